This is an optimization exercise on Yosys and OpenROAD, whose aim is a short achievable clock period and few clock cycles, not a production implementation.
Function was checked by simulation only, so behaviour that the tests miss may differ from the original.
Order is by start time. A run may have started before the one above it ended, and the first run may already hold edits.
Some runs may be left out. An edit can pass the tests and still lose a function that they never use.
Power figures rest on the tool's default switching activity, not on a simulated workload.

## design.v

```verilog
module tc_decoder (
    input  wire [31:0] opcode,
    output reg         valid,
    output reg  [2:0]  operation,
    output reg  [1:0]  mode
);
    localparam OP_ADD = 3'd0, OP_MUL = 3'd1, OP_COPY = 3'd2, OP_GT = 3'd3, OP_EQ = 3'd4;
    localparam M_RR = 2'd0, M_RI = 2'd1, M_IR = 2'd2;
    always @* begin
        valid = 1'b1;
        case (opcode)
            32'd0:   begin operation = OP_ADD;  mode = M_RR; end  
            32'd1:   begin operation = OP_ADD;  mode = M_RI; end  
            32'd2:   begin operation = OP_MUL;  mode = M_RR; end  
            32'd3:   begin operation = OP_MUL;  mode = M_RI; end  
            32'd4:   begin operation = OP_COPY; mode = M_RI; end  
            32'd5:   begin operation = OP_COPY; mode = M_IR; end  
            32'd6:   begin operation = OP_GT;   mode = M_IR; end  
            32'd7:   begin operation = OP_GT;   mode = M_RI; end  
            32'd8:   begin operation = OP_GT;   mode = M_RR; end  
            32'd9:   begin operation = OP_EQ;   mode = M_IR; end  
            32'd10:  begin operation = OP_EQ;   mode = M_RI; end  
            32'd11:  begin operation = OP_EQ;   mode = M_RR; end  
            default: begin operation = OP_ADD;  mode = M_RR; valid = 1'b0; end
        endcase
    end
endmodule
module tc_resolver (
    input  wire [1:0]  mode,
    input  wire [31:0] a,
    input  wire [31:0] b,
    input  wire [31:0] x0,
    input  wire [31:0] x1,
    input  wire [31:0] x2,
    input  wire [31:0] x3,
    output reg  [31:0] v1,
    output reg  [31:0] v2,
    output wire        fault
);
    localparam M_RR = 2'd0, M_RI = 2'd1, M_IR = 2'd2;
    wire a_is_reg = (mode == M_RR) || (mode == M_RI);
    wire b_is_reg = (mode == M_RR) || (mode == M_IR);
    wire a_ok = (a[31:2] == 30'd0);    
    wire b_ok = (b[31:2] == 30'd0);
    reg [31:0] xa, xb;
    always @* begin
        case (a[1:0])
            2'd0: xa = x0;
            2'd1: xa = x1;
            2'd2: xa = x2;
            default: xa = x3;
        endcase
        case (b[1:0])
            2'd0: xb = x0;
            2'd1: xb = x1;
            2'd2: xb = x2;
            default: xb = x3;
        endcase
        v1 = a_is_reg ? xa : a;
        v2 = b_is_reg ? xb : b;
    end
    assign fault = (a_is_reg && !a_ok) || (b_is_reg && !b_ok);
endmodule
module tc_alu (
    input  wire [2:0]  operation,
    input  wire [31:0] v1,
    input  wire [31:0] v2,
    output reg  [31:0] result
);
    localparam OP_ADD = 3'd0, OP_MUL = 3'd1, OP_COPY = 3'd2, OP_GT = 3'd3, OP_EQ = 3'd4;
    always @* begin
        case (operation)
            OP_ADD:  result = v1 + v2;
            OP_MUL:  result = v1 * v2;
            OP_COPY: result = v2;
            OP_GT:   result = {31'd0, $signed(v1) > $signed(v2)};
            OP_EQ:   result = {31'd0, v1 == v2};
            default: result = 32'd0;
        endcase
    end
endmodule
module tc_core (
    input  wire         clk,
    input  wire         rst,         
    input  wire [31:0]  prog_len,
    output wire [31:0]  imem_addr,
    input  wire [127:0] imem_data,
    output wire [1:0]   run_state,
    output wire [1:0]   cause,
    output wire [31:0]  r0,
    output wire [31:0]  r1,
    output wire [31:0]  r2,
    output wire [31:0]  r3
);
    localparam RUNNING = 2'd0, HALT_NORMAL = 2'd1, HALT_FAULT = 2'd2;
    reg [31:0] ip;
    reg [31:0] x0, x1, x2, x3;
    reg [1:0]  run;
    wire [31:0] f_op = imem_data[127:96];
    wire [31:0] f_a  = imem_data[95:64];
    wire [31:0] f_b  = imem_data[63:32];
    wire [31:0] f_c  = imem_data[31:0];
    wire ip_out = $signed(ip) < 0 || $signed(ip) >= $signed(prog_len);
    wire       valid;
    wire [2:0] operation;
    wire [1:0] mode;
    tc_decoder u_dec (.opcode(f_op), .valid(valid), .operation(operation), .mode(mode));
    wire [31:0] v1, v2;
    wire        src_fault;
    tc_resolver u_res (.mode(mode), .a(f_a), .b(f_b), .x0(ip), .x1(x1), .x2(x2), .x3(x3),
                       .v1(v1), .v2(v2), .fault(src_fault));
    wire [31:0] result;
    tc_alu u_alu (.operation(operation), .v1(v1), .v2(v2), .result(result));
    wire dst_fault = (f_c[31:2] != 30'd0);
    wire fault     = src_fault || dst_fault;
    wire [31:0] x0_after = (f_c[1:0] == 2'd0) ? result : ip;
    always @(posedge clk) begin
        if (rst) begin
            ip  <= 32'd0;
            x0  <= 32'd0;
            x1  <= 32'd0;
            x2  <= 32'd0;
            x3  <= 32'd0;
            run <= RUNNING;
        end else if (run == RUNNING) begin
            x0 <= ip;                                    
            if (ip_out) begin
                run <= HALT_NORMAL;                      
            end else if (!valid) begin
                ip <= ip + 32'd1;                        
            end else if (fault) begin
                run <= HALT_FAULT;
            end else begin
                case (f_c[1:0])
                    2'd0: x0 <= result;
                    2'd1: x1 <= result;
                    2'd2: x2 <= result;
                    default: x3 <= result;
                endcase
                ip <= x0_after + 32'd1;
            end
        end
    end
    assign imem_addr = ip;
    assign run_state = run;
    assign cause     = (run == HALT_FAULT) ? 2'd1 : 2'd0;
    assign r0 = x0;
    assign r1 = x1;
    assign r2 = x2;
    assign r3 = x3;
endmodule
```

## run.sh

```bash
#!/bin/bash
# synth_recipe.tcl (not shown) runs the flow's synth.tcl, then flattens the netlist and writes it again
# the make line also repeats each setting of config.mk as NAME=value (left out here)
make -C /OpenROAD-flow-scripts/flow DESIGN_CONFIG=/design/flow/config.mk WORK_HOME=/design/flow/orfs CLKGATE_MAP_FILE= SYNTH_SCRIPT=/design/flow/synth_recipe.tcl finish
```

## config.mk

```make
export PLATFORM = sky130hd
export DESIGN_NAME = tc_core
export DESIGN_NICKNAME = tc_core
export VERILOG_FILES = /design/flow/design.v
export SDC_FILE = /design/flow/constraint.sdc
export NUM_CORES = 4
export LEC_CHECK = 0
export CAP_MARGIN = 20
export CORE_MARGIN = 2
export CORE_UTILIZATION = 40
export PLACE_DENSITY = 0.6
export SLEW_MARGIN = 20
```

## constraint.sdc

```tcl
create_clock -name core_clock -period 12.0 [get_ports {clk}]
set_input_delay 2.4000 -clock core_clock [delete_from_list [all_inputs] [get_ports {clk}]]
set_output_delay 2.4000 -clock core_clock [all_outputs]
set_load 0.01 [all_outputs]
```

==> results.json, run 1 <==
{
  "portBuffers": 324,
  "root_buffer": "clkbuf_16",
  "synth.cell_area_mm2": 0.02926,
  "syn_inst": 3454,
  "cts_tree": "done",
  "grt-ovfl-total": 0,
  "stdcell_count": 5065,
  "cts_buffer_depth": 2,
  "critical_path.max_fanout": 11,
  "whs_ns": 0.4563,
  "clock-sinks": 162,
  "drv_slew": 0,
  "leakage_nw": 17.20,
  "cp.arrival_ns": 12.18,
  "fin_crit_sh": 0.9839,
  "most-common-layout-cells": "nor2_1 (503), inv_1 (503), buf_4 (427)",
  "slowest_delay_ns": 0.59,
  "synth_fp_nets": 4248,
  "totalNegativeSetupSlack_ns": 0,
  "synth_compound_area_frac": 0.1141,
  "placed_cell_area_mm2": 0.03653,
  "seq_area_frac_synth": 0.1109,
  "initial_core_util": 0.4024,
  "holdPathStages": 2,
  "track_usage": 0.3334,
  "cp_common_cell": "fa_1",
  "htree_levels": 4,
  "critPathLaunchType": "primary input",
  "synthAdderAreaFrac": 0.3752,
  "dieArea_mm2": 0.07532,
  "dr_total_vias": 28470,
  "hp-class": "reg -> reg",
  "antenna_cells": 0,
  "rows": 99,
  "core_mm2": 0.07271,
  "synth_flop_cell": "dfxtp_1",
  "gp_congestion": 1.002,
  "grt_first_pass_wirelength_mm": 185.9,
  "peakVddDrop_mv": 0.08592,
  "cts_buffers": 17,
  "ant_nets": 0,
  "dr.first_iter.drc_count": 2715,
  "synthSimpleGateAreaFrac": 0.1669,
  "nets": 4887,
  "first_pass_iters": 6,
  "totalWireLength_mm": 124.7,
  "synth-edff-count": 0,
  "synth_mux_area_frac": 0.1084,
  "die_h_um": 274.4,
  "clkSlewWorstSetupHoldPaths_ns": 0.07,
  "fmax_mhz": 84.70,
  "synth_comb_area_leader": "adder cells",
  "tightest_slew_ns": 1.084,
  "slew_headroom": 0.2776,
  "final_area_mm2": 0.03786,
  "use_met2": 0.5349,
  "grt_busiest_layer": "met2",
  "grtUsageMet3": 0.05762,
  "vias_per_cell": 5.621,
  "status": "no timing/DRC/antenna violations",
  "ys_warn_count": 4,
  "skew_ns": 0.01357,
  "yosys.area_share.xor_xnor": 0.03190,
  "synth.avg_cell_area_um2": 8.470,
  "synth_top_area_frac": 0.2799,
  "critPathKind": "in -> reg",
  "synth_area_leaders": "fa_1 (28%), dfxtp_1 (11%), ha_1 (9.5%)",
  "grt_start_max_net_pins": 94,
  "maxCapViolations": 0,
  "ys_ff_latch": 162,
  "area_growth_pct": 29.40,
  "rr_worst_depth": 33,
  "die_x_um": 274.4,
  "cp_slowest_cell": "fa_1",
  "antenna_found_initial": 3,
  "yosys.area.top_type": "fa_1",
  "grt_pass1_vias": 28739,
  "place_inst": 4999,
  "synthArstFlopShare": 0,
  "grtUsageMet1": 0.4484,
  "fin_crit_ns": 11.81,
  "hpwl_mm": 104.2,
  "cp-end-kind": "flip-flop",
  "setup_violations": 0,
  "critical_path_required_ns": 12.38,
  "synth.distinct_cells": 96,
  "clk-insertion-delay-late_ns": 0.46,
  "wl_per_cell_um": 24.63,
  "io_pins": 326,
  "timing_hold_violations_final": 0,
  "power.density_mw_per_mm2": 34.33,
  "drc_errors": 0,
  "p_total_mw": 1.300,
  "drive_gt1_frac": 0.1732
}
repair_timing:
action | in CTS | in global routing
hold buffers | 0 | 0
pin swaps | 0 | 38
resized for setup | 7 | 108
setup endpoints to repair | 7 | 26
setup buffers | 0 | 34
gates cloned | 0 | 1
synth_stat cells, types with 15 or more instances:
| library cell | number |
|---|---|
| a211oi_1 | 21 |
| a21o_1 | 35 |
| a21oi_1 | 152 |
| a31oi_1 | 29 |
| and2_1 | 22 |
| and3_1 | 15 |
| buf_1 | 19 |
| buf_2 | 15 |
| clkbuf_1 | 120 |
| clkinv_1 | 19 |
| dfxtp_1 | 162 |
| fa_1 | 409 |
| ha_1 | 223 |
| inv_1 | 513 |
| mux2_2 | 39 |
| mux2i_1 | 132 |
| mux4_2 | 62 |
| nand2_1 | 359 |
| nand2b_1 | 30 |
| nand3_1 | 40 |
| nand4_1 | 26 |
| nor2_1 | 505 |
| nor3_1 | 20 |
| nor4_1 | 38 |
| o211ai_1 | 43 |
| o21a_1 | 18 |
| o21ai_0 | 65 |
| o21bai_1 | 18 |
| xnor2_1 | 84 |
| xor2_1 | 20 |
per-layer routing:
metal / vias up / wire (um)
met4: 2 / 5860
met3: 256 / 10990
met2: 1390 / 56430
met5: - / 16
li1: 12619 / -
met1: 14203 / 51430
final timing paths:
kind                        from  endpoint  slack (ns)
hold / removal             x0[6]     x0[6]        0.46
hold reg to reg            x0[6]     x0[6]        0.46
setup / recovery  imem_data[113]    ip[30]        0.19
setup reg to reg           ip[3]    ip[30]        2.66
registers in the layout (all words and copies together) (netlist names):
signal and count:
ip 32, x0 32, x1 32, x2 32, x3 32, run 2
kinds of logic (layout without fill, tap and decap cells):
group | Yosys count | in the layout
AOI/OAI and AO/OA | 502 | 502
xor gates and xnor gates | 105 | 105
adders and majority gates | 632 | 632
buffers and inverters | 698 | 1350
DFF | 162 | 162
muxes | 234 | 234
other | 1 | 1
and+or+nand+nor | 1120 | 1120
final cells by class:
cell class | instances | area [um^2]
Fill cell | 6959 | 34850
Multi-Input combinational cell | 2594 | 23740
Timing Repair Buffer | 785 | 7083
Sequential cell | 162 | 3243
Inverter | 533 | 2017
Tap cell | 959 | 1200
Clock buffer | 18 | 429.2
Clock inverter | 14 | 150.1
power by group:
part           internal (mW)  switching [mW]  leakage, nW
Clock                  0.293           0.268        0.273
Sequential             0.539         0.00300         1.31
Combinational         0.0896           0.108         15.6
Total                  0.921           0.379         17.2
through the flow:
step,util,worst slack [ns]
detailed placement,0.5025,-0.6922
global placement,0.5025,-0.6571
CTS,0.5108,0.01644
finish,0.5207,0.1937
global route,0.5207,-0.09064
floorplan,-,0.008781
worst max-delay path, delay by kind of cell:
family	cells	cell delay (ns)
mux	1	0.22
buf+inv	11	1.75
xor+xnor	1	0.35
compound gates	7	1.24
simple gates	7	1.71
fa+ha+maj	9	4.49
Testbench counts, summed over its fixed seeds: cycles 64,340.
==> run 2: too many edits to list; what changed since run 1 <==
design.v: 151 -> 2037 lines; modules unchanged: 0
  tc_core: edited, 70 -> 207 lines
  tc_mul_s1: new, 1242 lines, shown in part
  tc_csa_m: new, 262 lines
  tc_csa_f: new, 326 lines, not shown
  removed: tc_decoder, tc_resolver, tc_alu
==> module tc_core as of run 2 <==
module tc_core (
    input  wire         clk,
    input  wire         rst,         
    input  wire [31:0]  prog_len,
    output wire [31:0]  imem_addr,
    input  wire [127:0] imem_data,
    output wire [1:0]   run_state,
    output wire [1:0]   cause,
    output wire [31:0]  r0,
    output wire [31:0]  r1,
    output wire [31:0]  r2,
    output wire [31:0]  r3
);
    localparam RUNNING = 2'd0, HALT_NORMAL = 2'd1, HALT_FAULT = 2'd2;
    localparam R = 6;
    reg [1:0]  run;
    reg [31:0] x0, x1, x2, x3;
    reg        first;            
    reg [31:0] plen;
    reg [31:0] fpc;
    reg        fstop;            
    reg        rd_go;            
    reg [31:0] rd_val;
    reg        idv;              
    reg [31:0] id_ip;
    reg        id_oor;           
    reg        id_fault;         
    reg        id_exec;          
    reg        id_add, id_mul, id_copy, id_gt, id_eq;
    reg [3:0]  id_s1, id_s2;     
    reg [31:0] id_c1, id_c2;     
    reg [2:0]  id_d;             
    reg        id_pred;          
    reg        id_gj;            
    reg        id_dep;           
    reg        id_f1, id_f2;     
    reg            m2v;
    reg [32*R-1:0] m2rows;
    reg [2:0]      m2d;
    reg            m2gj;
    wire [31:0] f_op = imem_data[127:96];
    wire [31:0] f_a  = imem_data[95:64];
    wire [31:0] f_b  = imem_data[63:32];
    wire [31:0] f_c  = imem_data[31:0];
    wire op_hi0 = (f_op[31:4] == 28'd0);
    wire [3:0] o = f_op[3:0];
    wire op_ok  = op_hi0 && (o <= 4'd11);
    wire is_add  = op_hi0 && (o == 4'd0 || o == 4'd1);
    wire is_mul  = op_hi0 && (o == 4'd2 || o == 4'd3);
    wire is_copy = op_hi0 && (o == 4'd4 || o == 4'd5);
    wire is_gt   = op_hi0 && (o == 4'd6 || o == 4'd7 || o == 4'd8);
    wire is_eq   = op_hi0 && (o == 4'd9 || o == 4'd10 || o == 4'd11);
    wire is_setr = op_hi0 && (o == 4'd4);
    wire a_reg = (o == 4'd0) || (o == 4'd1) || (o == 4'd2) || (o == 4'd3) || (o == 4'd4) ||
                 (o == 4'd7) || (o == 4'd8) || (o == 4'd10) || (o == 4'd11);
    wire b_reg = (o == 4'd0) || (o == 4'd2) || (o == 4'd5) || (o == 4'd6) || (o == 4'd8) ||
                 (o == 4'd9) || (o == 4'd11);
    wire a_ok = (f_a[31:2] == 30'd0);
    wire b_ok = (f_b[31:2] == 30'd0);
    wire c_ok = (f_c[31:2] == 30'd0);
    wire f_fault = op_ok && ((a_reg && !a_ok) || (b_reg && !b_ok) || !c_ok);
    wire c_zero = c_ok && (f_c[1:0] == 2'd0);
    wire f_jump = op_ok && !f_fault && c_zero;            
    wire f_fold = f_jump && is_setr;                       
    wire f_pred = f_jump && (is_gt || is_eq);
    wire f_gj   = f_jump && !is_setr && !is_gt && !is_eq;
    wire f_exec = op_ok && !f_fault && !f_fold;
    wire [1:0] ra = f_a[1:0];
    wire [1:0] rb = f_b[1:0];
    wire [3:0] s1 = !a_reg ? 4'b1000 :
                    (ra == 2'd1) ? 4'b0001 : (ra == 2'd2) ? 4'b0010 : (ra == 2'd3) ? 4'b0100 : 4'b1000;
    wire [3:0] s2 = !b_reg ? 4'b1000 :
                    (rb == 2'd1) ? 4'b0001 : (rb == 2'd2) ? 4'b0010 : (rb == 2'd3) ? 4'b0100 : 4'b1000;
    wire [31:0] c1 = (a_reg) ? fpc : f_a;      
    wire [31:0] c2 = (b_reg) ? fpc : f_b;
    wire [2:0] dsel = {f_c[1:0] == 2'd3, f_c[1:0] == 2'd2, f_c[1:0] == 2'd1};
    wire pend = idv && id_exec && id_mul && !id_gj;    
    wire rd1 = (s1[2:0] & id_d) != 3'd0;               
    wire rd2 = (s2[2:0] & id_d) != 3'd0;
    wire f_f1  = pend && is_add && rd1 && !rd2;
    wire f_f2  = pend && is_add && rd2 && !rd1;
    wire f_dep = pend && (rd1 || rd2) && !f_f1 && !f_f2;
    wire f_oor = first ? ($signed(prog_len) <= 32'sd0)
                       : ($signed(fpc) < 32'sd0 || $signed(fpc) >= $signed(plen));
    wire [31:0] fpc_inc = fpc + 32'd1;
    wire [31:0] b_inc   = f_b + 32'd1;
    wire [31:0] v1 = ({32{id_s1[0]}} & x1) | ({32{id_s1[1]}} & x2) |
                     ({32{id_s1[2]}} & x3) | ({32{id_s1[3]}} & id_c1);
    wire [31:0] v2 = ({32{id_s2[0]}} & x1) | ({32{id_s2[1]}} & x2) |
                     ({32{id_s2[2]}} & x3) | ({32{id_s2[3]}} & id_c2);
    wire [31:0] sum_n = v1 + v2;
    wire [31:0] other = id_f1 ? v2 : v1;
    wire [31:0] sum_f;
    tc_csa_f u_fuse (.rows({other, m2rows}), .sum(sum_f));
    wire [31:0] mres;
    tc_csa_m u_mres (.rows(m2rows), .sum(mres));
    wire gt = $signed(v1) > $signed(v2);
    wire eq = (v1 == v2);
    wire [31:0] sum = (id_f1 || id_f2) ? sum_f : sum_n;
    wire [31:0] eres = ({32{id_add}}  & sum) |
                       ({32{id_copy}} & v2) |
                       {31'd0, (id_gt & gt) | (id_eq & eq)};
    wire [32*R-1:0] rows;
    tc_mul_s1 u_mul (.a(v1), .b(v2), .rows(rows));
    wire running = (run == RUNNING);
    wire stall   = idv && id_dep && m2v;
    wire e_go    = running && idv && !stall;            
    wire e_halt  = e_go && id_oor;
    wire e_fault = e_go && id_fault;
    wire e_do    = e_go && id_exec;
    wire e_wr    = e_do && !id_mul && !id_gj && !id_pred;
    wire mispred = e_do && id_pred && !(id_gt ? gt : eq);
    wire e_safe  = !idv || (!id_oor && !id_fault && !id_pred && !id_gj && !stall &&
                            !(id_exec && id_mul));
    wire f_live  = running && !fstop && !rd_go;
    wire f_halt  = f_live && f_oor && e_safe;           
    always @(posedge clk) begin
        if (rst) begin
            run    <= RUNNING;
            x0     <= 32'd0;
            x1     <= 32'd0;
            x2     <= 32'd0;
            x3     <= 32'd0;
            first  <= 1'b1;
            plen   <= 32'd0;
            fpc    <= 32'd0;
            fstop  <= 1'b0;
            rd_go  <= 1'b0;
            rd_val <= 32'd0;
            idv    <= 1'b0;
            id_dep <= 1'b0;
            id_f1  <= 1'b0;
            id_f2  <= 1'b0;
            m2v    <= 1'b0;
            m2gj   <= 1'b0;
        end else begin
            if (first) plen <= prog_len;
            first <= 1'b0;
            if (e_wr && id_d[0]) x1 <= eres; else if (m2v && m2d[0]) x1 <= mres;
            if (e_wr && id_d[1]) x2 <= eres; else if (m2v && m2d[1]) x2 <= mres;
            if (e_wr && id_d[2]) x3 <= eres; else if (m2v && m2d[2]) x3 <= mres;
            m2v    <= e_do && id_mul;
            m2rows <= rows;
            m2d    <= id_gj ? 3'd0 : id_d;
            m2gj   <= e_do && id_mul && id_gj;
            if (e_halt || e_fault || f_halt) x0 <= e_go && (id_oor || id_fault) ? id_ip : fpc;
            if (e_halt || f_halt) run <= HALT_NORMAL;
            else if (e_fault) run <= HALT_FAULT;
            rd_go <= 1'b0;
            if (e_do && id_gj && !id_mul) begin
                rd_go  <= 1'b1;
                rd_val <= eres;
            end
            if (m2gj) begin
                rd_go  <= 1'b1;
                rd_val <= mres;
            end
            if (stall) begin
                id_dep <= 1'b0;
                id_f1  <= 1'b0;
                id_f2  <= 1'b0;
            end else if (mispred) begin
                idv   <= 1'b0;
                fpc   <= 32'd1;
                fstop <= 1'b0;
            end else if (rd_go) begin
                idv   <= 1'b0;
                fpc   <= rd_val + 32'd1;
                fstop <= 1'b0;
            end else if (!f_live) begin
                idv   <= 1'b0;
            end else begin
                idv      <= 1'b1;
                id_ip    <= fpc;
                id_oor   <= f_oor;
                id_fault <= !f_oor && f_fault;
                id_exec  <= !f_oor && f_exec;
                id_add   <= is_add;
                id_mul   <= is_mul;
                id_copy  <= is_copy;
                id_gt    <= is_gt;
                id_eq    <= is_eq;
                id_s1    <= s1;
                id_s2    <= s2;
                id_c1    <= c1;
                id_c2    <= c2;
                id_d     <= c_zero ? 3'd0 : dsel;
                id_pred  <= !f_oor && f_pred;
                id_gj    <= !f_oor && f_gj;
                id_dep   <= !f_oor && f_exec && f_dep;
                id_f1    <= !f_oor && f_exec && f_f1;
                id_f2    <= !f_oor && f_exec && f_f2;
                if (f_oor || f_fault || f_gj) fstop <= 1'b1;
                else if (f_fold) fpc <= b_inc;
                else if (f_pred) fpc <= 32'd2;
                else fpc <= fpc_inc;
            end
        end
    end
    assign imem_addr = fpc;
    assign run_state = run;
    assign cause     = (run == HALT_FAULT) ? 2'd1 : 2'd0;
    assign r0 = x0;
    assign r1 = x1;
    assign r2 = x2;
    assign r3 = x3;
endmodule
==> module tc_mul_s1 as of run 2, first 61 of 1242 lines <==
module tc_mul_s1 (
    input  wire [31:0] a,
    input  wire [31:0] b,
    output wire [191:0] rows
);
    wire m1_0 = a[0] & b[0];
    wire m1_1 = a[0] & b[1];
    wire m1_2 = a[1] & b[0];
    wire m1_3 = a[0] & b[2];
    wire m1_4 = a[1] & b[1];
    wire m1_5 = a[2] & b[0];
    wire m1_6 = a[0] & b[3];
    wire m1_7 = a[1] & b[2];
    wire m1_8 = a[2] & b[1];
    wire m1_9 = a[3] & b[0];
    wire m1_10 = a[0] & b[4];
    wire m1_11 = a[1] & b[3];
    wire m1_12 = a[2] & b[2];
    wire m1_13 = a[3] & b[1];
    wire m1_14 = a[4] & b[0];
    wire m1_15 = a[0] & b[5];
    wire m1_16 = a[1] & b[4];
    wire m1_17 = a[2] & b[3];
    wire m1_18 = a[3] & b[2];
    wire m1_19 = a[4] & b[1];
    wire m1_20 = a[5] & b[0];
    wire m1_21 = a[0] & b[6];
    wire m1_22 = a[1] & b[5];
    wire m1_23 = a[2] & b[4];
    wire m1_24 = a[3] & b[3];
    wire m1_25 = a[4] & b[2];
    wire m1_26 = a[5] & b[1];
    wire m1_27 = a[6] & b[0];
    wire m1_28 = a[0] & b[7];
    wire m1_29 = a[1] & b[6];
    wire m1_30 = a[2] & b[5];
    wire m1_31 = a[3] & b[4];
    wire m1_32 = a[4] & b[3];
    wire m1_33 = a[5] & b[2];
    wire m1_34 = a[6] & b[1];
    wire m1_35 = a[7] & b[0];
    wire m1_36 = a[0] & b[8];
    wire m1_37 = a[1] & b[7];
    wire m1_38 = a[2] & b[6];
    wire m1_39 = a[3] & b[5];
    wire m1_40 = a[4] & b[4];
    wire m1_41 = a[5] & b[3];
    wire m1_42 = a[6] & b[2];
    wire m1_43 = a[7] & b[1];
    wire m1_44 = a[8] & b[0];
    wire m1_45 = a[0] & b[9];
    wire m1_46 = a[1] & b[8];
    wire m1_47 = a[2] & b[7];
    wire m1_48 = a[3] & b[6];
    wire m1_49 = a[4] & b[5];
    wire m1_50 = a[5] & b[4];
    wire m1_51 = a[6] & b[3];
    wire m1_52 = a[7] & b[2];
    wire m1_53 = a[8] & b[1];
    wire m1_54 = a[9] & b[0];
    wire m1_55 = a[0] & b[10];
==> module tc_csa_m as of run 2 <==
module tc_csa_m (
    input  wire [191:0] rows,
    output wire [31:0] sum
);
    wire m2_0 = rows[0] ^ rows[32] ^ rows[64];
    wire m2_1 = (rows[0] & rows[32]) | (rows[0] & rows[64]) | (rows[32] & rows[64]);
    wire m2_2 = rows[1] ^ rows[33] ^ rows[65];
    wire m2_3 = (rows[1] & rows[33]) | (rows[1] & rows[65]) | (rows[33] & rows[65]);
    wire m2_4 = rows[97] ^ rows[129];
    wire m2_5 = rows[97] & rows[129];
    wire m2_6 = rows[2] ^ rows[34] ^ rows[66];
    wire m2_7 = (rows[2] & rows[34]) | (rows[2] & rows[66]) | (rows[34] & rows[66]);
    wire m2_8 = rows[98] ^ rows[130] ^ rows[162];
    wire m2_9 = (rows[98] & rows[130]) | (rows[98] & rows[162]) | (rows[130] & rows[162]);
    wire m2_10 = rows[3] ^ rows[35] ^ rows[67];
    wire m2_11 = (rows[3] & rows[35]) | (rows[3] & rows[67]) | (rows[35] & rows[67]);
    wire m2_12 = rows[99] ^ rows[131] ^ rows[163];
    wire m2_13 = (rows[99] & rows[131]) | (rows[99] & rows[163]) | (rows[131] & rows[163]);
    wire m2_14 = rows[4] ^ rows[36] ^ rows[68];
    wire m2_15 = (rows[4] & rows[36]) | (rows[4] & rows[68]) | (rows[36] & rows[68]);
    wire m2_16 = rows[100] ^ rows[132] ^ rows[164];
    wire m2_17 = (rows[100] & rows[132]) | (rows[100] & rows[164]) | (rows[132] & rows[164]);
    wire m2_18 = rows[5] ^ rows[37] ^ rows[69];
    wire m2_19 = (rows[5] & rows[37]) | (rows[5] & rows[69]) | (rows[37] & rows[69]);
    wire m2_20 = rows[101] ^ rows[133] ^ rows[165];
    wire m2_21 = (rows[101] & rows[133]) | (rows[101] & rows[165]) | (rows[133] & rows[165]);
    wire m2_22 = rows[6] ^ rows[38] ^ rows[70];
    wire m2_23 = (rows[6] & rows[38]) | (rows[6] & rows[70]) | (rows[38] & rows[70]);
    wire m2_24 = rows[102] ^ rows[134] ^ rows[166];
    wire m2_25 = (rows[102] & rows[134]) | (rows[102] & rows[166]) | (rows[134] & rows[166]);
    wire m2_26 = rows[7] ^ rows[39] ^ rows[71];
    wire m2_27 = (rows[7] & rows[39]) | (rows[7] & rows[71]) | (rows[39] & rows[71]);
    wire m2_28 = rows[103] ^ rows[135] ^ rows[167];
    wire m2_29 = (rows[103] & rows[135]) | (rows[103] & rows[167]) | (rows[135] & rows[167]);
    wire m2_30 = rows[8] ^ rows[40] ^ rows[72];
    wire m2_31 = (rows[8] & rows[40]) | (rows[8] & rows[72]) | (rows[40] & rows[72]);
    wire m2_32 = rows[104] ^ rows[136] ^ rows[168];
    wire m2_33 = (rows[104] & rows[136]) | (rows[104] & rows[168]) | (rows[136] & rows[168]);
    wire m2_34 = rows[9] ^ rows[41] ^ rows[73];
    wire m2_35 = (rows[9] & rows[41]) | (rows[9] & rows[73]) | (rows[41] & rows[73]);
    wire m2_36 = rows[105] ^ rows[137] ^ rows[169];
    wire m2_37 = (rows[105] & rows[137]) | (rows[105] & rows[169]) | (rows[137] & rows[169]);
    wire m2_38 = rows[10] ^ rows[42] ^ rows[74];
    wire m2_39 = (rows[10] & rows[42]) | (rows[10] & rows[74]) | (rows[42] & rows[74]);
    wire m2_40 = rows[106] ^ rows[138] ^ rows[170];
    wire m2_41 = (rows[106] & rows[138]) | (rows[106] & rows[170]) | (rows[138] & rows[170]);
    wire m2_42 = rows[11] ^ rows[43] ^ rows[75];
    wire m2_43 = (rows[11] & rows[43]) | (rows[11] & rows[75]) | (rows[43] & rows[75]);
    wire m2_44 = rows[107] ^ rows[139] ^ rows[171];
    wire m2_45 = (rows[107] & rows[139]) | (rows[107] & rows[171]) | (rows[139] & rows[171]);
    wire m2_46 = rows[12] ^ rows[44] ^ rows[76];
    wire m2_47 = (rows[12] & rows[44]) | (rows[12] & rows[76]) | (rows[44] & rows[76]);
    wire m2_48 = rows[108] ^ rows[140] ^ rows[172];
    wire m2_49 = (rows[108] & rows[140]) | (rows[108] & rows[172]) | (rows[140] & rows[172]);
    wire m2_50 = rows[13] ^ rows[45] ^ rows[77];
    wire m2_51 = (rows[13] & rows[45]) | (rows[13] & rows[77]) | (rows[45] & rows[77]);
    wire m2_52 = rows[109] ^ rows[141] ^ rows[173];
    wire m2_53 = (rows[109] & rows[141]) | (rows[109] & rows[173]) | (rows[141] & rows[173]);
    wire m2_54 = rows[14] ^ rows[46] ^ rows[78];
    wire m2_55 = (rows[14] & rows[46]) | (rows[14] & rows[78]) | (rows[46] & rows[78]);
    wire m2_56 = rows[110] ^ rows[142] ^ rows[174];
    wire m2_57 = (rows[110] & rows[142]) | (rows[110] & rows[174]) | (rows[142] & rows[174]);
    wire m2_58 = rows[15] ^ rows[47] ^ rows[79];
    wire m2_59 = (rows[15] & rows[47]) | (rows[15] & rows[79]) | (rows[47] & rows[79]);
    wire m2_60 = rows[111] ^ rows[143] ^ rows[175];
    wire m2_61 = (rows[111] & rows[143]) | (rows[111] & rows[175]) | (rows[143] & rows[175]);
    wire m2_62 = rows[16] ^ rows[48] ^ rows[80];
    wire m2_63 = (rows[16] & rows[48]) | (rows[16] & rows[80]) | (rows[48] & rows[80]);
    wire m2_64 = rows[112] ^ rows[144] ^ rows[176];
    wire m2_65 = (rows[112] & rows[144]) | (rows[112] & rows[176]) | (rows[144] & rows[176]);
    wire m2_66 = rows[17] ^ rows[49] ^ rows[81];
    wire m2_67 = (rows[17] & rows[49]) | (rows[17] & rows[81]) | (rows[49] & rows[81]);
    wire m2_68 = rows[113] ^ rows[145] ^ rows[177];
    wire m2_69 = (rows[113] & rows[145]) | (rows[113] & rows[177]) | (rows[145] & rows[177]);
    wire m2_70 = rows[18] ^ rows[50] ^ rows[82];
    wire m2_71 = (rows[18] & rows[50]) | (rows[18] & rows[82]) | (rows[50] & rows[82]);
    wire m2_72 = rows[114] ^ rows[146] ^ rows[178];
    wire m2_73 = (rows[114] & rows[146]) | (rows[114] & rows[178]) | (rows[146] & rows[178]);
    wire m2_74 = rows[19] ^ rows[51] ^ rows[83];
    wire m2_75 = (rows[19] & rows[51]) | (rows[19] & rows[83]) | (rows[51] & rows[83]);
    wire m2_76 = rows[115] ^ rows[147] ^ rows[179];
    wire m2_77 = (rows[115] & rows[147]) | (rows[115] & rows[179]) | (rows[147] & rows[179]);
    wire m2_78 = rows[20] ^ rows[52] ^ rows[84];
    wire m2_79 = (rows[20] & rows[52]) | (rows[20] & rows[84]) | (rows[52] & rows[84]);
    wire m2_80 = rows[116] ^ rows[148] ^ rows[180];
    wire m2_81 = (rows[116] & rows[148]) | (rows[116] & rows[180]) | (rows[148] & rows[180]);
    wire m2_82 = rows[21] ^ rows[53] ^ rows[85];
    wire m2_83 = (rows[21] & rows[53]) | (rows[21] & rows[85]) | (rows[53] & rows[85]);
    wire m2_84 = rows[117] ^ rows[149] ^ rows[181];
    wire m2_85 = (rows[117] & rows[149]) | (rows[117] & rows[181]) | (rows[149] & rows[181]);
    wire m2_86 = rows[22] ^ rows[54] ^ rows[86];
    wire m2_87 = (rows[22] & rows[54]) | (rows[22] & rows[86]) | (rows[54] & rows[86]);
    wire m2_88 = rows[118] ^ rows[150] ^ rows[182];
    wire m2_89 = (rows[118] & rows[150]) | (rows[118] & rows[182]) | (rows[150] & rows[182]);
    wire m2_90 = rows[23] ^ rows[55] ^ rows[87];
    wire m2_91 = (rows[23] & rows[55]) | (rows[23] & rows[87]) | (rows[55] & rows[87]);
    wire m2_92 = rows[119] ^ rows[151] ^ rows[183];
    wire m2_93 = (rows[119] & rows[151]) | (rows[119] & rows[183]) | (rows[151] & rows[183]);
    wire m2_94 = rows[24] ^ rows[56] ^ rows[88];
    wire m2_95 = (rows[24] & rows[56]) | (rows[24] & rows[88]) | (rows[56] & rows[88]);
    wire m2_96 = rows[120] ^ rows[152] ^ rows[184];
    wire m2_97 = (rows[120] & rows[152]) | (rows[120] & rows[184]) | (rows[152] & rows[184]);
    wire m2_98 = rows[25] ^ rows[57] ^ rows[89];
    wire m2_99 = (rows[25] & rows[57]) | (rows[25] & rows[89]) | (rows[57] & rows[89]);
    wire m2_100 = rows[121] ^ rows[153] ^ rows[185];
    wire m2_101 = (rows[121] & rows[153]) | (rows[121] & rows[185]) | (rows[153] & rows[185]);
    wire m2_102 = rows[26] ^ rows[58] ^ rows[90];
    wire m2_103 = (rows[26] & rows[58]) | (rows[26] & rows[90]) | (rows[58] & rows[90]);
    wire m2_104 = rows[122] ^ rows[154] ^ rows[186];
    wire m2_105 = (rows[122] & rows[154]) | (rows[122] & rows[186]) | (rows[154] & rows[186]);
    wire m2_106 = rows[27] ^ rows[59] ^ rows[91];
    wire m2_107 = (rows[27] & rows[59]) | (rows[27] & rows[91]) | (rows[59] & rows[91]);
    wire m2_108 = rows[123] ^ rows[155] ^ rows[187];
    wire m2_109 = (rows[123] & rows[155]) | (rows[123] & rows[187]) | (rows[155] & rows[187]);
    wire m2_110 = rows[28] ^ rows[60] ^ rows[92];
    wire m2_111 = (rows[28] & rows[60]) | (rows[28] & rows[92]) | (rows[60] & rows[92]);
    wire m2_112 = rows[124] ^ rows[156] ^ rows[188];
    wire m2_113 = (rows[124] & rows[156]) | (rows[124] & rows[188]) | (rows[156] & rows[188]);
    wire m2_114 = rows[29] ^ rows[61] ^ rows[93];
    wire m2_115 = (rows[29] & rows[61]) | (rows[29] & rows[93]) | (rows[61] & rows[93]);
    wire m2_116 = rows[125] ^ rows[157] ^ rows[189];
    wire m2_117 = (rows[125] & rows[157]) | (rows[125] & rows[189]) | (rows[157] & rows[189]);
    wire m2_118 = rows[30] ^ rows[62] ^ rows[94];
    wire m2_119 = (rows[30] & rows[62]) | (rows[30] & rows[94]) | (rows[62] & rows[94]);
    wire m2_120 = rows[126] ^ rows[158] ^ rows[190];
    wire m2_121 = (rows[126] & rows[158]) | (rows[126] & rows[190]) | (rows[158] & rows[190]);
    wire m2_122 = rows[31] ^ rows[63] ^ rows[95];
    wire m2_123 = (rows[31] & rows[63]) | (rows[31] & rows[95]) | (rows[63] & rows[95]);
    wire m2_124 = rows[127] ^ rows[159] ^ rows[191];
    wire m2_125 = (rows[127] & rows[159]) | (rows[127] & rows[191]) | (rows[159] & rows[191]);
    wire m2_126 = rows[96] ^ rows[128];
    wire m2_127 = rows[96] & rows[128];
    wire m2_128 = rows[161] ^ m2_2 ^ m2_4;
    wire m2_129 = (rows[161] & m2_2) | (rows[161] & m2_4) | (m2_2 & m2_4);
    wire m2_130 = m2_6 ^ m2_8 ^ m2_3;
    wire m2_131 = (m2_6 & m2_8) | (m2_6 & m2_3) | (m2_8 & m2_3);
    wire m2_132 = m2_10 ^ m2_12 ^ m2_7;
    wire m2_133 = (m2_10 & m2_12) | (m2_10 & m2_7) | (m2_12 & m2_7);
    wire m2_134 = m2_14 ^ m2_16 ^ m2_11;
    wire m2_135 = (m2_14 & m2_16) | (m2_14 & m2_11) | (m2_16 & m2_11);
    wire m2_136 = m2_18 ^ m2_20 ^ m2_15;
    wire m2_137 = (m2_18 & m2_20) | (m2_18 & m2_15) | (m2_20 & m2_15);
    wire m2_138 = m2_22 ^ m2_24 ^ m2_19;
    wire m2_139 = (m2_22 & m2_24) | (m2_22 & m2_19) | (m2_24 & m2_19);
    wire m2_140 = m2_26 ^ m2_28 ^ m2_23;
    wire m2_141 = (m2_26 & m2_28) | (m2_26 & m2_23) | (m2_28 & m2_23);
    wire m2_142 = m2_30 ^ m2_32 ^ m2_27;
    wire m2_143 = (m2_30 & m2_32) | (m2_30 & m2_27) | (m2_32 & m2_27);
    wire m2_144 = m2_34 ^ m2_36 ^ m2_31;
    wire m2_145 = (m2_34 & m2_36) | (m2_34 & m2_31) | (m2_36 & m2_31);
    wire m2_146 = m2_38 ^ m2_40 ^ m2_35;
    wire m2_147 = (m2_38 & m2_40) | (m2_38 & m2_35) | (m2_40 & m2_35);
    wire m2_148 = m2_42 ^ m2_44 ^ m2_39;
    wire m2_149 = (m2_42 & m2_44) | (m2_42 & m2_39) | (m2_44 & m2_39);
    wire m2_150 = m2_46 ^ m2_48 ^ m2_43;
    wire m2_151 = (m2_46 & m2_48) | (m2_46 & m2_43) | (m2_48 & m2_43);
    wire m2_152 = m2_50 ^ m2_52 ^ m2_47;
    wire m2_153 = (m2_50 & m2_52) | (m2_50 & m2_47) | (m2_52 & m2_47);
    wire m2_154 = m2_54 ^ m2_56 ^ m2_51;
    wire m2_155 = (m2_54 & m2_56) | (m2_54 & m2_51) | (m2_56 & m2_51);
    wire m2_156 = m2_58 ^ m2_60 ^ m2_55;
    wire m2_157 = (m2_58 & m2_60) | (m2_58 & m2_55) | (m2_60 & m2_55);
    wire m2_158 = m2_62 ^ m2_64 ^ m2_59;
    wire m2_159 = (m2_62 & m2_64) | (m2_62 & m2_59) | (m2_64 & m2_59);
    wire m2_160 = m2_66 ^ m2_68 ^ m2_63;
    wire m2_161 = (m2_66 & m2_68) | (m2_66 & m2_63) | (m2_68 & m2_63);
    wire m2_162 = m2_70 ^ m2_72 ^ m2_67;
    wire m2_163 = (m2_70 & m2_72) | (m2_70 & m2_67) | (m2_72 & m2_67);
    wire m2_164 = m2_74 ^ m2_76 ^ m2_71;
    wire m2_165 = (m2_74 & m2_76) | (m2_74 & m2_71) | (m2_76 & m2_71);
    wire m2_166 = m2_78 ^ m2_80 ^ m2_75;
    wire m2_167 = (m2_78 & m2_80) | (m2_78 & m2_75) | (m2_80 & m2_75);
    wire m2_168 = m2_82 ^ m2_84 ^ m2_79;
    wire m2_169 = (m2_82 & m2_84) | (m2_82 & m2_79) | (m2_84 & m2_79);
    wire m2_170 = m2_86 ^ m2_88 ^ m2_83;
    wire m2_171 = (m2_86 & m2_88) | (m2_86 & m2_83) | (m2_88 & m2_83);
    wire m2_172 = m2_90 ^ m2_92 ^ m2_87;
    wire m2_173 = (m2_90 & m2_92) | (m2_90 & m2_87) | (m2_92 & m2_87);
    wire m2_174 = m2_94 ^ m2_96 ^ m2_91;
    wire m2_175 = (m2_94 & m2_96) | (m2_94 & m2_91) | (m2_96 & m2_91);
    wire m2_176 = m2_98 ^ m2_100 ^ m2_95;
    wire m2_177 = (m2_98 & m2_100) | (m2_98 & m2_95) | (m2_100 & m2_95);
    wire m2_178 = m2_102 ^ m2_104 ^ m2_99;
    wire m2_179 = (m2_102 & m2_104) | (m2_102 & m2_99) | (m2_104 & m2_99);
    wire m2_180 = m2_106 ^ m2_108 ^ m2_103;
    wire m2_181 = (m2_106 & m2_108) | (m2_106 & m2_103) | (m2_108 & m2_103);
    wire m2_182 = m2_110 ^ m2_112 ^ m2_107;
    wire m2_183 = (m2_110 & m2_112) | (m2_110 & m2_107) | (m2_112 & m2_107);
    wire m2_184 = m2_114 ^ m2_116 ^ m2_111;
    wire m2_185 = (m2_114 & m2_116) | (m2_114 & m2_111) | (m2_116 & m2_111);
    wire m2_186 = m2_118 ^ m2_120 ^ m2_115;
    wire m2_187 = (m2_118 & m2_120) | (m2_118 & m2_115) | (m2_120 & m2_115);
    wire m2_188 = m2_122 ^ m2_124 ^ m2_119;
    wire m2_189 = (m2_122 & m2_124) | (m2_122 & m2_119) | (m2_124 & m2_119);
    wire m2_190 = rows[160] ^ m2_0;
    wire m2_191 = rows[160] & m2_0;
    wire m2_192 = m2_1 ^ m2_128 ^ m2_127;
    wire m2_193 = (m2_1 & m2_128) | (m2_1 & m2_127) | (m2_128 & m2_127);
    wire m2_194 = m2_5 ^ m2_130 ^ m2_129;
    wire m2_195 = (m2_5 & m2_130) | (m2_5 & m2_129) | (m2_130 & m2_129);
    wire m2_196 = m2_9 ^ m2_132 ^ m2_131;
    wire m2_197 = (m2_9 & m2_132) | (m2_9 & m2_131) | (m2_132 & m2_131);
    wire m2_198 = m2_13 ^ m2_134 ^ m2_133;
    wire m2_199 = (m2_13 & m2_134) | (m2_13 & m2_133) | (m2_134 & m2_133);
    wire m2_200 = m2_17 ^ m2_136 ^ m2_135;
    wire m2_201 = (m2_17 & m2_136) | (m2_17 & m2_135) | (m2_136 & m2_135);
    wire m2_202 = m2_21 ^ m2_138 ^ m2_137;
    wire m2_203 = (m2_21 & m2_138) | (m2_21 & m2_137) | (m2_138 & m2_137);
    wire m2_204 = m2_25 ^ m2_140 ^ m2_139;
    wire m2_205 = (m2_25 & m2_140) | (m2_25 & m2_139) | (m2_140 & m2_139);
    wire m2_206 = m2_29 ^ m2_142 ^ m2_141;
    wire m2_207 = (m2_29 & m2_142) | (m2_29 & m2_141) | (m2_142 & m2_141);
    wire m2_208 = m2_33 ^ m2_144 ^ m2_143;
    wire m2_209 = (m2_33 & m2_144) | (m2_33 & m2_143) | (m2_144 & m2_143);
    wire m2_210 = m2_37 ^ m2_146 ^ m2_145;
    wire m2_211 = (m2_37 & m2_146) | (m2_37 & m2_145) | (m2_146 & m2_145);
    wire m2_212 = m2_41 ^ m2_148 ^ m2_147;
    wire m2_213 = (m2_41 & m2_148) | (m2_41 & m2_147) | (m2_148 & m2_147);
    wire m2_214 = m2_45 ^ m2_150 ^ m2_149;
    wire m2_215 = (m2_45 & m2_150) | (m2_45 & m2_149) | (m2_150 & m2_149);
    wire m2_216 = m2_49 ^ m2_152 ^ m2_151;
    wire m2_217 = (m2_49 & m2_152) | (m2_49 & m2_151) | (m2_152 & m2_151);
    wire m2_218 = m2_53 ^ m2_154 ^ m2_153;
    wire m2_219 = (m2_53 & m2_154) | (m2_53 & m2_153) | (m2_154 & m2_153);
    wire m2_220 = m2_57 ^ m2_156 ^ m2_155;
    wire m2_221 = (m2_57 & m2_156) | (m2_57 & m2_155) | (m2_156 & m2_155);
    wire m2_222 = m2_61 ^ m2_158 ^ m2_157;
    wire m2_223 = (m2_61 & m2_158) | (m2_61 & m2_157) | (m2_158 & m2_157);
    wire m2_224 = m2_65 ^ m2_160 ^ m2_159;
    wire m2_225 = (m2_65 & m2_160) | (m2_65 & m2_159) | (m2_160 & m2_159);
    wire m2_226 = m2_69 ^ m2_162 ^ m2_161;
    wire m2_227 = (m2_69 & m2_162) | (m2_69 & m2_161) | (m2_162 & m2_161);
    wire m2_228 = m2_73 ^ m2_164 ^ m2_163;
    wire m2_229 = (m2_73 & m2_164) | (m2_73 & m2_163) | (m2_164 & m2_163);
    wire m2_230 = m2_77 ^ m2_166 ^ m2_165;
    wire m2_231 = (m2_77 & m2_166) | (m2_77 & m2_165) | (m2_166 & m2_165);
    wire m2_232 = m2_81 ^ m2_168 ^ m2_167;
    wire m2_233 = (m2_81 & m2_168) | (m2_81 & m2_167) | (m2_168 & m2_167);
    wire m2_234 = m2_85 ^ m2_170 ^ m2_169;
    wire m2_235 = (m2_85 & m2_170) | (m2_85 & m2_169) | (m2_170 & m2_169);
    wire m2_236 = m2_89 ^ m2_172 ^ m2_171;
    wire m2_237 = (m2_89 & m2_172) | (m2_89 & m2_171) | (m2_172 & m2_171);
    wire m2_238 = m2_93 ^ m2_174 ^ m2_173;
    wire m2_239 = (m2_93 & m2_174) | (m2_93 & m2_173) | (m2_174 & m2_173);
    wire m2_240 = m2_97 ^ m2_176 ^ m2_175;
    wire m2_241 = (m2_97 & m2_176) | (m2_97 & m2_175) | (m2_176 & m2_175);
    wire m2_242 = m2_101 ^ m2_178 ^ m2_177;
    wire m2_243 = (m2_101 & m2_178) | (m2_101 & m2_177) | (m2_178 & m2_177);
    wire m2_244 = m2_105 ^ m2_180 ^ m2_179;
    wire m2_245 = (m2_105 & m2_180) | (m2_105 & m2_179) | (m2_180 & m2_179);
    wire m2_246 = m2_109 ^ m2_182 ^ m2_181;
    wire m2_247 = (m2_109 & m2_182) | (m2_109 & m2_181) | (m2_182 & m2_181);
    wire m2_248 = m2_113 ^ m2_184 ^ m2_183;
    wire m2_249 = (m2_113 & m2_184) | (m2_113 & m2_183) | (m2_184 & m2_183);
    wire m2_250 = m2_117 ^ m2_186 ^ m2_185;
    wire m2_251 = (m2_117 & m2_186) | (m2_117 & m2_185) | (m2_186 & m2_185);
    wire m2_252 = m2_121 ^ m2_188 ^ m2_187;
    wire m2_253 = (m2_121 & m2_188) | (m2_121 & m2_187) | (m2_188 & m2_187);
    wire [31:0] s0 = {m2_252, m2_250, m2_248, m2_246, m2_244, m2_242, m2_240, m2_238, m2_236, m2_234, m2_232, m2_230, m2_228, m2_226, m2_224, m2_222, m2_220, m2_218, m2_216, m2_214, m2_212, m2_210, m2_208, m2_206, m2_204, m2_202, m2_200, m2_198, m2_196, m2_194, m2_192, m2_126};
    wire [31:0] s1 = {m2_251, m2_249, m2_247, m2_245, m2_243, m2_241, m2_239, m2_237, m2_235, m2_233, m2_231, m2_229, m2_227, m2_225, m2_223, m2_221, m2_219, m2_217, m2_215, m2_213, m2_211, m2_209, m2_207, m2_205, m2_203, m2_201, m2_199, m2_197, m2_195, m2_193, m2_191, m2_190};
    assign sum = s0 + s1;
endmodule
==> results.json, run 2 <==
{
  "totalNegativeSetupSlack_ns": 0,
  "timing_hold_violations_final": 0,
  "htree_levels": 2,
  "fmax_mhz": 141.0,
  "hp-class": "reg -> reg",
  "path_cells": "buf_4 > a22oi_1 > and2_1 > buf_4 > clkinv_1 > nor2_1 > a21oi_1 > fa_1 > fa_1 > inv_1 > fa_1 > inv_1 > ha_1 > inv_1 > a221oi_1 > o2111ai_1 > a21o_1 > nand4_1 > a21oi_1 > a221oi_1 > a21oi_1 > a21o_1",
  "hpwl_mm": 145.6,
  "placed_cell_area_mm2": 0.05121,
  "critical_path.max_fanout": 32,
  "antenna_found_initial": 9,
  "post-cts-setup-buffers": 0,
  "ys_warn_count": 1,
  "cp-end-kind": "flip-flop",
  "dieArea_mm2": 0.1178,
  "slew_headroom": 0.1822,
  "ant_nets": 0,
  "grt_pass1_vias": 39887,
  "first_pass_iters": 6,
  "regMostFlops": "m2rows",
  "maxCapViolations": 0,
  "critPathLaunchType": "flip-flop",
  "yosys.area.top_type": "fa_1",
  "synth.distinct_cells": 82,
  "critPathKind": "reg -> reg",
  "synthArstFlopShare": 0,
  "ys_ff_latch": 532,
  "synth_fp_nets": 5871,
  "io_pins": 326,
  "totalWireLength_mm": 193.0,
  "synth_top_area_frac": 0.2144,
  "dr_total_vias": 40229,
  "cts_resized": 0,
  "clkSlewWorstSetupHoldPaths_ns": 0.07,
  "critical-path-top-delay-family": "compound AO/OA/AOI/OAI gates",
  "cts_tree": "done",
  "dp_slack_ns": 5.227,
  "drive_gt1_frac": 0.05708,
  "grt_start_max_net_pins": 130,
  "cp.arrival_ns": 7.69,
  "setup_slack_ns": 4.906,
  "area_growth_pct": 15.72,
  "synth_common_cells": "inv_1 (694), nor2_1 (618), nand2_1 (532)",
  "slowest_delay_ns": 0.79,
  "setup_violations": 0,
  "die_h_um": 343.3,
  "track_usage": 0.3259,
  "largest_reg_flops": 177,
  "root_buffer": "clkbuf_16",
  "grt-ovfl-total": 0,
  "nFillCells": 11073,
  "drc_errors": 0,
  "final_common_cell": "inv_1",
  "cts_buffers": 61,
  "critical_path_required_ns": 12.59,
  "gp_congestion": 1.037,
  "synth-edff-count": 297,
  "holdBufCountCts": 0,
  "fin_crit_ns": 7.094,
  "seq_area_frac_synth": 0.2959,
  "synth.cell_area_mm2": 0.04604,
  "drv_slew": 0,
  "fin_crit_sh": 0.5911,
  "clock-sinks": 532,
  "skew_ns": 0.05621,
  "cp_num_buf_inv": 6,
  "stdcell_count": 6824,
  "rows": 124,
  "clk-insertion-delay-late_ns": 0.73,
  "wl_per_cell_um": 28.29,
  "tightest_slew_ns": 1.218,
  "rsz0062_at_grt": "false",
  "dr.first_iter.drc_count": 5153,
  "die_x_um": 343.3,
  "grt_first_pass_wirelength_mm": 279.0,
  "vias_per_cell": 5.895,
  "place_inst": 6705,
  "most-common-layout-cells": "inv_1 (693), nor2_1 (618), nand2_1 (532)",
  "core_mm2": 0.1142,
  "cts_buffer_depth": 3,
  "cp_slowest_cell": "a221oi_1",
  "final_area_mm2": 0.05328,
  "synth.most_common_cell": "inv_1",
  "portBuffers": 324,
  "synth.avg_cell_area_um2": 9.168,
  "synth_flop_cell": "edfxtp_1",
  "status": "no timing/DRC/antenna violations",
  "nets": 6105,
  "synth_area_leaders": "fa_1 (21%), edfxtp_1 (19%), dfxtp_1 (10%)",
  "syn_inst": 5022,
  "initial_core_util": 0.4032
}
[run 2: cell count changes after synthesis, moves of 73 or more]
cell and change:
a211oi_1 +73, a221oi_1 +79, clkbuf_1 +109, dfxtp_1 +73
edfxtp_1 +297, fa_1 +84, inv_1 +181, nand2_1 +173
nor2_1 +113, o21ai_0 +92
[run 2: final timing paths]
path	endpoint	slack (ns)	cells past startpoint	from
worst max-delay path	rd_val[27]	4.91	22	id_s1[2]
worst min-delay path	x0[25]	0.45	2	id_ip[25]
worst max register to register	rd_val[27]	4.91	22	id_s1[2]
worst min register to register	x0[25]	0.45	2	id_ip[25]
[run 2: routing by layer]
layer / GRT usage / wire length (um) / up-vias
met2: 0.4817 / 81160 / 2670
li1: - / - / 17293
met5: 0 / 37 / -
met4: 0.1585 / 10860 / 6
met1: 0.4385 / 76550 / 19741
met3: 0.09295 / 24430 / 519
[run 2: logic make-up after synthesis]
group | count (synthesis) | synth area share
AND/OR/NAND/NOR | 1578 | 0.1506
multiplexers | 146 | 0.03277
adder cells (fa/ha/maj) | 688 | 0.2673
flip-flops | 532 | 0.2959
buffers and inverters | 974 | 0.08065
other | 1 | 0.00008145
AO/OA/AOI/OAI | 888 | 0.1319
XOR/XNOR | 215 | 0.04090
[run 2: area by class of cell]
| class | count | area, um^2 | share of cell area |
|---|---|---|---|
| inverter | 706 | 2658 | 0.04988 |
| multi-input combinational | 3516 | 28950 | 0.5433 |
| antenna | 4 | 10.01 | 0.0001879 |
| clock buffer | 81 | 1685 | 0.03163 |
| sequential | 532 | 13630 | 0.2558 |
| clock inverter | 34 | 341.6 | 0.006411 |
| timing repair buffer | 439 | 4120 | 0.07733 |
| tap | 1512 | 1892 | 0.03551 |
[run 2: worst reg2reg max path, cell delays in order (launching register included)]
cell       delay (ns)
edfxtp_1         0.36
buf_4            0.30
a22oi_1          0.25
and2_1           0.14
buf_4            0.37
clkinv_1         0.45
nor2_1           0.19
a21oi_1          0.08
fa_1             0.54
fa_1             0.56
inv_1            0.06
fa_1             0.52
inv_1            0.05
ha_1             0.36
inv_1            0.09
a221oi_1         0.60
o2111ai_1        0.38
a21o_1           0.35
nand4_1          0.12
a21oi_1          0.08
a221oi_1         0.79
a21oi_1          0.14
a21o_1           0.19
[run 2: metrics by stage]
stage                     hold WS [ns]  utilization
after floorplan                 0.4178            -
after global placement          0.4222       0.4484
after detailed placement        0.4328       0.4485
after CTS                       0.4500       0.4662
after global routing            0.4760       0.4666
final                           0.4467       0.4666
Testbench counts for the RTL of run 2, summed over its fixed seeds: cycles 65,130.
Power of run 2 is left out: the tool's default activity adds up to more than one toggle a clock period on the data nets, which glitch-free logic cannot reach.
==> run 3, diff against run 2 <==
--- a/design.v
+++ b/design.v
@@ -23,2 +23,8 @@
     reg [31:0] rd_val;
+    localparam NJ = 4;
+    reg [NJ-1:0] jv;
+    reg [31:0]   ja [0:NJ-1];
+    reg [31:0]   jt [0:NJ-1];
+    reg [1:0]    jp;
+    integer      i;
     reg        idv;              
@@ -86,2 +92,13 @@
     wire [31:0] b_inc   = f_b + 32'd1;
+    reg        hs, h1, h2;
+    reg [31:0] ts, t1, t2;
+    always @* begin
+        hs = 1'b0; h1 = 1'b0; h2 = 1'b0;
+        ts = 32'd0; t1 = 32'd0; t2 = 32'd0;
+        for (i = 0; i < NJ; i = i + 1) begin
+            if (jv[i] && ja[i] == fpc_inc) begin hs = 1'b1; ts = ts | jt[i]; end
+            if (jv[i] && ja[i] == 32'd1)   begin h1 = 1'b1; t1 = t1 | jt[i]; end
+            if (jv[i] && ja[i] == 32'd2)   begin h2 = 1'b1; t2 = t2 | jt[i]; end
+        end
+    end
     wire [31:0] v1 = ({32{id_s1[0]}} & x1) | ({32{id_s1[1]}} & x2) |
@@ -135,2 +152,4 @@
             m2gj   <= 1'b0;
+            jv     <= {NJ{1'b0}};
+            jp     <= 2'd0;
         end else begin
@@ -148,2 +167,8 @@
             else if (e_fault) run <= HALT_FAULT;
+            if (f_live && !f_oor && f_fold) begin
+                jv[jp] <= 1'b1;
+                ja[jp] <= fpc;
+                jt[jp] <= b_inc;
+                jp     <= jp + 2'd1;
+            end
             rd_go <= 1'b0;
@@ -163,3 +188,3 @@
                 idv   <= 1'b0;
-                fpc   <= 32'd1;
+                fpc   <= h1 ? t1 : 32'd1;
                 fstop <= 1'b0;
@@ -194,4 +219,4 @@
                 else if (f_fold) fpc <= b_inc;
-                else if (f_pred) fpc <= 32'd2;
-                else fpc <= fpc_inc;
+                else if (f_pred) fpc <= h2 ? t2 : 32'd2;
+                else fpc <= hs ? ts : fpc_inc;
             end
==> results.json, run 3 <==
{
  "critPathKind": "reg -> reg",
  "clkSlewWorstSetupHoldPaths_ns": 0.06,
  "ys_ff_latch": 794,
  "status": "no timing/DRC/antenna violations",
  "ant_nets": 0,
  "vias_per_cell": 6.199,
  "cp.arrival_ns": 9.25,
  "synth_fp_nets": 7114,
  "area_growth_pct": 15.59,
  "nFillCells": 14189,
  "holdPathEnd": "jv[0]",
  "synth.distinct_cells": 98,
  "largest_reg_flops": 177,
  "rows": 142,
  "nets": 7342,
  "cp_common_cell": "a21oi_1",
  "synth.cell_area_mm2": 0.06011,
  "maxCapViolations": 0,
  "first_pass_iters": 6,
  "grt_start_max_net_pins": 92,
  "synth.most_common_cell": "nor2_1",
  "critPathLaunchType": "flip-flop",
  "reg.largest.list": "m2rows x177, ja x128, jt x128",
  "skew_ns": 0.07339,
  "synth_area_leaders": "edfxtp_1 (28%), fa_1 (16%), dfxtp_1 (8.0%)",
  "setup_violations": 0,
  "cp-end-kind": "flip-flop",
  "gp_congestion": 1.046,
  "timing_hold_violations_final": 0,
  "track_usage": 0.3569,
  "synth_common_cells": "nor2_1 (780), inv_1 (721), edfxtp_1 (553)",
  "antenna_found_initial": 18,
  "synth_flop_cell": "edfxtp_1",
  "io_pins": 326,
  "cts_buffers": 94,
  "r2r_end": "rd_val[29]",
  "tightest_slew_ns": 1.259,
  "synth_top_area_frac": 0.2762,
  "yosys.area.top_type": "edfxtp_1",
  "htree_levels": 3,
  "rsz0062_at_grt": "false",
  "slew_headroom": 0.1607,
  "grt_pass1_vias": 52480,
  "dieArea_mm2": 0.1534,
  "synthArstFlopShare": 0,
  "regMostFlops": "m2rows",
  "wl_per_cell_um": 32.19,
  "totalNegativeSetupSlack_ns": 0,
  "drv_slew": 0,
  "hp-class": "reg -> reg",
  "core_mm2": 0.1496,
  "holdBufCountCts": 0,
  "grt_first_pass_wirelength_mm": 389.9,
  "reg2reg_from": "id_s2[2]",
  "critical_path.max_fanout": 32,
  "cp_slowest_cell": "clkinv_1",
  "grt-ovfl-total": 0,
  "root_buffer": "clkbuf_16",
  "ys_warn_count": 1,
  "synth.avg_cell_area_um2": 9.603,
  "drive_gt1_frac": 0.06896,
  "cts_resized": 0,
  "synth-edff-count": 553,
  "slowest_delay_ns": 0.76,
  "post-cts-setup-buffers": 0,
  "min_from": "jv[0]",
  "most-common-layout-cells": "nor2_1 (778), inv_1 (720), edfxtp_1 (553)",
  "cts_buffer_depth": 3,
  "initial_core_util": 0.4018,
  "cts_tree": "done",
  "clk-insertion-delay-late_ns": 0.78,
  "fmax_mhz": 115.1,
  "hpwl_mm": 203.4,
  "final_common_cell": "nor2_1",
  "syn_inst": 6260,
  "totalWireLength_mm": 276.6,
  "clock-sinks": 794,
  "dr.first_iter.drc_count": 7297,
  "drc_errors": 0,
  "rrSetupSlack_ns": 3.31,
  "portBuffers": 324,
  "dr_total_vias": 53268,
  "holdPathStages": 1,
  "seq_area_frac_synth": 0.3565,
  "fin_crit_sh": 0.7240,
  "die_h_um": 391.7,
  "rr_worst_depth": 25,
  "die_x_um": 391.7,
  "critical_path_required_ns": 12.57,
  "fin_crit_ns": 8.688
}
## run 3: cell count changes in the layout (fill, tap and decap cells not counted), sizes merged, moves of 57 or more
| cell | delta |
|---|---|
| a21oi | +57 |
| a22oi | +123 |
| nor2 | +163 |
| buf | +58 |
| xnor2 | +80 |
| edfxtp | +256 |
| nor4 | +58 |
## run 3: cell type report
class,count,area [um^2],share of cell area
clock buffers,117,2509,0.03610
diodes,8,20.02,0.0002881
repair buffers,498,4551,0.06549
flip-flops and latches,794,21430,0.3085
clock inverters,60,827.0,0.01190
well taps,2016,2522,0.03630
inverters,733,2759,0.03971
multi-input cells,4367,34860,0.5017
## run 3: worst max-delay path by stage
| stage | cells after the start | start | slack (ns) | endpoint |
|---|---|---|---|---|
| final | 25 | id_s2[2] | 3.31 | rd_val[29] |
| after global routing | 25 | id_s2[2] | 3.06 | rd_val[29] |
| after CTS | 25 | id_s2[2] | 3.46 | rd_val[29] |
| after detailed placement | 25 | id_s2[2] | 3.61 | rd_val[29] |
| after global placement | 25 | id_s2[2] | 3.74 | rd_val[29] |
| after floorplan | 17 | id_s1[0] | 2.98 | id_add |
## run 3: kinds of logic after synthesis
kind of cell	after synthesis	synth area share
adder cells (fa/ha/maj)	693	0.2058
XOR/XNOR	331	0.04939
AO/OA/AOI/OAI	1300	0.1507
other	1	0.00006238
buffers and inverters	1099	0.06987
multiplexers	123	0.02111
AND/OR/NAND/NOR	1919	0.1466
flip-flops	794	0.3565
## run 3: critical path, delay by kind of cell (launching register included)
kind            cells  cell delay [ns]
compound gates     14             4.17
xor+xnor            1             0.09
fa+ha+maj           4             1.96
buf+inv             5             1.48
flops               1             0.32
simple gates        1             0.45
## run 3: metal layers
layer	wire [um]	global-route usage	vias up	part of all wire
met2	120500	0.5424	3673	0.44
met5	73	0	-	0.00026
met3	30910	0.08782	876	0.11
met1	105700	0.4617	26455	0.38
li1	-	-	22252	-
met4	19440	0.2097	12	0.070
## run 3: stage by stage
| stage | area (um^2) | hold WS, ns | std cells | utilization | worst slack, ns |
|---|---|---|---|---|---|
| finish | 69480 | 0.4806 | 8593 | 0.4645 | 3.312 |
| CTS | 69460 | 0.4782 | 8584 | 0.4643 | 3.464 |
| global placement | 66090 | 0.4611 | 8407 | 0.4418 | 3.739 |
| global route | 69460 | 0.5053 | 8585 | 0.4643 | 3.061 |
| floorplan | 60120 | 0.4405 | 6260 | - | 2.977 |
| detailed placement | 66120 | 0.4643 | 8407 | 0.4420 | 3.609 |
Testbench counts for the RTL of run 3, summed over its fixed seeds: cycles 56,466.
Power of run 3 is left out for the same reason.
==> run 4, diff against run 3 <==
==> design.v (replaced) <==
module tc_core (
    input  wire         clk,
    input  wire         rst,         
    input  wire [31:0]  prog_len,
    output wire [31:0]  imem_addr,
    input  wire [127:0] imem_data,
    output wire [1:0]   run_state,
    output wire [1:0]   cause,
    output wire [31:0]  r0,
    output wire [31:0]  r1,
    output wire [31:0]  r2,
    output wire [31:0]  r3
);
    localparam RUNNING = 2'd0, HALT_NORMAL = 2'd1, HALT_FAULT = 2'd2;
    localparam R = 4;
    reg [1:0]  run;
    reg [31:0] x0, x1, x2, x3;
    reg        first;            
    reg [31:0] plen;
    reg [31:0] fpc;
    reg        fstop;            
    reg        rd_go;            
    reg [31:0] rd_val;
    localparam NJ = 4;
    reg [NJ-1:0] jv;
    reg [31:0]   ja [0:NJ-1];
    reg [31:0]   jt [0:NJ-1];
    reg [1:0]    jp;
    integer      i;
    localparam NC = 4;
    reg [NC-1:0] cv;
    reg [31:0]   ca  [0:NC-1];
    reg          cgt [0:NC-1];
    reg [3:0]    cs1 [0:NC-1];
    reg [3:0]    cs2 [0:NC-1];
    reg [31:0]   cc1 [0:NC-1];
    reg [31:0]   cc2 [0:NC-1];
    reg [1:0]    cp;
    reg          sc_v;
    reg          sc_gt;
    reg [3:0]    sc_s1, sc_s2;
    reg [31:0]   sc_c1, sc_c2;
    reg        idv;              
    reg [31:0] id_ip;
    reg        id_oor;           
    reg        id_fault;         
    reg        id_exec;          
    reg        id_add, id_mul, id_copy, id_gt, id_eq;
    reg [3:0]  id_s1, id_s2;     
    reg [31:0] id_c1, id_c2;     
    reg [2:0]  id_d;             
    reg        id_pred;          
    reg        id_gj;            
    reg        id_dep;           
    reg        id_f1, id_f2;     
    reg [3:0]  id_so;            
    reg [31:0] id_co;
    reg        id_sv;            
    reg        id_sgt;
    reg [3:0]  id_ss1, id_ss2;
    reg [31:0] id_sc1, id_sc2;
    reg            m2v;
    reg [32*R-1:0] m2rows;
    reg [2:0]      m2d;
    reg            m2gj;
    wire [31:0] f_op = imem_data[127:96];
    wire [31:0] f_a  = imem_data[95:64];
    wire [31:0] f_b  = imem_data[63:32];
    wire [31:0] f_c  = imem_data[31:0];
    wire op_hi0 = (f_op[31:4] == 28'd0);
    wire [3:0] o = f_op[3:0];
    wire op_ok  = op_hi0 && (o <= 4'd11);
    wire is_add  = op_hi0 && (o == 4'd0 || o == 4'd1);
    wire is_mul  = op_hi0 && (o == 4'd2 || o == 4'd3);
    wire is_copy = op_hi0 && (o == 4'd4 || o == 4'd5);
    wire is_gt   = op_hi0 && (o == 4'd6 || o == 4'd7 || o == 4'd8);
    wire is_eq   = op_hi0 && (o == 4'd9 || o == 4'd10 || o == 4'd11);
    wire is_setr = op_hi0 && (o == 4'd4);
    wire a_reg = (o == 4'd0) || (o == 4'd1) || (o == 4'd2) || (o == 4'd3) || (o == 4'd4) ||
                 (o == 4'd7) || (o == 4'd8) || (o == 4'd10) || (o == 4'd11);
    wire b_reg = (o == 4'd0) || (o == 4'd2) || (o == 4'd5) || (o == 4'd6) || (o == 4'd8) ||
                 (o == 4'd9) || (o == 4'd11);
    wire a_ok = (f_a[31:2] == 30'd0);
    wire b_ok = (f_b[31:2] == 30'd0);
    wire c_ok = (f_c[31:2] == 30'd0);
    wire f_fault = op_ok && ((a_reg && !a_ok) || (b_reg && !b_ok) || !c_ok);
    wire c_zero = c_ok && (f_c[1:0] == 2'd0);
    wire f_jump = op_ok && !f_fault && c_zero;            
    wire f_fold = f_jump && is_setr;                       
    wire f_pred = f_jump && (is_gt || is_eq);
    wire f_gj   = f_jump && !is_setr && !is_gt && !is_eq;
    wire f_exec = op_ok && !f_fault && !f_fold;
    wire [1:0] ra = f_a[1:0];
    wire [1:0] rb = f_b[1:0];
    wire [3:0] s1 = !a_reg ? 4'b1000 :
                    (ra == 2'd1) ? 4'b0001 : (ra == 2'd2) ? 4'b0010 : (ra == 2'd3) ? 4'b0100 : 4'b1000;
    wire [3:0] s2 = !b_reg ? 4'b1000 :
                    (rb == 2'd1) ? 4'b0001 : (rb == 2'd2) ? 4'b0010 : (rb == 2'd3) ? 4'b0100 : 4'b1000;
    wire [31:0] c1 = (a_reg) ? fpc : f_a;      
    wire [31:0] c2 = (b_reg) ? fpc : f_b;
    wire [2:0] dsel = {f_c[1:0] == 2'd3, f_c[1:0] == 2'd2, f_c[1:0] == 2'd1};
    wire pend = idv && id_exec && id_mul && !id_gj;    
    wire rd1 = (s1[2:0] & id_d) != 3'd0;               
    wire rd2 = (s2[2:0] & id_d) != 3'd0;
    wire f_f1  = pend && is_add && rd1 && !rd2;
    wire f_f2  = pend && is_add && rd2 && !rd1;
    wire sdep = pend && sc_v && (((sc_s1[2:0] | sc_s2[2:0]) & id_d) != 3'd0);
    wire f_dep = pend && (rd1 || rd2) && !f_f1 && !f_f2;
    wire f_oor = first ? ($signed(prog_len) <= 32'sd0)
                       : ($signed(fpc) < 32'sd0 || $signed(fpc) >= $signed(plen));
    wire [31:0] fpc_inc = fpc + 32'd1;
    wire [31:0] b_inc   = f_b + 32'd1;
    reg        hs, h1, h2;
    reg [31:0] ts, t1, t2;
    always @* begin
        hs = 1'b0; h1 = 1'b0; h2 = 1'b0;
        ts = 32'd0; t1 = 32'd0; t2 = 32'd0;
        for (i = 0; i < NJ; i = i + 1) begin
            if (jv[i] && ja[i] == fpc_inc) begin hs = 1'b1; ts = ts | jt[i]; end
            if (jv[i] && ja[i] == 32'd1)   begin h1 = 1'b1; t1 = t1 | jt[i]; end
            if (jv[i] && ja[i] == 32'd2)   begin h2 = 1'b1; t2 = t2 | jt[i]; end
        end
    end
    wire [31:0] nseq = hs ? ts : fpc_inc;
    wire [31:0] ptgt = h2 ? t2 : 32'd2;        
    reg         hc;
    reg         hc_gt;
    reg [3:0]   hc_s1, hc_s2;
    reg [31:0]  hc_c1, hc_c2;
    always @* begin
        hc = 1'b0; hc_gt = 1'b0; hc_s1 = 4'd0; hc_s2 = 4'd0; hc_c1 = 32'd0; hc_c2 = 32'd0;
        for (i = 0; i < NC; i = i + 1) begin
            if (cv[i] && ca[i] == nseq) begin
                hc = 1'b1;
                hc_gt = hc_gt | cgt[i];
                hc_s1 = hc_s1 | cs1[i];
                hc_s2 = hc_s2 | cs2[i];
                hc_c1 = hc_c1 | cc1[i];
                hc_c2 = hc_c2 | cc2[i];
            end
        end
    end
    wire [31:0] v1 = ({32{id_s1[0]}} & x1) | ({32{id_s1[1]}} & x2) |
                     ({32{id_s1[2]}} & x3) | ({32{id_s1[3]}} & id_c1);
    wire [31:0] v2 = ({32{id_s2[0]}} & x1) | ({32{id_s2[1]}} & x2) |
                     ({32{id_s2[2]}} & x3) | ({32{id_s2[3]}} & id_c2);
    wire [31:0] sum_n = v1 + v2;
    wire [31:0] other = ({32{id_so[0]}} & x1) | ({32{id_so[1]}} & x2) |
                        ({32{id_so[2]}} & x3) | ({32{id_so[3]}} & id_co);
    wire [31:0] sum_f;
    tc_csa_f u_fuse (.rows({other, m2rows}), .sum(sum_f));
    wire [31:0] mres;
    tc_csa_m u_mres (.rows(m2rows), .sum(mres));
    wire gt = $signed(v1) > $signed(v2);
    wire eq = (v1 == v2);
    wire [31:0] sum = (id_f1 || id_f2) ? sum_f : sum_n;
    wire [31:0] eres = ({32{id_add}}  & sum) |
                       ({32{id_copy}} & v2) |
                       {31'd0, (id_gt & gt) | (id_eq & eq)};
    wire [32*R-1:0] rows;
    tc_mul_s1 u_mul (.a(v1), .b(v2), .rows(rows));
    wire [31:0] sv1 = ({32{id_ss1[0]}} & x1) | ({32{id_ss1[1]}} & x2) |
                      ({32{id_ss1[2]}} & x3) | ({32{id_ss1[3]}} & id_sc1);
    wire [31:0] sv2 = ({32{id_ss2[0]}} & x1) | ({32{id_ss2[1]}} & x2) |
                      ({32{id_ss2[2]}} & x3) | ({32{id_ss2[3]}} & id_sc2);
    wire sres = id_sgt ? ($signed(sv1) > $signed(sv2)) : (sv1 == sv2);
    wire running = (run == RUNNING);
    wire stall   = idv && id_dep && m2v;
    wire s_go    = running && idv && !stall;
    wire smis    = s_go && id_sv && !sres;              
    wire e_go    = s_go && !smis;                       
    wire e_halt  = e_go && id_oor;
    wire e_fault = e_go && id_fault;
    wire e_do    = e_go && id_exec;
    wire e_wr    = e_do && !id_mul && !id_gj && !id_pred;
    wire mispred = e_do && id_pred && !(id_gt ? gt : eq);
    wire e_safe  = !idv || (!id_oor && !id_fault && !id_pred && !id_gj && !stall && !id_sv &&
                            !(id_exec && id_mul));
    wire f_live  = running && !fstop && !rd_go;
    wire f_halt  = f_live && f_oor && e_safe;           
    always @(posedge clk) begin
        if (rst) begin
            run    <= RUNNING;
            x0     <= 32'd0;
            x1     <= 32'd0;
            x2     <= 32'd0;
            x3     <= 32'd0;
            first  <= 1'b1;
            plen   <= 32'd0;
            fpc    <= 32'd0;
            fstop  <= 1'b0;
            rd_go  <= 1'b0;
            rd_val <= 32'd0;
            idv    <= 1'b0;
            id_dep <= 1'b0;
            id_f1  <= 1'b0;
            id_f2  <= 1'b0;
            m2v    <= 1'b0;
            m2gj   <= 1'b0;
            jv     <= {NJ{1'b0}};
            cv     <= {NC{1'b0}};
            cp     <= 2'd0;
            sc_v   <= 1'b0;
            jp     <= 2'd0;
        end else begin
            if (first) plen <= prog_len;
            first <= 1'b0;
            if (e_wr && id_d[0]) x1 <= eres; else if (m2v && m2d[0]) x1 <= mres;
            if (e_wr && id_d[1]) x2 <= eres; else if (m2v && m2d[1]) x2 <= mres;
            if (e_wr && id_d[2]) x3 <= eres; else if (m2v && m2d[2]) x3 <= mres;
            m2v    <= e_do && id_mul;
            m2rows <= rows;
            m2d    <= id_gj ? 3'd0 : id_d;
            m2gj   <= e_do && id_mul && id_gj;
            if (e_halt || e_fault || f_halt) x0 <= e_go && (id_oor || id_fault) ? id_ip : fpc;
            if (e_halt || f_halt) run <= HALT_NORMAL;
            else if (e_fault) run <= HALT_FAULT;
            if (f_live && !f_oor && f_fold) begin
                jv[jp] <= 1'b1;
                ja[jp] <= fpc;
                jt[jp] <= b_inc;
                jp     <= jp + 2'd1;
            end
            if (f_live && !f_oor && f_pred) begin
                cv[cp]  <= 1'b1;
                ca[cp]  <= fpc;
                cgt[cp] <= is_gt;
                cs1[cp] <= s1;
                cs2[cp] <= s2;
                cc1[cp] <= c1;
                cc2[cp] <= c2;
                cp      <= cp + 2'd1;
            end
            rd_go <= 1'b0;
            if (e_do && id_gj && !id_mul) begin
                rd_go  <= 1'b1;
                rd_val <= eres;
            end
            if (m2gj) begin
                rd_go  <= 1'b1;
                rd_val <= mres;
            end
            if (stall) begin
                id_dep <= 1'b0;
                id_f1  <= 1'b0;
                id_f2  <= 1'b0;
            end else if (smis || mispred) begin
                idv   <= 1'b0;
                fpc   <= h1 ? t1 : 32'd1;
                fstop <= 1'b0;
                sc_v  <= 1'b0;
            end else if (rd_go) begin
                idv   <= 1'b0;
                fpc   <= rd_val + 32'd1;
                fstop <= 1'b0;
                sc_v  <= 1'b0;
            end else if (!f_live) begin
                idv   <= 1'b0;
                sc_v  <= 1'b0;
            end else begin
                idv      <= 1'b1;
                id_ip    <= fpc;
                id_oor   <= f_oor;
                id_fault <= !f_oor && f_fault;
                id_exec  <= !f_oor && f_exec;
                id_add   <= is_add;
                id_mul   <= is_mul;
                id_copy  <= is_copy;
                id_gt    <= is_gt;
                id_eq    <= is_eq;
                id_s1    <= s1;
                id_s2    <= s2;
                id_c1    <= c1;
                id_c2    <= c2;
                id_d     <= c_zero ? 3'd0 : dsel;
                id_pred  <= !f_oor && f_pred;
                id_gj    <= !f_oor && f_gj;
                id_dep   <= (!f_oor && f_exec && f_dep) || sdep;
                id_sv    <= sc_v;
                id_sgt   <= sc_gt;
                id_ss1   <= sc_s1;
                id_ss2   <= sc_s2;
                id_sc1   <= sc_c1;
                id_sc2   <= sc_c2;
                sc_v     <= 1'b0;
                id_f1    <= !f_oor && f_exec && f_f1;
                id_f2    <= !f_oor && f_exec && f_f2;
                id_so    <= f_f1 ? s2 : s1;
                id_co    <= f_f1 ? c2 : c1;
                if (f_oor || f_fault || f_gj) fstop <= 1'b1;
                else if (f_fold) fpc <= b_inc;
                else if (f_pred) fpc <= h2 ? t2 : 32'd2;
                else if (hc) begin
                    fpc   <= ptgt;
                    sc_v  <= 1'b1;
                    sc_gt <= hc_gt;
                    sc_s1 <= hc_s1;
                    sc_s2 <= hc_s2;
                    sc_c1 <= hc_c1;
                    sc_c2 <= hc_c2;
                end
                else fpc <= nseq;
            end
        end
    end
    assign imem_addr = fpc;
    assign run_state = run;
    assign cause     = (run == HALT_FAULT) ? 2'd1 : 2'd0;
    assign r0 = x0;
    assign r1 = x1;
    assign r2 = x2;
    assign r3 = x3;
endmodule
module tc_mul_s1 (
    input  wire [31:0] a,
    input  wire [31:0] b,
    output wire [127:0] rows
);
    wire m1_0 = a[0] ^ 1'b0;
    wire m1_1 = (a[1] & ~a[0] & ~1'b0) | (~a[1] & a[0] & 1'b0);
    wire m1_2 = a[1];
    wire m1_3 = (((m1_0) & b[0]) | ((m1_1) & 1'b0)) ^ m1_2;
    wire m1_4 = (((m1_0) & b[1]) | ((m1_1) & b[0])) ^ m1_2;
    wire m1_5 = (((m1_0) & b[2]) | ((m1_1) & b[1])) ^ m1_2;
    wire m1_6 = (((m1_0) & b[3]) | ((m1_1) & b[2])) ^ m1_2;
    wire m1_7 = (((m1_0) & b[4]) | ((m1_1) & b[3])) ^ m1_2;
    wire m1_8 = (((m1_0) & b[5]) | ((m1_1) & b[4])) ^ m1_2;
    wire m1_9 = (((m1_0) & b[6]) | ((m1_1) & b[5])) ^ m1_2;
    wire m1_10 = (((m1_0) & b[7]) | ((m1_1) & b[6])) ^ m1_2;
    wire m1_11 = (((m1_0) & b[8]) | ((m1_1) & b[7])) ^ m1_2;
    wire m1_12 = (((m1_0) & b[9]) | ((m1_1) & b[8])) ^ m1_2;
    wire m1_13 = (((m1_0) & b[10]) | ((m1_1) & b[9])) ^ m1_2;
    wire m1_14 = (((m1_0) & b[11]) | ((m1_1) & b[10])) ^ m1_2;
    wire m1_15 = (((m1_0) & b[12]) | ((m1_1) & b[11])) ^ m1_2;
    wire m1_16 = (((m1_0) & b[13]) | ((m1_1) & b[12])) ^ m1_2;
    wire m1_17 = (((m1_0) & b[14]) | ((m1_1) & b[13])) ^ m1_2;
    wire m1_18 = (((m1_0) & b[15]) | ((m1_1) & b[14])) ^ m1_2;
    wire m1_19 = (((m1_0) & b[16]) | ((m1_1) & b[15])) ^ m1_2;
    wire m1_20 = (((m1_0) & b[17]) | ((m1_1) & b[16])) ^ m1_2;
    wire m1_21 = (((m1_0) & b[18]) | ((m1_1) & b[17])) ^ m1_2;
    wire m1_22 = (((m1_0) & b[19]) | ((m1_1) & b[18])) ^ m1_2;
    wire m1_23 = (((m1_0) & b[20]) | ((m1_1) & b[19])) ^ m1_2;
    wire m1_24 = (((m1_0) & b[21]) | ((m1_1) & b[20])) ^ m1_2;
    wire m1_25 = (((m1_0) & b[22]) | ((m1_1) & b[21])) ^ m1_2;
    wire m1_26 = (((m1_0) & b[23]) | ((m1_1) & b[22])) ^ m1_2;
    wire m1_27 = (((m1_0) & b[24]) | ((m1_1) & b[23])) ^ m1_2;
    wire m1_28 = (((m1_0) & b[25]) | ((m1_1) & b[24])) ^ m1_2;
    wire m1_29 = (((m1_0) & b[26]) | ((m1_1) & b[25])) ^ m1_2;
    wire m1_30 = (((m1_0) & b[27]) | ((m1_1) & b[26])) ^ m1_2;
    wire m1_31 = (((m1_0) & b[28]) | ((m1_1) & b[27])) ^ m1_2;
    wire m1_32 = (((m1_0) & b[29]) | ((m1_1) & b[28])) ^ m1_2;
    wire m1_33 = (((m1_0) & b[30]) | ((m1_1) & b[29])) ^ m1_2;
    wire m1_34 = (((m1_0) & b[31]) | ((m1_1) & b[30])) ^ m1_2;
    wire m1_35 = a[2] ^ a[1];
    wire m1_36 = (a[3] & ~a[2] & ~a[1]) | (~a[3] & a[2] & a[1]);
    wire m1_37 = a[3];
    wire m1_38 = (((m1_35) & b[0]) | ((m1_36) & 1'b0)) ^ m1_37;
    wire m1_39 = (((m1_35) & b[1]) | ((m1_36) & b[0])) ^ m1_37;
    wire m1_40 = (((m1_35) & b[2]) | ((m1_36) & b[1])) ^ m1_37;
    wire m1_41 = (((m1_35) & b[3]) | ((m1_36) & b[2])) ^ m1_37;
    wire m1_42 = (((m1_35) & b[4]) | ((m1_36) & b[3])) ^ m1_37;
    wire m1_43 = (((m1_35) & b[5]) | ((m1_36) & b[4])) ^ m1_37;
    wire m1_44 = (((m1_35) & b[6]) | ((m1_36) & b[5])) ^ m1_37;
    wire m1_45 = (((m1_35) & b[7]) | ((m1_36) & b[6])) ^ m1_37;
    wire m1_46 = (((m1_35) & b[8]) | ((m1_36) & b[7])) ^ m1_37;
    wire m1_47 = (((m1_35) & b[9]) | ((m1_36) & b[8])) ^ m1_37;
    wire m1_48 = (((m1_35) & b[10]) | ((m1_36) & b[9])) ^ m1_37;
    wire m1_49 = (((m1_35) & b[11]) | ((m1_36) & b[10])) ^ m1_37;
    wire m1_50 = (((m1_35) & b[12]) | ((m1_36) & b[11])) ^ m1_37;
    wire m1_51 = (((m1_35) & b[13]) | ((m1_36) & b[12])) ^ m1_37;
    wire m1_52 = (((m1_35) & b[14]) | ((m1_36) & b[13])) ^ m1_37;
    wire m1_53 = (((m1_35) & b[15]) | ((m1_36) & b[14])) ^ m1_37;
    wire m1_54 = (((m1_35) & b[16]) | ((m1_36) & b[15])) ^ m1_37;
    wire m1_55 = (((m1_35) & b[17]) | ((m1_36) & b[16])) ^ m1_37;
    wire m1_56 = (((m1_35) & b[18]) | ((m1_36) & b[17])) ^ m1_37;
    wire m1_57 = (((m1_35) & b[19]) | ((m1_36) & b[18])) ^ m1_37;
    wire m1_58 = (((m1_35) & b[20]) | ((m1_36) & b[19])) ^ m1_37;
    wire m1_59 = (((m1_35) & b[21]) | ((m1_36) & b[20])) ^ m1_37;
    wire m1_60 = (((m1_35) & b[22]) | ((m1_36) & b[21])) ^ m1_37;
    wire m1_61 = (((m1_35) & b[23]) | ((m1_36) & b[22])) ^ m1_37;
    wire m1_62 = (((m1_35) & b[24]) | ((m1_36) & b[23])) ^ m1_37;
    wire m1_63 = (((m1_35) & b[25]) | ((m1_36) & b[24])) ^ m1_37;
    wire m1_64 = (((m1_35) & b[26]) | ((m1_36) & b[25])) ^ m1_37;
    wire m1_65 = (((m1_35) & b[27]) | ((m1_36) & b[26])) ^ m1_37;
    wire m1_66 = (((m1_35) & b[28]) | ((m1_36) & b[27])) ^ m1_37;
    wire m1_67 = (((m1_35) & b[29]) | ((m1_36) & b[28])) ^ m1_37;
    wire m1_68 = a[4] ^ a[3];
    wire m1_69 = (a[5] & ~a[4] & ~a[3]) | (~a[5] & a[4] & a[3]);
    wire m1_70 = a[5];
    wire m1_71 = (((m1_68) & b[0]) | ((m1_69) & 1'b0)) ^ m1_70;
    wire m1_72 = (((m1_68) & b[1]) | ((m1_69) & b[0])) ^ m1_70;
    wire m1_73 = (((m1_68) & b[2]) | ((m1_69) & b[1])) ^ m1_70;
    wire m1_74 = (((m1_68) & b[3]) | ((m1_69) & b[2])) ^ m1_70;
    wire m1_75 = (((m1_68) & b[4]) | ((m1_69) & b[3])) ^ m1_70;
    wire m1_76 = (((m1_68) & b[5]) | ((m1_69) & b[4])) ^ m1_70;
    wire m1_77 = (((m1_68) & b[6]) | ((m1_69) & b[5])) ^ m1_70;
    wire m1_78 = (((m1_68) & b[7]) | ((m1_69) & b[6])) ^ m1_70;
    wire m1_79 = (((m1_68) & b[8]) | ((m1_69) & b[7])) ^ m1_70;
    wire m1_80 = (((m1_68) & b[9]) | ((m1_69) & b[8])) ^ m1_70;
    wire m1_81 = (((m1_68) & b[10]) | ((m1_69) & b[9])) ^ m1_70;
    wire m1_82 = (((m1_68) & b[11]) | ((m1_69) & b[10])) ^ m1_70;
    wire m1_83 = (((m1_68) & b[12]) | ((m1_69) & b[11])) ^ m1_70;
    wire m1_84 = (((m1_68) & b[13]) | ((m1_69) & b[12])) ^ m1_70;
    wire m1_85 = (((m1_68) & b[14]) | ((m1_69) & b[13])) ^ m1_70;
    wire m1_86 = (((m1_68) & b[15]) | ((m1_69) & b[14])) ^ m1_70;
    wire m1_87 = (((m1_68) & b[16]) | ((m1_69) & b[15])) ^ m1_70;
    wire m1_88 = (((m1_68) & b[17]) | ((m1_69) & b[16])) ^ m1_70;
    wire m1_89 = (((m1_68) & b[18]) | ((m1_69) & b[17])) ^ m1_70;
    wire m1_90 = (((m1_68) & b[19]) | ((m1_69) & b[18])) ^ m1_70;
    wire m1_91 = (((m1_68) & b[20]) | ((m1_69) & b[19])) ^ m1_70;
    wire m1_92 = (((m1_68) & b[21]) | ((m1_69) & b[20])) ^ m1_70;
    wire m1_93 = (((m1_68) & b[22]) | ((m1_69) & b[21])) ^ m1_70;
    wire m1_94 = (((m1_68) & b[23]) | ((m1_69) & b[22])) ^ m1_70;
    wire m1_95 = (((m1_68) & b[24]) | ((m1_69) & b[23])) ^ m1_70;
    wire m1_96 = (((m1_68) & b[25]) | ((m1_69) & b[24])) ^ m1_70;
    wire m1_97 = (((m1_68) & b[26]) | ((m1_69) & b[25])) ^ m1_70;
    wire m1_98 = (((m1_68) & b[27]) | ((m1_69) & b[26])) ^ m1_70;
    wire m1_99 = a[6] ^ a[5];
    wire m1_100 = (a[7] & ~a[6] & ~a[5]) | (~a[7] & a[6] & a[5]);
    wire m1_101 = a[7];
    wire m1_102 = (((m1_99) & b[0]) | ((m1_100) & 1'b0)) ^ m1_101;
    wire m1_103 = (((m1_99) & b[1]) | ((m1_100) & b[0])) ^ m1_101;
    wire m1_104 = (((m1_99) & b[2]) | ((m1_100) & b[1])) ^ m1_101;
    wire m1_105 = (((m1_99) & b[3]) | ((m1_100) & b[2])) ^ m1_101;
    wire m1_106 = (((m1_99) & b[4]) | ((m1_100) & b[3])) ^ m1_101;
    wire m1_107 = (((m1_99) & b[5]) | ((m1_100) & b[4])) ^ m1_101;
    wire m1_108 = (((m1_99) & b[6]) | ((m1_100) & b[5])) ^ m1_101;
    wire m1_109 = (((m1_99) & b[7]) | ((m1_100) & b[6])) ^ m1_101;
    wire m1_110 = (((m1_99) & b[8]) | ((m1_100) & b[7])) ^ m1_101;
    wire m1_111 = (((m1_99) & b[9]) | ((m1_100) & b[8])) ^ m1_101;
    wire m1_112 = (((m1_99) & b[10]) | ((m1_100) & b[9])) ^ m1_101;
    wire m1_113 = (((m1_99) & b[11]) | ((m1_100) & b[10])) ^ m1_101;
    wire m1_114 = (((m1_99) & b[12]) | ((m1_100) & b[11])) ^ m1_101;
    wire m1_115 = (((m1_99) & b[13]) | ((m1_100) & b[12])) ^ m1_101;
    wire m1_116 = (((m1_99) & b[14]) | ((m1_100) & b[13])) ^ m1_101;
    wire m1_117 = (((m1_99) & b[15]) | ((m1_100) & b[14])) ^ m1_101;
    wire m1_118 = (((m1_99) & b[16]) | ((m1_100) & b[15])) ^ m1_101;
    wire m1_119 = (((m1_99) & b[17]) | ((m1_100) & b[16])) ^ m1_101;
    wire m1_120 = (((m1_99) & b[18]) | ((m1_100) & b[17])) ^ m1_101;
    wire m1_121 = (((m1_99) & b[19]) | ((m1_100) & b[18])) ^ m1_101;
    wire m1_122 = (((m1_99) & b[20]) | ((m1_100) & b[19])) ^ m1_101;
    wire m1_123 = (((m1_99) & b[21]) | ((m1_100) & b[20])) ^ m1_101;
    wire m1_124 = (((m1_99) & b[22]) | ((m1_100) & b[21])) ^ m1_101;
    wire m1_125 = (((m1_99) & b[23]) | ((m1_100) & b[22])) ^ m1_101;
    wire m1_126 = (((m1_99) & b[24]) | ((m1_100) & b[23])) ^ m1_101;
    wire m1_127 = (((m1_99) & b[25]) | ((m1_100) & b[24])) ^ m1_101;
    wire m1_128 = a[8] ^ a[7];
    wire m1_129 = (a[9] & ~a[8] & ~a[7]) | (~a[9] & a[8] & a[7]);
    wire m1_130 = a[9];
    wire m1_131 = (((m1_128) & b[0]) | ((m1_129) & 1'b0)) ^ m1_130;
    wire m1_132 = (((m1_128) & b[1]) | ((m1_129) & b[0])) ^ m1_130;
    wire m1_133 = (((m1_128) & b[2]) | ((m1_129) & b[1])) ^ m1_130;
    wire m1_134 = (((m1_128) & b[3]) | ((m1_129) & b[2])) ^ m1_130;
    wire m1_135 = (((m1_128) & b[4]) | ((m1_129) & b[3])) ^ m1_130;
    wire m1_136 = (((m1_128) & b[5]) | ((m1_129) & b[4])) ^ m1_130;
    wire m1_137 = (((m1_128) & b[6]) | ((m1_129) & b[5])) ^ m1_130;
    wire m1_138 = (((m1_128) & b[7]) | ((m1_129) & b[6])) ^ m1_130;
    wire m1_139 = (((m1_128) & b[8]) | ((m1_129) & b[7])) ^ m1_130;
    wire m1_140 = (((m1_128) & b[9]) | ((m1_129) & b[8])) ^ m1_130;
    wire m1_141 = (((m1_128) & b[10]) | ((m1_129) & b[9])) ^ m1_130;
    wire m1_142 = (((m1_128) & b[11]) | ((m1_129) & b[10])) ^ m1_130;
    wire m1_143 = (((m1_128) & b[12]) | ((m1_129) & b[11])) ^ m1_130;
    wire m1_144 = (((m1_128) & b[13]) | ((m1_129) & b[12])) ^ m1_130;
    wire m1_145 = (((m1_128) & b[14]) | ((m1_129) & b[13])) ^ m1_130;
    wire m1_146 = (((m1_128) & b[15]) | ((m1_129) & b[14])) ^ m1_130;
    wire m1_147 = (((m1_128) & b[16]) | ((m1_129) & b[15])) ^ m1_130;
    wire m1_148 = (((m1_128) & b[17]) | ((m1_129) & b[16])) ^ m1_130;
    wire m1_149 = (((m1_128) & b[18]) | ((m1_129) & b[17])) ^ m1_130;
    wire m1_150 = (((m1_128) & b[19]) | ((m1_129) & b[18])) ^ m1_130;
    wire m1_151 = (((m1_128) & b[20]) | ((m1_129) & b[19])) ^ m1_130;
    wire m1_152 = (((m1_128) & b[21]) | ((m1_129) & b[20])) ^ m1_130;
    wire m1_153 = (((m1_128) & b[22]) | ((m1_129) & b[21])) ^ m1_130;
    wire m1_154 = (((m1_128) & b[23]) | ((m1_129) & b[22])) ^ m1_130;
    wire m1_155 = a[10] ^ a[9];
    wire m1_156 = (a[11] & ~a[10] & ~a[9]) | (~a[11] & a[10] & a[9]);
    wire m1_157 = a[11];
    wire m1_158 = (((m1_155) & b[0]) | ((m1_156) & 1'b0)) ^ m1_157;
    wire m1_159 = (((m1_155) & b[1]) | ((m1_156) & b[0])) ^ m1_157;
    wire m1_160 = (((m1_155) & b[2]) | ((m1_156) & b[1])) ^ m1_157;
    wire m1_161 = (((m1_155) & b[3]) | ((m1_156) & b[2])) ^ m1_157;
    wire m1_162 = (((m1_155) & b[4]) | ((m1_156) & b[3])) ^ m1_157;
    wire m1_163 = (((m1_155) & b[5]) | ((m1_156) & b[4])) ^ m1_157;
    wire m1_164 = (((m1_155) & b[6]) | ((m1_156) & b[5])) ^ m1_157;
    wire m1_165 = (((m1_155) & b[7]) | ((m1_156) & b[6])) ^ m1_157;
    wire m1_166 = (((m1_155) & b[8]) | ((m1_156) & b[7])) ^ m1_157;
    wire m1_167 = (((m1_155) & b[9]) | ((m1_156) & b[8])) ^ m1_157;
    wire m1_168 = (((m1_155) & b[10]) | ((m1_156) & b[9])) ^ m1_157;
    wire m1_169 = (((m1_155) & b[11]) | ((m1_156) & b[10])) ^ m1_157;
    wire m1_170 = (((m1_155) & b[12]) | ((m1_156) & b[11])) ^ m1_157;
    wire m1_171 = (((m1_155) & b[13]) | ((m1_156) & b[12])) ^ m1_157;
    wire m1_172 = (((m1_155) & b[14]) | ((m1_156) & b[13])) ^ m1_157;
    wire m1_173 = (((m1_155) & b[15]) | ((m1_156) & b[14])) ^ m1_157;
    wire m1_174 = (((m1_155) & b[16]) | ((m1_156) & b[15])) ^ m1_157;
    wire m1_175 = (((m1_155) & b[17]) | ((m1_156) & b[16])) ^ m1_157;
    wire m1_176 = (((m1_155) & b[18]) | ((m1_156) & b[17])) ^ m1_157;
    wire m1_177 = (((m1_155) & b[19]) | ((m1_156) & b[18])) ^ m1_157;
    wire m1_178 = (((m1_155) & b[20]) | ((m1_156) & b[19])) ^ m1_157;
    wire m1_179 = (((m1_155) & b[21]) | ((m1_156) & b[20])) ^ m1_157;
    wire m1_180 = a[12] ^ a[11];
    wire m1_181 = (a[13] & ~a[12] & ~a[11]) | (~a[13] & a[12] & a[11]);
    wire m1_182 = a[13];
    wire m1_183 = (((m1_180) & b[0]) | ((m1_181) & 1'b0)) ^ m1_182;
    wire m1_184 = (((m1_180) & b[1]) | ((m1_181) & b[0])) ^ m1_182;
    wire m1_185 = (((m1_180) & b[2]) | ((m1_181) & b[1])) ^ m1_182;
    wire m1_186 = (((m1_180) & b[3]) | ((m1_181) & b[2])) ^ m1_182;
    wire m1_187 = (((m1_180) & b[4]) | ((m1_181) & b[3])) ^ m1_182;
    wire m1_188 = (((m1_180) & b[5]) | ((m1_181) & b[4])) ^ m1_182;
    wire m1_189 = (((m1_180) & b[6]) | ((m1_181) & b[5])) ^ m1_182;
    wire m1_190 = (((m1_180) & b[7]) | ((m1_181) & b[6])) ^ m1_182;
    wire m1_191 = (((m1_180) & b[8]) | ((m1_181) & b[7])) ^ m1_182;
    wire m1_192 = (((m1_180) & b[9]) | ((m1_181) & b[8])) ^ m1_182;
    wire m1_193 = (((m1_180) & b[10]) | ((m1_181) & b[9])) ^ m1_182;
    wire m1_194 = (((m1_180) & b[11]) | ((m1_181) & b[10])) ^ m1_182;
    wire m1_195 = (((m1_180) & b[12]) | ((m1_181) & b[11])) ^ m1_182;
    wire m1_196 = (((m1_180) & b[13]) | ((m1_181) & b[12])) ^ m1_182;
    wire m1_197 = (((m1_180) & b[14]) | ((m1_181) & b[13])) ^ m1_182;
    wire m1_198 = (((m1_180) & b[15]) | ((m1_181) & b[14])) ^ m1_182;
    wire m1_199 = (((m1_180) & b[16]) | ((m1_181) & b[15])) ^ m1_182;
    wire m1_200 = (((m1_180) & b[17]) | ((m1_181) & b[16])) ^ m1_182;
    wire m1_201 = (((m1_180) & b[18]) | ((m1_181) & b[17])) ^ m1_182;
    wire m1_202 = (((m1_180) & b[19]) | ((m1_181) & b[18])) ^ m1_182;
    wire m1_203 = a[14] ^ a[13];
    wire m1_204 = (a[15] & ~a[14] & ~a[13]) | (~a[15] & a[14] & a[13]);
    wire m1_205 = a[15];
    wire m1_206 = (((m1_203) & b[0]) | ((m1_204) & 1'b0)) ^ m1_205;
    wire m1_207 = (((m1_203) & b[1]) | ((m1_204) & b[0])) ^ m1_205;
    wire m1_208 = (((m1_203) & b[2]) | ((m1_204) & b[1])) ^ m1_205;
    wire m1_209 = (((m1_203) & b[3]) | ((m1_204) & b[2])) ^ m1_205;
    wire m1_210 = (((m1_203) & b[4]) | ((m1_204) & b[3])) ^ m1_205;
    wire m1_211 = (((m1_203) & b[5]) | ((m1_204) & b[4])) ^ m1_205;
    wire m1_212 = (((m1_203) & b[6]) | ((m1_204) & b[5])) ^ m1_205;
    wire m1_213 = (((m1_203) & b[7]) | ((m1_204) & b[6])) ^ m1_205;
    wire m1_214 = (((m1_203) & b[8]) | ((m1_204) & b[7])) ^ m1_205;
    wire m1_215 = (((m1_203) & b[9]) | ((m1_204) & b[8])) ^ m1_205;
    wire m1_216 = (((m1_203) & b[10]) | ((m1_204) & b[9])) ^ m1_205;
    wire m1_217 = (((m1_203) & b[11]) | ((m1_204) & b[10])) ^ m1_205;
    wire m1_218 = (((m1_203) & b[12]) | ((m1_204) & b[11])) ^ m1_205;
    wire m1_219 = (((m1_203) & b[13]) | ((m1_204) & b[12])) ^ m1_205;
    wire m1_220 = (((m1_203) & b[14]) | ((m1_204) & b[13])) ^ m1_205;
    wire m1_221 = (((m1_203) & b[15]) | ((m1_204) & b[14])) ^ m1_205;
    wire m1_222 = (((m1_203) & b[16]) | ((m1_204) & b[15])) ^ m1_205;
    wire m1_223 = (((m1_203) & b[17]) | ((m1_204) & b[16])) ^ m1_205;
    wire m1_224 = a[16] ^ a[15];
    wire m1_225 = (a[17] & ~a[16] & ~a[15]) | (~a[17] & a[16] & a[15]);
    wire m1_226 = a[17];
    wire m1_227 = (((m1_224) & b[0]) | ((m1_225) & 1'b0)) ^ m1_226;
    wire m1_228 = (((m1_224) & b[1]) | ((m1_225) & b[0])) ^ m1_226;
    wire m1_229 = (((m1_224) & b[2]) | ((m1_225) & b[1])) ^ m1_226;
    wire m1_230 = (((m1_224) & b[3]) | ((m1_225) & b[2])) ^ m1_226;
    wire m1_231 = (((m1_224) & b[4]) | ((m1_225) & b[3])) ^ m1_226;
    wire m1_232 = (((m1_224) & b[5]) | ((m1_225) & b[4])) ^ m1_226;
    wire m1_233 = (((m1_224) & b[6]) | ((m1_225) & b[5])) ^ m1_226;
    wire m1_234 = (((m1_224) & b[7]) | ((m1_225) & b[6])) ^ m1_226;
    wire m1_235 = (((m1_224) & b[8]) | ((m1_225) & b[7])) ^ m1_226;
    wire m1_236 = (((m1_224) & b[9]) | ((m1_225) & b[8])) ^ m1_226;
    wire m1_237 = (((m1_224) & b[10]) | ((m1_225) & b[9])) ^ m1_226;
    wire m1_238 = (((m1_224) & b[11]) | ((m1_225) & b[10])) ^ m1_226;
    wire m1_239 = (((m1_224) & b[12]) | ((m1_225) & b[11])) ^ m1_226;
    wire m1_240 = (((m1_224) & b[13]) | ((m1_225) & b[12])) ^ m1_226;
    wire m1_241 = (((m1_224) & b[14]) | ((m1_225) & b[13])) ^ m1_226;
    wire m1_242 = (((m1_224) & b[15]) | ((m1_225) & b[14])) ^ m1_226;
    wire m1_243 = a[18] ^ a[17];
    wire m1_244 = (a[19] & ~a[18] & ~a[17]) | (~a[19] & a[18] & a[17]);
    wire m1_245 = a[19];
    wire m1_246 = (((m1_243) & b[0]) | ((m1_244) & 1'b0)) ^ m1_245;
    wire m1_247 = (((m1_243) & b[1]) | ((m1_244) & b[0])) ^ m1_245;
    wire m1_248 = (((m1_243) & b[2]) | ((m1_244) & b[1])) ^ m1_245;
    wire m1_249 = (((m1_243) & b[3]) | ((m1_244) & b[2])) ^ m1_245;
    wire m1_250 = (((m1_243) & b[4]) | ((m1_244) & b[3])) ^ m1_245;
    wire m1_251 = (((m1_243) & b[5]) | ((m1_244) & b[4])) ^ m1_245;
    wire m1_252 = (((m1_243) & b[6]) | ((m1_244) & b[5])) ^ m1_245;
    wire m1_253 = (((m1_243) & b[7]) | ((m1_244) & b[6])) ^ m1_245;
    wire m1_254 = (((m1_243) & b[8]) | ((m1_244) & b[7])) ^ m1_245;
    wire m1_255 = (((m1_243) & b[9]) | ((m1_244) & b[8])) ^ m1_245;
    wire m1_256 = (((m1_243) & b[10]) | ((m1_244) & b[9])) ^ m1_245;
    wire m1_257 = (((m1_243) & b[11]) | ((m1_244) & b[10])) ^ m1_245;
    wire m1_258 = (((m1_243) & b[12]) | ((m1_244) & b[11])) ^ m1_245;
    wire m1_259 = (((m1_243) & b[13]) | ((m1_244) & b[12])) ^ m1_245;
    wire m1_260 = a[20] ^ a[19];
    wire m1_261 = (a[21] & ~a[20] & ~a[19]) | (~a[21] & a[20] & a[19]);
    wire m1_262 = a[21];
    wire m1_263 = (((m1_260) & b[0]) | ((m1_261) & 1'b0)) ^ m1_262;
    wire m1_264 = (((m1_260) & b[1]) | ((m1_261) & b[0])) ^ m1_262;
    wire m1_265 = (((m1_260) & b[2]) | ((m1_261) & b[1])) ^ m1_262;
    wire m1_266 = (((m1_260) & b[3]) | ((m1_261) & b[2])) ^ m1_262;
    wire m1_267 = (((m1_260) & b[4]) | ((m1_261) & b[3])) ^ m1_262;
    wire m1_268 = (((m1_260) & b[5]) | ((m1_261) & b[4])) ^ m1_262;
    wire m1_269 = (((m1_260) & b[6]) | ((m1_261) & b[5])) ^ m1_262;
    wire m1_270 = (((m1_260) & b[7]) | ((m1_261) & b[6])) ^ m1_262;
    wire m1_271 = (((m1_260) & b[8]) | ((m1_261) & b[7])) ^ m1_262;
    wire m1_272 = (((m1_260) & b[9]) | ((m1_261) & b[8])) ^ m1_262;
    wire m1_273 = (((m1_260) & b[10]) | ((m1_261) & b[9])) ^ m1_262;
    wire m1_274 = (((m1_260) & b[11]) | ((m1_261) & b[10])) ^ m1_262;
    wire m1_275 = a[22] ^ a[21];
    wire m1_276 = (a[23] & ~a[22] & ~a[21]) | (~a[23] & a[22] & a[21]);
    wire m1_277 = a[23];
    wire m1_278 = (((m1_275) & b[0]) | ((m1_276) & 1'b0)) ^ m1_277;
    wire m1_279 = (((m1_275) & b[1]) | ((m1_276) & b[0])) ^ m1_277;
    wire m1_280 = (((m1_275) & b[2]) | ((m1_276) & b[1])) ^ m1_277;
    wire m1_281 = (((m1_275) & b[3]) | ((m1_276) & b[2])) ^ m1_277;
    wire m1_282 = (((m1_275) & b[4]) | ((m1_276) & b[3])) ^ m1_277;
    wire m1_283 = (((m1_275) & b[5]) | ((m1_276) & b[4])) ^ m1_277;
    wire m1_284 = (((m1_275) & b[6]) | ((m1_276) & b[5])) ^ m1_277;
    wire m1_285 = (((m1_275) & b[7]) | ((m1_276) & b[6])) ^ m1_277;
    wire m1_286 = (((m1_275) & b[8]) | ((m1_276) & b[7])) ^ m1_277;
    wire m1_287 = (((m1_275) & b[9]) | ((m1_276) & b[8])) ^ m1_277;
    wire m1_288 = a[24] ^ a[23];
    wire m1_289 = (a[25] & ~a[24] & ~a[23]) | (~a[25] & a[24] & a[23]);
    wire m1_290 = a[25];
    wire m1_291 = (((m1_288) & b[0]) | ((m1_289) & 1'b0)) ^ m1_290;
    wire m1_292 = (((m1_288) & b[1]) | ((m1_289) & b[0])) ^ m1_290;
    wire m1_293 = (((m1_288) & b[2]) | ((m1_289) & b[1])) ^ m1_290;
    wire m1_294 = (((m1_288) & b[3]) | ((m1_289) & b[2])) ^ m1_290;
    wire m1_295 = (((m1_288) & b[4]) | ((m1_289) & b[3])) ^ m1_290;
    wire m1_296 = (((m1_288) & b[5]) | ((m1_289) & b[4])) ^ m1_290;
    wire m1_297 = (((m1_288) & b[6]) | ((m1_289) & b[5])) ^ m1_290;
    wire m1_298 = (((m1_288) & b[7]) | ((m1_289) & b[6])) ^ m1_290;
    wire m1_299 = a[26] ^ a[25];
    wire m1_300 = (a[27] & ~a[26] & ~a[25]) | (~a[27] & a[26] & a[25]);
    wire m1_301 = a[27];
    wire m1_302 = (((m1_299) & b[0]) | ((m1_300) & 1'b0)) ^ m1_301;
    wire m1_303 = (((m1_299) & b[1]) | ((m1_300) & b[0])) ^ m1_301;
    wire m1_304 = (((m1_299) & b[2]) | ((m1_300) & b[1])) ^ m1_301;
    wire m1_305 = (((m1_299) & b[3]) | ((m1_300) & b[2])) ^ m1_301;
    wire m1_306 = (((m1_299) & b[4]) | ((m1_300) & b[3])) ^ m1_301;
    wire m1_307 = (((m1_299) & b[5]) | ((m1_300) & b[4])) ^ m1_301;
    wire m1_308 = a[28] ^ a[27];
    wire m1_309 = (a[29] & ~a[28] & ~a[27]) | (~a[29] & a[28] & a[27]);
    wire m1_310 = a[29];
    wire m1_311 = (((m1_308) & b[0]) | ((m1_309) & 1'b0)) ^ m1_310;
    wire m1_312 = (((m1_308) & b[1]) | ((m1_309) & b[0])) ^ m1_310;
    wire m1_313 = (((m1_308) & b[2]) | ((m1_309) & b[1])) ^ m1_310;
    wire m1_314 = (((m1_308) & b[3]) | ((m1_309) & b[2])) ^ m1_310;
    wire m1_315 = a[30] ^ a[29];
    wire m1_316 = (a[31] & ~a[30] & ~a[29]) | (~a[31] & a[30] & a[29]);
    wire m1_317 = a[31];
    wire m1_318 = (((m1_315) & b[0]) | ((m1_316) & 1'b0)) ^ m1_317;
    wire m1_319 = (((m1_315) & b[1]) | ((m1_316) & b[0])) ^ m1_317;
    wire m1_320 = m1_27 ^ m1_60;
    wire m1_321 = m1_27 & m1_60;
    wire m1_322 = m1_28 ^ m1_61;
    wire m1_323 = m1_28 & m1_61;
    wire m1_324 = m1_29 ^ m1_62 ^ m1_93;
    wire m1_325 = (m1_29 & m1_62) | (m1_29 & m1_93) | (m1_62 & m1_93);
    wire m1_326 = m1_122 ^ m1_149;
    wire m1_327 = m1_122 & m1_149;
    wire m1_328 = m1_30 ^ m1_63 ^ m1_94;
    wire m1_329 = (m1_30 & m1_63) | (m1_30 & m1_94) | (m1_63 & m1_94);
    wire m1_330 = m1_123 ^ m1_150;
    wire m1_331 = m1_123 & m1_150;
    wire m1_332 = m1_31 ^ m1_64 ^ m1_95;
    wire m1_333 = (m1_31 & m1_64) | (m1_31 & m1_95) | (m1_64 & m1_95);
    wire m1_334 = m1_124 ^ m1_151 ^ m1_176;
    wire m1_335 = (m1_124 & m1_151) | (m1_124 & m1_176) | (m1_151 & m1_176);
    wire m1_336 = m1_199 ^ m1_220;
    wire m1_337 = m1_199 & m1_220;
    wire m1_338 = m1_32 ^ m1_65 ^ m1_96;
    wire m1_339 = (m1_32 & m1_65) | (m1_32 & m1_96) | (m1_65 & m1_96);
    wire m1_340 = m1_125 ^ m1_152 ^ m1_177;
    wire m1_341 = (m1_125 & m1_152) | (m1_125 & m1_177) | (m1_152 & m1_177);
    wire m1_342 = m1_200 ^ m1_221;
    wire m1_343 = m1_200 & m1_221;
    wire m1_344 = m1_33 ^ m1_66 ^ m1_97;
    wire m1_345 = (m1_33 & m1_66) | (m1_33 & m1_97) | (m1_66 & m1_97);
    wire m1_346 = m1_126 ^ m1_153 ^ m1_178;
    wire m1_347 = (m1_126 & m1_153) | (m1_126 & m1_178) | (m1_153 & m1_178);
    wire m1_348 = m1_201 ^ m1_222 ^ m1_241;
    wire m1_349 = (m1_201 & m1_222) | (m1_201 & m1_241) | (m1_222 & m1_241);
    wire m1_350 = m1_258 ^ m1_273;
    wire m1_351 = m1_258 & m1_273;
    wire m1_352 = m1_34 ^ m1_67 ^ m1_98;
    wire m1_353 = (m1_34 & m1_67) | (m1_34 & m1_98) | (m1_67 & m1_98);
    wire m1_354 = m1_127 ^ m1_154 ^ m1_179;
    wire m1_355 = (m1_127 & m1_154) | (m1_127 & m1_179) | (m1_154 & m1_179);
    wire m1_356 = m1_202 ^ m1_223 ^ m1_242;
    wire m1_357 = (m1_202 & m1_223) | (m1_202 & m1_242) | (m1_223 & m1_242);
    wire m1_358 = m1_259 ^ m1_274;
    wire m1_359 = m1_259 & m1_274;
    wire m1_360 = m1_19 ^ m1_52;
    wire m1_361 = m1_19 & m1_52;
    wire m1_362 = m1_20 ^ m1_53;
    wire m1_363 = m1_20 & m1_53;
    wire m1_364 = m1_21 ^ m1_54 ^ m1_85;
    wire m1_365 = (m1_21 & m1_54) | (m1_21 & m1_85) | (m1_54 & m1_85);
    wire m1_366 = m1_114 ^ m1_141;
    wire m1_367 = m1_114 & m1_141;
    wire m1_368 = m1_22 ^ m1_55 ^ m1_86;
    wire m1_369 = (m1_22 & m1_55) | (m1_22 & m1_86) | (m1_55 & m1_86);
    wire m1_370 = m1_115 ^ m1_142;
    wire m1_371 = m1_115 & m1_142;
    wire m1_372 = m1_23 ^ m1_56 ^ m1_87;
    wire m1_373 = (m1_23 & m1_56) | (m1_23 & m1_87) | (m1_56 & m1_87);
    wire m1_374 = m1_116 ^ m1_143 ^ m1_168;
    wire m1_375 = (m1_116 & m1_143) | (m1_116 & m1_168) | (m1_143 & m1_168);
    wire m1_376 = m1_191 ^ m1_212;
    wire m1_377 = m1_191 & m1_212;
    wire m1_378 = m1_24 ^ m1_57 ^ m1_88;
    wire m1_379 = (m1_24 & m1_57) | (m1_24 & m1_88) | (m1_57 & m1_88);
    wire m1_380 = m1_117 ^ m1_144 ^ m1_169;
    wire m1_381 = (m1_117 & m1_144) | (m1_117 & m1_169) | (m1_144 & m1_169);
    wire m1_382 = m1_192 ^ m1_213;
    wire m1_383 = m1_192 & m1_213;
    wire m1_384 = m1_25 ^ m1_58 ^ m1_89;
    wire m1_385 = (m1_25 & m1_58) | (m1_25 & m1_89) | (m1_58 & m1_89);
    wire m1_386 = m1_118 ^ m1_145 ^ m1_170;
    wire m1_387 = (m1_118 & m1_145) | (m1_118 & m1_170) | (m1_145 & m1_170);
    wire m1_388 = m1_193 ^ m1_214 ^ m1_233;
    wire m1_389 = (m1_193 & m1_214) | (m1_193 & m1_233) | (m1_214 & m1_233);
    wire m1_390 = m1_250 ^ m1_265;
    wire m1_391 = m1_250 & m1_265;
    wire m1_392 = m1_26 ^ m1_59 ^ m1_90;
    wire m1_393 = (m1_26 & m1_59) | (m1_26 & m1_90) | (m1_59 & m1_90);
    wire m1_394 = m1_119 ^ m1_146 ^ m1_171;
    wire m1_395 = (m1_119 & m1_146) | (m1_119 & m1_171) | (m1_146 & m1_171);
    wire m1_396 = m1_194 ^ m1_215 ^ m1_234;
    wire m1_397 = (m1_194 & m1_215) | (m1_194 & m1_234) | (m1_215 & m1_234);
    wire m1_398 = m1_251 ^ m1_266;
    wire m1_399 = m1_251 & m1_266;
    wire m1_400 = m1_91 ^ m1_120 ^ m1_147;
    wire m1_401 = (m1_91 & m1_120) | (m1_91 & m1_147) | (m1_120 & m1_147);
    wire m1_402 = m1_172 ^ m1_195 ^ m1_216;
    wire m1_403 = (m1_172 & m1_195) | (m1_172 & m1_216) | (m1_195 & m1_216);
    wire m1_404 = m1_235 ^ m1_252 ^ m1_267;
    wire m1_405 = (m1_235 & m1_252) | (m1_235 & m1_267) | (m1_252 & m1_267);
    wire m1_406 = m1_280 ^ m1_291 ^ m1_290;
    wire m1_407 = (m1_280 & m1_291) | (m1_280 & m1_290) | (m1_291 & m1_290);
    wire m1_408 = m1_92 ^ m1_121 ^ m1_148;
    wire m1_409 = (m1_92 & m1_121) | (m1_92 & m1_148) | (m1_121 & m1_148);
    wire m1_410 = m1_173 ^ m1_196 ^ m1_217;
    wire m1_411 = (m1_173 & m1_196) | (m1_173 & m1_217) | (m1_196 & m1_217);
    wire m1_412 = m1_236 ^ m1_253 ^ m1_268;
    wire m1_413 = (m1_236 & m1_253) | (m1_236 & m1_268) | (m1_253 & m1_268);
    wire m1_414 = m1_281 ^ m1_292 ^ m1_322;
    wire m1_415 = (m1_281 & m1_292) | (m1_281 & m1_322) | (m1_292 & m1_322);
    wire m1_416 = m1_174 ^ m1_197 ^ m1_218;
    wire m1_417 = (m1_174 & m1_197) | (m1_174 & m1_218) | (m1_197 & m1_218);
    wire m1_418 = m1_237 ^ m1_254 ^ m1_269;
    wire m1_419 = (m1_237 & m1_254) | (m1_237 & m1_269) | (m1_254 & m1_269);
    wire m1_420 = m1_282 ^ m1_293 ^ m1_302;
    wire m1_421 = (m1_282 & m1_293) | (m1_282 & m1_302) | (m1_293 & m1_302);
    wire m1_422 = m1_301 ^ m1_324 ^ m1_326;
    wire m1_423 = (m1_301 & m1_324) | (m1_301 & m1_326) | (m1_324 & m1_326);
    wire m1_424 = m1_175 ^ m1_198 ^ m1_219;
    wire m1_425 = (m1_175 & m1_198) | (m1_175 & m1_219) | (m1_198 & m1_219);
    wire m1_426 = m1_238 ^ m1_255 ^ m1_270;
    wire m1_427 = (m1_238 & m1_255) | (m1_238 & m1_270) | (m1_255 & m1_270);
    wire m1_428 = m1_283 ^ m1_294 ^ m1_303;
    wire m1_429 = (m1_283 & m1_294) | (m1_283 & m1_303) | (m1_294 & m1_303);
    wire m1_430 = m1_328 ^ m1_330 ^ m1_325;
    wire m1_431 = (m1_328 & m1_330) | (m1_328 & m1_325) | (m1_330 & m1_325);
    wire m1_432 = m1_239 ^ m1_256 ^ m1_271;
    wire m1_433 = (m1_239 & m1_256) | (m1_239 & m1_271) | (m1_256 & m1_271);
    wire m1_434 = m1_284 ^ m1_295 ^ m1_304;
    wire m1_435 = (m1_284 & m1_295) | (m1_284 & m1_304) | (m1_295 & m1_304);
    wire m1_436 = m1_311 ^ m1_310 ^ m1_332;
    wire m1_437 = (m1_311 & m1_310) | (m1_311 & m1_332) | (m1_310 & m1_332);
    wire m1_438 = m1_334 ^ m1_336 ^ m1_329;
    wire m1_439 = (m1_334 & m1_336) | (m1_334 & m1_329) | (m1_336 & m1_329);
    wire m1_440 = m1_240 ^ m1_257 ^ m1_272;
    wire m1_441 = (m1_240 & m1_257) | (m1_240 & m1_272) | (m1_257 & m1_272);
    wire m1_442 = m1_285 ^ m1_296 ^ m1_305;
    wire m1_443 = (m1_285 & m1_296) | (m1_285 & m1_305) | (m1_296 & m1_305);
    wire m1_444 = m1_312 ^ m1_338 ^ m1_340;
    wire m1_445 = (m1_312 & m1_338) | (m1_312 & m1_340) | (m1_338 & m1_340);
    wire m1_446 = m1_342 ^ m1_333 ^ m1_335;
    wire m1_447 = (m1_342 & m1_333) | (m1_342 & m1_335) | (m1_333 & m1_335);
    wire m1_448 = m1_286 ^ m1_297 ^ m1_306;
    wire m1_449 = (m1_286 & m1_297) | (m1_286 & m1_306) | (m1_297 & m1_306);
    wire m1_450 = m1_313 ^ m1_318 ^ m1_317;
    wire m1_451 = (m1_313 & m1_318) | (m1_313 & m1_317) | (m1_318 & m1_317);
    wire m1_452 = m1_344 ^ m1_346 ^ m1_348;
    wire m1_453 = (m1_344 & m1_346) | (m1_344 & m1_348) | (m1_346 & m1_348);
    wire m1_454 = m1_350 ^ m1_339 ^ m1_341;
    wire m1_455 = (m1_350 & m1_339) | (m1_350 & m1_341) | (m1_339 & m1_341);
    wire m1_456 = m1_287 ^ m1_298 ^ m1_307;
    wire m1_457 = (m1_287 & m1_298) | (m1_287 & m1_307) | (m1_298 & m1_307);
    wire m1_458 = m1_314 ^ m1_319 ^ m1_352;
    wire m1_459 = (m1_314 & m1_319) | (m1_314 & m1_352) | (m1_319 & m1_352);
    wire m1_460 = m1_354 ^ m1_356 ^ m1_358;
    wire m1_461 = (m1_354 & m1_356) | (m1_354 & m1_358) | (m1_356 & m1_358);
    wire m1_462 = m1_345 ^ m1_347 ^ m1_349;
    wire m1_463 = (m1_345 & m1_347) | (m1_345 & m1_349) | (m1_347 & m1_349);
    wire m1_464 = m1_13 ^ m1_46;
    wire m1_465 = m1_13 & m1_46;
    wire m1_466 = m1_14 ^ m1_47;
    wire m1_467 = m1_14 & m1_47;
    wire m1_468 = m1_15 ^ m1_48 ^ m1_79;
    wire m1_469 = (m1_15 & m1_48) | (m1_15 & m1_79) | (m1_48 & m1_79);
    wire m1_470 = m1_108 ^ m1_135;
    wire m1_471 = m1_108 & m1_135;
    wire m1_472 = m1_16 ^ m1_49 ^ m1_80;
    wire m1_473 = (m1_16 & m1_49) | (m1_16 & m1_80) | (m1_49 & m1_80);
    wire m1_474 = m1_109 ^ m1_136;
    wire m1_475 = m1_109 & m1_136;
    wire m1_476 = m1_17 ^ m1_50 ^ m1_81;
    wire m1_477 = (m1_17 & m1_50) | (m1_17 & m1_81) | (m1_50 & m1_81);
    wire m1_478 = m1_110 ^ m1_137 ^ m1_162;
    wire m1_479 = (m1_110 & m1_137) | (m1_110 & m1_162) | (m1_137 & m1_162);
    wire m1_480 = m1_185 ^ m1_206;
    wire m1_481 = m1_185 & m1_206;
    wire m1_482 = m1_18 ^ m1_51 ^ m1_82;
    wire m1_483 = (m1_18 & m1_51) | (m1_18 & m1_82) | (m1_51 & m1_82);
    wire m1_484 = m1_111 ^ m1_138 ^ m1_163;
    wire m1_485 = (m1_111 & m1_138) | (m1_111 & m1_163) | (m1_138 & m1_163);
    wire m1_486 = m1_186 ^ m1_207;
    wire m1_487 = m1_186 & m1_207;
    wire m1_488 = m1_83 ^ m1_112 ^ m1_139;
    wire m1_489 = (m1_83 & m1_112) | (m1_83 & m1_139) | (m1_112 & m1_139);
    wire m1_490 = m1_164 ^ m1_187 ^ m1_208;
    wire m1_491 = (m1_164 & m1_187) | (m1_164 & m1_208) | (m1_187 & m1_208);
    wire m1_492 = m1_227 ^ m1_226 ^ m1_360;
    wire m1_493 = (m1_227 & m1_226) | (m1_227 & m1_360) | (m1_226 & m1_360);
    wire m1_494 = m1_84 ^ m1_113 ^ m1_140;
    wire m1_495 = (m1_84 & m1_113) | (m1_84 & m1_140) | (m1_113 & m1_140);
    wire m1_496 = m1_165 ^ m1_188 ^ m1_209;
    wire m1_497 = (m1_165 & m1_188) | (m1_165 & m1_209) | (m1_188 & m1_209);
    wire m1_498 = m1_228 ^ m1_362 ^ m1_361;
    wire m1_499 = (m1_228 & m1_362) | (m1_228 & m1_361) | (m1_362 & m1_361);
    wire m1_500 = m1_166 ^ m1_189 ^ m1_210;
    wire m1_501 = (m1_166 & m1_189) | (m1_166 & m1_210) | (m1_189 & m1_210);
    wire m1_502 = m1_229 ^ m1_246 ^ m1_245;
    wire m1_503 = (m1_229 & m1_246) | (m1_229 & m1_245) | (m1_246 & m1_245);
    wire m1_504 = m1_364 ^ m1_366 ^ m1_363;
    wire m1_505 = (m1_364 & m1_366) | (m1_364 & m1_363) | (m1_366 & m1_363);
    wire m1_506 = m1_167 ^ m1_190 ^ m1_211;
    wire m1_507 = (m1_167 & m1_190) | (m1_167 & m1_211) | (m1_190 & m1_211);
    wire m1_508 = m1_230 ^ m1_247 ^ m1_368;
    wire m1_509 = (m1_230 & m1_247) | (m1_230 & m1_368) | (m1_247 & m1_368);
    wire m1_510 = m1_370 ^ m1_365 ^ m1_367;
    wire m1_511 = (m1_370 & m1_365) | (m1_370 & m1_367) | (m1_365 & m1_367);
    wire m1_512 = m1_231 ^ m1_248 ^ m1_263;
    wire m1_513 = (m1_231 & m1_248) | (m1_231 & m1_263) | (m1_248 & m1_263);
    wire m1_514 = m1_262 ^ m1_372 ^ m1_374;
    wire m1_515 = (m1_262 & m1_372) | (m1_262 & m1_374) | (m1_372 & m1_374);
    wire m1_516 = m1_376 ^ m1_369 ^ m1_371;
    wire m1_517 = (m1_376 & m1_369) | (m1_376 & m1_371) | (m1_369 & m1_371);
    wire m1_518 = m1_232 ^ m1_249 ^ m1_264;
    wire m1_519 = (m1_232 & m1_249) | (m1_232 & m1_264) | (m1_249 & m1_264);
    wire m1_520 = m1_378 ^ m1_380 ^ m1_382;
    wire m1_521 = (m1_378 & m1_380) | (m1_378 & m1_382) | (m1_380 & m1_382);
    wire m1_522 = m1_373 ^ m1_375 ^ m1_377;
    wire m1_523 = (m1_373 & m1_375) | (m1_373 & m1_377) | (m1_375 & m1_377);
    wire m1_524 = m1_278 ^ m1_277 ^ m1_384;
    wire m1_525 = (m1_278 & m1_277) | (m1_278 & m1_384) | (m1_277 & m1_384);
    wire m1_526 = m1_386 ^ m1_388 ^ m1_390;
    wire m1_527 = (m1_386 & m1_388) | (m1_386 & m1_390) | (m1_388 & m1_390);
    wire m1_528 = m1_379 ^ m1_381 ^ m1_383;
    wire m1_529 = (m1_379 & m1_381) | (m1_379 & m1_383) | (m1_381 & m1_383);
    wire m1_530 = m1_279 ^ m1_392 ^ m1_394;
    wire m1_531 = (m1_279 & m1_392) | (m1_279 & m1_394) | (m1_392 & m1_394);
    wire m1_532 = m1_396 ^ m1_398 ^ m1_385;
    wire m1_533 = (m1_396 & m1_398) | (m1_396 & m1_385) | (m1_398 & m1_385);
    wire m1_534 = m1_387 ^ m1_389 ^ m1_391;
    wire m1_535 = (m1_387 & m1_389) | (m1_387 & m1_391) | (m1_389 & m1_391);
    wire m1_536 = m1_320 ^ m1_400 ^ m1_402;
    wire m1_537 = (m1_320 & m1_400) | (m1_320 & m1_402) | (m1_400 & m1_402);
    wire m1_538 = m1_404 ^ m1_406 ^ m1_393;
    wire m1_539 = (m1_404 & m1_406) | (m1_404 & m1_393) | (m1_406 & m1_393);
    wire m1_540 = m1_395 ^ m1_397 ^ m1_399;
    wire m1_541 = (m1_395 & m1_397) | (m1_395 & m1_399) | (m1_397 & m1_399);
    wire m1_542 = m1_321 ^ m1_408 ^ m1_410;
    wire m1_543 = (m1_321 & m1_408) | (m1_321 & m1_410) | (m1_408 & m1_410);
    wire m1_544 = m1_412 ^ m1_414 ^ m1_401;
    wire m1_545 = (m1_412 & m1_414) | (m1_412 & m1_401) | (m1_414 & m1_401);
    wire m1_546 = m1_403 ^ m1_405 ^ m1_407;
    wire m1_547 = (m1_403 & m1_405) | (m1_403 & m1_407) | (m1_405 & m1_407);
    wire m1_548 = m1_323 ^ m1_416 ^ m1_418;
    wire m1_549 = (m1_323 & m1_416) | (m1_323 & m1_418) | (m1_416 & m1_418);
    wire m1_550 = m1_420 ^ m1_422 ^ m1_409;
    wire m1_551 = (m1_420 & m1_422) | (m1_420 & m1_409) | (m1_422 & m1_409);
    wire m1_552 = m1_411 ^ m1_413 ^ m1_415;
    wire m1_553 = (m1_411 & m1_413) | (m1_411 & m1_415) | (m1_413 & m1_415);
    wire m1_554 = m1_327 ^ m1_424 ^ m1_426;
    wire m1_555 = (m1_327 & m1_424) | (m1_327 & m1_426) | (m1_424 & m1_426);
    wire m1_556 = m1_428 ^ m1_430 ^ m1_417;
    wire m1_557 = (m1_428 & m1_430) | (m1_428 & m1_417) | (m1_430 & m1_417);
    wire m1_558 = m1_419 ^ m1_421 ^ m1_423;
    wire m1_559 = (m1_419 & m1_421) | (m1_419 & m1_423) | (m1_421 & m1_423);
    wire m1_560 = m1_331 ^ m1_432 ^ m1_434;
    wire m1_561 = (m1_331 & m1_432) | (m1_331 & m1_434) | (m1_432 & m1_434);
    wire m1_562 = m1_436 ^ m1_438 ^ m1_425;
    wire m1_563 = (m1_436 & m1_438) | (m1_436 & m1_425) | (m1_438 & m1_425);
    wire m1_564 = m1_427 ^ m1_429 ^ m1_431;
    wire m1_565 = (m1_427 & m1_429) | (m1_427 & m1_431) | (m1_429 & m1_431);
    wire m1_566 = m1_337 ^ m1_440 ^ m1_442;
    wire m1_567 = (m1_337 & m1_440) | (m1_337 & m1_442) | (m1_440 & m1_442);
    wire m1_568 = m1_444 ^ m1_446 ^ m1_433;
    wire m1_569 = (m1_444 & m1_446) | (m1_444 & m1_433) | (m1_446 & m1_433);
    wire m1_570 = m1_435 ^ m1_437 ^ m1_439;
    wire m1_571 = (m1_435 & m1_437) | (m1_435 & m1_439) | (m1_437 & m1_439);
    wire m1_572 = m1_343 ^ m1_448 ^ m1_450;
    wire m1_573 = (m1_343 & m1_448) | (m1_343 & m1_450) | (m1_448 & m1_450);
    wire m1_574 = m1_452 ^ m1_454 ^ m1_441;
    wire m1_575 = (m1_452 & m1_454) | (m1_452 & m1_441) | (m1_454 & m1_441);
    wire m1_576 = m1_443 ^ m1_445 ^ m1_447;
    wire m1_577 = (m1_443 & m1_445) | (m1_443 & m1_447) | (m1_445 & m1_447);
    wire m1_578 = m1_351 ^ m1_456 ^ m1_458;
    wire m1_579 = (m1_351 & m1_456) | (m1_351 & m1_458) | (m1_456 & m1_458);
    wire m1_580 = m1_460 ^ m1_462 ^ m1_449;
    wire m1_581 = (m1_460 & m1_462) | (m1_460 & m1_449) | (m1_462 & m1_449);
    wire m1_582 = m1_451 ^ m1_453 ^ m1_455;
    wire m1_583 = (m1_451 & m1_453) | (m1_451 & m1_455) | (m1_453 & m1_455);
    wire m1_584 = m1_9 ^ m1_42;
    wire m1_585 = m1_9 & m1_42;
    wire m1_586 = m1_10 ^ m1_43;
    wire m1_587 = m1_10 & m1_43;
    wire m1_588 = m1_11 ^ m1_44 ^ m1_75;
    wire m1_589 = (m1_11 & m1_44) | (m1_11 & m1_75) | (m1_44 & m1_75);
    wire m1_590 = m1_104 ^ m1_131;
    wire m1_591 = m1_104 & m1_131;
    wire m1_592 = m1_12 ^ m1_45 ^ m1_76;
    wire m1_593 = (m1_12 & m1_45) | (m1_12 & m1_76) | (m1_45 & m1_76);
    wire m1_594 = m1_105 ^ m1_132;
    wire m1_595 = m1_105 & m1_132;
    wire m1_596 = m1_77 ^ m1_106 ^ m1_133;
    wire m1_597 = (m1_77 & m1_106) | (m1_77 & m1_133) | (m1_106 & m1_133);
    wire m1_598 = m1_158 ^ m1_157 ^ m1_464;
    wire m1_599 = (m1_158 & m1_157) | (m1_158 & m1_464) | (m1_157 & m1_464);
    wire m1_600 = m1_78 ^ m1_107 ^ m1_134;
    wire m1_601 = (m1_78 & m1_107) | (m1_78 & m1_134) | (m1_107 & m1_134);
    wire m1_602 = m1_159 ^ m1_466 ^ m1_465;
    wire m1_603 = (m1_159 & m1_466) | (m1_159 & m1_465) | (m1_466 & m1_465);
    wire m1_604 = m1_160 ^ m1_183 ^ m1_182;
    wire m1_605 = (m1_160 & m1_183) | (m1_160 & m1_182) | (m1_183 & m1_182);
    wire m1_606 = m1_468 ^ m1_470 ^ m1_467;
    wire m1_607 = (m1_468 & m1_470) | (m1_468 & m1_467) | (m1_470 & m1_467);
    wire m1_608 = m1_161 ^ m1_184 ^ m1_472;
    wire m1_609 = (m1_161 & m1_184) | (m1_161 & m1_472) | (m1_184 & m1_472);
    wire m1_610 = m1_474 ^ m1_469 ^ m1_471;
    wire m1_611 = (m1_474 & m1_469) | (m1_474 & m1_471) | (m1_469 & m1_471);
    wire m1_612 = m1_205 ^ m1_476 ^ m1_478;
    wire m1_613 = (m1_205 & m1_476) | (m1_205 & m1_478) | (m1_476 & m1_478);
    wire m1_614 = m1_480 ^ m1_473 ^ m1_475;
    wire m1_615 = (m1_480 & m1_473) | (m1_480 & m1_475) | (m1_473 & m1_475);
    wire m1_616 = m1_482 ^ m1_484 ^ m1_486;
    wire m1_617 = (m1_482 & m1_484) | (m1_482 & m1_486) | (m1_484 & m1_486);
    wire m1_618 = m1_477 ^ m1_479 ^ m1_481;
    wire m1_619 = (m1_477 & m1_479) | (m1_477 & m1_481) | (m1_479 & m1_481);
    wire m1_620 = m1_488 ^ m1_490 ^ m1_492;
    wire m1_621 = (m1_488 & m1_490) | (m1_488 & m1_492) | (m1_490 & m1_492);
    wire m1_622 = m1_483 ^ m1_485 ^ m1_487;
    wire m1_623 = (m1_483 & m1_485) | (m1_483 & m1_487) | (m1_485 & m1_487);
    wire m1_624 = m1_494 ^ m1_496 ^ m1_498;
    wire m1_625 = (m1_494 & m1_496) | (m1_494 & m1_498) | (m1_496 & m1_498);
    wire m1_626 = m1_489 ^ m1_491 ^ m1_493;
    wire m1_627 = (m1_489 & m1_491) | (m1_489 & m1_493) | (m1_491 & m1_493);
    wire m1_628 = m1_500 ^ m1_502 ^ m1_504;
    wire m1_629 = (m1_500 & m1_502) | (m1_500 & m1_504) | (m1_502 & m1_504);
    wire m1_630 = m1_495 ^ m1_497 ^ m1_499;
    wire m1_631 = (m1_495 & m1_497) | (m1_495 & m1_499) | (m1_497 & m1_499);
    wire m1_632 = m1_506 ^ m1_508 ^ m1_510;
    wire m1_633 = (m1_506 & m1_508) | (m1_506 & m1_510) | (m1_508 & m1_510);
    wire m1_634 = m1_501 ^ m1_503 ^ m1_505;
    wire m1_635 = (m1_501 & m1_503) | (m1_501 & m1_505) | (m1_503 & m1_505);
    wire m1_636 = m1_512 ^ m1_514 ^ m1_516;
    wire m1_637 = (m1_512 & m1_514) | (m1_512 & m1_516) | (m1_514 & m1_516);
    wire m1_638 = m1_507 ^ m1_509 ^ m1_511;
    wire m1_639 = (m1_507 & m1_509) | (m1_507 & m1_511) | (m1_509 & m1_511);
    wire m1_640 = m1_518 ^ m1_520 ^ m1_522;
    wire m1_641 = (m1_518 & m1_520) | (m1_518 & m1_522) | (m1_520 & m1_522);
    wire m1_642 = m1_513 ^ m1_515 ^ m1_517;
    wire m1_643 = (m1_513 & m1_515) | (m1_513 & m1_517) | (m1_515 & m1_517);
    wire m1_644 = m1_524 ^ m1_526 ^ m1_528;
    wire m1_645 = (m1_524 & m1_526) | (m1_524 & m1_528) | (m1_526 & m1_528);
    wire m1_646 = m1_519 ^ m1_521 ^ m1_523;
    wire m1_647 = (m1_519 & m1_521) | (m1_519 & m1_523) | (m1_521 & m1_523);
    wire m1_648 = m1_530 ^ m1_532 ^ m1_534;
    wire m1_649 = (m1_530 & m1_532) | (m1_530 & m1_534) | (m1_532 & m1_534);
    wire m1_650 = m1_525 ^ m1_527 ^ m1_529;
    wire m1_651 = (m1_525 & m1_527) | (m1_525 & m1_529) | (m1_527 & m1_529);
    wire m1_652 = m1_536 ^ m1_538 ^ m1_540;
    wire m1_653 = (m1_536 & m1_538) | (m1_536 & m1_540) | (m1_538 & m1_540);
    wire m1_654 = m1_531 ^ m1_533 ^ m1_535;
    wire m1_655 = (m1_531 & m1_533) | (m1_531 & m1_535) | (m1_533 & m1_535);
    wire m1_656 = m1_542 ^ m1_544 ^ m1_546;
    wire m1_657 = (m1_542 & m1_544) | (m1_542 & m1_546) | (m1_544 & m1_546);
    wire m1_658 = m1_537 ^ m1_539 ^ m1_541;
    wire m1_659 = (m1_537 & m1_539) | (m1_537 & m1_541) | (m1_539 & m1_541);
    wire m1_660 = m1_548 ^ m1_550 ^ m1_552;
    wire m1_661 = (m1_548 & m1_550) | (m1_548 & m1_552) | (m1_550 & m1_552);
    wire m1_662 = m1_543 ^ m1_545 ^ m1_547;
    wire m1_663 = (m1_543 & m1_545) | (m1_543 & m1_547) | (m1_545 & m1_547);
    wire m1_664 = m1_554 ^ m1_556 ^ m1_558;
    wire m1_665 = (m1_554 & m1_556) | (m1_554 & m1_558) | (m1_556 & m1_558);
    wire m1_666 = m1_549 ^ m1_551 ^ m1_553;
    wire m1_667 = (m1_549 & m1_551) | (m1_549 & m1_553) | (m1_551 & m1_553);
    wire m1_668 = m1_560 ^ m1_562 ^ m1_564;
    wire m1_669 = (m1_560 & m1_562) | (m1_560 & m1_564) | (m1_562 & m1_564);
    wire m1_670 = m1_555 ^ m1_557 ^ m1_559;
    wire m1_671 = (m1_555 & m1_557) | (m1_555 & m1_559) | (m1_557 & m1_559);
    wire m1_672 = m1_566 ^ m1_568 ^ m1_570;
    wire m1_673 = (m1_566 & m1_568) | (m1_566 & m1_570) | (m1_568 & m1_570);
    wire m1_674 = m1_561 ^ m1_563 ^ m1_565;
    wire m1_675 = (m1_561 & m1_563) | (m1_561 & m1_565) | (m1_563 & m1_565);
    wire m1_676 = m1_572 ^ m1_574 ^ m1_576;
    wire m1_677 = (m1_572 & m1_574) | (m1_572 & m1_576) | (m1_574 & m1_576);
    wire m1_678 = m1_567 ^ m1_569 ^ m1_571;
    wire m1_679 = (m1_567 & m1_569) | (m1_567 & m1_571) | (m1_569 & m1_571);
    wire m1_680 = m1_578 ^ m1_580 ^ m1_582;
    wire m1_681 = (m1_578 & m1_580) | (m1_578 & m1_582) | (m1_580 & m1_582);
    wire m1_682 = m1_573 ^ m1_575 ^ m1_577;
    wire m1_683 = (m1_573 & m1_575) | (m1_573 & m1_577) | (m1_575 & m1_577);
    assign rows[31:0] = {m1_680, m1_676, m1_672, m1_668, m1_664, m1_660, m1_656, m1_652, m1_648, m1_644, m1_640, m1_636, m1_632, m1_628, m1_624, m1_620, m1_616, m1_612, m1_608, m1_604, m1_600, m1_596, m1_592, m1_130, m1_74, m1_73, m1_8, m1_7, m1_6, m1_5, m1_4, m1_3};
    assign rows[63:32] = {m1_682, m1_678, m1_674, m1_670, m1_666, m1_662, m1_658, m1_654, m1_650, m1_646, m1_642, m1_638, m1_634, m1_630, m1_626, m1_622, m1_618, m1_614, m1_610, m1_606, m1_602, m1_598, m1_594, m1_588, m1_103, m1_102, m1_41, m1_40, m1_39, m1_38, 1'b0, m1_2};
    assign rows[95:64] = {m1_677, m1_673, m1_669, m1_665, m1_661, m1_657, m1_653, m1_649, m1_645, m1_641, m1_637, m1_633, m1_629, m1_625, m1_621, m1_617, m1_613, m1_609, m1_605, m1_601, m1_597, m1_593, m1_589, m1_590, m1_586, m1_101, m1_72, m1_71, 1'b0, m1_37, 1'b0, 1'b0};
    assign rows[127:96] = {m1_679, m1_675, m1_671, m1_667, m1_663, m1_659, m1_655, m1_651, m1_647, m1_643, m1_639, m1_635, m1_631, m1_627, m1_623, m1_619, m1_615, m1_611, m1_607, m1_603, m1_599, m1_595, m1_591, m1_587, m1_585, m1_584, 1'b0, m1_70, 1'b0, 1'b0, 1'b0, 1'b0};
endmodule
module tc_csa_m (
    input  wire [127:0] rows,
    output wire [31:0] sum
);
    wire m2_0 = rows[0] ^ rows[32];
    wire m2_1 = rows[0] & rows[32];
    wire m2_2 = rows[1] ^ rows[33] ^ rows[65];
    wire m2_3 = (rows[1] & rows[33]) | (rows[1] & rows[65]) | (rows[33] & rows[65]);
    wire m2_4 = rows[2] ^ rows[34] ^ rows[66];
    wire m2_5 = (rows[2] & rows[34]) | (rows[2] & rows[66]) | (rows[34] & rows[66]);
    wire m2_6 = rows[3] ^ rows[35] ^ rows[67];
    wire m2_7 = (rows[3] & rows[35]) | (rows[3] & rows[67]) | (rows[35] & rows[67]);
    wire m2_8 = rows[4] ^ rows[36] ^ rows[68];
    wire m2_9 = (rows[4] & rows[36]) | (rows[4] & rows[68]) | (rows[36] & rows[68]);
    wire m2_10 = rows[5] ^ rows[37] ^ rows[69];
    wire m2_11 = (rows[5] & rows[37]) | (rows[5] & rows[69]) | (rows[37] & rows[69]);
    wire m2_12 = rows[6] ^ rows[38] ^ rows[70];
    wire m2_13 = (rows[6] & rows[38]) | (rows[6] & rows[70]) | (rows[38] & rows[70]);
    wire m2_14 = rows[7] ^ rows[39] ^ rows[71];
    wire m2_15 = (rows[7] & rows[39]) | (rows[7] & rows[71]) | (rows[39] & rows[71]);
    wire m2_16 = rows[8] ^ rows[40] ^ rows[72];
    wire m2_17 = (rows[8] & rows[40]) | (rows[8] & rows[72]) | (rows[40] & rows[72]);
    wire m2_18 = rows[9] ^ rows[41] ^ rows[73];
    wire m2_19 = (rows[9] & rows[41]) | (rows[9] & rows[73]) | (rows[41] & rows[73]);
    wire m2_20 = rows[10] ^ rows[42] ^ rows[74];
    wire m2_21 = (rows[10] & rows[42]) | (rows[10] & rows[74]) | (rows[42] & rows[74]);
    wire m2_22 = rows[11] ^ rows[43] ^ rows[75];
    wire m2_23 = (rows[11] & rows[43]) | (rows[11] & rows[75]) | (rows[43] & rows[75]);
    wire m2_24 = rows[12] ^ rows[44] ^ rows[76];
    wire m2_25 = (rows[12] & rows[44]) | (rows[12] & rows[76]) | (rows[44] & rows[76]);
    wire m2_26 = rows[13] ^ rows[45] ^ rows[77];
    wire m2_27 = (rows[13] & rows[45]) | (rows[13] & rows[77]) | (rows[45] & rows[77]);
    wire m2_28 = rows[14] ^ rows[46] ^ rows[78];
    wire m2_29 = (rows[14] & rows[46]) | (rows[14] & rows[78]) | (rows[46] & rows[78]);
    wire m2_30 = rows[15] ^ rows[47] ^ rows[79];
    wire m2_31 = (rows[15] & rows[47]) | (rows[15] & rows[79]) | (rows[47] & rows[79]);
    wire m2_32 = rows[16] ^ rows[48] ^ rows[80];
    wire m2_33 = (rows[16] & rows[48]) | (rows[16] & rows[80]) | (rows[48] & rows[80]);
    wire m2_34 = rows[17] ^ rows[49] ^ rows[81];
    wire m2_35 = (rows[17] & rows[49]) | (rows[17] & rows[81]) | (rows[49] & rows[81]);
    wire m2_36 = rows[18] ^ rows[50] ^ rows[82];
    wire m2_37 = (rows[18] & rows[50]) | (rows[18] & rows[82]) | (rows[50] & rows[82]);
    wire m2_38 = rows[19] ^ rows[51] ^ rows[83];
    wire m2_39 = (rows[19] & rows[51]) | (rows[19] & rows[83]) | (rows[51] & rows[83]);
    wire m2_40 = rows[20] ^ rows[52] ^ rows[84];
    wire m2_41 = (rows[20] & rows[52]) | (rows[20] & rows[84]) | (rows[52] & rows[84]);
    wire m2_42 = rows[21] ^ rows[53] ^ rows[85];
    wire m2_43 = (rows[21] & rows[53]) | (rows[21] & rows[85]) | (rows[53] & rows[85]);
    wire m2_44 = rows[22] ^ rows[54] ^ rows[86];
    wire m2_45 = (rows[22] & rows[54]) | (rows[22] & rows[86]) | (rows[54] & rows[86]);
    wire m2_46 = rows[23] ^ rows[55] ^ rows[87];
    wire m2_47 = (rows[23] & rows[55]) | (rows[23] & rows[87]) | (rows[55] & rows[87]);
    wire m2_48 = rows[24] ^ rows[56] ^ rows[88];
    wire m2_49 = (rows[24] & rows[56]) | (rows[24] & rows[88]) | (rows[56] & rows[88]);
    wire m2_50 = rows[25] ^ rows[57] ^ rows[89];
    wire m2_51 = (rows[25] & rows[57]) | (rows[25] & rows[89]) | (rows[57] & rows[89]);
    wire m2_52 = rows[26] ^ rows[58] ^ rows[90];
    wire m2_53 = (rows[26] & rows[58]) | (rows[26] & rows[90]) | (rows[58] & rows[90]);
    wire m2_54 = rows[27] ^ rows[59] ^ rows[91];
    wire m2_55 = (rows[27] & rows[59]) | (rows[27] & rows[91]) | (rows[59] & rows[91]);
    wire m2_56 = rows[28] ^ rows[60] ^ rows[92];
    wire m2_57 = (rows[28] & rows[60]) | (rows[28] & rows[92]) | (rows[60] & rows[92]);
    wire m2_58 = rows[29] ^ rows[61] ^ rows[93];
    wire m2_59 = (rows[29] & rows[61]) | (rows[29] & rows[93]) | (rows[61] & rows[93]);
    wire m2_60 = rows[30] ^ rows[62] ^ rows[94];
    wire m2_61 = (rows[30] & rows[62]) | (rows[30] & rows[94]) | (rows[62] & rows[94]);
    wire m2_62 = rows[31] ^ rows[63] ^ rows[95];
    wire m2_63 = (rows[31] & rows[63]) | (rows[31] & rows[95]) | (rows[63] & rows[95]);
    wire m2_64 = rows[64] ^ rows[96];
    wire m2_65 = rows[64] & rows[96];
    wire m2_66 = rows[97] ^ m2_2 ^ m2_1;
    wire m2_67 = (rows[97] & m2_2) | (rows[97] & m2_1) | (m2_2 & m2_1);
    wire m2_68 = rows[98] ^ m2_4 ^ m2_3;
    wire m2_69 = (rows[98] & m2_4) | (rows[98] & m2_3) | (m2_4 & m2_3);
    wire m2_70 = rows[99] ^ m2_6 ^ m2_5;
    wire m2_71 = (rows[99] & m2_6) | (rows[99] & m2_5) | (m2_6 & m2_5);
    wire m2_72 = rows[100] ^ m2_8 ^ m2_7;
    wire m2_73 = (rows[100] & m2_8) | (rows[100] & m2_7) | (m2_8 & m2_7);
    wire m2_74 = rows[101] ^ m2_10 ^ m2_9;
    wire m2_75 = (rows[101] & m2_10) | (rows[101] & m2_9) | (m2_10 & m2_9);
    wire m2_76 = rows[102] ^ m2_12 ^ m2_11;
    wire m2_77 = (rows[102] & m2_12) | (rows[102] & m2_11) | (m2_12 & m2_11);
    wire m2_78 = rows[103] ^ m2_14 ^ m2_13;
    wire m2_79 = (rows[103] & m2_14) | (rows[103] & m2_13) | (m2_14 & m2_13);
    wire m2_80 = rows[104] ^ m2_16 ^ m2_15;
    wire m2_81 = (rows[104] & m2_16) | (rows[104] & m2_15) | (m2_16 & m2_15);
    wire m2_82 = rows[105] ^ m2_18 ^ m2_17;
    wire m2_83 = (rows[105] & m2_18) | (rows[105] & m2_17) | (m2_18 & m2_17);
    wire m2_84 = rows[106] ^ m2_20 ^ m2_19;
    wire m2_85 = (rows[106] & m2_20) | (rows[106] & m2_19) | (m2_20 & m2_19);
    wire m2_86 = rows[107] ^ m2_22 ^ m2_21;
    wire m2_87 = (rows[107] & m2_22) | (rows[107] & m2_21) | (m2_22 & m2_21);
    wire m2_88 = rows[108] ^ m2_24 ^ m2_23;
    wire m2_89 = (rows[108] & m2_24) | (rows[108] & m2_23) | (m2_24 & m2_23);
    wire m2_90 = rows[109] ^ m2_26 ^ m2_25;
    wire m2_91 = (rows[109] & m2_26) | (rows[109] & m2_25) | (m2_26 & m2_25);
    wire m2_92 = rows[110] ^ m2_28 ^ m2_27;
    wire m2_93 = (rows[110] & m2_28) | (rows[110] & m2_27) | (m2_28 & m2_27);
    wire m2_94 = rows[111] ^ m2_30 ^ m2_29;
    wire m2_95 = (rows[111] & m2_30) | (rows[111] & m2_29) | (m2_30 & m2_29);
    wire m2_96 = rows[112] ^ m2_32 ^ m2_31;
    wire m2_97 = (rows[112] & m2_32) | (rows[112] & m2_31) | (m2_32 & m2_31);
    wire m2_98 = rows[113] ^ m2_34 ^ m2_33;
    wire m2_99 = (rows[113] & m2_34) | (rows[113] & m2_33) | (m2_34 & m2_33);
    wire m2_100 = rows[114] ^ m2_36 ^ m2_35;
    wire m2_101 = (rows[114] & m2_36) | (rows[114] & m2_35) | (m2_36 & m2_35);
    wire m2_102 = rows[115] ^ m2_38 ^ m2_37;
    wire m2_103 = (rows[115] & m2_38) | (rows[115] & m2_37) | (m2_38 & m2_37);
    wire m2_104 = rows[116] ^ m2_40 ^ m2_39;
    wire m2_105 = (rows[116] & m2_40) | (rows[116] & m2_39) | (m2_40 & m2_39);
    wire m2_106 = rows[117] ^ m2_42 ^ m2_41;
    wire m2_107 = (rows[117] & m2_42) | (rows[117] & m2_41) | (m2_42 & m2_41);
    wire m2_108 = rows[118] ^ m2_44 ^ m2_43;
    wire m2_109 = (rows[118] & m2_44) | (rows[118] & m2_43) | (m2_44 & m2_43);
    wire m2_110 = rows[119] ^ m2_46 ^ m2_45;
    wire m2_111 = (rows[119] & m2_46) | (rows[119] & m2_45) | (m2_46 & m2_45);
    wire m2_112 = rows[120] ^ m2_48 ^ m2_47;
    wire m2_113 = (rows[120] & m2_48) | (rows[120] & m2_47) | (m2_48 & m2_47);
    wire m2_114 = rows[121] ^ m2_50 ^ m2_49;
    wire m2_115 = (rows[121] & m2_50) | (rows[121] & m2_49) | (m2_50 & m2_49);
    wire m2_116 = rows[122] ^ m2_52 ^ m2_51;
    wire m2_117 = (rows[122] & m2_52) | (rows[122] & m2_51) | (m2_52 & m2_51);
    wire m2_118 = rows[123] ^ m2_54 ^ m2_53;
    wire m2_119 = (rows[123] & m2_54) | (rows[123] & m2_53) | (m2_54 & m2_53);
    wire m2_120 = rows[124] ^ m2_56 ^ m2_55;
    wire m2_121 = (rows[124] & m2_56) | (rows[124] & m2_55) | (m2_56 & m2_55);
    wire m2_122 = rows[125] ^ m2_58 ^ m2_57;
    wire m2_123 = (rows[125] & m2_58) | (rows[125] & m2_57) | (m2_58 & m2_57);
    wire m2_124 = rows[126] ^ m2_60 ^ m2_59;
    wire m2_125 = (rows[126] & m2_60) | (rows[126] & m2_59) | (m2_60 & m2_59);
    wire m2_126 = rows[127] ^ m2_62 ^ m2_61;
    wire m2_127 = (rows[127] & m2_62) | (rows[127] & m2_61) | (m2_62 & m2_61);
    wire [31:0] s0 = {m2_126, m2_124, m2_122, m2_120, m2_118, m2_116, m2_114, m2_112, m2_110, m2_108, m2_106, m2_104, m2_102, m2_100, m2_98, m2_96, m2_94, m2_92, m2_90, m2_88, m2_86, m2_84, m2_82, m2_80, m2_78, m2_76, m2_74, m2_72, m2_70, m2_68, m2_66, m2_0};
    wire [31:0] s1 = {m2_125, m2_123, m2_121, m2_119, m2_117, m2_115, m2_113, m2_111, m2_109, m2_107, m2_105, m2_103, m2_101, m2_99, m2_97, m2_95, m2_93, m2_91, m2_89, m2_87, m2_85, m2_83, m2_81, m2_79, m2_77, m2_75, m2_73, m2_71, m2_69, m2_67, m2_65, m2_64};
    assign sum = s0 + s1;
endmodule
module tc_csa_f (
    input  wire [159:0] rows,
    output wire [31:0] sum
);
    wire m2_0 = rows[0] ^ rows[32];
    wire m2_1 = rows[0] & rows[32];
    wire m2_2 = rows[1] ^ rows[33] ^ rows[65];
    wire m2_3 = (rows[1] & rows[33]) | (rows[1] & rows[65]) | (rows[33] & rows[65]);
    wire m2_4 = rows[2] ^ rows[34] ^ rows[66];
    wire m2_5 = (rows[2] & rows[34]) | (rows[2] & rows[66]) | (rows[34] & rows[66]);
    wire m2_6 = rows[3] ^ rows[35] ^ rows[67];
    wire m2_7 = (rows[3] & rows[35]) | (rows[3] & rows[67]) | (rows[35] & rows[67]);
    wire m2_8 = rows[4] ^ rows[36] ^ rows[68];
    wire m2_9 = (rows[4] & rows[36]) | (rows[4] & rows[68]) | (rows[36] & rows[68]);
    wire m2_10 = rows[5] ^ rows[37] ^ rows[69];
    wire m2_11 = (rows[5] & rows[37]) | (rows[5] & rows[69]) | (rows[37] & rows[69]);
    wire m2_12 = rows[6] ^ rows[38] ^ rows[70];
    wire m2_13 = (rows[6] & rows[38]) | (rows[6] & rows[70]) | (rows[38] & rows[70]);
    wire m2_14 = rows[7] ^ rows[39] ^ rows[71];
    wire m2_15 = (rows[7] & rows[39]) | (rows[7] & rows[71]) | (rows[39] & rows[71]);
    wire m2_16 = rows[8] ^ rows[40] ^ rows[72];
    wire m2_17 = (rows[8] & rows[40]) | (rows[8] & rows[72]) | (rows[40] & rows[72]);
    wire m2_18 = rows[9] ^ rows[41] ^ rows[73];
    wire m2_19 = (rows[9] & rows[41]) | (rows[9] & rows[73]) | (rows[41] & rows[73]);
    wire m2_20 = rows[10] ^ rows[42] ^ rows[74];
    wire m2_21 = (rows[10] & rows[42]) | (rows[10] & rows[74]) | (rows[42] & rows[74]);
    wire m2_22 = rows[11] ^ rows[43] ^ rows[75];
    wire m2_23 = (rows[11] & rows[43]) | (rows[11] & rows[75]) | (rows[43] & rows[75]);
    wire m2_24 = rows[12] ^ rows[44] ^ rows[76];
    wire m2_25 = (rows[12] & rows[44]) | (rows[12] & rows[76]) | (rows[44] & rows[76]);
    wire m2_26 = rows[13] ^ rows[45] ^ rows[77];
    wire m2_27 = (rows[13] & rows[45]) | (rows[13] & rows[77]) | (rows[45] & rows[77]);
    wire m2_28 = rows[14] ^ rows[46] ^ rows[78];
    wire m2_29 = (rows[14] & rows[46]) | (rows[14] & rows[78]) | (rows[46] & rows[78]);
    wire m2_30 = rows[15] ^ rows[47] ^ rows[79];
    wire m2_31 = (rows[15] & rows[47]) | (rows[15] & rows[79]) | (rows[47] & rows[79]);
    wire m2_32 = rows[16] ^ rows[48] ^ rows[80];
    wire m2_33 = (rows[16] & rows[48]) | (rows[16] & rows[80]) | (rows[48] & rows[80]);
    wire m2_34 = rows[17] ^ rows[49] ^ rows[81];
    wire m2_35 = (rows[17] & rows[49]) | (rows[17] & rows[81]) | (rows[49] & rows[81]);
    wire m2_36 = rows[18] ^ rows[50] ^ rows[82];
    wire m2_37 = (rows[18] & rows[50]) | (rows[18] & rows[82]) | (rows[50] & rows[82]);
    wire m2_38 = rows[19] ^ rows[51] ^ rows[83];
    wire m2_39 = (rows[19] & rows[51]) | (rows[19] & rows[83]) | (rows[51] & rows[83]);
    wire m2_40 = rows[20] ^ rows[52] ^ rows[84];
    wire m2_41 = (rows[20] & rows[52]) | (rows[20] & rows[84]) | (rows[52] & rows[84]);
    wire m2_42 = rows[21] ^ rows[53] ^ rows[85];
    wire m2_43 = (rows[21] & rows[53]) | (rows[21] & rows[85]) | (rows[53] & rows[85]);
    wire m2_44 = rows[22] ^ rows[54] ^ rows[86];
    wire m2_45 = (rows[22] & rows[54]) | (rows[22] & rows[86]) | (rows[54] & rows[86]);
    wire m2_46 = rows[23] ^ rows[55] ^ rows[87];
    wire m2_47 = (rows[23] & rows[55]) | (rows[23] & rows[87]) | (rows[55] & rows[87]);
    wire m2_48 = rows[24] ^ rows[56] ^ rows[88];
    wire m2_49 = (rows[24] & rows[56]) | (rows[24] & rows[88]) | (rows[56] & rows[88]);
    wire m2_50 = rows[25] ^ rows[57] ^ rows[89];
    wire m2_51 = (rows[25] & rows[57]) | (rows[25] & rows[89]) | (rows[57] & rows[89]);
    wire m2_52 = rows[26] ^ rows[58] ^ rows[90];
    wire m2_53 = (rows[26] & rows[58]) | (rows[26] & rows[90]) | (rows[58] & rows[90]);
    wire m2_54 = rows[27] ^ rows[59] ^ rows[91];
    wire m2_55 = (rows[27] & rows[59]) | (rows[27] & rows[91]) | (rows[59] & rows[91]);
    wire m2_56 = rows[28] ^ rows[60] ^ rows[92];
    wire m2_57 = (rows[28] & rows[60]) | (rows[28] & rows[92]) | (rows[60] & rows[92]);
    wire m2_58 = rows[29] ^ rows[61] ^ rows[93];
    wire m2_59 = (rows[29] & rows[61]) | (rows[29] & rows[93]) | (rows[61] & rows[93]);
    wire m2_60 = rows[30] ^ rows[62] ^ rows[94];
    wire m2_61 = (rows[30] & rows[62]) | (rows[30] & rows[94]) | (rows[62] & rows[94]);
    wire m2_62 = rows[31] ^ rows[63] ^ rows[95];
    wire m2_63 = (rows[31] & rows[63]) | (rows[31] & rows[95]) | (rows[63] & rows[95]);
    wire m2_64 = rows[64] ^ rows[96];
    wire m2_65 = rows[64] & rows[96];
    wire m2_66 = rows[97] ^ rows[129] ^ m2_2;
    wire m2_67 = (rows[97] & rows[129]) | (rows[97] & m2_2) | (rows[129] & m2_2);
    wire m2_68 = rows[98] ^ rows[130] ^ m2_4;
    wire m2_69 = (rows[98] & rows[130]) | (rows[98] & m2_4) | (rows[130] & m2_4);
    wire m2_70 = rows[99] ^ rows[131] ^ m2_6;
    wire m2_71 = (rows[99] & rows[131]) | (rows[99] & m2_6) | (rows[131] & m2_6);
    wire m2_72 = rows[100] ^ rows[132] ^ m2_8;
    wire m2_73 = (rows[100] & rows[132]) | (rows[100] & m2_8) | (rows[132] & m2_8);
    wire m2_74 = rows[101] ^ rows[133] ^ m2_10;
    wire m2_75 = (rows[101] & rows[133]) | (rows[101] & m2_10) | (rows[133] & m2_10);
    wire m2_76 = rows[102] ^ rows[134] ^ m2_12;
    wire m2_77 = (rows[102] & rows[134]) | (rows[102] & m2_12) | (rows[134] & m2_12);
    wire m2_78 = rows[103] ^ rows[135] ^ m2_14;
    wire m2_79 = (rows[103] & rows[135]) | (rows[103] & m2_14) | (rows[135] & m2_14);
    wire m2_80 = rows[104] ^ rows[136] ^ m2_16;
    wire m2_81 = (rows[104] & rows[136]) | (rows[104] & m2_16) | (rows[136] & m2_16);
    wire m2_82 = rows[105] ^ rows[137] ^ m2_18;
    wire m2_83 = (rows[105] & rows[137]) | (rows[105] & m2_18) | (rows[137] & m2_18);
    wire m2_84 = rows[106] ^ rows[138] ^ m2_20;
    wire m2_85 = (rows[106] & rows[138]) | (rows[106] & m2_20) | (rows[138] & m2_20);
    wire m2_86 = rows[107] ^ rows[139] ^ m2_22;
    wire m2_87 = (rows[107] & rows[139]) | (rows[107] & m2_22) | (rows[139] & m2_22);
    wire m2_88 = rows[108] ^ rows[140] ^ m2_24;
    wire m2_89 = (rows[108] & rows[140]) | (rows[108] & m2_24) | (rows[140] & m2_24);
    wire m2_90 = rows[109] ^ rows[141] ^ m2_26;
    wire m2_91 = (rows[109] & rows[141]) | (rows[109] & m2_26) | (rows[141] & m2_26);
    wire m2_92 = rows[110] ^ rows[142] ^ m2_28;
    wire m2_93 = (rows[110] & rows[142]) | (rows[110] & m2_28) | (rows[142] & m2_28);
    wire m2_94 = rows[111] ^ rows[143] ^ m2_30;
    wire m2_95 = (rows[111] & rows[143]) | (rows[111] & m2_30) | (rows[143] & m2_30);
    wire m2_96 = rows[112] ^ rows[144] ^ m2_32;
    wire m2_97 = (rows[112] & rows[144]) | (rows[112] & m2_32) | (rows[144] & m2_32);
    wire m2_98 = rows[113] ^ rows[145] ^ m2_34;
    wire m2_99 = (rows[113] & rows[145]) | (rows[113] & m2_34) | (rows[145] & m2_34);
    wire m2_100 = rows[114] ^ rows[146] ^ m2_36;
    wire m2_101 = (rows[114] & rows[146]) | (rows[114] & m2_36) | (rows[146] & m2_36);
    wire m2_102 = rows[115] ^ rows[147] ^ m2_38;
    wire m2_103 = (rows[115] & rows[147]) | (rows[115] & m2_38) | (rows[147] & m2_38);
    wire m2_104 = rows[116] ^ rows[148] ^ m2_40;
    wire m2_105 = (rows[116] & rows[148]) | (rows[116] & m2_40) | (rows[148] & m2_40);
    wire m2_106 = rows[117] ^ rows[149] ^ m2_42;
    wire m2_107 = (rows[117] & rows[149]) | (rows[117] & m2_42) | (rows[149] & m2_42);
    wire m2_108 = rows[118] ^ rows[150] ^ m2_44;
    wire m2_109 = (rows[118] & rows[150]) | (rows[118] & m2_44) | (rows[150] & m2_44);
    wire m2_110 = rows[119] ^ rows[151] ^ m2_46;
    wire m2_111 = (rows[119] & rows[151]) | (rows[119] & m2_46) | (rows[151] & m2_46);
    wire m2_112 = rows[120] ^ rows[152] ^ m2_48;
    wire m2_113 = (rows[120] & rows[152]) | (rows[120] & m2_48) | (rows[152] & m2_48);
    wire m2_114 = rows[121] ^ rows[153] ^ m2_50;
    wire m2_115 = (rows[121] & rows[153]) | (rows[121] & m2_50) | (rows[153] & m2_50);
    wire m2_116 = rows[122] ^ rows[154] ^ m2_52;
    wire m2_117 = (rows[122] & rows[154]) | (rows[122] & m2_52) | (rows[154] & m2_52);
    wire m2_118 = rows[123] ^ rows[155] ^ m2_54;
    wire m2_119 = (rows[123] & rows[155]) | (rows[123] & m2_54) | (rows[155] & m2_54);
    wire m2_120 = rows[124] ^ rows[156] ^ m2_56;
    wire m2_121 = (rows[124] & rows[156]) | (rows[124] & m2_56) | (rows[156] & m2_56);
    wire m2_122 = rows[125] ^ rows[157] ^ m2_58;
    wire m2_123 = (rows[125] & rows[157]) | (rows[125] & m2_58) | (rows[157] & m2_58);
    wire m2_124 = rows[126] ^ rows[158] ^ m2_60;
    wire m2_125 = (rows[126] & rows[158]) | (rows[126] & m2_60) | (rows[158] & m2_60);
    wire m2_126 = rows[127] ^ rows[159] ^ m2_62;
    wire m2_127 = (rows[127] & rows[159]) | (rows[127] & m2_62) | (rows[159] & m2_62);
    wire m2_128 = rows[128] ^ m2_0;
    wire m2_129 = rows[128] & m2_0;
    wire m2_130 = m2_1 ^ m2_66 ^ m2_65;
    wire m2_131 = (m2_1 & m2_66) | (m2_1 & m2_65) | (m2_66 & m2_65);
    wire m2_132 = m2_3 ^ m2_68 ^ m2_67;
    wire m2_133 = (m2_3 & m2_68) | (m2_3 & m2_67) | (m2_68 & m2_67);
    wire m2_134 = m2_5 ^ m2_70 ^ m2_69;
    wire m2_135 = (m2_5 & m2_70) | (m2_5 & m2_69) | (m2_70 & m2_69);
    wire m2_136 = m2_7 ^ m2_72 ^ m2_71;
    wire m2_137 = (m2_7 & m2_72) | (m2_7 & m2_71) | (m2_72 & m2_71);
    wire m2_138 = m2_9 ^ m2_74 ^ m2_73;
    wire m2_139 = (m2_9 & m2_74) | (m2_9 & m2_73) | (m2_74 & m2_73);
    wire m2_140 = m2_11 ^ m2_76 ^ m2_75;
    wire m2_141 = (m2_11 & m2_76) | (m2_11 & m2_75) | (m2_76 & m2_75);
    wire m2_142 = m2_13 ^ m2_78 ^ m2_77;
    wire m2_143 = (m2_13 & m2_78) | (m2_13 & m2_77) | (m2_78 & m2_77);
    wire m2_144 = m2_15 ^ m2_80 ^ m2_79;
    wire m2_145 = (m2_15 & m2_80) | (m2_15 & m2_79) | (m2_80 & m2_79);
    wire m2_146 = m2_17 ^ m2_82 ^ m2_81;
    wire m2_147 = (m2_17 & m2_82) | (m2_17 & m2_81) | (m2_82 & m2_81);
    wire m2_148 = m2_19 ^ m2_84 ^ m2_83;
    wire m2_149 = (m2_19 & m2_84) | (m2_19 & m2_83) | (m2_84 & m2_83);
    wire m2_150 = m2_21 ^ m2_86 ^ m2_85;
    wire m2_151 = (m2_21 & m2_86) | (m2_21 & m2_85) | (m2_86 & m2_85);
    wire m2_152 = m2_23 ^ m2_88 ^ m2_87;
    wire m2_153 = (m2_23 & m2_88) | (m2_23 & m2_87) | (m2_88 & m2_87);
    wire m2_154 = m2_25 ^ m2_90 ^ m2_89;
    wire m2_155 = (m2_25 & m2_90) | (m2_25 & m2_89) | (m2_90 & m2_89);
    wire m2_156 = m2_27 ^ m2_92 ^ m2_91;
    wire m2_157 = (m2_27 & m2_92) | (m2_27 & m2_91) | (m2_92 & m2_91);
    wire m2_158 = m2_29 ^ m2_94 ^ m2_93;
    wire m2_159 = (m2_29 & m2_94) | (m2_29 & m2_93) | (m2_94 & m2_93);
    wire m2_160 = m2_31 ^ m2_96 ^ m2_95;
    wire m2_161 = (m2_31 & m2_96) | (m2_31 & m2_95) | (m2_96 & m2_95);
    wire m2_162 = m2_33 ^ m2_98 ^ m2_97;
    wire m2_163 = (m2_33 & m2_98) | (m2_33 & m2_97) | (m2_98 & m2_97);
    wire m2_164 = m2_35 ^ m2_100 ^ m2_99;
    wire m2_165 = (m2_35 & m2_100) | (m2_35 & m2_99) | (m2_100 & m2_99);
    wire m2_166 = m2_37 ^ m2_102 ^ m2_101;
    wire m2_167 = (m2_37 & m2_102) | (m2_37 & m2_101) | (m2_102 & m2_101);
    wire m2_168 = m2_39 ^ m2_104 ^ m2_103;
    wire m2_169 = (m2_39 & m2_104) | (m2_39 & m2_103) | (m2_104 & m2_103);
    wire m2_170 = m2_41 ^ m2_106 ^ m2_105;
    wire m2_171 = (m2_41 & m2_106) | (m2_41 & m2_105) | (m2_106 & m2_105);
    wire m2_172 = m2_43 ^ m2_108 ^ m2_107;
    wire m2_173 = (m2_43 & m2_108) | (m2_43 & m2_107) | (m2_108 & m2_107);
    wire m2_174 = m2_45 ^ m2_110 ^ m2_109;
    wire m2_175 = (m2_45 & m2_110) | (m2_45 & m2_109) | (m2_110 & m2_109);
    wire m2_176 = m2_47 ^ m2_112 ^ m2_111;
    wire m2_177 = (m2_47 & m2_112) | (m2_47 & m2_111) | (m2_112 & m2_111);
    wire m2_178 = m2_49 ^ m2_114 ^ m2_113;
    wire m2_179 = (m2_49 & m2_114) | (m2_49 & m2_113) | (m2_114 & m2_113);
    wire m2_180 = m2_51 ^ m2_116 ^ m2_115;
    wire m2_181 = (m2_51 & m2_116) | (m2_51 & m2_115) | (m2_116 & m2_115);
    wire m2_182 = m2_53 ^ m2_118 ^ m2_117;
    wire m2_183 = (m2_53 & m2_118) | (m2_53 & m2_117) | (m2_118 & m2_117);
    wire m2_184 = m2_55 ^ m2_120 ^ m2_119;
    wire m2_185 = (m2_55 & m2_120) | (m2_55 & m2_119) | (m2_120 & m2_119);
    wire m2_186 = m2_57 ^ m2_122 ^ m2_121;
    wire m2_187 = (m2_57 & m2_122) | (m2_57 & m2_121) | (m2_122 & m2_121);
    wire m2_188 = m2_59 ^ m2_124 ^ m2_123;
    wire m2_189 = (m2_59 & m2_124) | (m2_59 & m2_123) | (m2_124 & m2_123);
    wire m2_190 = m2_61 ^ m2_126 ^ m2_125;
    wire m2_191 = (m2_61 & m2_126) | (m2_61 & m2_125) | (m2_126 & m2_125);
    wire [31:0] s0 = {m2_190, m2_188, m2_186, m2_184, m2_182, m2_180, m2_178, m2_176, m2_174, m2_172, m2_170, m2_168, m2_166, m2_164, m2_162, m2_160, m2_158, m2_156, m2_154, m2_152, m2_150, m2_148, m2_146, m2_144, m2_142, m2_140, m2_138, m2_136, m2_134, m2_132, m2_130, m2_64};
    wire [31:0] s1 = {m2_189, m2_187, m2_185, m2_183, m2_181, m2_179, m2_177, m2_175, m2_173, m2_171, m2_169, m2_167, m2_165, m2_163, m2_161, m2_159, m2_157, m2_155, m2_153, m2_151, m2_149, m2_147, m2_145, m2_143, m2_141, m2_139, m2_137, m2_135, m2_133, m2_131, m2_129, m2_128};
    assign sum = s0 + s1;
endmodule
--- a/config.mk
+++ b/config.mk
@@ -7,2 +7,3 @@
 export LEC_CHECK = 0
+export ABC_CLOCK_PERIOD_IN_PS = 3500
 export CAP_MARGIN = 20
@@ -10,3 +11,5 @@
 export CORE_UTILIZATION = 40
+export GPL_TIMING_DRIVEN = 1
 export PLACE_DENSITY = 0.6
+export SETUP_SLACK_MARGIN = 5
 export SLEW_MARGIN = 20
==> results.json, run 4 <==
{
  "clk-insertion-delay-late_ns": 0.84,
  "totalNegativeSetupSlack_ns": 0,
  "synth_top_area_frac": 0.3840,
  "synth_flop_cell": "edfxtp_1",
  "vias_per_cell": 6.920,
  "most-common-layout-cells": "edfxtp_1 (1,098), nand2_1 (711), inv_1 (528)",
  "cts_buffers": 156,
  "grt-ovfl-total": 0,
  "drv_slew": 0,
  "grt_start_max_net_pins": 134,
  "fin_crit_sh": 0.5928,
  "grt_first_pass_wirelength_mm": 653.0,
  "critPathLaunchType": "flip-flop",
  "htree_levels": 4,
  "slowest_delay_ns": 0.85,
  "track_usage": 0.4344,
  "synth.most_common_cell": "edfxtp_1",
  "synth_fp_nets": 9194,
  "setup_slack_ns": 4.886,
  "holdBufCountCts": 0,
  "synth-edff-count": 1098,
  "slew_headroom": 0.1190,
  "syn_inst": 8548,
  "synthArstFlopShare": 0,
  "ys_warn_count": 1,
  "ant_nets": 0,
  "dieArea_mm2": 0.2184,
  "core_mm2": 0.2140,
  "cp.arrival_ns": 7.77,
  "rsz0062_at_grt": "true",
  "drc_errors": 0,
  "synth_common_cells": "edfxtp_1 (1,098), nand2_1 (732), clkbuf_1 (535)",
  "gp_congestion": 1.063,
  "synth.distinct_cells": 107,
  "totalWireLength_mm": 490.7,
  "drive_gt1_frac": 0.1283,
  "synth_area_leaders": "edfxtp_1 (38%), dfxtp_1 (5.8%), fa_1 (5.7%)",
  "io_pins": 326,
  "cp-end-kind": "flip-flop",
  "timing_hold_violations_final": 0,
  "yosys.area.top_type": "edfxtp_1",
  "root_buffer": "clkbuf_16",
  "area_growth_pct": 18.30,
  "dr_total_vias": 81855,
  "first_pass_iters": 7,
  "synth.avg_cell_area_um2": 10.04,
  "path_cells": "nand3_1 > or4_4 > nor4_4 > nor2_1 > a2111o_1 > or4_4 > nor4_4 > buf_4 > buf_12 > nand4_1 > nand4_1 > xor2_1 > a2111oi_0 > o2111ai_1 > nor3_2 > and4_4 > buf_4 > a22oi_1 > o221ai_1",
  "dp_slack_ns": 2.204,
  "portBuffers": 324,
  "clkSlewWorstSetupHoldPaths_ns": 0.07,
  "critical_path_required_ns": 12.66,
  "skew_ns": 0.07918,
  "setup_violations": 0,
  "antenna_found_initial": 41,
  "nets": 9478,
  "die_h_um": 467.3,
  "critPathKind": "reg -> reg",
  "critical_path.max_fanout": 50,
  "seq_area_frac_synth": 0.4418,
  "status": "no timing/DRC/antenna violations",
  "fmax_mhz": 140.6,
  "rows": 170,
  "final_util": 0.4747,
  "synth.cell_area_mm2": 0.08586,
  "initial_core_util": 0.4013,
  "cts_tree": "done",
  "final_common_cell": "edfxtp_1",
  "die_x_um": 467.3,
  "grt_pass1_vias": 75375,
  "wl_per_cell_um": 41.48,
  "fin_crit_ns": 7.114,
  "clock-sinks": 1346,
  "hpwl_mm": 358.3,
  "tightest_slew_ns": 1.312,
  "cts_buffer_depth": 3,
  "hp-class": "reg -> reg",
  "maxCapViolations": 0,
  "dr.first_iter.drc_count": 13722,
  "cp_slowest_cell": "and4_4",
  "ys_ff_latch": 1346
}
==> run 4: cell types whose count changed in the layout (fill, tap and decap cells not counted), moves of 192 or more <==
cell and delta:
o221ai_1 +206, inv_1 -192, fa_1 -247, edfxtp_1 +545, a21oi_1 +265, nor2_1 -298, a22oi_1 +286
==> run 4: routing by layer <==
layer,wire length (um),global-route usage,vias up,share of wire
li1,-,-,33010,-
met1,176900,0.5352,40601,0.36
met2,209700,0.6498,6639,0.43
met3,62580,0.1447,1575,0.13
met4,41060,0.2801,30,0.084
met5,376,0.006148,-,0.00077
==> run 4: worst paths after layout <==
kind / start / to / slack (ns) / depth (start not counted)
worst min register to register: sc_c1[24] / id_sc1[24] / 0.41 / 0
worst max register to register: fpc[24] / sc_c2[15] / 4.89 / 19
worst max-delay path: fpc[24] / sc_c2[15] / 4.89 / 19
worst min-delay path: sc_c1[24] / id_sc1[24] / 0.41 / 0
==> run 4: through the flow <==
| stage | hold slack, ns | instances | instance area [um^2] |
|---|---|---|---|
| 2_1_floorplan | 0.4003 | 8548 | 86220 |
| 3_3_place_gp | 0.4006 | 11365 | 92940 |
| 3_5_place_dp | 0.4045 | 11366 | 92980 |
| 4_1_cts | 0.4111 | 11739 | 100400 |
| 5_1_grt | 0.4243 | 11801 | 101500 |
| 6_report | 0.4142 | 11829 | 101600 |
==> run 4: repair_timing <==
action	CTS	global route
endpoints found under the setup margin	564	946
setup buffers	77	52
pin swaps	44	41
resized for setup	299	121
cloned	8	8
==> run 4: worst max-delay path: cells and delay by family, from the launching register on <==
family / cells / cell delay (ns)
simple gates: 10 / 4.09
buf+inv: 3 / 0.76
xor+xnor: 1 / 0.13
flops: 1 / 0.49
compound gates: 5 / 1.30
==> run 4: cells by family after synthesis <==
family / count (synthesis) / synth area share
AOI/OAI and AO/OA: 2679 / 0.2156
and+or+nand+nor: 2231 / 0.1286
DFF: 1346 / 0.4418
buffers and inverters: 1209 / 0.05450
adders and majority gates: 486 / 0.09227
xor gates and xnor gates: 427 / 0.04646
muxes: 169 / 0.02077
other: 1 / 0.00004367
==> run 4: layout make-up <==
| class | count | area, um^2 |
|---|---|---|
| clock buffers | 201 | 4204 |
| diodes | 29 | 72.57 |
| clock inverters | 87 | 1089 |
| well taps | 2838 | 3551 |
| fillers | 19806 | 112400 |
| repair buffers | 770 | 7402 |
| flip-flops and latches | 1346 | 38030 |
| inverters | 555 | 2103 |
| multi-input cells | 6003 | 45120 |
Testbench counts for the RTL of run 4, summed over its fixed seeds: cycles 47,802.
Power of run 4 is not shown: the default activity estimate is doubtful for this run.
==> run 5, diff against run 4 <==
==> design.v (replaced) <==
module tc_core (
    input  wire         clk,
    input  wire         rst,         
    input  wire [31:0]  prog_len,
    output wire [31:0]  imem_addr,
    input  wire [127:0] imem_data,
    output wire [1:0]   run_state,
    output wire [1:0]   cause,
    output wire [31:0]  r0,
    output wire [31:0]  r1,
    output wire [31:0]  r2,
    output wire [31:0]  r3
);
    localparam RUNNING = 2'd0, HALT_NORMAL = 2'd1, HALT_FAULT = 2'd2;
    localparam R = 3;
    localparam NTOP = 14;        
    reg [1:0]  run;
    reg [31:0] x0, x1, x2, x3;
    reg        first;            
    reg [31:0] plen;
    reg [31:0] fpc;
    reg        fstop;            
    reg        rd_go;            
    reg [31:0] rd_val;
    localparam NJ = 4;
    reg [NJ-1:0] jv;
    reg [31:0]   ja [0:NJ-1];      
    reg [31:0]   jt [0:NJ-1];
    reg [1:0]    jp;
    localparam NC = 4;
    reg [NC-1:0] cv;
    reg [31:0]   ca  [0:NC-1];
    reg [31:0]   cam [0:NC-1];     
    reg          cgt [0:NC-1];
    reg [3:0]    cs1 [0:NC-1];
    reg [3:0]    cs2 [0:NC-1];
    reg [31:0]   cc1 [0:NC-1];
    reg [31:0]   cc2 [0:NC-1];
    reg [1:0]    cp;
    reg          jf_v, cf_v, cf_gt;
    reg [31:0]   jf_a, jf_t, cf_a, cf_am, cf_c1, cf_c2;
    reg [3:0]    cf_s1, cf_s2;
    reg          sc_v;
    reg          sc_gt;
    reg [3:0]    sc_s1, sc_s2;
    reg [31:0]   sc_c1, sc_c2;
    reg        idv;              
    reg [31:0] id_ip;
    reg        id_oor;           
    reg        id_fault;         
    reg        id_exec;          
    reg        id_add, id_mul, id_copy, id_gt, id_eq;
    reg [3:0]  id_s1, id_s2;     
    reg [31:0] id_c1, id_c2;     
    reg [2:0]  id_d;             
    reg        id_pred;          
    reg        id_gj;            
    reg        id_dep;           
    reg        id_f1, id_f2;     
    reg [4:0]  id_so;            
    reg [3:0]  id_ms1, id_ms2;   
    reg [31:0] id_mc1, id_mc2;
    reg        id_sv;            
    reg        id_sgt;
    reg [3:0]  id_ss1, id_ss2;
    reg [31:0] id_sc1, id_sc2;
    reg            m2v;
    reg [32*R-1:0] m2rows;
    reg [NTOP-1:0] m2top;
    reg [2:0]      m2d;
    reg            m2gj;
    wire [31:0] f_op = imem_data[127:96];
    wire [31:0] f_a  = imem_data[95:64];
    wire [31:0] f_b  = imem_data[63:32];
    wire [31:0] f_c  = imem_data[31:0];
    wire op_hi0 = (f_op[31:4] == 28'd0);
    wire [3:0] o = f_op[3:0];
    wire op_ok  = op_hi0 && (o <= 4'd11);
    wire is_add  = op_hi0 && (o == 4'd0 || o == 4'd1);
    wire is_mul  = op_hi0 && (o == 4'd2 || o == 4'd3);
    wire is_copy = op_hi0 && (o == 4'd4 || o == 4'd5);
    wire is_gt   = op_hi0 && (o == 4'd6 || o == 4'd7 || o == 4'd8);
    wire is_eq   = op_hi0 && (o == 4'd9 || o == 4'd10 || o == 4'd11);
    wire is_setr = op_hi0 && (o == 4'd4);
    wire a_reg = (o == 4'd0) || (o == 4'd1) || (o == 4'd2) || (o == 4'd3) || (o == 4'd4) ||
                 (o == 4'd7) || (o == 4'd8) || (o == 4'd10) || (o == 4'd11);
    wire b_reg = (o == 4'd0) || (o == 4'd2) || (o == 4'd5) || (o == 4'd6) || (o == 4'd8) ||
                 (o == 4'd9) || (o == 4'd11);
    wire a_ok = (f_a[31:2] == 30'd0);
    wire b_ok = (f_b[31:2] == 30'd0);
    wire c_ok = (f_c[31:2] == 30'd0);
    wire f_fault = op_ok && ((a_reg && !a_ok) || (b_reg && !b_ok) || !c_ok);
    wire c_zero = c_ok && (f_c[1:0] == 2'd0);
    wire f_jump = op_ok && !f_fault && c_zero;            
    wire f_fold = f_jump && is_setr;                       
    wire f_pred = f_jump && (is_gt || is_eq);
    wire f_gj   = f_jump && !is_setr && !is_gt && !is_eq;
    wire f_exec = op_ok && !f_fault && !f_fold;
    wire c_is0  = (f_c == 32'd0);
    wire n_fold = is_setr && c_is0;
    wire n_pred = (is_gt || is_eq) && c_is0;
    wire n_stop = (is_add || is_mul || (op_hi0 && o == 4'd5)) && c_is0;
    wire [1:0] ra = f_a[1:0];
    wire [1:0] rb = f_b[1:0];
    wire [3:0] s1 = !a_reg ? 4'b1000 :
                    (ra == 2'd1) ? 4'b0001 : (ra == 2'd2) ? 4'b0010 : (ra == 2'd3) ? 4'b0100 : 4'b1000;
    wire [3:0] s2 = !b_reg ? 4'b1000 :
                    (rb == 2'd1) ? 4'b0001 : (rb == 2'd2) ? 4'b0010 : (rb == 2'd3) ? 4'b0100 : 4'b1000;
    wire [31:0] c1 = (a_reg) ? fpc : f_a;      
    wire [31:0] c2 = (b_reg) ? fpc : f_b;
    wire [2:0] dsel = {f_c[1:0] == 2'd3, f_c[1:0] == 2'd2, f_c[1:0] == 2'd1};
    wire pend = idv && id_exec && id_mul && !id_gj;    
    wire rd1 = (s1[2:0] & id_d) != 3'd0;               
    wire rd2 = (s2[2:0] & id_d) != 3'd0;
    wire f_f1  = pend && is_add && rd1 && !rd2;
    wire f_f2  = pend && is_add && rd2 && !rd1;
    wire sdep = pend && sc_v && (((sc_s1[2:0] | sc_s2[2:0]) & id_d) != 3'd0);
    wire f_dep = pend && (rd1 || rd2) && !f_f1 && !f_f2;
    wire f_oor = first ? ($signed(prog_len) <= 32'sd0)
                       : ($signed(fpc) < 32'sd0 || $signed(fpc) >= $signed(plen));
    wire [31:0] fpc_inc = fpc + 32'd1;
    wire [31:0] fpc_dec = fpc - 32'd1;
    wire [31:0] b_inc   = f_b + 32'd1;
    reg        hs, h1, h2;
    reg [31:0] ts, t1, t2;
    reg [NJ-1:0] hsi;
    always @* begin : jt_lookup
        integer i;
        hs = 1'b0; h1 = 1'b0; h2 = 1'b0;
        ts = 32'd0; t1 = 32'd0; t2 = 32'd0;
        for (i = 0; i < NJ; i = i + 1) begin
            hsi[i] = jv[i] && ja[i] == fpc;
            if (hsi[i])                    begin hs = 1'b1; ts = ts | jt[i]; end
            if (jv[i] && ja[i] == 32'd0)   begin h1 = 1'b1; t1 = t1 | jt[i]; end
            if (jv[i] && ja[i] == 32'd1)   begin h2 = 1'b1; t2 = t2 | jt[i]; end
        end
    end
    wire [31:0] nseq = hs ? ts : fpc_inc;
    wire [31:0] ptgt = h2 ? t2 : 32'd2;        
    wire [31:0] tgt1 = h1 ? t1 : 32'd1;        
    wire [31:0] rd_inc = rd_val + 32'd1;
    reg         hc;
    reg         hc_gt;
    reg [3:0]   hc_s1, hc_s2;
    reg [31:0]  hc_c1, hc_c2;
    reg [NC-1:0] hck;
    always @* begin : ct_lookup
        integer k, m;
        hc = 1'b0; hc_gt = 1'b0; hc_s1 = 4'd0; hc_s2 = 4'd0; hc_c1 = 32'd0; hc_c2 = 32'd0;
        for (k = 0; k < NC; k = k + 1) begin
            hck[k] = cv[k] && cam[k] == fpc;
            for (m = 0; m < NJ; m = m + 1)
                if (hsi[m] && cv[k] && ca[k] == jt[m]) hck[k] = 1'b1;
            if (hck[k]) begin
                hc = 1'b1;
                hc_gt = hc_gt | cgt[k];
                hc_s1 = hc_s1 | cs1[k];
                hc_s2 = hc_s2 | cs2[k];
                hc_c1 = hc_c1 | cc1[k];
                hc_c2 = hc_c2 | cc2[k];
            end
        end
    end
    wire [31:0] fpc_e = hc ? ptgt : nseq;      
    wire [31:0] v1 = ({32{id_s1[0]}} & x1) | ({32{id_s1[1]}} & x2) |
                     ({32{id_s1[2]}} & x3) | ({32{id_s1[3]}} & id_c1);
    wire [31:0] v2 = ({32{id_s2[0]}} & x1) | ({32{id_s2[1]}} & x2) |
                     ({32{id_s2[2]}} & x3) | ({32{id_s2[3]}} & id_c2);
    wire [31:0] sum_n;
    tc_add32 u_addn (.a(v1), .b(v2), .s(sum_n));
    wire [31:0] other = ({32{id_so[0]}} & x1) | ({32{id_so[1]}} & x2) |
                        ({32{id_so[2]}} & x3) | ({32{id_so[3]}} & id_c1) |
                        ({32{id_so[4]}} & id_c2);
    wire [31:0] pr0, pr1;
    tc_red_m u_red (.rows(m2rows), .top(m2top), .s0(pr0), .s1(pr1));
    wire [31:0] mres;
    tc_add32 u_mres (.a(pr0), .b(pr1), .s(mres));
    wire [31:0] fs0 = pr0 ^ pr1 ^ other;
    wire [31:0] fs1 = {(pr0[30:0] & pr1[30:0]) | (pr0[30:0] & other[30:0]) | (pr1[30:0] & other[30:0]), 1'b0};
    wire [31:0] sum_f;
    tc_add32 u_fuse (.a(fs0), .b(fs1), .s(sum_f));
    wire gt;
    tc_gt32 u_gt (.a(v1), .b(v2), .gt(gt));
    wire eq = (v1 == v2);
    wire [31:0] sum = (id_f1 || id_f2) ? sum_f : sum_n;
    wire [31:0] eres = ({32{id_add}}  & sum) |
                       ({32{id_copy}} & v2) |
                       {31'd0, (id_gt & gt) | (id_eq & eq)};
    wire [47:0] bd1, bd2, bd3, bdc;
    tc_booth_enc u_bd1 (.a(x1), .d(bd1));
    tc_booth_enc u_bd2 (.a(x2), .d(bd2));
    tc_booth_enc u_bd3 (.a(x3), .d(bd3));
    tc_booth_enc u_bdc (.a(id_mc1), .d(bdc));
    wire [47:0] mdig = ({48{id_ms1[0]}} & bd1) | ({48{id_ms1[1]}} & bd2) |
                       ({48{id_ms1[2]}} & bd3) | ({48{id_ms1[3]}} & bdc);
    wire [31:0] mv2 = ({32{id_ms2[0]}} & x1) | ({32{id_ms2[1]}} & x2) |
                      ({32{id_ms2[2]}} & x3) | ({32{id_ms2[3]}} & id_mc2);
    wire [32*R-1:0] rows;
    wire [NTOP-1:0] top;
    tc_mul_s1 u_mul (.d(mdig), .b(mv2), .rows(rows), .top(top));
    wire [31:0] sv1 = ({32{id_ss1[0]}} & x1) | ({32{id_ss1[1]}} & x2) |
                      ({32{id_ss1[2]}} & x3) | ({32{id_ss1[3]}} & id_sc1);
    wire [31:0] sv2 = ({32{id_ss2[0]}} & x1) | ({32{id_ss2[1]}} & x2) |
                      ({32{id_ss2[2]}} & x3) | ({32{id_ss2[3]}} & id_sc2);
    wire sgt;
    tc_gt32 u_sgt (.a(sv1), .b(sv2), .gt(sgt));
    wire sres = id_sgt ? sgt : (sv1 == sv2);
    wire running = (run == RUNNING);
    wire stall   = idv && id_dep && m2v;
    wire s_go    = running && idv && !stall;
    wire smis    = s_go && id_sv && !sres;              
    wire e_go    = s_go && !smis;                       
    wire e_halt  = e_go && id_oor;
    wire e_fault = e_go && id_fault;
    wire e_do    = e_go && id_exec;
    wire e_wr    = e_do && !id_mul && !id_gj && !id_pred;
    wire mispred = e_do && id_pred && !(id_gt ? gt : eq);
    wire e_safe  = !idv || (!id_oor && !id_fault && !id_pred && !id_gj && !stall && !id_sv &&
                            !(id_exec && id_mul));
    wire f_live  = running && !fstop && !rd_go;
    wire f_halt  = f_live && f_oor && e_safe;           
    always @(posedge clk) begin
        if (rst) begin
            run    <= RUNNING;
            x0     <= 32'd0;
            x1     <= 32'd0;
            x2     <= 32'd0;
            x3     <= 32'd0;
            first  <= 1'b1;
            fpc    <= 32'd0;
            fstop  <= 1'b0;
            rd_go  <= 1'b0;
            idv    <= 1'b0;
            m2v    <= 1'b0;
            m2gj   <= 1'b0;
            jv     <= {NJ{1'b0}};
            cv     <= {NC{1'b0}};
            jf_v   <= 1'b0;
            cf_v   <= 1'b0;
            cp     <= 2'd0;
            sc_v   <= 1'b0;
            jp     <= 2'd0;
        end else begin
            first <= 1'b0;
            if (e_wr && id_d[0]) x1 <= eres; else if (m2v && m2d[0]) x1 <= mres;
            if (e_wr && id_d[1]) x2 <= eres; else if (m2v && m2d[1]) x2 <= mres;
            if (e_wr && id_d[2]) x3 <= eres; else if (m2v && m2d[2]) x3 <= mres;
            m2v    <= e_do && id_mul;
            m2gj   <= e_do && id_mul && id_gj;
            if (e_halt || e_fault || f_halt) x0 <= e_go && (id_oor || id_fault) ? id_ip : fpc;
            if (e_halt || f_halt) run <= HALT_NORMAL;
            else if (e_fault) run <= HALT_FAULT;
            jf_v  <= f_live && !f_oor && f_fold;
            cf_v  <= f_live && !f_oor && f_pred;
            if (jf_v) begin
                jv[jp] <= 1'b1;
                jp     <= jp + 2'd1;
            end
            if (cf_v) begin
                cv[cp]  <= 1'b1;
                cp      <= cp + 2'd1;
            end
            rd_go <= (e_do && id_gj && !id_mul) || m2gj;
            if (!stall) begin
                if (smis || mispred)  fpc <= tgt1;
                else if (rd_go)       fpc <= rd_inc;
                else if (n_fold)      fpc <= b_inc;
                else if (n_pred)      fpc <= ptgt;
                else                  fpc <= fpc_e;
            end
            if (!stall) begin
                idv  <= f_live && !smis && !mispred && !rd_go;
                sc_v <= f_live && !smis && !mispred && !rd_go &&
                        !f_oor && !n_stop && !n_fold && !n_pred && hc;
                if (smis || mispred || rd_go) fstop <= 1'b0;
                else if (f_live && (f_oor || n_stop)) fstop <= 1'b1;
            end
        end
    end
    always @(posedge clk) begin
        if (first) plen <= prog_len;
        m2rows <= rows;
        m2top  <= top;
        m2d    <= id_gj ? 3'd0 : id_d;
        if (e_do && id_gj && !id_mul) rd_val <= eres;
        if (m2gj) rd_val <= mres;
        jf_a  <= fpc_dec;
        jf_t  <= b_inc;
        cf_a  <= fpc;
        cf_am <= fpc_dec;
        cf_gt <= is_gt;
        cf_s1 <= s1;
        cf_s2 <= s2;
        cf_c1 <= c1;
        cf_c2 <= c2;
        if (jf_v) begin
            ja[jp] <= jf_a;
            jt[jp] <= jf_t;
        end
        if (cf_v) begin
            ca[cp]  <= cf_a;
            cam[cp] <= cf_am;
            cgt[cp] <= cf_gt;
            cs1[cp] <= cf_s1;
            cs2[cp] <= cf_s2;
            cc1[cp] <= cf_c1;
            cc2[cp] <= cf_c2;
        end
        if (stall) begin
            id_dep <= 1'b0;
            id_f1  <= 1'b0;
            id_f2  <= 1'b0;
        end else begin
            id_ip    <= fpc;
            id_oor   <= f_oor;
            id_fault <= !f_oor && f_fault;
            id_exec  <= !f_oor && f_exec;
            id_add   <= is_add;
            id_mul   <= is_mul;
            id_copy  <= is_copy;
            id_gt    <= is_gt;
            id_eq    <= is_eq;
            id_s1    <= s1;
            id_s2    <= s2;
            id_c1    <= c1;
            id_c2    <= c2;
            id_ms1   <= is_mul ? s1 : 4'd0;    
            id_ms2   <= is_mul ? s2 : 4'd0;    
            id_mc1   <= is_mul ? c1 : 32'd0;
            id_mc2   <= is_mul ? c2 : 32'd0;
            id_d     <= c_zero ? 3'd0 : dsel;
            id_pred  <= !f_oor && f_pred;
            id_gj    <= !f_oor && f_gj;
            id_dep   <= (!f_oor && f_exec && f_dep) || sdep;
            id_f1    <= !f_oor && f_exec && f_f1;
            id_f2    <= !f_oor && f_exec && f_f2;
            id_so    <= rd1 ? {s2[3], 1'b0, s2[2:0]} : {1'b0, s1[3], s1[2:0]};    
            id_sv    <= sc_v;
            id_sgt   <= sc_gt;
            id_ss1   <= sc_s1;
            id_ss2   <= sc_s2;
            id_sc1   <= sc_c1;
            id_sc2   <= sc_c2;
        end
        if (!stall && hc) begin
            sc_gt <= hc_gt;
            sc_s1 <= hc_s1;
            sc_s2 <= hc_s2;
            sc_c1 <= hc_c1;
            sc_c2 <= hc_c2;
        end
    end
    assign imem_addr = fpc;
    assign run_state = run;
    assign cause     = (run == HALT_FAULT) ? 2'd1 : 2'd0;
    assign r0 = x0;
    assign r1 = x1;
    assign r2 = x2;
    assign r3 = x3;
endmodule
module tc_mul_s1 (
    input  wire [47:0] d,       
    input  wire [31:0] b,
    output wire [95:0] rows,
    output wire [13:0] top      
);
    wire m1_0 = (((d[0]) & b[0]) | ((d[16]) & 1'b0)) ^ d[32];
    wire m1_1 = (((d[0]) & b[1]) | ((d[16]) & b[0])) ^ d[32];
    wire m1_2 = (((d[0]) & b[2]) | ((d[16]) & b[1])) ^ d[32];
    wire m1_3 = (((d[0]) & b[3]) | ((d[16]) & b[2])) ^ d[32];
    wire m1_4 = (((d[0]) & b[4]) | ((d[16]) & b[3])) ^ d[32];
    wire m1_5 = (((d[0]) & b[5]) | ((d[16]) & b[4])) ^ d[32];
    wire m1_6 = (((d[0]) & b[6]) | ((d[16]) & b[5])) ^ d[32];
    wire m1_7 = (((d[0]) & b[7]) | ((d[16]) & b[6])) ^ d[32];
    wire m1_8 = (((d[0]) & b[8]) | ((d[16]) & b[7])) ^ d[32];
    wire m1_9 = (((d[0]) & b[9]) | ((d[16]) & b[8])) ^ d[32];
    wire m1_10 = (((d[0]) & b[10]) | ((d[16]) & b[9])) ^ d[32];
    wire m1_11 = (((d[0]) & b[11]) | ((d[16]) & b[10])) ^ d[32];
    wire m1_12 = (((d[0]) & b[12]) | ((d[16]) & b[11])) ^ d[32];
    wire m1_13 = (((d[0]) & b[13]) | ((d[16]) & b[12])) ^ d[32];
    wire m1_14 = (((d[0]) & b[14]) | ((d[16]) & b[13])) ^ d[32];
    wire m1_15 = (((d[0]) & b[15]) | ((d[16]) & b[14])) ^ d[32];
    wire m1_16 = (((d[0]) & b[16]) | ((d[16]) & b[15])) ^ d[32];
    wire m1_17 = (((d[0]) & b[17]) | ((d[16]) & b[16])) ^ d[32];
    wire m1_18 = (((d[0]) & b[18]) | ((d[16]) & b[17])) ^ d[32];
    wire m1_19 = (((d[0]) & b[19]) | ((d[16]) & b[18])) ^ d[32];
    wire m1_20 = (((d[0]) & b[20]) | ((d[16]) & b[19])) ^ d[32];
    wire m1_21 = (((d[0]) & b[21]) | ((d[16]) & b[20])) ^ d[32];
    wire m1_22 = (((d[0]) & b[22]) | ((d[16]) & b[21])) ^ d[32];
    wire m1_23 = (((d[0]) & b[23]) | ((d[16]) & b[22])) ^ d[32];
    wire m1_24 = (((d[0]) & b[24]) | ((d[16]) & b[23])) ^ d[32];
    wire m1_25 = (((d[0]) & b[25]) | ((d[16]) & b[24])) ^ d[32];
    wire m1_26 = (((d[0]) & b[26]) | ((d[16]) & b[25])) ^ d[32];
    wire m1_27 = (((d[0]) & b[27]) | ((d[16]) & b[26])) ^ d[32];
    wire m1_28 = (((d[0]) & b[28]) | ((d[16]) & b[27])) ^ d[32];
    wire m1_29 = (((d[0]) & b[29]) | ((d[16]) & b[28])) ^ d[32];
    wire m1_30 = (((d[0]) & b[30]) | ((d[16]) & b[29])) ^ d[32];
    wire m1_31 = (((d[0]) & b[31]) | ((d[16]) & b[30])) ^ d[32];
    wire m1_32 = (((d[1]) & b[0]) | ((d[17]) & 1'b0)) ^ d[33];
    wire m1_33 = (((d[1]) & b[1]) | ((d[17]) & b[0])) ^ d[33];
    wire m1_34 = (((d[1]) & b[2]) | ((d[17]) & b[1])) ^ d[33];
    wire m1_35 = (((d[1]) & b[3]) | ((d[17]) & b[2])) ^ d[33];
    wire m1_36 = (((d[1]) & b[4]) | ((d[17]) & b[3])) ^ d[33];
    wire m1_37 = (((d[1]) & b[5]) | ((d[17]) & b[4])) ^ d[33];
    wire m1_38 = (((d[1]) & b[6]) | ((d[17]) & b[5])) ^ d[33];
    wire m1_39 = (((d[1]) & b[7]) | ((d[17]) & b[6])) ^ d[33];
    wire m1_40 = (((d[1]) & b[8]) | ((d[17]) & b[7])) ^ d[33];
    wire m1_41 = (((d[1]) & b[9]) | ((d[17]) & b[8])) ^ d[33];
    wire m1_42 = (((d[1]) & b[10]) | ((d[17]) & b[9])) ^ d[33];
    wire m1_43 = (((d[1]) & b[11]) | ((d[17]) & b[10])) ^ d[33];
    wire m1_44 = (((d[1]) & b[12]) | ((d[17]) & b[11])) ^ d[33];
    wire m1_45 = (((d[1]) & b[13]) | ((d[17]) & b[12])) ^ d[33];
    wire m1_46 = (((d[1]) & b[14]) | ((d[17]) & b[13])) ^ d[33];
    wire m1_47 = (((d[1]) & b[15]) | ((d[17]) & b[14])) ^ d[33];
    wire m1_48 = (((d[1]) & b[16]) | ((d[17]) & b[15])) ^ d[33];
    wire m1_49 = (((d[1]) & b[17]) | ((d[17]) & b[16])) ^ d[33];
    wire m1_50 = (((d[1]) & b[18]) | ((d[17]) & b[17])) ^ d[33];
    wire m1_51 = (((d[1]) & b[19]) | ((d[17]) & b[18])) ^ d[33];
    wire m1_52 = (((d[1]) & b[20]) | ((d[17]) & b[19])) ^ d[33];
    wire m1_53 = (((d[1]) & b[21]) | ((d[17]) & b[20])) ^ d[33];
    wire m1_54 = (((d[1]) & b[22]) | ((d[17]) & b[21])) ^ d[33];
    wire m1_55 = (((d[1]) & b[23]) | ((d[17]) & b[22])) ^ d[33];
    wire m1_56 = (((d[1]) & b[24]) | ((d[17]) & b[23])) ^ d[33];
    wire m1_57 = (((d[1]) & b[25]) | ((d[17]) & b[24])) ^ d[33];
    wire m1_58 = (((d[1]) & b[26]) | ((d[17]) & b[25])) ^ d[33];
    wire m1_59 = (((d[1]) & b[27]) | ((d[17]) & b[26])) ^ d[33];
    wire m1_60 = (((d[1]) & b[28]) | ((d[17]) & b[27])) ^ d[33];
    wire m1_61 = (((d[1]) & b[29]) | ((d[17]) & b[28])) ^ d[33];
    wire m1_62 = (((d[2]) & b[0]) | ((d[18]) & 1'b0)) ^ d[34];
    wire m1_63 = (((d[2]) & b[1]) | ((d[18]) & b[0])) ^ d[34];
    wire m1_64 = (((d[2]) & b[2]) | ((d[18]) & b[1])) ^ d[34];
    wire m1_65 = (((d[2]) & b[3]) | ((d[18]) & b[2])) ^ d[34];
    wire m1_66 = (((d[2]) & b[4]) | ((d[18]) & b[3])) ^ d[34];
    wire m1_67 = (((d[2]) & b[5]) | ((d[18]) & b[4])) ^ d[34];
    wire m1_68 = (((d[2]) & b[6]) | ((d[18]) & b[5])) ^ d[34];
    wire m1_69 = (((d[2]) & b[7]) | ((d[18]) & b[6])) ^ d[34];
    wire m1_70 = (((d[2]) & b[8]) | ((d[18]) & b[7])) ^ d[34];
    wire m1_71 = (((d[2]) & b[9]) | ((d[18]) & b[8])) ^ d[34];
    wire m1_72 = (((d[2]) & b[10]) | ((d[18]) & b[9])) ^ d[34];
    wire m1_73 = (((d[2]) & b[11]) | ((d[18]) & b[10])) ^ d[34];
    wire m1_74 = (((d[2]) & b[12]) | ((d[18]) & b[11])) ^ d[34];
    wire m1_75 = (((d[2]) & b[13]) | ((d[18]) & b[12])) ^ d[34];
    wire m1_76 = (((d[2]) & b[14]) | ((d[18]) & b[13])) ^ d[34];
    wire m1_77 = (((d[2]) & b[15]) | ((d[18]) & b[14])) ^ d[34];
    wire m1_78 = (((d[2]) & b[16]) | ((d[18]) & b[15])) ^ d[34];
    wire m1_79 = (((d[2]) & b[17]) | ((d[18]) & b[16])) ^ d[34];
    wire m1_80 = (((d[2]) & b[18]) | ((d[18]) & b[17])) ^ d[34];
    wire m1_81 = (((d[2]) & b[19]) | ((d[18]) & b[18])) ^ d[34];
    wire m1_82 = (((d[2]) & b[20]) | ((d[18]) & b[19])) ^ d[34];
    wire m1_83 = (((d[2]) & b[21]) | ((d[18]) & b[20])) ^ d[34];
    wire m1_84 = (((d[2]) & b[22]) | ((d[18]) & b[21])) ^ d[34];
    wire m1_85 = (((d[2]) & b[23]) | ((d[18]) & b[22])) ^ d[34];
    wire m1_86 = (((d[2]) & b[24]) | ((d[18]) & b[23])) ^ d[34];
    wire m1_87 = (((d[2]) & b[25]) | ((d[18]) & b[24])) ^ d[34];
    wire m1_88 = (((d[2]) & b[26]) | ((d[18]) & b[25])) ^ d[34];
    wire m1_89 = (((d[2]) & b[27]) | ((d[18]) & b[26])) ^ d[34];
    wire m1_90 = (((d[3]) & b[0]) | ((d[19]) & 1'b0)) ^ d[35];
    wire m1_91 = (((d[3]) & b[1]) | ((d[19]) & b[0])) ^ d[35];
    wire m1_92 = (((d[3]) & b[2]) | ((d[19]) & b[1])) ^ d[35];
    wire m1_93 = (((d[3]) & b[3]) | ((d[19]) & b[2])) ^ d[35];
    wire m1_94 = (((d[3]) & b[4]) | ((d[19]) & b[3])) ^ d[35];
    wire m1_95 = (((d[3]) & b[5]) | ((d[19]) & b[4])) ^ d[35];
    wire m1_96 = (((d[3]) & b[6]) | ((d[19]) & b[5])) ^ d[35];
    wire m1_97 = (((d[3]) & b[7]) | ((d[19]) & b[6])) ^ d[35];
    wire m1_98 = (((d[3]) & b[8]) | ((d[19]) & b[7])) ^ d[35];
    wire m1_99 = (((d[3]) & b[9]) | ((d[19]) & b[8])) ^ d[35];
    wire m1_100 = (((d[3]) & b[10]) | ((d[19]) & b[9])) ^ d[35];
    wire m1_101 = (((d[3]) & b[11]) | ((d[19]) & b[10])) ^ d[35];
    wire m1_102 = (((d[3]) & b[12]) | ((d[19]) & b[11])) ^ d[35];
    wire m1_103 = (((d[3]) & b[13]) | ((d[19]) & b[12])) ^ d[35];
    wire m1_104 = (((d[3]) & b[14]) | ((d[19]) & b[13])) ^ d[35];
    wire m1_105 = (((d[3]) & b[15]) | ((d[19]) & b[14])) ^ d[35];
    wire m1_106 = (((d[3]) & b[16]) | ((d[19]) & b[15])) ^ d[35];
    wire m1_107 = (((d[3]) & b[17]) | ((d[19]) & b[16])) ^ d[35];
    wire m1_108 = (((d[3]) & b[18]) | ((d[19]) & b[17])) ^ d[35];
    wire m1_109 = (((d[3]) & b[19]) | ((d[19]) & b[18])) ^ d[35];
    wire m1_110 = (((d[3]) & b[20]) | ((d[19]) & b[19])) ^ d[35];
    wire m1_111 = (((d[3]) & b[21]) | ((d[19]) & b[20])) ^ d[35];
    wire m1_112 = (((d[3]) & b[22]) | ((d[19]) & b[21])) ^ d[35];
    wire m1_113 = (((d[3]) & b[23]) | ((d[19]) & b[22])) ^ d[35];
    wire m1_114 = (((d[3]) & b[24]) | ((d[19]) & b[23])) ^ d[35];
    wire m1_115 = (((d[3]) & b[25]) | ((d[19]) & b[24])) ^ d[35];
    wire m1_116 = (((d[4]) & b[0]) | ((d[20]) & 1'b0)) ^ d[36];
    wire m1_117 = (((d[4]) & b[1]) | ((d[20]) & b[0])) ^ d[36];
    wire m1_118 = (((d[4]) & b[2]) | ((d[20]) & b[1])) ^ d[36];
    wire m1_119 = (((d[4]) & b[3]) | ((d[20]) & b[2])) ^ d[36];
    wire m1_120 = (((d[4]) & b[4]) | ((d[20]) & b[3])) ^ d[36];
    wire m1_121 = (((d[4]) & b[5]) | ((d[20]) & b[4])) ^ d[36];
    wire m1_122 = (((d[4]) & b[6]) | ((d[20]) & b[5])) ^ d[36];
    wire m1_123 = (((d[4]) & b[7]) | ((d[20]) & b[6])) ^ d[36];
    wire m1_124 = (((d[4]) & b[8]) | ((d[20]) & b[7])) ^ d[36];
    wire m1_125 = (((d[4]) & b[9]) | ((d[20]) & b[8])) ^ d[36];
    wire m1_126 = (((d[4]) & b[10]) | ((d[20]) & b[9])) ^ d[36];
    wire m1_127 = (((d[4]) & b[11]) | ((d[20]) & b[10])) ^ d[36];
    wire m1_128 = (((d[4]) & b[12]) | ((d[20]) & b[11])) ^ d[36];
    wire m1_129 = (((d[4]) & b[13]) | ((d[20]) & b[12])) ^ d[36];
    wire m1_130 = (((d[4]) & b[14]) | ((d[20]) & b[13])) ^ d[36];
    wire m1_131 = (((d[4]) & b[15]) | ((d[20]) & b[14])) ^ d[36];
    wire m1_132 = (((d[4]) & b[16]) | ((d[20]) & b[15])) ^ d[36];
    wire m1_133 = (((d[4]) & b[17]) | ((d[20]) & b[16])) ^ d[36];
    wire m1_134 = (((d[4]) & b[18]) | ((d[20]) & b[17])) ^ d[36];
    wire m1_135 = (((d[4]) & b[19]) | ((d[20]) & b[18])) ^ d[36];
    wire m1_136 = (((d[4]) & b[20]) | ((d[20]) & b[19])) ^ d[36];
    wire m1_137 = (((d[4]) & b[21]) | ((d[20]) & b[20])) ^ d[36];
    wire m1_138 = (((d[4]) & b[22]) | ((d[20]) & b[21])) ^ d[36];
    wire m1_139 = (((d[4]) & b[23]) | ((d[20]) & b[22])) ^ d[36];
    wire m1_140 = (((d[5]) & b[0]) | ((d[21]) & 1'b0)) ^ d[37];
    wire m1_141 = (((d[5]) & b[1]) | ((d[21]) & b[0])) ^ d[37];
    wire m1_142 = (((d[5]) & b[2]) | ((d[21]) & b[1])) ^ d[37];
    wire m1_143 = (((d[5]) & b[3]) | ((d[21]) & b[2])) ^ d[37];
    wire m1_144 = (((d[5]) & b[4]) | ((d[21]) & b[3])) ^ d[37];
    wire m1_145 = (((d[5]) & b[5]) | ((d[21]) & b[4])) ^ d[37];
    wire m1_146 = (((d[5]) & b[6]) | ((d[21]) & b[5])) ^ d[37];
    wire m1_147 = (((d[5]) & b[7]) | ((d[21]) & b[6])) ^ d[37];
    wire m1_148 = (((d[5]) & b[8]) | ((d[21]) & b[7])) ^ d[37];
    wire m1_149 = (((d[5]) & b[9]) | ((d[21]) & b[8])) ^ d[37];
    wire m1_150 = (((d[5]) & b[10]) | ((d[21]) & b[9])) ^ d[37];
    wire m1_151 = (((d[5]) & b[11]) | ((d[21]) & b[10])) ^ d[37];
    wire m1_152 = (((d[5]) & b[12]) | ((d[21]) & b[11])) ^ d[37];
    wire m1_153 = (((d[5]) & b[13]) | ((d[21]) & b[12])) ^ d[37];
    wire m1_154 = (((d[5]) & b[14]) | ((d[21]) & b[13])) ^ d[37];
    wire m1_155 = (((d[5]) & b[15]) | ((d[21]) & b[14])) ^ d[37];
    wire m1_156 = (((d[5]) & b[16]) | ((d[21]) & b[15])) ^ d[37];
    wire m1_157 = (((d[5]) & b[17]) | ((d[21]) & b[16])) ^ d[37];
    wire m1_158 = (((d[5]) & b[18]) | ((d[21]) & b[17])) ^ d[37];
    wire m1_159 = (((d[5]) & b[19]) | ((d[21]) & b[18])) ^ d[37];
    wire m1_160 = (((d[5]) & b[20]) | ((d[21]) & b[19])) ^ d[37];
    wire m1_161 = (((d[5]) & b[21]) | ((d[21]) & b[20])) ^ d[37];
    wire m1_162 = (((d[6]) & b[0]) | ((d[22]) & 1'b0)) ^ d[38];
    wire m1_163 = (((d[6]) & b[1]) | ((d[22]) & b[0])) ^ d[38];
    wire m1_164 = (((d[6]) & b[2]) | ((d[22]) & b[1])) ^ d[38];
    wire m1_165 = (((d[6]) & b[3]) | ((d[22]) & b[2])) ^ d[38];
    wire m1_166 = (((d[6]) & b[4]) | ((d[22]) & b[3])) ^ d[38];
    wire m1_167 = (((d[6]) & b[5]) | ((d[22]) & b[4])) ^ d[38];
    wire m1_168 = (((d[6]) & b[6]) | ((d[22]) & b[5])) ^ d[38];
    wire m1_169 = (((d[6]) & b[7]) | ((d[22]) & b[6])) ^ d[38];
    wire m1_170 = (((d[6]) & b[8]) | ((d[22]) & b[7])) ^ d[38];
    wire m1_171 = (((d[6]) & b[9]) | ((d[22]) & b[8])) ^ d[38];
    wire m1_172 = (((d[6]) & b[10]) | ((d[22]) & b[9])) ^ d[38];
    wire m1_173 = (((d[6]) & b[11]) | ((d[22]) & b[10])) ^ d[38];
    wire m1_174 = (((d[6]) & b[12]) | ((d[22]) & b[11])) ^ d[38];
    wire m1_175 = (((d[6]) & b[13]) | ((d[22]) & b[12])) ^ d[38];
    wire m1_176 = (((d[6]) & b[14]) | ((d[22]) & b[13])) ^ d[38];
    wire m1_177 = (((d[6]) & b[15]) | ((d[22]) & b[14])) ^ d[38];
    wire m1_178 = (((d[6]) & b[16]) | ((d[22]) & b[15])) ^ d[38];
    wire m1_179 = (((d[6]) & b[17]) | ((d[22]) & b[16])) ^ d[38];
    wire m1_180 = (((d[6]) & b[18]) | ((d[22]) & b[17])) ^ d[38];
    wire m1_181 = (((d[6]) & b[19]) | ((d[22]) & b[18])) ^ d[38];
    wire m1_182 = (((d[7]) & b[0]) | ((d[23]) & 1'b0)) ^ d[39];
    wire m1_183 = (((d[7]) & b[1]) | ((d[23]) & b[0])) ^ d[39];
    wire m1_184 = (((d[7]) & b[2]) | ((d[23]) & b[1])) ^ d[39];
    wire m1_185 = (((d[7]) & b[3]) | ((d[23]) & b[2])) ^ d[39];
    wire m1_186 = (((d[7]) & b[4]) | ((d[23]) & b[3])) ^ d[39];
    wire m1_187 = (((d[7]) & b[5]) | ((d[23]) & b[4])) ^ d[39];
    wire m1_188 = (((d[7]) & b[6]) | ((d[23]) & b[5])) ^ d[39];
    wire m1_189 = (((d[7]) & b[7]) | ((d[23]) & b[6])) ^ d[39];
    wire m1_190 = (((d[7]) & b[8]) | ((d[23]) & b[7])) ^ d[39];
    wire m1_191 = (((d[7]) & b[9]) | ((d[23]) & b[8])) ^ d[39];
    wire m1_192 = (((d[7]) & b[10]) | ((d[23]) & b[9])) ^ d[39];
    wire m1_193 = (((d[7]) & b[11]) | ((d[23]) & b[10])) ^ d[39];
    wire m1_194 = (((d[7]) & b[12]) | ((d[23]) & b[11])) ^ d[39];
    wire m1_195 = (((d[7]) & b[13]) | ((d[23]) & b[12])) ^ d[39];
    wire m1_196 = (((d[7]) & b[14]) | ((d[23]) & b[13])) ^ d[39];
    wire m1_197 = (((d[7]) & b[15]) | ((d[23]) & b[14])) ^ d[39];
    wire m1_198 = (((d[7]) & b[16]) | ((d[23]) & b[15])) ^ d[39];
    wire m1_199 = (((d[7]) & b[17]) | ((d[23]) & b[16])) ^ d[39];
    wire m1_200 = (((d[8]) & b[0]) | ((d[24]) & 1'b0)) ^ d[40];
    wire m1_201 = (((d[8]) & b[1]) | ((d[24]) & b[0])) ^ d[40];
    wire m1_202 = (((d[8]) & b[2]) | ((d[24]) & b[1])) ^ d[40];
    wire m1_203 = (((d[8]) & b[3]) | ((d[24]) & b[2])) ^ d[40];
    wire m1_204 = (((d[8]) & b[4]) | ((d[24]) & b[3])) ^ d[40];
    wire m1_205 = (((d[8]) & b[5]) | ((d[24]) & b[4])) ^ d[40];
    wire m1_206 = (((d[8]) & b[6]) | ((d[24]) & b[5])) ^ d[40];
    wire m1_207 = (((d[8]) & b[7]) | ((d[24]) & b[6])) ^ d[40];
    wire m1_208 = (((d[8]) & b[8]) | ((d[24]) & b[7])) ^ d[40];
    wire m1_209 = (((d[8]) & b[9]) | ((d[24]) & b[8])) ^ d[40];
    wire m1_210 = (((d[8]) & b[10]) | ((d[24]) & b[9])) ^ d[40];
    wire m1_211 = (((d[8]) & b[11]) | ((d[24]) & b[10])) ^ d[40];
    wire m1_212 = (((d[8]) & b[12]) | ((d[24]) & b[11])) ^ d[40];
    wire m1_213 = (((d[8]) & b[13]) | ((d[24]) & b[12])) ^ d[40];
    wire m1_214 = (((d[8]) & b[14]) | ((d[24]) & b[13])) ^ d[40];
    wire m1_215 = (((d[8]) & b[15]) | ((d[24]) & b[14])) ^ d[40];
    wire m1_216 = (((d[9]) & b[0]) | ((d[25]) & 1'b0)) ^ d[41];
    wire m1_217 = (((d[9]) & b[1]) | ((d[25]) & b[0])) ^ d[41];
    wire m1_218 = (((d[9]) & b[2]) | ((d[25]) & b[1])) ^ d[41];
    wire m1_219 = (((d[9]) & b[3]) | ((d[25]) & b[2])) ^ d[41];
    wire m1_220 = (((d[9]) & b[4]) | ((d[25]) & b[3])) ^ d[41];
    wire m1_221 = (((d[9]) & b[5]) | ((d[25]) & b[4])) ^ d[41];
    wire m1_222 = (((d[9]) & b[6]) | ((d[25]) & b[5])) ^ d[41];
    wire m1_223 = (((d[9]) & b[7]) | ((d[25]) & b[6])) ^ d[41];
    wire m1_224 = (((d[9]) & b[8]) | ((d[25]) & b[7])) ^ d[41];
    wire m1_225 = (((d[9]) & b[9]) | ((d[25]) & b[8])) ^ d[41];
    wire m1_226 = (((d[9]) & b[10]) | ((d[25]) & b[9])) ^ d[41];
    wire m1_227 = (((d[9]) & b[11]) | ((d[25]) & b[10])) ^ d[41];
    wire m1_228 = (((d[9]) & b[12]) | ((d[25]) & b[11])) ^ d[41];
    wire m1_229 = (((d[9]) & b[13]) | ((d[25]) & b[12])) ^ d[41];
    wire m1_230 = (((d[10]) & b[0]) | ((d[26]) & 1'b0)) ^ d[42];
    wire m1_231 = (((d[10]) & b[1]) | ((d[26]) & b[0])) ^ d[42];
    wire m1_232 = (((d[10]) & b[2]) | ((d[26]) & b[1])) ^ d[42];
    wire m1_233 = (((d[10]) & b[3]) | ((d[26]) & b[2])) ^ d[42];
    wire m1_234 = (((d[10]) & b[4]) | ((d[26]) & b[3])) ^ d[42];
    wire m1_235 = (((d[10]) & b[5]) | ((d[26]) & b[4])) ^ d[42];
    wire m1_236 = (((d[10]) & b[6]) | ((d[26]) & b[5])) ^ d[42];
    wire m1_237 = (((d[10]) & b[7]) | ((d[26]) & b[6])) ^ d[42];
    wire m1_238 = (((d[10]) & b[8]) | ((d[26]) & b[7])) ^ d[42];
    wire m1_239 = (((d[10]) & b[9]) | ((d[26]) & b[8])) ^ d[42];
    wire m1_240 = (((d[10]) & b[10]) | ((d[26]) & b[9])) ^ d[42];
    wire m1_241 = (((d[10]) & b[11]) | ((d[26]) & b[10])) ^ d[42];
    wire m1_242 = (((d[11]) & b[0]) | ((d[27]) & 1'b0)) ^ d[43];
    wire m1_243 = (((d[11]) & b[1]) | ((d[27]) & b[0])) ^ d[43];
    wire m1_244 = (((d[11]) & b[2]) | ((d[27]) & b[1])) ^ d[43];
    wire m1_245 = (((d[11]) & b[3]) | ((d[27]) & b[2])) ^ d[43];
    wire m1_246 = (((d[11]) & b[4]) | ((d[27]) & b[3])) ^ d[43];
    wire m1_247 = (((d[11]) & b[5]) | ((d[27]) & b[4])) ^ d[43];
    wire m1_248 = (((d[11]) & b[6]) | ((d[27]) & b[5])) ^ d[43];
    wire m1_249 = (((d[11]) & b[7]) | ((d[27]) & b[6])) ^ d[43];
    wire m1_250 = (((d[11]) & b[8]) | ((d[27]) & b[7])) ^ d[43];
    wire m1_251 = (((d[11]) & b[9]) | ((d[27]) & b[8])) ^ d[43];
    wire m1_252 = (((d[12]) & b[0]) | ((d[28]) & 1'b0)) ^ d[44];
    wire m1_253 = (((d[12]) & b[1]) | ((d[28]) & b[0])) ^ d[44];
    wire m1_254 = (((d[12]) & b[2]) | ((d[28]) & b[1])) ^ d[44];
    wire m1_255 = (((d[12]) & b[3]) | ((d[28]) & b[2])) ^ d[44];
    wire m1_256 = (((d[12]) & b[4]) | ((d[28]) & b[3])) ^ d[44];
    wire m1_257 = (((d[12]) & b[5]) | ((d[28]) & b[4])) ^ d[44];
    wire m1_258 = (((d[12]) & b[6]) | ((d[28]) & b[5])) ^ d[44];
    wire m1_259 = (((d[12]) & b[7]) | ((d[28]) & b[6])) ^ d[44];
    wire m1_260 = (((d[13]) & b[0]) | ((d[29]) & 1'b0)) ^ d[45];
    wire m1_261 = (((d[13]) & b[1]) | ((d[29]) & b[0])) ^ d[45];
    wire m1_262 = (((d[13]) & b[2]) | ((d[29]) & b[1])) ^ d[45];
    wire m1_263 = (((d[13]) & b[3]) | ((d[29]) & b[2])) ^ d[45];
    wire m1_264 = (((d[13]) & b[4]) | ((d[29]) & b[3])) ^ d[45];
    wire m1_265 = (((d[13]) & b[5]) | ((d[29]) & b[4])) ^ d[45];
    wire m1_266 = (((d[14]) & b[0]) | ((d[30]) & 1'b0)) ^ d[46];
    wire m1_267 = (((d[14]) & b[1]) | ((d[30]) & b[0])) ^ d[46];
    wire m1_268 = (((d[14]) & b[2]) | ((d[30]) & b[1])) ^ d[46];
    wire m1_269 = (((d[14]) & b[3]) | ((d[30]) & b[2])) ^ d[46];
    wire m1_270 = (((d[15]) & b[0]) | ((d[31]) & 1'b0)) ^ d[47];
    wire m1_271 = (((d[15]) & b[1]) | ((d[31]) & b[0])) ^ d[47];
    wire m1_272 = m1_24 ^ m1_54;
    wire m1_273 = m1_24 & m1_54;
    wire m1_274 = m1_25 ^ m1_55;
    wire m1_275 = m1_25 & m1_55;
    wire m1_276 = m1_26 ^ m1_56 ^ m1_84;
    wire m1_277 = (m1_26 & m1_56) | (m1_26 & m1_84) | (m1_56 & m1_84);
    wire m1_278 = m1_110 ^ m1_134;
    wire m1_279 = m1_110 & m1_134;
    wire m1_280 = m1_27 ^ m1_57 ^ m1_85;
    wire m1_281 = (m1_27 & m1_57) | (m1_27 & m1_85) | (m1_57 & m1_85);
    wire m1_282 = m1_111 ^ m1_135;
    wire m1_283 = m1_111 & m1_135;
    wire m1_284 = m1_28 ^ m1_58 ^ m1_86;
    wire m1_285 = (m1_28 & m1_58) | (m1_28 & m1_86) | (m1_58 & m1_86);
    wire m1_286 = m1_112 ^ m1_136 ^ m1_158;
    wire m1_287 = (m1_112 & m1_136) | (m1_112 & m1_158) | (m1_136 & m1_158);
    wire m1_288 = m1_178 ^ m1_196;
    wire m1_289 = m1_178 & m1_196;
    wire m1_290 = m1_29 ^ m1_59 ^ m1_87;
    wire m1_291 = (m1_29 & m1_59) | (m1_29 & m1_87) | (m1_59 & m1_87);
    wire m1_292 = m1_113 ^ m1_137 ^ m1_159;
    wire m1_293 = (m1_113 & m1_137) | (m1_113 & m1_159) | (m1_137 & m1_159);
    wire m1_294 = m1_179 ^ m1_197;
    wire m1_295 = m1_179 & m1_197;
    wire m1_296 = m1_30 ^ m1_60 ^ m1_88;
    wire m1_297 = (m1_30 & m1_60) | (m1_30 & m1_88) | (m1_60 & m1_88);
    wire m1_298 = m1_114 ^ m1_138 ^ m1_160;
    wire m1_299 = (m1_114 & m1_138) | (m1_114 & m1_160) | (m1_138 & m1_160);
    wire m1_300 = m1_180 ^ m1_198 ^ m1_214;
    wire m1_301 = (m1_180 & m1_198) | (m1_180 & m1_214) | (m1_198 & m1_214);
    wire m1_302 = m1_228 ^ m1_240;
    wire m1_303 = m1_228 & m1_240;
    wire m1_304 = m1_16 ^ m1_46;
    wire m1_305 = m1_16 & m1_46;
    wire m1_306 = m1_17 ^ m1_47;
    wire m1_307 = m1_17 & m1_47;
    wire m1_308 = m1_18 ^ m1_48 ^ m1_76;
    wire m1_309 = (m1_18 & m1_48) | (m1_18 & m1_76) | (m1_48 & m1_76);
    wire m1_310 = m1_102 ^ m1_126;
    wire m1_311 = m1_102 & m1_126;
    wire m1_312 = m1_19 ^ m1_49 ^ m1_77;
    wire m1_313 = (m1_19 & m1_49) | (m1_19 & m1_77) | (m1_49 & m1_77);
    wire m1_314 = m1_103 ^ m1_127;
    wire m1_315 = m1_103 & m1_127;
    wire m1_316 = m1_20 ^ m1_50 ^ m1_78;
    wire m1_317 = (m1_20 & m1_50) | (m1_20 & m1_78) | (m1_50 & m1_78);
    wire m1_318 = m1_104 ^ m1_128 ^ m1_150;
    wire m1_319 = (m1_104 & m1_128) | (m1_104 & m1_150) | (m1_128 & m1_150);
    wire m1_320 = m1_170 ^ m1_188;
    wire m1_321 = m1_170 & m1_188;
    wire m1_322 = m1_21 ^ m1_51 ^ m1_79;
    wire m1_323 = (m1_21 & m1_51) | (m1_21 & m1_79) | (m1_51 & m1_79);
    wire m1_324 = m1_105 ^ m1_129 ^ m1_151;
    wire m1_325 = (m1_105 & m1_129) | (m1_105 & m1_151) | (m1_129 & m1_151);
    wire m1_326 = m1_171 ^ m1_189;
    wire m1_327 = m1_171 & m1_189;
    wire m1_328 = m1_22 ^ m1_52 ^ m1_80;
    wire m1_329 = (m1_22 & m1_52) | (m1_22 & m1_80) | (m1_52 & m1_80);
    wire m1_330 = m1_106 ^ m1_130 ^ m1_152;
    wire m1_331 = (m1_106 & m1_130) | (m1_106 & m1_152) | (m1_130 & m1_152);
    wire m1_332 = m1_172 ^ m1_190 ^ m1_206;
    wire m1_333 = (m1_172 & m1_190) | (m1_172 & m1_206) | (m1_190 & m1_206);
    wire m1_334 = m1_220 ^ m1_232;
    wire m1_335 = m1_220 & m1_232;
    wire m1_336 = m1_23 ^ m1_53 ^ m1_81;
    wire m1_337 = (m1_23 & m1_53) | (m1_23 & m1_81) | (m1_53 & m1_81);
    wire m1_338 = m1_107 ^ m1_131 ^ m1_153;
    wire m1_339 = (m1_107 & m1_131) | (m1_107 & m1_153) | (m1_131 & m1_153);
    wire m1_340 = m1_173 ^ m1_191 ^ m1_207;
    wire m1_341 = (m1_173 & m1_191) | (m1_173 & m1_207) | (m1_191 & m1_207);
    wire m1_342 = m1_221 ^ m1_233;
    wire m1_343 = m1_221 & m1_233;
    wire m1_344 = m1_82 ^ m1_108 ^ m1_132;
    wire m1_345 = (m1_82 & m1_108) | (m1_82 & m1_132) | (m1_108 & m1_132);
    wire m1_346 = m1_154 ^ m1_174 ^ m1_192;
    wire m1_347 = (m1_154 & m1_174) | (m1_154 & m1_192) | (m1_174 & m1_192);
    wire m1_348 = m1_208 ^ m1_222 ^ m1_234;
    wire m1_349 = (m1_208 & m1_222) | (m1_208 & m1_234) | (m1_222 & m1_234);
    wire m1_350 = m1_244 ^ m1_252 ^ d[44];
    wire m1_351 = (m1_244 & m1_252) | (m1_244 & d[44]) | (m1_252 & d[44]);
    wire m1_352 = m1_83 ^ m1_109 ^ m1_133;
    wire m1_353 = (m1_83 & m1_109) | (m1_83 & m1_133) | (m1_109 & m1_133);
    wire m1_354 = m1_155 ^ m1_175 ^ m1_193;
    wire m1_355 = (m1_155 & m1_175) | (m1_155 & m1_193) | (m1_175 & m1_193);
    wire m1_356 = m1_209 ^ m1_223 ^ m1_235;
    wire m1_357 = (m1_209 & m1_223) | (m1_209 & m1_235) | (m1_223 & m1_235);
    wire m1_358 = m1_245 ^ m1_253 ^ m1_274;
    wire m1_359 = (m1_245 & m1_253) | (m1_245 & m1_274) | (m1_253 & m1_274);
    wire m1_360 = m1_156 ^ m1_176 ^ m1_194;
    wire m1_361 = (m1_156 & m1_176) | (m1_156 & m1_194) | (m1_176 & m1_194);
    wire m1_362 = m1_210 ^ m1_224 ^ m1_236;
    wire m1_363 = (m1_210 & m1_224) | (m1_210 & m1_236) | (m1_224 & m1_236);
    wire m1_364 = m1_246 ^ m1_254 ^ m1_260;
    wire m1_365 = (m1_246 & m1_254) | (m1_246 & m1_260) | (m1_254 & m1_260);
    wire m1_366 = d[45] ^ m1_276 ^ m1_278;
    wire m1_367 = (d[45] & m1_276) | (d[45] & m1_278) | (m1_276 & m1_278);
    wire m1_368 = m1_157 ^ m1_177 ^ m1_195;
    wire m1_369 = (m1_157 & m1_177) | (m1_157 & m1_195) | (m1_177 & m1_195);
    wire m1_370 = m1_211 ^ m1_225 ^ m1_237;
    wire m1_371 = (m1_211 & m1_225) | (m1_211 & m1_237) | (m1_225 & m1_237);
    wire m1_372 = m1_247 ^ m1_255 ^ m1_261;
    wire m1_373 = (m1_247 & m1_255) | (m1_247 & m1_261) | (m1_255 & m1_261);
    wire m1_374 = m1_280 ^ m1_282 ^ m1_277;
    wire m1_375 = (m1_280 & m1_282) | (m1_280 & m1_277) | (m1_282 & m1_277);
    wire m1_376 = m1_212 ^ m1_226 ^ m1_238;
    wire m1_377 = (m1_212 & m1_226) | (m1_212 & m1_238) | (m1_226 & m1_238);
    wire m1_378 = m1_248 ^ m1_256 ^ m1_262;
    wire m1_379 = (m1_248 & m1_256) | (m1_248 & m1_262) | (m1_256 & m1_262);
    wire m1_380 = m1_266 ^ d[46] ^ m1_284;
    wire m1_381 = (m1_266 & d[46]) | (m1_266 & m1_284) | (d[46] & m1_284);
    wire m1_382 = m1_286 ^ m1_288 ^ m1_281;
    wire m1_383 = (m1_286 & m1_288) | (m1_286 & m1_281) | (m1_288 & m1_281);
    wire m1_384 = m1_213 ^ m1_227 ^ m1_239;
    wire m1_385 = (m1_213 & m1_227) | (m1_213 & m1_239) | (m1_227 & m1_239);
    wire m1_386 = m1_249 ^ m1_257 ^ m1_263;
    wire m1_387 = (m1_249 & m1_257) | (m1_249 & m1_263) | (m1_257 & m1_263);
    wire m1_388 = m1_267 ^ m1_290 ^ m1_292;
    wire m1_389 = (m1_267 & m1_290) | (m1_267 & m1_292) | (m1_290 & m1_292);
    wire m1_390 = m1_294 ^ m1_285 ^ m1_287;
    wire m1_391 = (m1_294 & m1_285) | (m1_294 & m1_287) | (m1_285 & m1_287);
    wire m1_392 = m1_250 ^ m1_258 ^ m1_264;
    wire m1_393 = (m1_250 & m1_258) | (m1_250 & m1_264) | (m1_258 & m1_264);
    wire m1_394 = m1_268 ^ m1_270 ^ d[47];
    wire m1_395 = (m1_268 & m1_270) | (m1_268 & d[47]) | (m1_270 & d[47]);
    wire m1_396 = m1_296 ^ m1_298 ^ m1_300;
    wire m1_397 = (m1_296 & m1_298) | (m1_296 & m1_300) | (m1_298 & m1_300);
    wire m1_398 = m1_302 ^ m1_291 ^ m1_293;
    wire m1_399 = (m1_302 & m1_291) | (m1_302 & m1_293) | (m1_291 & m1_293);
    wire m1_400 = m1_10 ^ m1_40;
    wire m1_401 = m1_10 & m1_40;
    wire m1_402 = m1_11 ^ m1_41;
    wire m1_403 = m1_11 & m1_41;
    wire m1_404 = m1_12 ^ m1_42 ^ m1_70;
    wire m1_405 = (m1_12 & m1_42) | (m1_12 & m1_70) | (m1_42 & m1_70);
    wire m1_406 = m1_96 ^ m1_120;
    wire m1_407 = m1_96 & m1_120;
    wire m1_408 = m1_13 ^ m1_43 ^ m1_71;
    wire m1_409 = (m1_13 & m1_43) | (m1_13 & m1_71) | (m1_43 & m1_71);
    wire m1_410 = m1_97 ^ m1_121;
    wire m1_411 = m1_97 & m1_121;
    wire m1_412 = m1_14 ^ m1_44 ^ m1_72;
    wire m1_413 = (m1_14 & m1_44) | (m1_14 & m1_72) | (m1_44 & m1_72);
    wire m1_414 = m1_98 ^ m1_122 ^ m1_144;
    wire m1_415 = (m1_98 & m1_122) | (m1_98 & m1_144) | (m1_122 & m1_144);
    wire m1_416 = m1_164 ^ m1_182;
    wire m1_417 = m1_164 & m1_182;
    wire m1_418 = m1_15 ^ m1_45 ^ m1_73;
    wire m1_419 = (m1_15 & m1_45) | (m1_15 & m1_73) | (m1_45 & m1_73);
    wire m1_420 = m1_99 ^ m1_123 ^ m1_145;
    wire m1_421 = (m1_99 & m1_123) | (m1_99 & m1_145) | (m1_123 & m1_145);
    wire m1_422 = m1_165 ^ m1_183;
    wire m1_423 = m1_165 & m1_183;
    wire m1_424 = m1_74 ^ m1_100 ^ m1_124;
    wire m1_425 = (m1_74 & m1_100) | (m1_74 & m1_124) | (m1_100 & m1_124);
    wire m1_426 = m1_146 ^ m1_166 ^ m1_184;
    wire m1_427 = (m1_146 & m1_166) | (m1_146 & m1_184) | (m1_166 & m1_184);
    wire m1_428 = m1_200 ^ d[40] ^ m1_304;
    wire m1_429 = (m1_200 & d[40]) | (m1_200 & m1_304) | (d[40] & m1_304);
    wire m1_430 = m1_75 ^ m1_101 ^ m1_125;
    wire m1_431 = (m1_75 & m1_101) | (m1_75 & m1_125) | (m1_101 & m1_125);
    wire m1_432 = m1_147 ^ m1_167 ^ m1_185;
    wire m1_433 = (m1_147 & m1_167) | (m1_147 & m1_185) | (m1_167 & m1_185);
    wire m1_434 = m1_201 ^ m1_306 ^ m1_305;
    wire m1_435 = (m1_201 & m1_306) | (m1_201 & m1_305) | (m1_306 & m1_305);
    wire m1_436 = m1_148 ^ m1_168 ^ m1_186;
    wire m1_437 = (m1_148 & m1_168) | (m1_148 & m1_186) | (m1_168 & m1_186);
    wire m1_438 = m1_202 ^ m1_216 ^ d[41];
    wire m1_439 = (m1_202 & m1_216) | (m1_202 & d[41]) | (m1_216 & d[41]);
    wire m1_440 = m1_308 ^ m1_310 ^ m1_307;
    wire m1_441 = (m1_308 & m1_310) | (m1_308 & m1_307) | (m1_310 & m1_307);
    wire m1_442 = m1_149 ^ m1_169 ^ m1_187;
    wire m1_443 = (m1_149 & m1_169) | (m1_149 & m1_187) | (m1_169 & m1_187);
    wire m1_444 = m1_203 ^ m1_217 ^ m1_312;
    wire m1_445 = (m1_203 & m1_217) | (m1_203 & m1_312) | (m1_217 & m1_312);
    wire m1_446 = m1_314 ^ m1_309 ^ m1_311;
    wire m1_447 = (m1_314 & m1_309) | (m1_314 & m1_311) | (m1_309 & m1_311);
    wire m1_448 = m1_204 ^ m1_218 ^ m1_230;
    wire m1_449 = (m1_204 & m1_218) | (m1_204 & m1_230) | (m1_218 & m1_230);
    wire m1_450 = d[42] ^ m1_316 ^ m1_318;
    wire m1_451 = (d[42] & m1_316) | (d[42] & m1_318) | (m1_316 & m1_318);
    wire m1_452 = m1_320 ^ m1_313 ^ m1_315;
    wire m1_453 = (m1_320 & m1_313) | (m1_320 & m1_315) | (m1_313 & m1_315);
    wire m1_454 = m1_205 ^ m1_219 ^ m1_231;
    wire m1_455 = (m1_205 & m1_219) | (m1_205 & m1_231) | (m1_219 & m1_231);
    wire m1_456 = m1_322 ^ m1_324 ^ m1_326;
    wire m1_457 = (m1_322 & m1_324) | (m1_322 & m1_326) | (m1_324 & m1_326);
    wire m1_458 = m1_317 ^ m1_319 ^ m1_321;
    wire m1_459 = (m1_317 & m1_319) | (m1_317 & m1_321) | (m1_319 & m1_321);
    wire m1_460 = m1_242 ^ d[43] ^ m1_328;
    wire m1_461 = (m1_242 & d[43]) | (m1_242 & m1_328) | (d[43] & m1_328);
    wire m1_462 = m1_330 ^ m1_332 ^ m1_334;
    wire m1_463 = (m1_330 & m1_332) | (m1_330 & m1_334) | (m1_332 & m1_334);
    wire m1_464 = m1_323 ^ m1_325 ^ m1_327;
    wire m1_465 = (m1_323 & m1_325) | (m1_323 & m1_327) | (m1_325 & m1_327);
    wire m1_466 = m1_243 ^ m1_336 ^ m1_338;
    wire m1_467 = (m1_243 & m1_336) | (m1_243 & m1_338) | (m1_336 & m1_338);
    wire m1_468 = m1_340 ^ m1_342 ^ m1_329;
    wire m1_469 = (m1_340 & m1_342) | (m1_340 & m1_329) | (m1_342 & m1_329);
    wire m1_470 = m1_331 ^ m1_333 ^ m1_335;
    wire m1_471 = (m1_331 & m1_333) | (m1_331 & m1_335) | (m1_333 & m1_335);
    wire m1_472 = m1_272 ^ m1_344 ^ m1_346;
    wire m1_473 = (m1_272 & m1_344) | (m1_272 & m1_346) | (m1_344 & m1_346);
    wire m1_474 = m1_348 ^ m1_350 ^ m1_337;
    wire m1_475 = (m1_348 & m1_350) | (m1_348 & m1_337) | (m1_350 & m1_337);
    wire m1_476 = m1_339 ^ m1_341 ^ m1_343;
    wire m1_477 = (m1_339 & m1_341) | (m1_339 & m1_343) | (m1_341 & m1_343);
    wire m1_478 = m1_273 ^ m1_352 ^ m1_354;
    wire m1_479 = (m1_273 & m1_352) | (m1_273 & m1_354) | (m1_352 & m1_354);
    wire m1_480 = m1_356 ^ m1_358 ^ m1_345;
    wire m1_481 = (m1_356 & m1_358) | (m1_356 & m1_345) | (m1_358 & m1_345);
    wire m1_482 = m1_347 ^ m1_349 ^ m1_351;
    wire m1_483 = (m1_347 & m1_349) | (m1_347 & m1_351) | (m1_349 & m1_351);
    wire m1_484 = m1_275 ^ m1_360 ^ m1_362;
    wire m1_485 = (m1_275 & m1_360) | (m1_275 & m1_362) | (m1_360 & m1_362);
    wire m1_486 = m1_364 ^ m1_366 ^ m1_353;
    wire m1_487 = (m1_364 & m1_366) | (m1_364 & m1_353) | (m1_366 & m1_353);
    wire m1_488 = m1_355 ^ m1_357 ^ m1_359;
    wire m1_489 = (m1_355 & m1_357) | (m1_355 & m1_359) | (m1_357 & m1_359);
    wire m1_490 = m1_279 ^ m1_368 ^ m1_370;
    wire m1_491 = (m1_279 & m1_368) | (m1_279 & m1_370) | (m1_368 & m1_370);
    wire m1_492 = m1_372 ^ m1_374 ^ m1_361;
    wire m1_493 = (m1_372 & m1_374) | (m1_372 & m1_361) | (m1_374 & m1_361);
    wire m1_494 = m1_363 ^ m1_365 ^ m1_367;
    wire m1_495 = (m1_363 & m1_365) | (m1_363 & m1_367) | (m1_365 & m1_367);
    wire m1_496 = m1_283 ^ m1_376 ^ m1_378;
    wire m1_497 = (m1_283 & m1_376) | (m1_283 & m1_378) | (m1_376 & m1_378);
    wire m1_498 = m1_380 ^ m1_382 ^ m1_369;
    wire m1_499 = (m1_380 & m1_382) | (m1_380 & m1_369) | (m1_382 & m1_369);
    wire m1_500 = m1_371 ^ m1_373 ^ m1_375;
    wire m1_501 = (m1_371 & m1_373) | (m1_371 & m1_375) | (m1_373 & m1_375);
    wire m1_502 = m1_289 ^ m1_384 ^ m1_386;
    wire m1_503 = (m1_289 & m1_384) | (m1_289 & m1_386) | (m1_384 & m1_386);
    wire m1_504 = m1_388 ^ m1_390 ^ m1_377;
    wire m1_505 = (m1_388 & m1_390) | (m1_388 & m1_377) | (m1_390 & m1_377);
    wire m1_506 = m1_379 ^ m1_381 ^ m1_383;
    wire m1_507 = (m1_379 & m1_381) | (m1_379 & m1_383) | (m1_381 & m1_383);
    wire m1_508 = m1_295 ^ m1_392 ^ m1_394;
    wire m1_509 = (m1_295 & m1_392) | (m1_295 & m1_394) | (m1_392 & m1_394);
    wire m1_510 = m1_396 ^ m1_398 ^ m1_385;
    wire m1_511 = (m1_396 & m1_398) | (m1_396 & m1_385) | (m1_398 & m1_385);
    wire m1_512 = m1_387 ^ m1_389 ^ m1_391;
    wire m1_513 = (m1_387 & m1_389) | (m1_387 & m1_391) | (m1_389 & m1_391);
    wire m1_514 = m1_6 ^ m1_36;
    wire m1_515 = m1_6 & m1_36;
    wire m1_516 = m1_7 ^ m1_37;
    wire m1_517 = m1_7 & m1_37;
    wire m1_518 = m1_8 ^ m1_38 ^ m1_66;
    wire m1_519 = (m1_8 & m1_38) | (m1_8 & m1_66) | (m1_38 & m1_66);
    wire m1_520 = m1_92 ^ m1_116;
    wire m1_521 = m1_92 & m1_116;
    wire m1_522 = m1_9 ^ m1_39 ^ m1_67;
    wire m1_523 = (m1_9 & m1_39) | (m1_9 & m1_67) | (m1_39 & m1_67);
    wire m1_524 = m1_93 ^ m1_117;
    wire m1_525 = m1_93 & m1_117;
    wire m1_526 = m1_68 ^ m1_94 ^ m1_118;
    wire m1_527 = (m1_68 & m1_94) | (m1_68 & m1_118) | (m1_94 & m1_118);
    wire m1_528 = m1_140 ^ d[37] ^ m1_400;
    wire m1_529 = (m1_140 & d[37]) | (m1_140 & m1_400) | (d[37] & m1_400);
    wire m1_530 = m1_69 ^ m1_95 ^ m1_119;
    wire m1_531 = (m1_69 & m1_95) | (m1_69 & m1_119) | (m1_95 & m1_119);
    wire m1_532 = m1_141 ^ m1_402 ^ m1_401;
    wire m1_533 = (m1_141 & m1_402) | (m1_141 & m1_401) | (m1_402 & m1_401);
    wire m1_534 = m1_142 ^ m1_162 ^ d[38];
    wire m1_535 = (m1_142 & m1_162) | (m1_142 & d[38]) | (m1_162 & d[38]);
    wire m1_536 = m1_404 ^ m1_406 ^ m1_403;
    wire m1_537 = (m1_404 & m1_406) | (m1_404 & m1_403) | (m1_406 & m1_403);
    wire m1_538 = m1_143 ^ m1_163 ^ m1_408;
    wire m1_539 = (m1_143 & m1_163) | (m1_143 & m1_408) | (m1_163 & m1_408);
    wire m1_540 = m1_410 ^ m1_405 ^ m1_407;
    wire m1_541 = (m1_410 & m1_405) | (m1_410 & m1_407) | (m1_405 & m1_407);
    wire m1_542 = d[39] ^ m1_412 ^ m1_414;
    wire m1_543 = (d[39] & m1_412) | (d[39] & m1_414) | (m1_412 & m1_414);
    wire m1_544 = m1_416 ^ m1_409 ^ m1_411;
    wire m1_545 = (m1_416 & m1_409) | (m1_416 & m1_411) | (m1_409 & m1_411);
    wire m1_546 = m1_418 ^ m1_420 ^ m1_422;
    wire m1_547 = (m1_418 & m1_420) | (m1_418 & m1_422) | (m1_420 & m1_422);
    wire m1_548 = m1_413 ^ m1_415 ^ m1_417;
    wire m1_549 = (m1_413 & m1_415) | (m1_413 & m1_417) | (m1_415 & m1_417);
    wire m1_550 = m1_424 ^ m1_426 ^ m1_428;
    wire m1_551 = (m1_424 & m1_426) | (m1_424 & m1_428) | (m1_426 & m1_428);
    wire m1_552 = m1_419 ^ m1_421 ^ m1_423;
    wire m1_553 = (m1_419 & m1_421) | (m1_419 & m1_423) | (m1_421 & m1_423);
    wire m1_554 = m1_430 ^ m1_432 ^ m1_434;
    wire m1_555 = (m1_430 & m1_432) | (m1_430 & m1_434) | (m1_432 & m1_434);
    wire m1_556 = m1_425 ^ m1_427 ^ m1_429;
    wire m1_557 = (m1_425 & m1_427) | (m1_425 & m1_429) | (m1_427 & m1_429);
    wire m1_558 = m1_436 ^ m1_438 ^ m1_440;
    wire m1_559 = (m1_436 & m1_438) | (m1_436 & m1_440) | (m1_438 & m1_440);
    wire m1_560 = m1_431 ^ m1_433 ^ m1_435;
    wire m1_561 = (m1_431 & m1_433) | (m1_431 & m1_435) | (m1_433 & m1_435);
    wire m1_562 = m1_442 ^ m1_444 ^ m1_446;
    wire m1_563 = (m1_442 & m1_444) | (m1_442 & m1_446) | (m1_444 & m1_446);
    wire m1_564 = m1_437 ^ m1_439 ^ m1_441;
    wire m1_565 = (m1_437 & m1_439) | (m1_437 & m1_441) | (m1_439 & m1_441);
    wire m1_566 = m1_448 ^ m1_450 ^ m1_452;
    wire m1_567 = (m1_448 & m1_450) | (m1_448 & m1_452) | (m1_450 & m1_452);
    wire m1_568 = m1_443 ^ m1_445 ^ m1_447;
    wire m1_569 = (m1_443 & m1_445) | (m1_443 & m1_447) | (m1_445 & m1_447);
    wire m1_570 = m1_454 ^ m1_456 ^ m1_458;
    wire m1_571 = (m1_454 & m1_456) | (m1_454 & m1_458) | (m1_456 & m1_458);
    wire m1_572 = m1_449 ^ m1_451 ^ m1_453;
    wire m1_573 = (m1_449 & m1_451) | (m1_449 & m1_453) | (m1_451 & m1_453);
    wire m1_574 = m1_460 ^ m1_462 ^ m1_464;
    wire m1_575 = (m1_460 & m1_462) | (m1_460 & m1_464) | (m1_462 & m1_464);
    wire m1_576 = m1_455 ^ m1_457 ^ m1_459;
    wire m1_577 = (m1_455 & m1_457) | (m1_455 & m1_459) | (m1_457 & m1_459);
    wire m1_578 = m1_466 ^ m1_468 ^ m1_470;
    wire m1_579 = (m1_466 & m1_468) | (m1_466 & m1_470) | (m1_468 & m1_470);
    wire m1_580 = m1_461 ^ m1_463 ^ m1_465;
    wire m1_581 = (m1_461 & m1_463) | (m1_461 & m1_465) | (m1_463 & m1_465);
    wire m1_582 = m1_472 ^ m1_474 ^ m1_476;
    wire m1_583 = (m1_472 & m1_474) | (m1_472 & m1_476) | (m1_474 & m1_476);
    wire m1_584 = m1_467 ^ m1_469 ^ m1_471;
    wire m1_585 = (m1_467 & m1_469) | (m1_467 & m1_471) | (m1_469 & m1_471);
    wire m1_586 = m1_478 ^ m1_480 ^ m1_482;
    wire m1_587 = (m1_478 & m1_480) | (m1_478 & m1_482) | (m1_480 & m1_482);
    wire m1_588 = m1_473 ^ m1_475 ^ m1_477;
    wire m1_589 = (m1_473 & m1_475) | (m1_473 & m1_477) | (m1_475 & m1_477);
    wire m1_590 = m1_484 ^ m1_486 ^ m1_488;
    wire m1_591 = (m1_484 & m1_486) | (m1_484 & m1_488) | (m1_486 & m1_488);
    wire m1_592 = m1_479 ^ m1_481 ^ m1_483;
    wire m1_593 = (m1_479 & m1_481) | (m1_479 & m1_483) | (m1_481 & m1_483);
    wire m1_594 = m1_490 ^ m1_492 ^ m1_494;
    wire m1_595 = (m1_490 & m1_492) | (m1_490 & m1_494) | (m1_492 & m1_494);
    wire m1_596 = m1_485 ^ m1_487 ^ m1_489;
    wire m1_597 = (m1_485 & m1_487) | (m1_485 & m1_489) | (m1_487 & m1_489);
    wire m1_598 = m1_496 ^ m1_498 ^ m1_500;
    wire m1_599 = (m1_496 & m1_498) | (m1_496 & m1_500) | (m1_498 & m1_500);
    wire m1_600 = m1_491 ^ m1_493 ^ m1_495;
    wire m1_601 = (m1_491 & m1_493) | (m1_491 & m1_495) | (m1_493 & m1_495);
    wire m1_602 = m1_502 ^ m1_504 ^ m1_506;
    wire m1_603 = (m1_502 & m1_504) | (m1_502 & m1_506) | (m1_504 & m1_506);
    wire m1_604 = m1_497 ^ m1_499 ^ m1_501;
    wire m1_605 = (m1_497 & m1_499) | (m1_497 & m1_501) | (m1_499 & m1_501);
    wire m1_606 = m1_508 ^ m1_510 ^ m1_512;
    wire m1_607 = (m1_508 & m1_510) | (m1_508 & m1_512) | (m1_510 & m1_512);
    wire m1_608 = m1_503 ^ m1_505 ^ m1_507;
    wire m1_609 = (m1_503 & m1_505) | (m1_503 & m1_507) | (m1_505 & m1_507);
    wire m1_610 = m1_4 ^ m1_34;
    wire m1_611 = m1_4 & m1_34;
    wire m1_612 = m1_5 ^ m1_35;
    wire m1_613 = m1_5 & m1_35;
    wire m1_614 = m1_64 ^ m1_90 ^ d[35];
    wire m1_615 = (m1_64 & m1_90) | (m1_64 & d[35]) | (m1_90 & d[35]);
    wire m1_616 = m1_65 ^ m1_91 ^ m1_516;
    wire m1_617 = (m1_65 & m1_91) | (m1_65 & m1_516) | (m1_91 & m1_516);
    wire m1_618 = d[36] ^ m1_518 ^ m1_520;
    wire m1_619 = (d[36] & m1_518) | (d[36] & m1_520) | (m1_518 & m1_520);
    wire m1_620 = m1_522 ^ m1_524 ^ m1_519;
    wire m1_621 = (m1_522 & m1_524) | (m1_522 & m1_519) | (m1_524 & m1_519);
    wire m1_622 = m1_526 ^ m1_528 ^ m1_523;
    wire m1_623 = (m1_526 & m1_528) | (m1_526 & m1_523) | (m1_528 & m1_523);
    wire m1_624 = m1_530 ^ m1_532 ^ m1_527;
    wire m1_625 = (m1_530 & m1_532) | (m1_530 & m1_527) | (m1_532 & m1_527);
    wire m1_626 = m1_534 ^ m1_536 ^ m1_531;
    wire m1_627 = (m1_534 & m1_536) | (m1_534 & m1_531) | (m1_536 & m1_531);
    wire m1_628 = m1_538 ^ m1_540 ^ m1_535;
    wire m1_629 = (m1_538 & m1_540) | (m1_538 & m1_535) | (m1_540 & m1_535);
    wire m1_630 = m1_542 ^ m1_544 ^ m1_539;
    wire m1_631 = (m1_542 & m1_544) | (m1_542 & m1_539) | (m1_544 & m1_539);
    wire m1_632 = m1_546 ^ m1_548 ^ m1_543;
    wire m1_633 = (m1_546 & m1_548) | (m1_546 & m1_543) | (m1_548 & m1_543);
    wire m1_634 = m1_550 ^ m1_552 ^ m1_547;
    wire m1_635 = (m1_550 & m1_552) | (m1_550 & m1_547) | (m1_552 & m1_547);
    wire m1_636 = m1_554 ^ m1_556 ^ m1_551;
    wire m1_637 = (m1_554 & m1_556) | (m1_554 & m1_551) | (m1_556 & m1_551);
    wire m1_638 = m1_558 ^ m1_560 ^ m1_555;
    wire m1_639 = (m1_558 & m1_560) | (m1_558 & m1_555) | (m1_560 & m1_555);
    wire m1_640 = m1_562 ^ m1_564 ^ m1_559;
    wire m1_641 = (m1_562 & m1_564) | (m1_562 & m1_559) | (m1_564 & m1_559);
    wire m1_642 = m1_566 ^ m1_568 ^ m1_563;
    wire m1_643 = (m1_566 & m1_568) | (m1_566 & m1_563) | (m1_568 & m1_563);
    wire m1_644 = m1_570 ^ m1_572 ^ m1_567;
    wire m1_645 = (m1_570 & m1_572) | (m1_570 & m1_567) | (m1_572 & m1_567);
    wire m1_646 = m1_574 ^ m1_576 ^ m1_571;
    wire m1_647 = (m1_574 & m1_576) | (m1_574 & m1_571) | (m1_576 & m1_571);
    wire m1_648 = m1_578 ^ m1_580 ^ m1_575;
    wire m1_649 = (m1_578 & m1_580) | (m1_578 & m1_575) | (m1_580 & m1_575);
    wire m1_650 = m1_582 ^ m1_584 ^ m1_579;
    wire m1_651 = (m1_582 & m1_584) | (m1_582 & m1_579) | (m1_584 & m1_579);
    wire m1_652 = m1_586 ^ m1_588 ^ m1_583;
    wire m1_653 = (m1_586 & m1_588) | (m1_586 & m1_583) | (m1_588 & m1_583);
    wire m1_654 = m1_590 ^ m1_592 ^ m1_587;
    wire m1_655 = (m1_590 & m1_592) | (m1_590 & m1_587) | (m1_592 & m1_587);
    wire m1_656 = m1_594 ^ m1_596 ^ m1_591;
    wire m1_657 = (m1_594 & m1_596) | (m1_594 & m1_591) | (m1_596 & m1_591);
    wire m1_658 = m1_598 ^ m1_600 ^ m1_595;
    wire m1_659 = (m1_598 & m1_600) | (m1_598 & m1_595) | (m1_600 & m1_595);
    wire m1_660 = m1_602 ^ m1_604 ^ m1_599;
    wire m1_661 = (m1_602 & m1_604) | (m1_602 & m1_599) | (m1_604 & m1_599);
    wire m1_662 = m1_606 ^ m1_608 ^ m1_603;
    wire m1_663 = (m1_606 & m1_608) | (m1_606 & m1_603) | (m1_608 & m1_603);
    wire m1_664 = m1_31 ^ m1_61;
    wire m1_665 = m1_89 ^ m1_115;
    wire m1_666 = m1_139 ^ m1_161;
    wire m1_667 = m1_181 ^ m1_199;
    wire m1_668 = m1_215 ^ m1_229;
    wire m1_669 = m1_241 ^ m1_251;
    wire m1_670 = m1_259 ^ m1_265;
    wire m1_671 = m1_269 ^ m1_271;
    wire m1_672 = m1_664 ^ m1_665;
    wire m1_673 = m1_666 ^ m1_667;
    wire m1_674 = m1_668 ^ m1_669;
    wire m1_675 = m1_670 ^ m1_671;
    wire m1_676 = m1_672 ^ m1_673;
    wire m1_677 = m1_674 ^ m1_675;
    wire m1_678 = m1_676 ^ m1_677;
    assign rows[31:0] = {m1_678, m1_605, m1_601, m1_597, m1_593, m1_589, m1_585, m1_581, m1_577, m1_573, m1_569, m1_565, m1_561, m1_557, m1_553, m1_549, m1_545, m1_541, m1_537, m1_533, m1_529, m1_525, m1_521, m1_517, m1_515, m1_514, m1_63, m1_62, m1_3, m1_2, m1_1, m1_0};
    assign rows[63:32] = {1'b0, m1_662, m1_660, m1_658, m1_656, m1_654, m1_652, m1_650, m1_648, m1_646, m1_644, m1_642, m1_640, m1_638, m1_636, m1_634, m1_632, m1_630, m1_628, m1_626, m1_624, m1_622, m1_620, m1_618, m1_616, m1_614, m1_612, d[34], m1_33, m1_32, 1'b0, d[32]};
    assign rows[95:64] = {1'b0, m1_661, m1_659, m1_657, m1_655, m1_653, m1_651, m1_649, m1_647, m1_645, m1_643, m1_641, m1_639, m1_637, m1_635, m1_633, m1_631, m1_629, m1_627, m1_625, m1_623, m1_621, m1_619, m1_617, m1_615, m1_613, m1_611, m1_610, 1'b0, d[33], 1'b0, 1'b0};
    assign top = {m1_663, m1_609, m1_607, m1_513, m1_511, m1_509, m1_399, m1_397, m1_395, m1_393, m1_303, m1_301, m1_299, m1_297};
endmodule
module tc_booth_enc (
    input  wire [31:0] a,
    output wire [47:0] d
);
    assign d[0] = a[0] ^ 1'b0;
    assign d[16] = (a[1] & ~a[0] & ~1'b0) | (~a[1] & a[0] & 1'b0);
    assign d[32] = a[1];
    assign d[1] = a[2] ^ a[1];
    assign d[17] = (a[3] & ~a[2] & ~a[1]) | (~a[3] & a[2] & a[1]);
    assign d[33] = a[3];
    assign d[2] = a[4] ^ a[3];
    assign d[18] = (a[5] & ~a[4] & ~a[3]) | (~a[5] & a[4] & a[3]);
    assign d[34] = a[5];
    assign d[3] = a[6] ^ a[5];
    assign d[19] = (a[7] & ~a[6] & ~a[5]) | (~a[7] & a[6] & a[5]);
    assign d[35] = a[7];
    assign d[4] = a[8] ^ a[7];
    assign d[20] = (a[9] & ~a[8] & ~a[7]) | (~a[9] & a[8] & a[7]);
    assign d[36] = a[9];
    assign d[5] = a[10] ^ a[9];
    assign d[21] = (a[11] & ~a[10] & ~a[9]) | (~a[11] & a[10] & a[9]);
    assign d[37] = a[11];
    assign d[6] = a[12] ^ a[11];
    assign d[22] = (a[13] & ~a[12] & ~a[11]) | (~a[13] & a[12] & a[11]);
    assign d[38] = a[13];
    assign d[7] = a[14] ^ a[13];
    assign d[23] = (a[15] & ~a[14] & ~a[13]) | (~a[15] & a[14] & a[13]);
    assign d[39] = a[15];
    assign d[8] = a[16] ^ a[15];
    assign d[24] = (a[17] & ~a[16] & ~a[15]) | (~a[17] & a[16] & a[15]);
    assign d[40] = a[17];
    assign d[9] = a[18] ^ a[17];
    assign d[25] = (a[19] & ~a[18] & ~a[17]) | (~a[19] & a[18] & a[17]);
    assign d[41] = a[19];
    assign d[10] = a[20] ^ a[19];
    assign d[26] = (a[21] & ~a[20] & ~a[19]) | (~a[21] & a[20] & a[19]);
    assign d[42] = a[21];
    assign d[11] = a[22] ^ a[21];
    assign d[27] = (a[23] & ~a[22] & ~a[21]) | (~a[23] & a[22] & a[21]);
    assign d[43] = a[23];
    assign d[12] = a[24] ^ a[23];
    assign d[28] = (a[25] & ~a[24] & ~a[23]) | (~a[25] & a[24] & a[23]);
    assign d[44] = a[25];
    assign d[13] = a[26] ^ a[25];
    assign d[29] = (a[27] & ~a[26] & ~a[25]) | (~a[27] & a[26] & a[25]);
    assign d[45] = a[27];
    assign d[14] = a[28] ^ a[27];
    assign d[30] = (a[29] & ~a[28] & ~a[27]) | (~a[29] & a[28] & a[27]);
    assign d[46] = a[29];
    assign d[15] = a[30] ^ a[29];
    assign d[31] = (a[31] & ~a[30] & ~a[29]) | (~a[31] & a[30] & a[29]);
    assign d[47] = a[31];
endmodule
module tc_red_m (
    input  wire [95:0] rows,
    input  wire [13:0] top,
    output wire [31:0] s0,
    output wire [31:0] s1
);
    wire m2_0 = rows[31] ^ rows[63] ^ rows[95];
    wire m2_1 = (rows[31] & rows[63]) | (rows[31] & rows[95]) | (rows[63] & rows[95]);
    wire m2_2 = top[0] ^ top[1] ^ top[2];
    wire m2_3 = (top[0] & top[1]) | (top[0] & top[2]) | (top[1] & top[2]);
    wire m2_4 = top[3] ^ top[4] ^ top[5];
    wire m2_5 = (top[3] & top[4]) | (top[3] & top[5]) | (top[4] & top[5]);
    wire m2_6 = top[6] ^ top[7] ^ top[8];
    wire m2_7 = (top[6] & top[7]) | (top[6] & top[8]) | (top[7] & top[8]);
    wire m2_8 = top[9] ^ top[10] ^ top[11];
    wire m2_9 = (top[9] & top[10]) | (top[9] & top[11]) | (top[10] & top[11]);
    wire m2_10 = top[12] ^ top[13];
    wire m2_11 = top[12] & top[13];
    wire m2_12 = m2_0 ^ m2_2 ^ m2_4;
    wire m2_13 = (m2_0 & m2_2) | (m2_0 & m2_4) | (m2_2 & m2_4);
    wire m2_14 = m2_6 ^ m2_8;
    wire m2_15 = m2_6 & m2_8;
    wire m2_16 = rows[0] ^ rows[32];
    wire m2_17 = rows[0] & rows[32];
    wire m2_18 = rows[1] ^ rows[33] ^ rows[65];
    wire m2_19 = (rows[1] & rows[33]) | (rows[1] & rows[65]) | (rows[33] & rows[65]);
    wire m2_20 = rows[2] ^ rows[34] ^ rows[66];
    wire m2_21 = (rows[2] & rows[34]) | (rows[2] & rows[66]) | (rows[34] & rows[66]);
    wire m2_22 = rows[3] ^ rows[35] ^ rows[67];
    wire m2_23 = (rows[3] & rows[35]) | (rows[3] & rows[67]) | (rows[35] & rows[67]);
    wire m2_24 = rows[4] ^ rows[36] ^ rows[68];
    wire m2_25 = (rows[4] & rows[36]) | (rows[4] & rows[68]) | (rows[36] & rows[68]);
    wire m2_26 = rows[5] ^ rows[37] ^ rows[69];
    wire m2_27 = (rows[5] & rows[37]) | (rows[5] & rows[69]) | (rows[37] & rows[69]);
    wire m2_28 = rows[6] ^ rows[38] ^ rows[70];
    wire m2_29 = (rows[6] & rows[38]) | (rows[6] & rows[70]) | (rows[38] & rows[70]);
    wire m2_30 = rows[7] ^ rows[39] ^ rows[71];
    wire m2_31 = (rows[7] & rows[39]) | (rows[7] & rows[71]) | (rows[39] & rows[71]);
    wire m2_32 = rows[8] ^ rows[40] ^ rows[72];
    wire m2_33 = (rows[8] & rows[40]) | (rows[8] & rows[72]) | (rows[40] & rows[72]);
    wire m2_34 = rows[9] ^ rows[41] ^ rows[73];
    wire m2_35 = (rows[9] & rows[41]) | (rows[9] & rows[73]) | (rows[41] & rows[73]);
    wire m2_36 = rows[10] ^ rows[42] ^ rows[74];
    wire m2_37 = (rows[10] & rows[42]) | (rows[10] & rows[74]) | (rows[42] & rows[74]);
    wire m2_38 = rows[11] ^ rows[43] ^ rows[75];
    wire m2_39 = (rows[11] & rows[43]) | (rows[11] & rows[75]) | (rows[43] & rows[75]);
    wire m2_40 = rows[12] ^ rows[44] ^ rows[76];
    wire m2_41 = (rows[12] & rows[44]) | (rows[12] & rows[76]) | (rows[44] & rows[76]);
    wire m2_42 = rows[13] ^ rows[45] ^ rows[77];
    wire m2_43 = (rows[13] & rows[45]) | (rows[13] & rows[77]) | (rows[45] & rows[77]);
    wire m2_44 = rows[14] ^ rows[46] ^ rows[78];
    wire m2_45 = (rows[14] & rows[46]) | (rows[14] & rows[78]) | (rows[46] & rows[78]);
    wire m2_46 = rows[15] ^ rows[47] ^ rows[79];
    wire m2_47 = (rows[15] & rows[47]) | (rows[15] & rows[79]) | (rows[47] & rows[79]);
    wire m2_48 = rows[16] ^ rows[48] ^ rows[80];
    wire m2_49 = (rows[16] & rows[48]) | (rows[16] & rows[80]) | (rows[48] & rows[80]);
    wire m2_50 = rows[17] ^ rows[49] ^ rows[81];
    wire m2_51 = (rows[17] & rows[49]) | (rows[17] & rows[81]) | (rows[49] & rows[81]);
    wire m2_52 = rows[18] ^ rows[50] ^ rows[82];
    wire m2_53 = (rows[18] & rows[50]) | (rows[18] & rows[82]) | (rows[50] & rows[82]);
    wire m2_54 = rows[19] ^ rows[51] ^ rows[83];
    wire m2_55 = (rows[19] & rows[51]) | (rows[19] & rows[83]) | (rows[51] & rows[83]);
    wire m2_56 = rows[20] ^ rows[52] ^ rows[84];
    wire m2_57 = (rows[20] & rows[52]) | (rows[20] & rows[84]) | (rows[52] & rows[84]);
    wire m2_58 = rows[21] ^ rows[53] ^ rows[85];
    wire m2_59 = (rows[21] & rows[53]) | (rows[21] & rows[85]) | (rows[53] & rows[85]);
    wire m2_60 = rows[22] ^ rows[54] ^ rows[86];
    wire m2_61 = (rows[22] & rows[54]) | (rows[22] & rows[86]) | (rows[54] & rows[86]);
    wire m2_62 = rows[23] ^ rows[55] ^ rows[87];
    wire m2_63 = (rows[23] & rows[55]) | (rows[23] & rows[87]) | (rows[55] & rows[87]);
    wire m2_64 = rows[24] ^ rows[56] ^ rows[88];
    wire m2_65 = (rows[24] & rows[56]) | (rows[24] & rows[88]) | (rows[56] & rows[88]);
    wire m2_66 = rows[25] ^ rows[57] ^ rows[89];
    wire m2_67 = (rows[25] & rows[57]) | (rows[25] & rows[89]) | (rows[57] & rows[89]);
    wire m2_68 = rows[26] ^ rows[58] ^ rows[90];
    wire m2_69 = (rows[26] & rows[58]) | (rows[26] & rows[90]) | (rows[58] & rows[90]);
    wire m2_70 = rows[27] ^ rows[59] ^ rows[91];
    wire m2_71 = (rows[27] & rows[59]) | (rows[27] & rows[91]) | (rows[59] & rows[91]);
    wire m2_72 = rows[28] ^ rows[60] ^ rows[92];
    wire m2_73 = (rows[28] & rows[60]) | (rows[28] & rows[92]) | (rows[60] & rows[92]);
    wire m2_74 = rows[29] ^ rows[61] ^ rows[93];
    wire m2_75 = (rows[29] & rows[61]) | (rows[29] & rows[93]) | (rows[61] & rows[93]);
    wire m2_76 = rows[30] ^ rows[62] ^ rows[94];
    wire m2_77 = (rows[30] & rows[62]) | (rows[30] & rows[94]) | (rows[62] & rows[94]);
    wire m2_78 = m2_10 ^ m2_12 ^ m2_14;
    wire m2_79 = (m2_10 & m2_12) | (m2_10 & m2_14) | (m2_12 & m2_14);
    assign s0 = {m2_78, m2_76, m2_74, m2_72, m2_70, m2_68, m2_66, m2_64, m2_62, m2_60, m2_58, m2_56, m2_54, m2_52, m2_50, m2_48, m2_46, m2_44, m2_42, m2_40, m2_38, m2_36, m2_34, m2_32, m2_30, m2_28, m2_26, m2_24, m2_22, m2_20, m2_18, rows[64]};
    assign s1 = {m2_77, m2_75, m2_73, m2_71, m2_69, m2_67, m2_65, m2_63, m2_61, m2_59, m2_57, m2_55, m2_53, m2_51, m2_49, m2_47, m2_45, m2_43, m2_41, m2_39, m2_37, m2_35, m2_33, m2_31, m2_29, m2_27, m2_25, m2_23, m2_21, m2_19, m2_17, m2_16};
endmodule
module tc_add32 (
    input  wire [31:0] a,
    input  wire [31:0] b,
    output wire [31:0] s
);
    wire [31:0] g0 = a & b;
    wire [31:0] p0 = a ^ b;
    wire [31:0] g1, p1;
    assign g1 = g0 | (p0 & {g0[30:0], 1'd0});
    assign p1 = p0 & {p0[30:0], {1{1'b1}}};
    wire [31:0] g2, p2;
    assign g2 = g1 | (p1 & {g1[29:0], 2'd0});
    assign p2 = p1 & {p1[29:0], {2{1'b1}}};
    wire [31:0] g3, p3;
    assign g3 = g2 | (p2 & {g2[27:0], 4'd0});
    assign p3 = p2 & {p2[27:0], {4{1'b1}}};
    wire [31:0] g4, p4;
    assign g4 = g3 | (p3 & {g3[23:0], 8'd0});
    assign p4 = p3 & {p3[23:0], {8{1'b1}}};
    wire [31:0] g5, p5;
    assign g5 = g4 | (p4 & {g4[15:0], 16'd0});
    assign p5 = p4 & {p4[15:0], {16{1'b1}}};
    assign s = p0 ^ {g5[30:0], 1'b0};
endmodule
module tc_gt32 (
    input  wire [31:0] a,
    input  wire [31:0] b,
    output wire        gt
);
    wire [31:0] ua = {~a[31], a[30:0]};
    wire [31:0] ub = {~b[31], b[30:0]};
    wire [31:0] g0 = ua & ~ub;
    wire [31:0] e0 = ~(ua ^ ub);
    wire [15:0] g1, e1;
    assign g1[0] = g0[1] | (e0[1] & g0[0]);
    assign e1[0] = e0[1] & e0[0];
    assign g1[1] = g0[3] | (e0[3] & g0[2]);
    assign e1[1] = e0[3] & e0[2];
    assign g1[2] = g0[5] | (e0[5] & g0[4]);
    assign e1[2] = e0[5] & e0[4];
    assign g1[3] = g0[7] | (e0[7] & g0[6]);
    assign e1[3] = e0[7] & e0[6];
    assign g1[4] = g0[9] | (e0[9] & g0[8]);
    assign e1[4] = e0[9] & e0[8];
    assign g1[5] = g0[11] | (e0[11] & g0[10]);
    assign e1[5] = e0[11] & e0[10];
    assign g1[6] = g0[13] | (e0[13] & g0[12]);
    assign e1[6] = e0[13] & e0[12];
    assign g1[7] = g0[15] | (e0[15] & g0[14]);
    assign e1[7] = e0[15] & e0[14];
    assign g1[8] = g0[17] | (e0[17] & g0[16]);
    assign e1[8] = e0[17] & e0[16];
    assign g1[9] = g0[19] | (e0[19] & g0[18]);
    assign e1[9] = e0[19] & e0[18];
    assign g1[10] = g0[21] | (e0[21] & g0[20]);
    assign e1[10] = e0[21] & e0[20];
    assign g1[11] = g0[23] | (e0[23] & g0[22]);
    assign e1[11] = e0[23] & e0[22];
    assign g1[12] = g0[25] | (e0[25] & g0[24]);
    assign e1[12] = e0[25] & e0[24];
    assign g1[13] = g0[27] | (e0[27] & g0[26]);
    assign e1[13] = e0[27] & e0[26];
    assign g1[14] = g0[29] | (e0[29] & g0[28]);
    assign e1[14] = e0[29] & e0[28];
    assign g1[15] = g0[31] | (e0[31] & g0[30]);
    assign e1[15] = e0[31] & e0[30];
    wire [7:0] g2, e2;
    assign g2[0] = g1[1] | (e1[1] & g1[0]);
    assign e2[0] = e1[1] & e1[0];
    assign g2[1] = g1[3] | (e1[3] & g1[2]);
    assign e2[1] = e1[3] & e1[2];
    assign g2[2] = g1[5] | (e1[5] & g1[4]);
    assign e2[2] = e1[5] & e1[4];
    assign g2[3] = g1[7] | (e1[7] & g1[6]);
    assign e2[3] = e1[7] & e1[6];
    assign g2[4] = g1[9] | (e1[9] & g1[8]);
    assign e2[4] = e1[9] & e1[8];
    assign g2[5] = g1[11] | (e1[11] & g1[10]);
    assign e2[5] = e1[11] & e1[10];
    assign g2[6] = g1[13] | (e1[13] & g1[12]);
    assign e2[6] = e1[13] & e1[12];
    assign g2[7] = g1[15] | (e1[15] & g1[14]);
    assign e2[7] = e1[15] & e1[14];
    wire [3:0] g3, e3;
    assign g3[0] = g2[1] | (e2[1] & g2[0]);
    assign e3[0] = e2[1] & e2[0];
    assign g3[1] = g2[3] | (e2[3] & g2[2]);
    assign e3[1] = e2[3] & e2[2];
    assign g3[2] = g2[5] | (e2[5] & g2[4]);
    assign e3[2] = e2[5] & e2[4];
    assign g3[3] = g2[7] | (e2[7] & g2[6]);
    assign e3[3] = e2[7] & e2[6];
    wire [1:0] g4, e4;
    assign g4[0] = g3[1] | (e3[1] & g3[0]);
    assign e4[0] = e3[1] & e3[0];
    assign g4[1] = g3[3] | (e3[3] & g3[2]);
    assign e4[1] = e3[3] & e3[2];
    wire [0:0] g5, e5;
    assign g5[0] = g4[1] | (e4[1] & g4[0]);
    assign e5[0] = e4[1] & e4[0];
    assign gt = g5[0];
endmodule
==> flow/run.sh (new file) <==
#!/bin/bash
# The standard layout (standard.sh: the standard flow's synthesis, floorplan, placement, CTS,
# routing and finish, with the standard flow's constraints), with two changes to how it optimises:
#  - the setup repair aims for more slack than the design's clock period needs
#    (SETUP_SLACK_MARGIN, ns), so that the achieved period comes out short;
#  - the port buffers are plain buf_4 cells instead of the slow delay buffers that
#    buffer_ports picks by default (every input and output still gets its buffer).
# make's output goes to standard.log; ORFS writes each tool's own log under orfs/logs.
set -euo pipefail
export SETUP_SLACK_MARGIN=8.5
export BUFFER_PORTS_ARGS="-buffer_cell sky130_fd_sc_hd__buf_4"
bash standard.sh > standard.log 2>&1
==> standard.sh (new file) <==
#!/bin/bash
# synth_recipe.tcl (not shown) runs the flow's synth.tcl, then flattens the netlist and writes it again
# the make line also repeats each setting of config.mk as NAME=value (left out here)
make -C /OpenROAD-flow-scripts/flow DESIGN_CONFIG=/design/flow/config.mk WORK_HOME=/design/flow/orfs CLKGATE_MAP_FILE= SYNTH_SCRIPT=/design/flow/synth_recipe.tcl "${@:-finish}"
--- a/config.mk
+++ b/config.mk
@@ -10,6 +10,6 @@
 export CORE_MARGIN = 2
-export CORE_UTILIZATION = 40
+export CORE_UTILIZATION = 45
 export GPL_TIMING_DRIVEN = 1
 export PLACE_DENSITY = 0.6
-export SETUP_SLACK_MARGIN = 5
 export SLEW_MARGIN = 20
+export TNS_END_PERCENT = 10
removed: run.sh
==> results.json, run 5 <==
{
  "grt_start_max_net_pins": 161,
  "slew_headroom": 0.1420,
  "wl_per_cell_um": 39.71,
  "grt-ovfl-total": 0,
  "ant_nets": 0,
  "synth.avg_cell_area_um2": 10.91,
  "gp_congestion": 1.029,
  "clock-sinks": 1671,
  "reg2reg_from": "id_so[0]",
  "timing_hold_violations_final": 0,
  "peakVddDrop_mv": 0.1631,
  "critical-path-top-delay-family": "compound AO/OA/AOI/OAI gates",
  "antenna_found_initial": 55,
  "ys_warn_count": 1,
  "dieArea_mm2": 0.2109,
  "rsz0062_at_grt": "true",
  "synthArstFlopShare": 0,
  "yosys.area.top_type": "edfxtp_1",
  "synth-edff-count": 1209,
  "fmax_mhz": 201.5,
  "synth.most_common_cell": "edfxtp_1",
  "rows": 167,
  "synth_top_area_frac": 0.3892,
  "power.density_mw_per_mm2": 115.2,
  "totalWireLength_mm": 479.2,
  "path_cells": "buf_6 > bufbuf_16 > a222oi_1 > inv_1 > a221oi_4 > fa_1 > inv_2 > ha_4 > a21o_1 > a21oi_2 > nor2_2 > a311oi_4 > buf_6 > nor4_4 > a2111oi_4 > nor4b_2 > a41o_1 > or4_4 > nor2_1 > nor2_1",
  "first_pass_iters": 14,
  "grt_pass1_vias": 74935,
  "clk-insertion-delay-late_ns": 0.92,
  "final_common_cell": "edfxtp_1",
  "core_mm2": 0.2067,
  "whs_ns": 0.4131,
  "skew_ns": 0.07379,
  "status": "no timing/DRC/antenna violations",
  "leakage_nw": 44.35,
  "drc_errors": 0,
  "cts_buffers": 181,
  "htree_levels": 4,
  "seq_area_frac_synth": 0.4884,
  "place_inst": 11080,
  "critical_path_required_ns": 12.66,
  "synth_fp_nets": 9172,
  "critPathLaunchType": "flip-flop",
  "root_buffer": "clkbuf_16",
  "dr.first_iter.drc_count": 14078,
  "die_h_um": 459.3,
  "cts_tree": "done",
  "dr_total_vias": 80739,
  "cp.arrival_ns": 5.62,
  "fin_crit_sh": 0.4135,
  "track_usage": 0.4325,
  "syn_inst": 8550,
  "grt_first_pass_wirelength_mm": 630.6,
  "synth.distinct_cells": 91,
  "setup_violations": 0,
  "cp-end-kind": "flip-flop",
  "drv_slew": 0,
  "crit_start": "id_so[0]",
  "final_util": 0.5621,
  "slowest_delay_ns": 0.55,
  "io_pins": 326,
  "synth.cell_area_mm2": 0.09327,
  "hp-class": "reg -> reg",
  "stdcell_count": 12069,
  "area_growth_pct": 24.53,
  "critPathKind": "reg -> reg",
  "synth_common_cells": "edfxtp_1 (1,209), xor2_1 (885), nand2_1 (811)",
  "initial_core_util": 0.4513,
  "ys_ff_latch": 1671,
  "totalNegativeSetupSlack_ns": 0,
  "cts_buffer_depth": 3,
  "synth_area_leaders": "edfxtp_1 (39%), dfxtp_1 (9.9%), xor2_1 (8.3%)",
  "drive_gt1_frac": 0.2343,
  "min_from": "sc_c2[11]",
  "cp_slowest_cell": "or4_4",
  "fin_crit_ns": 4.962,
  "tightest_slew_ns": 1.278,
  "hpwl_mm": 307.3,
  "p_total_mw": 13.38,
  "vias_per_cell": 6.690,
  "maxCapViolations": 0,
  "portBuffers": 324,
  "cp_num_buf_inv": 5,
  "nets": 9796,
  "die_x_um": 459.3,
  "clkSlewWorstSetupHoldPaths_ns": 0.06,
  "synth_flop_cell": "edfxtp_1",
  "most-common-layout-cells": "edfxtp_1 (1,209), buf_4 (876), xor2_1 (849)",
  "critical_path.max_fanout": 16
}
[run 5: metal layers]
metal	up-vias	wire length (um)	global-route usage	share of wire
li1	32416	-	-	-
met1	39909	166400	0.5285	0.35
met2	6472	203700	0.6450	0.43
met3	1910	60070	0.1328	0.13
met4	32	48840	0.3163	0.10
met5	-	207	0.005970	0.00043
[run 5: layout make-up]
cell class,count,area [um^2]
fillers,17416,90500
multi-input cells,5796,47110
flip-flops and latches,1671,45860
repair buffers,1149,11810
clock buffers,225,4888
well taps,2704,3383
clock inverters,119,1610
inverters,375,1425
diodes,30,75.07
[run 5: power breakdown]
group,switching [mW],internal [mW],leakage (nW)
registers,0.158,6.27,15.1
clock network,2.62,3.52,3.13
logic,0.529,0.276,26.2
total,3.31,10.1,44.4
[run 5: cells by family after synthesis]
kind of cell	Yosys count	synth area share
AO/OA/AOI/OAI	1888	0.1487
XOR/XNOR	1330	0.1249
adder cells (fa/ha/maj)	461	0.07944
buffers and inverters	1088	0.04695
AND/OR/NAND/NOR	2054	0.1050
flip-flops	1671	0.4884
other	1	0.00004021
multiplexers	57	0.006573
[run 5: worst paths after layout]
check / cells after the start / to / slack, ns
worst min register to register: 0 / id_sc2[11] / 0.41
worst max register to register: 20 / rd_val[30] / 7.04
worst max-delay path: 20 / rd_val[30] / 7.04
worst min-delay path: 0 / id_sc2[11] / 0.41
[run 5: through the flow]
stage               area [um^2]  worst slack, ns
floorplan                 94150            7.500
global placement          98680            6.352
detailed placement        98680            6.295
CTS                      112300            7.108
global route             116100            6.923
finish                   116200            7.038
[run 5: repair_timing]
action	CTS	global route
gates cloned	37	27
endpoints found under the setup margin	800	831
resized for setup	509	525
hold buffers	0	0
pin swaps	105	134
setup buffers	405	145
[run 5: worst reg2reg max path, stage by stage, from the launching register on]
cell       delay (ns)
edfxtp_1         0.37
buf_6            0.17
bufbuf_16        0.32
a222oi_1         0.37
inv_1            0.11
a221oi_4         0.34
fa_1             0.50
inv_2            0.08
ha_4             0.20
a21o_1           0.19
a21oi_2          0.17
nor2_2           0.08
a311oi_4         0.26
buf_6            0.16
nor4_4           0.06
a2111oi_4        0.27
nor4b_2          0.09
a41o_1           0.26
or4_4            0.55
nor2_1           0.11
nor2_1           0.05
Testbench counts for the RTL of run 5, summed over its fixed seeds: cycles 47,802.
==> run 6, diff against run 5 <==
--- a/design.v
+++ b/design.v
@@ -59,5 +59,7 @@
     reg        id_f1, id_f2;     
-    reg [4:0]  id_so;            
+    reg [31:0] id_oth;           
     reg [3:0]  id_ms1, id_ms2;   
     reg [31:0] id_mc1, id_mc2;
+    reg        id_fix;           
+    reg [31:0] id_ipn;           
     reg        id_sv;            
@@ -98,6 +100,7 @@
     wire f_exec = op_ok && !f_fault && !f_fold;
-    wire c_is0  = (f_c == 32'd0);
-    wire n_fold = is_setr && c_is0;
-    wire n_pred = (is_gt || is_eq) && c_is0;
-    wire n_stop = (is_add || is_mul || (op_hi0 && o == 4'd5)) && c_is0;
+    wire n_c0   = (f_c[1:0] == 2'd0);
+    wire n_fold = (o == 4'd4) && n_c0;
+    wire n_pred = (o >= 4'd6) && (o <= 4'd11) && n_c0;
+    wire n_stop = (o <= 4'd3 || o == 4'd5) && n_c0;
+    wire n_fix  = !op_hi0 && (n_fold || n_pred || n_stop);
     wire [1:0] ra = f_a[1:0];
@@ -114,6 +117,13 @@
     wire rd2 = (s2[2:0] & id_d) != 3'd0;
-    wire f_f1  = pend && is_add && rd1 && !rd2;
-    wire f_f2  = pend && is_add && rd2 && !rd1;
+    wire lo_add = (o == 4'd0) || (o == 4'd1);
+    wire lo_mul = (o == 4'd2) || (o == 4'd3);
+    wire f_f1  = pend && lo_add && rd1 && !rd2;
+    wire f_f2  = pend && lo_add && rd2 && !rd1;
     wire sdep = pend && sc_v && (((sc_s1[2:0] | sc_s2[2:0]) & id_d) != 3'd0);
-    wire f_dep = pend && (rd1 || rd2) && !f_f1 && !f_f2;
+    wire [3:0]  so  = rd1 ? s2 : s1;
+    wire [31:0] co  = rd1 ? c2 : c1;
+    wire [31:0] oth = ({32{so[0]}} & x1) | ({32{so[1]}} & x2) |
+                      ({32{so[2]}} & x3) | ({32{so[3]}} & co);
+    wire f_odep = m2v && ((so[2:0] & m2d) != 3'd0);
+    wire f_dep = pend && (((rd1 || rd2) && !f_f1 && !f_f2) || ((f_f1 || f_f2) && f_odep));
     wire f_oor = first ? ($signed(prog_len) <= 32'sd0)
@@ -164,2 +174,3 @@
     wire [31:0] fpc_e = hc ? ptgt : nseq;      
+    wire [31:0] fpc_r = rd_go ? rd_inc : fpc_e;
     wire [31:0] v1 = ({32{id_s1[0]}} & x1) | ({32{id_s1[1]}} & x2) |
@@ -170,5 +181,3 @@
     tc_add32 u_addn (.a(v1), .b(v2), .s(sum_n));
-    wire [31:0] other = ({32{id_so[0]}} & x1) | ({32{id_so[1]}} & x2) |
-                        ({32{id_so[2]}} & x3) | ({32{id_so[3]}} & id_c1) |
-                        ({32{id_so[4]}} & id_c2);
+    wire [31:0] other = id_oth;
     wire [31:0] pr0, pr1;
@@ -217,3 +226,4 @@
     wire mispred = e_do && id_pred && !(id_gt ? gt : eq);
-    wire e_safe  = !idv || (!id_oor && !id_fault && !id_pred && !id_gj && !stall && !id_sv &&
+    wire fixr    = e_go && id_fix;
+    wire e_safe  = !idv || (!id_oor && !id_fault && !id_pred && !id_gj && !stall && !id_sv && !id_fix &&
                             !(id_exec && id_mul));
@@ -221,2 +231,9 @@
     wire f_halt  = f_live && f_oor && e_safe;           
+    wire redir1  = smis || mispred;
+    wire redir   = redir1 || fixr;
+    wire sel_f   = !redir && !rd_go && n_fold;
+    wire sel_p   = !redir && !rd_go && n_pred;
+    wire sel_e   = !redir && !(!rd_go && (n_fold || n_pred));
+    wire [31:0] fpc_d = ({32{redir1}} & tgt1) | ({32{fixr}} & id_ipn) | ({32{sel_f}} & b_inc) |
+                        ({32{sel_p}} & ptgt) | ({32{sel_e}} & fpc_r);
     always @(posedge clk) begin
@@ -263,14 +280,8 @@
             rd_go <= (e_do && id_gj && !id_mul) || m2gj;
+            if (!stall) fpc <= fpc_d;
             if (!stall) begin
-                if (smis || mispred)  fpc <= tgt1;
-                else if (rd_go)       fpc <= rd_inc;
-                else if (n_fold)      fpc <= b_inc;
-                else if (n_pred)      fpc <= ptgt;
-                else                  fpc <= fpc_e;
-            end
-            if (!stall) begin
-                idv  <= f_live && !smis && !mispred && !rd_go;
-                sc_v <= f_live && !smis && !mispred && !rd_go &&
+                idv  <= f_live && !redir && !rd_go;
+                sc_v <= f_live && !redir && !rd_go &&
                         !f_oor && !n_stop && !n_fold && !n_pred && hc;
-                if (smis || mispred || rd_go) fstop <= 1'b0;
+                if (redir || rd_go) fstop <= 1'b0;
                 else if (f_live && (f_oor || n_stop)) fstop <= 1'b1;
@@ -314,2 +325,4 @@
             id_ip    <= fpc;
+            id_ipn   <= fpc_inc;
+            id_fix   <= !f_oor && n_fix;
             id_oor   <= f_oor;
@@ -326,6 +339,6 @@
             id_c2    <= c2;
-            id_ms1   <= is_mul ? s1 : 4'd0;    
-            id_ms2   <= is_mul ? s2 : 4'd0;    
-            id_mc1   <= is_mul ? c1 : 32'd0;
-            id_mc2   <= is_mul ? c2 : 32'd0;
+            id_ms1   <= lo_mul ? s1 : 4'd0;    
+            id_ms2   <= lo_mul ? s2 : 4'd0;    
+            id_mc1   <= lo_mul ? c1 : 32'd0;
+            id_mc2   <= lo_mul ? c2 : 32'd0;
             id_d     <= c_zero ? 3'd0 : dsel;
@@ -333,6 +346,6 @@
             id_gj    <= !f_oor && f_gj;
-            id_dep   <= (!f_oor && f_exec && f_dep) || sdep;
-            id_f1    <= !f_oor && f_exec && f_f1;
-            id_f2    <= !f_oor && f_exec && f_f2;
-            id_so    <= rd1 ? {s2[3], 1'b0, s2[2:0]} : {1'b0, s1[3], s1[2:0]};    
+            id_dep   <= (!f_oor && f_dep) || sdep;    
+            id_f1    <= f_f1 && !f_odep;
+            id_f2    <= f_f2 && !f_odep;
+            id_oth   <= oth;
             id_sv    <= sc_v;
--- a/config.mk
+++ b/config.mk
@@ -10,5 +10,5 @@
 export CORE_MARGIN = 2
-export CORE_UTILIZATION = 45
+export CORE_UTILIZATION = 38
 export GPL_TIMING_DRIVEN = 1
-export PLACE_DENSITY = 0.6
+export PLACE_DENSITY = 0.58
 export SLEW_MARGIN = 20
==> results.json, run 6 <==
{
  "core_mm2": 0.2489,
  "die_x_um": 504.4,
  "clk-insertion-delay-late_ns": 0.93,
  "totalWireLength_mm": 573.0,
  "antenna_found_initial": 79,
  "syn_inst": 8568,
  "drc_errors": 0,
  "critical_path_required_ns": 12.63,
  "wl_per_cell_um": 44.29,
  "rows": 183,
  "skew_ns": 0.09883,
  "area_growth_pct": 29.02,
  "critPathLaunchType": "flip-flop",
  "dieArea_mm2": 0.2544,
  "grt_start_max_net_pins": 108,
  "final_common_cell": "edfxtp_1",
  "initial_core_util": 0.3822,
  "fin_crit_sh": 0.3906,
  "vias_per_cell": 6.680,
  "fmax_mhz": 213.4,
  "synth_flop_cell": "edfxtp_1",
  "synth_top_area_frac": 0.4005,
  "setup_violations": 0,
  "drv_slew": 0,
  "critical_path.max_fanout": 5,
  "nFillCells": 22025,
  "ys_warn_count": 1,
  "multi_input_comb_area_mm2": 0.04888,
  "ys_ff_latch": 1731,
  "most-common-layout-cells": "edfxtp_1 (1,269), buf_4 (954), xor2_1 (820)",
  "leakage_nw": 47.44,
  "totalNegativeSetupSlack_ns": 0,
  "ant_nets": 0,
  "cp.arrival_ns": 5.32,
  "peakVddDrop_mv": 0.1719,
  "cp-end-kind": "flip-flop",
  "critPathKind": "reg -> reg",
  "fin_crit_ns": 4.687,
  "synth.cell_area_mm2": 0.09514,
  "dr_total_vias": 86419,
  "status": "no timing/DRC/antenna violations",
  "root_buffer": "clkbuf_16",
  "portBuffers": 324,
  "grt_first_pass_wirelength_mm": 716.1,
  "synth.distinct_cells": 92,
  "gp_congestion": 1.054,
  "place_inst": 11774,
  "clkSlewWorstSetupHoldPaths_ns": 0.06,
  "slew_headroom": 0.08090,
  "ff_latch_area_mm2": 0.04757,
  "grt-ovfl-total": 0,
  "maxCapViolations": 0,
  "yosys.area.top_type": "edfxtp_1",
  "synth-edff-count": 1269,
  "clock-sinks": 1731,
  "power.density_mw_per_mm2": 119.5,
  "hp-class": "reg -> reg",
  "hpwl_mm": 363.4,
  "dr.first_iter.drc_count": 16859,
  "track_usage": 0.4167,
  "seq_area_frac_synth": 0.4978,
  "cts_buffers": 195,
  "cts_tree": "done",
  "synthArstFlopShare": 0,
  "rsz0062_at_grt": "true",
  "synth.most_common_cell": "edfxtp_1",
  "htree_levels": 4,
  "cts_buffer_depth": 3,
  "final_util": 0.4932,
  "p_total_mw": 14.66,
  "whs_ns": 0.3859,
  "drive_gt1_frac": 0.2587,
  "stdcell_count": 12937,
  "io_pins": 326,
  "synth_area_leaders": "edfxtp_1 (40%), dfxtp_1 (9.7%), xor2_1 (8.1%)",
  "grt_pass1_vias": 76708,
  "synth_fp_nets": 9191,
  "synth.avg_cell_area_um2": 11.10,
  "timing_hold_violations_final": 0,
  "nets": 9993,
  "die_h_um": 504.4,
  "synth_common_cells": "edfxtp_1 (1,269), xor2_1 (884), nand2_1 (828)",
  "first_pass_iters": 15,
  "tightest_slew_ns": 1.379
}
-- run 6: changes by cell type in the layout (fill, tap and decap cells not counted), moves of 39 or more --
cell | previous run | this run
a211oi_1 | 76 | 168
a211oi_2 | 54 | 15
a311oi_1 | 54 | 12
buf_4 | 876 | 954
edfxtp_1 | 1209 | 1269
inv_1 | 351 | 295
mux2i_1 | 19 | 94
nand3_1 | 115 | 69
nor2_1 | 370 | 427
nor2b_1 | 92 | 22
o21ai_0 | 155 | 110
-- run 6: kinds of logic (layout without fill, tap and decap cells) --
family | after synthesis | in the layout | synth area share
simple gates | 2006 | 2022 | 0.09853
compound gates | 1883 | 1890 | 0.1466
flops | 1731 | 1731 | 0.4978
xor+xnor | 1325 | 1325 | 0.1220
buf+inv | 1033 | 1985 | 0.04365
fa+ha+maj | 462 | 462 | 0.07801
mux | 127 | 127 | 0.01340
other cells | 1 | 65 | 0.00003942
-- run 6: path summary, 6_finish.rpt --
check,start,depth (start not counted),slack [ns],to
worst max-delay path,id_s2[2],18,7.31,rd_val[30]
worst max register to register,id_s2[2],18,7.31,rd_val[30]
worst min-delay path,sc_c1[25],0,0.39,id_sc1[25]
worst min register to register,sc_c1[25],0,0.39,id_sc1[25]
-- run 6: final cells by class --
class,instances,area share
antenna,64,0.001305
clock buffer,242,0.04319
clock inverter,128,0.01469
inverter,322,0.01015
multi-input combinational,5827,0.3982
sequential,1731,0.3875
tap,3330,0.03394
timing repair buffer,1293,0.1110
-- run 6: through the flow --
step / worst slack [ns] / instance area (um^2)
detailed placement: 5.489 / 101200
CTS: 7.358 / 116300
global route: 7.369 / 122700
finish: 7.313 / 122700
floorplan: 7.494 / 95260
global placement: 5.489 / 101100
-- run 6: power breakdown --
part | total, mW | leakage (nW) | switching (mW) | internal [mW]
sequential | 6.84 | 15.8 | 0.265 | 6.58
clock | 6.64 | 3.43 | 2.79 | 3.85
combinational | 1.19 | 28.2 | 0.751 | 0.435
total | 14.7 | 47.4 | 3.80 | 10.9
-- run 6: per-layer routing --
| metal | global-route usage | wire length (um) | up-vias |
|---|---|---|---|
| li1 | - | - | 33106 |
| met2 | 0.5520 | 216800 | 7872 |
| met1 | 0.5635 | 221100 | 43562 |
| met5 | 0.01614 | 1059 | - |
| met4 | 0.2268 | 42000 | 36 |
| met3 | 0.1795 | 92110 | 1843 |
-- run 6: critical path: stages (launching register included) --
cell and delay, ns:
edfxtp_1 0.45, buf_12 0.17, a22oi_2 0.17, nand2_2 0.11, ha_4 0.18, fa_2 0.40, a21oi_2 0.22, nor2b_2 0.09
a311oi_2 0.21, buf_4 0.19, o21ai_4 0.06, buf_6 0.13, a311o_2 0.40, a41o_1 0.31, a311o_1 0.35, a221oi_2 0.27
xor2_1 0.33, o221a_2 0.30, o21ai_4 0.11
-- run 6: timing repair --
action	in CTS	in global routing
setup buffers	384	253
hold buffers	0	0
endpoints found under the setup margin	864	878
cloned	47	43
resized for setup	711	726
pin swaps	128	255
Testbench counts for the RTL of run 6, summed over its fixed seeds: cycles 47,804.
==> run 7, diff against run 6 <==
--- a/design.v
+++ b/design.v
@@ -126,3 +126,3 @@
                       ({32{so[2]}} & x3) | ({32{so[3]}} & co);
-    wire f_odep = m2v && ((so[2:0] & m2d) != 3'd0);
+    wire f_odep = m2v;       
     wire f_dep = pend && (((rd1 || rd2) && !f_f1 && !f_f2) || ((f_f1 || f_f2) && f_odep));
--- a/config.mk
+++ b/config.mk
@@ -10,5 +10,5 @@
 export CORE_MARGIN = 2
-export CORE_UTILIZATION = 38
+export CORE_UTILIZATION = 45
 export GPL_TIMING_DRIVEN = 1
-export PLACE_DENSITY = 0.58
+export PLACE_DENSITY = 0.6
 export SLEW_MARGIN = 20
==> results.json, run 7 <==
{
  "yosys.area.top_type": "edfxtp_1",
  "p_switching_mw": 3.734,
  "seq_area_frac_synth": 0.4940,
  "wl_per_cell_um": 41.51,
  "cts_buffers": 192,
  "first_pass_iters": 10,
  "critPathLaunchType": "flip-flop",
  "drc_errors": 0,
  "rrSetupSlack_ns": 7.24,
  "portBuffers": 324,
  "critical_path.max_fanout": 7,
  "area_growth_pct": 24.44,
  "fin_crit_ns": 4.760,
  "final_common_cell": "edfxtp_1",
  "status": "no timing/DRC/antenna violations",
  "maxCapViolations": 0,
  "dp_slack_ns": 5.243,
  "die_x_um": 465.6,
  "cp.arrival_ns": 5.48,
  "cp-end-kind": "flip-flop",
  "drv_slew": 0,
  "tightest_slew_ns": 1.290,
  "synth_common_cells": "edfxtp_1 (1,269), a22oi_1 (894), xor2_1 (883)",
  "grt-ovfl-total": 0,
  "nets": 9865,
  "switching_share": 0.2611,
  "fmax_mhz": 210.1,
  "critical_path_required_ns": 12.72,
  "pwr-share-clk": 0.436,
  "dr.first_iter.drc_count": 14821,
  "synth-edff-count": 1269,
  "root_buffer": "clkbuf_16",
  "skew_ns": 0.1031,
  "syn_inst": 8657,
  "setup_violations": 0,
  "antenna_found_initial": 39,
  "die_h_um": 465.6,
  "dr_total_vias": 83360,
  "cts_tree": "done",
  "synth_top_area_frac": 0.3975,
  "io_pins": 326,
  "drive_gt1_frac": 0.2353,
  "ys_warn_count": 1,
  "p_int_mw": 10.56,
  "seqPwrFrac": 0.477,
  "setup_slack_ns": 7.240,
  "ant_nets": 0,
  "synth.distinct_cells": 94,
  "critPathKind": "reg -> reg",
  "holdBufCountCts": 0,
  "hpwl_mm": 338.2,
  "rows": 169,
  "leakage_nw": 45.56,
  "gp_congestion": 1.070,
  "timing_hold_violations_final": 0,
  "clk-insertion-delay-late_ns": 0.93,
  "peakVddDrop_mv": 0.1476,
  "synth.avg_cell_area_um2": 11.07,
  "track_usage": 0.4406,
  "comb_power_share": 0.087,
  "placed_cell_area_mm2": 0.1019,
  "synth_flop_cell": "edfxtp_1",
  "synth.cell_area_mm2": 0.09587,
  "htree_levels": 4,
  "totalNegativeSetupSlack_ns": 0,
  "synth_fp_nets": 9280,
  "grt_pass1_vias": 75197,
  "totalWireLength_mm": 509.0,
  "hp-class": "reg -> reg",
  "final_area_mm2": 0.1193,
  "grt_first_pass_wirelength_mm": 653.3,
  "fin_crit_sh": 0.3967,
  "power.density_mw_per_mm2": 119.9,
  "clkSlewWorstSetupHoldPaths_ns": 0.06,
  "rsz0062_at_grt": "true",
  "synth_area_leaders": "edfxtp_1 (40%), dfxtp_1 (9.6%), xor2_1 (8.1%)",
  "grt_start_max_net_pins": 164,
  "most-common-layout-cells": "edfxtp_1 (1,269), xor2_1 (849), buf_4 (824)",
  "slew_headroom": 0.1151,
  "core_mm2": 0.2119,
  "initial_core_util": 0.4525,
  "clock-sinks": 1731,
  "synthArstFlopShare": 0,
  "dieArea_mm2": 0.2167,
  "synth.most_common_cell": "edfxtp_1",
  "cts_buffer_depth": 3,
  "ys_ff_latch": 1731,
  "vias_per_cell": 6.798
}
run 7: changes by cell type after synthesis, moves of 47 or more:
cell and change:
nand2_1 -72, a22oi_1 +67, buf_2 -88, o22ai_1 +47, clkbuf_1 +140, nand2b_1 +63
a211oi_1 -49, nor2_1 -108
run 7: cell type report:
type / count / area, um^2
Fill cell: 17935 / 92580
Sequential cell: 1731 / 47650
Tap cell: 2821 / 3530
Clock inverter: 109 / 1354
Inverter: 325 / 1244
Clock buffer: 256 / 5296
Timing Repair Buffer: 1118 / 11760
Antenna cell: 28 / 70.07
Multi-Input combinational cell: 5874 / 48400
run 7: metal layers:
| layer | part of all wire | global-route usage | vias up |
|---|---|---|---|
| li1 | - | - | 33112 |
| met1 | 0.38 | 0.5950 | 41731 |
| met2 | 0.39 | 0.6111 | 6902 |
| met3 | 0.15 | 0.1464 | 1591 |
| met4 | 0.081 | 0.2633 | 24 |
| met5 | 0.00032 | 0 | - |
run 7: worst paths after layout:
path | start | to | cells after the start
worst max-delay path | jt[3][4] | fpc[23] | 13
worst min-delay path | fpc[17] | cf_a[17] | 0
worst max register to register | jt[3][4] | fpc[23] | 13
worst min register to register | fpc[17] | cf_a[17] | 0
run 7: cells by family (layout without fill, tap and decap cells):
family,Yosys count,in the layout,synth area share
buf+inv,1058,1808,0.04216
xor+xnor,1323,1323,0.1209
flops,1731,1731,0.4940
compound gates,1917,1918,0.1477
fa+ha+maj,462,462,0.07742
mux,133,133,0.01440
other cells,1,29,0.00003912
simple gates,2032,2037,0.1034
run 7: power by group through the flow:
stage / registers [mW] / clock network, mW / logic [mW]
final: 6.82 / 6.23 / 1.25
after global routing: 6.82 / 6.48 / 1.27
after CTS: 6.82 / 6.24 / 1.04
after detailed placement: 6.95 / 0 / 0.944
after global placement: 6.94 / 0 / 0.943
after floorplan: 6.81 / 0 / 0.482
run 7: per-stage QoR:
step	power, mW	util	instances	hold WS [ns]
after floorplan	7.290	-	8657	0.4003
after global routing	14.56	0.5627	12236	0.3621
after detailed placement	7.893	0.4809	11376	0.3335
after global placement	7.888	0.4805	11371	0.3318
final	14.30	0.5630	12262	0.3496
after CTS	14.09	0.5323	11940	0.3296
run 7: critical path, cell delays in order (launching register included):
cell and delay [ns]:
edfxtp_1 0.74, xor2_1 0.24, nor4_1 0.85, nand4_1 0.22
nor2_1 0.33, a222oi_1 0.25, buf_4 0.26, a21boi_4 0.15
or4_4 0.25, buf_6 0.13, bufbuf_16 0.28, a211oi_1 0.06
or3_4 0.41, a311oi_4 0.44
run 7: repair_timing:
item,CTS,global route
endpoints found under the setup margin,876,871
resized for setup,438,759
pin swaps,45,235
gates cloned,38,39
setup buffers,161,255
Testbench counts for the RTL of run 7, summed over its fixed seeds: cycles 47,804.

==> separate check: timing with driven ports <==
Ports are ideal in the flow. The routed layouts listed here were re-timed in OpenROAD. Step 1: set_driving_cell puts a clkbuf_16 on clk and a buf_2 on each other input, an assumption about the parent block. Step 2 times the ports against the registers' clock, not the clock port: input delays grow and output delays shrink by t, the midpoint of the rising clock arrivals with the driver on. Slacks: ideal / step 1 / step 2; pairs: ideal / step 1.
| run | shift t [ns] | slack for setup (ns) | worst setup path at the end |
|---|---|---|---|
| run 1 | 0.502 | 0.194 / 0.223 / -0.279 | input to register |
| run 2 | 0.775 | 4.906 / 4.906 / 4.906 | register to register |
| run 3 | 0.830 | 3.312 / 3.312 / 3.312 | register to register |
| run 4 | 0.891 | 4.886 / 4.886 / 4.219 | input to register |
| run 5 | 0.975 | 7.038 / 7.038 / 6.214 | input to register |
| run 6 | 0.981 | 7.313 / 7.313 / 6.493 | input to register |
| run 7 | 0.977 | 7.240 / 7.240 / 6.693 | input to register |
Met with ideal ports but missed after step 2: setup timing in run 1. For run 5, which loses most, drivers alone change the setup slack by 0.000 ns; drivers and shift together by -0.824 ns.
